Background: an optimization exercise with open tools, aiming at small area, a short achievable clock period and few clock cycles per item. Do not read the settings as production practice. At most, simulation tests tie the RTL to the original design; equivalence was not proved. Runs are listed by start time; runs that overlapped did not see each other's results, and the first one shown may already differ from the original design. Some runs may be left out. An edit can pass the tests and still lose a function that they never use. The RTL of runs 2, 5 to 9 and 11 was laid out without a check of its function. Power figures rest on the tool's default switching activity, not on a simulated workload.

### config.mk
export PLATFORM = sky130hd
export DESIGN_NAME = therm_conv
export DESIGN_NICKNAME = therm_conv
export VERILOG_FILES = /design/flow/design.v
export SDC_FILE = /design/flow/constraint.sdc
export NUM_CORES = 4
export LEC_CHECK = 0
export CAP_MARGIN = 20
export CORE_MARGIN = 2
export CORE_UTILIZATION = 40
export SLEW_MARGIN = 20
export SYNTH_MEMORY_MAX_BITS = 16384
### constraint.sdc
create_clock -name core_clock -period 10.0 [get_ports {clk}]
set_input_delay 2.0000 -clock core_clock [delete_from_list [all_inputs] [get_ports {clk}]]
set_output_delay 2.0000 -clock core_clock [all_outputs]
set_load 0.01 [all_outputs]
### design.v
module therm_rom (
    input  wire        cls,
    input  wire [7:0]  idx,
    output reg  [17:0] therm_threshold
);
    always @* begin
        case ({cls, idx})
      9'h000: therm_threshold = 18'd262143;
      9'h001: therm_threshold = 18'd262143;
      9'h002: therm_threshold = 18'd262143;
      9'h003: therm_threshold = 18'd262143;
      9'h004: therm_threshold = 18'd262143;
      9'h005: therm_threshold = 18'd262143;
      9'h006: therm_threshold = 18'd262143;
      9'h007: therm_threshold = 18'd262143;
      9'h008: therm_threshold = 18'd262143;
      9'h009: therm_threshold = 18'd262143;
      9'h00a: therm_threshold = 18'd262143;
      9'h00b: therm_threshold = 18'd262143;
      9'h00c: therm_threshold = 18'd262143;
      9'h00d: therm_threshold = 18'd262143;
      9'h00e: therm_threshold = 18'd262143;
      9'h00f: therm_threshold = 18'd262143;
      9'h010: therm_threshold = 18'd262143;
      9'h011: therm_threshold = 18'd262143;
      9'h012: therm_threshold = 18'd262143;
      9'h013: therm_threshold = 18'd262143;
      9'h014: therm_threshold = 18'd262143;
      9'h015: therm_threshold = 18'd262143;
      9'h016: therm_threshold = 18'd262143;
      9'h017: therm_threshold = 18'd262143;
      9'h018: therm_threshold = 18'd262143;
      9'h019: therm_threshold = 18'd262143;
      9'h01a: therm_threshold = 18'd262143;
      9'h01b: therm_threshold = 18'd262143;
      9'h01c: therm_threshold = 18'd262143;
      9'h01d: therm_threshold = 18'd262143;
      9'h01e: therm_threshold = 18'd262143;
      9'h01f: therm_threshold = 18'd262143;
      9'h020: therm_threshold = 18'd262143;
      9'h021: therm_threshold = 18'd262143;
      9'h022: therm_threshold = 18'd262143;
      9'h023: therm_threshold = 18'd262143;
      9'h024: therm_threshold = 18'd262143;
      9'h025: therm_threshold = 18'd262143;
      9'h026: therm_threshold = 18'd262143;
      9'h027: therm_threshold = 18'd262143;
      9'h028: therm_threshold = 18'd262143;
      9'h029: therm_threshold = 18'd262143;
      9'h02a: therm_threshold = 18'd262143;
      9'h02b: therm_threshold = 18'd262143;
      9'h02c: therm_threshold = 18'd262143;
      9'h02d: therm_threshold = 18'd262143;
      9'h02e: therm_threshold = 18'd262143;
      9'h02f: therm_threshold = 18'd262143;
      9'h030: therm_threshold = 18'd262143;
      9'h031: therm_threshold = 18'd262143;
      9'h032: therm_threshold = 18'd262143;
      9'h033: therm_threshold = 18'd262143;
      9'h034: therm_threshold = 18'd262143;
      9'h035: therm_threshold = 18'd262143;
      9'h036: therm_threshold = 18'd262143;
      9'h037: therm_threshold = 18'd262143;
      9'h038: therm_threshold = 18'd262143;
      9'h039: therm_threshold = 18'd262143;
      9'h03a: therm_threshold = 18'd262143;
      9'h03b: therm_threshold = 18'd262143;
      9'h03c: therm_threshold = 18'd262143;
      9'h03d: therm_threshold = 18'd262143;
      9'h03e: therm_threshold = 18'd262143;
      9'h03f: therm_threshold = 18'd262143;
      9'h040: therm_threshold = 18'd262143;
      9'h041: therm_threshold = 18'd262143;
      9'h042: therm_threshold = 18'd262143;
      9'h043: therm_threshold = 18'd262143;
      9'h044: therm_threshold = 18'd262143;
      9'h045: therm_threshold = 18'd262143;
      9'h046: therm_threshold = 18'd262143;
      9'h047: therm_threshold = 18'd262143;
      9'h048: therm_threshold = 18'd262143;
      9'h049: therm_threshold = 18'd262143;
      9'h04a: therm_threshold = 18'd262143;
      9'h04b: therm_threshold = 18'd262143;
      9'h04c: therm_threshold = 18'd262143;
      9'h04d: therm_threshold = 18'd262143;
      9'h04e: therm_threshold = 18'd262143;
      9'h04f: therm_threshold = 18'd262143;
      9'h050: therm_threshold = 18'd262143;
      9'h051: therm_threshold = 18'd262143;
      9'h052: therm_threshold = 18'd262143;
      9'h053: therm_threshold = 18'd262143;
      9'h054: therm_threshold = 18'd262143;
      9'h055: therm_threshold = 18'd262143;
      9'h056: therm_threshold = 18'd262143;
      9'h057: therm_threshold = 18'd262143;
      9'h058: therm_threshold = 18'd262143;
      9'h059: therm_threshold = 18'd262143;
      9'h05a: therm_threshold = 18'd262143;
      9'h05b: therm_threshold = 18'd202928;
      9'h05c: therm_threshold = 18'd191048;
      9'h05d: therm_threshold = 18'd179955;
      9'h05e: therm_threshold = 18'd169591;
      9'h05f: therm_threshold = 18'd159904;
      9'h060: therm_threshold = 18'd150843;
      9'h061: therm_threshold = 18'd142365;
      9'h062: therm_threshold = 18'd134428;
      9'h063: therm_threshold = 18'd126993;
      9'h064: therm_threshold = 18'd120025;
      9'h065: therm_threshold = 18'd113492;
      9'h066: therm_threshold = 18'd107363;
      9'h067: therm_threshold = 18'd101610;
      9'h068: therm_threshold = 18'd96209;
      9'h069: therm_threshold = 18'd91135;
      9'h06a: therm_threshold = 18'd86366;
      9'h06b: therm_threshold = 18'd81881;
      9'h06c: therm_threshold = 18'd77662;
      9'h06d: therm_threshold = 18'd73691;
      9'h06e: therm_threshold = 18'd69952;
      9'h06f: therm_threshold = 18'd66430;
      9'h070: therm_threshold = 18'd63111;
      9'h071: therm_threshold = 18'd59982;
      9'h072: therm_threshold = 18'd57030;
      9'h073: therm_threshold = 18'd54244;
      9'h074: therm_threshold = 18'd51615;
      9'h075: therm_threshold = 18'd49131;
      9'h076: therm_threshold = 18'd46785;
      9'h077: therm_threshold = 18'd44567;
      9'h078: therm_threshold = 18'd42470;
      9'h079: therm_threshold = 18'd40487;
      9'h07a: therm_threshold = 18'd38610;
      9'h07b: therm_threshold = 18'd36833;
      9'h07c: therm_threshold = 18'd35150;
      9'h07d: therm_threshold = 18'd33556;
      9'h07e: therm_threshold = 18'd32045;
      9'h07f: therm_threshold = 18'd30612;
      9'h080: therm_threshold = 18'd29254;
      9'h081: therm_threshold = 18'd26741;
      9'h082: therm_threshold = 18'd25579;
      9'h083: therm_threshold = 18'd24476;
      9'h084: therm_threshold = 18'd23428;
      9'h085: therm_threshold = 18'd22432;
      9'h086: therm_threshold = 18'd21484;
      9'h087: therm_threshold = 18'd20583;
      9'h088: therm_threshold = 18'd19726;
      9'h089: therm_threshold = 18'd18911;
      9'h08a: therm_threshold = 18'd18134;
      9'h08b: therm_threshold = 18'd17394;
      9'h08c: therm_threshold = 18'd16690;
      9'h08d: therm_threshold = 18'd16019;
      9'h08e: therm_threshold = 18'd15379;
      9'h08f: therm_threshold = 18'd14768;
      9'h090: therm_threshold = 18'd14186;
      9'h091: therm_threshold = 18'd13631;
      9'h092: therm_threshold = 18'd13101;
      9'h093: therm_threshold = 18'd12595;
      9'h094: therm_threshold = 18'd12112;
      9'h095: therm_threshold = 18'd11650;
      9'h096: therm_threshold = 18'd11209;
      9'h097: therm_threshold = 18'd10788;
      9'h098: therm_threshold = 18'd10385;
      9'h099: therm_threshold = 18'd10000;
      9'h09a: therm_threshold = 18'd9631;
      9'h09b: therm_threshold = 18'd9278;
      9'h09c: therm_threshold = 18'd8941;
      9'h09d: therm_threshold = 18'd8617;
      9'h09e: therm_threshold = 18'd8308;
      9'h09f: therm_threshold = 18'd8011;
      9'h0a0: therm_threshold = 18'd7727;
      9'h0a1: therm_threshold = 18'd7455;
      9'h0a2: therm_threshold = 18'd7194;
      9'h0a3: therm_threshold = 18'd6944;
      9'h0a4: therm_threshold = 18'd6704;
      9'h0a5: therm_threshold = 18'd6474;
      9'h0a6: therm_threshold = 18'd6253;
      9'h0a7: therm_threshold = 18'd6041;
      9'h0a8: therm_threshold = 18'd5837;
      9'h0a9: therm_threshold = 18'd5642;
      9'h0aa: therm_threshold = 18'd5454;
      9'h0ab: therm_threshold = 18'd5274;
      9'h0ac: therm_threshold = 18'd5101;
      9'h0ad: therm_threshold = 18'd4934;
      9'h0ae: therm_threshold = 18'd4774;
      9'h0af: therm_threshold = 18'd4620;
      9'h0b0: therm_threshold = 18'd4472;
      9'h0b1: therm_threshold = 18'd4329;
      9'h0b2: therm_threshold = 18'd4192;
      9'h0b3: therm_threshold = 18'd4060;
      9'h0b4: therm_threshold = 18'd3933;
      9'h0b5: therm_threshold = 18'd3811;
      9'h0b6: therm_threshold = 18'd3693;
      9'h0b7: therm_threshold = 18'd3580;
      9'h0b8: therm_threshold = 18'd3470;
      9'h0b9: therm_threshold = 18'd3365;
      9'h0ba: therm_threshold = 18'd3263;
      9'h0bb: therm_threshold = 18'd3165;
      9'h0bc: therm_threshold = 18'd3071;
      9'h0bd: therm_threshold = 18'd2980;
      9'h0be: therm_threshold = 18'd2892;
      9'h0bf: therm_threshold = 18'd2807;
      9'h0c0: therm_threshold = 18'd2726;
      9'h0c1: therm_threshold = 18'd2647;
      9'h0c2: therm_threshold = 18'd2570;
      9'h0c3: therm_threshold = 18'd2497;
      9'h0c4: therm_threshold = 18'd2426;
      9'h0c5: therm_threshold = 18'd2357;
      9'h0c6: therm_threshold = 18'd2291;
      9'h0c7: therm_threshold = 18'd2227;
      9'h0c8: therm_threshold = 18'd2165;
      9'h0c9: therm_threshold = 18'd2105;
      9'h0ca: therm_threshold = 18'd2047;
      9'h0cb: therm_threshold = 18'd1991;
      9'h0cc: therm_threshold = 18'd1937;
      9'h0cd: therm_threshold = 18'd1885;
      9'h0ce: therm_threshold = 18'd1834;
      9'h0cf: therm_threshold = 18'd1785;
      9'h0d0: therm_threshold = 18'd1737;
      9'h0d1: therm_threshold = 18'd1691;
      9'h0d2: therm_threshold = 18'd1647;
      9'h0d3: therm_threshold = 18'd1604;
      9'h0d4: therm_threshold = 18'd1562;
      9'h0d5: therm_threshold = 18'd1522;
      9'h0d6: therm_threshold = 18'd1483;
      9'h0d7: therm_threshold = 18'd1445;
      9'h0d8: therm_threshold = 18'd1408;
      9'h0d9: therm_threshold = 18'd1372;
      9'h0da: therm_threshold = 18'd1338;
      9'h0db: therm_threshold = 18'd1304;
      9'h0dc: therm_threshold = 18'd1272;
      9'h0dd: therm_threshold = 18'd1240;
      9'h0de: therm_threshold = 18'd1210;
      9'h0df: therm_threshold = 18'd1180;
      9'h0e0: therm_threshold = 18'd1152;
      9'h0e1: therm_threshold = 18'd1124;
      9'h0e2: therm_threshold = 18'd1097;
      9'h0e3: therm_threshold = 18'd1070;
      9'h0e4: therm_threshold = 18'd1045;
      9'h0e5: therm_threshold = 18'd1020;
      9'h0e6: therm_threshold = 18'd996;
      9'h0e7: therm_threshold = 18'd973;
      9'h0e8: therm_threshold = 18'd950;
      9'h0e9: therm_threshold = 18'd928;
      9'h0ea: therm_threshold = 18'd906;
      9'h0eb: therm_threshold = 18'd885;
      9'h0ec: therm_threshold = 18'd865;
      9'h0ed: therm_threshold = 18'd846;
      9'h0ee: therm_threshold = 18'd826;
      9'h0ef: therm_threshold = 18'd808;
      9'h0f0: therm_threshold = 18'd790;
      9'h0f1: therm_threshold = 18'd772;
      9'h0f2: therm_threshold = 18'd755;
      9'h0f3: therm_threshold = 18'd738;
      9'h0f4: therm_threshold = 18'd722;
      9'h0f5: therm_threshold = 18'd706;
      9'h0f6: therm_threshold = 18'd691;
      9'h0f7: therm_threshold = 18'd676;
      9'h0f8: therm_threshold = 18'd662;
      9'h0f9: therm_threshold = 18'd647;
      9'h0fa: therm_threshold = 18'd634;
      9'h0fb: therm_threshold = 18'd620;
      9'h0fc: therm_threshold = 18'd607;
      9'h0fd: therm_threshold = 18'd594;
      9'h0fe: therm_threshold = 18'd582;
      9'h0ff: therm_threshold = 18'd570;
      9'h100: therm_threshold = 18'd262143;
      9'h101: therm_threshold = 18'd262143;
      9'h102: therm_threshold = 18'd262143;
      9'h103: therm_threshold = 18'd262143;
      9'h104: therm_threshold = 18'd262143;
      9'h105: therm_threshold = 18'd262143;
      9'h106: therm_threshold = 18'd262143;
      9'h107: therm_threshold = 18'd262143;
      9'h108: therm_threshold = 18'd262143;
      9'h109: therm_threshold = 18'd262143;
      9'h10a: therm_threshold = 18'd262143;
      9'h10b: therm_threshold = 18'd262143;
      9'h10c: therm_threshold = 18'd262143;
      9'h10d: therm_threshold = 18'd262143;
      9'h10e: therm_threshold = 18'd262143;
      9'h10f: therm_threshold = 18'd262143;
      9'h110: therm_threshold = 18'd262143;
      9'h111: therm_threshold = 18'd262143;
      9'h112: therm_threshold = 18'd262143;
      9'h113: therm_threshold = 18'd262143;
      9'h114: therm_threshold = 18'd262143;
      9'h115: therm_threshold = 18'd262143;
      9'h116: therm_threshold = 18'd262143;
      9'h117: therm_threshold = 18'd262143;
      9'h118: therm_threshold = 18'd262143;
      9'h119: therm_threshold = 18'd262143;
      9'h11a: therm_threshold = 18'd262143;
      9'h11b: therm_threshold = 18'd262143;
      9'h11c: therm_threshold = 18'd262143;
      9'h11d: therm_threshold = 18'd262143;
      9'h11e: therm_threshold = 18'd262143;
      9'h11f: therm_threshold = 18'd262143;
      9'h120: therm_threshold = 18'd262143;
      9'h121: therm_threshold = 18'd262143;
      9'h122: therm_threshold = 18'd262143;
      9'h123: therm_threshold = 18'd262143;
      9'h124: therm_threshold = 18'd262143;
      9'h125: therm_threshold = 18'd262143;
      9'h126: therm_threshold = 18'd262143;
      9'h127: therm_threshold = 18'd262143;
      9'h128: therm_threshold = 18'd262143;
      9'h129: therm_threshold = 18'd262143;
      9'h12a: therm_threshold = 18'd262143;
      9'h12b: therm_threshold = 18'd262143;
      9'h12c: therm_threshold = 18'd262143;
      9'h12d: therm_threshold = 18'd262143;
      9'h12e: therm_threshold = 18'd262143;
      9'h12f: therm_threshold = 18'd262143;
      9'h130: therm_threshold = 18'd262143;
      9'h131: therm_threshold = 18'd262143;
      9'h132: therm_threshold = 18'd262143;
      9'h133: therm_threshold = 18'd262143;
      9'h134: therm_threshold = 18'd262143;
      9'h135: therm_threshold = 18'd262143;
      9'h136: therm_threshold = 18'd262143;
      9'h137: therm_threshold = 18'd262143;
      9'h138: therm_threshold = 18'd262143;
      9'h139: therm_threshold = 18'd262143;
      9'h13a: therm_threshold = 18'd262143;
      9'h13b: therm_threshold = 18'd262143;
      9'h13c: therm_threshold = 18'd262143;
      9'h13d: therm_threshold = 18'd262143;
      9'h13e: therm_threshold = 18'd262143;
      9'h13f: therm_threshold = 18'd262143;
      9'h140: therm_threshold = 18'd262143;
      9'h141: therm_threshold = 18'd262143;
      9'h142: therm_threshold = 18'd262143;
      9'h143: therm_threshold = 18'd262143;
      9'h144: therm_threshold = 18'd262143;
      9'h145: therm_threshold = 18'd262143;
      9'h146: therm_threshold = 18'd262143;
      9'h147: therm_threshold = 18'd262143;
      9'h148: therm_threshold = 18'd262143;
      9'h149: therm_threshold = 18'd262143;
      9'h14a: therm_threshold = 18'd262143;
      9'h14b: therm_threshold = 18'd262143;
      9'h14c: therm_threshold = 18'd262143;
      9'h14d: therm_threshold = 18'd262143;
      9'h14e: therm_threshold = 18'd262143;
      9'h14f: therm_threshold = 18'd262143;
      9'h150: therm_threshold = 18'd262143;
      9'h151: therm_threshold = 18'd262143;
      9'h152: therm_threshold = 18'd262143;
      9'h153: therm_threshold = 18'd262143;
      9'h154: therm_threshold = 18'd262143;
      9'h155: therm_threshold = 18'd262143;
      9'h156: therm_threshold = 18'd262143;
      9'h157: therm_threshold = 18'd262143;
      9'h158: therm_threshold = 18'd262143;
      9'h159: therm_threshold = 18'd262143;
      9'h15a: therm_threshold = 18'd262143;
      9'h15b: therm_threshold = 18'd262143;
      9'h15c: therm_threshold = 18'd262143;
      9'h15d: therm_threshold = 18'd262143;
      9'h15e: therm_threshold = 18'd262143;
      9'h15f: therm_threshold = 18'd262143;
      9'h160: therm_threshold = 18'd262143;
      9'h161: therm_threshold = 18'd262143;
      9'h162: therm_threshold = 18'd262143;
      9'h163: therm_threshold = 18'd200203;
      9'h164: therm_threshold = 18'd187316;
      9'h165: therm_threshold = 18'd175353;
      9'h166: therm_threshold = 18'd164242;
      9'h167: therm_threshold = 18'd153917;
      9'h168: therm_threshold = 18'd144316;
      9'h169: therm_threshold = 18'd135385;
      9'h16a: therm_threshold = 18'd127070;
      9'h16b: therm_threshold = 18'd119327;
      9'h16c: therm_threshold = 18'd112112;
      9'h16d: therm_threshold = 18'd105384;
      9'h16e: therm_threshold = 18'd99109;
      9'h16f: therm_threshold = 18'd93252;
      9'h170: therm_threshold = 18'd87783;
      9'h171: therm_threshold = 18'd82673;
      9'h172: therm_threshold = 18'd77898;
      9'h173: therm_threshold = 18'd73431;
      9'h174: therm_threshold = 18'd69253;
      9'h175: therm_threshold = 18'd65341;
      9'h176: therm_threshold = 18'd61678;
      9'h177: therm_threshold = 18'd58245;
      9'h178: therm_threshold = 18'd55028;
      9'h179: therm_threshold = 18'd52010;
      9'h17a: therm_threshold = 18'd49179;
      9'h17b: therm_threshold = 18'd46521;
      9'h17c: therm_threshold = 18'd44026;
      9'h17d: therm_threshold = 18'd41681;
      9'h17e: therm_threshold = 18'd39477;
      9'h17f: therm_threshold = 18'd37404;
      9'h180: therm_threshold = 18'd35455;
      9'h181: therm_threshold = 18'd31893;
      9'h182: therm_threshold = 18'd30266;
      9'h183: therm_threshold = 18'd28732;
      9'h184: therm_threshold = 18'd27287;
      9'h185: therm_threshold = 18'd25924;
      9'h186: therm_threshold = 18'd24638;
      9'h187: therm_threshold = 18'd23425;
      9'h188: therm_threshold = 18'd22279;
      9'h189: therm_threshold = 18'd21197;
      9'h18a: therm_threshold = 18'd20174;
      9'h18b: therm_threshold = 18'd19208;
      9'h18c: therm_threshold = 18'd18294;
      9'h18d: therm_threshold = 18'd17429;
      9'h18e: therm_threshold = 18'd16611;
      9'h18f: therm_threshold = 18'd15837;
      9'h190: therm_threshold = 18'd15103;
      9'h191: therm_threshold = 18'd14409;
      9'h192: therm_threshold = 18'd13750;
      9'h193: therm_threshold = 18'd13127;
      9'h194: therm_threshold = 18'd12535;
      9'h195: therm_threshold = 18'd11974;
      9'h196: therm_threshold = 18'd11441;
      9'h197: therm_threshold = 18'd10935;
      9'h198: therm_threshold = 18'd10455;
      9'h199: therm_threshold = 18'd10000;
      9'h19a: therm_threshold = 18'd9566;
      9'h19b: therm_threshold = 18'd9155;
      9'h19c: therm_threshold = 18'd8763;
      9'h19d: therm_threshold = 18'd8391;
      9'h19e: therm_threshold = 18'd8037;
      9'h19f: therm_threshold = 18'd7700;
      9'h1a0: therm_threshold = 18'd7379;
      9'h1a1: therm_threshold = 18'd7073;
      9'h1a2: therm_threshold = 18'd6782;
      9'h1a3: therm_threshold = 18'd6505;
      9'h1a4: therm_threshold = 18'd6241;
      9'h1a5: therm_threshold = 18'd5989;
      9'h1a6: therm_threshold = 18'd5749;
      9'h1a7: therm_threshold = 18'd5520;
      9'h1a8: therm_threshold = 18'd5301;
      9'h1a9: therm_threshold = 18'd5092;
      9'h1aa: therm_threshold = 18'd4893;
      9'h1ab: therm_threshold = 18'd4703;
      9'h1ac: therm_threshold = 18'd4521;
      9'h1ad: therm_threshold = 18'd4348;
      9'h1ae: therm_threshold = 18'd4182;
      9'h1af: therm_threshold = 18'd4023;
      9'h1b0: therm_threshold = 18'd3871;
      9'h1b1: therm_threshold = 18'd3726;
      9'h1b2: therm_threshold = 18'd3588;
      9'h1b3: therm_threshold = 18'd3455;
      9'h1b4: therm_threshold = 18'd3328;
      9'h1b5: therm_threshold = 18'd3206;
      9'h1b6: therm_threshold = 18'd3090;
      9'h1b7: therm_threshold = 18'd2978;
      9'h1b8: therm_threshold = 18'd2871;
      9'h1b9: therm_threshold = 18'd2768;
      9'h1ba: therm_threshold = 18'd2670;
      9'h1bb: therm_threshold = 18'd2576;
      9'h1bc: therm_threshold = 18'd2486;
      9'h1bd: therm_threshold = 18'd2399;
      9'h1be: therm_threshold = 18'd2316;
      9'h1bf: therm_threshold = 18'd2236;
      9'h1c0: therm_threshold = 18'd2159;
      9'h1c1: therm_threshold = 18'd2086;
      9'h1c2: therm_threshold = 18'd2015;
      9'h1c3: therm_threshold = 18'd1947;
      9'h1c4: therm_threshold = 18'd1882;
      9'h1c5: therm_threshold = 18'd1820;
      9'h1c6: therm_threshold = 18'd1759;
      9'h1c7: therm_threshold = 18'd1701;
      9'h1c8: therm_threshold = 18'd1646;
      9'h1c9: therm_threshold = 18'd1592;
      9'h1ca: therm_threshold = 18'd1541;
      9'h1cb: therm_threshold = 18'd1491;
      9'h1cc: therm_threshold = 18'd1443;
      9'h1cd: therm_threshold = 18'd1398;
      9'h1ce: therm_threshold = 18'd1353;
      9'h1cf: therm_threshold = 18'd1311;
      9'h1d0: therm_threshold = 18'd1270;
      9'h1d1: therm_threshold = 18'd1230;
      9'h1d2: therm_threshold = 18'd1192;
      9'h1d3: therm_threshold = 18'd1156;
      9'h1d4: therm_threshold = 18'd1120;
      9'h1d5: therm_threshold = 18'd1086;
      9'h1d6: therm_threshold = 18'd1053;
      9'h1d7: therm_threshold = 18'd1022;
      9'h1d8: therm_threshold = 18'd991;
      9'h1d9: therm_threshold = 18'd962;
      9'h1da: therm_threshold = 18'd933;
      9'h1db: therm_threshold = 18'd906;
      9'h1dc: therm_threshold = 18'd879;
      9'h1dd: therm_threshold = 18'd853;
      9'h1de: therm_threshold = 18'd829;
      9'h1df: therm_threshold = 18'd805;
      9'h1e0: therm_threshold = 18'd782;
      9'h1e1: therm_threshold = 18'd760;
      9'h1e2: therm_threshold = 18'd738;
      9'h1e3: therm_threshold = 18'd717;
      9'h1e4: therm_threshold = 18'd697;
      9'h1e5: therm_threshold = 18'd678;
      9'h1e6: therm_threshold = 18'd659;
      9'h1e7: therm_threshold = 18'd641;
      9'h1e8: therm_threshold = 18'd623;
      9'h1e9: therm_threshold = 18'd606;
      9'h1ea: therm_threshold = 18'd589;
      9'h1eb: therm_threshold = 18'd573;
      9'h1ec: therm_threshold = 18'd558;
      9'h1ed: therm_threshold = 18'd543;
      9'h1ee: therm_threshold = 18'd529;
      9'h1ef: therm_threshold = 18'd515;
      9'h1f0: therm_threshold = 18'd501;
      9'h1f1: therm_threshold = 18'd488;
      9'h1f2: therm_threshold = 18'd0;
      9'h1f3: therm_threshold = 18'd0;
      9'h1f4: therm_threshold = 18'd0;
      9'h1f5: therm_threshold = 18'd0;
      9'h1f6: therm_threshold = 18'd0;
      9'h1f7: therm_threshold = 18'd0;
      9'h1f8: therm_threshold = 18'd0;
      9'h1f9: therm_threshold = 18'd0;
      9'h1fa: therm_threshold = 18'd0;
      9'h1fb: therm_threshold = 18'd0;
      9'h1fc: therm_threshold = 18'd0;
      9'h1fd: therm_threshold = 18'd0;
      9'h1fe: therm_threshold = 18'd0;
      9'h1ff: therm_threshold = 18'd0;
            default: therm_threshold = 18'd0;
        endcase
    end
endmodule
module therm_conv (
    input  wire        clk,
    input  wire        rst,
    input  wire        in_valid,
    output wire        in_ready,
    input  wire [4:0]  in_chan,
    input  wire [15:0] in_rail,
    input  wire [15:0] in_v,
    input  wire [15:0] in_range,
    output wire        out_valid,
    input  wire        out_ready,
    output wire        out_ok,
    output wire [7:0]  out_temp
);
    localparam [1:0] S_IDLE   = 2'd0;
    localparam [1:0] S_DIV    = 2'd1;
    localparam [1:0] S_SEARCH = 2'd2;
    localparam [1:0] S_DONE   = 2'd3;
    reg [1:0]  state;
    reg        cls;         
    reg [31:0] quo;         
    reg [15:0] den;         
    reg [15:0] rem;         
    reg [5:0]  count;       
    reg [17:0] res;         
    reg [7:0]  idx;         
    reg [7:0]  sbit;        
    reg        ok;
    reg [7:0]  temp;
    wire [15:0] vc       = (in_v < in_rail) ? in_v : in_rail;
    wire        guard_ok = (vc >= 16'd3000) && ({1'b0, vc} + 17'd3000 <= {1'b0, in_rail});
    wire        noise_ok = (in_range <= 16'd1500);
    wire        valid    = guard_ok && noise_ok;
    wire [16:0] trial    = {rem, quo[31]};
    wire        take     = (trial >= {1'b0, den});
    wire [16:0] diff     = trial - {1'b0, den};
    wire [15:0] rem_next = take ? diff[15:0] : trial[15:0];
    wire [31:0] quo_next = {quo[30:0], take};
    wire [7:0]  cand = idx | sbit;
    wire [17:0] threshold;
    therm_rom u_rom (.cls(cls), .idx(cand), .therm_threshold(threshold));
    assign in_ready  = (state == S_IDLE);
    assign out_valid = (state == S_DONE);
    assign out_ok    = ok;
    assign out_temp  = temp;
    always @(posedge clk) begin
        if (rst) begin
            state <= S_IDLE;
            ok    <= 1'b0;
            temp  <= 8'd0;
        end else begin
            case (state)
                S_IDLE: begin
                    if (in_valid) begin
                        cls <= (in_chan > 5'd2);
                        if (valid) begin
                            quo   <= in_rail * 32'd10000;
                            den   <= vc;
                            rem   <= 16'd0;
                            count <= 6'd32;
                            state <= S_DIV;
                        end else begin
                            ok    <= 1'b0;
                            temp  <= 8'd0;
                            state <= S_DONE;
                        end
                    end
                end
                S_DIV: begin
                    quo   <= quo_next;
                    rem   <= rem_next;
                    count <= count - 6'd1;
                    if (count == 6'd1) begin
                        res   <= quo_next[17:0] - 18'd10000;
                        idx   <= 8'd0;
                        sbit  <= 8'h80;
                        state <= S_SEARCH;
                    end
                end
                S_SEARCH: begin
                    if (res <= threshold)
                        idx <= cand;
                    sbit <= sbit >> 1;
                    if (sbit == 8'h01) begin
                        ok    <= 1'b1;
                        temp  <= ((res <= threshold) ? cand : idx) ^ 8'h80;
                        state <= S_DONE;
                    end
                end
                S_DONE: begin
                    if (out_ready)
                        state <= S_IDLE;
                end
            endcase
        end
    end
endmodule
### run.sh
#!/bin/bash
# synth_recipe.tcl (not shown) runs the flow's synth.tcl, then flattens the netlist and writes it again
# the make line also repeats each setting of config.mk as NAME=value (left out here)
make -C /OpenROAD-flow-scripts/flow DESIGN_CONFIG=/design/flow/config.mk WORK_HOME=/design/flow/orfs CLKGATE_MAP_FILE= SYNTH_SCRIPT=/design/flow/synth_recipe.tcl finish
==> metrics.md, run 1 <==
| Metric | Value |
|---|---|
| H-Tree Level Count | `4` |
| Wire length of the first global-routing pass | `98.3 mm` |
| DRT Pass-1 Iters | `6` |
| Max cap viols | `0` |
| FF-to-FF setup slack | `3010 ps` |
| HP Class | `flip-flop to flip-flop` |
| # clock sinks | `116` |
| Gr usage total | `32.1%` |
| Largest net degree at the start of global routing | `144` |
| Avg Vias per Cell | `6.47` |
| Final worst-path cycle share | `79.9%` |
| Initial antenna violation count | `1` |
| Ys Warns | `2` |
| FF-to-FF Start | `sbit[0]` |
| Number of flops mapped to enable cells by yosys | `105` |
| Max-slew violations | `0` |
| Die X | `200 µm` |
| Final Hold Vio Count | `0` |
| Ratio of cells with drive above 1 in the final layout | `6.85%` |
| Async set or reset register ratio after synthesis | `0%` |
| Register area share after synthesis | `21.9%` |
| Ys flop type | `edfxtp_1` |
| Crit-path slowest cell | `clkdlybuf4s50_1` |
| Post-Syn Instances | `1931` |
| Critical R2R Capture | `temp[5]` |
| Initial core utilization | `40.8%` |
| Area Overhead vs Synth | `11.1%` |
| Avg Synthesized Cell Area | `7.99 µm²` |
| Gpl congestion | `1.06` |
| Max clock buf depth | `2` |
| Worst reg2reg path depth | `19` |
| I/O pin total | `68` |
| Die area | `40100 µm²` |
| Hold Startpoint | `quo[0]` |
| Count of cells resized by post-cts repair | `0` |
| IO Port Bufs | `67` |
| DP HPWL | `46.7 mm` |
| Vias in the first global route | `15.5k` |
| Overflow after GRT | `0` |
| Startpoint types | `primary input` |
| Antenna-violating nets left | `0` |
| Cell family with most CP delay | `buffers and inverters` |
| Syn nets | `2212` |
| Yosys cell types | `95` |
| Iter 0 DRT Violations | `1873` |
| CP max stage delay | `770 ps` |
| Standard-cell rows | `71` |
| Post-Route Setup TNS | `0 ps` |
| Leakage | `0.00690 µW` |
| Status | `no timing/DRC/antenna violations` |
| Slew margin rel. | `26.3%` |
| Fill count | `3837` |
| Post-Syn Area | `15400 µm²` |
| Die Y | `200 µm` |
| Clock-pin slew on the worst setup and hold paths | `50 ps` |
| Critical path class | `primary input to flip-flop` |
| DRC Markers | `0` |
| Largest cells by area after synthesis | `edfxtp_1 (20%), ha_1 (15%), a21oi_1 (5.6%)` |
| FF+latch count, synth | `116` |
| Net count, final | `2210` |
| Worst setup EP type | `flip-flop` |
| CP max FO | `54` |
| Yosys top cell area share | `20.4%` |
| Arrival @ worst endpoint | `8030 ps` |
| Setup Viol. Count Final | `0` |
| Worst Path Buf+Inv | `5` |
| Clock buffer count from CTS | `17` |
| Cell Chain, Critical Path | `clkdlybuf4s50_1 > inv_1 > ha_1 > nand2_1 > nor3_2 > a21oi_1 > o21ai_2 > buf_4 > mux2i_1 > a21oi_1 > xnor2_1 > ha_1 > and4_1 > a2111oi_0 > o21ai_0 > o21ai_0 > a21oi_1 > nor4_4 > buf_4 > o21bai_1 > a21oi_4 > buf_4` |
| Routed wire length | `65.5 mm` |
| RSZ-0062 raised after global routing | `no` |
| TritonCTS clock tree | `done` |
| Min-Delay Endpoint | `res[1]` |
| Most frequent cells in the layout | `ha_1 (183), nand2_1 (178), a21oi_1 (173), inv_1 (159), o21ai_0 (158)` |
| Synth area leader | `edfxtp_1` |
| Max Freq | `125 MHz` |
| Worst vdd ir | `142 µV` |
| CTS Root Cell | `clkbuf_16` |
| PwrDens | `279 nW/µm²` |
| Worst-Skew Late Latency | `420 ps` |
| Post-CTS Hold Buffers | `0` |
| Hold path depth | `0` |
| CP required | `10040 ps` |
| Area after DPL | `16500 µm²` |
| Design Area, Final | `17100 µm²` |
| DR vias | `15.9k` |
| Post-route minimum period | `7990 ps` |
| Core area | `37800 µm²` |
| Worst Skew | `12.9 ps` |
| Slew @ Worst Pin | `1110 ps` |
| Post-CTS Setup Inserts | `0` |
| Commonest non-fill, non-tap cell in the layout | `ha_1` |
| Per-cell routed wire length | `26.7 µm` |
## cells in the mapped netlist (25+ instances only)
library cell / number
a211oi_1: 28
a21oi_1: 174
a31oi_1: 36
buf_2: 49
clkbuf_1: 59
edfxtp_1: 105
fa_1: 40
ha_1: 184
inv_1: 159
mux2i_1: 25
nand2_1: 178
nand3_1: 52
nor2_1: 133
nor3_1: 69
o211ai_1: 25
o21ai_0: 159
xnor2_1: 30
## cells by family after synthesis
group / after synthesis / share of synthesized area (%)
and+or+nand+nor: 569 / 17.7
DFF: 116 / 21.9
adders and majority gates: 224 / 20.1
AOI/OAI and AO/OA: 628 / 25.9
muxes: 46 / 3.41
xor gates and xnor gates: 54 / 3.12
buffers and inverters: 294 / 7.97
## worst max path at each step
stage / start / end / slack (ps) / cells past startpoint
floorplan: in_rail[7] / count[0] / 1060 / 22
global placement: in_rail[6] / quo[26] / 1650 / 22
detailed placement: in_rail[5] / quo[26] / 1580 / 22
CTS: in_rail[5] / rem[11] / 2020 / 22
global route: in_rail[5] / rem[14] / 1430 / 22
finish: in_rail[5] / rem[14] / 2010 / 22
## cell type report
type	instances	area, µm²	area share [%]
inverter	163	617	3.60
timing repair buffer	110	1020	5.93
clock inverter	10	156	0.913
multi-input combinational	1521	10900	63.5
antenna	1	2.50	0.0146
tap	511	639	3.73
sequential	116	3370	19.7
clock buffer	22	454	2.65
## metrics by stage
step / total power (µW) / instances / worst slack [ps] / util (%) / hold slack, ps
2_1_floorplan: 2880 / 1931 / 1060 / - / 418
3_3_place_gp: 4000 / 2420 / 1650 / 43.6 / 442
3_5_place_dp: 3970 / 2420 / 1580 / 43.6 / 446
4_1_cts: 4630 / 2452 / 2020 / 45.2 / 476
5_1_grt: 5030 / 2453 / 1430 / 45.3 / 492
6_report: 4770 / 2454 / 2010 / 45.3 / 468
## layer usage
layer / vias to the layer above / share of wire (%) / GRT usage (%)
met5: - / 0 / 0
met4: 0 / 7.0 / 20.0
met1: 7520 / 39 / 40.8
li1: 7092 / - / -
met3: 268 / 9.6 / 6.67
met2: 990 / 44 / 50.0
## sequential cells by signal, summed over array words and instances, names as in the netlist, 2 cells and up
register and cells:
sbit 8, quo 32, den 16, idx 8
count 6, res 18, temp 8, rem 16
state 2
## power breakdown
group	switching (µW)	internal (µW)
combinational	2310	1110
sequential	63.7	660
clock	212	422
total	2580	2190
Testbench counts, summed over its fixed seeds: cycles 57,800, items 1,600.
==> run 2, diff against run 1 <==
==> design.v (replaced) <==
module therm_rom_l0 (input wire cls, output wire [17:0] th);
    assign th = cls ? 18'd45455 : 18'd39254;
endmodule
module therm_rom_l1 (input wire cls, input wire [0:0] idx, output reg [17:0] th);
    always @* begin
        case ({cls, idx})
            2'd0: th = 18'd262143;
            2'd1: th = 18'd12726;
            2'd2: th = 18'd262143;
            2'd3: th = 18'd12159;
            default: th = 18'd0;
        endcase
    end
endmodule
module therm_rom_l2 (input wire cls, input wire [1:0] idx, output reg [17:0] th);
    always @* begin
        case ({cls, idx})
            3'd0: th = 18'd262143;
            3'd1: th = 18'd160843;
            3'd2: th = 18'd17727;
            3'd3: th = 18'd11152;
            3'd4: th = 18'd262143;
            3'd5: th = 18'd262143;
            3'd6: th = 18'd17379;
            3'd7: th = 18'd10782;
            default: th = 18'd0;
        endcase
    end
endmodule
module therm_rom_l3 (input wire cls, input wire [2:0] idx, output reg [17:0] th);
    always @* begin
        case ({cls, idx})
            4'd0: th = 18'd262143;
            4'd1: th = 18'd262143;
            4'd2: th = 18'd262143;
            4'd3: th = 18'd73111;
            4'd4: th = 18'd24186;
            4'd5: th = 18'd14472;
            4'd6: th = 18'd11737;
            4'd7: th = 18'd10790;
            4'd8: th = 18'd262143;
            4'd9: th = 18'd262143;
            4'd10: th = 18'd262143;
            4'd11: th = 18'd97783;
            4'd12: th = 18'd25103;
            4'd13: th = 18'd13871;
            4'd14: th = 18'd11270;
            4'd15: th = 18'd10501;
            default: th = 18'd0;
        endcase
    end
endmodule
module therm_rom_l4 (input wire cls, input wire [3:0] idx, output reg [17:0] th);
    always @* begin
        case ({cls, idx})
            5'd0: th = 18'd262143;
            5'd1: th = 18'd262143;
            5'd2: th = 18'd262143;
            5'd3: th = 18'd262143;
            5'd4: th = 18'd262143;
            5'd5: th = 18'd262143;
            5'd6: th = 18'd106209;
            5'd7: th = 18'd52470;
            5'd8: th = 18'd29726;
            5'd9: th = 18'd20385;
            5'd10: th = 18'd15837;
            5'd11: th = 18'd13470;
            5'd12: th = 18'd12165;
            5'd13: th = 18'd11408;
            5'd14: th = 18'd10950;
            5'd15: th = 18'd10662;
            5'd16: th = 18'd262143;
            5'd17: th = 18'd262143;
            5'd18: th = 18'd262143;
            5'd19: th = 18'd262143;
            5'd20: th = 18'd262143;
            5'd21: th = 18'd262143;
            5'd22: th = 18'd154316;
            5'd23: th = 18'd65028;
            5'd24: th = 18'd32279;
            5'd25: th = 18'd20455;
            5'd26: th = 18'd15301;
            5'd27: th = 18'd12871;
            5'd28: th = 18'd11646;
            5'd29: th = 18'd10991;
            5'd30: th = 18'd10623;
            5'd31: th = 18'd10000;
            default: th = 18'd0;
        endcase
    end
endmodule
module therm_rom_l5 (input wire cls, input wire [4:0] idx, output reg [17:0] th);
    always @* begin
        case ({cls, idx})
            6'd0: th = 18'd262143;
            6'd1: th = 18'd262143;
            6'd2: th = 18'd262143;
            6'd3: th = 18'd262143;
            6'd4: th = 18'd262143;
            6'd5: th = 18'd262143;
            6'd6: th = 18'd262143;
            6'd7: th = 18'd262143;
            6'd8: th = 18'd262143;
            6'd9: th = 18'd262143;
            6'd10: th = 18'd262143;
            6'd11: th = 18'd201048;
            6'd12: th = 18'd130025;
            6'd13: th = 18'd87662;
            6'd14: th = 18'd61615;
            6'd15: th = 18'd45150;
            6'd16: th = 18'd33428;
            6'd17: th = 18'd26690;
            6'd18: th = 18'd22112;
            6'd19: th = 18'd18941;
            6'd20: th = 18'd16704;
            6'd21: th = 18'd15101;
            6'd22: th = 18'd13933;
            6'd23: th = 18'd13071;
            6'd24: th = 18'd12426;
            6'd25: th = 18'd11937;
            6'd26: th = 18'd11562;
            6'd27: th = 18'd11272;
            6'd28: th = 18'd11045;
            6'd29: th = 18'd10865;
            6'd30: th = 18'd10722;
            6'd31: th = 18'd10607;
            6'd32: th = 18'd262143;
            6'd33: th = 18'd262143;
            6'd34: th = 18'd262143;
            6'd35: th = 18'd262143;
            6'd36: th = 18'd262143;
            6'd37: th = 18'd262143;
            6'd38: th = 18'd262143;
            6'd39: th = 18'd262143;
            6'd40: th = 18'd262143;
            6'd41: th = 18'd262143;
            6'd42: th = 18'd262143;
            6'd43: th = 18'd262143;
            6'd44: th = 18'd197316;
            6'd45: th = 18'd122112;
            6'd46: th = 18'd79253;
            6'd47: th = 18'd54026;
            6'd48: th = 18'd37287;
            6'd49: th = 18'd28294;
            6'd50: th = 18'd22535;
            6'd51: th = 18'd18763;
            6'd52: th = 18'd16241;
            6'd53: th = 18'd14521;
            6'd54: th = 18'd13328;
            6'd55: th = 18'd12486;
            6'd56: th = 18'd11882;
            6'd57: th = 18'd11443;
            6'd58: th = 18'd11120;
            6'd59: th = 18'd10879;
            6'd60: th = 18'd10697;
            6'd61: th = 18'd10558;
            6'd62: th = 18'd10000;
            6'd63: th = 18'd10000;
            default: th = 18'd0;
        endcase
    end
endmodule
module therm_rom_l6 (input wire cls, input wire [5:0] idx, output reg [17:0] th);
    always @* begin
        case ({cls, idx})
            7'd0: th = 18'd262143;
            7'd1: th = 18'd262143;
            7'd2: th = 18'd262143;
            7'd3: th = 18'd262143;
            7'd4: th = 18'd262143;
            7'd5: th = 18'd262143;
            7'd6: th = 18'd262143;
            7'd7: th = 18'd262143;
            7'd8: th = 18'd262143;
            7'd9: th = 18'd262143;
            7'd10: th = 18'd262143;
            7'd11: th = 18'd262143;
            7'd12: th = 18'd262143;
            7'd13: th = 18'd262143;
            7'd14: th = 18'd262143;
            7'd15: th = 18'd262143;
            7'd16: th = 18'd262143;
            7'd17: th = 18'd262143;
            7'd18: th = 18'd262143;
            7'd19: th = 18'd262143;
            7'd20: th = 18'd262143;
            7'd21: th = 18'd262143;
            7'd22: th = 18'd262143;
            7'd23: th = 18'd179591;
            7'd24: th = 18'd144428;
            7'd25: th = 18'd117363;
            7'd26: th = 18'd96366;
            7'd27: th = 18'd79952;
            7'd28: th = 18'd67030;
            7'd29: th = 18'd56785;
            7'd30: th = 18'd48610;
            7'd31: th = 18'd42045;
            7'd32: th = 18'd35579;
            7'd33: th = 18'd31484;
            7'd34: th = 18'd28134;
            7'd35: th = 18'd25379;
            7'd36: th = 18'd23101;
            7'd37: th = 18'd21209;
            7'd38: th = 18'd19631;
            7'd39: th = 18'd18308;
            7'd40: th = 18'd17194;
            7'd41: th = 18'd16253;
            7'd42: th = 18'd15454;
            7'd43: th = 18'd14774;
            7'd44: th = 18'd14192;
            7'd45: th = 18'd13693;
            7'd46: th = 18'd13263;
            7'd47: th = 18'd12892;
            7'd48: th = 18'd12570;
            7'd49: th = 18'd12291;
            7'd50: th = 18'd12047;
            7'd51: th = 18'd11834;
            7'd52: th = 18'd11647;
            7'd53: th = 18'd11483;
            7'd54: th = 18'd11338;
            7'd55: th = 18'd11210;
            7'd56: th = 18'd11097;
            7'd57: th = 18'd10996;
            7'd58: th = 18'd10906;
            7'd59: th = 18'd10826;
            7'd60: th = 18'd10755;
            7'd61: th = 18'd10691;
            7'd62: th = 18'd10634;
            7'd63: th = 18'd10582;
            7'd64: th = 18'd262143;
            7'd65: th = 18'd262143;
            7'd66: th = 18'd262143;
            7'd67: th = 18'd262143;
            7'd68: th = 18'd262143;
            7'd69: th = 18'd262143;
            7'd70: th = 18'd262143;
            7'd71: th = 18'd262143;
            7'd72: th = 18'd262143;
            7'd73: th = 18'd262143;
            7'd74: th = 18'd262143;
            7'd75: th = 18'd262143;
            7'd76: th = 18'd262143;
            7'd77: th = 18'd262143;
            7'd78: th = 18'd262143;
            7'd79: th = 18'd262143;
            7'd80: th = 18'd262143;
            7'd81: th = 18'd262143;
            7'd82: th = 18'd262143;
            7'd83: th = 18'd262143;
            7'd84: th = 18'd262143;
            7'd85: th = 18'd262143;
            7'd86: th = 18'd262143;
            7'd87: th = 18'd262143;
            7'd88: th = 18'd262143;
            7'd89: th = 18'd174242;
            7'd90: th = 18'd137070;
            7'd91: th = 18'd109109;
            7'd92: th = 18'd87898;
            7'd93: th = 18'd71678;
            7'd94: th = 18'd59179;
            7'd95: th = 18'd49477;
            7'd96: th = 18'd40266;
            7'd97: th = 18'd34638;
            7'd98: th = 18'd30174;
            7'd99: th = 18'd26611;
            7'd100: th = 18'd23750;
            7'd101: th = 18'd21441;
            7'd102: th = 18'd19566;
            7'd103: th = 18'd18037;
            7'd104: th = 18'd16782;
            7'd105: th = 18'd15749;
            7'd106: th = 18'd14893;
            7'd107: th = 18'd14182;
            7'd108: th = 18'd13588;
            7'd109: th = 18'd13090;
            7'd110: th = 18'd12670;
            7'd111: th = 18'd12316;
            7'd112: th = 18'd12015;
            7'd113: th = 18'd11759;
            7'd114: th = 18'd11541;
            7'd115: th = 18'd11353;
            7'd116: th = 18'd11192;
            7'd117: th = 18'd11053;
            7'd118: th = 18'd10933;
            7'd119: th = 18'd10829;
            7'd120: th = 18'd10738;
            7'd121: th = 18'd10659;
            7'd122: th = 18'd10589;
            7'd123: th = 18'd10529;
            7'd124: th = 18'd10000;
            7'd125: th = 18'd10000;
            7'd126: th = 18'd10000;
            7'd127: th = 18'd10000;
            default: th = 18'd0;
        endcase
    end
endmodule
module therm_rom_l7 (input wire cls, input wire [6:0] idx, output reg [17:0] th);
    always @* begin
        case ({cls, idx})
            8'd0: th = 18'd262143;
            8'd1: th = 18'd262143;
            8'd2: th = 18'd262143;
            8'd3: th = 18'd262143;
            8'd4: th = 18'd262143;
            8'd5: th = 18'd262143;
            8'd6: th = 18'd262143;
            8'd7: th = 18'd262143;
            8'd8: th = 18'd262143;
            8'd9: th = 18'd262143;
            8'd10: th = 18'd262143;
            8'd11: th = 18'd262143;
            8'd12: th = 18'd262143;
            8'd13: th = 18'd262143;
            8'd14: th = 18'd262143;
            8'd15: th = 18'd262143;
            8'd16: th = 18'd262143;
            8'd17: th = 18'd262143;
            8'd18: th = 18'd262143;
            8'd19: th = 18'd262143;
            8'd20: th = 18'd262143;
            8'd21: th = 18'd262143;
            8'd22: th = 18'd262143;
            8'd23: th = 18'd262143;
            8'd24: th = 18'd262143;
            8'd25: th = 18'd262143;
            8'd26: th = 18'd262143;
            8'd27: th = 18'd262143;
            8'd28: th = 18'd262143;
            8'd29: th = 18'd262143;
            8'd30: th = 18'd262143;
            8'd31: th = 18'd262143;
            8'd32: th = 18'd262143;
            8'd33: th = 18'd262143;
            8'd34: th = 18'd262143;
            8'd35: th = 18'd262143;
            8'd36: th = 18'd262143;
            8'd37: th = 18'd262143;
            8'd38: th = 18'd262143;
            8'd39: th = 18'd262143;
            8'd40: th = 18'd262143;
            8'd41: th = 18'd262143;
            8'd42: th = 18'd262143;
            8'd43: th = 18'd262143;
            8'd44: th = 18'd262143;
            8'd45: th = 18'd212928;
            8'd46: th = 18'd189955;
            8'd47: th = 18'd169904;
            8'd48: th = 18'd152365;
            8'd49: th = 18'd136993;
            8'd50: th = 18'd123492;
            8'd51: th = 18'd111610;
            8'd52: th = 18'd101135;
            8'd53: th = 18'd91881;
            8'd54: th = 18'd83691;
            8'd55: th = 18'd76430;
            8'd56: th = 18'd69982;
            8'd57: th = 18'd64244;
            8'd58: th = 18'd59131;
            8'd59: th = 18'd54567;
            8'd60: th = 18'd50487;
            8'd61: th = 18'd46833;
            8'd62: th = 18'd43556;
            8'd63: th = 18'd40612;
            8'd64: th = 18'd36741;
            8'd65: th = 18'd34476;
            8'd66: th = 18'd32432;
            8'd67: th = 18'd30583;
            8'd68: th = 18'd28911;
            8'd69: th = 18'd27394;
            8'd70: th = 18'd26019;
            8'd71: th = 18'd24768;
            8'd72: th = 18'd23631;
            8'd73: th = 18'd22595;
            8'd74: th = 18'd21650;
            8'd75: th = 18'd20788;
            8'd76: th = 18'd20000;
            8'd77: th = 18'd19278;
            8'd78: th = 18'd18617;
            8'd79: th = 18'd18011;
            8'd80: th = 18'd17455;
            8'd81: th = 18'd16944;
            8'd82: th = 18'd16474;
            8'd83: th = 18'd16041;
            8'd84: th = 18'd15642;
            8'd85: th = 18'd15274;
            8'd86: th = 18'd14934;
            8'd87: th = 18'd14620;
            8'd88: th = 18'd14329;
            8'd89: th = 18'd14060;
            8'd90: th = 18'd13811;
            8'd91: th = 18'd13580;
            8'd92: th = 18'd13365;
            8'd93: th = 18'd13165;
            8'd94: th = 18'd12980;
            8'd95: th = 18'd12807;
            8'd96: th = 18'd12647;
            8'd97: th = 18'd12497;
            8'd98: th = 18'd12357;
            8'd99: th = 18'd12227;
            8'd100: th = 18'd12105;
            8'd101: th = 18'd11991;
            8'd102: th = 18'd11885;
            8'd103: th = 18'd11785;
            8'd104: th = 18'd11691;
            8'd105: th = 18'd11604;
            8'd106: th = 18'd11522;
            8'd107: th = 18'd11445;
            8'd108: th = 18'd11372;
            8'd109: th = 18'd11304;
            8'd110: th = 18'd11240;
            8'd111: th = 18'd11180;
            8'd112: th = 18'd11124;
            8'd113: th = 18'd11070;
            8'd114: th = 18'd11020;
            8'd115: th = 18'd10973;
            8'd116: th = 18'd10928;
            8'd117: th = 18'd10885;
            8'd118: th = 18'd10846;
            8'd119: th = 18'd10808;
            8'd120: th = 18'd10772;
            8'd121: th = 18'd10738;
            8'd122: th = 18'd10706;
            8'd123: th = 18'd10676;
            8'd124: th = 18'd10647;
            8'd125: th = 18'd10620;
            8'd126: th = 18'd10594;
            8'd127: th = 18'd10570;
            8'd128: th = 18'd262143;
            8'd129: th = 18'd262143;
            8'd130: th = 18'd262143;
            8'd131: th = 18'd262143;
            8'd132: th = 18'd262143;
            8'd133: th = 18'd262143;
            8'd134: th = 18'd262143;
            8'd135: th = 18'd262143;
            8'd136: th = 18'd262143;
            8'd137: th = 18'd262143;
            8'd138: th = 18'd262143;
            8'd139: th = 18'd262143;
            8'd140: th = 18'd262143;
            8'd141: th = 18'd262143;
            8'd142: th = 18'd262143;
            8'd143: th = 18'd262143;
            8'd144: th = 18'd262143;
            8'd145: th = 18'd262143;
            8'd146: th = 18'd262143;
            8'd147: th = 18'd262143;
            8'd148: th = 18'd262143;
            8'd149: th = 18'd262143;
            8'd150: th = 18'd262143;
            8'd151: th = 18'd262143;
            8'd152: th = 18'd262143;
            8'd153: th = 18'd262143;
            8'd154: th = 18'd262143;
            8'd155: th = 18'd262143;
            8'd156: th = 18'd262143;
            8'd157: th = 18'd262143;
            8'd158: th = 18'd262143;
            8'd159: th = 18'd262143;
            8'd160: th = 18'd262143;
            8'd161: th = 18'd262143;
            8'd162: th = 18'd262143;
            8'd163: th = 18'd262143;
            8'd164: th = 18'd262143;
            8'd165: th = 18'd262143;
            8'd166: th = 18'd262143;
            8'd167: th = 18'd262143;
            8'd168: th = 18'd262143;
            8'd169: th = 18'd262143;
            8'd170: th = 18'd262143;
            8'd171: th = 18'd262143;
            8'd172: th = 18'd262143;
            8'd173: th = 18'd262143;
            8'd174: th = 18'd262143;
            8'd175: th = 18'd262143;
            8'd176: th = 18'd262143;
            8'd177: th = 18'd210203;
            8'd178: th = 18'd185353;
            8'd179: th = 18'd163917;
            8'd180: th = 18'd145385;
            8'd181: th = 18'd129327;
            8'd182: th = 18'd115384;
            8'd183: th = 18'd103252;
            8'd184: th = 18'd92673;
            8'd185: th = 18'd83431;
            8'd186: th = 18'd75341;
            8'd187: th = 18'd68245;
            8'd188: th = 18'd62010;
            8'd189: th = 18'd56521;
            8'd190: th = 18'd51681;
            8'd191: th = 18'd47404;
            8'd192: th = 18'd41893;
            8'd193: th = 18'd38732;
            8'd194: th = 18'd35924;
            8'd195: th = 18'd33425;
            8'd196: th = 18'd31197;
            8'd197: th = 18'd29208;
            8'd198: th = 18'd27429;
            8'd199: th = 18'd25837;
            8'd200: th = 18'd24409;
            8'd201: th = 18'd23127;
            8'd202: th = 18'd21974;
            8'd203: th = 18'd20935;
            8'd204: th = 18'd20000;
            8'd205: th = 18'd19155;
            8'd206: th = 18'd18391;
            8'd207: th = 18'd17700;
            8'd208: th = 18'd17073;
            8'd209: th = 18'd16505;
            8'd210: th = 18'd15989;
            8'd211: th = 18'd15520;
            8'd212: th = 18'd15092;
            8'd213: th = 18'd14703;
            8'd214: th = 18'd14348;
            8'd215: th = 18'd14023;
            8'd216: th = 18'd13726;
            8'd217: th = 18'd13455;
            8'd218: th = 18'd13206;
            8'd219: th = 18'd12978;
            8'd220: th = 18'd12768;
            8'd221: th = 18'd12576;
            8'd222: th = 18'd12399;
            8'd223: th = 18'd12236;
            8'd224: th = 18'd12086;
            8'd225: th = 18'd11947;
            8'd226: th = 18'd11820;
            8'd227: th = 18'd11701;
            8'd228: th = 18'd11592;
            8'd229: th = 18'd11491;
            8'd230: th = 18'd11398;
            8'd231: th = 18'd11311;
            8'd232: th = 18'd11230;
            8'd233: th = 18'd11156;
            8'd234: th = 18'd11086;
            8'd235: th = 18'd11022;
            8'd236: th = 18'd10962;
            8'd237: th = 18'd10906;
            8'd238: th = 18'd10853;
            8'd239: th = 18'd10805;
            8'd240: th = 18'd10760;
            8'd241: th = 18'd10717;
            8'd242: th = 18'd10678;
            8'd243: th = 18'd10641;
            8'd244: th = 18'd10606;
            8'd245: th = 18'd10573;
            8'd246: th = 18'd10543;
            8'd247: th = 18'd10515;
            8'd248: th = 18'd10488;
            8'd249: th = 18'd10000;
            8'd250: th = 18'd10000;
            8'd251: th = 18'd10000;
            8'd252: th = 18'd10000;
            8'd253: th = 18'd10000;
            8'd254: th = 18'd10000;
            8'd255: th = 18'd10000;
            default: th = 18'd0;
        endcase
    end
endmodule
module therm_conv (
    input  wire        clk,
    input  wire        rst,
    input  wire        in_valid,
    output wire        in_ready,
    input  wire [4:0]  in_chan,
    input  wire [15:0] in_rail,
    input  wire [15:0] in_v,
    input  wire [15:0] in_range,
    output wire        out_valid,
    input  wire        out_ready,
    output wire        out_ok,
    output wire [7:0]  out_temp
);
    reg        a_v, a_cls, a_nok;
    reg [15:0] a_rail, a_vin;
    reg        rdy;
    wire acc = in_valid & rdy;
    always @(posedge clk) begin
        a_v    <= acc & ~rst;
        a_cls  <= (in_chan > 5'd2);
        a_nok  <= (in_range <= 16'd1500);
        a_rail <= in_rail;
        a_vin  <= in_v;
    end
    wire [15:0] b_vc = (a_vin < a_rail) ? a_vin : a_rail;
    wire        b_ok = a_nok && (b_vc >= 16'd3000) && ({1'b0, b_vc} + 17'd3000 <= {1'b0, a_rail});
    wire [29:0] b_D  = a_rail * 30'd10000;
    wire [15:0] d0_r = {4'd0, b_D[29:18]};
    wire [17:0] d0_x = b_D[17:0];
    wire [15:0] d0_d = b_vc;
    wire        d0_ok = b_ok, d0_cls = a_cls, d0_v = a_v;
    wire [16:0] s0_t = {d0_r, d0_x[17]};
    wire [17:0] s0_df = {1'b0, s0_t} - {2'b0, d0_d};
    wire        s0_tk = ~s0_df[17];
    wire [15:0] s0_r = s0_tk ? s0_df[15:0] : s0_t[15:0];
    wire [17:0] s0_x = {d0_x[16:0], s0_tk};
    wire [15:0] s0_d = d0_d;
    wire        s0_ok = d0_ok, s0_cls = d0_cls, s0_v = d0_v;
    reg [15:0] p0_r, p0_d; reg [17:0] p0_x; reg p0_ok, p0_cls, p0_v;
    always @(posedge clk) begin p0_r <= s0_r; p0_d <= s0_d; p0_x <= s0_x; p0_ok <= s0_ok; p0_cls <= s0_cls; p0_v <= s0_v & ~rst; end
    wire [16:0] s1_t = {p0_r, p0_x[17]};
    wire [17:0] s1_df = {1'b0, s1_t} - {2'b0, p0_d};
    wire        s1_tk = ~s1_df[17];
    wire [15:0] s1_r = s1_tk ? s1_df[15:0] : s1_t[15:0];
    wire [17:0] s1_x = {p0_x[16:0], s1_tk};
    wire [15:0] s1_d = p0_d;
    wire        s1_ok = p0_ok, s1_cls = p0_cls, s1_v = p0_v;
    wire [16:0] s2_t = {s1_r, s1_x[17]};
    wire [17:0] s2_df = {1'b0, s2_t} - {2'b0, s1_d};
    wire        s2_tk = ~s2_df[17];
    wire [15:0] s2_r = s2_tk ? s2_df[15:0] : s2_t[15:0];
    wire [17:0] s2_x = {s1_x[16:0], s2_tk};
    wire [15:0] s2_d = s1_d;
    wire        s2_ok = s1_ok, s2_cls = s1_cls, s2_v = s1_v;
    reg [15:0] p1_r, p1_d; reg [17:0] p1_x; reg p1_ok, p1_cls, p1_v;
    always @(posedge clk) begin p1_r <= s2_r; p1_d <= s2_d; p1_x <= s2_x; p1_ok <= s2_ok; p1_cls <= s2_cls; p1_v <= s2_v & ~rst; end
    wire [16:0] s3_t = {p1_r, p1_x[17]};
    wire [17:0] s3_df = {1'b0, s3_t} - {2'b0, p1_d};
    wire        s3_tk = ~s3_df[17];
    wire [15:0] s3_r = s3_tk ? s3_df[15:0] : s3_t[15:0];
    wire [17:0] s3_x = {p1_x[16:0], s3_tk};
    wire [15:0] s3_d = p1_d;
    wire        s3_ok = p1_ok, s3_cls = p1_cls, s3_v = p1_v;
    wire [16:0] s4_t = {s3_r, s3_x[17]};
    wire [17:0] s4_df = {1'b0, s4_t} - {2'b0, s3_d};
    wire        s4_tk = ~s4_df[17];
    wire [15:0] s4_r = s4_tk ? s4_df[15:0] : s4_t[15:0];
    wire [17:0] s4_x = {s3_x[16:0], s4_tk};
    wire [15:0] s4_d = s3_d;
    wire        s4_ok = s3_ok, s4_cls = s3_cls, s4_v = s3_v;
    reg [15:0] p2_r, p2_d; reg [17:0] p2_x; reg p2_ok, p2_cls, p2_v;
    always @(posedge clk) begin p2_r <= s4_r; p2_d <= s4_d; p2_x <= s4_x; p2_ok <= s4_ok; p2_cls <= s4_cls; p2_v <= s4_v & ~rst; end
    wire [16:0] s5_t = {p2_r, p2_x[17]};
    wire [17:0] s5_df = {1'b0, s5_t} - {2'b0, p2_d};
    wire        s5_tk = ~s5_df[17];
    wire [15:0] s5_r = s5_tk ? s5_df[15:0] : s5_t[15:0];
    wire [17:0] s5_x = {p2_x[16:0], s5_tk};
    wire [15:0] s5_d = p2_d;
    wire        s5_ok = p2_ok, s5_cls = p2_cls, s5_v = p2_v;
    wire [16:0] s6_t = {s5_r, s5_x[17]};
    wire [17:0] s6_df = {1'b0, s6_t} - {2'b0, s5_d};
    wire        s6_tk = ~s6_df[17];
    wire [15:0] s6_r = s6_tk ? s6_df[15:0] : s6_t[15:0];
    wire [17:0] s6_x = {s5_x[16:0], s6_tk};
    wire [15:0] s6_d = s5_d;
    wire        s6_ok = s5_ok, s6_cls = s5_cls, s6_v = s5_v;
    reg [15:0] p3_r, p3_d; reg [17:0] p3_x; reg p3_ok, p3_cls, p3_v;
    always @(posedge clk) begin p3_r <= s6_r; p3_d <= s6_d; p3_x <= s6_x; p3_ok <= s6_ok; p3_cls <= s6_cls; p3_v <= s6_v & ~rst; end
    wire [16:0] s7_t = {p3_r, p3_x[17]};
    wire [17:0] s7_df = {1'b0, s7_t} - {2'b0, p3_d};
    wire        s7_tk = ~s7_df[17];
    wire [15:0] s7_r = s7_tk ? s7_df[15:0] : s7_t[15:0];
    wire [17:0] s7_x = {p3_x[16:0], s7_tk};
    wire [15:0] s7_d = p3_d;
    wire        s7_ok = p3_ok, s7_cls = p3_cls, s7_v = p3_v;
    wire [16:0] s8_t = {s7_r, s7_x[17]};
    wire [17:0] s8_df = {1'b0, s8_t} - {2'b0, s7_d};
    wire        s8_tk = ~s8_df[17];
    wire [15:0] s8_r = s8_tk ? s8_df[15:0] : s8_t[15:0];
    wire [17:0] s8_x = {s7_x[16:0], s8_tk};
    wire [15:0] s8_d = s7_d;
    wire        s8_ok = s7_ok, s8_cls = s7_cls, s8_v = s7_v;
    reg [15:0] p4_r, p4_d; reg [17:0] p4_x; reg p4_ok, p4_cls, p4_v;
    always @(posedge clk) begin p4_r <= s8_r; p4_d <= s8_d; p4_x <= s8_x; p4_ok <= s8_ok; p4_cls <= s8_cls; p4_v <= s8_v & ~rst; end
    wire [16:0] s9_t = {p4_r, p4_x[17]};
    wire [17:0] s9_df = {1'b0, s9_t} - {2'b0, p4_d};
    wire        s9_tk = ~s9_df[17];
    wire [15:0] s9_r = s9_tk ? s9_df[15:0] : s9_t[15:0];
    wire [17:0] s9_x = {p4_x[16:0], s9_tk};
    wire [15:0] s9_d = p4_d;
    wire        s9_ok = p4_ok, s9_cls = p4_cls, s9_v = p4_v;
    wire [16:0] s10_t = {s9_r, s9_x[17]};
    wire [17:0] s10_df = {1'b0, s10_t} - {2'b0, s9_d};
    wire        s10_tk = ~s10_df[17];
    wire [15:0] s10_r = s10_tk ? s10_df[15:0] : s10_t[15:0];
    wire [17:0] s10_x = {s9_x[16:0], s10_tk};
    wire [15:0] s10_d = s9_d;
    wire        s10_ok = s9_ok, s10_cls = s9_cls, s10_v = s9_v;
    reg [15:0] p5_r, p5_d; reg [17:0] p5_x; reg p5_ok, p5_cls, p5_v;
    always @(posedge clk) begin p5_r <= s10_r; p5_d <= s10_d; p5_x <= s10_x; p5_ok <= s10_ok; p5_cls <= s10_cls; p5_v <= s10_v & ~rst; end
    wire [16:0] s11_t = {p5_r, p5_x[17]};
    wire [17:0] s11_df = {1'b0, s11_t} - {2'b0, p5_d};
    wire        s11_tk = ~s11_df[17];
    wire [15:0] s11_r = s11_tk ? s11_df[15:0] : s11_t[15:0];
    wire [17:0] s11_x = {p5_x[16:0], s11_tk};
    wire [15:0] s11_d = p5_d;
    wire        s11_ok = p5_ok, s11_cls = p5_cls, s11_v = p5_v;
    wire [16:0] s12_t = {s11_r, s11_x[17]};
    wire [17:0] s12_df = {1'b0, s12_t} - {2'b0, s11_d};
    wire        s12_tk = ~s12_df[17];
    wire [15:0] s12_r = s12_tk ? s12_df[15:0] : s12_t[15:0];
    wire [17:0] s12_x = {s11_x[16:0], s12_tk};
    wire [15:0] s12_d = s11_d;
    wire        s12_ok = s11_ok, s12_cls = s11_cls, s12_v = s11_v;
    reg [15:0] p6_r, p6_d; reg [17:0] p6_x; reg p6_ok, p6_cls, p6_v;
    always @(posedge clk) begin p6_r <= s12_r; p6_d <= s12_d; p6_x <= s12_x; p6_ok <= s12_ok; p6_cls <= s12_cls; p6_v <= s12_v & ~rst; end
    wire [16:0] s13_t = {p6_r, p6_x[17]};
    wire [17:0] s13_df = {1'b0, s13_t} - {2'b0, p6_d};
    wire        s13_tk = ~s13_df[17];
    wire [15:0] s13_r = s13_tk ? s13_df[15:0] : s13_t[15:0];
    wire [17:0] s13_x = {p6_x[16:0], s13_tk};
    wire [15:0] s13_d = p6_d;
    wire        s13_ok = p6_ok, s13_cls = p6_cls, s13_v = p6_v;
    wire [16:0] s14_t = {s13_r, s13_x[17]};
    wire [17:0] s14_df = {1'b0, s14_t} - {2'b0, s13_d};
    wire        s14_tk = ~s14_df[17];
    wire [15:0] s14_r = s14_tk ? s14_df[15:0] : s14_t[15:0];
    wire [17:0] s14_x = {s13_x[16:0], s14_tk};
    wire [15:0] s14_d = s13_d;
    wire        s14_ok = s13_ok, s14_cls = s13_cls, s14_v = s13_v;
    reg [15:0] p7_r, p7_d; reg [17:0] p7_x; reg p7_ok, p7_cls, p7_v;
    always @(posedge clk) begin p7_r <= s14_r; p7_d <= s14_d; p7_x <= s14_x; p7_ok <= s14_ok; p7_cls <= s14_cls; p7_v <= s14_v & ~rst; end
    wire [16:0] s15_t = {p7_r, p7_x[17]};
    wire [17:0] s15_df = {1'b0, s15_t} - {2'b0, p7_d};
    wire        s15_tk = ~s15_df[17];
    wire [15:0] s15_r = s15_tk ? s15_df[15:0] : s15_t[15:0];
    wire [17:0] s15_x = {p7_x[16:0], s15_tk};
    wire [15:0] s15_d = p7_d;
    wire        s15_ok = p7_ok, s15_cls = p7_cls, s15_v = p7_v;
    wire [16:0] s16_t = {s15_r, s15_x[17]};
    wire [17:0] s16_df = {1'b0, s16_t} - {2'b0, s15_d};
    wire        s16_tk = ~s16_df[17];
    wire [15:0] s16_r = s16_tk ? s16_df[15:0] : s16_t[15:0];
    wire [17:0] s16_x = {s15_x[16:0], s16_tk};
    wire [15:0] s16_d = s15_d;
    wire        s16_ok = s15_ok, s16_cls = s15_cls, s16_v = s15_v;
    reg [15:0] p8_r, p8_d; reg [17:0] p8_x; reg p8_ok, p8_cls, p8_v;
    always @(posedge clk) begin p8_r <= s16_r; p8_d <= s16_d; p8_x <= s16_x; p8_ok <= s16_ok; p8_cls <= s16_cls; p8_v <= s16_v & ~rst; end
    wire [16:0] s17_t = {p8_r, p8_x[17]};
    wire [17:0] s17_df = {1'b0, s17_t} - {2'b0, p8_d};
    wire        s17_tk = ~s17_df[17];
    wire [15:0] s17_r = s17_tk ? s17_df[15:0] : s17_t[15:0];
    wire [17:0] s17_x = {p8_x[16:0], s17_tk};
    wire [15:0] s17_d = p8_d;
    wire        s17_ok = p8_ok, s17_cls = p8_cls, s17_v = p8_v;
    reg [17:0] p9_x; reg p9_ok, p9_cls, p9_v;
    always @(posedge clk) begin p9_x <= s17_x; p9_ok <= s17_ok; p9_cls <= s17_cls; p9_v <= s17_v & ~rst; end
    wire [17:0] q0_q = p9_x;
    wire [7:0]  q0_i = 8'd0;
    wire        q0_ok = p9_ok, q0_cls = p9_cls, q0_v = p9_v;
    wire [7:0]  l0_c = q0_i | 8'd128;
    wire [17:0] l0_th;
    therm_rom_l0 u_rom0 (.cls(q0_cls), .th(l0_th));
    wire [7:0]  l0_i = (q0_q <= l0_th) ? l0_c : q0_i;
    wire [17:0] l0_q = q0_q;
    wire        l0_ok = q0_ok, l0_cls = q0_cls, l0_v = q0_v;
    wire [7:0]  l1_c = l0_i | 8'd64;
    wire [17:0] l1_th;
    therm_rom_l1 u_rom1 (.cls(l0_cls), .idx(l0_i[7:7]), .th(l1_th));
    wire [7:0]  l1_i = (l0_q <= l1_th) ? l1_c : l0_i;
    wire [17:0] l1_q = l0_q;
    wire        l1_ok = l0_ok, l1_cls = l0_cls, l1_v = l0_v;
    reg [17:0] t0_q; reg [7:0] t0_i; reg t0_ok, t0_cls, t0_v;
    always @(posedge clk) begin t0_q <= l1_q; t0_i <= l1_i; t0_ok <= l1_ok; t0_cls <= l1_cls; t0_v <= l1_v & ~rst; end
    wire [7:0]  l2_c = t0_i | 8'd32;
    wire [17:0] l2_th;
    therm_rom_l2 u_rom2 (.cls(t0_cls), .idx(t0_i[7:6]), .th(l2_th));
    wire [7:0]  l2_i = (t0_q <= l2_th) ? l2_c : t0_i;
    wire [17:0] l2_q = t0_q;
    wire        l2_ok = t0_ok, l2_cls = t0_cls, l2_v = t0_v;
    wire [7:0]  l3_c = l2_i | 8'd16;
    wire [17:0] l3_th;
    therm_rom_l3 u_rom3 (.cls(l2_cls), .idx(l2_i[7:5]), .th(l3_th));
    wire [7:0]  l3_i = (l2_q <= l3_th) ? l3_c : l2_i;
    wire [17:0] l3_q = l2_q;
    wire        l3_ok = l2_ok, l3_cls = l2_cls, l3_v = l2_v;
    reg [17:0] t1_q; reg [7:0] t1_i; reg t1_ok, t1_cls, t1_v;
    always @(posedge clk) begin t1_q <= l3_q; t1_i <= l3_i; t1_ok <= l3_ok; t1_cls <= l3_cls; t1_v <= l3_v & ~rst; end
    wire [7:0]  l4_c = t1_i | 8'd8;
    wire [17:0] l4_th;
    therm_rom_l4 u_rom4 (.cls(t1_cls), .idx(t1_i[7:4]), .th(l4_th));
    wire [7:0]  l4_i = (t1_q <= l4_th) ? l4_c : t1_i;
    wire [17:0] l4_q = t1_q;
    wire        l4_ok = t1_ok, l4_cls = t1_cls, l4_v = t1_v;
    wire [7:0]  l5_c = l4_i | 8'd4;
    wire [17:0] l5_th;
    therm_rom_l5 u_rom5 (.cls(l4_cls), .idx(l4_i[7:3]), .th(l5_th));
    wire [7:0]  l5_i = (l4_q <= l5_th) ? l5_c : l4_i;
    wire [17:0] l5_q = l4_q;
    wire        l5_ok = l4_ok, l5_cls = l4_cls, l5_v = l4_v;
    reg [17:0] t2_q; reg [7:0] t2_i; reg t2_ok, t2_cls, t2_v;
    always @(posedge clk) begin t2_q <= l5_q; t2_i <= l5_i; t2_ok <= l5_ok; t2_cls <= l5_cls; t2_v <= l5_v & ~rst; end
    wire [7:0]  l6_c = t2_i | 8'd2;
    wire [17:0] l6_th;
    therm_rom_l6 u_rom6 (.cls(t2_cls), .idx(t2_i[7:2]), .th(l6_th));
    wire [7:0]  l6_i = (t2_q <= l6_th) ? l6_c : t2_i;
    wire [17:0] l6_q = t2_q;
    wire        l6_ok = t2_ok, l6_cls = t2_cls, l6_v = t2_v;
    wire [7:0]  l7_c = l6_i | 8'd1;
    wire [17:0] l7_th;
    therm_rom_l7 u_rom7 (.cls(l6_cls), .idx(l6_i[7:1]), .th(l7_th));
    wire [7:0]  l7_i = (l6_q <= l7_th) ? l7_c : l6_i;
    wire [17:0] l7_q = l6_q;
    wire        l7_ok = l6_ok, l7_cls = l6_cls, l7_v = l6_v;
    reg [17:0] t3_q; reg [7:0] t3_i; reg t3_ok, t3_cls, t3_v;
    always @(posedge clk) begin t3_q <= l7_q; t3_i <= l7_i; t3_ok <= l7_ok; t3_cls <= l7_cls; t3_v <= l7_v & ~rst; end
    wire        e_v = t3_v;
    wire [8:0]  e_d = {t3_ok, t3_ok ? (t3_i ^ 8'h80) : 8'h00};
    reg  [8:0]  mem [0:16];
    reg  [4:0]  wp, rp;
    reg  [5:0]  fc;        
    reg         ov;
    reg  [8:0]  od;
    reg  [4:0]  cnt;     
    wire        fne  = (fc != 0);
    wire [8:0]  hd   = fne ? mem[rp] : e_d;
    wire        hv   = fne | e_v;
    wire        ld   = ~ov | out_ready;
    wire        pop  = ld & hv;
    wire        dlv  = ov & out_ready;
    always @(posedge clk) begin
        if (e_v) mem[wp] <= e_d;
        if (ld) od <= hd;
        if (rst) begin
            wp <= 0; rp <= 0; fc <= 0; ov <= 1'b0; cnt <= 0; rdy <= 1'b1;
        end else begin
            if (e_v) wp <= ((wp == 5'd16) ? 5'd0 : wp + 5'd1);
            if (pop) rp <= ((rp == 5'd16) ? 5'd0 : rp + 5'd1);
            fc <= fc + e_v - pop;
            if (ld) ov <= hv;
            case ({acc, dlv})
                2'b10:   begin cnt <= cnt + 1'b1; rdy <= (cnt + 1 < 17); end
                2'b01:   begin cnt <= cnt - 1'b1; rdy <= (cnt - 1 < 17); end
                default: rdy <= (cnt < 17);
            endcase
        end
    end
    assign in_ready  = rdy;
    assign out_valid = ov;
    assign out_ok    = od[8];
    assign out_temp  = od[7:0];
endmodule
==> run 2 against run 1 <==
Compared with the run above:
- area after synthesis rose to 3.1 times the previous value
- routed wire length is 110% higher
- sequential cell count rose by 660
- clock skew up 27 ps
- critical path depth increased by 11
- still clean
- sequential share of layout area rose by 12 points
- critical endpoint is now t3_i[0]
- design area rose to 3.1 times the previous value
- clock-buffer cell count rose by 106
- setup slack got worse by 390 ps
==> metrics.md, run 2 <==
| Metric | Value |
|---|---|
| Wire length of the first global-routing pass | `213 mm (was 98.3 mm)` |
| Largest cells by area after synthesis | `dfxtp_1 (26%), ha_1 (15%), edfxtp_1 (10%) (was edfxtp_1 (20%), ha_1 (15%), a21oi_1 (5.6%))` |
| Slew margin rel. | `31.7% (was 26.3%)` |
| DP HPWL | `103 mm (was 46.7 mm)` |
| Initial core utilization | `40.2% (was 40.8%)` |
| Register area share after synthesis | `35.7% (was 21.9%)` |
| Worst Skew | `39.5 ps (was 12.9 ps)` |
| IO Port Bufs | `67 (unchanged)` |
| Async set or reset register ratio after synthesis | `0% (unchanged)` |
| Post-CTS Hold Buffers | `0 (unchanged)` |
| Area Overhead vs Synth | `12.2% (was 11.1%)` |
| Largest net degree at the start of global routing | `67 (was 144)` |
| CP required | `10580 ps (was 10040 ps)` |
| Post-synth top cells | `dfxtp_1 (614), ha_1 (577), a21oi_1 (422), inv_1 (407), nand2_1 (400) (was ha_1 (184), nand2_1 (178), a21oi_1 (174), inv_1 (159), o21ai_0 (159))` |
| CP max stage delay | `630 ps (was 770 ps)` |
| Clock-pin slew on the worst setup and hold paths | `80 ps (was 50 ps)` |
| Syn nets | `5886 (was 2212)` |
| Avg Vias per Cell | `5.48 (was 6.47)` |
| I/O pin total | `68 (unchanged)` |
| Startpoint types | `flip-flop (was primary input)` |
| Post-Syn Area | `48000 µm² (was 15400 µm²)` |
| DR vias | `38.2k (was 15.9k)` |
| Ys flop type | `dfxtp_1 (was edfxtp_1)` |
| Overflow after GRT | `0 (unchanged)` |
| TritonCTS clock tree | `done (unchanged)` |
| Die Y | `351 µm (was 200 µm)` |
| Die area | `123000 µm² (was 40100 µm²)` |
| Ratio of cells with drive above 1 in the final layout | `9.61% (was 6.85%)` |
| Setup Viol. Count Final | `0 (unchanged)` |
| Initial antenna violation count | `1 (unchanged)` |
| Most frequent cells in the layout | `dfxtp_1 (608), ha_1 (577), a21oi_1 (422), inv_1 (407), nand2_1 (400) (was ha_1 (183), nand2_1 (178), a21oi_1 (173), inv_1 (159), o21ai_0 (158))` |
| Avg Synthesized Cell Area | `9.24 µm² (was 7.99 µm²)` |
| Antenna-violating nets left | `0 (unchanged)` |
| Iter 0 DRT Violations | `2765 (was 1873)` |
| Antenna Cells | `0 (was 1)` |
| Status | `no timing/DRC/antenna violations (unchanged)` |
| H-Tree Level Count | `3 (was 4)` |
| Yosys top cell area share | `25.6% (was 20.4%)` |
| Die X | `351 µm (was 200 µm)` |
| Critical path class | `flip-flop to flip-flop (was primary input to flip-flop)` |
| FF+latch count, synth | `776 (was 116)` |
| Arrival @ worst endpoint | `8960 ps (was 8030 ps)` |
| Routed wire length | `136 mm (was 65.5 mm)` |
| Per-cell routed wire length | `19.5 µm (was 26.7 µm)` |
| Max cap viols | `0 (unchanged)` |
| Post-Route Setup TNS | `0 ps (unchanged)` |
| Worst-Skew Late Latency | `690 ps (was 420 ps)` |
| # clock sinks | `776 (was 116)` |
| DRC Markers | `0 (unchanged)` |
| Clock buffer count from CTS | `89 (was 17)` |
| Yosys cell types | `102 (was 95)` |
| Core area | `119000 µm² (was 37800 µm²)` |
| Crit-path slowest cell | `ha_1 (was clkdlybuf4s50_1)` |
| HP Class | `flip-flop to flip-flop (unchanged)` |
| Max-slew violations | `0 (unchanged)` |
| Number of flops mapped to enable cells by yosys | `162 (was 105)` |
| Vias in the first global route | `37.6k (was 15.5k)` |
| Max clock buf depth | `3 (was 2)` |
| Net count, final | `5971 (was 2210)` |
| CP max FO | `15 (was 54)` |
| Max Freq | `119 MHz (was 125 MHz)` |
| Gr usage total | `22.0% (was 32.1%)` |
| Post-route minimum period | `8380 ps (was 7990 ps)` |
| RSZ-0062 raised after global routing | `no (unchanged)` |
| Commonest non-fill, non-tap cell in the layout | `dfxtp_1 (was ha_1)` |
| DRT Pass-1 Iters | `7 (was 6)` |
| Synth area leader | `dfxtp_1 (was edfxtp_1)` |
| Count of cells resized by post-cts repair | `0 (unchanged)` |
| Gpl congestion | `0.983 (was 1.06)` |
| Post-Syn Instances | `5199 (was 1931)` |
| Worst setup EP type | `flip-flop (unchanged)` |
| Ys Warns | `8 (was 2)` |
| CTS Root Cell | `clkbuf_16 (unchanged)` |
| Final worst-path cycle share | `83.8% (was 79.9%)` |
| Max reg flops | `153 (was 32)` |
| Slew @ Worst Pin | `1020 ps (was 1110 ps)` |
| FF-to-FF setup slack | `1620 ps (was 3010 ps)` |
| Most common cell in the netlist | `dfxtp_1 (was ha_1)` |
| Standard-cell rows | `127 (was 71)` |
| Post-CTS Setup Inserts | `0 (unchanged)` |
| Final Hold Vio Count | `0 (unchanged)` |
| Largest register by flop count | `mem (was quo)` |
run 2: per-stage QoR:
stage	utilization (%)	cells	hold slack [ps]	instance area, µm²	setup WS (ps)
final	45.1	6972	301	53900	1620
after global routing	45.1	6972	326	53900	1160
after CTS	45.1	6972	305	53900	1760
after detailed placement	42.6	6805	312	50900	1810
after global placement	42.6	6805	311	50900	1890
after floorplan	-	5199	310	48000	2260
run 2: kinds of logic after synthesis:
family,synth area share [%]
flip-flops,35.7
other,0.00781
AND/OR/NAND/NOR,12.2
AO/OA/AOI/OAI,19.5
multiplexers,6.51
adder cells (fa/ha/maj),17.2
XOR/XNOR,4.08
buffers and inverters,4.76
run 2: worst paths after layout:
path / from / cells past startpoint / end
setup reg to reg: t2_i[3] / 33 / t3_i[0]
setup / recovery: t2_i[3] / 33 / t3_i[0]
hold reg to reg: t1_ok / 0 / t2_ok
hold / removal: t1_ok / 0 / t2_ok
run 2: area by class of cell:
| class | count | area, µm² |
|---|---|---|
| timing repair buffer | 181 | 1530 |
| inverter | 412 | 1550 |
| tap | 1612 | 2020 |
| clock buffer | 128 | 2580 |
| multi-input combinational | 3824 | 28600 |
| sequential | 776 | 17200 |
| clock inverter | 39 | 425 |
| fill | 11540 | 65600 |
run 2: metal layers:
layer  vias up  share of wire [%]  track usage, %  wire (µm)
li1      18943                  -               -          -
met1     17951                 45            28.9      61700
met2      1073                 46            36.2      61900
met3       265                5.4            3.65       7330
met4         0                3.5            8.01       4820
met5         -                  0               0          0
run 2: critical path: cells and delay by family, from the launching register on:
family	cells	cell delay (ps)
AO/OA/AOI/OAI	17	3000
adder cells (fa/ha/maj)	4	1800
buffers and inverters	2	520
flip-flops	1	550
multiplexers	1	270
AND/OR/NAND/NOR	9	2090
Power of run 2 is left out: the tool's default activity adds up to more than one toggle a clock period on the data nets, which glitch-free logic cannot reach.
==> run 3, diff against run 2 <==
==> design.v (replaced) <==
module therm_rom_l2 (input wire cls, input wire [1:0] p, output wire [17:0] th);
    wire [2:0] a = {cls, p};
    assign th = (a[2] ? (a[1] ? (a[0] ? 18'd10782 : 18'd17378) : 18'd229376) : (a[1] ? (a[0] ? 18'd11152 : 18'd17728) : (a[0] ? 18'd160848 : 18'd229376)));
endmodule
module therm_rom_l3a (input wire cls, input wire [1:0] p, output wire [17:0] th);
    wire [2:0] a = {cls, p};
    assign th = (a[2] ? (a[1] ? (a[0] ? 18'd11270 : 18'd25104) : 18'd229376) : (a[1] ? (a[0] ? 18'd11737 : 18'd24186) : 18'd229376));
endmodule
module therm_rom_l3b (input wire cls, input wire [1:0] p, output wire [17:0] th);
    wire [2:0] a = {cls, p};
    assign th = (a[2] ? (a[1] ? (a[0] ? 18'd10501 : 18'd13872) : (a[0] ? 18'd97784 : 18'd229376)) : (a[1] ? (a[0] ? 18'd10790 : 18'd14472) : (a[0] ? 18'd73108 : 18'd229376)));
endmodule
module therm_rom_l4a (input wire cls, input wire [2:0] p, output wire [17:0] th);
    wire [3:0] a = {cls, p};
    assign th = (a[3] ? (a[2] ? (a[1] ? (a[0] ? 18'd10623 : 18'd11646) : (a[0] ? 18'd15301 : 18'd32280)) : (a[1] ? (a[0] ? 18'd154320 : 18'd229376) : 18'd229376)) : (a[2] ? (a[1] ? (a[0] ? 18'd10950 : 18'd12165) : (a[0] ? 18'd15838 : 18'd29726)) : (a[1] ? (a[0] ? 18'd106208 : 18'd229376) : 18'd229376)));
endmodule
module therm_rom_l4b (input wire cls, input wire [2:0] p, output wire [17:0] th);
    wire [3:0] a = {cls, p};
    assign th = (a[3] ? (a[2] ? (a[1] ? (a[0] ? 18'd10240 : 18'd10991) : (a[0] ? 18'd12871 : 18'd20456)) : (a[1] ? (a[0] ? 18'd65028 : 18'd229376) : 18'd229376)) : (a[2] ? (a[1] ? (a[0] ? 18'd10662 : 18'd11408) : (a[0] ? 18'd13470 : 18'd20384)) : (a[1] ? (a[0] ? 18'd52468 : 18'd229376) : 18'd229376)));
endmodule
module therm_rom_l5a (input wire cls, input wire [3:0] p, output wire [17:0] th);
    wire [4:0] a = {cls, p};
    assign th = (a[4] ? (a[3] ? (a[2] ? (a[1] ? (a[0] ? 18'd10240 : 18'd10697) : (a[0] ? 18'd11120 : 18'd11882)) : (a[1] ? (a[0] ? 18'd13328 : 18'd16241) : (a[0] ? 18'd22534 : 18'd37288))) : (a[2] ? (a[1] ? (a[0] ? 18'd79252 : 18'd197312) : 18'd229376) : 18'd229376)) : (a[3] ? (a[2] ? (a[1] ? (a[0] ? 18'd10722 : 18'd11045) : (a[0] ? 18'd11562 : 18'd12426)) : (a[1] ? (a[0] ? 18'd13933 : 18'd16704) : (a[0] ? 18'd22112 : 18'd33428))) : (a[2] ? (a[1] ? (a[0] ? 18'd61612 : 18'd130024) : 18'd229376) : 18'd229376)));
endmodule
module therm_rom_l5b (input wire cls, input wire [3:0] p, output wire [17:0] th);
    wire [4:0] a = {cls, p};
    assign th = (a[4] ? (a[3] ? (a[2] ? (a[1] ? (a[0] ? 18'd10240 : 18'd10558) : (a[0] ? 18'd10879 : 18'd11444)) : (a[1] ? (a[0] ? 18'd12486 : 18'd14521) : (a[0] ? 18'd18763 : 18'd28294))) : (a[2] ? (a[1] ? (a[0] ? 18'd54024 : 18'd122112) : 18'd229376) : 18'd229376)) : (a[3] ? (a[2] ? (a[1] ? (a[0] ? 18'd10607 : 18'd10865) : (a[0] ? 18'd11272 : 18'd11937)) : (a[1] ? (a[0] ? 18'd13071 : 18'd15100) : (a[0] ? 18'd18940 : 18'd26690))) : (a[2] ? (a[1] ? (a[0] ? 18'd45148 : 18'd87660) : (a[0] ? 18'd201056 : 18'd229376)) : 18'd229376)));
endmodule
module therm_rom_l6a (input wire cls, input wire [4:0] p, output wire [17:0] th);
    wire [5:0] a = {cls, p};
    assign th = (a[5] ? (a[4] ? (a[3] ? (a[2] ? (a[1] ? 18'd10240 : (a[0] ? 18'd10589 : 18'd10738)) : (a[1] ? (a[0] ? 18'd10933 : 18'd11192) : (a[0] ? 18'd11541 : 18'd12015))) : (a[2] ? (a[1] ? (a[0] ? 18'd12670 : 18'd13588) : (a[0] ? 18'd14893 : 18'd16782)) : (a[1] ? (a[0] ? 18'd19566 : 18'd23750) : (a[0] ? 18'd30174 : 18'd40264)))) : (a[3] ? (a[2] ? (a[1] ? (a[0] ? 18'd59176 : 18'd87896) : (a[0] ? 18'd137072 : 18'd229376)) : 18'd229376) : 18'd229376)) : (a[4] ? (a[3] ? (a[2] ? (a[1] ? (a[0] ? 18'd10634 : 18'd10755) : (a[0] ? 18'd10906 : 18'd11097)) : (a[1] ? (a[0] ? 18'd11338 : 18'd11647) : (a[0] ? 18'd12047 : 18'd12570))) : (a[2] ? (a[1] ? (a[0] ? 18'd13263 : 18'd14192) : (a[0] ? 18'd15454 : 18'd17194)) : (a[1] ? (a[0] ? 18'd19631 : 18'd23100) : (a[0] ? 18'd28134 : 18'd35580)))) : (a[3] ? (a[2] ? (a[1] ? (a[0] ? 18'd48608 : 18'd67028) : (a[0] ? 18'd96364 : 18'd144432)) : 18'd229376) : 18'd229376)));
endmodule
module therm_rom_l6b (input wire cls, input wire [4:0] p, output wire [17:0] th);
    wire [5:0] a = {cls, p};
    assign th = (a[5] ? (a[4] ? (a[3] ? (a[2] ? (a[1] ? 18'd10240 : (a[0] ? 18'd10529 : 18'd10659)) : (a[1] ? (a[0] ? 18'd10829 : 18'd11053) : (a[0] ? 18'd11353 : 18'd11759))) : (a[2] ? (a[1] ? (a[0] ? 18'd12316 : 18'd13090) : (a[0] ? 18'd14182 : 18'd15748)) : (a[1] ? (a[0] ? 18'd18036 : 18'd21440) : (a[0] ? 18'd26612 : 18'd34638)))) : (a[3] ? (a[2] ? (a[1] ? (a[0] ? 18'd49476 : 18'd71676) : (a[0] ? 18'd109104 : 18'd174240)) : 18'd229376) : 18'd229376)) : (a[4] ? (a[3] ? (a[2] ? (a[1] ? (a[0] ? 18'd10582 : 18'd10691) : (a[0] ? 18'd10826 : 18'd10996)) : (a[1] ? (a[0] ? 18'd11210 : 18'd11483) : (a[0] ? 18'd11834 : 18'd12291))) : (a[2] ? (a[1] ? (a[0] ? 18'd12892 : 18'd13693) : (a[0] ? 18'd14774 : 18'd16253)) : (a[1] ? (a[0] ? 18'd18308 : 18'd21210) : (a[0] ? 18'd25378 : 18'd31484)))) : (a[3] ? (a[2] ? (a[1] ? (a[0] ? 18'd42043 : 18'd56784) : (a[0] ? 18'd79952 : 18'd117360)) : (a[1] ? (a[0] ? 18'd179584 : 18'd229376) : 18'd229376)) : 18'd229376)));
endmodule
module therm_rom_l7a (input wire cls, input wire [5:0] p, output wire [17:0] th);
    wire [6:0] a = {cls, p};
    assign th = (a[6] ? (a[5] ? (a[4] ? (a[3] ? (a[2] ? (a[1] ? 18'd10240 : (a[0] ? 18'd10240 : 18'd10488)) : (a[1] ? (a[0] ? 18'd10543 : 18'd10606) : (a[0] ? 18'd10678 : 18'd10760))) : (a[2] ? (a[1] ? (a[0] ? 18'd10854 : 18'd10962) : (a[0] ? 18'd11086 : 18'd11230)) : (a[1] ? (a[0] ? 18'd11398 : 18'd11592) : (a[0] ? 18'd11820 : 18'd12086)))) : (a[3] ? (a[2] ? (a[1] ? (a[0] ? 18'd12399 : 18'd12768) : (a[0] ? 18'd13206 : 18'd13726)) : (a[1] ? (a[0] ? 18'd14348 : 18'd15092) : (a[0] ? 18'd15989 : 18'd17074))) : (a[2] ? (a[1] ? (a[0] ? 18'd18390 : 18'd20000) : (a[0] ? 18'd21974 : 18'd24408)) : (a[1] ? (a[0] ? 18'd27428 : 18'd31196) : (a[0] ? 18'd35924 : 18'd41891))))) : (a[4] ? (a[3] ? (a[2] ? (a[1] ? (a[0] ? 18'd51680 : 18'd62008) : (a[0] ? 18'd75340 : 18'd92672)) : (a[1] ? (a[0] ? 18'd115384 : 18'd145376) : (a[0] ? 18'd185344 : 18'd229376))) : 18'd229376) : 18'd229376)) : (a[5] ? (a[4] ? (a[3] ? (a[2] ? (a[1] ? (a[0] ? 18'd10594 : 18'd10647) : (a[0] ? 18'd10706 : 18'd10772)) : (a[1] ? (a[0] ? 18'd10846 : 18'd10928) : (a[0] ? 18'd11020 : 18'd11124))) : (a[2] ? (a[1] ? (a[0] ? 18'd11240 : 18'd11372) : (a[0] ? 18'd11522 : 18'd11692)) : (a[1] ? (a[0] ? 18'd11885 : 18'd12105) : (a[0] ? 18'd12357 : 18'd12647)))) : (a[3] ? (a[2] ? (a[1] ? (a[0] ? 18'd12980 : 18'd13365) : (a[0] ? 18'd13811 : 18'd14329)) : (a[1] ? (a[0] ? 18'd14934 : 18'd15642) : (a[0] ? 18'd16474 : 18'd17455))) : (a[2] ? (a[1] ? (a[0] ? 18'd18618 : 18'd20000) : (a[0] ? 18'd21650 : 18'd23632)) : (a[1] ? (a[0] ? 18'd26018 : 18'd28910) : (a[0] ? 18'd32432 : 18'd36740))))) : (a[4] ? (a[3] ? (a[2] ? (a[1] ? (a[0] ? 18'd43554 : 18'd50486) : (a[0] ? 18'd59130 : 18'd69980)) : (a[1] ? (a[0] ? 18'd83688 : 18'd101136) : (a[0] ? 18'd123488 : 18'd152368))) : (a[2] ? (a[1] ? (a[0] ? 18'd189952 : 18'd229376) : 18'd229376) : 18'd229376)) : 18'd229376)));
endmodule
module therm_rom_l7b (input wire cls, input wire [5:0] p, output wire [17:0] th);
    wire [6:0] a = {cls, p};
    assign th = (a[6] ? (a[5] ? (a[4] ? (a[3] ? (a[2] ? 18'd10240 : (a[1] ? (a[0] ? 18'd10515 : 18'd10574) : (a[0] ? 18'd10641 : 18'd10717))) : (a[2] ? (a[1] ? (a[0] ? 18'd10805 : 18'd10906) : (a[0] ? 18'd11022 : 18'd11156)) : (a[1] ? (a[0] ? 18'd11311 : 18'd11491) : (a[0] ? 18'd11702 : 18'd11947)))) : (a[3] ? (a[2] ? (a[1] ? (a[0] ? 18'd12236 : 18'd12576) : (a[0] ? 18'd12978 : 18'd13455)) : (a[1] ? (a[0] ? 18'd14023 : 18'd14703) : (a[0] ? 18'd15520 : 18'd16505))) : (a[2] ? (a[1] ? (a[0] ? 18'd17700 : 18'd19154) : (a[0] ? 18'd20936 : 18'd23126)) : (a[1] ? (a[0] ? 18'd25836 : 18'd29208) : (a[0] ? 18'd33424 : 18'd38732))))) : (a[4] ? (a[3] ? (a[2] ? (a[1] ? (a[0] ? 18'd47402 : 18'd56520) : (a[0] ? 18'd68244 : 18'd83432)) : (a[1] ? (a[0] ? 18'd103248 : 18'd129328) : (a[0] ? 18'd163920 : 18'd210208))) : 18'd229376) : 18'd229376)) : (a[5] ? (a[4] ? (a[3] ? (a[2] ? (a[1] ? (a[0] ? 18'd10570 : 18'd10620) : (a[0] ? 18'd10676 : 18'd10738)) : (a[1] ? (a[0] ? 18'd10808 : 18'd10886) : (a[0] ? 18'd10972 : 18'd11070))) : (a[2] ? (a[1] ? (a[0] ? 18'd11180 : 18'd11304) : (a[0] ? 18'd11445 : 18'd11604)) : (a[1] ? (a[0] ? 18'd11785 : 18'd11991) : (a[0] ? 18'd12227 : 18'd12497)))) : (a[3] ? (a[2] ? (a[1] ? (a[0] ? 18'd12807 : 18'd13165) : (a[0] ? 18'd13580 : 18'd14060)) : (a[1] ? (a[0] ? 18'd14620 : 18'd15274) : (a[0] ? 18'd16041 : 18'd16944))) : (a[2] ? (a[1] ? (a[0] ? 18'd18012 : 18'd19278) : (a[0] ? 18'd20788 : 18'd22596)) : (a[1] ? (a[0] ? 18'd24768 : 18'd27394) : (a[0] ? 18'd30584 : 18'd34476))))) : (a[4] ? (a[3] ? (a[2] ? (a[1] ? (a[0] ? 18'd40611 : 18'd46832) : (a[0] ? 18'd54566 : 18'd64244)) : (a[1] ? (a[0] ? 18'd76428 : 18'd91880) : (a[0] ? 18'd111608 : 18'd136992))) : (a[2] ? (a[1] ? (a[0] ? 18'd169904 : 18'd212928) : 18'd229376) : 18'd229376)) : 18'd229376)));
endmodule
module therm_conv (
    input  wire        clk,
    input  wire        rst,
    input  wire        in_valid,
    output wire        in_ready,
    input  wire [4:0]  in_chan,
    input  wire [15:0] in_rail,
    input  wire [15:0] in_v,
    input  wire [15:0] in_range,
    output wire        out_valid,
    input  wire        out_ready,
    output wire        out_ok,
    output wire [7:0]  out_temp
);
    reg        a_v, a_cls, a_nok, a_vok, a_e;
    reg [15:0] a_rail, a_d;
    reg        rdy;
    wire       acc = in_valid & rdy;
    always @(posedge clk) begin
        a_v    <= acc & ~rst;
        a_cls  <= (in_chan > 5'd2);
        a_nok  <= (in_range <= 16'd1500);
        a_vok  <= (in_v >= 16'd3000);
        a_e    <= ({2'd0, in_rail} >= {in_v, 2'd0});
        a_rail <= in_rail;
        a_d    <= in_v;
    end
    wire [16:0] b_df  = {1'b0, a_rail} - {1'b0, a_d};
    wire        b_okn = a_nok & a_vok & ~b_df[16] & (b_df[15:0] >= 16'd3000);
    reg        b_v, b_cls, b_ok, b_e;
    reg [20:0] b_r25;
    reg [15:0] b_d;
    always @(posedge clk) begin
        b_v   <= a_v & ~rst;
        b_cls <= a_cls;
        b_ok  <= b_okn;
        b_r25 <= {1'b0, a_rail, 4'd0} + {2'b0, a_rail, 3'd0} + {5'd0, a_rail};
        b_e   <= a_e;
        b_d   <= a_d;
    end
    wire [25:0] c_mm = {b_r25, 4'd0} + {1'b0, b_r25, 3'd0} + {5'd0, b_r25};
    reg        c_v, c_cls, c_ok, c_e;
    reg [27:0] c_m;            
    reg [15:0] c_d;
    always @(posedge clk) begin
        c_v   <= b_v & ~rst;
        c_cls <= b_cls;
        c_ok  <= b_ok;
        c_m   <= b_e ? {2'd0, c_mm} : {c_mm, 2'd0};
        c_e   <= b_e;
        c_d   <= b_d;
    end
    wire [16:0] d0_r = {3'd0, c_m[27:14]};
    wire [15:0] d0_x = {c_m[13:0], 2'd0};
    wire [15:0] d0_d = c_d;
    wire        d0_e = c_e;
    wire        d0_ok = c_ok, d0_cls = c_cls, d0_v = c_v;
    wire [16:0] s0_t  = {d0_r[15:0], d0_x[15]};
    wire        s0_ad = d0_r[16];     
    wire [16:0] s0_r  = s0_t + ({1'b0, d0_d} ^ {17{~s0_ad}}) + {16'd0, ~s0_ad};
    wire [15:0] s0_x  = {d0_x[14:0], ~s0_r[16]};
    reg  [16:0] p0_r; reg [15:0] p0_d; reg [15:0] p0_x; reg p0_e; reg p0_ok, p0_cls, p0_v;
    always @(posedge clk) begin p0_r <= s0_r; p0_d <= d0_d; p0_x <= s0_x; p0_e <= d0_e; p0_ok <= d0_ok; p0_cls <= d0_cls; p0_v <= d0_v & ~rst; end
    wire [16:0] s1_t  = {p0_r[15:0], p0_x[15]};
    wire        s1_ad = p0_r[16];     
    wire [16:0] s1_r  = s1_t + ({1'b0, p0_d} ^ {17{~s1_ad}}) + {16'd0, ~s1_ad};
    wire [15:0] s1_x  = {p0_x[14:0], ~s1_r[16]};
    reg  [16:0] p1_r; reg [15:0] p1_d; reg [15:0] p1_x; reg p1_e; reg p1_ok, p1_cls, p1_v;
    always @(posedge clk) begin p1_r <= s1_r; p1_d <= p0_d; p1_x <= s1_x; p1_e <= p0_e; p1_ok <= p0_ok; p1_cls <= p0_cls; p1_v <= p0_v & ~rst; end
    wire [16:0] s2_t  = {p1_r[15:0], p1_x[15]};
    wire        s2_ad = p1_r[16];     
    wire [16:0] s2_r  = s2_t + ({1'b0, p1_d} ^ {17{~s2_ad}}) + {16'd0, ~s2_ad};
    wire [15:0] s2_x  = {p1_x[14:0], ~s2_r[16]};
    reg  [16:0] p2_r; reg [15:0] p2_d; reg [15:0] p2_x; reg p2_e; reg p2_ok, p2_cls, p2_v;
    always @(posedge clk) begin p2_r <= s2_r; p2_d <= p1_d; p2_x <= s2_x; p2_e <= p1_e; p2_ok <= p1_ok; p2_cls <= p1_cls; p2_v <= p1_v & ~rst; end
    wire [16:0] s3_t  = {p2_r[15:0], p2_x[15]};
    wire        s3_ad = p2_r[16];     
    wire [16:0] s3_r  = s3_t + ({1'b0, p2_d} ^ {17{~s3_ad}}) + {16'd0, ~s3_ad};
    wire [15:0] s3_x  = {p2_x[14:0], ~s3_r[16]};
    reg  [16:0] p3_r; reg [15:0] p3_d; reg [15:0] p3_x; reg p3_e; reg p3_ok, p3_cls, p3_v;
    always @(posedge clk) begin p3_r <= s3_r; p3_d <= p2_d; p3_x <= s3_x; p3_e <= p2_e; p3_ok <= p2_ok; p3_cls <= p2_cls; p3_v <= p2_v & ~rst; end
    wire [16:0] s4_t  = {p3_r[15:0], p3_x[15]};
    wire        s4_ad = p3_r[16];     
    wire [16:0] s4_r  = s4_t + ({1'b0, p3_d} ^ {17{~s4_ad}}) + {16'd0, ~s4_ad};
    wire [15:0] s4_x  = {p3_x[14:0], ~s4_r[16]};
    reg  [16:0] p4_r; reg [15:0] p4_d; reg [15:0] p4_x; reg p4_e; reg p4_ok, p4_cls, p4_v;
    always @(posedge clk) begin p4_r <= s4_r; p4_d <= p3_d; p4_x <= s4_x; p4_e <= p3_e; p4_ok <= p3_ok; p4_cls <= p3_cls; p4_v <= p3_v & ~rst; end
    wire [16:0] s5_t  = {p4_r[15:0], p4_x[15]};
    wire        s5_ad = p4_r[16];     
    wire [16:0] s5_r  = s5_t + ({1'b0, p4_d} ^ {17{~s5_ad}}) + {16'd0, ~s5_ad};
    wire [15:0] s5_x  = {p4_x[14:0], ~s5_r[16]};
    reg  [16:0] p5_r; reg [15:0] p5_d; reg [15:0] p5_x; reg p5_e; reg p5_ok, p5_cls, p5_v;
    always @(posedge clk) begin p5_r <= s5_r; p5_d <= p4_d; p5_x <= s5_x; p5_e <= p4_e; p5_ok <= p4_ok; p5_cls <= p4_cls; p5_v <= p4_v & ~rst; end
    wire [16:0] s6_t  = {p5_r[15:0], p5_x[15]};
    wire        s6_ad = p5_r[16];     
    wire [16:0] s6_r  = s6_t + ({1'b0, p5_d} ^ {17{~s6_ad}}) + {16'd0, ~s6_ad};
    wire [15:0] s6_x  = {p5_x[14:0], ~s6_r[16]};
    reg  [16:0] p6_r; reg [15:0] p6_d; reg [15:0] p6_x; reg p6_e; reg p6_ok, p6_cls, p6_v;
    always @(posedge clk) begin p6_r <= s6_r; p6_d <= p5_d; p6_x <= s6_x; p6_e <= p5_e; p6_ok <= p5_ok; p6_cls <= p5_cls; p6_v <= p5_v & ~rst; end
    wire [16:0] s7_t  = {p6_r[15:0], p6_x[15]};
    wire        s7_ad = p6_r[16];     
    wire [16:0] s7_r  = s7_t + ({1'b0, p6_d} ^ {17{~s7_ad}}) + {16'd0, ~s7_ad};
    wire [15:0] s7_x  = {p6_x[14:0], ~s7_r[16]};
    reg  [16:0] p7_r; reg [15:0] p7_d; reg [15:0] p7_x; reg p7_e; reg p7_ok, p7_cls, p7_v;
    always @(posedge clk) begin p7_r <= s7_r; p7_d <= p6_d; p7_x <= s7_x; p7_e <= p6_e; p7_ok <= p6_ok; p7_cls <= p6_cls; p7_v <= p6_v & ~rst; end
    wire [16:0] s8_t  = {p7_r[15:0], p7_x[15]};
    wire        s8_ad = p7_r[16];     
    wire [16:0] s8_r  = s8_t + ({1'b0, p7_d} ^ {17{~s8_ad}}) + {16'd0, ~s8_ad};
    wire [15:0] s8_x  = {p7_x[14:0], ~s8_r[16]};
    reg  [16:0] p8_r; reg [15:0] p8_d; reg [15:0] p8_x; reg p8_e; reg p8_ok, p8_cls, p8_v;
    always @(posedge clk) begin p8_r <= s8_r; p8_d <= p7_d; p8_x <= s8_x; p8_e <= p7_e; p8_ok <= p7_ok; p8_cls <= p7_cls; p8_v <= p7_v & ~rst; end
    wire [16:0] s9_t  = {p8_r[15:0], p8_x[15]};
    wire        s9_ad = p8_r[16];     
    wire [16:0] s9_r  = s9_t + ({1'b0, p8_d} ^ {17{~s9_ad}}) + {16'd0, ~s9_ad};
    wire [15:0] s9_x  = {p8_x[14:0], ~s9_r[16]};
    reg  [16:0] p9_r; reg [15:0] p9_d; reg [15:0] p9_x; reg p9_e; reg p9_ok, p9_cls, p9_v;
    always @(posedge clk) begin p9_r <= s9_r; p9_d <= p8_d; p9_x <= s9_x; p9_e <= p8_e; p9_ok <= p8_ok; p9_cls <= p8_cls; p9_v <= p8_v & ~rst; end
    wire [16:0] s10_t  = {p9_r[15:0], p9_x[15]};
    wire        s10_ad = p9_r[16];     
    wire [16:0] s10_r  = s10_t + ({1'b0, p9_d} ^ {17{~s10_ad}}) + {16'd0, ~s10_ad};
    wire [15:0] s10_x  = {p9_x[14:0], ~s10_r[16]};
    reg  [16:0] p10_r; reg [15:0] p10_d; reg [15:0] p10_x; reg p10_e; reg p10_ok, p10_cls, p10_v;
    always @(posedge clk) begin p10_r <= s10_r; p10_d <= p9_d; p10_x <= s10_x; p10_e <= p9_e; p10_ok <= p9_ok; p10_cls <= p9_cls; p10_v <= p9_v & ~rst; end
    wire [16:0] s11_t  = {p10_r[15:0], p10_x[15]};
    wire        s11_ad = p10_r[16];     
    wire [16:0] s11_r  = s11_t + ({1'b0, p10_d} ^ {17{~s11_ad}}) + {16'd0, ~s11_ad};
    wire [15:0] s11_x  = {p10_x[14:0], ~s11_r[16]};
    reg  [16:0] p11_r; reg [15:0] p11_d; reg [15:0] p11_x; reg p11_e; reg p11_ok, p11_cls, p11_v;
    always @(posedge clk) begin p11_r <= s11_r; p11_d <= p10_d; p11_x <= s11_x; p11_e <= p10_e; p11_ok <= p10_ok; p11_cls <= p10_cls; p11_v <= p10_v & ~rst; end
    wire [16:0] s12_t  = {p11_r[15:0], p11_x[15]};
    wire        s12_ad = p11_r[16];     
    wire [16:0] s12_r  = s12_t + ({1'b0, p11_d} ^ {17{~s12_ad}}) + {16'd0, ~s12_ad};
    wire [15:0] s12_x  = {p11_x[14:0], ~s12_r[16]};
    reg  [16:0] p12_r; reg [15:0] p12_d; reg [15:0] p12_x; reg p12_e; reg p12_ok, p12_cls, p12_v;
    always @(posedge clk) begin p12_r <= s12_r; p12_d <= p11_d; p12_x <= s12_x; p12_e <= p11_e; p12_ok <= p11_ok; p12_cls <= p11_cls; p12_v <= p11_v & ~rst; end
    wire [16:0] s13_t  = {p12_r[15:0], p12_x[15]};
    wire        s13_ad = p12_r[16];     
    wire [16:0] s13_r  = s13_t + ({1'b0, p12_d} ^ {17{~s13_ad}}) + {16'd0, ~s13_ad};
    wire [15:0] s13_x  = {p12_x[14:0], ~s13_r[16]};
    reg  [16:0] p13_r; reg [15:0] p13_d; reg [15:0] p13_x; reg p13_e; reg p13_ok, p13_cls, p13_v;
    always @(posedge clk) begin p13_r <= s13_r; p13_d <= p12_d; p13_x <= s13_x; p13_e <= p12_e; p13_ok <= p12_ok; p13_cls <= p12_cls; p13_v <= p12_v & ~rst; end
    wire [16:0] s14_t  = {p13_r[15:0], p13_x[15]};
    wire        s14_ad = p13_r[16];     
    wire [16:0] s14_r  = s14_t + ({1'b0, p13_d} ^ {17{~s14_ad}}) + {16'd0, ~s14_ad};
    wire [15:0] s14_x  = {p13_x[14:0], ~s14_r[16]};
    reg  [16:0] p14_r; reg [15:0] p14_d; reg [15:0] p14_x; reg p14_e; reg p14_ok, p14_cls, p14_v;
    always @(posedge clk) begin p14_r <= s14_r; p14_d <= p13_d; p14_x <= s14_x; p14_e <= p13_e; p14_ok <= p13_ok; p14_cls <= p13_cls; p14_v <= p13_v & ~rst; end
    wire [16:0] s15_t  = {p14_r[15:0], p14_x[15]};
    wire        s15_ad = p14_r[16];     
    wire [16:0] s15_r  = s15_t + ({1'b0, p14_d} ^ {17{~s15_ad}}) + {16'd0, ~s15_ad};
    wire [15:0] s15_x  = {p14_x[14:0], ~s15_r[16]};
    reg  [15:0] p15_x; reg p15_e; reg p15_ok, p15_cls, p15_v;
    always @(posedge clk) begin p15_x <= s15_x; p15_e <= p14_e; p15_ok <= p14_ok; p15_cls <= p14_cls; p15_v <= p14_v & ~rst; end
    wire [15:0] qn = p15_x;
    wire        qe = p15_e;
    wire [17:0] q  = qe ? {qn, 2'd0} : {2'd0, qn};    
    wire        q_ok = p15_ok, q_cls = p15_cls, q_v = p15_v;
    wire [2:0] e0_le;
    assign e0_le[0] = ({2'd0, qn} <= (q_cls ? (qe ? 18'd11363 : 18'd45454) : (qe ? 18'd9813 : 18'd39252)));
    assign e0_le[1] = ({2'd0, qn} <= (q_cls ? (qe ? 18'd57344 : 18'd229376) : (qe ? 18'd57344 : 18'd229376)));
    assign e0_le[2] = ({2'd0, qn} <= (q_cls ? (qe ? 18'd3040 : 18'd12160) : (qe ? 18'd3181 : 18'd12726)));
    wire [1:0] e0_b;
    assign e0_b[1] = e0_le[0];
    assign e0_b[0] = (e0_b[1] ? e0_le[2] : e0_le[1]);
    wire [17:0] e0_tn;
    therm_rom_l2 u_l2 (.cls(q_cls), .p(e0_b), .th(e0_tn));
    reg [17:0] f0_q, f0_t; reg [1:0] f0_p; reg f0_ok, f0_cls, f0_v;
    always @(posedge clk) begin f0_q <= q; f0_t <= e0_tn; f0_p <= e0_b; f0_ok <= q_ok; f0_cls <= q_cls; f0_v <= q_v & ~rst; end
    wire        e1_b = (f0_q <= f0_t);
    wire [17:0] e1_t0, e1_t1;
    therm_rom_l3a u_l3a (.cls(f0_cls), .p(f0_p), .th(e1_t0));
    therm_rom_l3b u_l3b (.cls(f0_cls), .p(f0_p), .th(e1_t1));
    reg [17:0] f1_q, f1_t; reg [2:0] f1_p; reg f1_ok, f1_cls, f1_v;
    always @(posedge clk) begin f1_q <= f0_q; f1_t <= e1_b ? e1_t1 : e1_t0; f1_p <= {f0_p, e1_b}; f1_ok <= f0_ok; f1_cls <= f0_cls; f1_v <= f0_v & ~rst; end
    wire        e2_b = (f1_q <= f1_t);
    wire [17:0] e2_t0, e2_t1;
    therm_rom_l4a u_l4a (.cls(f1_cls), .p(f1_p), .th(e2_t0));
    therm_rom_l4b u_l4b (.cls(f1_cls), .p(f1_p), .th(e2_t1));
    reg [17:0] f2_q, f2_t; reg [3:0] f2_p; reg f2_ok, f2_cls, f2_v;
    always @(posedge clk) begin f2_q <= f1_q; f2_t <= e2_b ? e2_t1 : e2_t0; f2_p <= {f1_p, e2_b}; f2_ok <= f1_ok; f2_cls <= f1_cls; f2_v <= f1_v & ~rst; end
    wire        e3_b = (f2_q <= f2_t);
    wire [17:0] e3_t0, e3_t1;
    therm_rom_l5a u_l5a (.cls(f2_cls), .p(f2_p), .th(e3_t0));
    therm_rom_l5b u_l5b (.cls(f2_cls), .p(f2_p), .th(e3_t1));
    reg [17:0] f3_q, f3_t; reg [4:0] f3_p; reg f3_ok, f3_cls, f3_v;
    always @(posedge clk) begin f3_q <= f2_q; f3_t <= e3_b ? e3_t1 : e3_t0; f3_p <= {f2_p, e3_b}; f3_ok <= f2_ok; f3_cls <= f2_cls; f3_v <= f2_v & ~rst; end
    wire        e4_b = (f3_q <= f3_t);
    wire [17:0] e4_t0, e4_t1;
    therm_rom_l6a u_l6a (.cls(f3_cls), .p(f3_p), .th(e4_t0));
    therm_rom_l6b u_l6b (.cls(f3_cls), .p(f3_p), .th(e4_t1));
    reg [17:0] f4_q, f4_t; reg [5:0] f4_p; reg f4_ok, f4_cls, f4_v;
    always @(posedge clk) begin f4_q <= f3_q; f4_t <= e4_b ? e4_t1 : e4_t0; f4_p <= {f3_p, e4_b}; f4_ok <= f3_ok; f4_cls <= f3_cls; f4_v <= f3_v & ~rst; end
    wire        e5_b = (f4_q <= f4_t);
    wire [17:0] e5_t0, e5_t1;
    therm_rom_l7a u_l7a (.cls(f4_cls), .p(f4_p), .th(e5_t0));
    therm_rom_l7b u_l7b (.cls(f4_cls), .p(f4_p), .th(e5_t1));
    reg [17:0] f5_q, f5_t; reg [6:0] f5_p; reg f5_ok, f5_cls, f5_v;
    always @(posedge clk) begin f5_q <= f4_q; f5_t <= e5_b ? e5_t1 : e5_t0; f5_p <= {f4_p, e5_b}; f5_ok <= f4_ok; f5_cls <= f4_cls; f5_v <= f4_v & ~rst; end
    wire        e6_b = (f5_q <= f5_t);
    reg [7:0] f6_p; reg f6_ok, f6_v;
    always @(posedge clk) begin f6_p <= {f5_p, e6_b}; f6_ok <= f5_ok; f6_v <= f5_v & ~rst; end
    wire        e_v = f6_v;
    wire [7:0]  e_d = f6_ok ? (f6_p ^ 8'h80) : 8'h80;
    reg  [7:0]  mem [0:26];
    reg  [4:0]  wp, rp;
    reg         fne;       
    reg         ov;
    reg  [8:0]  od;
    reg  [4:0]  cnt;     
    wire [7:0]  hd   = fne ? mem[rp] : e_d;
    wire        hok  = (hd != 8'h80);
    wire        hv   = fne | e_v;
    wire        ld   = ~ov | out_ready;
    wire        pop  = ld & hv;
    wire        dlv  = ov & out_ready;
    wire [4:0]  wp1 = (wp == 5'd26) ? 5'd0 : wp + 1'b1;
    wire [4:0]  rp1 = (rp == 5'd26) ? 5'd0 : rp + 1'b1;
    always @(posedge clk) begin
        if (e_v) mem[wp] <= e_d;
        if (ld) od <= {hok, hok ? hd : 8'h00};
        if (rst) begin
            wp <= 0; rp <= 0; fne <= 1'b0; ov <= 1'b0; cnt <= 0; rdy <= 1'b1;
        end else begin
            if (e_v) wp <= wp1;
            if (pop) rp <= rp1;
            if (e_v & ~pop) fne <= 1'b1;
            else if (pop & ~e_v) fne <= (rp1 != wp);
            if (ld) ov <= hv;
            case ({acc, dlv})
                2'b10:   begin cnt <= cnt + 1'b1; rdy <= (cnt + 1 < 28); end
                2'b01:   begin cnt <= cnt - 1'b1; rdy <= (cnt - 1 < 28); end
                default: rdy <= (cnt < 28);
            endcase
        end
    end
    assign in_ready  = rdy;
    assign out_valid = ov;
    assign out_ok    = od[8];
    assign out_temp  = od[7:0];
endmodule
==> flow/run.sh (new file) <==
#!/bin/bash
# Layout flow: the standard flow (standard.sh), with timing repair aiming
# below the clock period (a larger setup-slack margin), so that the achieved
# period shrinks.  Each tool's full output is in the ORFS logs under orfs/logs;
# make's own output goes to flow_make.log.
set -euo pipefail
export SETUP_SLACK_MARGIN=6.6
bash ./standard.sh finish > flow_make.log 2>&1
==> standard.sh (new file) <==
#!/bin/bash
# synth_recipe.tcl (not shown) runs the flow's synth.tcl, then flattens the netlist and writes it again
# the make line also repeats each setting of config.mk as NAME=value (left out here)
make -C /OpenROAD-flow-scripts/flow DESIGN_CONFIG=/design/flow/config.mk WORK_HOME=/design/flow/orfs CLKGATE_MAP_FILE= SYNTH_SCRIPT=/design/flow/synth_recipe.tcl "${@:-finish}"
--- a/config.mk
+++ b/config.mk
@@ -7,6 +7,6 @@
 export LEC_CHECK = 0
 export CAP_MARGIN = 20
 export CORE_MARGIN = 2
-export CORE_UTILIZATION = 40
+export CORE_UTILIZATION = 65
 export SLEW_MARGIN = 20
 export SYNTH_MEMORY_MAX_BITS = 16384
removed: run.sh
==> run 3 against run 2 <==
Compared with the run above:
- register-to-register slack improved by 5000 ps
- sequential cell count grew 648
- cell count rose by 4.3%
- first-iteration DRC count up 24%
- via count increased by 11%
- highest routed layer unchanged
- non-clock buffer count down 62
- clock-buffer cell count is 68 higher
==> metrics.md, run 3 <==
| Metric | Value |
|---|---|
| Status | `no timing/DRC/antenna violations (unchanged)` |
| Gpl congestion | `0.958 (was 0.983)` |
| Slew margin rel. | `27.4% (was 31.7%)` |
| Final Hold Vio Count | `0 (unchanged)` |
| Arrival @ worst endpoint | `4030 ps (was 8960 ps)` |
| Die X | `312 µm (was 351 µm)` |
| Min-Delay Endpoint | `p1_x[6] (was t2_ok)` |
| Ys Warns | `1 (was 8)` |
| Post-Route Setup TNS | `0 ps (unchanged)` |
| Antenna-violating nets left | `0 (unchanged)` |
| IO Port Bufs | `67 (unchanged)` |
| Net count, final | `6529 (was 5971)` |
| Worst-Skew Late Latency | `760 ps (was 690 ps)` |
| CP max FO | `9 (was 15)` |
| Avg Synthesized Cell Area | `10.6 µm² (was 9.24 µm²)` |
| Most common cell in the netlist | `dfxtp_1 (unchanged)` |
| Clock buffer count from CTS | `141 (was 89)` |
| Final worst-path cycle share | `33.8% (was 83.8%)` |
| H-Tree Level Count | `4 (was 3)` |
| DP HPWL | `96.2 mm (was 103 mm)` |
| Initial antenna violation count | `0 (was 1)` |
| Max reg flops | `216 (was 153)` |
| Initial core utilization | `65.3% (was 40.2%)` |
| Avg Vias per Cell | `5.85 (was 5.48)` |
| I/O pin total | `68 (unchanged)` |
| Largest cells by area after synthesis | `dfxtp_1 (39%), edfxtp_1 (11%), ha_1 (11%) (was dfxtp_1 (26%), ha_1 (15%), edfxtp_1 (10%))` |
| Worst reg2reg path depth | `17 (was 33)` |
| Yosys cell types | `89 (was 102)` |
| FF+latch count, synth | `1424 (was 776)` |
| DRC Markers | `0 (unchanged)` |
| DRT Pass-1 Iters | `6 (was 7)` |
| FF-to-FF Start | `p15_cls (was t2_i[3])` |
| Commonest non-fill, non-tap cell in the layout | `dfxtp_1 (unchanged)` |
| Ys flop type | `dfxtp_1 (unchanged)` |
| Async set or reset register ratio after synthesis | `0% (unchanged)` |
| FF-to-FF setup slack | `6620 ps (was 1620 ps)` |
| Hold path depth | `0 (unchanged)` |
| Worst Skew | `35.7 ps (was 39.5 ps)` |
| Number of flops mapped to enable cells by yosys | `225 (was 162)` |
| Design Area, Final | `68900 µm² (was 53900 µm²)` |
| Yosys top cell area share | `38.9% (was 25.6%)` |
| Antenna Cells | `0 (unchanged)` |
| Syn nets | `6477 (was 5886)` |
| Placed cell count | `7008 (was 6805)` |
| Post-route minimum period | `3380 ps (was 8380 ps)` |
| Clock-pin slew on the worst setup and hold paths | `60 ps (was 80 ps)` |
| Die Y | `312 µm (was 351 µm)` |
| Area after DPL | `63600 µm² (was 50900 µm²)` |
| RSZ-0062 raised after global routing | `yes (was no)` |
| Largest register by flop count | `mem (unchanged)` |
| Largest regs | `mem (216), c_m (28), b_r25 (21)` |
| # clock sinks | `1424 (was 776)` |
| CP required | `10640 ps (was 10580 ps)` |
| Hold Startpoint | `p0_x[5] (was t1_ok)` |
| Standard-cell rows | `113 (was 127)` |
| CTS Root Cell | `clkbuf_16 (unchanged)` |
| Wire length of the first global-routing pass | `225 mm (was 213 mm)` |
| Ratio of cells with drive above 1 in the final layout | `8.32% (was 9.61%)` |
| TritonCTS clock tree | `done (unchanged)` |
| Post-Route Hold Slack | `315 ps (was 301 ps)` |
| Post-Syn Instances | `5843 (was 5199)` |
| Fill count | `6693 (was 11.5k)` |
| Vias in the first global route | `43.0k (was 37.6k)` |
| Max-slew violations | `0 (unchanged)` |
| Startpoint types | `flip-flop (unchanged)` |
| Critical R2R Capture | `f0_t[13] (was t3_i[0])` |
| Register area share after synthesis | `49.8% (was 35.7%)` |
| Synth area leader | `dfxtp_1 (unchanged)` |
| Die area | `97500 µm² (was 123000 µm²)` |
| DR vias | `42.5k (was 38.2k)` |
| Worst setup EP type | `flip-flop (unchanged)` |
| Routed wire length | `139 mm (was 136 mm)` |
| Setup Viol. Count Final | `0 (unchanged)` |
| Post-synth top cells | `dfxtp_1 (1199), ha_1 (528), xnor2_1 (400), nand2_1 (391), a21oi_1 (381) (was dfxtp_1 (614), ha_1 (577), a21oi_1 (422), inv_1 (407), nand2_1 (400))` |
| Max Freq | `296 MHz (was 119 MHz)` |
| Post-Syn Area | `61800 µm² (was 48000 µm²)` |
| Most frequent cells in the layout | `dfxtp_1 (1167), ha_1 (523), xnor2_1 (400), nand2_1 (389), a21oi_1 (377) (was dfxtp_1 (608), ha_1 (577), a21oi_1 (422), inv_1 (407), nand2_1 (400))` |
| Iter 0 DRT Violations | `3425 (was 2765)` |
| Core area | `94600 µm² (was 119000 µm²)` |
| Overflow after GRT | `0 (unchanged)` |
| CP startpoint | `p15_cls (was t2_i[3])` |
| Per-cell routed wire length | `19.1 µm (was 19.5 µm)` |
| Non-filler instance count after layout | `7275 (was 6972)` |
| Area Overhead vs Synth | `11.5% (was 12.2%)` |
| Critical path class | `flip-flop to flip-flop (unchanged)` |
| HP Class | `flip-flop to flip-flop (unchanged)` |
| Max cap viols | `0 (unchanged)` |
| Max clock buf depth | `3 (unchanged)` |
| Gr usage total | `28.7% (was 22.0%)` |
| Slew @ Worst Pin | `1090 ps (was 1020 ps)` |
| Largest net degree at the start of global routing | `96 (was 67)` |
## run 3: changes by cell type in the layout (fill, tap and decap cells not counted), sizes merged, moves of 56 or more
cell    previous run  this run
buf              114        58
clkbuf           128       198
dfxtp            614      1199
edfxtp           162       225
inv              416       322
mux2             136        27
xnor2            150       400
## run 3: worst max-delay path by stage
stage | end | cells past startpoint | slack, ps
after floorplan | cnt[4] | 10 | 6520
after global placement | cnt[4] | 11 | 5870
after detailed placement | fne | 8 | 5860
after CTS | b_r25[20] | 13 | 6600
after global routing | f0_t[13] | 17 | 6420
final | f0_t[13] | 17 | 6620
## run 3: cell families after synthesis
group | after synthesis | share of synthesized area [%]
AND/OR/NAND/NOR | 1325 | 10.0
AO/OA/AOI/OAI | 1333 | 13.7
flip-flops | 1424 | 49.8
multiplexers | 144 | 3.68
XOR/XNOR | 503 | 7.13
adder cells (fa/ha/maj) | 577 | 12.3
buffers and inverters | 537 | 3.36
## run 3: layout make-up
cell class                 instances  area [µm²]  area share, %
multi-input combinational       3882       29100           42.3
tap                             1265        1580           2.30
inverter                         327        1240           1.80
sequential                      1424       30800           44.8
clock inverter                    62         842           1.22
timing repair buffer             119        1050           1.53
clock buffer                     196        4180           6.06
## run 3: critical path: stages (launching register included)
cell and delay, ps:
dfxtp_4 370, inv_8 80, ha_4 150, inv_1 60, ha_1 280, a21o_1 160
a21o_1 160, a21o_1 170, a21o_1 170, a211o_1 300, a221oi_2 260, a21oi_2 80
inv_2 70, mux2_2 350, ha_2 200, inv_1 70, nor2_1 50, a311o_1 300
## run 3: repair_timing
action,in CTS,in global routing
setup endpoints to repair,43,52
gates resized for setup,57,55
hold buffers,0,0
setup buffers,8,1
pin swaps,1,8
## run 3: per-stage QoR
| step | worst slack [ps] | util [%] |
|---|---|---|
| 4_1_cts | 6600 | 72.6 |
| 5_1_grt | 6420 | 72.8 |
| 3_3_place_gp | 5870 | 67.2 |
| 2_1_floorplan | 6520 | - |
| 3_5_place_dp | 5860 | 67.2 |
| 6_report | 6620 | 72.8 |
## run 3: routing by layer
layer  share of wire, %  wire length, µm  global-route usage, %  vias up
met4                4.0             5610                   11.8        0
met3                5.1             7170                   4.53      341
met2                 52            72300                   52.8     1261
met1                 39            54200                   33.2    20273
li1                   -                -                      -    20659
met5                  0                0                      0        -
Testbench counts for the RTL of run 3, summed over its fixed seeds: cycles 1,816, items 1,600.
Power of run 3 is not shown: the default activity estimate is doubtful for this run.
==> run 4, diff against run 3 <==
--- a/config.mk
+++ b/config.mk
@@ -8,5 +8,8 @@
 export CAP_MARGIN = 20
 export CORE_MARGIN = 2
 export CORE_UTILIZATION = 65
+export CTS_BUF_LIST = sky130_fd_sc_hd__clkbuf_8
+export CTS_CLUSTER_DIAMETER = 35
+export CTS_CLUSTER_SIZE = 12
 export SLEW_MARGIN = 20
 export SYNTH_MEMORY_MAX_BITS = 16384
==> run 4 against run 3 <==
Compared with the run above:
- via count down 0.21%
- hold slack got worse by 15 ps
- maximum frequency decreased by 0.78%
- critical endpoint is now out_temp[1]
- highest routed layer unchanged
- clock-buffer cell count is 13 higher
- sequential share of layout area rose by 0.44 points
- global-route usage shrank 0.86 points
==> metrics.md, run 4 <==
| Metric | Value |
|---|---|
| Worst Skew | `56.2 ps (was 35.7 ps)` |
| Gr usage total | `27.9% (was 28.7%)` |
| Complex-gate fraction of the synthesized area | `13.7% (unchanged)` |
| Ys flop type | `dfxtp_1 (unchanged)` |
| Ratio of cells with drive above 1 in the final layout | `9.67% (was 8.32%)` |
| DRT Pass-1 Iters | `7 (was 6)` |
| Simple-Gate Fraction of Synth Area | `10.0% (unchanged)` |
| Crit-path slowest cell | `edfxtp_1 (was dfxtp_4)` |
| CP max stage delay | `390 ps (was 370 ps)` |
| Max Freq | `293 MHz (was 296 MHz)` |
| Critical path class | `flip-flop to output pin (was flip-flop to flip-flop)` |
| Utilization after layout | `72.1% (was 72.8%)` |
| Post-CTS Hold Buffers | `0 (unchanged)` |
| Cell Chain, Critical Path | `buf_2 (was inv_8 > ha_4 > inv_1 > ha_1 > a21o_1 > a21o_1 > a21o_1 > a21o_1 > a211o_1 > a221oi_2 > a21oi_2 > inv_2 > mux2_2 > ha_2 > inv_1 > nor2_1 > a311o_1)` |
| Final worst-path cycle share | `34.1% (was 33.8%)` |
| FF-to-FF setup slack | `6710 ps (was 6620 ps)` |
| Design Area, Final | `68200 µm² (was 68900 µm²)` |
| Net count, final | `6587 (was 6529)` |
| Place WS | `5860 ps (unchanged)` |
| Area Overhead vs Synth | `10.4% (was 11.5%)` |
| Core area | `94600 µm² (unchanged)` |
| Die Y | `312 µm (unchanged)` |
| H-Tree Level Count | `4 (unchanged)` |
| Post-synth top cells | `dfxtp_1 (1199), ha_1 (528), xnor2_1 (400), nand2_1 (391), a21oi_1 (381) (unchanged)` |
| Worst Path Buf+Inv | `1 (was 4)` |
| CP max FO | `1 (was 9)` |
| Wire length of the first global-routing pass | `220 mm (was 225 mm)` |
| Setup Viol. Count Final | `0 (unchanged)` |
| Die area | `97500 µm² (unchanged)` |
| Die X | `312 µm (unchanged)` |
| Iter 0 DRT Violations | `3241 (was 3425)` |
| IO Port Bufs | `67 (unchanged)` |
| Commonest non-fill, non-tap cell in the layout | `dfxtp_1 (unchanged)` |
| Standard-cell rows | `113 (unchanged)` |
| Yosys top cell area share | `38.9% (unchanged)` |
| FF+latch count, synth | `1424 (unchanged)` |
| Number of flops mapped to enable cells by yosys | `225 (unchanged)` |
| RSZ-0062 raised after global routing | `yes (unchanged)` |
| Yosys cell types | `89 (unchanged)` |
| Largest register by flop count | `mem (unchanged)` |
| Post-Syn Area | `61800 µm² (unchanged)` |
| Routed wire length | `135 mm (was 139 mm)` |
| Overflow after GRT | `0 (unchanged)` |
| Largest net degree at the start of global routing | `96 (unchanged)` |
| DRC Markers | `0 (unchanged)` |
| DR vias | `42.4k (was 42.5k)` |
| Most frequent cells in the layout | `dfxtp_1 (1166), ha_1 (523), xnor2_1 (400), nand2_1 (390), a21oi_1 (376) (was dfxtp_1 (1167), ha_1 (523), xnor2_1 (400), nand2_1 (389), a21oi_1 (377))` |
| Post-Syn Instances | `5843 (unchanged)` |
| Async set or reset register ratio after synthesis | `0% (unchanged)` |
| Syn nets | `6477 (unchanged)` |
| Arrival @ worst endpoint | `1410 ps (was 4030 ps)` |
| Avg Vias per Cell | `5.76 (was 5.85)` |
| Register area share after synthesis | `49.8% (unchanged)` |
| Adder-cell share of the synthesized area | `12.3% (unchanged)` |
| DP HPWL | `96.2 mm (unchanged)` |
| Post-Route Setup TNS | `0 ps (unchanged)` |
| Clock buffer count from CTS | `190 (was 141)` |
| Gpl congestion | `0.958 (unchanged)` |
| Area after DPL | `63600 µm² (unchanged)` |
| Initial antenna violation count | `1 (was 0)` |
| Startpoint types | `flip-flop (unchanged)` |
| Status | `no timing/DRC/antenna violations (unchanged)` |
| Most common cell in the netlist | `dfxtp_1 (unchanged)` |
| Max clock buf depth | `3 (unchanged)` |
| Setup ws final | `6590 ps (was 6620 ps)` |
| Cell family with most CP delay | `flip-flops (was compound AO/OA/AOI/OAI gates)` |
| Post-route minimum period | `3410 ps (was 3380 ps)` |
| Final Hold Vio Count | `0 (unchanged)` |
| CP required | `8000 ps (was 10640 ps)` |
| Initial core utilization | `65.3% (unchanged)` |
| # clock sinks | `1424 (unchanged)` |
| Worst-Skew Late Latency | `870 ps (was 760 ps)` |
| Vias in the first global route | `42.7k (was 43.0k)` |
| TritonCTS clock tree | `done (unchanged)` |
| Ys Warns | `1 (unchanged)` |
| Slew margin rel. | `26.5% (was 27.4%)` |
| Synth area leader | `dfxtp_1 (unchanged)` |
| Worst setup EP type | `output pin (was flip-flop)` |
| Max cap viols | `0 (unchanged)` |
| HP Class | `flip-flop to flip-flop (unchanged)` |
| Largest cells by area after synthesis | `dfxtp_1 (39%), edfxtp_1 (11%), ha_1 (11%) (unchanged)` |
| Max-slew violations | `0 (unchanged)` |
| Largest regs | `mem (216), c_m (28), b_r25 (21) (unchanged)` |
| Max reg flops | `216 (unchanged)` |
| Fraction of synthesized cell area in xor and xnor cells | `7.13% (unchanged)` |
| Per-cell routed wire length | `18.3 µm (was 19.1 µm)` |
| Antenna-violating nets left | `0 (unchanged)` |
| Largest family of logic cells by synthesized area | `compound AO/OA/AOI/OAI gates (unchanged)` |
| I/O pin total | `68 (unchanged)` |
| Clock-pin slew on the worst setup and hold paths | `70 ps (was 60 ps)` |
| Post-synthesis mux area share | `3.68% (unchanged)` |
| CTS Root Cell | `clkbuf_8 (was clkbuf_16)` |
| Slew @ Worst Pin | `1100 ps (was 1090 ps)` |
| Avg Synthesized Cell Area | `10.6 µm² (unchanged)` |
[run 4: changes by cell type in the layout (fill, tap and decap cells not counted), sizes merged]
cell / previous run / this run
buf: 58 / 72
bufinv: 15 / 19
clkbuf: 198 / 209
clkdlybuf4s15: 3 / 0
clkdlybuf4s50: 55 / 56
clkinv: 45 / 43
clkinvlp: 7 / 23
diode: 0 / 1
dlymetal6s2s: 1 / 0
inv: 322 / 371
[run 4: final cells by class]
class	count	area, µm²
clock buffers	209	2880
repair buffers	128	1110
diodes	1	2.50
flip-flops and latches	1424	30800
well taps	1265	1580
fillers	6842	26400
clock inverters	129	1430
multi-input cells	3882	29100
inverters	327	1240
[run 4: repair_timing]
item	CTS	global route
gates cloned	0	0
gates resized for setup	60	53
setup buffers	7	10
pin swaps	0	7
endpoints found under the hold margin	0	0
endpoints found under the setup margin	42	56
[run 4: path summary, 6_finish.rpt]
kind | startpoint | depth (start not counted) | endpoint
hold / removal | p4_x[4] | 0 | p5_x[5]
setup / recovery | od[1] | 1 | out_temp[1]
hold reg to reg | p4_x[4] | 0 | p5_x[5]
setup reg to reg | flip-flop | 7 | od[7]
[run 4: stage by stage]
step	hold WS, ps	instances
final	300	7365
after global routing	318	7365
after CTS	292	7353
after detailed placement	312	7008
after global placement	310	7008
after floorplan	309	5843
[run 4: cells by family (layout without fill, tap and decap cells)]
| group | after synthesis | in the layout |
|---|---|---|
| and+or+nand+nor | 1325 | 1325 |
| buffers and inverters | 537 | 793 |
| AOI/OAI and AO/OA | 1333 | 1333 |
| DFF | 1424 | 1424 |
| other | 0 | 1 |
| xor gates and xnor gates | 503 | 503 |
| muxes | 144 | 144 |
| adders and majority gates | 577 | 577 |
[run 4: per-layer routing]
| metal | global-route usage [%] | wire length, µm |
|---|---|---|
| met5 | 0 | 0 |
| met4 | 12.4 | 5730 |
| met3 | 4.31 | 6880 |
| met2 | 50.7 | 69100 |
| met1 | 32.3 | 53200 |
Power of run 4 is not shown: the default activity estimate is doubtful for this run.
==> run 5, diff against run 4 <==
==> design.v (replaced) <==
module therm_rom_l2 (input wire cls, input wire [1:0] p, output wire [17:0] th);
    wire [2:0] a = {cls, p};
    assign th = (a[2] ? (a[1] ? (a[0] ? 18'd10782 : 18'd17378) : 18'd229376) : (a[1] ? (a[0] ? 18'd11152 : 18'd17728) : (a[0] ? 18'd160848 : 18'd229376)));
endmodule
module therm_rom_l3_2_0 (input wire cls, input wire [1:0] p, output wire [17:0] th);
    wire [2:0] a = {cls, p};
    assign th = (a[2] ? (a[1] ? (a[0] ? 18'd11270 : 18'd25104) : 18'd229376) : (a[1] ? (a[0] ? 18'd11737 : 18'd24186) : 18'd229376));
endmodule
module therm_rom_l3_2_1 (input wire cls, input wire [1:0] p, output wire [17:0] th);
    wire [2:0] a = {cls, p};
    assign th = (a[2] ? (a[1] ? (a[0] ? 18'd10501 : 18'd13872) : (a[0] ? 18'd97784 : 18'd229376)) : (a[1] ? (a[0] ? 18'd10790 : 18'd14472) : (a[0] ? 18'd73108 : 18'd229376)));
endmodule
module therm_rom_l4_2_00 (input wire cls, input wire [1:0] p, output wire [17:0] th);
    wire [2:0] a = {cls, p};
    assign th = (a[2] ? (a[1] ? (a[0] ? 18'd11646 : 18'd32280) : 18'd229376) : (a[1] ? (a[0] ? 18'd12165 : 18'd29726) : 18'd229376));
endmodule
module therm_rom_l4_2_01 (input wire cls, input wire [1:0] p, output wire [17:0] th);
    wire [2:0] a = {cls, p};
    assign th = (a[2] ? (a[1] ? (a[0] ? 18'd10991 : 18'd20456) : 18'd229376) : (a[1] ? (a[0] ? 18'd11408 : 18'd20384) : 18'd229376));
endmodule
module therm_rom_l4_2_10 (input wire cls, input wire [1:0] p, output wire [17:0] th);
    wire [2:0] a = {cls, p};
    assign th = (a[2] ? (a[1] ? (a[0] ? 18'd10623 : 18'd15301) : (a[0] ? 18'd154320 : 18'd229376)) : (a[1] ? (a[0] ? 18'd10950 : 18'd15838) : (a[0] ? 18'd106208 : 18'd229376)));
endmodule
module therm_rom_l4_2_11 (input wire cls, input wire [1:0] p, output wire [17:0] th);
    wire [2:0] a = {cls, p};
    assign th = (a[2] ? (a[1] ? (a[0] ? 18'd10240 : 18'd12871) : (a[0] ? 18'd65028 : 18'd229376)) : (a[1] ? (a[0] ? 18'd10662 : 18'd13470) : (a[0] ? 18'd52468 : 18'd229376)));
endmodule
module therm_rom_l5_4_0 (input wire cls, input wire [3:0] p, output wire [17:0] th);
    wire [4:0] a = {cls, p};
    assign th = (a[4] ? (a[3] ? (a[2] ? (a[1] ? (a[0] ? 18'd10240 : 18'd10697) : (a[0] ? 18'd11120 : 18'd11882)) : (a[1] ? (a[0] ? 18'd13328 : 18'd16241) : (a[0] ? 18'd22534 : 18'd37288))) : (a[2] ? (a[1] ? (a[0] ? 18'd79252 : 18'd197312) : 18'd229376) : 18'd229376)) : (a[3] ? (a[2] ? (a[1] ? (a[0] ? 18'd10722 : 18'd11045) : (a[0] ? 18'd11562 : 18'd12426)) : (a[1] ? (a[0] ? 18'd13933 : 18'd16704) : (a[0] ? 18'd22112 : 18'd33428))) : (a[2] ? (a[1] ? (a[0] ? 18'd61612 : 18'd130024) : 18'd229376) : 18'd229376)));
endmodule
module therm_rom_l5_4_1 (input wire cls, input wire [3:0] p, output wire [17:0] th);
    wire [4:0] a = {cls, p};
    assign th = (a[4] ? (a[3] ? (a[2] ? (a[1] ? (a[0] ? 18'd10240 : 18'd10558) : (a[0] ? 18'd10879 : 18'd11444)) : (a[1] ? (a[0] ? 18'd12486 : 18'd14521) : (a[0] ? 18'd18763 : 18'd28294))) : (a[2] ? (a[1] ? (a[0] ? 18'd54024 : 18'd122112) : 18'd229376) : 18'd229376)) : (a[3] ? (a[2] ? (a[1] ? (a[0] ? 18'd10607 : 18'd10865) : (a[0] ? 18'd11272 : 18'd11937)) : (a[1] ? (a[0] ? 18'd13071 : 18'd15100) : (a[0] ? 18'd18940 : 18'd26690))) : (a[2] ? (a[1] ? (a[0] ? 18'd45148 : 18'd87660) : (a[0] ? 18'd201056 : 18'd229376)) : 18'd229376)));
endmodule
module therm_rom_l6_5_0 (input wire cls, input wire [4:0] p, output wire [17:0] th);
    wire [5:0] a = {cls, p};
    assign th = (a[5] ? (a[4] ? (a[3] ? (a[2] ? (a[1] ? 18'd10240 : (a[0] ? 18'd10589 : 18'd10738)) : (a[1] ? (a[0] ? 18'd10933 : 18'd11192) : (a[0] ? 18'd11541 : 18'd12015))) : (a[2] ? (a[1] ? (a[0] ? 18'd12670 : 18'd13588) : (a[0] ? 18'd14893 : 18'd16782)) : (a[1] ? (a[0] ? 18'd19566 : 18'd23750) : (a[0] ? 18'd30174 : 18'd40264)))) : (a[3] ? (a[2] ? (a[1] ? (a[0] ? 18'd59176 : 18'd87896) : (a[0] ? 18'd137072 : 18'd229376)) : 18'd229376) : 18'd229376)) : (a[4] ? (a[3] ? (a[2] ? (a[1] ? (a[0] ? 18'd10634 : 18'd10755) : (a[0] ? 18'd10906 : 18'd11097)) : (a[1] ? (a[0] ? 18'd11338 : 18'd11647) : (a[0] ? 18'd12047 : 18'd12570))) : (a[2] ? (a[1] ? (a[0] ? 18'd13263 : 18'd14192) : (a[0] ? 18'd15454 : 18'd17194)) : (a[1] ? (a[0] ? 18'd19631 : 18'd23100) : (a[0] ? 18'd28134 : 18'd35580)))) : (a[3] ? (a[2] ? (a[1] ? (a[0] ? 18'd48608 : 18'd67028) : (a[0] ? 18'd96364 : 18'd144432)) : 18'd229376) : 18'd229376)));
endmodule
module therm_rom_l6_5_1 (input wire cls, input wire [4:0] p, output wire [17:0] th);
    wire [5:0] a = {cls, p};
    assign th = (a[5] ? (a[4] ? (a[3] ? (a[2] ? (a[1] ? 18'd10240 : (a[0] ? 18'd10529 : 18'd10659)) : (a[1] ? (a[0] ? 18'd10829 : 18'd11053) : (a[0] ? 18'd11353 : 18'd11759))) : (a[2] ? (a[1] ? (a[0] ? 18'd12316 : 18'd13090) : (a[0] ? 18'd14182 : 18'd15748)) : (a[1] ? (a[0] ? 18'd18036 : 18'd21440) : (a[0] ? 18'd26612 : 18'd34638)))) : (a[3] ? (a[2] ? (a[1] ? (a[0] ? 18'd49476 : 18'd71676) : (a[0] ? 18'd109104 : 18'd174240)) : 18'd229376) : 18'd229376)) : (a[4] ? (a[3] ? (a[2] ? (a[1] ? (a[0] ? 18'd10582 : 18'd10691) : (a[0] ? 18'd10826 : 18'd10996)) : (a[1] ? (a[0] ? 18'd11210 : 18'd11483) : (a[0] ? 18'd11834 : 18'd12291))) : (a[2] ? (a[1] ? (a[0] ? 18'd12892 : 18'd13693) : (a[0] ? 18'd14774 : 18'd16253)) : (a[1] ? (a[0] ? 18'd18308 : 18'd21210) : (a[0] ? 18'd25378 : 18'd31484)))) : (a[3] ? (a[2] ? (a[1] ? (a[0] ? 18'd42043 : 18'd56784) : (a[0] ? 18'd79952 : 18'd117360)) : (a[1] ? (a[0] ? 18'd179584 : 18'd229376) : 18'd229376)) : 18'd229376)));
endmodule
module therm_rom_l7_6_0 (input wire cls, input wire [5:0] p, output wire [17:0] th);
    wire [6:0] a = {cls, p};
    assign th = (a[6] ? (a[5] ? (a[4] ? (a[3] ? (a[2] ? (a[1] ? 18'd10240 : (a[0] ? 18'd10240 : 18'd10488)) : (a[1] ? (a[0] ? 18'd10543 : 18'd10606) : (a[0] ? 18'd10678 : 18'd10760))) : (a[2] ? (a[1] ? (a[0] ? 18'd10854 : 18'd10962) : (a[0] ? 18'd11086 : 18'd11230)) : (a[1] ? (a[0] ? 18'd11398 : 18'd11592) : (a[0] ? 18'd11820 : 18'd12086)))) : (a[3] ? (a[2] ? (a[1] ? (a[0] ? 18'd12399 : 18'd12768) : (a[0] ? 18'd13206 : 18'd13726)) : (a[1] ? (a[0] ? 18'd14348 : 18'd15092) : (a[0] ? 18'd15989 : 18'd17074))) : (a[2] ? (a[1] ? (a[0] ? 18'd18390 : 18'd20000) : (a[0] ? 18'd21974 : 18'd24408)) : (a[1] ? (a[0] ? 18'd27428 : 18'd31196) : (a[0] ? 18'd35924 : 18'd41891))))) : (a[4] ? (a[3] ? (a[2] ? (a[1] ? (a[0] ? 18'd51680 : 18'd62008) : (a[0] ? 18'd75340 : 18'd92672)) : (a[1] ? (a[0] ? 18'd115384 : 18'd145376) : (a[0] ? 18'd185344 : 18'd229376))) : 18'd229376) : 18'd229376)) : (a[5] ? (a[4] ? (a[3] ? (a[2] ? (a[1] ? (a[0] ? 18'd10594 : 18'd10647) : (a[0] ? 18'd10706 : 18'd10772)) : (a[1] ? (a[0] ? 18'd10846 : 18'd10928) : (a[0] ? 18'd11020 : 18'd11124))) : (a[2] ? (a[1] ? (a[0] ? 18'd11240 : 18'd11372) : (a[0] ? 18'd11522 : 18'd11692)) : (a[1] ? (a[0] ? 18'd11885 : 18'd12105) : (a[0] ? 18'd12357 : 18'd12647)))) : (a[3] ? (a[2] ? (a[1] ? (a[0] ? 18'd12980 : 18'd13365) : (a[0] ? 18'd13811 : 18'd14329)) : (a[1] ? (a[0] ? 18'd14934 : 18'd15642) : (a[0] ? 18'd16474 : 18'd17455))) : (a[2] ? (a[1] ? (a[0] ? 18'd18618 : 18'd20000) : (a[0] ? 18'd21650 : 18'd23632)) : (a[1] ? (a[0] ? 18'd26018 : 18'd28910) : (a[0] ? 18'd32432 : 18'd36740))))) : (a[4] ? (a[3] ? (a[2] ? (a[1] ? (a[0] ? 18'd43554 : 18'd50486) : (a[0] ? 18'd59130 : 18'd69980)) : (a[1] ? (a[0] ? 18'd83688 : 18'd101136) : (a[0] ? 18'd123488 : 18'd152368))) : (a[2] ? (a[1] ? (a[0] ? 18'd189952 : 18'd229376) : 18'd229376) : 18'd229376)) : 18'd229376)));
endmodule
module therm_rom_l7_6_1 (input wire cls, input wire [5:0] p, output wire [17:0] th);
    wire [6:0] a = {cls, p};
    assign th = (a[6] ? (a[5] ? (a[4] ? (a[3] ? (a[2] ? 18'd10240 : (a[1] ? (a[0] ? 18'd10515 : 18'd10574) : (a[0] ? 18'd10641 : 18'd10717))) : (a[2] ? (a[1] ? (a[0] ? 18'd10805 : 18'd10906) : (a[0] ? 18'd11022 : 18'd11156)) : (a[1] ? (a[0] ? 18'd11311 : 18'd11491) : (a[0] ? 18'd11702 : 18'd11947)))) : (a[3] ? (a[2] ? (a[1] ? (a[0] ? 18'd12236 : 18'd12576) : (a[0] ? 18'd12978 : 18'd13455)) : (a[1] ? (a[0] ? 18'd14023 : 18'd14703) : (a[0] ? 18'd15520 : 18'd16505))) : (a[2] ? (a[1] ? (a[0] ? 18'd17700 : 18'd19154) : (a[0] ? 18'd20936 : 18'd23126)) : (a[1] ? (a[0] ? 18'd25836 : 18'd29208) : (a[0] ? 18'd33424 : 18'd38732))))) : (a[4] ? (a[3] ? (a[2] ? (a[1] ? (a[0] ? 18'd47402 : 18'd56520) : (a[0] ? 18'd68244 : 18'd83432)) : (a[1] ? (a[0] ? 18'd103248 : 18'd129328) : (a[0] ? 18'd163920 : 18'd210208))) : 18'd229376) : 18'd229376)) : (a[5] ? (a[4] ? (a[3] ? (a[2] ? (a[1] ? (a[0] ? 18'd10570 : 18'd10620) : (a[0] ? 18'd10676 : 18'd10738)) : (a[1] ? (a[0] ? 18'd10808 : 18'd10886) : (a[0] ? 18'd10972 : 18'd11070))) : (a[2] ? (a[1] ? (a[0] ? 18'd11180 : 18'd11304) : (a[0] ? 18'd11445 : 18'd11604)) : (a[1] ? (a[0] ? 18'd11785 : 18'd11991) : (a[0] ? 18'd12227 : 18'd12497)))) : (a[3] ? (a[2] ? (a[1] ? (a[0] ? 18'd12807 : 18'd13165) : (a[0] ? 18'd13580 : 18'd14060)) : (a[1] ? (a[0] ? 18'd14620 : 18'd15274) : (a[0] ? 18'd16041 : 18'd16944))) : (a[2] ? (a[1] ? (a[0] ? 18'd18012 : 18'd19278) : (a[0] ? 18'd20788 : 18'd22596)) : (a[1] ? (a[0] ? 18'd24768 : 18'd27394) : (a[0] ? 18'd30584 : 18'd34476))))) : (a[4] ? (a[3] ? (a[2] ? (a[1] ? (a[0] ? 18'd40611 : 18'd46832) : (a[0] ? 18'd54566 : 18'd64244)) : (a[1] ? (a[0] ? 18'd76428 : 18'd91880) : (a[0] ? 18'd111608 : 18'd136992))) : (a[2] ? (a[1] ? (a[0] ? 18'd169904 : 18'd212928) : 18'd229376) : 18'd229376)) : 18'd229376)));
endmodule
module therm_conv (
    input  wire        clk,
    input  wire        rst,
    input  wire        in_valid,
    output wire        in_ready,
    input  wire [4:0]  in_chan,
    input  wire [15:0] in_rail,
    input  wire [15:0] in_v,
    input  wire [15:0] in_range,
    output wire        out_valid,
    input  wire        out_ready,
    output wire        out_ok,
    output wire [7:0]  out_temp
);
    reg        a_v, a_cls, a_nok, a_vok, a_e;
    reg [15:0] a_rail, a_d;
    reg        rdy;
    wire       acc = in_valid & rdy;
    always @(posedge clk) begin
        a_v    <= acc & ~rst;
        a_cls  <= (in_chan > 5'd2);
        a_nok  <= (in_range <= 16'd1500);
        a_vok  <= (in_v >= 16'd3000);
        a_e    <= ({2'd0, in_rail} >= {in_v, 2'd0});
        a_rail <= in_rail;
        a_d    <= in_v;
    end
    wire [16:0] b_df  = {1'b0, a_rail} - {1'b0, a_d};
    wire        b_okn = a_nok & a_vok & ~b_df[16] & (b_df[15:0] >= 16'd3000);
    reg        b_v, b_cls, b_ok, b_e;
    reg [20:0] b_r25;
    reg [15:0] b_d;
    always @(posedge clk) begin
        b_v   <= a_v & ~rst;
        b_cls <= a_cls;
        b_ok  <= b_okn;
        b_r25 <= {1'b0, a_rail, 4'd0} + {2'b0, a_rail, 3'd0} + {5'd0, a_rail};
        b_e   <= a_e;
        b_d   <= a_d;
    end
    wire [25:0] c_mm = {b_r25, 4'd0} + {1'b0, b_r25, 3'd0} + {5'd0, b_r25};
    reg        c_v, c_cls, c_ok, c_e;
    reg [27:0] c_m;            
    reg [15:0] c_d;
    always @(posedge clk) begin
        c_v   <= b_v & ~rst;
        c_cls <= b_cls;
        c_ok  <= b_ok;
        c_m   <= b_e ? {2'd0, c_mm} : {c_mm, 2'd0};
        c_e   <= b_e;
        c_d   <= b_ok ? b_d : 16'd0;    
    end
    wire [16:0] d0_r = {3'd0, c_m[27:14]};
    wire [15:0] d0_x = {c_m[13:0], 2'd0};
    wire [15:0] d0_d = c_d;
    wire        d0_e = c_e;
    wire        d0_cls = c_cls, d0_v = c_v;
    wire [16:0] s0_t  = {d0_r[15:0], d0_x[15]};
    wire        s0_ad = d0_r[16];     
    wire [16:0] s0_r  = s0_t + ({1'b0, d0_d} ^ {17{~s0_ad}}) + {16'd0, ~s0_ad};
    wire [15:0] s0_x  = {d0_x[14:0], ~s0_r[16]};
    reg  [16:0] p0_r; reg [15:0] p0_d; reg [15:0] p0_x; reg p0_e; reg p0_cls, p0_v;
    always @(posedge clk) begin p0_r <= s0_r; p0_d <= d0_d; p0_x <= s0_x; p0_e <= d0_e; p0_cls <= d0_cls; p0_v <= d0_v & ~rst; end
    wire [16:0] s1_t  = {p0_r[15:0], p0_x[15]};
    wire        s1_ad = p0_r[16];     
    wire [16:0] s1_r  = s1_t + ({1'b0, p0_d} ^ {17{~s1_ad}}) + {16'd0, ~s1_ad};
    wire [15:0] s1_x  = {p0_x[14:0], ~s1_r[16]};
    reg  [16:0] p1_r; reg [15:0] p1_d; reg [15:0] p1_x; reg p1_e; reg p1_cls, p1_v;
    always @(posedge clk) begin p1_r <= s1_r; p1_d <= p0_d; p1_x <= s1_x; p1_e <= p0_e; p1_cls <= p0_cls; p1_v <= p0_v & ~rst; end
    wire [16:0] s2_t  = {p1_r[15:0], p1_x[15]};
    wire        s2_ad = p1_r[16];     
    wire [16:0] s2_r  = s2_t + ({1'b0, p1_d} ^ {17{~s2_ad}}) + {16'd0, ~s2_ad};
    wire [15:0] s2_x  = {p1_x[14:0], ~s2_r[16]};
    reg  [16:0] p2_r; reg [15:0] p2_d; reg [15:0] p2_x; reg p2_e; reg p2_cls, p2_v;
    always @(posedge clk) begin p2_r <= s2_r; p2_d <= p1_d; p2_x <= s2_x; p2_e <= p1_e; p2_cls <= p1_cls; p2_v <= p1_v & ~rst; end
    wire [16:0] s3_t  = {p2_r[15:0], p2_x[15]};
    wire        s3_ad = p2_r[16];     
    wire [16:0] s3_r  = s3_t + ({1'b0, p2_d} ^ {17{~s3_ad}}) + {16'd0, ~s3_ad};
    wire [15:0] s3_x  = {p2_x[14:0], ~s3_r[16]};
    reg  [16:0] p3_r; reg [15:0] p3_d; reg [15:0] p3_x; reg p3_e; reg p3_cls, p3_v;
    always @(posedge clk) begin p3_r <= s3_r; p3_d <= p2_d; p3_x <= s3_x; p3_e <= p2_e; p3_cls <= p2_cls; p3_v <= p2_v & ~rst; end
    wire [16:0] s4_t  = {p3_r[15:0], p3_x[15]};
    wire        s4_ad = p3_r[16];     
    wire [16:0] s4_r  = s4_t + ({1'b0, p3_d} ^ {17{~s4_ad}}) + {16'd0, ~s4_ad};
    wire [15:0] s4_x  = {p3_x[14:0], ~s4_r[16]};
    reg  [16:0] p4_r; reg [15:0] p4_d; reg [15:0] p4_x; reg p4_e; reg p4_cls, p4_v;
    always @(posedge clk) begin p4_r <= s4_r; p4_d <= p3_d; p4_x <= s4_x; p4_e <= p3_e; p4_cls <= p3_cls; p4_v <= p3_v & ~rst; end
    wire [16:0] s5_t  = {p4_r[15:0], p4_x[15]};
    wire        s5_ad = p4_r[16];     
    wire [16:0] s5_r  = s5_t + ({1'b0, p4_d} ^ {17{~s5_ad}}) + {16'd0, ~s5_ad};
    wire [15:0] s5_x  = {p4_x[14:0], ~s5_r[16]};
    reg  [16:0] p5_r; reg [15:0] p5_d; reg [15:0] p5_x; reg p5_e; reg p5_cls, p5_v;
    always @(posedge clk) begin p5_r <= s5_r; p5_d <= p4_d; p5_x <= s5_x; p5_e <= p4_e; p5_cls <= p4_cls; p5_v <= p4_v & ~rst; end
    wire [16:0] s6_t  = {p5_r[15:0], p5_x[15]};
    wire        s6_ad = p5_r[16];     
    wire [16:0] s6_r  = s6_t + ({1'b0, p5_d} ^ {17{~s6_ad}}) + {16'd0, ~s6_ad};
    wire [15:0] s6_x  = {p5_x[14:0], ~s6_r[16]};
    reg  [16:0] p6_r; reg [15:0] p6_d; reg [15:0] p6_x; reg p6_e; reg p6_cls, p6_v;
    always @(posedge clk) begin p6_r <= s6_r; p6_d <= p5_d; p6_x <= s6_x; p6_e <= p5_e; p6_cls <= p5_cls; p6_v <= p5_v & ~rst; end
    wire [16:0] s7_t  = {p6_r[15:0], p6_x[15]};
    wire        s7_ad = p6_r[16];     
    wire [16:0] s7_r  = s7_t + ({1'b0, p6_d} ^ {17{~s7_ad}}) + {16'd0, ~s7_ad};
    wire [15:0] s7_x  = {p6_x[14:0], ~s7_r[16]};
    reg  [16:0] p7_r; reg [15:0] p7_d; reg [15:0] p7_x; reg p7_e; reg p7_cls, p7_v;
    always @(posedge clk) begin p7_r <= s7_r; p7_d <= p6_d; p7_x <= s7_x; p7_e <= p6_e; p7_cls <= p6_cls; p7_v <= p6_v & ~rst; end
    wire [16:0] s8_t  = {p7_r[15:0], p7_x[15]};
    wire        s8_ad = p7_r[16];     
    wire [16:0] s8_r  = s8_t + ({1'b0, p7_d} ^ {17{~s8_ad}}) + {16'd0, ~s8_ad};
    wire [15:0] s8_x  = {p7_x[14:0], ~s8_r[16]};
    reg  [16:0] p8_r; reg [15:0] p8_d; reg [15:0] p8_x; reg p8_e; reg p8_cls, p8_v;
    always @(posedge clk) begin p8_r <= s8_r; p8_d <= p7_d; p8_x <= s8_x; p8_e <= p7_e; p8_cls <= p7_cls; p8_v <= p7_v & ~rst; end
    wire [16:0] s9_t  = {p8_r[15:0], p8_x[15]};
    wire        s9_ad = p8_r[16];     
    wire [16:0] s9_r  = s9_t + ({1'b0, p8_d} ^ {17{~s9_ad}}) + {16'd0, ~s9_ad};
    wire [15:0] s9_x  = {p8_x[14:0], ~s9_r[16]};
    reg  [16:0] p9_r; reg [15:0] p9_d; reg [15:0] p9_x; reg p9_e; reg p9_cls, p9_v;
    always @(posedge clk) begin p9_r <= s9_r; p9_d <= p8_d; p9_x <= s9_x; p9_e <= p8_e; p9_cls <= p8_cls; p9_v <= p8_v & ~rst; end
    wire [16:0] s10_t  = {p9_r[15:0], p9_x[15]};
    wire        s10_ad = p9_r[16];     
    wire [16:0] s10_r  = s10_t + ({1'b0, p9_d} ^ {17{~s10_ad}}) + {16'd0, ~s10_ad};
    wire [15:0] s10_x  = {p9_x[14:0], ~s10_r[16]};
    reg  [16:0] p10_r; reg [15:0] p10_d; reg [15:0] p10_x; reg p10_e; reg p10_cls, p10_v;
    always @(posedge clk) begin p10_r <= s10_r; p10_d <= p9_d; p10_x <= s10_x; p10_e <= p9_e; p10_cls <= p9_cls; p10_v <= p9_v & ~rst; end
    wire [16:0] s11_t  = {p10_r[15:0], p10_x[15]};
    wire        s11_ad = p10_r[16];     
    wire [16:0] s11_r  = s11_t + ({1'b0, p10_d} ^ {17{~s11_ad}}) + {16'd0, ~s11_ad};
    wire [15:0] s11_x  = {p10_x[14:0], ~s11_r[16]};
    reg  [16:0] p11_r; reg [15:0] p11_d; reg [15:0] p11_x; reg p11_e; reg p11_cls, p11_v;
    always @(posedge clk) begin p11_r <= s11_r; p11_d <= p10_d; p11_x <= s11_x; p11_e <= p10_e; p11_cls <= p10_cls; p11_v <= p10_v & ~rst; end
    wire [16:0] s12_t  = {p11_r[15:0], p11_x[15]};
    wire        s12_ad = p11_r[16];     
    wire [16:0] s12_r  = s12_t + ({1'b0, p11_d} ^ {17{~s12_ad}}) + {16'd0, ~s12_ad};
    wire [15:0] s12_x  = {p11_x[14:0], ~s12_r[16]};
    reg  [16:0] p12_r; reg [15:0] p12_d; reg [15:0] p12_x; reg p12_e; reg p12_cls, p12_v;
    always @(posedge clk) begin p12_r <= s12_r; p12_d <= p11_d; p12_x <= s12_x; p12_e <= p11_e; p12_cls <= p11_cls; p12_v <= p11_v & ~rst; end
    wire [16:0] s13_t  = {p12_r[15:0], p12_x[15]};
    wire        s13_ad = p12_r[16];     
    wire [16:0] s13_r  = s13_t + ({1'b0, p12_d} ^ {17{~s13_ad}}) + {16'd0, ~s13_ad};
    wire [15:0] s13_x  = {p12_x[14:0], ~s13_r[16]};
    reg  [16:0] p13_r; reg [15:0] p13_d; reg [15:0] p13_x; reg p13_e; reg p13_cls, p13_v;
    always @(posedge clk) begin p13_r <= s13_r; p13_d <= p12_d; p13_x <= s13_x; p13_e <= p12_e; p13_cls <= p12_cls; p13_v <= p12_v & ~rst; end
    wire [16:0] s14_t  = {p13_r[15:0], p13_x[15]};
    wire        s14_ad = p13_r[16];     
    wire [16:0] s14_r  = s14_t + ({1'b0, p13_d} ^ {17{~s14_ad}}) + {16'd0, ~s14_ad};
    wire [15:0] s14_x  = {p13_x[14:0], ~s14_r[16]};
    reg  [16:0] p14_r; reg [15:0] p14_d; reg [15:0] p14_x; reg p14_e; reg p14_cls, p14_v;
    always @(posedge clk) begin p14_r <= s14_r; p14_d <= p13_d; p14_x <= s14_x; p14_e <= p13_e; p14_cls <= p13_cls; p14_v <= p13_v & ~rst; end
    wire [16:0] s15_t  = {p14_r[15:0], p14_x[15]};
    wire        s15_ad = p14_r[16];     
    wire [16:0] s15_r  = s15_t + ({1'b0, p14_d} ^ {17{~s15_ad}}) + {16'd0, ~s15_ad};
    wire [15:0] s15_x  = {p14_x[14:0], ~s15_r[16]};
    reg  [15:0] p15_x; reg p15_e; reg p15_ok, p15_cls, p15_v;
    always @(posedge clk) begin p15_x <= s15_x; p15_e <= p14_e; p15_ok <= (p14_d != 16'd0); p15_cls <= p14_cls; p15_v <= p14_v & ~rst; end
    wire [15:0] qn = p15_x;
    wire        qe = p15_e;
    wire [17:0] q  = qe ? {qn, 2'd0} : {2'd0, qn};    
    wire        q_ok = p15_ok, q_cls = p15_cls, q_v = p15_v;
    wire [2:0] e0_le;
    assign e0_le[0] = ({2'd0, qn} <= (q_cls ? (qe ? 18'd11363 : 18'd45454) : (qe ? 18'd9813 : 18'd39252)));
    assign e0_le[1] = ({2'd0, qn} <= (q_cls ? (qe ? 18'd57344 : 18'd229376) : (qe ? 18'd57344 : 18'd229376)));
    assign e0_le[2] = ({2'd0, qn} <= (q_cls ? (qe ? 18'd3040 : 18'd12160) : (qe ? 18'd3181 : 18'd12726)));
    wire [1:0] e0_b;
    assign e0_b[1] = e0_le[0];
    assign e0_b[0] = (e0_b[1] ? e0_le[2] : e0_le[1]);
    wire [17:0] e0_tn;
    therm_rom_l2 u_l2 (.cls(q_cls), .p(e0_b), .th(e0_tn));
    reg [17:0] f0_q, f0_t; reg [1:0] f0_p; reg f0_ok, f0_cls, f0_v;
    always @(posedge clk) begin f0_q <= q; f0_t <= e0_tn; f0_p <= e0_b; f0_ok <= q_ok; f0_cls <= q_cls; f0_v <= q_v & ~rst; end
    wire        e1_b = (f0_q <= f0_t);
    wire [17:0] e1_u0, e1_u1;
    therm_rom_l3_2_0 u_l3_0 (.cls(f0_cls), .p(f0_p), .th(e1_u0));
    therm_rom_l3_2_1 u_l3_1 (.cls(f0_cls), .p(f0_p), .th(e1_u1));
    wire        e1_c = e1_b ? (f0_q <= e1_u1) : (f0_q <= e1_u0);
    wire [17:0] e1_t0;
    therm_rom_l4_2_00 u_l4_2_00 (.cls(f0_cls), .p(f0_p), .th(e1_t0));
    wire [17:0] e1_t1;
    therm_rom_l4_2_01 u_l4_2_01 (.cls(f0_cls), .p(f0_p), .th(e1_t1));
    wire [17:0] e1_t2;
    therm_rom_l4_2_10 u_l4_2_10 (.cls(f0_cls), .p(f0_p), .th(e1_t2));
    wire [17:0] e1_t3;
    therm_rom_l4_2_11 u_l4_2_11 (.cls(f0_cls), .p(f0_p), .th(e1_t3));
    reg [17:0] f1_q, f1_t; reg [3:0] f1_p; reg f1_ok, f1_cls, f1_v;
    always @(posedge clk) begin f1_q <= f0_q; f1_t <= e1_b ? (e1_c ? e1_t3 : e1_t2) : (e1_c ? e1_t1 : e1_t0); f1_p <= {f0_p, e1_b, e1_c}; f1_ok <= f0_ok; f1_cls <= f0_cls; f1_v <= f0_v & ~rst; end
    wire        e2_b = (f1_q <= f1_t);
    wire [17:0] e2_t0;
    therm_rom_l5_4_0 u_l5_4_0 (.cls(f1_cls), .p(f1_p), .th(e2_t0));
    wire [17:0] e2_t1;
    therm_rom_l5_4_1 u_l5_4_1 (.cls(f1_cls), .p(f1_p), .th(e2_t1));
    reg [17:0] f2_q, f2_t; reg [4:0] f2_p; reg f2_ok, f2_cls, f2_v;
    always @(posedge clk) begin f2_q <= f1_q; f2_t <= e2_b ? e2_t1 : e2_t0; f2_p <= {f1_p, e2_b}; f2_ok <= f1_ok; f2_cls <= f1_cls; f2_v <= f1_v & ~rst; end
    wire        e3_b = (f2_q <= f2_t);
    wire [17:0] e3_t0;
    therm_rom_l6_5_0 u_l6_5_0 (.cls(f2_cls), .p(f2_p), .th(e3_t0));
    wire [17:0] e3_t1;
    therm_rom_l6_5_1 u_l6_5_1 (.cls(f2_cls), .p(f2_p), .th(e3_t1));
    reg [17:0] f3_q, f3_t; reg [5:0] f3_p; reg f3_ok, f3_cls, f3_v;
    always @(posedge clk) begin f3_q <= f2_q; f3_t <= e3_b ? e3_t1 : e3_t0; f3_p <= {f2_p, e3_b}; f3_ok <= f2_ok; f3_cls <= f2_cls; f3_v <= f2_v & ~rst; end
    wire        e4_b = (f3_q <= f3_t);
    wire [17:0] e4_t0;
    therm_rom_l7_6_0 u_l7_6_0 (.cls(f3_cls), .p(f3_p), .th(e4_t0));
    wire [17:0] e4_t1;
    therm_rom_l7_6_1 u_l7_6_1 (.cls(f3_cls), .p(f3_p), .th(e4_t1));
    reg [17:0] f4_q, f4_t; reg [6:0] f4_p; reg f4_ok, f4_cls, f4_v;
    always @(posedge clk) begin f4_q <= f3_q; f4_t <= e4_b ? e4_t1 : e4_t0; f4_p <= {f3_p, e4_b}; f4_ok <= f3_ok; f4_cls <= f3_cls; f4_v <= f3_v & ~rst; end
    wire        e5_b = (f4_q <= f4_t);
    reg [7:0] f5_p; reg f5_ok, f5_v;
    always @(posedge clk) begin f5_p <= {f4_p, e5_b}; f5_ok <= f4_ok; f5_v <= f4_v & ~rst; end
    wire        e_v = f5_v;
    wire [7:0]  e_d = f5_ok ? (f5_p ^ 8'h80) : 8'h80;
    reg  [7:0]  mem [0:25];
    reg  [4:0]  wp, rp;
    reg         fne;       
    reg         ov;
    reg  [8:0]  od;
    reg  [4:0]  cnt;     
    wire [7:0]  hd   = fne ? mem[rp] : e_d;
    wire        hok  = (hd != 8'h80);
    wire        hv   = fne | e_v;
    wire        ld   = ~ov | out_ready;
    wire        pop  = ld & hv;
    wire        dlv  = ov & out_ready;
    wire [4:0]  wp1 = (wp == 5'd25) ? 5'd0 : wp + 1'b1;
    wire [4:0]  rp1 = (rp == 5'd25) ? 5'd0 : rp + 1'b1;
    always @(posedge clk) begin
        if (e_v) mem[wp] <= e_d;
        if (ld) od <= {hok, hok ? hd : 8'h00};
        if (rst) begin
            wp <= 0; rp <= 0; fne <= 1'b0; ov <= 1'b0; cnt <= 0; rdy <= 1'b1;
        end else begin
            if (e_v) wp <= wp1;
            if (pop) rp <= rp1;
            if (e_v & ~pop) fne <= 1'b1;
            else if (pop & ~e_v) fne <= (rp1 != wp);
            if (ld) ov <= hv;
            case ({acc, dlv})
                2'b10:   begin cnt <= cnt + 1'b1; rdy <= (cnt + 1 < 27); end
                2'b01:   begin cnt <= cnt - 1'b1; rdy <= (cnt - 1 < 27); end
                default: rdy <= (cnt < 27);
            endcase
        end
    end
    assign in_ready  = rdy;
    assign out_valid = ov;
    assign out_ok    = od[8];
    assign out_temp  = od[7:0];
endmodule
--- a/flow/run.sh
+++ b/flow/run.sh
@@ -4,5 +4,5 @@
 # period shrinks.  Each tool's full output is in the ORFS logs under orfs/logs;
 # make's own output goes to flow_make.log.
 set -euo pipefail
-export SETUP_SLACK_MARGIN=6.6
+export SETUP_SLACK_MARGIN=6.65
 bash ./standard.sh finish > flow_make.log 2>&1
==> run 5 against run 4 <==
Compared with the run above:
- critical endpoint is now out_temp[4]
- hold slack gained 8.3 ps
- sequential cell count shrank 65
- utilization grew 0.63 points
- design area shrank 0.61%
- clock skew shrank 22 ps
- cell count is essentially flat
- non-clock buffer count grew 27
- area after synthesis shrank 1.1%
- via count grew 0.19%
- die area shrank 1.1%
- critical path depth is the same
- register-to-register slack gained 30 ps
==> metrics.md, run 5 <==
| Metric | Value |
|---|---|
| Status | `no timing/DRC/antenna violations (unchanged)` |
| Routed wire length | `134 mm (was 135 mm)` |
| Die area | `96400 µm² (was 97500 µm²)` |
| Die X | `311 µm (was 312 µm)` |
| Slew margin rel. | `27.7% (was 26.5%)` |
| Worst-Skew Late Latency | `830 ps (was 870 ps)` |
| Most common cell in the netlist | `dfxtp_1 (unchanged)` |
| Worst setup EP type | `output pin (unchanged)` |
| CP required | `8000 ps (about the same)` |
| Yosys top cell area share | `37.4% (was 38.9%)` |
| Synth area leader | `dfxtp_1 (unchanged)` |
| Final worst-path cycle share | `33.6% (was 34.1%)` |
| Startpoint types | `flip-flop (unchanged)` |
| Yosys cell types | `86 (was 89)` |
| IO Port Bufs | `67 (unchanged)` |
| Post-CTS Hold Buffers | `0 (unchanged)` |
| Setup Viol. Count Final | `0 (unchanged)` |
| TritonCTS clock tree | `done (unchanged)` |
| Cell family with most CP delay | `flip-flops (unchanged)` |
| Register area share after synthesis | `48.1% (was 49.8%)` |
| Wire length of the first global-routing pass | `217 mm (was 220 mm)` |
| Slew @ Worst Pin | `1080 ps (was 1100 ps)` |
| Post-Syn Area | `61100 µm² (was 61800 µm²)` |
| Area Overhead vs Synth | `11.0% (was 10.4%)` |
| Largest register by flop count | `mem (unchanged)` |
| DRT Pass-1 Iters | `6 (was 7)` |
| Per-cell routed wire length | `18.1 µm (was 18.3 µm)` |
| Critical path class | `flip-flop to output pin (unchanged)` |
| Initial antenna violation count | `6 (was 1)` |
| Max clock buf depth | `3 (unchanged)` |
| Initial core utilization | `65.5% (was 65.3%)` |
| Cell Chain, Critical Path | `buf_2 (unchanged)` |
| CP max FO | `1 (unchanged)` |
| Max reg flops | `208 (was 216)` |
| Clock buffer count from CTS | `179 (was 190)` |
| Worst Skew | `34.4 ps (was 56.2 ps)` |
| Largest cells by area after synthesis | `dfxtp_1 (37%), ha_1 (11%), edfxtp_1 (11%) (was dfxtp_1 (39%), edfxtp_1 (11%), ha_1 (11%))` |
| DP HPWL | `93.1 mm (was 96.2 mm)` |
| Final Hold Vio Count | `0 (unchanged)` |
| DR vias | `42.5k (was 42.4k)` |
| Crit-path slowest cell | `edfxtp_1 (unchanged)` |
| Commonest non-fill, non-tap cell in the layout | `dfxtp_1 (unchanged)` |
| # clock sinks | `1359 (was 1424)` |
| RSZ-0062 raised after global routing | `yes (unchanged)` |
| Net count, final | `6618 (was 6587)` |
| Post-Syn Instances | `5852 (was 5843)` |
| Max cap viols | `0 (unchanged)` |
| Gpl congestion | `0.965 (was 0.958)` |
| Syn nets | `6494 (was 6477)` |
| FF+latch count, synth | `1359 (was 1424)` |
| Ratio of cells with drive above 1 in the final layout | `11.0% (was 9.67%)` |
| Standard-cell rows | `112 (was 113)` |
| Max-slew violations | `0 (unchanged)` |
| I/O pin total | `68 (unchanged)` |
| Clock-pin slew on the worst setup and hold paths | `70 ps (about the same)` |
| Max Freq | `297 MHz (was 293 MHz)` |
| Async set or reset register ratio after synthesis | `0% (unchanged)` |
| Avg Vias per Cell | `5.77 (was 5.76)` |
| HP Class | `flip-flop to flip-flop (unchanged)` |
| DRC Markers | `0 (unchanged)` |
| Antenna-violating nets left | `0 (unchanged)` |
| Arrival @ worst endpoint | `1360 ps (was 1410 ps)` |
| Largest net degree at the start of global routing | `77 (was 96)` |
| Number of flops mapped to enable cells by yosys | `217 (was 225)` |
| Ys Warns | `1 (unchanged)` |
| H-Tree Level Count | `4 (unchanged)` |
| Post-Route Setup TNS | `0 ps (unchanged)` |
| CTS Root Cell | `clkbuf_8 (unchanged)` |
| Most frequent cells in the layout | `dfxtp_1 (1116), ha_1 (525), xnor2_1 (425), nor2_1 (403), a21oi_1 (382) (was dfxtp_1 (1166), ha_1 (523), xnor2_1 (400), nand2_1 (390), a21oi_1 (376))` |
| CP max stage delay | `390 ps (about the same)` |
| Largest regs | `mem (208), c_m (28), b_r25 (21) (was mem (216), c_m (28), b_r25 (21))` |
| Die Y | `311 µm (was 312 µm)` |
| Avg Synthesized Cell Area | `10.4 µm² (was 10.6 µm²)` |
| Gr usage total | `27.5% (was 27.9%)` |
| Post-route minimum period | `3360 ps (was 3410 ps)` |
| Worst Path Buf+Inv | `1 (unchanged)` |
| Post-synth top cells | `dfxtp_1 (1142), ha_1 (536), xnor2_1 (425), nor2_1 (406), a21oi_1 (392) (was dfxtp_1 (1199), ha_1 (528), xnor2_1 (400), nand2_1 (391), a21oi_1 (381))` |
| Core area | `93200 µm² (was 94600 µm²)` |
| Vias in the first global route | `41.8k (was 42.7k)` |
| Overflow after GRT | `0 (unchanged)` |
| Iter 0 DRT Violations | `3369 (was 3241)` |
| Ys flop type | `dfxtp_1 (unchanged)` |
run 5: cell types whose count changed after synthesis, moves of 19 or more:
cell | before | now
nand3_1 | 81 | 136
dfxtp_1 | 1199 | 1142
nand2_1 | 391 | 328
a21o_1 | 105 | 76
xor2_1 | 103 | 80
clkbuf_1 | 160 | 141
o21ai_0 | 344 | 298
nor2_1 | 376 | 406
xnor2_1 | 400 | 425
o21a_1 | 45 | 88
inv_1 | 317 | 337
run 5: worst paths after layout:
check        cells past startpoint  slack [ps]          end     from
max                              1        6640  out_temp[4]    od[4]
min reg2reg                      0         310      p2_x[5]  p1_x[4]
max reg2reg                     11        6740      f4_t[7]  f3_p[0]
min                              0         310      p2_x[5]  p1_x[4]
run 5: metrics by stage:
step / cell area, µm² / instances / utilization, % / setup WS [ps] / hold slack [ps]
2_1_floorplan: 61100 / 5852 / - / 6510 / 310
3_3_place_gp: 62900 / 7007 / 67.5 / 5430 / 310
3_5_place_dp: 62900 / 7007 / 67.5 / 5420 / 312
4_1_cts: 67300 / 7344 / 72.2 / 6570 / 309
5_1_grt: 67800 / 7370 / 72.7 / 6580 / 318
6_report: 67800 / 7371 / 72.7 / 6640 / 309
run 5: cell families after synthesis:
| group | count (synthesis) | share of synthesized area, % |
|---|---|---|
| AOI/OAI and AO/OA | 1313 | 13.9 |
| xor gates and xnor gates | 505 | 7.24 |
| and+or+nand+nor | 1377 | 10.7 |
| DFF | 1359 | 48.1 |
| muxes | 158 | 3.97 |
| adders and majority gates | 585 | 12.6 |
| buffers and inverters | 555 | 3.50 |
run 5: per-layer routing:
layer / track usage (%) / up-vias / wire length [µm]
met5: 0 / - / 0
met4: 9.16 / 0 / 3510
met3: 4.58 / 257 / 8100
met2: 44.9 / 1262 / 62400
met1: 37.2 / 20078 / 59500
li1: - / 20928 / -
run 5: timing repair:
item                                    4_1_cts  5_1_grt
pin swaps                                     3       17
resized for setup                           109      109
endpoints found under the setup margin       83       89
setup buffers                                18       24
run 5: area by class of cell:
type	instances	area [µm²]
multi-input combinational	3938	30100
sequential	1359	29400
fill	6733	25400
clock buffer	190	2620
tap	1254	1570
clock inverter	129	1420
timing repair buffer	155	1350
inverter	343	1320
antenna	3	7.51
Power of run 5 is not shown: the default activity estimate is doubtful for this run.
==> run 6, diff against run 5 <==
==> design.v (replaced) <==
module therm_rom_l2 (input wire cls, input wire [1:0] p, output wire [17:0] th);
    wire [2:0] a = {cls, p};
    assign th = (a[2] ? (a[1] ? (a[0] ? 18'd10782 : 18'd17378) : 18'd229376) : (a[1] ? (a[0] ? 18'd11152 : 18'd17728) : (a[0] ? 18'd160840 : 18'd229376)));
endmodule
module therm_rom_l3_2_0 (input wire cls, input wire [1:0] p, output wire [17:0] th);
    wire [2:0] a = {cls, p};
    assign th = (a[2] ? (a[1] ? (a[0] ? 18'd11270 : 18'd25103) : 18'd229376) : (a[1] ? (a[0] ? 18'd11737 : 18'd24186) : 18'd229376));
endmodule
module therm_rom_l3_2_1 (input wire cls, input wire [1:0] p, output wire [17:0] th);
    wire [2:0] a = {cls, p};
    assign th = (a[2] ? (a[1] ? (a[0] ? 18'd10501 : 18'd13872) : (a[0] ? 18'd97780 : 18'd229376)) : (a[1] ? (a[0] ? 18'd10790 : 18'd14472) : (a[0] ? 18'd73108 : 18'd229376)));
endmodule
module therm_rom_l4_2_00 (input wire cls, input wire [1:0] p, output wire [17:0] th);
    wire [2:0] a = {cls, p};
    assign th = (a[2] ? (a[1] ? (a[0] ? 18'd11646 : 18'd32278) : 18'd229376) : (a[1] ? (a[0] ? 18'd12165 : 18'd29726) : 18'd229376));
endmodule
module therm_rom_l4_2_01 (input wire cls, input wire [1:0] p, output wire [17:0] th);
    wire [2:0] a = {cls, p};
    assign th = (a[2] ? (a[1] ? (a[0] ? 18'd10991 : 18'd20455) : 18'd229376) : (a[1] ? (a[0] ? 18'd11408 : 18'd20384) : 18'd229376));
endmodule
module therm_rom_l4_2_10 (input wire cls, input wire [1:0] p, output wire [17:0] th);
    wire [2:0] a = {cls, p};
    assign th = (a[2] ? (a[1] ? (a[0] ? 18'd10623 : 18'd15301) : (a[0] ? 18'd154312 : 18'd229376)) : (a[1] ? (a[0] ? 18'd10950 : 18'd15838) : (a[0] ? 18'd106204 : 18'd229376)));
endmodule
module therm_rom_l4_2_11 (input wire cls, input wire [1:0] p, output wire [17:0] th);
    wire [2:0] a = {cls, p};
    assign th = (a[2] ? (a[1] ? (a[0] ? 18'd10240 : 18'd12871) : (a[0] ? 18'd65028 : 18'd229376)) : (a[1] ? (a[0] ? 18'd10662 : 18'd13470) : (a[0] ? 18'd52468 : 18'd229376)));
endmodule
module therm_rom_l5_4_0 (input wire cls, input wire [3:0] p, output wire [17:0] th);
    wire [4:0] a = {cls, p};
    assign th = (a[4] ? (a[3] ? (a[2] ? (a[1] ? (a[0] ? 18'd10240 : 18'd10697) : (a[0] ? 18'd11120 : 18'd11882)) : (a[1] ? (a[0] ? 18'd13328 : 18'd16241) : (a[0] ? 18'd22534 : 18'd37286))) : (a[2] ? (a[1] ? (a[0] ? 18'd79252 : 18'd197312) : 18'd229376) : 18'd229376)) : (a[3] ? (a[2] ? (a[1] ? (a[0] ? 18'd10722 : 18'd11045) : (a[0] ? 18'd11562 : 18'd12426)) : (a[1] ? (a[0] ? 18'd13933 : 18'd16704) : (a[0] ? 18'd22111 : 18'd33428))) : (a[2] ? (a[1] ? (a[0] ? 18'd61612 : 18'd130024) : 18'd229376) : 18'd229376)));
endmodule
module therm_rom_l5_4_1 (input wire cls, input wire [3:0] p, output wire [17:0] th);
    wire [4:0] a = {cls, p};
    assign th = (a[4] ? (a[3] ? (a[2] ? (a[1] ? (a[0] ? 18'd10240 : 18'd10558) : (a[0] ? 18'd10879 : 18'd11444)) : (a[1] ? (a[0] ? 18'd12486 : 18'd14521) : (a[0] ? 18'd18763 : 18'd28293))) : (a[2] ? (a[1] ? (a[0] ? 18'd54024 : 18'd122112) : 18'd229376) : 18'd229376)) : (a[3] ? (a[2] ? (a[1] ? (a[0] ? 18'd10607 : 18'd10865) : (a[0] ? 18'd11272 : 18'd11937)) : (a[1] ? (a[0] ? 18'd13071 : 18'd15100) : (a[0] ? 18'd18940 : 18'd26690))) : (a[2] ? (a[1] ? (a[0] ? 18'd45148 : 18'd87658) : (a[0] ? 18'd201040 : 18'd229376)) : 18'd229376)));
endmodule
module therm_rom_l6_5_0 (input wire cls, input wire [4:0] p, output wire [17:0] th);
    wire [5:0] a = {cls, p};
    assign th = (a[5] ? (a[4] ? (a[3] ? (a[2] ? (a[1] ? 18'd10240 : (a[0] ? 18'd10589 : 18'd10738)) : (a[1] ? (a[0] ? 18'd10933 : 18'd11192) : (a[0] ? 18'd11541 : 18'd12015))) : (a[2] ? (a[1] ? (a[0] ? 18'd12670 : 18'd13588) : (a[0] ? 18'd14893 : 18'd16782)) : (a[1] ? (a[0] ? 18'd19566 : 18'd23750) : (a[0] ? 18'd30174 : 18'd40264)))) : (a[3] ? (a[2] ? (a[1] ? (a[0] ? 18'd59176 : 18'd87894) : (a[0] ? 18'd137072 : 18'd229376)) : 18'd229376) : 18'd229376)) : (a[4] ? (a[3] ? (a[2] ? (a[1] ? (a[0] ? 18'd10634 : 18'd10755) : (a[0] ? 18'd10906 : 18'd11097)) : (a[1] ? (a[0] ? 18'd11338 : 18'd11647) : (a[0] ? 18'd12047 : 18'd12570))) : (a[2] ? (a[1] ? (a[0] ? 18'd13263 : 18'd14192) : (a[0] ? 18'd15454 : 18'd17194)) : (a[1] ? (a[0] ? 18'd19631 : 18'd23100) : (a[0] ? 18'd28134 : 18'd35580)))) : (a[3] ? (a[2] ? (a[1] ? (a[0] ? 18'd48608 : 18'd67028) : (a[0] ? 18'd96362 : 18'd144424)) : 18'd229376) : 18'd229376)));
endmodule
module therm_rom_l6_5_1 (input wire cls, input wire [4:0] p, output wire [17:0] th);
    wire [5:0] a = {cls, p};
    assign th = (a[5] ? (a[4] ? (a[3] ? (a[2] ? (a[1] ? 18'd10240 : (a[0] ? 18'd10529 : 18'd10659)) : (a[1] ? (a[0] ? 18'd10829 : 18'd11053) : (a[0] ? 18'd11353 : 18'd11759))) : (a[2] ? (a[1] ? (a[0] ? 18'd12316 : 18'd13090) : (a[0] ? 18'd14182 : 18'd15748)) : (a[1] ? (a[0] ? 18'd18036 : 18'd21440) : (a[0] ? 18'd26610 : 18'd34638)))) : (a[3] ? (a[2] ? (a[1] ? (a[0] ? 18'd49476 : 18'd71676) : (a[0] ? 18'd109104 : 18'd174240)) : 18'd229376) : 18'd229376)) : (a[4] ? (a[3] ? (a[2] ? (a[1] ? (a[0] ? 18'd10582 : 18'd10691) : (a[0] ? 18'd10826 : 18'd10996)) : (a[1] ? (a[0] ? 18'd11210 : 18'd11483) : (a[0] ? 18'd11834 : 18'd12291))) : (a[2] ? (a[1] ? (a[0] ? 18'd12892 : 18'd13693) : (a[0] ? 18'd14774 : 18'd16253)) : (a[1] ? (a[0] ? 18'd18308 : 18'd21209) : (a[0] ? 18'd25378 : 18'd31484)))) : (a[3] ? (a[2] ? (a[1] ? (a[0] ? 18'd42043 : 18'd56784) : (a[0] ? 18'd79952 : 18'd117360)) : (a[1] ? (a[0] ? 18'd179584 : 18'd229376) : 18'd229376)) : 18'd229376)));
endmodule
module therm_rom_l7_6_0 (input wire cls, input wire [5:0] p, output wire [17:0] th);
    wire [6:0] a = {cls, p};
    assign th = (a[6] ? (a[5] ? (a[4] ? (a[3] ? (a[2] ? (a[1] ? 18'd10240 : (a[0] ? 18'd10240 : 18'd10488)) : (a[1] ? (a[0] ? 18'd10543 : 18'd10606) : (a[0] ? 18'd10678 : 18'd10760))) : (a[2] ? (a[1] ? (a[0] ? 18'd10854 : 18'd10962) : (a[0] ? 18'd11086 : 18'd11230)) : (a[1] ? (a[0] ? 18'd11398 : 18'd11592) : (a[0] ? 18'd11820 : 18'd12086)))) : (a[3] ? (a[2] ? (a[1] ? (a[0] ? 18'd12399 : 18'd12768) : (a[0] ? 18'd13206 : 18'd13726)) : (a[1] ? (a[0] ? 18'd14348 : 18'd15092) : (a[0] ? 18'd15989 : 18'd17074))) : (a[2] ? (a[1] ? (a[0] ? 18'd18390 : 18'd19999) : (a[0] ? 18'd21973 : 18'd24408)) : (a[1] ? (a[0] ? 18'd27428 : 18'd31196) : (a[0] ? 18'd35924 : 18'd41891))))) : (a[4] ? (a[3] ? (a[2] ? (a[1] ? (a[0] ? 18'd51680 : 18'd62008) : (a[0] ? 18'd75340 : 18'd92670)) : (a[1] ? (a[0] ? 18'd115384 : 18'd145376) : (a[0] ? 18'd185344 : 18'd229376))) : 18'd229376) : 18'd229376)) : (a[5] ? (a[4] ? (a[3] ? (a[2] ? (a[1] ? (a[0] ? 18'd10594 : 18'd10647) : (a[0] ? 18'd10706 : 18'd10772)) : (a[1] ? (a[0] ? 18'd10846 : 18'd10928) : (a[0] ? 18'd11020 : 18'd11124))) : (a[2] ? (a[1] ? (a[0] ? 18'd11240 : 18'd11372) : (a[0] ? 18'd11522 : 18'd11692)) : (a[1] ? (a[0] ? 18'd11885 : 18'd12105) : (a[0] ? 18'd12357 : 18'd12647)))) : (a[3] ? (a[2] ? (a[1] ? (a[0] ? 18'd12980 : 18'd13365) : (a[0] ? 18'd13811 : 18'd14329)) : (a[1] ? (a[0] ? 18'd14934 : 18'd15642) : (a[0] ? 18'd16474 : 18'd17455))) : (a[2] ? (a[1] ? (a[0] ? 18'd18618 : 18'd19999) : (a[0] ? 18'd21650 : 18'd23630)) : (a[1] ? (a[0] ? 18'd26018 : 18'd28910) : (a[0] ? 18'd32432 : 18'd36740))))) : (a[4] ? (a[3] ? (a[2] ? (a[1] ? (a[0] ? 18'd43554 : 18'd50486) : (a[0] ? 18'd59130 : 18'd69980)) : (a[1] ? (a[0] ? 18'd83688 : 18'd101132) : (a[0] ? 18'd123488 : 18'd152360))) : (a[2] ? (a[1] ? (a[0] ? 18'd189952 : 18'd229376) : 18'd229376) : 18'd229376)) : 18'd229376)));
endmodule
module therm_rom_l7_6_1 (input wire cls, input wire [5:0] p, output wire [17:0] th);
    wire [6:0] a = {cls, p};
    assign th = (a[6] ? (a[5] ? (a[4] ? (a[3] ? (a[2] ? 18'd10240 : (a[1] ? (a[0] ? 18'd10515 : 18'd10574) : (a[0] ? 18'd10641 : 18'd10717))) : (a[2] ? (a[1] ? (a[0] ? 18'd10805 : 18'd10906) : (a[0] ? 18'd11022 : 18'd11156)) : (a[1] ? (a[0] ? 18'd11311 : 18'd11491) : (a[0] ? 18'd11702 : 18'd11947)))) : (a[3] ? (a[2] ? (a[1] ? (a[0] ? 18'd12236 : 18'd12576) : (a[0] ? 18'd12978 : 18'd13455)) : (a[1] ? (a[0] ? 18'd14023 : 18'd14703) : (a[0] ? 18'd15520 : 18'd16505))) : (a[2] ? (a[1] ? (a[0] ? 18'd17700 : 18'd19154) : (a[0] ? 18'd20935 : 18'd23126)) : (a[1] ? (a[0] ? 18'd25836 : 18'd29207) : (a[0] ? 18'd33424 : 18'd38732))))) : (a[4] ? (a[3] ? (a[2] ? (a[1] ? (a[0] ? 18'd47402 : 18'd56520) : (a[0] ? 18'd68244 : 18'd83428)) : (a[1] ? (a[0] ? 18'd103248 : 18'd129328) : (a[0] ? 18'd163920 : 18'd210208))) : 18'd229376) : 18'd229376)) : (a[5] ? (a[4] ? (a[3] ? (a[2] ? (a[1] ? (a[0] ? 18'd10570 : 18'd10620) : (a[0] ? 18'd10676 : 18'd10738)) : (a[1] ? (a[0] ? 18'd10808 : 18'd10886) : (a[0] ? 18'd10972 : 18'd11070))) : (a[2] ? (a[1] ? (a[0] ? 18'd11180 : 18'd11304) : (a[0] ? 18'd11445 : 18'd11604)) : (a[1] ? (a[0] ? 18'd11785 : 18'd11991) : (a[0] ? 18'd12227 : 18'd12497)))) : (a[3] ? (a[2] ? (a[1] ? (a[0] ? 18'd12807 : 18'd13165) : (a[0] ? 18'd13580 : 18'd14060)) : (a[1] ? (a[0] ? 18'd14620 : 18'd15274) : (a[0] ? 18'd16041 : 18'd16944))) : (a[2] ? (a[1] ? (a[0] ? 18'd18012 : 18'd19278) : (a[0] ? 18'd20787 : 18'd22595)) : (a[1] ? (a[0] ? 18'd24768 : 18'd27394) : (a[0] ? 18'd30583 : 18'd34476))))) : (a[4] ? (a[3] ? (a[2] ? (a[1] ? (a[0] ? 18'd40611 : 18'd46832) : (a[0] ? 18'd54566 : 18'd64244)) : (a[1] ? (a[0] ? 18'd76428 : 18'd91878) : (a[0] ? 18'd111608 : 18'd136992))) : (a[2] ? (a[1] ? (a[0] ? 18'd169904 : 18'd212928) : 18'd229376) : 18'd229376)) : 18'd229376)));
endmodule
module therm_conv (
    input  wire        clk,
    input  wire        rst,
    input  wire        in_valid,
    output wire        in_ready,
    input  wire [4:0]  in_chan,
    input  wire [15:0] in_rail,
    input  wire [15:0] in_v,
    input  wire [15:0] in_range,
    output wire        out_valid,
    input  wire        out_ready,
    output wire        out_ok,
    output wire [7:0]  out_temp
);
    reg        a_v, a_cls, a_nok, a_vok;
    reg [1:0]  a_e;
    reg [15:0] a_rail, a_d;
    reg        rdy;
    wire       acc = in_valid & rdy;
    always @(posedge clk) begin
        a_v    <= acc & ~rst;
        a_cls  <= (in_chan > 5'd2);
        a_nok  <= (in_range <= 16'd1500);
        a_vok  <= (in_v >= 16'd3000);
        a_e    <= ({3'd0, in_rail} >= {in_v, 3'd0}) ? 2'd3 :
                  ({2'd0, in_rail} >= {in_v, 2'd0}) ? 2'd2 :
                  ({1'd0, in_rail} >= {in_v, 1'd0}) ? 2'd1 : 2'd0;
        a_rail <= in_rail;
        a_d    <= in_v;
    end
    wire [16:0] b_df  = {1'b0, a_rail} - {1'b0, a_d};
    wire        b_okn = a_nok & a_vok & ~b_df[16] & (b_df[15:0] >= 16'd3000);
    reg        b_v, b_cls, b_ok;
    reg [1:0]  b_e;
    reg [20:0] b_r25;
    reg [15:0] b_d;
    always @(posedge clk) begin
        b_v   <= a_v & ~rst;
        b_cls <= a_cls;
        b_ok  <= b_okn;
        b_r25 <= {1'b0, a_rail, 4'd0} + {2'b0, a_rail, 3'd0} + {5'd0, a_rail};
        b_e   <= a_e;
        b_d   <= a_d;
    end
    wire [25:0] c_mm = {b_r25, 4'd0} + {1'b0, b_r25, 3'd0} + {5'd0, b_r25};
    reg        c_v, c_cls, c_ok;
    reg [1:0]  c_e;
    reg [28:0] c_m;            
    reg [15:0] c_d;
    always @(posedge clk) begin
        c_v   <= b_v & ~rst;
        c_cls <= b_cls;
        c_ok  <= b_ok;
        case (b_e)
            2'd3:    c_m <= {3'd0, c_mm};
            2'd2:    c_m <= {2'd0, c_mm, 1'd0};
            2'd1:    c_m <= {1'd0, c_mm, 2'd0};
            default: c_m <= {c_mm, 3'd0};
        endcase
        c_e   <= b_e;
        c_d   <= b_ok ? b_d : 16'd0;    
    end
    wire [16:0] d0_r = {2'd0, c_m[28:14]};
    wire [14:0] d0_x = {c_m[13:0], 1'd0};
    wire [15:0] d0_d = c_d;
    wire [1:0]  d0_e = c_e;
    wire        d0_cls = c_cls, d0_v = c_v;
    wire [16:0] s0_t  = {d0_r[15:0], d0_x[14]};
    wire        s0_ad = d0_r[16];     
    wire [16:0] s0_r  = s0_t + ({1'b0, d0_d} ^ {17{~s0_ad}}) + {16'd0, ~s0_ad};
    wire [14:0] s0_x  = {d0_x[13:0], ~s0_r[16]};
    reg  [16:0] p0_r; reg [15:0] p0_d; reg [14:0] p0_x; reg [1:0] p0_e; reg p0_cls, p0_v;
    always @(posedge clk) begin p0_r <= s0_r; p0_d <= d0_d; p0_x <= s0_x; p0_e <= d0_e; p0_cls <= d0_cls; p0_v <= d0_v & ~rst; end
    wire [16:0] s1_t  = {p0_r[15:0], p0_x[14]};
    wire        s1_ad = p0_r[16];     
    wire [16:0] s1_r  = s1_t + ({1'b0, p0_d} ^ {17{~s1_ad}}) + {16'd0, ~s1_ad};
    wire [14:0] s1_x  = {p0_x[13:0], ~s1_r[16]};
    reg  [16:0] p1_r; reg [15:0] p1_d; reg [14:0] p1_x; reg [1:0] p1_e; reg p1_cls, p1_v;
    always @(posedge clk) begin p1_r <= s1_r; p1_d <= p0_d; p1_x <= s1_x; p1_e <= p0_e; p1_cls <= p0_cls; p1_v <= p0_v & ~rst; end
    wire [16:0] s2_t  = {p1_r[15:0], p1_x[14]};
    wire        s2_ad = p1_r[16];     
    wire [16:0] s2_r  = s2_t + ({1'b0, p1_d} ^ {17{~s2_ad}}) + {16'd0, ~s2_ad};
    wire [14:0] s2_x  = {p1_x[13:0], ~s2_r[16]};
    reg  [16:0] p2_r; reg [15:0] p2_d; reg [14:0] p2_x; reg [1:0] p2_e; reg p2_cls, p2_v;
    always @(posedge clk) begin p2_r <= s2_r; p2_d <= p1_d; p2_x <= s2_x; p2_e <= p1_e; p2_cls <= p1_cls; p2_v <= p1_v & ~rst; end
    wire [16:0] s3_t  = {p2_r[15:0], p2_x[14]};
    wire        s3_ad = p2_r[16];     
    wire [16:0] s3_r  = s3_t + ({1'b0, p2_d} ^ {17{~s3_ad}}) + {16'd0, ~s3_ad};
    wire [14:0] s3_x  = {p2_x[13:0], ~s3_r[16]};
    reg  [16:0] p3_r; reg [15:0] p3_d; reg [14:0] p3_x; reg [1:0] p3_e; reg p3_cls, p3_v;
    always @(posedge clk) begin p3_r <= s3_r; p3_d <= p2_d; p3_x <= s3_x; p3_e <= p2_e; p3_cls <= p2_cls; p3_v <= p2_v & ~rst; end
    wire [16:0] s4_t  = {p3_r[15:0], p3_x[14]};
    wire        s4_ad = p3_r[16];     
    wire [16:0] s4_r  = s4_t + ({1'b0, p3_d} ^ {17{~s4_ad}}) + {16'd0, ~s4_ad};
    wire [14:0] s4_x  = {p3_x[13:0], ~s4_r[16]};
    reg  [16:0] p4_r; reg [15:0] p4_d; reg [14:0] p4_x; reg [1:0] p4_e; reg p4_cls, p4_v;
    always @(posedge clk) begin p4_r <= s4_r; p4_d <= p3_d; p4_x <= s4_x; p4_e <= p3_e; p4_cls <= p3_cls; p4_v <= p3_v & ~rst; end
    wire [16:0] s5_t  = {p4_r[15:0], p4_x[14]};
    wire        s5_ad = p4_r[16];     
    wire [16:0] s5_r  = s5_t + ({1'b0, p4_d} ^ {17{~s5_ad}}) + {16'd0, ~s5_ad};
    wire [14:0] s5_x  = {p4_x[13:0], ~s5_r[16]};
    reg  [16:0] p5_r; reg [15:0] p5_d; reg [14:0] p5_x; reg [1:0] p5_e; reg p5_cls, p5_v;
    always @(posedge clk) begin p5_r <= s5_r; p5_d <= p4_d; p5_x <= s5_x; p5_e <= p4_e; p5_cls <= p4_cls; p5_v <= p4_v & ~rst; end
    wire [16:0] s6_t  = {p5_r[15:0], p5_x[14]};
    wire        s6_ad = p5_r[16];     
    wire [16:0] s6_r  = s6_t + ({1'b0, p5_d} ^ {17{~s6_ad}}) + {16'd0, ~s6_ad};
    wire [14:0] s6_x  = {p5_x[13:0], ~s6_r[16]};
    reg  [16:0] p6_r; reg [15:0] p6_d; reg [14:0] p6_x; reg [1:0] p6_e; reg p6_cls, p6_v;
    always @(posedge clk) begin p6_r <= s6_r; p6_d <= p5_d; p6_x <= s6_x; p6_e <= p5_e; p6_cls <= p5_cls; p6_v <= p5_v & ~rst; end
    wire [16:0] s7_t  = {p6_r[15:0], p6_x[14]};
    wire        s7_ad = p6_r[16];     
    wire [16:0] s7_r  = s7_t + ({1'b0, p6_d} ^ {17{~s7_ad}}) + {16'd0, ~s7_ad};
    wire [14:0] s7_x  = {p6_x[13:0], ~s7_r[16]};
    reg  [16:0] p7_r; reg [15:0] p7_d; reg [14:0] p7_x; reg [1:0] p7_e; reg p7_cls, p7_v;
    always @(posedge clk) begin p7_r <= s7_r; p7_d <= p6_d; p7_x <= s7_x; p7_e <= p6_e; p7_cls <= p6_cls; p7_v <= p6_v & ~rst; end
    wire [16:0] s8_t  = {p7_r[15:0], p7_x[14]};
    wire        s8_ad = p7_r[16];     
    wire [16:0] s8_r  = s8_t + ({1'b0, p7_d} ^ {17{~s8_ad}}) + {16'd0, ~s8_ad};
    wire [14:0] s8_x  = {p7_x[13:0], ~s8_r[16]};
    reg  [16:0] p8_r; reg [15:0] p8_d; reg [14:0] p8_x; reg [1:0] p8_e; reg p8_cls, p8_v;
    always @(posedge clk) begin p8_r <= s8_r; p8_d <= p7_d; p8_x <= s8_x; p8_e <= p7_e; p8_cls <= p7_cls; p8_v <= p7_v & ~rst; end
    wire [16:0] s9_t  = {p8_r[15:0], p8_x[14]};
    wire        s9_ad = p8_r[16];     
    wire [16:0] s9_r  = s9_t + ({1'b0, p8_d} ^ {17{~s9_ad}}) + {16'd0, ~s9_ad};
    wire [14:0] s9_x  = {p8_x[13:0], ~s9_r[16]};
    reg  [16:0] p9_r; reg [15:0] p9_d; reg [14:0] p9_x; reg [1:0] p9_e; reg p9_cls, p9_v;
    always @(posedge clk) begin p9_r <= s9_r; p9_d <= p8_d; p9_x <= s9_x; p9_e <= p8_e; p9_cls <= p8_cls; p9_v <= p8_v & ~rst; end
    wire [16:0] s10_t  = {p9_r[15:0], p9_x[14]};
    wire        s10_ad = p9_r[16];     
    wire [16:0] s10_r  = s10_t + ({1'b0, p9_d} ^ {17{~s10_ad}}) + {16'd0, ~s10_ad};
    wire [14:0] s10_x  = {p9_x[13:0], ~s10_r[16]};
    reg  [16:0] p10_r; reg [15:0] p10_d; reg [14:0] p10_x; reg [1:0] p10_e; reg p10_cls, p10_v;
    always @(posedge clk) begin p10_r <= s10_r; p10_d <= p9_d; p10_x <= s10_x; p10_e <= p9_e; p10_cls <= p9_cls; p10_v <= p9_v & ~rst; end
    wire [16:0] s11_t  = {p10_r[15:0], p10_x[14]};
    wire        s11_ad = p10_r[16];     
    wire [16:0] s11_r  = s11_t + ({1'b0, p10_d} ^ {17{~s11_ad}}) + {16'd0, ~s11_ad};
    wire [14:0] s11_x  = {p10_x[13:0], ~s11_r[16]};
    reg  [16:0] p11_r; reg [15:0] p11_d; reg [14:0] p11_x; reg [1:0] p11_e; reg p11_cls, p11_v;
    always @(posedge clk) begin p11_r <= s11_r; p11_d <= p10_d; p11_x <= s11_x; p11_e <= p10_e; p11_cls <= p10_cls; p11_v <= p10_v & ~rst; end
    wire [16:0] s12_t  = {p11_r[15:0], p11_x[14]};
    wire        s12_ad = p11_r[16];     
    wire [16:0] s12_r  = s12_t + ({1'b0, p11_d} ^ {17{~s12_ad}}) + {16'd0, ~s12_ad};
    wire [14:0] s12_x  = {p11_x[13:0], ~s12_r[16]};
    reg  [16:0] p12_r; reg [15:0] p12_d; reg [14:0] p12_x; reg [1:0] p12_e; reg p12_cls, p12_v;
    always @(posedge clk) begin p12_r <= s12_r; p12_d <= p11_d; p12_x <= s12_x; p12_e <= p11_e; p12_cls <= p11_cls; p12_v <= p11_v & ~rst; end
    wire [16:0] s13_t  = {p12_r[15:0], p12_x[14]};
    wire        s13_ad = p12_r[16];     
    wire [16:0] s13_r  = s13_t + ({1'b0, p12_d} ^ {17{~s13_ad}}) + {16'd0, ~s13_ad};
    wire [14:0] s13_x  = {p12_x[13:0], ~s13_r[16]};
    reg  [16:0] p13_r; reg [15:0] p13_d; reg [14:0] p13_x; reg [1:0] p13_e; reg p13_cls, p13_v;
    always @(posedge clk) begin p13_r <= s13_r; p13_d <= p12_d; p13_x <= s13_x; p13_e <= p12_e; p13_cls <= p12_cls; p13_v <= p12_v & ~rst; end
    wire [16:0] s14_t  = {p13_r[15:0], p13_x[14]};
    wire        s14_ad = p13_r[16];     
    wire [16:0] s14_r  = s14_t + ({1'b0, p13_d} ^ {17{~s14_ad}}) + {16'd0, ~s14_ad};
    wire [14:0] s14_x  = {p13_x[13:0], ~s14_r[16]};
    reg  [14:0] p14_x; reg [1:0] p14_e; reg p14_ok, p14_cls, p14_v;
    always @(posedge clk) begin p14_x <= s14_x; p14_e <= p13_e; p14_ok <= (p13_d != 16'd0); p14_cls <= p13_cls; p14_v <= p13_v & ~rst; end
    wire [14:0] qn = p14_x;
    wire [1:0]  qe = p14_e;
    wire [17:0] q  = {3'd0, qn} << qe;    
    wire        q_ok = p14_ok, q_cls = p14_cls, q_v = p14_v;
    wire [2:0] e0_le;
    assign e0_le[0] = ({3'd0, qn} <= (q_cls ? (qe[1] ? (qe[0] ? 18'd5681 : 18'd11363) : (qe[0] ? 18'd22727 : 18'd45454)) : (qe[1] ? (qe[0] ? 18'd4906 : 18'd9813) : (qe[0] ? 18'd19626 : 18'd39252))));
    assign e0_le[1] = ({3'd0, qn} <= (q_cls ? (qe[1] ? (qe[0] ? 18'd28672 : 18'd57344) : (qe[0] ? 18'd114688 : 18'd229376)) : (qe[1] ? (qe[0] ? 18'd28672 : 18'd57344) : (qe[0] ? 18'd114688 : 18'd229376))));
    assign e0_le[2] = ({3'd0, qn} <= (q_cls ? (qe[1] ? (qe[0] ? 18'd1520 : 18'd3040) : (qe[0] ? 18'd6080 : 18'd12160)) : (qe[1] ? (qe[0] ? 18'd1590 : 18'd3181) : (qe[0] ? 18'd6363 : 18'd12726))));
    wire [1:0] e0_b;
    assign e0_b[1] = e0_le[0];
    assign e0_b[0] = (e0_b[1] ? e0_le[2] : e0_le[1]);
    wire [17:0] e0_tn;
    therm_rom_l2 u_l2 (.cls(q_cls), .p(e0_b), .th(e0_tn));
    reg [17:0] f0_q, f0_t; reg [1:0] f0_p; reg f0_ok, f0_cls, f0_v;
    always @(posedge clk) begin f0_q <= q; f0_t <= e0_tn; f0_p <= e0_b; f0_ok <= q_ok; f0_cls <= q_cls; f0_v <= q_v & ~rst; end
    wire        e1_b = (f0_q <= f0_t);
    wire [17:0] e1_u0, e1_u1;
    therm_rom_l3_2_0 u_l3_0 (.cls(f0_cls), .p(f0_p), .th(e1_u0));
    therm_rom_l3_2_1 u_l3_1 (.cls(f0_cls), .p(f0_p), .th(e1_u1));
    wire        e1_c = e1_b ? (f0_q <= e1_u1) : (f0_q <= e1_u0);
    wire [17:0] e1_t0;
    therm_rom_l4_2_00 u_l4_2_00 (.cls(f0_cls), .p(f0_p), .th(e1_t0));
    wire [17:0] e1_t1;
    therm_rom_l4_2_01 u_l4_2_01 (.cls(f0_cls), .p(f0_p), .th(e1_t1));
    wire [17:0] e1_t2;
    therm_rom_l4_2_10 u_l4_2_10 (.cls(f0_cls), .p(f0_p), .th(e1_t2));
    wire [17:0] e1_t3;
    therm_rom_l4_2_11 u_l4_2_11 (.cls(f0_cls), .p(f0_p), .th(e1_t3));
    reg [17:0] f1_q, f1_t; reg [3:0] f1_p; reg f1_ok, f1_cls, f1_v;
    always @(posedge clk) begin f1_q <= f0_q; f1_t <= e1_b ? (e1_c ? e1_t3 : e1_t2) : (e1_c ? e1_t1 : e1_t0); f1_p <= {f0_p, e1_b, e1_c}; f1_ok <= f0_ok; f1_cls <= f0_cls; f1_v <= f0_v & ~rst; end
    wire        e2_b = (f1_q <= f1_t);
    wire [17:0] e2_t0;
    therm_rom_l5_4_0 u_l5_4_0 (.cls(f1_cls), .p(f1_p), .th(e2_t0));
    wire [17:0] e2_t1;
    therm_rom_l5_4_1 u_l5_4_1 (.cls(f1_cls), .p(f1_p), .th(e2_t1));
    reg [17:0] f2_q, f2_t; reg [4:0] f2_p; reg f2_ok, f2_cls, f2_v;
    always @(posedge clk) begin f2_q <= f1_q; f2_t <= e2_b ? e2_t1 : e2_t0; f2_p <= {f1_p, e2_b}; f2_ok <= f1_ok; f2_cls <= f1_cls; f2_v <= f1_v & ~rst; end
    wire        e3_b = (f2_q <= f2_t);
    wire [17:0] e3_t0;
    therm_rom_l6_5_0 u_l6_5_0 (.cls(f2_cls), .p(f2_p), .th(e3_t0));
    wire [17:0] e3_t1;
    therm_rom_l6_5_1 u_l6_5_1 (.cls(f2_cls), .p(f2_p), .th(e3_t1));
    reg [17:0] f3_q, f3_t; reg [5:0] f3_p; reg f3_ok, f3_cls, f3_v;
    always @(posedge clk) begin f3_q <= f2_q; f3_t <= e3_b ? e3_t1 : e3_t0; f3_p <= {f2_p, e3_b}; f3_ok <= f2_ok; f3_cls <= f2_cls; f3_v <= f2_v & ~rst; end
    wire        e4_b = (f3_q <= f3_t);
    wire [17:0] e4_t0;
    therm_rom_l7_6_0 u_l7_6_0 (.cls(f3_cls), .p(f3_p), .th(e4_t0));
    wire [17:0] e4_t1;
    therm_rom_l7_6_1 u_l7_6_1 (.cls(f3_cls), .p(f3_p), .th(e4_t1));
    reg [17:0] f4_q, f4_t; reg [6:0] f4_p; reg f4_ok, f4_cls, f4_v;
    always @(posedge clk) begin f4_q <= f3_q; f4_t <= e4_b ? e4_t1 : e4_t0; f4_p <= {f3_p, e4_b}; f4_ok <= f3_ok; f4_cls <= f3_cls; f4_v <= f3_v & ~rst; end
    wire        e5_b = (f4_q <= f4_t);
    reg [7:0] f5_p; reg f5_ok, f5_v;
    always @(posedge clk) begin f5_p <= {f4_p, e5_b}; f5_ok <= f4_ok; f5_v <= f4_v & ~rst; end
    wire        e_v = f5_v;
    wire [7:0]  e_d = f5_ok ? (f5_p ^ 8'h80) : 8'h80;
    reg  [7:0]  mem [0:24];
    reg  [4:0]  wp, rp;
    reg         fne;       
    reg         ov;
    reg  [8:0]  od;
    reg  [4:0]  cnt;     
    wire [7:0]  hd   = fne ? mem[rp] : e_d;
    wire        hok  = (hd != 8'h80);
    wire        hv   = fne | e_v;
    wire        ld   = ~ov | out_ready;
    wire        pop  = ld & hv;
    wire        dlv  = ov & out_ready;
    wire [4:0]  wp1 = (wp == 5'd24) ? 5'd0 : wp + 1'b1;
    wire [4:0]  rp1 = (rp == 5'd24) ? 5'd0 : rp + 1'b1;
    always @(posedge clk) begin
        if (e_v) mem[wp] <= e_d;
        if (ld) od <= {hok, hok ? hd : 8'h00};
        if (rst) begin
            wp <= 0; rp <= 0; fne <= 1'b0; ov <= 1'b0; cnt <= 0; rdy <= 1'b1;
        end else begin
            if (e_v) wp <= wp1;
            if (pop) rp <= rp1;
            if (e_v & ~pop) fne <= 1'b1;
            else if (pop & ~e_v) fne <= (rp1 != wp);
            if (ld) ov <= hv;
            case ({acc, dlv})
                2'b10:   begin cnt <= cnt + 1'b1; rdy <= (cnt + 1 < 26); end
                2'b01:   begin cnt <= cnt - 1'b1; rdy <= (cnt - 1 < 26); end
                default: rdy <= (cnt < 26);
            endcase
        end
    end
    assign in_ready  = rdy;
    assign out_valid = ov;
    assign out_ok    = od[8];
    assign out_temp  = od[7:0];
endmodule
--- a/config.mk
+++ b/config.mk
@@ -8,8 +8,8 @@
 export CAP_MARGIN = 20
 export CORE_MARGIN = 2
 export CORE_UTILIZATION = 65
-export CTS_BUF_LIST = sky130_fd_sc_hd__clkbuf_8
-export CTS_CLUSTER_DIAMETER = 35
-export CTS_CLUSTER_SIZE = 12
+export CTS_BUF_LIST = sky130_fd_sc_hd__clkbuf_16
+export CTS_CLUSTER_DIAMETER = 60
+export CTS_CLUSTER_SIZE = 24
 export SLEW_MARGIN = 20
 export SYNTH_MEMORY_MAX_BITS = 16384
==> run 6 against run 5 <==
Compared with the run above:
- still clean
- design area is 2.6% lower
- area after synthesis shrank 1.6%
- maximum frequency fell by 0.97%
- hold slack gained 20 ps
- cell count decreased by 3.3%
- die area fell by 1.6%
- first-iteration DRC count up 16%
- synthesized cell count decreased by 0.38%
- clock-buffer cell count down 100
- via count barely moved
- register-to-register slack got worse by 130 ps
- clock skew shrank 1.8 ps
- critical endpoint is now f1_t[1]
- highest routed layer is now met5
==> metrics.md, run 6 <==
| Metric | Value |
|---|---|
| Overflow after GRT | `0 (unchanged)` |
| Min-Delay Endpoint | `p14_e[0] (was p2_x[5])` |
| Net count, final | `6541 (was 6618)` |
| Clock-pin slew on the worst setup and hold paths | `90 ps (was 70 ps)` |
| Largest net degree at the start of global routing | `92 (was 77)` |
| Largest register by flop count | `mem (unchanged)` |
| TritonCTS clock tree | `done (unchanged)` |
| Antenna Cells | `0 (was 3)` |
| Reg area | `28600 µm² (was 29400 µm²)` |
| Register area share after synthesis | `47.4% (was 48.1%)` |
| Post-synth top cells | `dfxtp_1 (1110), ha_1 (559), nor2_1 (419), xnor2_1 (393), a21oi_1 (380) (was dfxtp_1 (1142), ha_1 (536), xnor2_1 (425), nor2_1 (406), a21oi_1 (392))` |
| Crit-path slowest cell | `or3b_2 (was edfxtp_1)` |
| Wire length of the first global-routing pass | `219 mm (was 217 mm)` |
| Setup Viol. Count Final | `0 (unchanged)` |
| Number of flops mapped to enable cells by yosys | `209 (was 217)` |
| DR vias | `42.5k (about the same)` |
| Ys Warns | `1 (unchanged)` |
| Syn nets | `6494 (unchanged)` |
| CP required | `10560 ps (was 8000 ps)` |
| CTS Root Cell | `clkbuf_16 (was clkbuf_8)` |
| Max clock buf depth | `3 (unchanged)` |
| Commonest non-fill, non-tap cell in the layout | `dfxtp_1 (unchanged)` |
| Post-Syn Instances | `5830 (was 5852)` |
| HP Class | `flip-flop to flip-flop (unchanged)` |
| Max cap viols | `0 (unchanged)` |
| H-Tree Level Count | `3 (was 4)` |
| Die X | `308 µm (was 311 µm)` |
| Arrival @ worst endpoint | `3960 ps (was 1360 ps)` |
| Most common cell in the netlist | `dfxtp_1 (unchanged)` |
| Critical R2R Capture | `f1_t[1] (was f4_t[7])` |
| Critical path class | `flip-flop to flip-flop (was flip-flop to output pin)` |
| Vias in the first global route | `41.7k (was 41.8k)` |
| Hold path depth | `0 (unchanged)` |
| I/O pin total | `68 (unchanged)` |
| Async set or reset register ratio after synthesis | `0% (unchanged)` |
| # clock sinks | `1319 (was 1359)` |
| Antenna-violating nets left | `0 (unchanged)` |
| Avg Synthesized Cell Area | `10.3 µm² (was 10.4 µm²)` |
| Post-Route Setup TNS | `0 ps (unchanged)` |
| Hold Startpoint | `p13_e[0] (was p1_x[4])` |
| Max reg flops | `200 (was 208)` |
| Iter 0 DRT Violations | `3896 (was 3369)` |
| IO Port Bufs | `67 (unchanged)` |
| RSZ-0062 raised after global routing | `yes (unchanged)` |
| Per-cell routed wire length | `18.9 µm (was 18.1 µm)` |
| Standard-cell rows | `111 (was 112)` |
| FF-to-FF Start | `f0_p[0] (was f3_p[0])` |
| Gpl congestion | `0.941 (was 0.965)` |
| Clock buffer count from CTS | `90 (was 179)` |
| Ratio of cells with drive above 1 in the final layout | `8.63% (was 11.0%)` |
| Final Hold Vio Count | `0 (unchanged)` |
| Initial core utilization | `65.5% (about the same)` |
| FF-to-FF setup slack | `6610 ps (was 6740 ps)` |
| Fill count | `6659 (was 6733)` |
| Area Overhead vs Synth | `9.97% (was 11.0%)` |
| FF+latch count, synth | `1319 (was 1359)` |
| Worst Skew | `32.6 ps (was 34.4 ps)` |
| Yosys top cell area share | `37.0% (was 37.4%)` |
| Slew margin rel. | `35.7% (was 27.7%)` |
| Gr usage total | `28.4% (was 27.5%)` |
| Synth area leader | `dfxtp_1 (unchanged)` |
| Die Y | `308 µm (was 311 µm)` |
| Die area | `94900 µm² (was 96400 µm²)` |
| Cell Chain, Critical Path | `clkinvlp_4 > ha_4 > buf_4 > a21oi_1 > ha_1 > a21o_1 > a21oi_1 > o211ai_1 > a21o_1 > and3_1 > and2_1 > o21ai_0 > or3b_2 (was buf_2)` |
| Slew @ Worst Pin | `964 ps (was 1080 ps)` |
| Largest cells by area after synthesis | `dfxtp_1 (37%), ha_1 (12%), edfxtp_1 (10%) (was dfxtp_1 (37%), ha_1 (11%), edfxtp_1 (11%))` |
| CP max FO | `8 (was 1)` |
| CP max stage delay | `450 ps (was 390 ps)` |
| Avg Vias per Cell | `5.96 (was 5.77)` |
| Core area | `91700 µm² (was 93200 µm²)` |
| Max-slew violations | `0 (unchanged)` |
| Routed wire length | `135 mm (was 134 mm)` |
| Worst-Skew Late Latency | `700 ps (was 830 ps)` |
| Ys flop type | `dfxtp_1 (unchanged)` |
| Max Freq | `295 MHz (was 297 MHz)` |
| Startpoint types | `flip-flop (unchanged)` |
| Final worst-path cycle share | `33.9% (was 33.6%)` |
| Worst setup EP type | `flip-flop (was output pin)` |
| Largest regs | `mem (200), c_m (29), b_r25 (21) (was mem (208), c_m (28), b_r25 (21))` |
| Status | `no timing/DRC/antenna violations (unchanged)` |
| Post-route minimum period | `3390 ps (was 3360 ps)` |
| Area of the multi-input gates | `30000 µm² (was 30100 µm²)` |
| DRT Pass-1 Iters | `6 (unchanged)` |
| Yosys cell types | `83 (was 86)` |
| DP HPWL | `95.0 mm (was 93.1 mm)` |
| DRC Markers | `0 (unchanged)` |
| Post-Syn Area | `60100 µm² (was 61100 µm²)` |
| Most frequent cells in the layout | `dfxtp_1 (1076), ha_1 (546), nor2_1 (413), xnor2_1 (392), a21oi_1 (370) (was dfxtp_1 (1116), ha_1 (525), xnor2_1 (425), nor2_1 (403), a21oi_1 (382))` |
| Initial antenna violation count | `3 (was 6)` |
| Worst reg2reg path depth | `13 (was 11)` |
run 6: cell types whose count changed after synthesis, moves of 23 or more:
cell / before / now
nand3_1: 136 / 102
dfxtp_1: 1142 / 1110
xnor2_1: 425 / 393
a21o_1: 76 / 104
nand2_1: 328 / 355
o21a_1: 88 / 62
ha_1: 536 / 559
run 6: layout make-up:
type	instances	area share, %
multi-input cells	3969	45.5
flip-flops and latches	1319	43.3
clock buffers	90	3.41
repair buffers	163	2.27
well taps	1186	2.25
inverters	334	1.94
clock inverters	70	1.41
run 6: how the worst max path moves through the flow:
stage                         start       to  slack, ps
after floorplan           out_ready   cnt[4]       6510
after global routing        f0_p[1]  f1_t[1]       6470
after CTS                   f0_p[1]  f1_t[1]       6500
after global placement    out_ready      fne       5810
after detailed placement  out_ready      fne       5680
final                       f0_p[0]  f1_t[1]       6610
run 6: metrics by stage:
step	cells	utilization, %	area (µm²)	setup slack [ps]	hold WS, ps
floorplan	5830	-	60200	6510	310
CTS	7096	71.3	65400	6500	330
global route	7131	72.1	66100	6470	326
detailed placement	6926	67.5	61900	5680	312
finish	7131	72.1	66100	6610	329
global placement	6926	67.5	61900	5810	310
run 6: cells by family after synthesis:
logic type               after synthesis  share of synthesized area (%)
XOR/XNOR                             484                           7.06
AND/OR/NAND/NOR                     1394                           10.9
adder cells (fa/ha/maj)              607                           13.2
flip-flops                          1319                           47.4
multiplexers                         147                           3.63
buffers and inverters                542                           3.47
AO/OA/AOI/OAI                       1337                           14.2
run 6: worst max-delay path: cells and delay by family (launching register included):
| family | cells | cell delay, ps |
|---|---|---|
| AND/OR/NAND/NOR | 3 | 890 |
| adder cells (fa/ha/maj) | 2 | 600 |
| AO/OA/AOI/OAI | 6 | 1040 |
| buffers and inverters | 2 | 330 |
| flip-flops | 1 | 410 |
run 6: what timing repair did:
item | 4_1_cts | 5_1_grt
hold buffers | 0 | 0
hold endpoints to repair | 0 | 0
setup endpoints to repair | 92 | 96
pin swaps | 15 | 28
gates resized for setup | 97 | 142
gates cloned | 0 | 3
setup buffers | 10 | 32
run 6: metal layers:
| layer | routed length (µm) | track usage, % | vias up |
|---|---|---|---|
| li1 | - | - | 20667 |
| met1 | 58400 | 38.1 | 20169 |
| met2 | 63900 | 47.6 | 1393 |
| met3 | 8740 | 4.03 | 275 |
| met4 | 3930 | 9.13 | 2 |
| met5 | 13 | 0 | - |
Power of run 6 is not shown: the default activity estimate is doubtful for this run.
==> run 7, diff against run 6 <==
--- a/design.v
+++ b/design.v
@@ -10,21 +10,13 @@
     wire [2:0] a = {cls, p};
     assign th = (a[2] ? (a[1] ? (a[0] ? 18'd10501 : 18'd13872) : (a[0] ? 18'd97780 : 18'd229376)) : (a[1] ? (a[0] ? 18'd10790 : 18'd14472) : (a[0] ? 18'd73108 : 18'd229376)));
 endmodule
-module therm_rom_l4_2_00 (input wire cls, input wire [1:0] p, output wire [17:0] th);
-    wire [2:0] a = {cls, p};
-    assign th = (a[2] ? (a[1] ? (a[0] ? 18'd11646 : 18'd32278) : 18'd229376) : (a[1] ? (a[0] ? 18'd12165 : 18'd29726) : 18'd229376));
-endmodule
-module therm_rom_l4_2_01 (input wire cls, input wire [1:0] p, output wire [17:0] th);
-    wire [2:0] a = {cls, p};
-    assign th = (a[2] ? (a[1] ? (a[0] ? 18'd10991 : 18'd20455) : 18'd229376) : (a[1] ? (a[0] ? 18'd11408 : 18'd20384) : 18'd229376));
-endmodule
-module therm_rom_l4_2_10 (input wire cls, input wire [1:0] p, output wire [17:0] th);
-    wire [2:0] a = {cls, p};
-    assign th = (a[2] ? (a[1] ? (a[0] ? 18'd10623 : 18'd15301) : (a[0] ? 18'd154312 : 18'd229376)) : (a[1] ? (a[0] ? 18'd10950 : 18'd15838) : (a[0] ? 18'd106204 : 18'd229376)));
-endmodule
-module therm_rom_l4_2_11 (input wire cls, input wire [1:0] p, output wire [17:0] th);
-    wire [2:0] a = {cls, p};
-    assign th = (a[2] ? (a[1] ? (a[0] ? 18'd10240 : 18'd12871) : (a[0] ? 18'd65028 : 18'd229376)) : (a[1] ? (a[0] ? 18'd10662 : 18'd13470) : (a[0] ? 18'd52468 : 18'd229376)));
+module therm_rom_l4_3_0 (input wire cls, input wire [2:0] p, output wire [17:0] th);
+    wire [3:0] a = {cls, p};
+    assign th = (a[3] ? (a[2] ? (a[1] ? (a[0] ? 18'd10623 : 18'd11646) : (a[0] ? 18'd15301 : 18'd32278)) : (a[1] ? (a[0] ? 18'd154312 : 18'd229376) : 18'd229376)) : (a[2] ? (a[1] ? (a[0] ? 18'd10950 : 18'd12165) : (a[0] ? 18'd15838 : 18'd29726)) : (a[1] ? (a[0] ? 18'd106204 : 18'd229376) : 18'd229376)));
+endmodule
+module therm_rom_l4_3_1 (input wire cls, input wire [2:0] p, output wire [17:0] th);
+    wire [3:0] a = {cls, p};
+    assign th = (a[3] ? (a[2] ? (a[1] ? (a[0] ? 18'd10240 : 18'd10991) : (a[0] ? 18'd12871 : 18'd20455)) : (a[1] ? (a[0] ? 18'd65028 : 18'd229376) : 18'd229376)) : (a[2] ? (a[1] ? (a[0] ? 18'd10662 : 18'd11408) : (a[0] ? 18'd13470 : 18'd20384)) : (a[1] ? (a[0] ? 18'd52468 : 18'd229376) : 18'd229376)));
 endmodule
 module therm_rom_l5_4_0 (input wire cls, input wire [3:0] p, output wire [17:0] th);
     wire [4:0] a = {cls, p};
@@ -223,47 +215,46 @@
     reg [17:0] f0_q, f0_t; reg [1:0] f0_p; reg f0_ok, f0_cls, f0_v;
     always @(posedge clk) begin f0_q <= q; f0_t <= e0_tn; f0_p <= e0_b; f0_ok <= q_ok; f0_cls <= q_cls; f0_v <= q_v & ~rst; end
     wire        e1_b = (f0_q <= f0_t);
-    wire [17:0] e1_u0, e1_u1;
-    therm_rom_l3_2_0 u_l3_0 (.cls(f0_cls), .p(f0_p), .th(e1_u0));
-    therm_rom_l3_2_1 u_l3_1 (.cls(f0_cls), .p(f0_p), .th(e1_u1));
-    wire        e1_c = e1_b ? (f0_q <= e1_u1) : (f0_q <= e1_u0);
     wire [17:0] e1_t0;
-    therm_rom_l4_2_00 u_l4_2_00 (.cls(f0_cls), .p(f0_p), .th(e1_t0));
+    therm_rom_l3_2_0 u_l3_2_0 (.cls(f0_cls), .p(f0_p), .th(e1_t0));
     wire [17:0] e1_t1;
-    therm_rom_l4_2_01 u_l4_2_01 (.cls(f0_cls), .p(f0_p), .th(e1_t1));
-    wire [17:0] e1_t2;
-    therm_rom_l4_2_10 u_l4_2_10 (.cls(f0_cls), .p(f0_p), .th(e1_t2));
-    wire [17:0] e1_t3;
-    therm_rom_l4_2_11 u_l4_2_11 (.cls(f0_cls), .p(f0_p), .th(e1_t3));
-    reg [17:0] f1_q, f1_t; reg [3:0] f1_p; reg f1_ok, f1_cls, f1_v;
-    always @(posedge clk) begin f1_q <= f0_q; f1_t <= e1_b ? (e1_c ? e1_t3 : e1_t2) : (e1_c ? e1_t1 : e1_t0); f1_p <= {f0_p, e1_b, e1_c}; f1_ok <= f0_ok; f1_cls <= f0_cls; f1_v <= f0_v & ~rst; end
+    therm_rom_l3_2_1 u_l3_2_1 (.cls(f0_cls), .p(f0_p), .th(e1_t1));
+    reg [17:0] f1_q, f1_t; reg [2:0] f1_p; reg f1_ok, f1_cls, f1_v;
+    always @(posedge clk) begin f1_q <= f0_q; f1_t <= e1_b ? e1_t1 : e1_t0; f1_p <= {f0_p, e1_b}; f1_ok <= f0_ok; f1_cls <= f0_cls; f1_v <= f0_v & ~rst; end
     wire        e2_b = (f1_q <= f1_t);
     wire [17:0] e2_t0;
-    therm_rom_l5_4_0 u_l5_4_0 (.cls(f1_cls), .p(f1_p), .th(e2_t0));
+    therm_rom_l4_3_0 u_l4_3_0 (.cls(f1_cls), .p(f1_p), .th(e2_t0));
     wire [17:0] e2_t1;
-    therm_rom_l5_4_1 u_l5_4_1 (.cls(f1_cls), .p(f1_p), .th(e2_t1));
-    reg [17:0] f2_q, f2_t; reg [4:0] f2_p; reg f2_ok, f2_cls, f2_v;
+    therm_rom_l4_3_1 u_l4_3_1 (.cls(f1_cls), .p(f1_p), .th(e2_t1));
+    reg [17:0] f2_q, f2_t; reg [3:0] f2_p; reg f2_ok, f2_cls, f2_v;
     always @(posedge clk) begin f2_q <= f1_q; f2_t <= e2_b ? e2_t1 : e2_t0; f2_p <= {f1_p, e2_b}; f2_ok <= f1_ok; f2_cls <= f1_cls; f2_v <= f1_v & ~rst; end
     wire        e3_b = (f2_q <= f2_t);
     wire [17:0] e3_t0;
-    therm_rom_l6_5_0 u_l6_5_0 (.cls(f2_cls), .p(f2_p), .th(e3_t0));
+    therm_rom_l5_4_0 u_l5_4_0 (.cls(f2_cls), .p(f2_p), .th(e3_t0));
     wire [17:0] e3_t1;
-    therm_rom_l6_5_1 u_l6_5_1 (.cls(f2_cls), .p(f2_p), .th(e3_t1));
-    reg [17:0] f3_q, f3_t; reg [5:0] f3_p; reg f3_ok, f3_cls, f3_v;
+    therm_rom_l5_4_1 u_l5_4_1 (.cls(f2_cls), .p(f2_p), .th(e3_t1));
+    reg [17:0] f3_q, f3_t; reg [4:0] f3_p; reg f3_ok, f3_cls, f3_v;
     always @(posedge clk) begin f3_q <= f2_q; f3_t <= e3_b ? e3_t1 : e3_t0; f3_p <= {f2_p, e3_b}; f3_ok <= f2_ok; f3_cls <= f2_cls; f3_v <= f2_v & ~rst; end
     wire        e4_b = (f3_q <= f3_t);
     wire [17:0] e4_t0;
-    therm_rom_l7_6_0 u_l7_6_0 (.cls(f3_cls), .p(f3_p), .th(e4_t0));
+    therm_rom_l6_5_0 u_l6_5_0 (.cls(f3_cls), .p(f3_p), .th(e4_t0));
     wire [17:0] e4_t1;
-    therm_rom_l7_6_1 u_l7_6_1 (.cls(f3_cls), .p(f3_p), .th(e4_t1));
-    reg [17:0] f4_q, f4_t; reg [6:0] f4_p; reg f4_ok, f4_cls, f4_v;
+    therm_rom_l6_5_1 u_l6_5_1 (.cls(f3_cls), .p(f3_p), .th(e4_t1));
+    reg [17:0] f4_q, f4_t; reg [5:0] f4_p; reg f4_ok, f4_cls, f4_v;
     always @(posedge clk) begin f4_q <= f3_q; f4_t <= e4_b ? e4_t1 : e4_t0; f4_p <= {f3_p, e4_b}; f4_ok <= f3_ok; f4_cls <= f3_cls; f4_v <= f3_v & ~rst; end
     wire        e5_b = (f4_q <= f4_t);
-    reg [7:0] f5_p; reg f5_ok, f5_v;
-    always @(posedge clk) begin f5_p <= {f4_p, e5_b}; f5_ok <= f4_ok; f5_v <= f4_v & ~rst; end
-    wire        e_v = f5_v;
-    wire [7:0]  e_d = f5_ok ? (f5_p ^ 8'h80) : 8'h80;
-    reg  [7:0]  mem [0:24];
+    wire [17:0] e5_t0;
+    therm_rom_l7_6_0 u_l7_6_0 (.cls(f4_cls), .p(f4_p), .th(e5_t0));
+    wire [17:0] e5_t1;
+    therm_rom_l7_6_1 u_l7_6_1 (.cls(f4_cls), .p(f4_p), .th(e5_t1));
+    reg [17:0] f5_q, f5_t; reg [6:0] f5_p; reg f5_ok, f5_cls, f5_v;
+    always @(posedge clk) begin f5_q <= f4_q; f5_t <= e5_b ? e5_t1 : e5_t0; f5_p <= {f4_p, e5_b}; f5_ok <= f4_ok; f5_cls <= f4_cls; f5_v <= f4_v & ~rst; end
+    wire        e6_b = (f5_q <= f5_t);
+    reg [7:0] f6_p; reg f6_ok, f6_v;
+    always @(posedge clk) begin f6_p <= {f5_p, e6_b}; f6_ok <= f5_ok; f6_v <= f5_v & ~rst; end
+    wire        e_v = f6_v;
+    wire [7:0]  e_d = f6_ok ? (f6_p ^ 8'h80) : 8'h80;
+    reg  [7:0]  mem [0:25];
     reg  [4:0]  wp, rp;
     reg         fne;       
     reg         ov;
@@ -275,8 +266,8 @@
     wire        ld   = ~ov | out_ready;
     wire        pop  = ld & hv;
     wire        dlv  = ov & out_ready;
-    wire [4:0]  wp1 = (wp == 5'd24) ? 5'd0 : wp + 1'b1;
-    wire [4:0]  rp1 = (rp == 5'd24) ? 5'd0 : rp + 1'b1;
+    wire [4:0]  wp1 = (wp == 5'd25) ? 5'd0 : wp + 1'b1;
+    wire [4:0]  rp1 = (rp == 5'd25) ? 5'd0 : rp + 1'b1;
     always @(posedge clk) begin
         if (e_v) mem[wp] <= e_d;
         if (ld) od <= {hok, hok ? hd : 8'h00};
@@ -289,9 +280,9 @@
             else if (pop & ~e_v) fne <= (rp1 != wp);
             if (ld) ov <= hv;
             case ({acc, dlv})
-                2'b10:   begin cnt <= cnt + 1'b1; rdy <= (cnt + 1 < 26); end
-                2'b01:   begin cnt <= cnt - 1'b1; rdy <= (cnt - 1 < 26); end
-                default: rdy <= (cnt < 26);
+                2'b10:   begin cnt <= cnt + 1'b1; rdy <= (cnt + 1 < 27); end
+                2'b01:   begin cnt <= cnt - 1'b1; rdy <= (cnt - 1 < 27); end
+                default: rdy <= (cnt < 27);
             endcase
         end
     end
==> run 7 against run 6 <==
Compared with the run above:
- first-iteration DRC count increased by 11%
- global-route usage decreased by 0.61 points
- via count decreased by 1.8%
- critical path depth decreased by 3
- sequential share of layout area increased by 1.2 points
- cell count decreased by 0.28%
- area after synthesis increased by 1.2%
- still clean on timing, DRC and antenna
==> metrics.md, run 7 <==
| Metric | Value |
|---|---|
| Clock-pin slew on the worst setup and hold paths | `80 ps (was 90 ps)` |
| Yosys top cell area share | `37.9% (was 37.0%)` |
| # clock sinks | `1368 (was 1319)` |
| Max-slew violations | `0 (unchanged)` |
| Post-route minimum period | `3450 ps (was 3390 ps)` |
| Status | `no timing/DRC/antenna violations (unchanged)` |
| H-Tree Level Count | `3 (unchanged)` |
| Final worst-path cycle share | `34.5% (was 33.9%)` |
| Largest register by flop count | `mem (unchanged)` |
| Most common cell in the netlist | `dfxtp_1 (unchanged)` |
| Post-synth top cells | `dfxtp_1 (1151), ha_1 (552), a21oi_1 (412), xnor2_1 (385), nor2_1 (370) (was dfxtp_1 (1110), ha_1 (559), nor2_1 (419), xnor2_1 (393), a21oi_1 (380))` |
| Slew margin rel. | `28.3% (was 35.7%)` |
| Max clock buf depth | `3 (unchanged)` |
| Async set or reset register ratio after synthesis | `0% (unchanged)` |
| CP max FO | `11 (was 8)` |
| RSZ-0062 raised after global routing | `no (was yes)` |
| Ratio of cells with drive above 1 in the final layout | `8.42% (was 8.63%)` |
| Die area | `96000 µm² (was 94900 µm²)` |
| FF+latch count, synth | `1368 (was 1319)` |
| Largest net degree at the start of global routing | `107 (was 92)` |
| Initial antenna violation count | `4 (was 3)` |
| Max reg flops | `208 (was 200)` |
| Worst Path Buf+Inv | `2 (unchanged)` |
| DRT Pass-1 Iters | `7 (was 6)` |
| Largest cells by area after synthesis | `dfxtp_1 (38%), ha_1 (11%), edfxtp_1 (11%) (was dfxtp_1 (37%), ha_1 (12%), edfxtp_1 (10%))` |
| Wire length of the first global-routing pass | `215 mm (was 219 mm)` |
| Critical path class | `flip-flop to flip-flop (unchanged)` |
| I/O pin total | `68 (unchanged)` |
| Cell Chain, Critical Path | `clkinv_1 > ha_1 > inv_1 > ha_1 > mux2_2 > o22ai_1 > a21boi_0 > mux2i_1 > nor2_1 > a311oi_1 (was clkinvlp_4 > ha_4 > buf_4 > a21oi_1 > ha_1 > a21o_1 > a21oi_1 > o211ai_1 > a21o_1 > and3_1 > and2_1 > o21ai_0 > or3b_2)` |
| Syn nets | `6404 (was 6494)` |
| Max Freq | `290 MHz (was 295 MHz)` |
| Ys Warns | `1 (unchanged)` |
| Crit-path slowest cell | `ha_1 (was or3b_2)` |
| Register area share after synthesis | `48.6% (was 47.4%)` |
| Final Hold Vio Count | `0 (unchanged)` |
| IO Port Bufs | `67 (unchanged)` |
| Slew @ Worst Pin | `1070 ps (was 964 ps)` |
| Startpoint types | `flip-flop (unchanged)` |
| Most used cell, CP | `ha_1` |
| Core area | `93000 µm² (was 91700 µm²)` |
| TritonCTS clock tree | `done (unchanged)` |
| Antenna-violating nets left | `0 (unchanged)` |
| Post-Route Setup TNS | `0 ps (unchanged)` |
| Net count, final | `6444 (was 6541)` |
| Clock buffer count from CTS | `91 (was 90)` |
| Worst setup EP type | `flip-flop (unchanged)` |
| HP Class | `flip-flop to flip-flop (unchanged)` |
| Max cap viols | `0 (unchanged)` |
| Iter 0 DRT Violations | `4343 (was 3896)` |
| Area Overhead vs Synth | `9.50% (was 9.97%)` |
| DP HPWL | `94.6 mm (was 95.0 mm)` |
| Avg Synthesized Cell Area | `10.6 µm² (was 10.3 µm²)` |
| Reg area | `29600 µm² (was 28600 µm²)` |
| Fill count | `6947 (was 6659)` |
| Worst-Skew Late Latency | `710 ps (was 700 ps)` |
| Avg Vias per Cell | `5.87 (was 5.96)` |
| CP max stage delay | `530 ps (was 450 ps)` |
| Die X | `310 µm (was 308 µm)` |
| Commonest non-fill, non-tap cell in the layout | `dfxtp_1 (unchanged)` |
| DR vias | `41.7k (was 42.5k)` |
| Cell family with most CP delay | `adder cells (was compound AO/OA/AOI/OAI gates)` |
| Gpl congestion | `1.04 (was 0.941)` |
| Largest regs | `mem (208), c_m (29), b_r25 (21) (was mem (200), c_m (29), b_r25 (21))` |
| DRC Markers | `0 (unchanged)` |
| Number of flops mapped to enable cells by yosys | `217 (was 209)` |
| Worst Skew | `36.1 ps (was 32.6 ps)` |
| CTS Root Cell | `clkbuf_16 (unchanged)` |
| Arrival @ worst endpoint | `3960 ps (about the same)` |
| Per-cell routed wire length | `18.8 µm (was 18.9 µm)` |
| Most frequent cells in the layout | `dfxtp_1 (1115), ha_1 (538), a21oi_1 (400), xnor2_1 (385), nor2_1 (369) (was dfxtp_1 (1076), ha_1 (546), nor2_1 (413), xnor2_1 (392), a21oi_1 (370))` |
| Area of the multi-input gates | `29700 µm² (was 30000 µm²)` |
| Gr usage total | `27.8% (was 28.4%)` |
| Routed wire length | `134 mm (was 135 mm)` |
| Post-CTS Hold Buffers | `0 (unchanged)` |
| Post-Syn Instances | `5747 (was 5830)` |
| Ys flop type | `dfxtp_1 (unchanged)` |
| Overflow after GRT | `0 (unchanged)` |
| CP required | `10510 ps (was 10560 ps)` |
| Setup Viol. Count Final | `0 (unchanged)` |
| Yosys cell types | `84 (was 83)` |
| Synth area leader | `dfxtp_1 (unchanged)` |
| Die Y | `310 µm (was 308 µm)` |
| Initial core utilization | `65.4% (was 65.5%)` |
| Vias in the first global route | `40.8k (was 41.7k)` |
| Post-Syn Area | `60800 µm² (was 60100 µm²)` |
| Standard-cell rows | `112 (was 111)` |
-- run 7: worst register-to-register path, cell delays in order (launching register included) --
cell and delay [ps]:
dfxtp_1 340, clkinv_1 370, ha_1 520, inv_1 300, ha_1 530, mux2_2 250, o22ai_1 90, a21boi_0 490
mux2i_1 180, nor2_1 130, a311oi_1 70
-- run 7: logic make-up after synthesis --
| group | count (synthesis) | synth area share, % |
|---|---|---|
| compound gates | 1340 | 14.1 |
| xor+xnor | 472 | 6.80 |
| fa+ha+maj | 600 | 12.9 |
| buf+inv | 528 | 3.29 |
| flops | 1368 | 48.6 |
| mux | 171 | 4.24 |
| simple gates | 1268 | 10.0 |
-- run 7: worst paths after layout --
path	from	end	slack (ps)	cells past startpoint
min	p9_x[11]	p10_x[12]	320	0
max	f4_p[1]	f5_t[0]	6550	10
max reg2reg	f4_p[1]	f5_t[0]	6550	10
min reg2reg	p9_x[11]	p10_x[12]	320	0
-- run 7: layout make-up --
cell class              count  area share (%)
flip-flops and latches   1368            44.5
multi-input cells        3851            44.6
repair buffers            149            1.94
clock inverters            71            1.30
inverters                 326            1.88
well taps                1254            2.36
clock buffers              91            3.42
diodes                      1         0.00376
-- run 7: per-layer routing --
metal / up-vias / routed length, µm / GRT usage [%]
li1: 20481 / - / -
met3: 293 / 8050 / 4.00
met4: 0 / 4250 / 9.52
met1: 19617 / 59000 / 37.6
met5: - / 0 / 0
met2: 1339 / 62600 / 45.9
-- run 7: metrics by stage --
stage / util, % / setup slack (ps) / cells / area (µm²) / hold slack [ps]
floorplan: - / 6500 / 5747 / 60900 / 310
global placement: 67.5 / 5570 / 6916 / 62800 / 310
detailed placement: 67.5 / 5510 / 6916 / 62800 / 312
CTS: 71.1 / 6630 / 7084 / 66100 / 316
global route: 71.6 / 6600 / 7110 / 66600 / 315
finish: 71.6 / 6550 / 7111 / 66600 / 317
-- run 7: repair_timing --
action                                  in CTS  in global routing
pin swaps                                   18                 12
gates cloned                                 0                  1
resized for setup                          116                102
endpoints found under the setup margin      71                 73
setup buffers                                6                 25
Power of run 7 is not shown: the default activity estimate is doubtful for this run.
==> run 8, diff against run 7 <==
--- a/design.v
+++ b/design.v
@@ -250,27 +250,28 @@
     reg [17:0] f5_q, f5_t; reg [6:0] f5_p; reg f5_ok, f5_cls, f5_v;
     always @(posedge clk) begin f5_q <= f4_q; f5_t <= e5_b ? e5_t1 : e5_t0; f5_p <= {f4_p, e5_b}; f5_ok <= f4_ok; f5_cls <= f4_cls; f5_v <= f4_v & ~rst; end
     wire        e6_b = (f5_q <= f5_t);
-    reg [7:0] f6_p; reg f6_ok, f6_v;
-    always @(posedge clk) begin f6_p <= {f5_p, e6_b}; f6_ok <= f5_ok; f6_v <= f5_v & ~rst; end
+    wire [7:0] f6_p = {f5_p, e6_b};
+    wire       f6_ok = f5_ok, f6_v = f5_v;
     wire        e_v = f6_v;
     wire [7:0]  e_d = f6_ok ? (f6_p ^ 8'h80) : 8'h80;
-    reg  [7:0]  mem [0:25];
+    reg  [7:0]  mem [0:24];
     reg  [4:0]  wp, rp;
     reg         fne;       
     reg         ov;
     reg  [8:0]  od;
     reg  [4:0]  cnt;     
-    wire [7:0]  hd   = fne ? mem[rp] : e_d;
-    wire        hok  = (hd != 8'h80);
+    wire [7:0]  md   = mem[rp];
+    wire        mok  = (md != 8'h80);
+    wire [8:0]  hd   = fne ? {mok, mok ? md : 8'h00} : {f6_ok, f6_ok ? (f6_p ^ 8'h80) : 8'h00};
     wire        hv   = fne | e_v;
     wire        ld   = ~ov | out_ready;
     wire        pop  = ld & hv;
     wire        dlv  = ov & out_ready;
-    wire [4:0]  wp1 = (wp == 5'd25) ? 5'd0 : wp + 1'b1;
-    wire [4:0]  rp1 = (rp == 5'd25) ? 5'd0 : rp + 1'b1;
+    wire [4:0]  wp1 = (wp == 5'd24) ? 5'd0 : wp + 1'b1;
+    wire [4:0]  rp1 = (rp == 5'd24) ? 5'd0 : rp + 1'b1;
     always @(posedge clk) begin
         if (e_v) mem[wp] <= e_d;
-        if (ld) od <= {hok, hok ? hd : 8'h00};
+        if (ld) od <= hd;
         if (rst) begin
             wp <= 0; rp <= 0; fne <= 1'b0; ov <= 1'b0; cnt <= 0; rdy <= 1'b1;
         end else begin
@@ -280,9 +281,9 @@
             else if (pop & ~e_v) fne <= (rp1 != wp);
             if (ld) ov <= hv;
             case ({acc, dlv})
-                2'b10:   begin cnt <= cnt + 1'b1; rdy <= (cnt + 1 < 27); end
-                2'b01:   begin cnt <= cnt - 1'b1; rdy <= (cnt - 1 < 27); end
-                default: rdy <= (cnt < 27);
+                2'b10:   begin cnt <= cnt + 1'b1; rdy <= (cnt + 1 < 26); end
+                2'b01:   begin cnt <= cnt - 1'b1; rdy <= (cnt - 1 < 26); end
+                default: rdy <= (cnt < 26);
             endcase
         end
     end
==> run 8 against run 7 <==
Compared with the run above:
- first-iteration DRC count fell by 8.0%
- sequential share of layout area decreased by 0.84 points
- non-clock buffer count shrank 32
- utilization is 0.13 points lower
- routed wire length rose by 0.98%
- setup slack gained 160 ps
- via count up 3.5%
- hold slack worse by 24 ps
- critical path depth is 9 lower
- clock skew is 19 ps higher
- design area grew 0.27%
- critical endpoint is now out_ok
- largest cell class unchanged
==> metrics.md, run 8 <==
| Metric | Value |
|---|---|
| Post-Route Setup TNS | `0 ps (unchanged)` |
| IO Port Bufs | `67 (unchanged)` |
| RSZ-0062 raised after global routing | `no (unchanged)` |
| DRT Pass-1 Iters | `8 (was 7)` |
| Fraction of synthesized cell area in xor and xnor cells | `6.58% (was 6.80%)` |
| Wire length of the first global-routing pass | `220 mm (was 215 mm)` |
| Status | `no timing/DRC/antenna violations (unchanged)` |
| Ys flop type | `dfxtp_1 (unchanged)` |
| Max cap viols | `0 (unchanged)` |
| Yosys cell types | `93 (was 84)` |
| Number of flops mapped to enable cells by yosys | `209 (was 217)` |
| Hold Startpoint | `f0_ok (was p9_x[11])` |
| Max reg flops | `200 (was 208)` |
| Clock buffer count from CTS | `96 (was 91)` |
| HP Class | `flip-flop to flip-flop (unchanged)` |
| Syn nets | `6581 (was 6404)` |
| TritonCTS clock tree | `done (unchanged)` |
| Post-Syn Instances | `5922 (was 5747)` |
| Register area share after synthesis | `47.5% (was 48.6%)` |
| Max-slew violations | `0 (unchanged)` |
| Startpoint types | `flip-flop (unchanged)` |
| CP max stage delay | `420 ps (was 530 ps)` |
| Initial core utilization | `65.6% (was 65.4%)` |
| Crit-path slowest cell | `edfxtp_1 (was ha_1)` |
| Cell Chain, Critical Path | `buf_2 (was clkinv_1 > ha_1 > inv_1 > ha_1 > mux2_2 > o22ai_1 > a21boi_0 > mux2i_1 > nor2_1 > a311oi_1)` |
| Net count, final | `6589 (was 6444)` |
| Area of the multi-input gates | `30300 µm² (was 29700 µm²)` |
| Clock-pin slew on the worst setup and hold paths | `90 ps (was 80 ps)` |
| Commonest non-fill, non-tap cell in the layout | `dfxtp_1 (unchanged)` |
| Setup Viol. Count Final | `0 (unchanged)` |
| Final worst-path cycle share | `32.9% (was 34.5%)` |
| DR vias | `43.2k (was 41.7k)` |
| Cell family with most CP delay | `flip-flops (was adder cells)` |
| Worst Path Buf+Inv | `1 (was 2)` |
| Gr usage total | `27.7% (was 27.8%)` |
| Initial antenna violation count | `0 (was 4)` |
| Simple-Gate Fraction of Synth Area | `11.1% (was 10.0%)` |
| Gpl congestion | `0.928 (was 1.04)` |
| Largest cells by area after synthesis | `dfxtp_1 (37%), ha_1 (11%), edfxtp_1 (10%) (was dfxtp_1 (38%), ha_1 (11%), edfxtp_1 (11%))` |
| FF+latch count, synth | `1350 (was 1368)` |
| Most common cell in the netlist | `dfxtp_1 (unchanged)` |
| Largest net degree at the start of global routing | `77 (was 107)` |
| Area Overhead vs Synth | `8.86% (was 9.50%)` |
| Standard-cell rows | `112 (unchanged)` |
| Most frequent cells in the layout | `dfxtp_1 (1124), ha_1 (546), nor2_1 (427), xnor2_1 (374), a21oi_1 (356) (was dfxtp_1 (1115), ha_1 (538), a21oi_1 (400), xnor2_1 (385), nor2_1 (369))` |
| Fill count | `6968 (was 6947)` |
| Async set or reset register ratio after synthesis | `0% (unchanged)` |
| FF-to-FF Start | `f4_p[1] (unchanged)` |
| Post-route minimum period | `3290 ps (was 3450 ps)` |
| Routed wire length | `135 mm (was 134 mm)` |
| Worst Skew | `54.8 ps (was 36.1 ps)` |
| CP required | `8000 ps (was 10510 ps)` |
| Post-synth top cells | `dfxtp_1 (1141), ha_1 (554), nor2_1 (428), xnor2_1 (374), a21oi_1 (361) (was dfxtp_1 (1151), ha_1 (552), a21oi_1 (412), xnor2_1 (385), nor2_1 (370))` |
| DRC Markers | `0 (unchanged)` |
| Arrival @ worst endpoint | `1290 ps (was 3960 ps)` |
| Die area | `96800 µm² (was 96000 µm²)` |
| Die Y | `311 µm (was 310 µm)` |
| CP startpoint | `od[8] (was f4_p[1])` |
| Ys Warns | `1 (unchanged)` |
| Max Freq | `304 MHz (was 290 MHz)` |
| H-Tree Level Count | `3 (unchanged)` |
| Slew margin rel. | `29.7% (was 28.3%)` |
| Overflow after GRT | `0 (unchanged)` |
| Ratio of cells with drive above 1 in the final layout | `6.87% (was 8.42%)` |
| I/O pin total | `68 (unchanged)` |
| Post-synthesis mux area share | `4.24% (about the same)` |
| # clock sinks | `1350 (was 1368)` |
| Largest regs | `mem (200), c_m (29), b_r25 (21) (was mem (208), c_m (29), b_r25 (21))` |
| Die X | `311 µm (was 310 µm)` |
| Slew @ Worst Pin | `1060 ps (was 1070 ps)` |
| Avg Vias per Cell | `5.95 (was 5.87)` |
| Antenna-violating nets left | `0 (unchanged)` |
| Core area | `93500 µm² (was 93000 µm²)` |
| Largest register by flop count | `mem (unchanged)` |
| Iter 0 DRT Violations | `3997 (was 4343)` |
| Synth area leader | `dfxtp_1 (unchanged)` |
| Avg Synthesized Cell Area | `10.4 µm² (was 10.6 µm²)` |
| CTS Root Cell | `clkbuf_16 (unchanged)` |
| Reg area | `29100 µm² (was 29600 µm²)` |
| Max clock buf depth | `3 (unchanged)` |
| Largest family of logic cells by synthesized area | `compound AO/OA/AOI/OAI gates (unchanged)` |
| Yosys top cell area share | `37.2% (was 37.9%)` |
| Critical path class | `flip-flop to output pin (was flip-flop to flip-flop)` |
| CP max FO | `1 (was 11)` |
| Vias in the first global route | `42.6k (was 40.8k)` |
| DP HPWL | `96.4 mm (was 94.6 mm)` |
| Final Hold Vio Count | `0 (unchanged)` |
| Worst-Skew Late Latency | `710 ps (about the same)` |
| Complex-gate fraction of the synthesized area | `14.3% (was 14.1%)` |
| Post-Syn Area | `61300 µm² (was 60800 µm²)` |
| Adder-cell share of the synthesized area | `12.9% (about the same)` |
| Worst setup EP type | `output pin (was flip-flop)` |
| Per-cell routed wire length | `18.6 µm (was 18.8 µm)` |
-- run 8: cell count changes after synthesis, moves of 19 or more --
cell      before  now
and2_1        72   47
nand4_1       40   59
nor3_1        92  136
o21ai_1        2   21
nor2_1       370  428
a21oi_1      412  361
o211ai_1      42   63
inv_1        315  339
-- run 8: cell type report --
type	instances	share of cell area, %
multi-input cells	4018	45.4
well taps	1254	2.35
clock inverters	80	1.43
flip-flops and latches	1350	43.6
inverters	347	1.97
repair buffers	117	1.53
clock buffers	98	3.67
diodes	1	0.00375
-- run 8: cells by family (layout without fill, tap and decap cells) --
kind of cell | after synthesis | count (layout)
simple gates | 1420 | 1420
flops | 1350 | 1350
compound gates | 1358 | 1359
xor+xnor | 461 | 461
fa+ha+maj | 602 | 602
other cells | 0 | 1
buf+inv | 555 | 642
mux | 176 | 176
-- run 8: path summary, 6_finish.rpt --
| kind | to | slack, ps | cells past startpoint |
|---|---|---|---|
| setup / recovery | out_ok | 6710 | 1 |
| hold / removal | f1_ok | 290 | 0 |
| setup reg to reg | f5_t[3] | 6740 | 10 |
| hold reg to reg | f1_ok | 290 | 0 |
-- run 8: worst reg2reg max path, stage by stage (launching register included) --
cell,delay [ps]
dfxtp_1,300
buf_4,220
inv_1,360
ha_1,470
inv_1,240
ha_1,350
nor2_1,280
o21ai_0,120
a221o_1,310
o21ai_0,160
o21ai_0,240
-- run 8: routing by layer --
metal	global-route usage [%]	part of all wire, %
met1	33.8	41
met2	49.3	50
met3	3.56	5.1
met4	11.7	4.2
met5	0	0
-- run 8: per-stage QoR --
| stage | hold slack, ps | utilization [%] | cell area, µm² | std cells | setup WS, ps |
|---|---|---|---|---|---|
| 2_1_floorplan | 310 | - | 61400 | 5922 | 6480 |
| 3_3_place_gp | 310 | 67.6 | 63200 | 7077 | 5560 |
| 3_5_place_dp | 312 | 67.6 | 63200 | 7077 | 5580 |
| 4_1_cts | 302 | 71.2 | 66600 | 7255 | 6570 |
| 5_1_grt | 301 | 71.4 | 66800 | 7264 | 6650 |
| 6_report | 293 | 71.4 | 66800 | 7265 | 6710 |
-- run 8: what timing repair did --
| item | 4_1_cts | 5_1_grt |
|---|---|---|
| setup buffers | 0 | 8 |
| hold buffers | 0 | 0 |
| pin swaps | 1 | 15 |
| gates cloned | 0 | 1 |
| endpoints found under the setup margin | 35 | 51 |
| resized for setup | 50 | 58 |
Power of run 8 is not shown: the default activity estimate is doubtful for this run.
==> run 9, diff against run 8 <==
--- a/design.v
+++ b/design.v
@@ -1,46 +1,54 @@
 module therm_rom_l2 (input wire cls, input wire [1:0] p, output wire [17:0] th);
     wire [2:0] a = {cls, p};
-    assign th = (a[2] ? (a[1] ? (a[0] ? 18'd10782 : 18'd17378) : 18'd229376) : (a[1] ? (a[0] ? 18'd11152 : 18'd17728) : (a[0] ? 18'd160840 : 18'd229376)));
+    assign th = (a[2] ? (a[1] ? (a[0] ? 18'd10782 : 18'd17379) : 18'd229375) : (a[1] ? (a[0] ? 18'd11152 : 18'd17727) : (a[0] ? 18'd160839 : 18'd229375)));
 endmodule
 module therm_rom_l3_2_0 (input wire cls, input wire [1:0] p, output wire [17:0] th);
     wire [2:0] a = {cls, p};
-    assign th = (a[2] ? (a[1] ? (a[0] ? 18'd11270 : 18'd25103) : 18'd229376) : (a[1] ? (a[0] ? 18'd11737 : 18'd24186) : 18'd229376));
+    assign th = (a[2] ? (a[1] ? (a[0] ? 18'd11270 : 18'd25103) : 18'd229375) : (a[1] ? (a[0] ? 18'd11737 : 18'd24186) : 18'd229375));
 endmodule
 module therm_rom_l3_2_1 (input wire cls, input wire [1:0] p, output wire [17:0] th);
     wire [2:0] a = {cls, p};
-    assign th = (a[2] ? (a[1] ? (a[0] ? 18'd10501 : 18'd13872) : (a[0] ? 18'd97780 : 18'd229376)) : (a[1] ? (a[0] ? 18'd10790 : 18'd14472) : (a[0] ? 18'd73108 : 18'd229376)));
+    assign th = (a[2] ? (a[1] ? (a[0] ? 18'd10501 : 18'd13871) : (a[0] ? 18'd97779 : 18'd229375)) : (a[1] ? (a[0] ? 18'd10790 : 18'd14472) : (a[0] ? 18'd73111 : 18'd229375)));
 endmodule
 module therm_rom_l4_3_0 (input wire cls, input wire [2:0] p, output wire [17:0] th);
     wire [3:0] a = {cls, p};
-    assign th = (a[3] ? (a[2] ? (a[1] ? (a[0] ? 18'd10623 : 18'd11646) : (a[0] ? 18'd15301 : 18'd32278)) : (a[1] ? (a[0] ? 18'd154312 : 18'd229376) : 18'd229376)) : (a[2] ? (a[1] ? (a[0] ? 18'd10950 : 18'd12165) : (a[0] ? 18'd15838 : 18'd29726)) : (a[1] ? (a[0] ? 18'd106204 : 18'd229376) : 18'd229376)));
+    assign th = (a[3] ? (a[2] ? (a[1] ? (a[0] ? 18'd10623 : 18'd11646) : (a[0] ? 18'd15301 : 18'd32279)) : (a[1] ? (a[0] ? 18'd154319 : 18'd229375) : 18'd229375)) : (a[2] ? (a[1] ? (a[0] ? 18'd10950 : 18'd12165) : (a[0] ? 18'd15837 : 18'd29725)) : (a[1] ? (a[0] ? 18'd106207 : 18'd229375) : 18'd229375)));
 endmodule
 module therm_rom_l4_3_1 (input wire cls, input wire [2:0] p, output wire [17:0] th);
     wire [3:0] a = {cls, p};
-    assign th = (a[3] ? (a[2] ? (a[1] ? (a[0] ? 18'd10240 : 18'd10991) : (a[0] ? 18'd12871 : 18'd20455)) : (a[1] ? (a[0] ? 18'd65028 : 18'd229376) : 18'd229376)) : (a[2] ? (a[1] ? (a[0] ? 18'd10662 : 18'd11408) : (a[0] ? 18'd13470 : 18'd20384)) : (a[1] ? (a[0] ? 18'd52468 : 18'd229376) : 18'd229376)));
+    assign th = (a[3] ? (a[2] ? (a[1] ? (a[0] ? 18'd10239 : 18'd10991) : (a[0] ? 18'd12871 : 18'd20455)) : (a[1] ? (a[0] ? 18'd65027 : 18'd229375) : 18'd229375)) : (a[2] ? (a[1] ? (a[0] ? 18'd10662 : 18'd11408) : (a[0] ? 18'd13470 : 18'd20384)) : (a[1] ? (a[0] ? 18'd52469 : 18'd229375) : 18'd229375)));
 endmodule
 module therm_rom_l5_4_0 (input wire cls, input wire [3:0] p, output wire [17:0] th);
     wire [4:0] a = {cls, p};
-    assign th = (a[4] ? (a[3] ? (a[2] ? (a[1] ? (a[0] ? 18'd10240 : 18'd10697) : (a[0] ? 18'd11120 : 18'd11882)) : (a[1] ? (a[0] ? 18'd13328 : 18'd16241) : (a[0] ? 18'd22534 : 18'd37286))) : (a[2] ? (a[1] ? (a[0] ? 18'd79252 : 18'd197312) : 18'd229376) : 18'd229376)) : (a[3] ? (a[2] ? (a[1] ? (a[0] ? 18'd10722 : 18'd11045) : (a[0] ? 18'd11562 : 18'd12426)) : (a[1] ? (a[0] ? 18'd13933 : 18'd16704) : (a[0] ? 18'd22111 : 18'd33428))) : (a[2] ? (a[1] ? (a[0] ? 18'd61612 : 18'd130024) : 18'd229376) : 18'd229376)));
+    assign th = (a[4] ? (a[3] ? (a[2] ? (a[1] ? (a[0] ? 18'd10239 : 18'd10697) : (a[0] ? 18'd11120 : 18'd11882)) : (a[1] ? (a[0] ? 18'd13328 : 18'd16241) : (a[0] ? 18'd22534 : 18'd37287))) : (a[2] ? (a[1] ? (a[0] ? 18'd79251 : 18'd197311) : 18'd229375) : 18'd229375)) : (a[3] ? (a[2] ? (a[1] ? (a[0] ? 18'd10722 : 18'd11045) : (a[0] ? 18'd11562 : 18'd12426)) : (a[1] ? (a[0] ? 18'd13933 : 18'd16704) : (a[0] ? 18'd22111 : 18'd33427))) : (a[2] ? (a[1] ? (a[0] ? 18'd61613 : 18'd130023) : 18'd229375) : 18'd229375)));
 endmodule
 module therm_rom_l5_4_1 (input wire cls, input wire [3:0] p, output wire [17:0] th);
     wire [4:0] a = {cls, p};
-    assign th = (a[4] ? (a[3] ? (a[2] ? (a[1] ? (a[0] ? 18'd10240 : 18'd10558) : (a[0] ? 18'd10879 : 18'd11444)) : (a[1] ? (a[0] ? 18'd12486 : 18'd14521) : (a[0] ? 18'd18763 : 18'd28293))) : (a[2] ? (a[1] ? (a[0] ? 18'd54024 : 18'd122112) : 18'd229376) : 18'd229376)) : (a[3] ? (a[2] ? (a[1] ? (a[0] ? 18'd10607 : 18'd10865) : (a[0] ? 18'd11272 : 18'd11937)) : (a[1] ? (a[0] ? 18'd13071 : 18'd15100) : (a[0] ? 18'd18940 : 18'd26690))) : (a[2] ? (a[1] ? (a[0] ? 18'd45148 : 18'd87658) : (a[0] ? 18'd201040 : 18'd229376)) : 18'd229376)));
+    assign th = (a[4] ? (a[3] ? (a[2] ? (a[1] ? (a[0] ? 18'd10239 : 18'd10558) : (a[0] ? 18'd10879 : 18'd11443)) : (a[1] ? (a[0] ? 18'd12486 : 18'd14521) : (a[0] ? 18'd18763 : 18'd28293))) : (a[2] ? (a[1] ? (a[0] ? 18'd54023 : 18'd122111) : 18'd229375) : 18'd229375)) : (a[3] ? (a[2] ? (a[1] ? (a[0] ? 18'd10607 : 18'd10865) : (a[0] ? 18'd11272 : 18'd11937)) : (a[1] ? (a[0] ? 18'd13071 : 18'd15101) : (a[0] ? 18'd18941 : 18'd26689))) : (a[2] ? (a[1] ? (a[0] ? 18'd45149 : 18'd87659) : (a[0] ? 18'd201039 : 18'd229375)) : 18'd229375)));
+endmodule
+module therm_rom_l7_5_00 (input wire cls, input wire [4:0] p, output wire [17:0] th);
+    wire [5:0] a = {cls, p};
+    assign th = (a[5] ? (a[4] ? (a[3] ? (a[2] ? (a[1] ? (a[0] ? 18'd10239 : 18'd10488) : (a[0] ? 18'd10606 : 18'd10759)) : (a[1] ? (a[0] ? 18'd10962 : 18'd11230) : (a[0] ? 18'd11592 : 18'd12086))) : (a[2] ? (a[1] ? (a[0] ? 18'd12769 : 18'd13727) : (a[0] ? 18'd15093 : 18'd17073)) : (a[1] ? (a[0] ? 18'd19999 : 18'd24408) : (a[0] ? 18'd31197 : 18'd41891)))) : (a[3] ? (a[2] ? (a[1] ? (a[0] ? 18'd62007 : 18'd92671) : (a[0] ? 18'd145383 : 18'd229375)) : 18'd229375) : 18'd229375)) : (a[4] ? (a[3] ? (a[2] ? (a[1] ? (a[0] ? 18'd10647 : 18'd10772) : (a[0] ? 18'd10928 : 18'd11124)) : (a[1] ? (a[0] ? 18'd11372 : 18'd11691) : (a[0] ? 18'd12105 : 18'd12647))) : (a[2] ? (a[1] ? (a[0] ? 18'd13365 : 18'd14329) : (a[0] ? 18'd15642 : 18'd17455)) : (a[1] ? (a[0] ? 18'd19999 : 18'd23631) : (a[0] ? 18'd28910 : 18'd36741)))) : (a[3] ? (a[2] ? (a[1] ? (a[0] ? 18'd50485 : 18'd69979) : (a[0] ? 18'd101131 : 18'd152359)) : 18'd229375) : 18'd229375)));
+endmodule
+module therm_rom_l7_5_01 (input wire cls, input wire [4:0] p, output wire [17:0] th);
+    wire [5:0] a = {cls, p};
+    assign th = (a[5] ? (a[4] ? (a[3] ? (a[2] ? (a[1] ? 18'd10239 : (a[0] ? 18'd10573 : 18'd10717)) : (a[1] ? (a[0] ? 18'd10906 : 18'd11156) : (a[0] ? 18'd11491 : 18'd11947))) : (a[2] ? (a[1] ? (a[0] ? 18'd12576 : 18'd13455) : (a[0] ? 18'd14703 : 18'd16505)) : (a[1] ? (a[0] ? 18'd19155 : 18'd23126) : (a[0] ? 18'd29207 : 18'd38731)))) : (a[3] ? (a[2] ? (a[1] ? (a[0] ? 18'd56519 : 18'd83427) : (a[0] ? 18'd129327 : 18'd210207)) : 18'd229375) : 18'd229375)) : (a[4] ? (a[3] ? (a[2] ? (a[1] ? (a[0] ? 18'd10620 : 18'd10738) : (a[0] ? 18'd10885 : 18'd11070)) : (a[1] ? (a[0] ? 18'd11304 : 18'd11604) : (a[0] ? 18'd11991 : 18'd12497))) : (a[2] ? (a[1] ? (a[0] ? 18'd13165 : 18'd14060) : (a[0] ? 18'd15274 : 18'd16944)) : (a[1] ? (a[0] ? 18'd19278 : 18'd22595) : (a[0] ? 18'd27394 : 18'd34475)))) : (a[3] ? (a[2] ? (a[1] ? (a[0] ? 18'd46831 : 18'd64243) : (a[0] ? 18'd91877 : 18'd136991)) : (a[1] ? (a[0] ? 18'd212927 : 18'd229375) : 18'd229375)) : 18'd229375)));
+endmodule
+module therm_rom_l7_5_10 (input wire cls, input wire [4:0] p, output wire [17:0] th);
+    wire [5:0] a = {cls, p};
+    assign th = (a[5] ? (a[4] ? (a[3] ? (a[2] ? (a[1] ? 18'd10239 : (a[0] ? 18'd10543 : 18'd10678)) : (a[1] ? (a[0] ? 18'd10853 : 18'd11086) : (a[0] ? 18'd11398 : 18'd11819))) : (a[2] ? (a[1] ? (a[0] ? 18'd12399 : 18'd13206) : (a[0] ? 18'd14347 : 18'd15989)) : (a[1] ? (a[0] ? 18'd18391 : 18'd21973) : (a[0] ? 18'd27429 : 18'd35923)))) : (a[3] ? (a[2] ? (a[1] ? (a[0] ? 18'd51679 : 18'd75339) : (a[0] ? 18'd115383 : 18'd185343)) : 18'd229375) : 18'd229375)) : (a[4] ? (a[3] ? (a[2] ? (a[1] ? (a[0] ? 18'd10594 : 18'd10706) : (a[0] ? 18'd10846 : 18'd11020)) : (a[1] ? (a[0] ? 18'd11240 : 18'd11522) : (a[0] ? 18'd11885 : 18'd12357))) : (a[2] ? (a[1] ? (a[0] ? 18'd12980 : 18'd13811) : (a[0] ? 18'd14934 : 18'd16474)) : (a[1] ? (a[0] ? 18'd18617 : 18'd21650) : (a[0] ? 18'd26018 : 18'd32431)))) : (a[3] ? (a[2] ? (a[1] ? (a[0] ? 18'd43554 : 18'd59131) : (a[0] ? 18'd83687 : 18'd123487)) : (a[1] ? (a[0] ? 18'd189951 : 18'd229375) : 18'd229375)) : 18'd229375)));
+endmodule
+module therm_rom_l7_5_11 (input wire cls, input wire [4:0] p, output wire [17:0] th);
+    wire [5:0] a = {cls, p};
+    assign th = (a[5] ? (a[4] ? (a[3] ? (a[2] ? (a[1] ? 18'd10239 : (a[0] ? 18'd10515 : 18'd10641)) : (a[1] ? (a[0] ? 18'd10805 : 18'd11022) : (a[0] ? 18'd11311 : 18'd11701))) : (a[2] ? (a[1] ? (a[0] ? 18'd12236 : 18'd12978) : (a[0] ? 18'd14023 : 18'd15519)) : (a[1] ? (a[0] ? 18'd17699 : 18'd20935) : (a[0] ? 18'd25836 : 18'd33423)))) : (a[3] ? (a[2] ? (a[1] ? (a[0] ? 18'd47403 : 18'd68243) : (a[0] ? 18'd103247 : 18'd163919)) : 18'd229375) : 18'd229375)) : (a[4] ? (a[3] ? (a[2] ? (a[1] ? (a[0] ? 18'd10570 : 18'd10676) : (a[0] ? 18'd10808 : 18'd10973)) : (a[1] ? (a[0] ? 18'd11180 : 18'd11445) : (a[0] ? 18'd11785 : 18'd12227))) : (a[2] ? (a[1] ? (a[0] ? 18'd12807 : 18'd13579) : (a[0] ? 18'd14620 : 18'd16041)) : (a[1] ? (a[0] ? 18'd18011 : 18'd20787) : (a[0] ? 18'd24768 : 18'd30583)))) : (a[3] ? (a[2] ? (a[1] ? (a[0] ? 18'd40611 : 18'd54565) : (a[0] ? 18'd76431 : 18'd111607)) : (a[1] ? (a[0] ? 18'd169903 : 18'd229375) : 18'd229375)) : 18'd229375)));
 endmodule
 module therm_rom_l6_5_0 (input wire cls, input wire [4:0] p, output wire [17:0] th);
     wire [5:0] a = {cls, p};
-    assign th = (a[5] ? (a[4] ? (a[3] ? (a[2] ? (a[1] ? 18'd10240 : (a[0] ? 18'd10589 : 18'd10738)) : (a[1] ? (a[0] ? 18'd10933 : 18'd11192) : (a[0] ? 18'd11541 : 18'd12015))) : (a[2] ? (a[1] ? (a[0] ? 18'd12670 : 18'd13588) : (a[0] ? 18'd14893 : 18'd16782)) : (a[1] ? (a[0] ? 18'd19566 : 18'd23750) : (a[0] ? 18'd30174 : 18'd40264)))) : (a[3] ? (a[2] ? (a[1] ? (a[0] ? 18'd59176 : 18'd87894) : (a[0] ? 18'd137072 : 18'd229376)) : 18'd229376) : 18'd229376)) : (a[4] ? (a[3] ? (a[2] ? (a[1] ? (a[0] ? 18'd10634 : 18'd10755) : (a[0] ? 18'd10906 : 18'd11097)) : (a[1] ? (a[0] ? 18'd11338 : 18'd11647) : (a[0] ? 18'd12047 : 18'd12570))) : (a[2] ? (a[1] ? (a[0] ? 18'd13263 : 18'd14192) : (a[0] ? 18'd15454 : 18'd17194)) : (a[1] ? (a[0] ? 18'd19631 : 18'd23100) : (a[0] ? 18'd28134 : 18'd35580)))) : (a[3] ? (a[2] ? (a[1] ? (a[0] ? 18'd48608 : 18'd67028) : (a[0] ? 18'd96362 : 18'd144424)) : 18'd229376) : 18'd229376)));
+    assign th = (a[5] ? (a[4] ? (a[3] ? (a[2] ? (a[1] ? 18'd10239 : (a[0] ? 18'd10589 : 18'd10738)) : (a[1] ? (a[0] ? 18'd10933 : 18'd11192) : (a[0] ? 18'd11541 : 18'd12015))) : (a[2] ? (a[1] ? (a[0] ? 18'd12670 : 18'd13588) : (a[0] ? 18'd14893 : 18'd16783)) : (a[1] ? (a[0] ? 18'd19567 : 18'd23750) : (a[0] ? 18'd30173 : 18'd40264)))) : (a[3] ? (a[2] ? (a[1] ? (a[0] ? 18'd59179 : 18'd87895) : (a[0] ? 18'd137071 : 18'd229375)) : 18'd229375) : 18'd229375)) : (a[4] ? (a[3] ? (a[2] ? (a[1] ? (a[0] ? 18'd10634 : 18'd10755) : (a[0] ? 18'd10906 : 18'd11097)) : (a[1] ? (a[0] ? 18'd11338 : 18'd11647) : (a[0] ? 18'd12047 : 18'd12570))) : (a[2] ? (a[1] ? (a[0] ? 18'd13263 : 18'd14192) : (a[0] ? 18'd15454 : 18'd17195)) : (a[1] ? (a[0] ? 18'd19631 : 18'd23101) : (a[0] ? 18'd28133 : 18'd35579)))) : (a[3] ? (a[2] ? (a[1] ? (a[0] ? 18'd48609 : 18'd67027) : (a[0] ? 18'd96363 : 18'd144423)) : 18'd229375) : 18'd229375)));
 endmodule
 module therm_rom_l6_5_1 (input wire cls, input wire [4:0] p, output wire [17:0] th);
     wire [5:0] a = {cls, p};
-    assign th = (a[5] ? (a[4] ? (a[3] ? (a[2] ? (a[1] ? 18'd10240 : (a[0] ? 18'd10529 : 18'd10659)) : (a[1] ? (a[0] ? 18'd10829 : 18'd11053) : (a[0] ? 18'd11353 : 18'd11759))) : (a[2] ? (a[1] ? (a[0] ? 18'd12316 : 18'd13090) : (a[0] ? 18'd14182 : 18'd15748)) : (a[1] ? (a[0] ? 18'd18036 : 18'd21440) : (a[0] ? 18'd26610 : 18'd34638)))) : (a[3] ? (a[2] ? (a[1] ? (a[0] ? 18'd49476 : 18'd71676) : (a[0] ? 18'd109104 : 18'd174240)) : 18'd229376) : 18'd229376)) : (a[4] ? (a[3] ? (a[2] ? (a[1] ? (a[0] ? 18'd10582 : 18'd10691) : (a[0] ? 18'd10826 : 18'd10996)) : (a[1] ? (a[0] ? 18'd11210 : 18'd11483) : (a[0] ? 18'd11834 : 18'd12291))) : (a[2] ? (a[1] ? (a[0] ? 18'd12892 : 18'd13693) : (a[0] ? 18'd14774 : 18'd16253)) : (a[1] ? (a[0] ? 18'd18308 : 18'd21209) : (a[0] ? 18'd25378 : 18'd31484)))) : (a[3] ? (a[2] ? (a[1] ? (a[0] ? 18'd42043 : 18'd56784) : (a[0] ? 18'd79952 : 18'd117360)) : (a[1] ? (a[0] ? 18'd179584 : 18'd229376) : 18'd229376)) : 18'd229376)));
-endmodule
-module therm_rom_l7_6_0 (input wire cls, input wire [5:0] p, output wire [17:0] th);
-    wire [6:0] a = {cls, p};
-    assign th = (a[6] ? (a[5] ? (a[4] ? (a[3] ? (a[2] ? (a[1] ? 18'd10240 : (a[0] ? 18'd10240 : 18'd10488)) : (a[1] ? (a[0] ? 18'd10543 : 18'd10606) : (a[0] ? 18'd10678 : 18'd10760))) : (a[2] ? (a[1] ? (a[0] ? 18'd10854 : 18'd10962) : (a[0] ? 18'd11086 : 18'd11230)) : (a[1] ? (a[0] ? 18'd11398 : 18'd11592) : (a[0] ? 18'd11820 : 18'd12086)))) : (a[3] ? (a[2] ? (a[1] ? (a[0] ? 18'd12399 : 18'd12768) : (a[0] ? 18'd13206 : 18'd13726)) : (a[1] ? (a[0] ? 18'd14348 : 18'd15092) : (a[0] ? 18'd15989 : 18'd17074))) : (a[2] ? (a[1] ? (a[0] ? 18'd18390 : 18'd19999) : (a[0] ? 18'd21973 : 18'd24408)) : (a[1] ? (a[0] ? 18'd27428 : 18'd31196) : (a[0] ? 18'd35924 : 18'd41891))))) : (a[4] ? (a[3] ? (a[2] ? (a[1] ? (a[0] ? 18'd51680 : 18'd62008) : (a[0] ? 18'd75340 : 18'd92670)) : (a[1] ? (a[0] ? 18'd115384 : 18'd145376) : (a[0] ? 18'd185344 : 18'd229376))) : 18'd229376) : 18'd229376)) : (a[5] ? (a[4] ? (a[3] ? (a[2] ? (a[1] ? (a[0] ? 18'd10594 : 18'd10647) : (a[0] ? 18'd10706 : 18'd10772)) : (a[1] ? (a[0] ? 18'd10846 : 18'd10928) : (a[0] ? 18'd11020 : 18'd11124))) : (a[2] ? (a[1] ? (a[0] ? 18'd11240 : 18'd11372) : (a[0] ? 18'd11522 : 18'd11692)) : (a[1] ? (a[0] ? 18'd11885 : 18'd12105) : (a[0] ? 18'd12357 : 18'd12647)))) : (a[3] ? (a[2] ? (a[1] ? (a[0] ? 18'd12980 : 18'd13365) : (a[0] ? 18'd13811 : 18'd14329)) : (a[1] ? (a[0] ? 18'd14934 : 18'd15642) : (a[0] ? 18'd16474 : 18'd17455))) : (a[2] ? (a[1] ? (a[0] ? 18'd18618 : 18'd19999) : (a[0] ? 18'd21650 : 18'd23630)) : (a[1] ? (a[0] ? 18'd26018 : 18'd28910) : (a[0] ? 18'd32432 : 18'd36740))))) : (a[4] ? (a[3] ? (a[2] ? (a[1] ? (a[0] ? 18'd43554 : 18'd50486) : (a[0] ? 18'd59130 : 18'd69980)) : (a[1] ? (a[0] ? 18'd83688 : 18'd101132) : (a[0] ? 18'd123488 : 18'd152360))) : (a[2] ? (a[1] ? (a[0] ? 18'd189952 : 18'd229376) : 18'd229376) : 18'd229376)) : 18'd229376)));
-endmodule
-module therm_rom_l7_6_1 (input wire cls, input wire [5:0] p, output wire [17:0] th);
-    wire [6:0] a = {cls, p};
-    assign th = (a[6] ? (a[5] ? (a[4] ? (a[3] ? (a[2] ? 18'd10240 : (a[1] ? (a[0] ? 18'd10515 : 18'd10574) : (a[0] ? 18'd10641 : 18'd10717))) : (a[2] ? (a[1] ? (a[0] ? 18'd10805 : 18'd10906) : (a[0] ? 18'd11022 : 18'd11156)) : (a[1] ? (a[0] ? 18'd11311 : 18'd11491) : (a[0] ? 18'd11702 : 18'd11947)))) : (a[3] ? (a[2] ? (a[1] ? (a[0] ? 18'd12236 : 18'd12576) : (a[0] ? 18'd12978 : 18'd13455)) : (a[1] ? (a[0] ? 18'd14023 : 18'd14703) : (a[0] ? 18'd15520 : 18'd16505))) : (a[2] ? (a[1] ? (a[0] ? 18'd17700 : 18'd19154) : (a[0] ? 18'd20935 : 18'd23126)) : (a[1] ? (a[0] ? 18'd25836 : 18'd29207) : (a[0] ? 18'd33424 : 18'd38732))))) : (a[4] ? (a[3] ? (a[2] ? (a[1] ? (a[0] ? 18'd47402 : 18'd56520) : (a[0] ? 18'd68244 : 18'd83428)) : (a[1] ? (a[0] ? 18'd103248 : 18'd129328) : (a[0] ? 18'd163920 : 18'd210208))) : 18'd229376) : 18'd229376)) : (a[5] ? (a[4] ? (a[3] ? (a[2] ? (a[1] ? (a[0] ? 18'd10570 : 18'd10620) : (a[0] ? 18'd10676 : 18'd10738)) : (a[1] ? (a[0] ? 18'd10808 : 18'd10886) : (a[0] ? 18'd10972 : 18'd11070))) : (a[2] ? (a[1] ? (a[0] ? 18'd11180 : 18'd11304) : (a[0] ? 18'd11445 : 18'd11604)) : (a[1] ? (a[0] ? 18'd11785 : 18'd11991) : (a[0] ? 18'd12227 : 18'd12497)))) : (a[3] ? (a[2] ? (a[1] ? (a[0] ? 18'd12807 : 18'd13165) : (a[0] ? 18'd13580 : 18'd14060)) : (a[1] ? (a[0] ? 18'd14620 : 18'd15274) : (a[0] ? 18'd16041 : 18'd16944))) : (a[2] ? (a[1] ? (a[0] ? 18'd18012 : 18'd19278) : (a[0] ? 18'd20787 : 18'd22595)) : (a[1] ? (a[0] ? 18'd24768 : 18'd27394) : (a[0] ? 18'd30583 : 18'd34476))))) : (a[4] ? (a[3] ? (a[2] ? (a[1] ? (a[0] ? 18'd40611 : 18'd46832) : (a[0] ? 18'd54566 : 18'd64244)) : (a[1] ? (a[0] ? 18'd76428 : 18'd91878) : (a[0] ? 18'd111608 : 18'd136992))) : (a[2] ? (a[1] ? (a[0] ? 18'd169904 : 18'd212928) : 18'd229376) : 18'd229376)) : 18'd229376)));
+    assign th = (a[5] ? (a[4] ? (a[3] ? (a[2] ? (a[1] ? 18'd10239 : (a[0] ? 18'd10529 : 18'd10659)) : (a[1] ? (a[0] ? 18'd10829 : 18'd11053) : (a[0] ? 18'd11353 : 18'd11759))) : (a[2] ? (a[1] ? (a[0] ? 18'd12316 : 18'd13089) : (a[0] ? 18'd14182 : 18'd15749)) : (a[1] ? (a[0] ? 18'd18037 : 18'd21441) : (a[0] ? 18'd26611 : 18'd34637)))) : (a[3] ? (a[2] ? (a[1] ? (a[0] ? 18'd49475 : 18'd71675) : (a[0] ? 18'd109103 : 18'd174239)) : 18'd229375) : 18'd229375)) : (a[4] ? (a[3] ? (a[2] ? (a[1] ? (a[0] ? 18'd10582 : 18'd10691) : (a[0] ? 18'd10826 : 18'd10996)) : (a[1] ? (a[0] ? 18'd11210 : 18'd11483) : (a[0] ? 18'd11834 : 18'd12291))) : (a[2] ? (a[1] ? (a[0] ? 18'd12892 : 18'd13693) : (a[0] ? 18'd14774 : 18'd16253)) : (a[1] ? (a[0] ? 18'd18308 : 18'd21209) : (a[0] ? 18'd25378 : 18'd31483)))) : (a[3] ? (a[2] ? (a[1] ? (a[0] ? 18'd42043 : 18'd56783) : (a[0] ? 18'd79951 : 18'd117359)) : (a[1] ? (a[0] ? 18'd179583 : 18'd229375) : 18'd229375)) : 18'd229375)));
 endmodule
 module therm_conv (
     input  wire        clk,
@@ -204,9 +212,9 @@
     wire [17:0] q  = {3'd0, qn} << qe;    
     wire        q_ok = p14_ok, q_cls = p14_cls, q_v = p14_v;
     wire [2:0] e0_le;
-    assign e0_le[0] = ({3'd0, qn} <= (q_cls ? (qe[1] ? (qe[0] ? 18'd5681 : 18'd11363) : (qe[0] ? 18'd22727 : 18'd45454)) : (qe[1] ? (qe[0] ? 18'd4906 : 18'd9813) : (qe[0] ? 18'd19626 : 18'd39252))));
-    assign e0_le[1] = ({3'd0, qn} <= (q_cls ? (qe[1] ? (qe[0] ? 18'd28672 : 18'd57344) : (qe[0] ? 18'd114688 : 18'd229376)) : (qe[1] ? (qe[0] ? 18'd28672 : 18'd57344) : (qe[0] ? 18'd114688 : 18'd229376))));
-    assign e0_le[2] = ({3'd0, qn} <= (q_cls ? (qe[1] ? (qe[0] ? 18'd1520 : 18'd3040) : (qe[0] ? 18'd6080 : 18'd12160)) : (qe[1] ? (qe[0] ? 18'd1590 : 18'd3181) : (qe[0] ? 18'd6363 : 18'd12726))));
+    assign e0_le[0] = ({3'd0, qn} <= (q_cls ? (qe[1] ? (qe[0] ? 18'd5681 : 18'd11363) : (qe[0] ? 18'd22726 : 18'd45453)) : (qe[1] ? (qe[0] ? 18'd4906 : 18'd9813) : (qe[0] ? 18'd19626 : 18'd39253))));
+    assign e0_le[1] = ({3'd0, qn} <= (q_cls ? (qe[1] ? (qe[0] ? 18'd28671 : 18'd57343) : (qe[0] ? 18'd114687 : 18'd229375)) : (qe[1] ? (qe[0] ? 18'd28671 : 18'd57343) : (qe[0] ? 18'd114687 : 18'd229375))));
+    assign e0_le[2] = ({3'd0, qn} <= (q_cls ? (qe[1] ? (qe[0] ? 18'd1519 : 18'd3039) : (qe[0] ? 18'd6079 : 18'd12159)) : (qe[1] ? (qe[0] ? 18'd1590 : 18'd3181) : (qe[0] ? 18'd6362 : 18'd12725))));
     wire [1:0] e0_b;
     assign e0_b[1] = e0_le[0];
     assign e0_b[0] = (e0_b[1] ? e0_le[2] : e0_le[1]);
@@ -236,19 +244,25 @@
     reg [17:0] f3_q, f3_t; reg [4:0] f3_p; reg f3_ok, f3_cls, f3_v;
     always @(posedge clk) begin f3_q <= f2_q; f3_t <= e3_b ? e3_t1 : e3_t0; f3_p <= {f2_p, e3_b}; f3_ok <= f2_ok; f3_cls <= f2_cls; f3_v <= f2_v & ~rst; end
     wire        e4_b = (f3_q <= f3_t);
+    wire [17:0] e4_s0;
+    therm_rom_l7_5_00 u_l7_5_00 (.cls(f3_cls), .p(f3_p), .th(e4_s0));
+    wire [17:0] e4_s1;
+    therm_rom_l7_5_01 u_l7_5_01 (.cls(f3_cls), .p(f3_p), .th(e4_s1));
+    wire [17:0] e4_s2;
+    therm_rom_l7_5_10 u_l7_5_10 (.cls(f3_cls), .p(f3_p), .th(e4_s2));
+    wire [17:0] e4_s3;
+    therm_rom_l7_5_11 u_l7_5_11 (.cls(f3_cls), .p(f3_p), .th(e4_s3));
     wire [17:0] e4_t0;
     therm_rom_l6_5_0 u_l6_5_0 (.cls(f3_cls), .p(f3_p), .th(e4_t0));
     wire [17:0] e4_t1;
     therm_rom_l6_5_1 u_l6_5_1 (.cls(f3_cls), .p(f3_p), .th(e4_t1));
     reg [17:0] f4_q, f4_t; reg [5:0] f4_p; reg f4_ok, f4_cls, f4_v;
     always @(posedge clk) begin f4_q <= f3_q; f4_t <= e4_b ? e4_t1 : e4_t0; f4_p <= {f3_p, e4_b}; f4_ok <= f3_ok; f4_cls <= f3_cls; f4_v <= f3_v & ~rst; end
+    reg [17:0] f4_t7a, f4_t7b;    
+    always @(posedge clk) begin f4_t7a <= e4_b ? e4_s2 : e4_s0; f4_t7b <= e4_b ? e4_s3 : e4_s1; end
     wire        e5_b = (f4_q <= f4_t);
-    wire [17:0] e5_t0;
-    therm_rom_l7_6_0 u_l7_6_0 (.cls(f4_cls), .p(f4_p), .th(e5_t0));
-    wire [17:0] e5_t1;
-    therm_rom_l7_6_1 u_l7_6_1 (.cls(f4_cls), .p(f4_p), .th(e5_t1));
     reg [17:0] f5_q, f5_t; reg [6:0] f5_p; reg f5_ok, f5_cls, f5_v;
-    always @(posedge clk) begin f5_q <= f4_q; f5_t <= e5_b ? e5_t1 : e5_t0; f5_p <= {f4_p, e5_b}; f5_ok <= f4_ok; f5_cls <= f4_cls; f5_v <= f4_v & ~rst; end
+    always @(posedge clk) begin f5_q <= f4_q; f5_t <= e5_b ? f4_t7b : f4_t7a; f5_p <= {f4_p, e5_b}; f5_ok <= f4_ok; f5_cls <= f4_cls; f5_v <= f4_v & ~rst; end
     wire        e6_b = (f5_q <= f5_t);
     wire [7:0] f6_p = {f5_p, e6_b};
     wire       f6_ok = f5_ok, f6_v = f5_v;
--- a/flow/run.sh
+++ b/flow/run.sh
@@ -4,5 +4,5 @@
 # period shrinks.  Each tool's full output is in the ORFS logs under orfs/logs;
 # make's own output goes to flow_make.log.
 set -euo pipefail
-export SETUP_SLACK_MARGIN=6.65
+export SETUP_SLACK_MARGIN=6.8
 bash ./standard.sh finish > flow_make.log 2>&1
==> run 9 against run 8 <==
Compared with the run above:
- the layout now fails its checks (antenna rules)
- area after synthesis shrank 0.96%
- die area shrank 0.95%
- hold slack improved by 23 ps
- critical path depth rose by 11
- first-iteration DRC count up 6.0%
- non-clock buffer count increased by 89
- setup slack got worse by 45 ps
- clock skew shrank 29 ps
- utilization increased by 1.6 points
- sequential share of layout area grew 0.36 points
- highest routed layer is now met5
- maximum frequency fell by 1.4%
- routed wire length increased by 8.3%
==> metrics.md, run 9 <==
| Metric | Value |
|---|---|
| Initial antenna violation count | `5 (was 0)` |
| Avg Vias per Cell | `6.03 (was 5.95)` |
| Final Hold Vio Count | `0 (unchanged)` |
| Ys Warns | `1 (unchanged)` |
| FF+latch count, synth | `1384 (was 1350)` |
| Synth area leader | `dfxtp_1 (unchanged)` |
| Worst setup EP type | `flip-flop (was output pin)` |
| DP HPWL | `100 mm (was 96.4 mm)` |
| Post-Route Setup TNS | `0 ps (unchanged)` |
| Clock buffer count from CTS | `93 (was 96)` |
| DRC Markers | `0 (unchanged)` |
| Worst reg2reg path depth | `12 (was 10)` |
| Ratio of cells with drive above 1 in the final layout | `11.4% (was 6.87%)` |
| RSZ-0062 raised after global routing | `yes (was no)` |
| # clock sinks | `1384 (was 1350)` |
| Initial core utilization | `65.4% (was 65.6%)` |
| CP max FO | `4 (was 1)` |
| Gr usage total | `30.2% (was 27.7%)` |
| Syn nets | `6372 (was 6581)` |
| Post-route minimum period | `3340 ps (was 3290 ps)` |
| Largest register by flop count | `mem (unchanged)` |
| TritonCTS clock tree | `done (unchanged)` |
| Core area | `92900 µm² (was 93500 µm²)` |
| DR vias | `43.2k (about the same)` |
| HP Class | `flip-flop to flip-flop (unchanged)` |
| Max cap viols | `0 (unchanged)` |
| Slew @ Worst Pin | `1080 ps (was 1060 ps)` |
| Standard-cell rows | `112 (unchanged)` |
| Most frequent cells in the layout | `dfxtp_1 (1148), ha_1 (502), xnor2_1 (368), nor2_1 (360), a21oi_1 (329) (was dfxtp_1 (1124), ha_1 (546), nor2_1 (427), xnor2_1 (374), a21oi_1 (356))` |
| Overflow after GRT | `0 (unchanged)` |
| Final worst-path cycle share | `33.4% (was 32.9%)` |
| Largest cells by area after synthesis | `dfxtp_1 (39%), ha_1 (11%), edfxtp_1 (10%) (was dfxtp_1 (37%), ha_1 (11%), edfxtp_1 (10%))` |
| FF-to-FF Start | `b_r25[2] (was f4_p[1])` |
| Most common cell in the netlist | `dfxtp_1 (unchanged)` |
| Max-slew violations | `0 (unchanged)` |
| Per-cell routed wire length | `20.4 µm (was 18.6 µm)` |
| DRT Pass-1 Iters | `6 (was 8)` |
| CTS Root Cell | `clkbuf_16 (unchanged)` |
| Startpoint types | `flip-flop (unchanged)` |
| CP Capture Point | `c_m[26] (was out_ok)` |
| Critical R2R Capture | `c_m[26] (was f5_t[3])` |
| Routed wire length | `146 mm (was 135 mm)` |
| Violated Checks | `antenna rules` |
| Ys flop type | `dfxtp_1 (unchanged)` |
| Async set or reset register ratio after synthesis | `0% (unchanged)` |
| Yosys cell types | `74 (was 93)` |
| Post-Syn Instances | `5740 (was 5922)` |
| Worst-Skew Late Latency | `730 ps (was 710 ps)` |
| Antenna-violating nets left | `1 (was 0)` |
| Status | `complete, but fails checks (was no timing/DRC/antenna violations)` |
| Setup Viol. Count Final | `0 (unchanged)` |
| Number of flops mapped to enable cells by yosys | `209 (unchanged)` |
| Die area | `95900 µm² (was 96800 µm²)` |
| FF-to-FF setup slack | `6660 ps (was 6740 ps)` |
| Max Freq | `300 MHz (was 304 MHz)` |
| Area Overhead vs Synth | `11.7% (was 8.86%)` |
| Worst Skew | `26.2 ps (was 54.8 ps)` |
| Wire length of the first global-routing pass | `230 mm (was 220 mm)` |
| Vias in the first global route | `42.1k (was 42.6k)` |
| Die Y | `310 µm (was 311 µm)` |
| Max reg flops | `200 (unchanged)` |
| Slew margin rel. | `27.9% (was 29.7%)` |
| I/O pin total | `68 (unchanged)` |
| Avg Synthesized Cell Area | `10.6 µm² (was 10.4 µm²)` |
| H-Tree Level Count | `3 (unchanged)` |
| CP startpoint | `b_r25[2] (was od[8])` |
| Post-Syn Area | `60800 µm² (was 61300 µm²)` |
| Hold Startpoint | `p8_x[7] (was f0_ok)` |
| Max clock buf depth | `3 (unchanged)` |
| Largest net degree at the start of global routing | `84 (was 77)` |
| Register area share after synthesis | `49.1% (was 47.5%)` |
| IO Port Bufs | `67 (unchanged)` |
| Die X | `310 µm (was 311 µm)` |
| Commonest non-fill, non-tap cell in the layout | `dfxtp_1 (unchanged)` |
| Largest regs | `mem (200), c_m (29), b_r25 (21) (unchanged)` |
| Critical path class | `flip-flop to flip-flop (was flip-flop to output pin)` |
| Yosys top cell area share | `38.7% (was 37.2%)` |
| Clock-pin slew on the worst setup and hold paths | `90 ps (about the same)` |
| CP required | `10570 ps (was 8000 ps)` |
| Post-synth top cells | `dfxtp_1 (1175), ha_1 (528), xnor2_1 (373), nor2_1 (367), a21oi_1 (358) (was dfxtp_1 (1141), ha_1 (554), nor2_1 (428), xnor2_1 (374), a21oi_1 (361))` |
| Gpl congestion | `1.05 (was 0.928)` |
| Iter 0 DRT Violations | `4238 (was 3997)` |
| Net count, final | `6463 (was 6589)` |
| Arrival @ worst endpoint | `3910 ps (was 1290 ps)` |
-- run 9: repair_timing --
item | CTS | global route
endpoints found under the setup margin | 118 | 147
setup buffers | 33 | 50
gates cloned | 4 | 0
resized for setup | 202 | 178
pin swaps | 35 | 65
hold buffers | 0 | 0
endpoints found under the hold margin | 0 | 0
-- run 9: worst min path at each step --
stage | end | slack [ps] | cells after the start
finish | p9_x[8] | 320 | 0
detailed placement | f1_ok | 310 | 0
global placement | p14_x[8] | 310 | 0
floorplan | p14_e[0] | 310 | 0
CTS | p8_x[13] | 320 | 0
global route | p6_e[1] | 320 | 0
-- run 9: kinds of logic after synthesis --
family,share of synthesized area [%]
fa+ha+maj,12.4
mux,4.76
simple gates,10.1
xor+xnor,6.55
compound gates,13.9
flops,49.1
buf+inv,3.25
-- run 9: final cells by class --
cell class / count / area (µm²)
sequential: 1384 / 29900
fill: 6571 / 25000
multi-input combinational: 3834 / 29900
inverter: 312 / 1210
timing repair buffer: 206 / 1950
clock buffer: 93 / 2330
tap: 1254 / 1570
antenna: 6 / 15.0
clock inverter: 77 / 1010
-- run 9: stage by stage --
step	util [%]	instances	setup slack (ps)	hold slack (ps)	area, µm²
3_3_place_gp	67.6	6903	5350	310	62800
4_1_cts	71.9	7110	6660	318	66800
2_1_floorplan	-	5740	6290	310	61000
3_5_place_dp	67.6	6903	5380	312	62800
6_report	73.0	7166	6660	316	67900
5_1_grt	73.0	7160	6580	323	67800
-- run 9: worst max-delay path, cell delays in order, from the launching register on --
cell	delay [ps]
dfxtp_4	370
fa_1	490
buf_4	160
fa_2	410
a211o_1	310
o211ai_1	160
a211oi_2	160
nor3b_2	300
o31ai_2	120
mux2_4	320
o21a_1	180
a21oi_2	130
mux2i_1	100
-- run 9: metal layers --
| metal | part of all wire (%) | routed length [µm] | global-route usage (%) |
|---|---|---|---|
| met4 | 4.0 | 5910 | 11.8 |
| met5 | 0.0055 | 8 | 0 |
| met1 | 43 | 62400 | 39.8 |
| met2 | 46 | 68000 | 49.6 |
| met3 | 6.9 | 10100 | 5.33 |
Power of run 9 is not shown: the default activity estimate is doubtful for this run.
==> run 10, diff against run 9 <==
--- a/design.v
+++ b/design.v
@@ -26,22 +26,6 @@
     wire [4:0] a = {cls, p};
     assign th = (a[4] ? (a[3] ? (a[2] ? (a[1] ? (a[0] ? 18'd10239 : 18'd10558) : (a[0] ? 18'd10879 : 18'd11443)) : (a[1] ? (a[0] ? 18'd12486 : 18'd14521) : (a[0] ? 18'd18763 : 18'd28293))) : (a[2] ? (a[1] ? (a[0] ? 18'd54023 : 18'd122111) : 18'd229375) : 18'd229375)) : (a[3] ? (a[2] ? (a[1] ? (a[0] ? 18'd10607 : 18'd10865) : (a[0] ? 18'd11272 : 18'd11937)) : (a[1] ? (a[0] ? 18'd13071 : 18'd15101) : (a[0] ? 18'd18941 : 18'd26689))) : (a[2] ? (a[1] ? (a[0] ? 18'd45149 : 18'd87659) : (a[0] ? 18'd201039 : 18'd229375)) : 18'd229375)));
 endmodule
-module therm_rom_l7_5_00 (input wire cls, input wire [4:0] p, output wire [17:0] th);
-    wire [5:0] a = {cls, p};
-    assign th = (a[5] ? (a[4] ? (a[3] ? (a[2] ? (a[1] ? (a[0] ? 18'd10239 : 18'd10488) : (a[0] ? 18'd10606 : 18'd10759)) : (a[1] ? (a[0] ? 18'd10962 : 18'd11230) : (a[0] ? 18'd11592 : 18'd12086))) : (a[2] ? (a[1] ? (a[0] ? 18'd12769 : 18'd13727) : (a[0] ? 18'd15093 : 18'd17073)) : (a[1] ? (a[0] ? 18'd19999 : 18'd24408) : (a[0] ? 18'd31197 : 18'd41891)))) : (a[3] ? (a[2] ? (a[1] ? (a[0] ? 18'd62007 : 18'd92671) : (a[0] ? 18'd145383 : 18'd229375)) : 18'd229375) : 18'd229375)) : (a[4] ? (a[3] ? (a[2] ? (a[1] ? (a[0] ? 18'd10647 : 18'd10772) : (a[0] ? 18'd10928 : 18'd11124)) : (a[1] ? (a[0] ? 18'd11372 : 18'd11691) : (a[0] ? 18'd12105 : 18'd12647))) : (a[2] ? (a[1] ? (a[0] ? 18'd13365 : 18'd14329) : (a[0] ? 18'd15642 : 18'd17455)) : (a[1] ? (a[0] ? 18'd19999 : 18'd23631) : (a[0] ? 18'd28910 : 18'd36741)))) : (a[3] ? (a[2] ? (a[1] ? (a[0] ? 18'd50485 : 18'd69979) : (a[0] ? 18'd101131 : 18'd152359)) : 18'd229375) : 18'd229375)));
-endmodule
-module therm_rom_l7_5_01 (input wire cls, input wire [4:0] p, output wire [17:0] th);
-    wire [5:0] a = {cls, p};
-    assign th = (a[5] ? (a[4] ? (a[3] ? (a[2] ? (a[1] ? 18'd10239 : (a[0] ? 18'd10573 : 18'd10717)) : (a[1] ? (a[0] ? 18'd10906 : 18'd11156) : (a[0] ? 18'd11491 : 18'd11947))) : (a[2] ? (a[1] ? (a[0] ? 18'd12576 : 18'd13455) : (a[0] ? 18'd14703 : 18'd16505)) : (a[1] ? (a[0] ? 18'd19155 : 18'd23126) : (a[0] ? 18'd29207 : 18'd38731)))) : (a[3] ? (a[2] ? (a[1] ? (a[0] ? 18'd56519 : 18'd83427) : (a[0] ? 18'd129327 : 18'd210207)) : 18'd229375) : 18'd229375)) : (a[4] ? (a[3] ? (a[2] ? (a[1] ? (a[0] ? 18'd10620 : 18'd10738) : (a[0] ? 18'd10885 : 18'd11070)) : (a[1] ? (a[0] ? 18'd11304 : 18'd11604) : (a[0] ? 18'd11991 : 18'd12497))) : (a[2] ? (a[1] ? (a[0] ? 18'd13165 : 18'd14060) : (a[0] ? 18'd15274 : 18'd16944)) : (a[1] ? (a[0] ? 18'd19278 : 18'd22595) : (a[0] ? 18'd27394 : 18'd34475)))) : (a[3] ? (a[2] ? (a[1] ? (a[0] ? 18'd46831 : 18'd64243) : (a[0] ? 18'd91877 : 18'd136991)) : (a[1] ? (a[0] ? 18'd212927 : 18'd229375) : 18'd229375)) : 18'd229375)));
-endmodule
-module therm_rom_l7_5_10 (input wire cls, input wire [4:0] p, output wire [17:0] th);
-    wire [5:0] a = {cls, p};
-    assign th = (a[5] ? (a[4] ? (a[3] ? (a[2] ? (a[1] ? 18'd10239 : (a[0] ? 18'd10543 : 18'd10678)) : (a[1] ? (a[0] ? 18'd10853 : 18'd11086) : (a[0] ? 18'd11398 : 18'd11819))) : (a[2] ? (a[1] ? (a[0] ? 18'd12399 : 18'd13206) : (a[0] ? 18'd14347 : 18'd15989)) : (a[1] ? (a[0] ? 18'd18391 : 18'd21973) : (a[0] ? 18'd27429 : 18'd35923)))) : (a[3] ? (a[2] ? (a[1] ? (a[0] ? 18'd51679 : 18'd75339) : (a[0] ? 18'd115383 : 18'd185343)) : 18'd229375) : 18'd229375)) : (a[4] ? (a[3] ? (a[2] ? (a[1] ? (a[0] ? 18'd10594 : 18'd10706) : (a[0] ? 18'd10846 : 18'd11020)) : (a[1] ? (a[0] ? 18'd11240 : 18'd11522) : (a[0] ? 18'd11885 : 18'd12357))) : (a[2] ? (a[1] ? (a[0] ? 18'd12980 : 18'd13811) : (a[0] ? 18'd14934 : 18'd16474)) : (a[1] ? (a[0] ? 18'd18617 : 18'd21650) : (a[0] ? 18'd26018 : 18'd32431)))) : (a[3] ? (a[2] ? (a[1] ? (a[0] ? 18'd43554 : 18'd59131) : (a[0] ? 18'd83687 : 18'd123487)) : (a[1] ? (a[0] ? 18'd189951 : 18'd229375) : 18'd229375)) : 18'd229375)));
-endmodule
-module therm_rom_l7_5_11 (input wire cls, input wire [4:0] p, output wire [17:0] th);
-    wire [5:0] a = {cls, p};
-    assign th = (a[5] ? (a[4] ? (a[3] ? (a[2] ? (a[1] ? 18'd10239 : (a[0] ? 18'd10515 : 18'd10641)) : (a[1] ? (a[0] ? 18'd10805 : 18'd11022) : (a[0] ? 18'd11311 : 18'd11701))) : (a[2] ? (a[1] ? (a[0] ? 18'd12236 : 18'd12978) : (a[0] ? 18'd14023 : 18'd15519)) : (a[1] ? (a[0] ? 18'd17699 : 18'd20935) : (a[0] ? 18'd25836 : 18'd33423)))) : (a[3] ? (a[2] ? (a[1] ? (a[0] ? 18'd47403 : 18'd68243) : (a[0] ? 18'd103247 : 18'd163919)) : 18'd229375) : 18'd229375)) : (a[4] ? (a[3] ? (a[2] ? (a[1] ? (a[0] ? 18'd10570 : 18'd10676) : (a[0] ? 18'd10808 : 18'd10973)) : (a[1] ? (a[0] ? 18'd11180 : 18'd11445) : (a[0] ? 18'd11785 : 18'd12227))) : (a[2] ? (a[1] ? (a[0] ? 18'd12807 : 18'd13579) : (a[0] ? 18'd14620 : 18'd16041)) : (a[1] ? (a[0] ? 18'd18011 : 18'd20787) : (a[0] ? 18'd24768 : 18'd30583)))) : (a[3] ? (a[2] ? (a[1] ? (a[0] ? 18'd40611 : 18'd54565) : (a[0] ? 18'd76431 : 18'd111607)) : (a[1] ? (a[0] ? 18'd169903 : 18'd229375) : 18'd229375)) : 18'd229375)));
-endmodule
 module therm_rom_l6_5_0 (input wire cls, input wire [4:0] p, output wire [17:0] th);
     wire [5:0] a = {cls, p};
     assign th = (a[5] ? (a[4] ? (a[3] ? (a[2] ? (a[1] ? 18'd10239 : (a[0] ? 18'd10589 : 18'd10738)) : (a[1] ? (a[0] ? 18'd10933 : 18'd11192) : (a[0] ? 18'd11541 : 18'd12015))) : (a[2] ? (a[1] ? (a[0] ? 18'd12670 : 18'd13588) : (a[0] ? 18'd14893 : 18'd16783)) : (a[1] ? (a[0] ? 18'd19567 : 18'd23750) : (a[0] ? 18'd30173 : 18'd40264)))) : (a[3] ? (a[2] ? (a[1] ? (a[0] ? 18'd59179 : 18'd87895) : (a[0] ? 18'd137071 : 18'd229375)) : 18'd229375) : 18'd229375)) : (a[4] ? (a[3] ? (a[2] ? (a[1] ? (a[0] ? 18'd10634 : 18'd10755) : (a[0] ? 18'd10906 : 18'd11097)) : (a[1] ? (a[0] ? 18'd11338 : 18'd11647) : (a[0] ? 18'd12047 : 18'd12570))) : (a[2] ? (a[1] ? (a[0] ? 18'd13263 : 18'd14192) : (a[0] ? 18'd15454 : 18'd17195)) : (a[1] ? (a[0] ? 18'd19631 : 18'd23101) : (a[0] ? 18'd28133 : 18'd35579)))) : (a[3] ? (a[2] ? (a[1] ? (a[0] ? 18'd48609 : 18'd67027) : (a[0] ? 18'd96363 : 18'd144423)) : 18'd229375) : 18'd229375)));
@@ -50,6 +34,14 @@
     wire [5:0] a = {cls, p};
     assign th = (a[5] ? (a[4] ? (a[3] ? (a[2] ? (a[1] ? 18'd10239 : (a[0] ? 18'd10529 : 18'd10659)) : (a[1] ? (a[0] ? 18'd10829 : 18'd11053) : (a[0] ? 18'd11353 : 18'd11759))) : (a[2] ? (a[1] ? (a[0] ? 18'd12316 : 18'd13089) : (a[0] ? 18'd14182 : 18'd15749)) : (a[1] ? (a[0] ? 18'd18037 : 18'd21441) : (a[0] ? 18'd26611 : 18'd34637)))) : (a[3] ? (a[2] ? (a[1] ? (a[0] ? 18'd49475 : 18'd71675) : (a[0] ? 18'd109103 : 18'd174239)) : 18'd229375) : 18'd229375)) : (a[4] ? (a[3] ? (a[2] ? (a[1] ? (a[0] ? 18'd10582 : 18'd10691) : (a[0] ? 18'd10826 : 18'd10996)) : (a[1] ? (a[0] ? 18'd11210 : 18'd11483) : (a[0] ? 18'd11834 : 18'd12291))) : (a[2] ? (a[1] ? (a[0] ? 18'd12892 : 18'd13693) : (a[0] ? 18'd14774 : 18'd16253)) : (a[1] ? (a[0] ? 18'd18308 : 18'd21209) : (a[0] ? 18'd25378 : 18'd31483)))) : (a[3] ? (a[2] ? (a[1] ? (a[0] ? 18'd42043 : 18'd56783) : (a[0] ? 18'd79951 : 18'd117359)) : (a[1] ? (a[0] ? 18'd179583 : 18'd229375) : 18'd229375)) : 18'd229375)));
 endmodule
+module therm_rom_l7_6_0 (input wire cls, input wire [5:0] p, output wire [17:0] th);
+    wire [6:0] a = {cls, p};
+    assign th = (a[6] ? (a[5] ? (a[4] ? (a[3] ? (a[2] ? (a[1] ? 18'd10239 : (a[0] ? 18'd10239 : 18'd10488)) : (a[1] ? (a[0] ? 18'd10543 : 18'd10606) : (a[0] ? 18'd10678 : 18'd10759))) : (a[2] ? (a[1] ? (a[0] ? 18'd10853 : 18'd10962) : (a[0] ? 18'd11086 : 18'd11230)) : (a[1] ? (a[0] ? 18'd11398 : 18'd11592) : (a[0] ? 18'd11819 : 18'd12086)))) : (a[3] ? (a[2] ? (a[1] ? (a[0] ? 18'd12399 : 18'd12769) : (a[0] ? 18'd13206 : 18'd13727)) : (a[1] ? (a[0] ? 18'd14347 : 18'd15093) : (a[0] ? 18'd15989 : 18'd17073))) : (a[2] ? (a[1] ? (a[0] ? 18'd18391 : 18'd19999) : (a[0] ? 18'd21973 : 18'd24408)) : (a[1] ? (a[0] ? 18'd27429 : 18'd31197) : (a[0] ? 18'd35923 : 18'd41891))))) : (a[4] ? (a[3] ? (a[2] ? (a[1] ? (a[0] ? 18'd51679 : 18'd62007) : (a[0] ? 18'd75339 : 18'd92671)) : (a[1] ? (a[0] ? 18'd115383 : 18'd145383) : (a[0] ? 18'd185343 : 18'd229375))) : 18'd229375) : 18'd229375)) : (a[5] ? (a[4] ? (a[3] ? (a[2] ? (a[1] ? (a[0] ? 18'd10594 : 18'd10647) : (a[0] ? 18'd10706 : 18'd10772)) : (a[1] ? (a[0] ? 18'd10846 : 18'd10928) : (a[0] ? 18'd11020 : 18'd11124))) : (a[2] ? (a[1] ? (a[0] ? 18'd11240 : 18'd11372) : (a[0] ? 18'd11522 : 18'd11691)) : (a[1] ? (a[0] ? 18'd11885 : 18'd12105) : (a[0] ? 18'd12357 : 18'd12647)))) : (a[3] ? (a[2] ? (a[1] ? (a[0] ? 18'd12980 : 18'd13365) : (a[0] ? 18'd13811 : 18'd14329)) : (a[1] ? (a[0] ? 18'd14934 : 18'd15642) : (a[0] ? 18'd16474 : 18'd17455))) : (a[2] ? (a[1] ? (a[0] ? 18'd18617 : 18'd19999) : (a[0] ? 18'd21650 : 18'd23631)) : (a[1] ? (a[0] ? 18'd26018 : 18'd28910) : (a[0] ? 18'd32431 : 18'd36741))))) : (a[4] ? (a[3] ? (a[2] ? (a[1] ? (a[0] ? 18'd43554 : 18'd50485) : (a[0] ? 18'd59131 : 18'd69979)) : (a[1] ? (a[0] ? 18'd83687 : 18'd101131) : (a[0] ? 18'd123487 : 18'd152359))) : (a[2] ? (a[1] ? (a[0] ? 18'd189951 : 18'd229375) : 18'd229375) : 18'd229375)) : 18'd229375)));
+endmodule
+module therm_rom_l7_6_1 (input wire cls, input wire [5:0] p, output wire [17:0] th);
+    wire [6:0] a = {cls, p};
+    assign th = (a[6] ? (a[5] ? (a[4] ? (a[3] ? (a[2] ? 18'd10239 : (a[1] ? (a[0] ? 18'd10515 : 18'd10573) : (a[0] ? 18'd10641 : 18'd10717))) : (a[2] ? (a[1] ? (a[0] ? 18'd10805 : 18'd10906) : (a[0] ? 18'd11022 : 18'd11156)) : (a[1] ? (a[0] ? 18'd11311 : 18'd11491) : (a[0] ? 18'd11701 : 18'd11947)))) : (a[3] ? (a[2] ? (a[1] ? (a[0] ? 18'd12236 : 18'd12576) : (a[0] ? 18'd12978 : 18'd13455)) : (a[1] ? (a[0] ? 18'd14023 : 18'd14703) : (a[0] ? 18'd15519 : 18'd16505))) : (a[2] ? (a[1] ? (a[0] ? 18'd17699 : 18'd19155) : (a[0] ? 18'd20935 : 18'd23126)) : (a[1] ? (a[0] ? 18'd25836 : 18'd29207) : (a[0] ? 18'd33423 : 18'd38731))))) : (a[4] ? (a[3] ? (a[2] ? (a[1] ? (a[0] ? 18'd47403 : 18'd56519) : (a[0] ? 18'd68243 : 18'd83427)) : (a[1] ? (a[0] ? 18'd103247 : 18'd129327) : (a[0] ? 18'd163919 : 18'd210207))) : 18'd229375) : 18'd229375)) : (a[5] ? (a[4] ? (a[3] ? (a[2] ? (a[1] ? (a[0] ? 18'd10570 : 18'd10620) : (a[0] ? 18'd10676 : 18'd10738)) : (a[1] ? (a[0] ? 18'd10808 : 18'd10885) : (a[0] ? 18'd10973 : 18'd11070))) : (a[2] ? (a[1] ? (a[0] ? 18'd11180 : 18'd11304) : (a[0] ? 18'd11445 : 18'd11604)) : (a[1] ? (a[0] ? 18'd11785 : 18'd11991) : (a[0] ? 18'd12227 : 18'd12497)))) : (a[3] ? (a[2] ? (a[1] ? (a[0] ? 18'd12807 : 18'd13165) : (a[0] ? 18'd13579 : 18'd14060)) : (a[1] ? (a[0] ? 18'd14620 : 18'd15274) : (a[0] ? 18'd16041 : 18'd16944))) : (a[2] ? (a[1] ? (a[0] ? 18'd18011 : 18'd19278) : (a[0] ? 18'd20787 : 18'd22595)) : (a[1] ? (a[0] ? 18'd24768 : 18'd27394) : (a[0] ? 18'd30583 : 18'd34475))))) : (a[4] ? (a[3] ? (a[2] ? (a[1] ? (a[0] ? 18'd40611 : 18'd46831) : (a[0] ? 18'd54565 : 18'd64243)) : (a[1] ? (a[0] ? 18'd76431 : 18'd91877) : (a[0] ? 18'd111607 : 18'd136991))) : (a[2] ? (a[1] ? (a[0] ? 18'd169903 : 18'd212927) : 18'd229375) : 18'd229375)) : 18'd229375)));
+endmodule
 module therm_conv (
     input  wire        clk,
     input  wire        rst,
@@ -244,25 +236,19 @@
     reg [17:0] f3_q, f3_t; reg [4:0] f3_p; reg f3_ok, f3_cls, f3_v;
     always @(posedge clk) begin f3_q <= f2_q; f3_t <= e3_b ? e3_t1 : e3_t0; f3_p <= {f2_p, e3_b}; f3_ok <= f2_ok; f3_cls <= f2_cls; f3_v <= f2_v & ~rst; end
     wire        e4_b = (f3_q <= f3_t);
-    wire [17:0] e4_s0;
-    therm_rom_l7_5_00 u_l7_5_00 (.cls(f3_cls), .p(f3_p), .th(e4_s0));
-    wire [17:0] e4_s1;
-    therm_rom_l7_5_01 u_l7_5_01 (.cls(f3_cls), .p(f3_p), .th(e4_s1));
-    wire [17:0] e4_s2;
-    therm_rom_l7_5_10 u_l7_5_10 (.cls(f3_cls), .p(f3_p), .th(e4_s2));
-    wire [17:0] e4_s3;
-    therm_rom_l7_5_11 u_l7_5_11 (.cls(f3_cls), .p(f3_p), .th(e4_s3));
     wire [17:0] e4_t0;
     therm_rom_l6_5_0 u_l6_5_0 (.cls(f3_cls), .p(f3_p), .th(e4_t0));
     wire [17:0] e4_t1;
     therm_rom_l6_5_1 u_l6_5_1 (.cls(f3_cls), .p(f3_p), .th(e4_t1));
     reg [17:0] f4_q, f4_t; reg [5:0] f4_p; reg f4_ok, f4_cls, f4_v;
     always @(posedge clk) begin f4_q <= f3_q; f4_t <= e4_b ? e4_t1 : e4_t0; f4_p <= {f3_p, e4_b}; f4_ok <= f3_ok; f4_cls <= f3_cls; f4_v <= f3_v & ~rst; end
-    reg [17:0] f4_t7a, f4_t7b;    
-    always @(posedge clk) begin f4_t7a <= e4_b ? e4_s2 : e4_s0; f4_t7b <= e4_b ? e4_s3 : e4_s1; end
     wire        e5_b = (f4_q <= f4_t);
+    wire [17:0] e5_t0;
+    therm_rom_l7_6_0 u_l7_6_0 (.cls(f4_cls), .p(f4_p), .th(e5_t0));
+    wire [17:0] e5_t1;
+    therm_rom_l7_6_1 u_l7_6_1 (.cls(f4_cls), .p(f4_p), .th(e5_t1));
     reg [17:0] f5_q, f5_t; reg [6:0] f5_p; reg f5_ok, f5_cls, f5_v;
-    always @(posedge clk) begin f5_q <= f4_q; f5_t <= e5_b ? f4_t7b : f4_t7a; f5_p <= {f4_p, e5_b}; f5_ok <= f4_ok; f5_cls <= f4_cls; f5_v <= f4_v & ~rst; end
+    always @(posedge clk) begin f5_q <= f4_q; f5_t <= e5_b ? e5_t1 : e5_t0; f5_p <= {f4_p, e5_b}; f5_ok <= f4_ok; f5_cls <= f4_cls; f5_v <= f4_v & ~rst; end
     wire        e6_b = (f5_q <= f5_t);
     wire [7:0] f6_p = {f5_p, e6_b};
     wire       f6_ok = f5_ok, f6_v = f5_v;
==> run 10 against run 9 <==
Compared with the run above:
- now clean on timing, DRC and antenna
- sequential cell count shrank 33
- first-iteration DRC count down 19%
- utilization shrank 1.1 points
- cell count is 0.17% higher
- clock skew is 5.4 ps higher
==> metrics.md, run 10 <==
| Metric | Value |
|---|---|
| Routing usage on met3 | `3.76% (was 5.33%)` |
| Post-Route Hold Slack | `318 ps (was 316 ps)` |
| Post-CTS Hold Buffers | `0 (unchanged)` |
| Die area | `95900 µm² (about the same)` |
| Max cap viols | `0 (unchanged)` |
| Largest regs | `mem (200), c_m (29), b_r25 (21) (unchanged)` |
| Largest register by flop count | `mem (unchanged)` |
| Largest net degree at the start of global routing | `74 (was 84)` |
| I/O pin total | `68 (unchanged)` |
| Most frequent cells in the layout | `dfxtp_1 (1109), ha_1 (520), nor2_1 (384), xnor2_1 (378), a21oi_1 (367) (was dfxtp_1 (1148), ha_1 (502), xnor2_1 (368), nor2_1 (360), a21oi_1 (329))` |
| Synth area leader | `dfxtp_1 (unchanged)` |
| Standard-cell rows | `112 (unchanged)` |
| HP Class | `flip-flop to flip-flop (unchanged)` |
| Arrival @ worst endpoint | `3800 ps (was 3910 ps)` |
| Per-cell routed wire length | `18.2 µm (was 20.4 µm)` |
| Yosys cell types | `94 (was 74)` |
| Slew margin rel. | `30.3% (was 27.9%)` |
| Place WS | `5280 ps (was 5380 ps)` |
| Worst Skew | `31.6 ps (was 26.2 ps)` |
| FF+latch count, synth | `1351 (was 1384)` |
| DP HPWL | `91.6 mm (was 100 mm)` |
| Startpoint types | `flip-flop (unchanged)` |
| Post-Route Setup TNS | `0 ps (unchanged)` |
| IO Port Bufs | `67 (unchanged)` |
| CTS Root Cell | `clkbuf_16 (unchanged)` |
| Initial core utilization | `65.4% (about the same)` |
| Max-slew violations | `0 (unchanged)` |
| Core area | `92900 µm² (unchanged)` |
| Critical path class | `flip-flop to flip-flop (unchanged)` |
| Initial antenna violation count | `1 (was 5)` |
| Area Overhead vs Synth | `10.1% (was 11.7%)` |
| Post-Syn Area | `60700 µm² (was 60800 µm²)` |
| Crit-path slowest cell | `fa_1 (unchanged)` |
| Most common cell in the netlist | `dfxtp_1 (unchanged)` |
| Avg Synthesized Cell Area | `10.5 µm² (was 10.6 µm²)` |
| Async set or reset register ratio after synthesis | `0% (unchanged)` |
| Setup ws final | `6750 ps (was 6660 ps)` |
| Clock buffer count from CTS | `88 (was 93)` |
| Clock-pin slew on the worst setup and hold paths | `90 ps (about the same)` |
| Max Freq | `308 MHz (was 300 MHz)` |
| Ys flop type | `dfxtp_1 (unchanged)` |
| TritonCTS clock tree | `done (unchanged)` |
| Syn nets | `6453 (was 6372)` |
| Commonest non-fill, non-tap cell in the layout | `dfxtp_1 (unchanged)` |
| Ys Warns | `1 (unchanged)` |
| Final Hold Vio Count | `0 (unchanged)` |
| Die X | `310 µm (about the same)` |
| DRT Pass-1 Iters | `9 (was 6)` |
| Vias in the first global route | `40.7k (was 42.1k)` |
| Die Y | `310 µm (about the same)` |
| Routed wire length | `131 mm (was 146 mm)` |
| CP required | `10550 ps (was 10570 ps)` |
| Gpl congestion | `0.962 (was 1.05)` |
| Worst-Skew Late Latency | `700 ps (was 730 ps)` |
| Status | `no timing/DRC/antenna violations (was complete, but fails checks)` |
| Number of flops mapped to enable cells by yosys | `209 (unchanged)` |
| Post-synth top cells | `dfxtp_1 (1142), ha_1 (538), nor2_1 (393), a21oi_1 (382), xnor2_1 (382) (was dfxtp_1 (1175), ha_1 (528), xnor2_1 (373), nor2_1 (367), a21oi_1 (358))` |
| # clock sinks | `1351 (was 1384)` |
| Post-Syn Instances | `5811 (was 5740)` |
| Setup Viol. Count Final | `0 (unchanged)` |
| Overflow after GRT | `0 (unchanged)` |
| Met1 usage | `35.5% (was 39.8%)` |
| Area after DPL | `62600 µm² (was 62800 µm²)` |
| Register area share after synthesis | `48.0% (was 49.1%)` |
| Wire length of the first global-routing pass | `211 mm (was 230 mm)` |
| M2 GR Usage | `46.5% (was 49.6%)` |
| Iter 0 DRT Violations | `3426 (was 4238)` |
| Yosys top cell area share | `37.6% (was 38.7%)` |
| Antenna Cells | `0 (was 6)` |
| Max reg flops | `200 (unchanged)` |
| Worst reg2reg path depth | `11 (was 12)` |
| Busiest grt layer | `met2 (unchanged)` |
| CP max FO | `4 (unchanged)` |
| Worst setup EP type | `flip-flop (unchanged)` |
| Design Area, Final | `66900 µm² (was 67900 µm²)` |
| Final worst-path cycle share | `32.5% (was 33.4%)` |
| DRC Markers | `0 (unchanged)` |
| DR vias | `42.2k (was 43.2k)` |
| Antenna-violating nets left | `0 (was 1)` |
| RSZ-0062 raised after global routing | `yes (unchanged)` |
| Max clock buf depth | `3 (unchanged)` |
| CP max stage delay | `480 ps (was 490 ps)` |
| Avg Vias per Cell | `5.87 (was 6.03)` |
| Post-route minimum period | `3250 ps (was 3340 ps)` |
| Gr usage total | `27.1% (was 30.2%)` |
| Ratio of cells with drive above 1 in the final layout | `9.74% (was 11.4%)` |
| H-Tree Level Count | `3 (unchanged)` |
| Slew @ Worst Pin | `1050 ps (was 1080 ps)` |
| Cell Chain, Critical Path | `fa_1 > ha_2 > or3_4 > or2_1 > o21bai_2 > o211ai_2 > a221o_2 > o31ai_4 > and2b_4 > o21ai_2 > mux2i_1 (was fa_1 > buf_4 > fa_2 > a211o_1 > o211ai_1 > a211oi_2 > nor3b_2 > o31ai_2 > mux2_4 > o21a_1 > a21oi_2 > mux2i_1)` |
| Largest cells by area after synthesis | `dfxtp_1 (38%), ha_1 (11%), edfxtp_1 (10%) (was dfxtp_1 (39%), ha_1 (11%), edfxtp_1 (10%))` |
| Hold path depth | `0 (unchanged)` |
| Net count, final | `6499 (was 6463)` |
run 10: cell count changes after synthesis, moves of 18 or more:
cell | before | now
a21oi_1 | 358 | 382
o21a_1 | 72 | 54
mux2i_1 | 66 | 99
nor2_1 | 367 | 393
and2_1 | 73 | 51
mux2_2 | 62 | 34
dfxtp_1 | 1175 | 1142
buf_2 | 1 | 24
nand2_1 | 314 | 363
clkbuf_1 | 171 | 150
a211oi_1 | 67 | 42
run 10: path summary, 6_finish.rpt:
check             startpoint  slack [ps]       end
setup / recovery    b_r25[6]        6750   c_m[26]
hold reg to reg      p9_e[1]         320  p10_e[1]
hold / removal       p9_e[1]         320  p10_e[1]
setup reg to reg    b_r25[6]        6750   c_m[26]
run 10: repair_timing:
item / in CTS / in global routing
gates cloned: 1 / 0
endpoints found under the setup margin: 117 / 87
resized for setup: 179 / 103
setup buffers: 22 / 38
pin swaps: 32 / 26
run 10: layer usage:
layer	wire length, µm	vias to the layer above
met2	63100	1207
met3	7430	263
met1	56200	20038
li1	-	20642
met5	13	-
met4	3870	2
run 10: critical path, delay by kind of cell, from the launching register on:
family	cells	cell delay, ps
AOI/OAI and AO/OA	5	1120
adders and majority gates	2	680
DFF	1	360
and+or+nand+nor	3	860
muxes	1	90
run 10: final cells by class:
class	count	area [µm²]
sequential	1351	29200
tap	1254	1570
clock buffer	89	2230
clock inverter	68	927
multi-input combinational	3928	30200
inverter	318	1220
fill	6782	26000
timing repair buffer	170	1510
run 10: metrics by stage:
stage / utilization [%] / cells
final: 72.0 / 7178
after global routing: 72.0 / 7178
after CTS: 71.2 / 7139
after detailed placement: 67.4 / 6959
after global placement: 67.4 / 6959
after floorplan: - / 5811
run 10: logic make-up (layout without fill, tap and decap cells):
kind of cell	Yosys count	in the layout	share of synthesized area, %
XOR/XNOR	469	469	6.76
adder cells (fa/ha/maj)	586	586	12.6
buffers and inverters	532	645	3.36
flip-flops	1351	1351	48.0
AO/OA/AOI/OAI	1317	1317	14.0
AND/OR/NAND/NOR	1357	1357	10.6
multiplexers	199	199	4.71
Testbench counts for the RTL of run 10, summed over its fixed seeds: cycles 1,800, items 1,600.
Power of run 10 is not shown: the default activity estimate is doubtful for this run.
==> run 11, diff against run 10 <==
--- a/design.v
+++ b/design.v
@@ -1,22 +1,14 @@
-module therm_rom_l2 (input wire cls, input wire [1:0] p, output wire [17:0] th);
+module therm_rom_l2_2 (input wire cls, input wire [1:0] p, output wire [17:0] th);
     wire [2:0] a = {cls, p};
     assign th = (a[2] ? (a[1] ? (a[0] ? 18'd10782 : 18'd17379) : 18'd229375) : (a[1] ? (a[0] ? 18'd11152 : 18'd17727) : (a[0] ? 18'd160839 : 18'd229375)));
 endmodule
-module therm_rom_l3_2_0 (input wire cls, input wire [1:0] p, output wire [17:0] th);
-    wire [2:0] a = {cls, p};
-    assign th = (a[2] ? (a[1] ? (a[0] ? 18'd11270 : 18'd25103) : 18'd229375) : (a[1] ? (a[0] ? 18'd11737 : 18'd24186) : 18'd229375));
-endmodule
-module therm_rom_l3_2_1 (input wire cls, input wire [1:0] p, output wire [17:0] th);
-    wire [2:0] a = {cls, p};
-    assign th = (a[2] ? (a[1] ? (a[0] ? 18'd10501 : 18'd13871) : (a[0] ? 18'd97779 : 18'd229375)) : (a[1] ? (a[0] ? 18'd10790 : 18'd14472) : (a[0] ? 18'd73111 : 18'd229375)));
-endmodule
-module therm_rom_l4_3_0 (input wire cls, input wire [2:0] p, output wire [17:0] th);
+module therm_rom_l3_3 (input wire cls, input wire [2:0] p, output wire [17:0] th);
     wire [3:0] a = {cls, p};
-    assign th = (a[3] ? (a[2] ? (a[1] ? (a[0] ? 18'd10623 : 18'd11646) : (a[0] ? 18'd15301 : 18'd32279)) : (a[1] ? (a[0] ? 18'd154319 : 18'd229375) : 18'd229375)) : (a[2] ? (a[1] ? (a[0] ? 18'd10950 : 18'd12165) : (a[0] ? 18'd15837 : 18'd29725)) : (a[1] ? (a[0] ? 18'd106207 : 18'd229375) : 18'd229375)));
-endmodule
-module therm_rom_l4_3_1 (input wire cls, input wire [2:0] p, output wire [17:0] th);
-    wire [3:0] a = {cls, p};
-    assign th = (a[3] ? (a[2] ? (a[1] ? (a[0] ? 18'd10239 : 18'd10991) : (a[0] ? 18'd12871 : 18'd20455)) : (a[1] ? (a[0] ? 18'd65027 : 18'd229375) : 18'd229375)) : (a[2] ? (a[1] ? (a[0] ? 18'd10662 : 18'd11408) : (a[0] ? 18'd13470 : 18'd20384)) : (a[1] ? (a[0] ? 18'd52469 : 18'd229375) : 18'd229375)));
+    assign th = (a[3] ? (a[2] ? (a[1] ? (a[0] ? 18'd10501 : 18'd11270) : (a[0] ? 18'd13871 : 18'd25103)) : (a[1] ? (a[0] ? 18'd97779 : 18'd229375) : 18'd229375)) : (a[2] ? (a[1] ? (a[0] ? 18'd10790 : 18'd11737) : (a[0] ? 18'd14472 : 18'd24186)) : (a[1] ? (a[0] ? 18'd73111 : 18'd229375) : 18'd229375)));
+endmodule
+module therm_rom_l4_4 (input wire cls, input wire [3:0] p, output wire [17:0] th);
+    wire [4:0] a = {cls, p};
+    assign th = (a[4] ? (a[3] ? (a[2] ? (a[1] ? (a[0] ? 18'd10239 : 18'd10623) : (a[0] ? 18'd10991 : 18'd11646)) : (a[1] ? (a[0] ? 18'd12871 : 18'd15301) : (a[0] ? 18'd20455 : 18'd32279))) : (a[2] ? (a[1] ? (a[0] ? 18'd65027 : 18'd154319) : 18'd229375) : 18'd229375)) : (a[3] ? (a[2] ? (a[1] ? (a[0] ? 18'd10662 : 18'd10950) : (a[0] ? 18'd11408 : 18'd12165)) : (a[1] ? (a[0] ? 18'd13470 : 18'd15837) : (a[0] ? 18'd20384 : 18'd29725))) : (a[2] ? (a[1] ? (a[0] ? 18'd52469 : 18'd106207) : 18'd229375) : 18'd229375)));
 endmodule
 module therm_rom_l5_4_0 (input wire cls, input wire [3:0] p, output wire [17:0] th);
     wire [4:0] a = {cls, p};
@@ -210,25 +202,21 @@
     wire [1:0] e0_b;
     assign e0_b[1] = e0_le[0];
     assign e0_b[0] = (e0_b[1] ? e0_le[2] : e0_le[1]);
-    wire [17:0] e0_tn;
-    therm_rom_l2 u_l2 (.cls(q_cls), .p(e0_b), .th(e0_tn));
-    reg [17:0] f0_q, f0_t; reg [1:0] f0_p; reg f0_ok, f0_cls, f0_v;
-    always @(posedge clk) begin f0_q <= q; f0_t <= e0_tn; f0_p <= e0_b; f0_ok <= q_ok; f0_cls <= q_cls; f0_v <= q_v & ~rst; end
-    wire        e1_b = (f0_q <= f0_t);
-    wire [17:0] e1_t0;
-    therm_rom_l3_2_0 u_l3_2_0 (.cls(f0_cls), .p(f0_p), .th(e1_t0));
-    wire [17:0] e1_t1;
-    therm_rom_l3_2_1 u_l3_2_1 (.cls(f0_cls), .p(f0_p), .th(e1_t1));
-    reg [17:0] f1_q, f1_t; reg [2:0] f1_p; reg f1_ok, f1_cls, f1_v;
-    always @(posedge clk) begin f1_q <= f0_q; f1_t <= e1_b ? e1_t1 : e1_t0; f1_p <= {f0_p, e1_b}; f1_ok <= f0_ok; f1_cls <= f0_cls; f1_v <= f0_v & ~rst; end
-    wire        e2_b = (f1_q <= f1_t);
-    wire [17:0] e2_t0;
-    therm_rom_l4_3_0 u_l4_3_0 (.cls(f1_cls), .p(f1_p), .th(e2_t0));
-    wire [17:0] e2_t1;
-    therm_rom_l4_3_1 u_l4_3_1 (.cls(f1_cls), .p(f1_p), .th(e2_t1));
-    reg [17:0] f2_q, f2_t; reg [3:0] f2_p; reg f2_ok, f2_cls, f2_v;
-    always @(posedge clk) begin f2_q <= f1_q; f2_t <= e2_b ? e2_t1 : e2_t0; f2_p <= {f1_p, e2_b}; f2_ok <= f1_ok; f2_cls <= f1_cls; f2_v <= f1_v & ~rst; end
-    wire        e3_b = (f2_q <= f2_t);
+    reg [17:0] f0_q; reg [1:0] f0_p; reg f0_ok, f0_cls, f0_v;
+    always @(posedge clk) begin f0_q <= q; f0_p <= e0_b; f0_ok <= q_ok; f0_cls <= q_cls; f0_v <= q_v & ~rst; end
+    wire [17:0] e1_th;
+    therm_rom_l2_2 u_l2_2 (.cls(f0_cls), .p(f0_p), .th(e1_th));
+    wire        e1_b = (f0_q <= e1_th);
+    reg [17:0] f1_q; reg [2:0] f1_p; reg f1_ok, f1_cls, f1_v;
+    always @(posedge clk) begin f1_q <= f0_q; f1_p <= {f0_p, e1_b}; f1_ok <= f0_ok; f1_cls <= f0_cls; f1_v <= f0_v & ~rst; end
+    wire [17:0] e2_th;
+    therm_rom_l3_3 u_l3_3 (.cls(f1_cls), .p(f1_p), .th(e2_th));
+    wire        e2_b = (f1_q <= e2_th);
+    reg [17:0] f2_q; reg [3:0] f2_p; reg f2_ok, f2_cls, f2_v;
+    always @(posedge clk) begin f2_q <= f1_q; f2_p <= {f1_p, e2_b}; f2_ok <= f1_ok; f2_cls <= f1_cls; f2_v <= f1_v & ~rst; end
+    wire [17:0] e3_th;
+    therm_rom_l4_4 u_l4_4 (.cls(f2_cls), .p(f2_p), .th(e3_th));
+    wire        e3_b = (f2_q <= e3_th);
     wire [17:0] e3_t0;
     therm_rom_l5_4_0 u_l5_4_0 (.cls(f2_cls), .p(f2_p), .th(e3_t0));
     wire [17:0] e3_t1;
==> run 11 against run 10 <==
Compared with the run above:
- highest routed layer unchanged
- clock skew up 21 ps
- sequential share of layout area is 0.80 points lower
- area after synthesis is 2.8% lower
- cell count is 2.8% lower
- first-iteration DRC count increased by 2.7%
- synthesized cell count fell by 2.9%
- die area is 2.8% lower
- setup slack lost 51 ps
- via count shrank 0.85%
- hold slack gained 11 ps
==> metrics.md, run 11 <==
| Metric | Value |
|---|---|
| Status | `no timing/DRC/antenna violations (unchanged)` |
| Avg Synthesized Cell Area | `10.5 µm² (about the same)` |
| Synth area leader | `dfxtp_1 (unchanged)` |
| Gpl congestion | `0.976 (was 0.962)` |
| CP max FO | `1 (was 4)` |
| Post-Syn Instances | `5640 (was 5811)` |
| Die area | `93200 µm² (was 95900 µm²)` |
| Register area share after synthesis | `47.7% (was 48.0%)` |
| Final Hold Vio Count | `0 (unchanged)` |
| Worst Path Buf+Inv | `1 (was 0)` |
| RSZ-0062 raised after global routing | `yes (unchanged)` |
| Net count, final | `6371 (was 6499)` |
| Critical path class | `flip-flop to output pin (was flip-flop to flip-flop)` |
| Clock buffer count from CTS | `88 (unchanged)` |
| Gr usage total | `28.7% (was 27.1%)` |
| Routed wire length | `136 mm (was 131 mm)` |
| Worst setup EP type | `output pin (was flip-flop)` |
| Avg Vias per Cell | `5.99 (was 5.87)` |
| Slew margin rel. | `24.5% (was 30.3%)` |
| Ys flop type | `dfxtp_1 (unchanged)` |
| Post-CTS Hold Buffers | `0 (unchanged)` |
| Per-cell routed wire length | `19.4 µm (was 18.2 µm)` |
| Startpoint types | `flip-flop (unchanged)` |
| Overflow after GRT | `0 (unchanged)` |
| DR vias | `41.8k (was 42.2k)` |
| Iter 0 DRT Violations | `3517 (was 3426)` |
| Final worst-path cycle share | `33.0% (was 32.5%)` |
| FF+latch count, synth | `1301 (was 1351)` |
| Vias in the first global route | `41.5k (was 40.7k)` |
| Most frequent cells in the layout | `dfxtp_1 (1050), ha_1 (512), a21oi_1 (380), xnor2_1 (375), nand2_1 (358) (was dfxtp_1 (1109), ha_1 (520), nor2_1 (384), xnor2_1 (378), a21oi_1 (367))` |
| Clock-pin slew on the worst setup and hold paths | `80 ps (was 90 ps)` |
| Core area | `90000 µm² (was 92900 µm²)` |
| Post-synth top cells | `dfxtp_1 (1092), ha_1 (532), a21oi_1 (394), xnor2_1 (376), nand2_1 (365) (was dfxtp_1 (1142), ha_1 (538), nor2_1 (393), a21oi_1 (382), xnor2_1 (382))` |
| Max cap viols | `0 (unchanged)` |
| Post-Route Setup TNS | `0 ps (unchanged)` |
| Syn nets | `6276 (was 6453)` |
| Yosys cell types | `80 (was 94)` |
| DRC Markers | `0 (unchanged)` |
| Post-Syn Area | `59000 µm² (was 60700 µm²)` |
| Wire length of the first global-routing pass | `217 mm (was 211 mm)` |
| IO Port Bufs | `67 (unchanged)` |
| Max-slew violations | `0 (unchanged)` |
| CTS Root Cell | `clkbuf_16 (unchanged)` |
| Commonest non-fill, non-tap cell in the layout | `dfxtp_1 (unchanged)` |
| Area Overhead vs Synth | `11.5% (was 10.1%)` |
| TritonCTS clock tree | `done (unchanged)` |
| CP required | `8000 ps (was 10550 ps)` |
| Crit-path slowest cell | `edfxtp_1 (was fa_1)` |
| Antenna-violating nets left | `0 (unchanged)` |
| Worst-Skew Late Latency | `710 ps (was 700 ps)` |
| Largest cells by area after synthesis | `dfxtp_1 (37%), ha_1 (11%), edfxtp_1 (11%) (was dfxtp_1 (38%), ha_1 (11%), edfxtp_1 (10%))` |
| Cell family with most CP delay | `flip-flops (was compound AO/OA/AOI/OAI gates)` |
| Max reg flops | `200 (unchanged)` |
| Post-route minimum period | `3300 ps (was 3250 ps)` |
| Antenna Cells | `0 (unchanged)` |
| Ratio of cells with drive above 1 in the final layout | `10.9% (was 9.74%)` |
| Arrival @ worst endpoint | `1300 ps (was 3800 ps)` |
| CP max stage delay | `430 ps (was 480 ps)` |
| Largest register by flop count | `mem (unchanged)` |
| Slew @ Worst Pin | `1130 ps (was 1050 ps)` |
| Die Y | `305 µm (was 310 µm)` |
| Initial antenna violation count | `2 (was 1)` |
| Initial core utilization | `65.6% (was 65.4%)` |
| Die X | `305 µm (was 310 µm)` |
| Worst Skew | `52.9 ps (was 31.6 ps)` |
| Number of flops mapped to enable cells by yosys | `209 (unchanged)` |
| HP Class | `flip-flop to flip-flop (unchanged)` |
| Async set or reset register ratio after synthesis | `0% (unchanged)` |
| Standard-cell rows | `110 (was 112)` |
| Ys Warns | `1 (unchanged)` |
| DP HPWL | `94.1 mm (was 91.6 mm)` |
| Max clock buf depth | `3 (unchanged)` |
| Max Freq | `303 MHz (was 308 MHz)` |
| Cell Chain, Critical Path | `buf_2 (was fa_1 > ha_2 > or3_4 > or2_1 > o21bai_2 > o211ai_2 > a221o_2 > o31ai_4 > and2b_4 > o21ai_2 > mux2i_1)` |
| DRT Pass-1 Iters | `8 (was 9)` |
| Largest regs | `mem (200), c_m (29), b_r25 (21) (unchanged)` |
| # clock sinks | `1301 (was 1351)` |
| Setup Viol. Count Final | `0 (unchanged)` |
| Largest net degree at the start of global routing | `71 (was 74)` |
| I/O pin total | `68 (unchanged)` |
| Yosys top cell area share | `37.0% (was 37.6%)` |
| Most common cell in the netlist | `dfxtp_1 (unchanged)` |
| H-Tree Level Count | `3 (unchanged)` |
## run 11: worst register-to-register path, delay by kind of cell, from the launching register on
family          cells  cell delay [ps]
flops               1              420
buf+inv             2              290
compound gates      8             1230
fa+ha+maj           2              490
simple gates        3              400
mux                 1              310
## run 11: repair_timing
action | CTS | global route
setup buffers | 39 | 54
pin swaps | 27 | 64
setup endpoints to repair | 91 | 96
gates cloned | 7 | 5
gates resized for setup | 178 | 172
## run 11: kinds of logic (layout without fill, tap and decap cells)
kind of cell               Yosys count  count (layout)  synth area share, %
AOI/OAI and AO/OA                 1312            1312                 14.1
xor gates and xnor gates           474             474                 7.04
adders and majority gates          581             581                 12.9
buffers and inverters              494             654                 3.17
DFF                               1301            1301                 47.7
muxes                              190             190                 4.86
and+or+nand+nor                   1288            1288                 10.3
## run 11: area by class of cell
| type | instances | area [µm²] |
|---|---|---|
| clock buffer | 88 | 2200 |
| clock inverter | 67 | 1010 |
| fill | 6414 | 24200 |
| inverter | 286 | 1160 |
| multi-input combinational | 3845 | 29700 |
| sequential | 1301 | 28200 |
| tap | 1176 | 1470 |
| timing repair buffer | 211 | 2060 |
| timing repair inverter | 2 | 10.0 |
## run 11: metrics by stage
stage                     util [%]  hold WS, ps  cells  cell area [µm²]  setup slack (ps)
after detailed placement      67.5          312   6715            60800              5500
after global placement        67.5          310   6715            60800              5490
after CTS                     72.0          331   6916            64800              6670
final                         73.1          328   6976            65800              6700
after floorplan                  -          310   5640            59100              6520
after global routing          73.1          335   6976            65800              6640
## run 11: worst paths after layout
| check | slack (ps) | startpoint | depth (start not counted) | to |
|---|---|---|---|---|
| max | 6700 | od[5] | 1 | out_temp[5] |
| min | 330 | p3_x[10] | 0 | p4_x[11] |
| max reg2reg | 6760 | f2_p[0] | 16 | f3_t[15] |
| min reg2reg | 330 | p3_x[10] | 0 | p4_x[11] |
## run 11: metal layers
metal / vias up / wire length (µm) / share of wire (%) / track usage (%)
li1: 20194 / - / - / -
met1: 19881 / 55700 / 41 / 36.1
met2: 1376 / 66800 / 49 / 50.4
met3: 341 / 8270 / 6.1 / 3.95
met4: 2 / 4850 / 3.6 / 10.2
met5: - / 9 / 0.0066 / 0
Power of run 11 is not shown: the default activity estimate is doubtful for this run.
==> run 12, diff against run 11 <==
--- a/design.v
+++ b/design.v
@@ -6,9 +6,13 @@
     wire [3:0] a = {cls, p};
     assign th = (a[3] ? (a[2] ? (a[1] ? (a[0] ? 18'd10501 : 18'd11270) : (a[0] ? 18'd13871 : 18'd25103)) : (a[1] ? (a[0] ? 18'd97779 : 18'd229375) : 18'd229375)) : (a[2] ? (a[1] ? (a[0] ? 18'd10790 : 18'd11737) : (a[0] ? 18'd14472 : 18'd24186)) : (a[1] ? (a[0] ? 18'd73111 : 18'd229375) : 18'd229375)));
 endmodule
-module therm_rom_l4_4 (input wire cls, input wire [3:0] p, output wire [17:0] th);
-    wire [4:0] a = {cls, p};
-    assign th = (a[4] ? (a[3] ? (a[2] ? (a[1] ? (a[0] ? 18'd10239 : 18'd10623) : (a[0] ? 18'd10991 : 18'd11646)) : (a[1] ? (a[0] ? 18'd12871 : 18'd15301) : (a[0] ? 18'd20455 : 18'd32279))) : (a[2] ? (a[1] ? (a[0] ? 18'd65027 : 18'd154319) : 18'd229375) : 18'd229375)) : (a[3] ? (a[2] ? (a[1] ? (a[0] ? 18'd10662 : 18'd10950) : (a[0] ? 18'd11408 : 18'd12165)) : (a[1] ? (a[0] ? 18'd13470 : 18'd15837) : (a[0] ? 18'd20384 : 18'd29725))) : (a[2] ? (a[1] ? (a[0] ? 18'd52469 : 18'd106207) : 18'd229375) : 18'd229375)));
+module therm_rom_l4_3_0 (input wire cls, input wire [2:0] p, output wire [17:0] th);
+    wire [3:0] a = {cls, p};
+    assign th = (a[3] ? (a[2] ? (a[1] ? (a[0] ? 18'd10623 : 18'd11646) : (a[0] ? 18'd15301 : 18'd32279)) : (a[1] ? (a[0] ? 18'd154319 : 18'd229375) : 18'd229375)) : (a[2] ? (a[1] ? (a[0] ? 18'd10950 : 18'd12165) : (a[0] ? 18'd15837 : 18'd29725)) : (a[1] ? (a[0] ? 18'd106207 : 18'd229375) : 18'd229375)));
+endmodule
+module therm_rom_l4_3_1 (input wire cls, input wire [2:0] p, output wire [17:0] th);
+    wire [3:0] a = {cls, p};
+    assign th = (a[3] ? (a[2] ? (a[1] ? (a[0] ? 18'd10239 : 18'd10991) : (a[0] ? 18'd12871 : 18'd20455)) : (a[1] ? (a[0] ? 18'd65027 : 18'd229375) : 18'd229375)) : (a[2] ? (a[1] ? (a[0] ? 18'd10662 : 18'd11408) : (a[0] ? 18'd13470 : 18'd20384)) : (a[1] ? (a[0] ? 18'd52469 : 18'd229375) : 18'd229375)));
 endmodule
 module therm_rom_l5_4_0 (input wire cls, input wire [3:0] p, output wire [17:0] th);
     wire [4:0] a = {cls, p};
@@ -212,11 +216,13 @@
     wire [17:0] e2_th;
     therm_rom_l3_3 u_l3_3 (.cls(f1_cls), .p(f1_p), .th(e2_th));
     wire        e2_b = (f1_q <= e2_th);
-    reg [17:0] f2_q; reg [3:0] f2_p; reg f2_ok, f2_cls, f2_v;
-    always @(posedge clk) begin f2_q <= f1_q; f2_p <= {f1_p, e2_b}; f2_ok <= f1_ok; f2_cls <= f1_cls; f2_v <= f1_v & ~rst; end
-    wire [17:0] e3_th;
-    therm_rom_l4_4 u_l4_4 (.cls(f2_cls), .p(f2_p), .th(e3_th));
-    wire        e3_b = (f2_q <= e3_th);
+    wire [17:0] e2_t0;
+    therm_rom_l4_3_0 u_l4_3_0 (.cls(f1_cls), .p(f1_p), .th(e2_t0));
+    wire [17:0] e2_t1;
+    therm_rom_l4_3_1 u_l4_3_1 (.cls(f1_cls), .p(f1_p), .th(e2_t1));
+    reg [17:0] f2_q, f2_t; reg [3:0] f2_p; reg f2_ok, f2_cls, f2_v;
+    always @(posedge clk) begin f2_q <= f1_q; f2_t <= e2_b ? e2_t1 : e2_t0; f2_p <= {f1_p, e2_b}; f2_ok <= f1_ok; f2_cls <= f1_cls; f2_v <= f1_v & ~rst; end
+    wire        e3_b = (f2_q <= f2_t);
     wire [17:0] e3_t0;
     therm_rom_l5_4_0 u_l5_4_0 (.cls(f2_cls), .p(f2_p), .th(e3_t0));
     wire [17:0] e3_t1;
==> run 12 against run 11 <==
Compared with the run above:
- area after synthesis grew 1.3%
- global-route usage shrank 0.82 points
- routed wire length shrank 2.0%
- cell count grew 0.97%
- hold slack lost 6.6 ps
- setup slack gained 26 ps
- via count is essentially flat
- clock-buffer cell count grew 3
- synthesized cell count grew 1.9%
- sequential cell count grew 18
- design area is essentially flat
==> metrics.md, run 12 <==
| Metric | Value |
|---|---|
| Status | `no timing/DRC/antenna violations (unchanged)` |
| Post-Syn Area | `59800 µm² (was 59000 µm²)` |
| Most frequent cells in the layout | `dfxtp_1 (1074), ha_1 (516), nor2_1 (396), xnor2_1 (392) (was dfxtp_1 (1050), ha_1 (512), a21oi_1 (380), xnor2_1 (375), nand2_1 (358))` |
| Avg Synthesized Cell Area | `10.4 µm² (was 10.5 µm²)` |
| Ys flop type | `dfxtp_1 (unchanged)` |
| Arrival @ worst endpoint | `1280 ps (was 1300 ps)` |
| Crit-path slowest cell | `edfxtp_1 (unchanged)` |
| DP HPWL | `93.1 mm (was 94.1 mm)` |
| Non-filler instance count after layout | `7044 (was 6976)` |
| Ys Warns | `1 (unchanged)` |
| Most common cell in the netlist | `dfxtp_1 (unchanged)` |
| TritonCTS clock tree | `done (unchanged)` |
| Die area | `94400 µm² (was 93200 µm²)` |
| Max Freq | `305 MHz (was 303 MHz)` |
| Synth area leader | `dfxtp_1 (unchanged)` |
| FF+latch count, synth | `1319 (was 1301)` |
| Final Hold Vio Count | `0 (unchanged)` |
| RSZ-0062 raised after global routing | `yes (unchanged)` |
| Complex-gate fraction of the synthesized area | `14.4% (was 14.1%)` |
| Startpoint types | `flip-flop (unchanged)` |
| Post-Syn Instances | `5749 (was 5640)` |
| Placed cell count | `6816 (was 6715)` |
| Fill count | `6630 (was 6414)` |
| Post-synthesis mux area share | `4.04% (was 4.86%)` |
| Standard-cell rows | `111 (was 110)` |
| Post-CTS Hold Buffers | `0 (unchanged)` |
| Vias in the first global route | `41.1k (was 41.5k)` |
| Largest net degree at the start of global routing | `81 (was 71)` |
| Number of flops mapped to enable cells by yosys | `209 (unchanged)` |
| DR vias | `41.8k (about the same)` |
| Worst Skew | `23.7 ps (was 52.9 ps)` |
| Max clock buf depth | `3 (unchanged)` |
| Antenna-violating nets left | `0 (unchanged)` |
| # clock sinks | `1319 (was 1301)` |
| DRC Markers | `0 (unchanged)` |
| Iter 0 DRT Violations | `3991 (was 3517)` |
| Post-Route Setup TNS | `0 ps (unchanged)` |
| Avg Vias per Cell | `5.93 (was 5.99)` |
| Post-route minimum period | `3280 ps (was 3300 ps)` |
| IO Port Bufs | `67 (unchanged)` |
| Area of the multi-input gates | `29900 µm² (was 29700 µm²)` |
| Post-synth top cells | `dfxtp_1 (1110), ha_1 (534), nor2_1 (397), xnor2_1 (394), a21oi_1 (370) (was dfxtp_1 (1092), ha_1 (532), a21oi_1 (394), xnor2_1 (376), nand2_1 (365))` |
| Clock buffer count from CTS | `89 (was 88)` |
| Fraction of synthesized cell area in xor and xnor cells | `7.09% (was 7.04%)` |
| Initial core utilization | `65.4% (was 65.6%)` |
| Worst Path Buf+Inv | `1 (unchanged)` |
| Die X | `307 µm (was 305 µm)` |
| Max cap viols | `0 (unchanged)` |
| Largest family of logic cells by synthesized area | `compound AO/OA/AOI/OAI gates (unchanged)` |
| Worst-Skew Late Latency | `680 ps (was 710 ps)` |
| Antenna Cells | `0 (unchanged)` |
| Yosys top cell area share | `37.2% (was 37.0%)` |
| Net count, final | `6428 (was 6371)` |
| Clock-pin slew on the worst setup and hold paths | `90 ps (was 80 ps)` |
| Cell Chain, Critical Path | `buf_2 (unchanged)` |
| CP required | `8000 ps (about the same)` |
| Commonest non-fill, non-tap cell in the layout | `dfxtp_1 (unchanged)` |
| Largest cells by area after synthesis | `dfxtp_1 (37%), ha_1 (11%), edfxtp_1 (10%) (was dfxtp_1 (37%), ha_1 (11%), edfxtp_1 (11%))` |
| Die Y | `307 µm (was 305 µm)` |
| Max reg flops | `200 (unchanged)` |
| Slew margin rel. | `28.9% (was 24.5%)` |
| Yosys cell types | `88 (was 80)` |
| CP max FO | `1 (unchanged)` |
| Gr usage total | `27.8% (was 28.7%)` |
| Slew @ Worst Pin | `1060 ps (was 1130 ps)` |
| Routed wire length | `133 mm (was 136 mm)` |
| Setup Viol. Count Final | `0 (unchanged)` |
| Simple-Gate Fraction of Synth Area | `10.6% (was 10.3%)` |
| Overflow after GRT | `0 (unchanged)` |
| Cell family with most CP delay | `flip-flops (unchanged)` |
| Async set or reset register ratio after synthesis | `0% (unchanged)` |
| I/O pin total | `68 (unchanged)` |
| Wire length of the first global-routing pass | `213 mm (was 217 mm)` |
| H-Tree Level Count | `3 (unchanged)` |
| Largest register by flop count | `mem (unchanged)` |
| DRT Pass-1 Iters | `8 (unchanged)` |
| Setup ws final | `6720 ps (was 6700 ps)` |
| Area Overhead vs Synth | `10.2% (was 11.5%)` |
| Ratio of cells with drive above 1 in the final layout | `9.63% (was 10.9%)` |
| Core area | `91400 µm² (was 90000 µm²)` |
| Largest regs | `mem (200), c_m (29), b_r25 (21) (unchanged)` |
| Per-cell routed wire length | `18.9 µm (was 19.4 µm)` |
| CTS Root Cell | `clkbuf_16 (unchanged)` |
| Post-Route Hold Slack | `322 ps (was 328 ps)` |
| Max-slew violations | `0 (unchanged)` |
| Adder-cell share of the synthesized area | `12.8% (was 12.9%)` |
| Gpl congestion | `0.982 (was 0.976)` |
| Place WS | `5570 ps (was 5500 ps)` |
| Critical path class | `flip-flop to output pin (unchanged)` |
| Syn nets | `6387 (was 6276)` |
| Reg area | `28600 µm² (was 28200 µm²)` |
| HP Class | `flip-flop to flip-flop (unchanged)` |
| CP max stage delay | `430 ps (about the same)` |
| Initial antenna violation count | `2 (unchanged)` |
| Register area share after synthesis | `47.7% (about the same)` |
| Worst setup EP type | `output pin (unchanged)` |
| Final worst-path cycle share | `32.8% (was 33.0%)` |
-- run 12: cell count changes in the layout (fill, tap and decap cells not counted), sizes merged, moves of 19 or more --
cell,before,now
nor2,360,397
inv,312,343
a21oi,394,370
o21ai,303,280
o41ai,12,34
a211oi,43,64
and2,64,43
buf,146,125
nand3,91,110
-- run 12: final timing paths --
| path | from | to | slack, ps | depth (start not counted) |
|---|---|---|---|---|
| max | od[6] | out_temp[6] | 6720 | 1 |
| min | c_m[1] | p0_x[3] | 320 | 0 |
| max reg2reg | b_r25[1] | c_m[25] | 6830 | 12 |
| min reg2reg | c_m[1] | p0_x[3] | 320 | 0 |
-- run 12: worst register-to-register path: stages, from the launching register on --
cell      delay [ps]
dfxtp_4          370
fa_2             600
ha_4             230
a211oi_4         310
o21ai_2          140
a221oi_2         230
buf_4            180
or3_1            110
o211ai_1         110
nand2_1          110
or4b_1           450
o211ai_1         130
mux2i_1          100
-- run 12: cell type report --
type,count,share of cell area [%]
repair buffers,177,2.36
well taps,1186,2.25
flip-flops and latches,1319,43.4
repair inverters,1,0.00760
multi-input cells,3888,45.3
clock inverters,68,1.38
clock buffers,91,3.46
inverters,314,1.83
-- run 12: stage by stage --
stage,util (%),area (µm²)
CTS,71.2,65100
global route,72.1,65900
global placement,67.3,61500
finish,72.1,65900
detailed placement,67.3,61500
floorplan,-,59900
-- run 12: timing repair --
action	CTS	global route
gates resized for setup	163	134
setup buffers	24	42
endpoints found under the setup margin	115	105
gates cloned	1	2
pin swaps	26	37
-- run 12: routing by layer --
| metal | share of wire [%] | up-vias | GRT usage (%) | wire (µm) |
|---|---|---|---|---|
| met5 | 0 | - | 0 | 0 |
| met2 | 50 | 1262 | 49.1 | 66100 |
| li1 | - | 20453 | - | - |
| met1 | 42 | 19813 | 35.5 | 55500 |
| met3 | 5.7 | 237 | 3.54 | 7590 |
| met4 | 2.8 | 0 | 8.89 | 3690 |
-- run 12: logic make-up (layout without fill, tap and decap cells) --
group,count (synthesis),in the layout
AND/OR/NAND/NOR,1345,1345
flip-flops,1319,1319
AO/OA/AOI/OAI,1313,1313
adder cells (fa/ha/maj),582,582
buffers and inverters,542,651
XOR/XNOR,484,484
multiplexers,164,164
Testbench counts for the RTL of run 12, summed over its fixed seeds: cycles 1,800, items 1,600.
Power of run 12 is not shown: the default activity estimate is doubtful for this run.
==> run 13, diff against run 12 <==
--- a/config.mk
+++ b/config.mk
@@ -10,6 +10,6 @@
 export CORE_UTILIZATION = 65
 export CTS_BUF_LIST = sky130_fd_sc_hd__clkbuf_16
 export CTS_CLUSTER_DIAMETER = 60
-export CTS_CLUSTER_SIZE = 24
+export CTS_CLUSTER_SIZE = 30
 export SLEW_MARGIN = 20
 export SYNTH_MEMORY_MAX_BITS = 16384
==> run 13 against run 12 <==
Compared with the run above:
- still clean
- routed wire length grew 0.25%
- synthesized cell count unchanged
- sequential cell count unchanged
- cell count increased by 0.21%
- critical path type unchanged
- highest routed layer unchanged
==> metrics.md, run 13 <==
| Metric | Value |
|---|---|
| Arrival @ worst endpoint | `1270 ps (was 1280 ps)` |
| Number of flops mapped to enable cells by yosys | `209 (unchanged)` |
| Gpl congestion | `0.982 (unchanged)` |
| Core area | `91400 µm² (unchanged)` |
| Largest regs | `mem (200), c_m (29), b_r25 (21) (unchanged)` |
| DRC Markers | `0 (unchanged)` |
| Hold Startpoint | `p0_x[2] (was c_m[1])` |
| Crit-path slowest cell | `edfxtp_1 (unchanged)` |
| HP Class | `flip-flop to flip-flop (unchanged)` |
| Antenna-violating nets left | `0 (unchanged)` |
| Clock-pin slew on the worst setup and hold paths | `100 ps (was 90 ps)` |
| Largest net degree at the start of global routing | `81 (unchanged)` |
| Ratio of cells with drive above 1 in the final layout | `9.91% (was 9.63%)` |
| Worst reg2reg path depth | `14 (was 12)` |
| Reg area | `28600 µm² (about the same)` |
| Worst Path Buf+Inv | `1 (unchanged)` |
| Die X | `307 µm (unchanged)` |
| Most common cell in the netlist | `dfxtp_1 (unchanged)` |
| # clock sinks | `1319 (unchanged)` |
| Post-synth top cells | `dfxtp_1 (1110), ha_1 (534), nor2_1 (397), xnor2_1 (394), a21oi_1 (370) (unchanged)` |
| Setup Viol. Count Final | `0 (unchanged)` |
| Die area | `94400 µm² (unchanged)` |
| Synth area leader | `dfxtp_1 (unchanged)` |
| Worst-Skew Late Latency | `700 ps (was 680 ps)` |
| Post-route minimum period | `3270 ps (was 3280 ps)` |
| CP required | `8000 ps (about the same)` |
| CTS Root Cell | `clkbuf_16 (unchanged)` |
| Largest register by flop count | `mem (unchanged)` |
| Iter 0 DRT Violations | `4005 (was 3991)` |
| Net count, final | `6440 (was 6428)` |
| Ys flop type | `dfxtp_1 (unchanged)` |
| Avg Vias per Cell | `5.95 (was 5.93)` |
| Syn nets | `6387 (unchanged)` |
| Status | `no timing/DRC/antenna violations (unchanged)` |
| Slew @ Worst Pin | `1080 ps (was 1060 ps)` |
| Per-cell routed wire length | `18.9 µm (about the same)` |
| DP HPWL | `93.1 mm (unchanged)` |
| Utilization after layout | `72.3% (was 72.1%)` |
| Max cap viols | `0 (unchanged)` |
| Yosys top cell area share | `37.2% (unchanged)` |
| Initial antenna violation count | `2 (unchanged)` |
| Commonest non-fill, non-tap cell in the layout | `dfxtp_1 (unchanged)` |
| FF+latch count, synth | `1319 (unchanged)` |
| Max reg flops | `200 (unchanged)` |
| Ys Warns | `1 (unchanged)` |
| Critical R2R Capture | `c_m[23] (was c_m[25])` |
| H-Tree Level Count | `3 (unchanged)` |
| DRT Pass-1 Iters | `7 (was 8)` |
| Critical path class | `flip-flop to output pin (unchanged)` |
| Register area share after synthesis | `47.7% (unchanged)` |
| Worst Skew | `45.1 ps (was 23.7 ps)` |
| Crit path depth | `1 (unchanged)` |
| Hold path depth | `0 (unchanged)` |
| TritonCTS clock tree | `done (unchanged)` |
| Area Overhead vs Synth | `10.6% (was 10.2%)` |
| Cell family with most CP delay | `flip-flops (unchanged)` |
| Post-CTS Hold Buffers | `0 (unchanged)` |
| IO Port Bufs | `67 (unchanged)` |
| Wire length of the first global-routing pass | `213 mm (about the same)` |
| Cell Chain, Critical Path | `buf_2 (unchanged)` |
| Final Hold Vio Count | `0 (unchanged)` |
| Clock buffer count from CTS | `86 (was 89)` |
| Async set or reset register ratio after synthesis | `0% (unchanged)` |
| Vias in the first global route | `41.0k (was 41.1k)` |
| FF-to-FF setup slack | `6790 ps (was 6830 ps)` |
| Fill count | `6552 (was 6630)` |
| Largest cells by area after synthesis | `dfxtp_1 (37%), ha_1 (11%), edfxtp_1 (10%) (unchanged)` |
| Avg Synthesized Cell Area | `10.4 µm² (unchanged)` |
| Post-Route Setup TNS | `0 ps (unchanged)` |
| Post-Syn Area | `59800 µm² (unchanged)` |
| I/O pin total | `68 (unchanged)` |
| DR vias | `42.0k (was 41.8k)` |
| RSZ-0062 raised after global routing | `yes (unchanged)` |
| Post-Syn Instances | `5749 (unchanged)` |
| Yosys cell types | `88 (unchanged)` |
| Final worst-path cycle share | `32.7% (was 32.8%)` |
| Initial core utilization | `65.4% (unchanged)` |
| Startpoint types | `flip-flop (unchanged)` |
| FF-to-FF Start | `b_r25[4] (was b_r25[1])` |
| Max Freq | `305 MHz (about the same)` |
| Standard-cell rows | `111 (unchanged)` |
| Max-slew violations | `0 (unchanged)` |
| Gr usage total | `27.9% (was 27.8%)` |
| Die Y | `307 µm (unchanged)` |
| Slew margin rel. | `27.4% (was 28.9%)` |
| Worst setup EP type | `output pin (unchanged)` |
| CP max FO | `1 (unchanged)` |
| Routed wire length | `133 mm (about the same)` |
| Max clock buf depth | `3 (unchanged)` |
| Min-Delay Endpoint | `p1_x[3] (was p0_x[3])` |
| Antenna Cells | `0 (unchanged)` |
| CP max stage delay | `430 ps (about the same)` |
| Area of the multi-input gates | `29800 µm² (was 29900 µm²)` |
| Most frequent cells in the layout | `dfxtp_1 (1074), ha_1 (516), nor2_1 (395), xnor2_1 (392), nand2_1 (356) (was dfxtp_1 (1074), ha_1 (516), nor2_1 (396), xnor2_1 (392))` |
| Overflow after GRT | `0 (unchanged)` |
[run 13: how the worst max path moves through the flow]
stage / from / endpoint / slack (ps)
after CTS: od[6] / out_temp[6] / 6680
final: od[6] / out_temp[6] / 6730
after detailed placement: in_rail[2] / a_e[0] / 5570
after global placement: in_rail[2] / a_e[0] / 5610
after global routing: b_r25[4] / c_m[26] / 6620
after floorplan: in_v[1] / a_e[1] / 6380
[run 13: final cells by class]
type | count | share of cell area, %
clock buffer | 87 | 3.29
clock inverter | 72 | 1.74
inverter | 314 | 1.83
multi-input combinational | 3888 | 45.2
sequential | 1319 | 43.2
tap | 1186 | 2.25
timing repair buffer | 192 | 2.49
timing repair inverter | 1 | 0.00757
[run 13: metrics by stage]
step,hold slack [ps],instances,cell area [µm²],setup slack (ps)
6_report,309,7059,66100,6730
5_1_grt,317,7059,66100,6620
4_1_cts,317,6995,65100,6680
3_5_place_dp,312,6816,61500,5570
3_3_place_gp,310,6816,61500,5610
2_1_floorplan,310,5749,59900,6380
[run 13: logic make-up after synthesis]
group                    share of synthesized area, %
multiplexers                                     4.04
AND/OR/NAND/NOR                                  10.6
AO/OA/AOI/OAI                                    14.4
XOR/XNOR                                         7.09
flip-flops                                       47.7
buffers and inverters                            3.51
adder cells (fa/ha/maj)                          12.8
[run 13: per-layer routing]
metal / vias up / share of wire, % / GRT usage (%)
met5: - / 0 / 0
met4: 0 / 3.0 / 8.83
met3: 273 / 5.6 / 3.54
met2: 1292 / 50 / 49.2
met1: 19985 / 42 / 35.7
li1: 20473 / - / -
[run 13: what timing repair did]
| item | in CTS | in global routing |
|---|---|---|
| pin swaps | 27 | 40 |
| endpoints found under the setup margin | 113 | 110 |
| gates cloned | 1 | 3 |
| resized for setup | 161 | 141 |
| setup buffers | 19 | 61 |
Power of run 13 is not shown: the default activity estimate is doubtful for this run.
==> run 14, diff against run 13 <==
--- a/config.mk
+++ b/config.mk
@@ -7,9 +7,9 @@
 export LEC_CHECK = 0
 export CAP_MARGIN = 20
 export CORE_MARGIN = 2
-export CORE_UTILIZATION = 65
+export CORE_UTILIZATION = 75
 export CTS_BUF_LIST = sky130_fd_sc_hd__clkbuf_16
 export CTS_CLUSTER_DIAMETER = 60
-export CTS_CLUSTER_SIZE = 30
+export CTS_CLUSTER_SIZE = 24
 export SLEW_MARGIN = 20
 export SYNTH_MEMORY_MAX_BITS = 16384
==> run 14 against run 13 <==
Compared with the run above:
- design area barely moved
- register-to-register slack got worse by 680 ps
- global-route usage rose by 12 points
- highest routed layer is now met5
- synthesized cell count did not move
- largest cell class unchanged
- via count rose by 15%
==> metrics.md, run 14 <==
| Metric | Value |
|---|---|
| Status | `no timing/DRC/antenna violations (unchanged)` |
| Met1 usage | `45.7% (was 35.7%)` |
| Overflow after GRT | `0 (unchanged)` |
| Gpl congestion | `0.941 (was 0.982)` |
| Die area | `82000 µm² (was 94400 µm²)` |
| Net count, final | `6451 (was 6440)` |
| Initial core utilization | `75.7% (was 65.4%)` |
| Clock buffer count from CTS | `79 (was 86)` |
| # clock sinks | `1319 (unchanged)` |
| DR vias | `48.4k (was 42.0k)` |
| Max reg flops | `200 (unchanged)` |
| Antenna-violating nets left | `0 (unchanged)` |
| Busiest grt layer | `met2 (unchanged)` |
| Synth area leader | `dfxtp_1 (unchanged)` |
| Largest net degree at the start of global routing | `89 (was 81)` |
| Setup Viol. Count Final | `0 (unchanged)` |
| Max cap viols | `0 (unchanged)` |
| Startpoint types | `flip-flop (unchanged)` |
| IO Port Bufs | `67 (unchanged)` |
| DP HPWL | `100 mm (was 93.1 mm)` |
| Non-filler instance count after layout | `6923 (was 7059)` |
| Post-Syn Area | `59800 µm² (unchanged)` |
| Final worst-path cycle share | `38.9% (was 32.7%)` |
| Clock-pin slew on the worst setup and hold paths | `100 ps (about the same)` |
| Gr usage total | `40.2% (was 27.9%)` |
| Slew margin rel. | `18.6% (was 27.4%)` |
| HP Class | `flip-flop to flip-flop (unchanged)` |
| M2 GR Usage | `70.6% (was 49.2%)` |
| Commonest non-fill, non-tap cell in the layout | `dfxtp_1 (unchanged)` |
| Die Y | `286 µm (was 307 µm)` |
| Yosys top cell area share | `37.2% (unchanged)` |
| Worst Skew | `76.4 ps (was 45.1 ps)` |
| Critical path class | `flip-flop to flip-flop (was flip-flop to output pin)` |
| Largest cells by area after synthesis | `dfxtp_1 (37%), ha_1 (11%), edfxtp_1 (10%) (unchanged)` |
| Post-route minimum period | `3890 ps (was 3270 ps)` |
| Number of flops mapped to enable cells by yosys | `209 (unchanged)` |
| Post-Route Setup TNS | `0 ps (unchanged)` |
| Ratio of cells with drive above 1 in the final layout | `10.9% (was 9.91%)` |
| Yosys cell types | `88 (unchanged)` |
| Syn nets | `6387 (unchanged)` |
| Most common cell in the netlist | `dfxtp_1 (unchanged)` |
| CP max stage delay | `480 ps (was 430 ps)` |
| Max Freq | `257 MHz (was 305 MHz)` |
| I/O pin total | `68 (unchanged)` |
| Area Overhead vs Synth | `10.5% (was 10.6%)` |
| Avg Vias per Cell | `7.00 (was 5.95)` |
| Die X | `286 µm (was 307 µm)` |
| Register area share after synthesis | `47.7% (unchanged)` |
| Crit-path slowest cell | `fa_1 (was edfxtp_1)` |
| CP required | `10550 ps (was 8000 ps)` |
| Ys Warns | `1 (unchanged)` |
| Core area | `79000 µm² (was 91400 µm²)` |
| Routed wire length | `189 mm (was 133 mm)` |
| Slew @ Worst Pin | `1220 ps (was 1080 ps)` |
| H-Tree Level Count | `3 (unchanged)` |
| FF+latch count, synth | `1319 (unchanged)` |
| Arrival @ worst endpoint | `4450 ps (was 1270 ps)` |
| Max clock buf depth | `3 (unchanged)` |
| Avg Synthesized Cell Area | `10.4 µm² (unchanged)` |
| Max-slew violations | `0 (unchanged)` |
| Async set or reset register ratio after synthesis | `0% (unchanged)` |
| Worst-Skew Late Latency | `720 ps (was 700 ps)` |
| Post-synth top cells | `dfxtp_1 (1110), ha_1 (534), nor2_1 (397), xnor2_1 (394), a21oi_1 (370) (unchanged)` |
| Vias in the first global route | `47.1k (was 41.0k)` |
| Final Hold Vio Count | `0 (unchanged)` |
| Largest regs | `mem (200), c_m (29), b_r25 (21) (unchanged)` |
| RSZ-0062 raised after global routing | `yes (unchanged)` |
| Placed cell count | `6678 (was 6816)` |
| Wire length of the first global-routing pass | `260 mm (was 213 mm)` |
| Initial antenna violation count | `7 (was 2)` |
| Post-CTS Hold Buffers | `0 (unchanged)` |
| Routing usage on met3 | `6.33% (was 3.54%)` |
| DRC Markers | `0 (unchanged)` |
| Largest register by flop count | `mem (unchanged)` |
| Most frequent cells in the layout | `dfxtp_1 (1066), ha_1 (501), nor2_1 (393), xnor2_1 (386), nand2_1 (356) (was dfxtp_1 (1074), ha_1 (516), nor2_1 (395), xnor2_1 (392), nand2_1 (356))` |
| Worst setup EP type | `flip-flop (was output pin)` |
| CP max FO | `17 (was 1)` |
| Iter 0 DRT Violations | `5931 (was 4005)` |
| Standard-cell rows | `103 (was 111)` |
| Per-cell routed wire length | `27.3 µm (was 18.9 µm)` |
| Ys flop type | `dfxtp_1 (unchanged)` |
| Post-Syn Instances | `5749 (unchanged)` |
| DRT Pass-1 Iters | `9 (was 7)` |
| Cell Chain, Critical Path | `buf_8 > or2_2 > and2_1 > fa_1 > nor2b_1 > o21a_1 > o21ai_1 > a21oi_2 > a211oi_2 > nor2_1 > a211o_1 > a21o_1 > xnor2_1 (was buf_2)` |
| TritonCTS clock tree | `done (unchanged)` |
| CTS Root Cell | `clkbuf_16 (unchanged)` |
-- run 14: cell types whose count changed in the layout (fill, tap and decap cells not counted), moves of 9 or more --
cell,previous run,this run
buf_4,105,123
ha_1,516,501
ha_4,12,21
inv_12,11,1
o21ai_0,258,243
o21ai_2,5,14
-- run 14: logic make-up (layout without fill, tap and decap cells) --
family | after synthesis | after routing | share of synthesized area [%]
multiplexers | 164 | 164 | 4.04
flip-flops | 1319 | 1319 | 47.7
AND/OR/NAND/NOR | 1345 | 1345 | 10.6
buffers and inverters | 542 | 663 | 3.51
AO/OA/AOI/OAI | 1313 | 1313 | 14.4
adder cells (fa/ha/maj) | 582 | 582 | 12.8
XOR/XNOR | 484 | 484 | 7.09
other | 0 | 3 | 0
-- run 14: worst max-delay path, delay by kind of cell, from the launching register on --
family                     cells  cell delay, ps
AOI/OAI and AO/OA              6            1320
xor gates and xnor gates       1             250
adders and majority gates      1             480
buffers and inverters          1             180
DFF                            1             330
and+or+nand+nor                4            1150
-- run 14: repair_timing --
action,in CTS,in global routing
pin swaps,35,65
setup buffers,33,68
endpoints found under the setup margin,130,121
gates resized for setup,210,200
cloned,1,2
-- run 14: per-stage QoR --
stage / hold slack [ps] / setup slack (ps) / area, µm² / util (%)
after detailed placement: 312 / 5620 / 61300 / 77.6
after CTS: 328 / 6710 / 64700 / 81.9
final: 321 / 6110 / 66100 / 83.6
after global routing: 326 / 6080 / 66100 / 83.6
after floorplan: 310 / 6380 / 59900 / -
after global placement: 310 / 5640 / 61300 / 77.6
-- run 14: area by class of cell --
cell class | count | area (µm²)
multi-input cells | 3888 | 30300
flip-flops and latches | 1319 | 28600
fillers | 3662 | 12900
clock buffers | 84 | 2100
repair buffers | 211 | 1850
well taps | 1050 | 1310
inverters | 314 | 1210
clock inverters | 54 | 671
diodes | 3 | 7.51
-- run 14: final timing paths --
path         startpoint       end  slack, ps  depth (start not counted)
max reg2reg    p5_r[16]  p6_r[16]       6110                         13
min             p3_x[7]   p4_x[8]        320                          0
min reg2reg     p3_x[7]   p4_x[8]        320                          0
max            p5_r[16]  p6_r[16]       6110                         13
-- run 14: routing by layer --
metal	vias up	wire, µm
met4	8	17400
met1	22618	63100
met2	3917	90100
li1	20495	-
met5	-	51
met3	1411	18400
Power of run 14 is not shown: the default activity estimate is doubtful for this run.

==> what the ideal ports hide <==
Ports are ideal in the flow. The routed layouts listed here were re-timed in OpenROAD. Step 1 assumes that a clkbuf_16 drives the clock port and a buf_2 every other input. Step 2 also shifts input and output timing later by t, the mid clock arrival at the registers, as if the neighbouring blocks saw the same clock. Three values: no drivers, after step 1, after step 2; two values: the first two.
run	t (ns)	slack for setup (ns)	worst data-port slew with drivers (ns)
run 1	0.465	2.007 / 2.039 / 1.575	0.06
run 2	0.744	1.615 / 1.615 / 1.615	0.05
run 3	0.810	6.617 / 6.582 / 5.975	0.04
run 4	0.918	6.590 / 6.522 / 5.864	0.04
run 5	0.893	6.638 / 6.569 / 5.861	0.04
run 6	0.752	6.605 / 6.605 / 5.945	0.04
run 7	0.757	6.546 / 6.546 / 5.995	0.05
run 8	0.759	6.708 / 6.638 / 6.001	0.04
run 9	0.780	6.663 / 6.621 / 6.006	0.06
run 10	0.750	6.750 / 6.685 / 6.059	0.06
run 11	0.754	6.699 / 6.628 / 6.166	0.05
run 12	0.744	6.725 / 6.654 / 6.091	0.04
run 13	0.747	6.726 / 6.656 / 6.058	0.05
run 14	0.752	6.109 / 6.109 / 6.033	0.05
The setup slack of run 5, which loses most, moves by -0.069 ns with the drivers and by -0.777 ns with both steps.
